What follows belongs to an exercise in optimizing a design on an open flow for small area, a short achievable clock period and few clock cycles per item; a production flow would make more cautious choices.
Where RTL was checked, it was by simulation tests only, not by an equivalence proof against the original.
Runs are listed by start time; runs that overlapped did not see each other's results, and the first one shown may already differ from the original design.
The series may have gaps, and a smaller design here may also do less where the tests do not look.
No functional check of the RTL was part of run 1.

==> design/flow/design.v <==
module fix_rnd24 #(
    parameter N = 32
) (
    input  wire [N-1:0] x,
    output wire [N:0]   r
);
    wire [N-1:0] mask;
    genvar i;
    generate
        for (i = 0; i < N; i = i + 1) begin : g_mask
            if (i + 24 < N) begin : g_m
                assign mask[i] = |x[N-1:i+24];
            end else begin : g_z
                assign mask[i] = 1'b0;
            end
        end
    endgenerate
    wire [N:0]   m1 = {1'b0, mask};
    wire [N:0]   lo = {mask[N-2:0], 1'b1} & ~m1;         
    wire [N:0]   gb = m1 & ~{1'b0, m1[N:1]};             
    wire [N:0]   sb = {1'b0, m1[N:1]};                   
    wire [N:0]   xx = {1'b0, x};
    wire         g   = |(xx & gb);
    wire         st  = |(xx & sb);
    wire         lsb = |(xx & lo);
    wire         rup = g & (st | lsb);
    assign r = (xx & ~m1) + (rup ? lo : {(N+1){1'b0}});
endmodule
module fix_to_f32 #(
    parameter N = 35,
    parameter ROUND = 1
) (
    input  wire [N-1:0] x,
    output wire [30:0]  f
);
    reg [5:0] lz;
    integer i;
    always @(*) begin
        lz = N;
        for (i = 0; i < N; i = i + 1)
            if (x[i]) lz = N - 1 - i;
    end
    wire [N-1:0] n = x << lz;
    wire [23:0]  mant = n[N-1:N-24];
    wire         g    = n[N-25];
    wire         st   = |n[N-26:0];
    wire         rup  = (ROUND != 0) & g & (st | mant[0]);
    wire [7:0]   e    = (N - 1 + 100) - lz;
    wire [30:0]  v    = {e, mant[22:0]} + {30'b0, rup};
    assign f = (x == 0) ? 31'd0 : v;
endmodule
module fp32_kmul #(
    parameter [31:0] KA = 32'h3F800000,
    parameter [31:0] KB = 32'h3F800000
) (
    input  wire        sel,
    input  wire [31:0] x,
    output wire [31:0] y
);
    wire [23:0] ka = {1'b1, KA[22:0]};
    wire [23:0] kb = {1'b1, KB[22:0]};
    wire [23:0] mk = sel ? ka : kb;
    wire [7:0]  ek = sel ? KA[30:23] : KB[30:23];
    wire        x_nan  = (x[30:23] == 8'hFF) && (x[22:0] != 0);
    wire        x_inf  = (x[30:23] == 8'hFF) && (x[22:0] == 0);
    wire        x_zero = (x[30:23] == 8'h00);
    wire        s = x[31];
    wire [47:0] p = {1'b1, x[22:0]} * mk;
    wire        hi = p[47];
    wire [23:0] mant = hi ? p[47:24] : p[46:23];
    wire        g    = hi ? p[23] : p[22];
    wire        st   = hi ? (|p[22:0]) : (|p[21:0]);
    wire [9:0]  eo = {2'b0, x[30:23]} + {2'b0, ek} - 10'd127 + {9'b0, hi};
    wire        rup = g & (st | mant[0]);
    wire [30:0] rnd = {eo[7:0], mant[22:0]} + {30'b0, rup};
    wire        ovf = (eo >= 10'd255);
    assign y = x_nan  ? 32'h7FC00000 :
               x_inf  ? {s, 8'hFF, 23'b0} :
               x_zero ? {s, 31'b0} :
               ovf    ? {s, 8'hFF, 23'b0} :
               {s, rnd};
endmodule
module fp32_add (
    input  wire [31:0] a,
    input  wire [31:0] b,
    output wire [31:0] y
);
    wire a_nan = (a[30:23] == 8'hFF) && (a[22:0] != 0);
    wire b_nan = (b[30:23] == 8'hFF) && (b[22:0] != 0);
    wire a_inf = (a[30:23] == 8'hFF) && (a[22:0] == 0);
    wire b_inf = (b[30:23] == 8'hFF) && (b[22:0] == 0);
    wire        swap = (b[30:0] > a[30:0]);
    wire [31:0] x = swap ? b : a;
    wire [31:0] z = swap ? a : b;
    wire        xn = (x[30:23] != 0);
    wire        zn = (z[30:23] != 0);
    wire [7:0]  ex = {x[30:24], x[23] | ~xn};
    wire [7:0]  ez = {z[30:24], z[23] | ~zn};
    wire [23:0] mx = {xn, x[22:0]};
    wire [23:0] mz = {zn, z[22:0]};
    wire [7:0]  d  = ex - ez;
    wire        big = (d > 8'd25);
    wire [25:0] zal = big ? 26'd0 : ({mz, 2'b00} >> d[4:0]);
    reg [4:0] tz;
    integer k;
    always @(*) begin
        tz = 5'd24;
        for (k = 23; k >= 0; k = k - 1)
            if (mz[k]) tz = k[4:0];
    end
    wire        zst = (d > {3'b0, tz} + 8'd2);
    wire        esub = x[31] ^ z[31];
    wire [27:0] xo  = {1'b0, mx, 3'b000};
    wire [27:0] zo  = {2'b00, zal, zst};
    wire [27:0] sum = esub ? (xo - zo) : (xo + zo);
    reg [4:0] lz;
    integer i;
    always @(*) begin
        lz = 5'd27;
        for (i = 0; i < 27; i = i + 1)
            if (sum[i]) lz = 5'd26 - i[4:0];
    end
    wire [7:0]  lim = ex - 8'd1;
    wire        lcap = ({3'b0, lz} > lim);
    wire [4:0]  lsh = lcap ? lim[4:0] : lz;
    wire [26:0] nl  = sum[26:0] << lsh;
    wire        cy  = sum[27];
    wire [23:0] mant = cy ? sum[27:4] : nl[26:3];
    wire        g    = cy ? sum[3] : nl[2];
    wire        st   = cy ? (|sum[2:0]) : (|nl[1:0]);
    wire [7:0]  eo   = cy ? (ex + 8'd1) : (nl[26] ? (ex - {3'b0, lsh}) : 8'd0);
    wire        rup  = g & (st | mant[0]);
    wire [30:0] rnd  = {eo, mant[22:0]} + {30'b0, rup};
    wire        ovf  = (eo == 8'hFF);
    wire        zero_sum = (sum == 0);
    assign y = (a_nan || b_nan || (a_inf && b_inf && (a[31] != b[31]))) ? 32'h7FC00000 :
               a_inf    ? {a[31], 8'hFF, 23'b0} :
               b_inf    ? {b[31], 8'hFF, 23'b0} :
               zero_sum ? {(a[31] & b[31]), 31'b0} :
               ovf      ? {x[31], 8'hFF, 23'b0} :
               {x[31], rnd};
endmodule
module csc_clip16 (
    input  wire [31:0] v,
    output wire [15:0] q
);
    wire        vn = (v[30:23] != 0);
    wire [23:0] m  = {vn, v[22:0]};
    wire [32:0] x  = {m, 8'b0} + {9'b0, m};
    wire        hi = x[32];
    wire        g  = hi ? x[8] : x[7];
    wire        st = hi ? (|x[7:0]) : (|x[6:0]);
    wire        lsb = hi ? x[9] : x[8];
    wire        rup = g & (st | lsb);
    wire [24:0] xt = hi ? x[32:8] : {1'b0, x[31:8]};    
    wire [24:0] xr = (hi ? {xt[24:1], 1'b0} : xt) + (rup ? (hi ? 25'd2 : 25'd1) : 25'd0);
    wire [7:0]  e  = {v[30:24], v[23] | ~vn};
    wire [7:0]  sh = 8'd142 - e;       
    wire [24:0] pint = (e > 8'd142) ? 25'h1FFFFFF : (xr >> sh);
    wire is_nan = (v[30:23] == 8'hFF) && (v[22:0] != 0);
    assign q = (is_nan || v[31]) ? 16'd0 :
               (v[30:0] > 31'h437F0000) ? 16'hFFFF :
               pint[15:0];
endmodule
module csc_u8_kprod #(
    parameter [23:0] M = 24'h800000
) (
    input  wire [7:0]  n,
    output wire [32:0] p
);
    wire [31:0] raw = n * M;
    fix_rnd24 #(.N(32)) u_r (.x(raw), .r(p));
endmodule
module csc_fwd (
    input  wire [7:0]  r,
    input  wire [7:0]  g,
    input  wire [7:0]  b,
    output wire [31:0] y,
    output wire [31:0] by,
    output wire [31:0] ry
);
    wire [32:0] pr, pg, pb;      
    csc_u8_kprod #(.M(24'h991687)) u_pr (.n(r), .p(pr));
    csc_u8_kprod #(.M(24'h9645A2)) u_pg (.n(g), .p(pg));
    csc_u8_kprod #(.M(24'hE978D5)) u_pb (.n(b), .p(pb));
    wire [32:0] s1 = pr[32:0] + {pg[31:0], 1'b0};
    wire [33:0] yrg;
    fix_rnd24 #(.N(33)) u_r1 (.x(s1), .r(yrg));
    wire [34:0] s2 = {yrg[32:0], 2'b00} + {2'b00, pb[32:0]};
    wire [35:0] yq;
    fix_rnd24 #(.N(35)) u_r2 (.x(s2), .r(yq));
    wire [35:0] bq = {1'b0, b, 27'b0} - yq;
    wire [35:0] rq = {1'b0, r, 27'b0} - yq;
    wire [34:0] bm = bq[35] ? (~bq[34:0] + 35'd1) : bq[34:0];
    wire [34:0] rm = rq[35] ? (~rq[34:0] + 35'd1) : rq[34:0];
    wire [30:0] yf, bf, rf;
    fix_to_f32 #(.N(35), .ROUND(0)) u_fy (.x(yq[34:0]), .f(yf));
    fix_to_f32 #(.N(35), .ROUND(1)) u_fb (.x(bm), .f(bf));
    fix_to_f32 #(.N(35), .ROUND(1)) u_fr (.x(rm), .f(rf));
    assign y  = {1'b0, yf};
    assign by = {bq[35], bf};
    assign ry = {rq[35], rf};
endmodule
module csc_inv (
    input  wire        mode,
    input  wire [31:0] s1,
    input  wire [31:0] s2,
    input  wire [31:0] s3,
    output wire [31:0] o0,
    output wire [31:0] o1,
    output wire [31:0] o2
);
    localparam [31:0] K1140 = 32'h3F91EB85;
    localparam [31:0] K395  = 32'h3ECA3D71;
    localparam [31:0] K581  = 32'h3F14BC6A;
    localparam [31:0] K2032 = 32'h40020C4A;
    localparam [31:0] K492  = 32'h3EFBE76D;
    localparam [31:0] K877  = 32'h3F608312;
    localparam [31:0] HALF  = 32'h3F000000;
    wire [31:0] m1, m2, m3, m4;
    fp32_kmul #(.KA(K1140), .KB(K877)) u_m1 (.sel(mode), .x(s3), .y(m1));
    fp32_kmul #(.KA(K2032), .KB(K492)) u_m2 (.sel(mode), .x(s2), .y(m2));
    fp32_kmul #(.KA(K395),  .KB(K395)) u_m3 (.sel(1'b1), .x(s2), .y(m3));
    fp32_kmul #(.KA(K581),  .KB(K581)) u_m4 (.sel(1'b1), .x(s3), .y(m4));
    wire [31:0] base = mode ? s1 : HALF;
    wire [31:0] a1, a2, gt, a4;
    fp32_add u_a1 (.a(base), .b(m1), .y(a1));                     
    fp32_add u_a2 (.a(base), .b(m2), .y(a2));                     
    fp32_add u_a3 (.a(s1), .b({~m3[31], m3[30:0]}), .y(gt));
    fp32_add u_a4 (.a(gt), .b({~m4[31], m4[30:0]}), .y(a4));      
    wire [15:0] cr, cg, cb;
    csc_clip16 u_cr (.v(a1), .q(cr));
    csc_clip16 u_cg (.v(a4), .q(cg));
    csc_clip16 u_cb (.v(a2), .q(cb));
    assign o0 = mode ? {16'b0, cr} : s1;
    assign o1 = mode ? {16'b0, cg} : a2;
    assign o2 = mode ? {16'b0, cb} : a1;
endmodule
module csc_top (
    input  wire        clk,
    input  wire        rst,
    input  wire        in_valid,
    output wire        in_ready,
    input  wire        in_mode,      
    input  wire [31:0] in_c0,
    input  wire [31:0] in_c1,
    input  wire [31:0] in_c2,
    input  wire [15:0] in_alpha,
    output reg         out_valid,
    input  wire        out_ready,
    output reg         out_mode,
    output reg  [31:0] out_c0,
    output reg  [31:0] out_c1,
    output reg  [31:0] out_c2,
    output reg  [15:0] out_alpha
);
    localparam [31:0] NHALF = 32'hBF000000;    
    wire en = !out_valid || out_ready;
    reg        k_v;
    reg        k_mode;
    reg [31:0] k_c0, k_c1, k_c2;
    reg [15:0] k_al;
    assign in_ready = !k_v;
    wire accept = in_valid && !k_v;
    reg        a_v, a_mode;
    reg [31:0] a_c0, a_c1, a_c2;
    reg [15:0] a_al;
    always @(posedge clk) begin
        if (rst) begin
            k_v <= 1'b0;
        end else if (en) begin
            k_v <= 1'b0;
        end else if (accept) begin
            k_v <= 1'b1;
        end
        if (!en && accept) begin
            k_mode <= in_mode;
            k_c0 <= in_c0; k_c1 <= in_c1; k_c2 <= in_c2; k_al <= in_alpha;
        end
    end
    always @(posedge clk) begin
        if (rst) begin
            a_v <= 1'b0;
        end else if (en) begin
            a_v <= k_v || accept;
        end
        if (en) begin
            a_mode <= k_v ? k_mode : in_mode;
            a_c0   <= k_v ? k_c0 : in_c0;
            a_c1   <= k_v ? k_c1 : in_c1;
            a_c2   <= k_v ? k_c2 : in_c2;
            a_al   <= k_v ? k_al : in_alpha;
        end
    end
    wire [31:0] fy, fby, fry;
    csc_fwd u_fwd (.r(a_c0[7:0]), .g(a_c1[7:0]), .b(a_c2[7:0]),
                   .y(fy), .by(fby), .ry(fry));
    wire [31:0] tu, tv;
    fp32_add u_tu (.a(a_c1), .b(NHALF), .y(tu));
    fp32_add u_tv (.a(a_c2), .b(NHALF), .y(tv));
    reg        b_v, b_mode;
    reg [31:0] b_s1, b_s2, b_s3;
    reg [15:0] b_al;
    always @(posedge clk) begin
        if (rst) begin
            b_v <= 1'b0;
        end else if (en) begin
            b_v <= a_v;
        end
        if (en) begin
            b_mode <= a_mode;
            b_al   <= a_al;
            b_s1   <= a_mode ? a_c0 : fy;
            b_s2   <= a_mode ? tu : fby;
            b_s3   <= a_mode ? tv : fry;
        end
    end
    wire [31:0] o0, o1, o2;
    csc_inv u_inv (.mode(b_mode), .s1(b_s1), .s2(b_s2), .s3(b_s3),
                   .o0(o0), .o1(o1), .o2(o2));
    always @(posedge clk) begin
        if (rst) begin
            out_valid <= 1'b0;
        end else if (en) begin
            out_valid <= b_v;
        end
        if (en) begin
            out_mode  <= b_mode;
            out_alpha <= b_al;
            out_c0    <= o0;
            out_c1    <= o1;
            out_c2    <= o2;
        end
    end
endmodule
==> design/flow/run.sh <==
#!/bin/bash
# synth_recipe.tcl (not shown) runs the flow's synth.tcl, then flattens the netlist and writes it again
# the make line also repeats each setting of config.mk as NAME=value (left out here)
make -C /OpenROAD-flow-scripts/flow DESIGN_CONFIG=/design/flow/config.mk WORK_HOME=/design/flow/orfs CLKGATE_MAP_FILE= SYNTH_SCRIPT=/design/flow/synth_recipe.tcl finish
==> design/flow/config.mk <==
export PLATFORM = sky130hd
export DESIGN_NAME = csc_top
export DESIGN_NICKNAME = csc_top
export VERILOG_FILES = /design/flow/design.v
export SDC_FILE = /design/flow/constraint.sdc
export NUM_CORES = 4
export LEC_CHECK = 0
export ABC_AREA = 1
export CAP_MARGIN = 20
export CORE_MARGIN = 2
export CORE_UTILIZATION = 45
export PLACE_DENSITY = 0.6
export SLEW_MARGIN = 20
==> design/flow/constraint.sdc <==
create_clock -name core_clock -period 160.0 [get_ports {clk}]
set_input_delay 32.0000 -clock core_clock [delete_from_list [all_inputs] [get_ports {clk}]]
set_output_delay 32.0000 -clock core_clock [all_outputs]
set_load 0.01 [all_outputs]
==> results of run 1 <==
==> cell families after synthesis <==
logic type,after synthesis,synth area share
AO/OA/AOI/OAI,3888,0.135
XOR/XNOR,779,0.0430
adder cells (fa/ha/maj),3246,0.303
buffers and inverters,5443,0.135
flip-flops,456,0.0840
multiplexers,55,0.00340
other,2,0.0000462
AND/OR/NAND/NOR,10900,0.296
==> area by class of cell <==
class	count	area, um2
Tap cell	4773	5970
Timing Repair Buffer	425	3790
Clock inverter	45	465
Fill cell	38100	189000
Sequential cell	456	13700
Inverter	4783	18100
Multi-Input combinational cell	18900	127000
Clock buffer	69	1540
Antenna cell	24	60.1
==> final timing paths <==
kind	start	end
worst max-delay path	b_s2[15]	out_c1[9]
worst min-delay path	a_al[8]	b_al[8]
worst max register to register	b_s2[15]	out_c1[9]
worst min register to register	a_al[8]	b_al[8]
==> placed cells by master, fill, tap and decap left out, types with 185 or more instances in the layout <==
cell,count
xor2_1,593
buf_4,192
nand2_1,5672
o21ai_0,1760
a21oi_1,1049
nor2_1,1987
nor3_1,309
nand4_1,321
inv_1,4628
fa_1,1154
ha_1,2092
nand2_2,313
clkdlybuf4s50_1,231
o21ai_1,185
edfxtp_1,452
nand3_1,1605
==> metal layers <==
metal	up-vias	GRT usage	part of all wire
met5	-	0	0.00013
met3	856	0.0286	0.056
met1	74600	0.402	0.43
li1	79400	-	-
met2	4813	0.512	0.46
met4	10	0.133	0.049
==> cells in the mapped netlist (87+ instances only) <==
cell | instances | area, um2
xor2_1 | 596 | 5220
nand2_2 | 309 | 1930
nand3_1 | 1605 | 8030
fa_1 | 1154 | 23100
or2_2 | 98 | 613
nor2_1 | 1990 | 7470
xnor2_1 | 168 | 1470
o211ai_1 | 125 | 938
nor4_1 | 133 | 832
nand4_1 | 321 | 2010
nand3_2 | 118 | 1180
o21ai_1 | 184 | 921
ha_1 | 2092 | 26200
clkbuf_1 | 398 | 1490
nand2_1 | 5676 | 21300
o21ai_0 | 1762 | 8820
o22ai_1 | 87 | 544
nor3_1 | 311 | 1560
a21oi_1 | 1050 | 5260
a31oi_1 | 124 | 776
edfxtp_1 | 452 | 13600
inv_1 | 4630 | 17400
==> worst register-to-register path: cells and delay by family, from the launching register on <==
kind / cells / cell delay [ns]
compound gates: 54 / 8.82
xor+xnor: 5 / 1.12
fa+ha+maj: 26 / 9.65
buf+inv: 36 / 6.51
flops: 1 / 0.78
simple gates: 143 / 20.86
==> registers in the layout (all words and copies together) (netlist names), 32 cells and up <==
register  count
a_c2         32
out_c0       32
k_c2         32
b_s1         32
out_c1       32
out_c2       32
b_s3         32
a_c0         32
k_c0         32
b_s2         32
k_c1         32
a_c1         32
==> stage by stage <==
step	hold WS [ns]	cell area, um2	utilization	cells	setup WS [ns]
final	0.414	171000	0.475	29500	112.06
after global routing	0.420	171000	0.475	29500	106.95
after CTS	0.416	170000	0.475	29400	112.63
after detailed placement	0.405	168000	0.469	29300	112.93
after global placement	0.401	168000	0.469	29300	113.46
after floorplan	0.400	163000	-	24800	109.27
==> flow_metrics.py, run 1 <==
metrics = {
    "detailed_routing": {
        "drt_wl_total_um": 573000,
        "drc_errors": 0,
        "via_count": 160000,
        "ant_nets": 0,
        "drt_iter0_drc": 13500,
        "drtPass1Iterations": 8,
        "vias_per_cell": 5.42,
        "routedWlPerCell_um": 19.5,
    },
    "critical_path": {
        "crit_family": "simple AND/OR/NAND/NOR gates",
        "worstPathArrival_ns": 48.40,
        "crit_fanout": 82,
        "path_buf_inv": 36,
        "crit_required_ns": 160.46,
        "crit_top_cell": "nand2_1",
        "worst_r2r_path_depth": 264,
        "r2r_setup_slack_ns": 112.06,
        "crit_path_start_kind": "register",
        "worstSetupPathDepth": 264,
        "crit_slowest_cell": "edfxtp_1",
        "end_kind": "register",
        "critPathKind": "reg2reg",
        "slowest_delay_ns": 0.78,
    },
    "timing": {
        "tns_ns": 0,
        "max_freq_mhz": 20.9,
        "finClkSkew_ns": 0.0728,
        "hold_viol": 0,
        "drv_slew": 0,
        "tightestPinTransition_ns": 1.26,
        "setup_viol": 0,
        "period_share": 0.300,
        "finalCriticalPeriod_ns": 47.94,
        "timing.slew.headroom": 0.149,
        "grt_setup_unrepaired": "false",
    },
    "yosys": {
        "synth-edff-count": 452,
        "syn_area_per_cell_um2": 6.56,
        "syn_inst": 24800,
        "synth_cell_type_count": 119,
        "seq_area_frac_synth": 0.0840,
        "synthArstFlopShare": 0,
        "postSynthRegisterBits": 456,
        "syn_area_um2": 163000,
        "ys_warn_count": 4,
        "synth_ff_type": "edfxtp_1",
    },
    "clocking": {
        "holdBufCountCts": 0,
        "path_clk_slew_ns": 0.06,
        "cts_tree": "done",
        "clock_latency_ns": 0.80,
        "cts.path.max_buffers": 3,
        "cts_resized": 0,
        "cts_setup_buffers": 0,
        "cts_root_buffer": "clkbuf_16",
        "htreeDepth": 2,
        "clock_sinks": 456,
        "numCtsBuffers": 60,
    },
    "placed_design": {
        "place_congestion": 0.991,
        "post-dp-hpwl_um": 489000,
        "port_buffers": 231,
    },
    "global_routing": {
        "grt_max_degree": 100,
        "grtUsageTotal": 0.307,
        "grt_pass1_vias": 152000,
        "grt_pass1_wl_um": 879000,
        "antenna_found_initial": 40,
        "overflow": 0,
    },
    "die": {
        "die_x_um": 605,
        "dieArea_um2": 366000,
        "fp.coreArea_um2": 359000,
        "io_pins": 232,
        "floorplan.initialDensity": 0.452,
        "rows": 220,
        "die_h_um": 605,
    },
    "flow_run": {
        "max_cap_viol_count": 0,
    },
    "cells_and_area": {
        "drive_gt1_frac": 0.0517,
        "syn2layout_area_growth_pct": 4.95,
        "nets": 28000,
    },
    "worst_hold_path": {
        "hold_depth": 0,
        "hp-class": "reg2reg",
    },
    "outcome": {
        "status": "timing/DRC/antenna clean",
    },
}
Power of run 1 is left out: the tool's default activity adds up to more than one toggle a clock period on the data nets, which glitch-free logic cannot reach.
==> run 2: too many edits to list; what changed since run 1 <==
design/flow/design.v: 335 -> 4713 lines; modules unchanged: 4
  fp32_kround: new, 34 lines
  kp_1140: new, 604 lines, not shown
  kp_2032: new, 468 lines, not shown
  kp_395: new, 664 lines, not shown
  kp_581: new, 784 lines, shown in part
  kp_492: new, 664 lines, not shown
  kp_877: new, 492 lines, not shown
  kp_299: new, 192 lines
  kp_587: new, 184 lines
  kp_114: new, 232 lines
  fp32_subh: new, 56 lines
  csc_u8_kprods: new, 16 lines
  csc_fwd: edited, 30 -> 20 lines
  fix_s36_to_f32: new, 9 lines
  csc_inv_a: new, 25 lines
  csc_inv: edited, 35 -> 36 lines
  csc_top: edited, 97 -> 100 lines
  removed: fp32_kmul, csc_u8_kprod
==> module fp32_kround as of run 2 <==
module fp32_kround #(
    parameter [7:0] EK  = 8'd127,    
    parameter       TZK = 0          
) (
    input  wire [31:0] x,
    input  wire [47:0] p,
    output wire [31:0] y
);
    wire        x_nan  = (x[30:23] == 8'hFF) && (x[22:0] != 0);
    wire        x_inf  = (x[30:23] == 8'hFF) && (x[22:0] == 0);
    wire        x_zero = (x[30:23] == 8'h00);
    wire        s = x[31];
    reg [4:0] tzx;
    integer i;
    always @(*) begin
        tzx = 5'd23;
        for (i = 22; i >= 0; i = i - 1)
            if (x[i]) tzx = i[4:0];
    end
    wire [5:0]  tzp  = {1'b0, tzx} + TZK;
    wire        hi   = p[47];
    wire [23:0] mant = hi ? p[47:24] : p[46:23];
    wire        g    = hi ? p[23] : p[22];
    wire        st   = hi ? (tzp < 6'd23) : (tzp < 6'd22);
    wire [9:0]  eo   = {2'b0, x[30:23]} + {2'b0, EK} - 10'd127 + {9'b0, hi};
    wire        rup  = g & (st | mant[0]);
    wire [30:0] rnd  = {eo[7:0], mant[22:0]} + {30'b0, rup};
    wire        ovf  = (eo >= 10'd255);
    assign y = x_nan  ? 32'h7FC00000 :
               x_inf  ? {s, 8'hFF, 23'b0} :
               x_zero ? {s, 31'b0} :
               ovf    ? {s, 8'hFF, 23'b0} :
               {s, rnd};
endmodule
==> module kp_581 as of run 2, first 126 of 784 lines <==
module kp_581 (
    input  wire [23:0] x,
    output wire [47:0] p
);
    wire t1;
    wire t2;
    wire t3;
    wire t4;
    wire t5;
    wire t6;
    wire t7;
    wire t8;
    wire t9;
    wire t10;
    wire t11;
    wire t12;
    wire t13;
    wire t14;
    wire t15;
    wire t16;
    wire t17;
    wire t18;
    wire t19;
    wire t20;
    wire t21;
    wire t22;
    wire t23;
    wire t24;
    wire t25;
    wire t26;
    wire t27;
    wire t28;
    wire t29;
    wire t30;
    wire t31;
    wire t32;
    wire t33;
    wire t34;
    wire t35;
    wire t36;
    wire t37;
    wire t38;
    wire t39;
    wire t40;
    wire t41;
    wire t42;
    wire t43;
    wire t44;
    wire t45;
    wire t46;
    wire t47;
    wire t48;
    wire t49;
    wire t50;
    wire t51;
    wire t52;
    wire t53;
    wire t54;
    wire t55;
    wire t56;
    wire t57;
    wire t58;
    wire t59;
    wire t60;
    wire t61;
    wire t62;
    wire t63;
    wire t64;
    wire t65;
    wire t66;
    wire t67;
    wire t68;
    wire t69;
    wire t70;
    wire t71;
    wire t72;
    wire t73;
    wire t74;
    wire t75;
    wire t76;
    wire t77;
    wire t78;
    wire t79;
    wire t80;
    wire t81;
    wire t82;
    wire t83;
    wire t84;
    wire t85;
    wire t86;
    wire t87;
    wire t88;
    wire t89;
    wire t90;
    wire t91;
    wire t92;
    wire t93;
    wire t94;
    wire t95;
    wire t96;
    wire t97;
    wire t98;
    wire t99;
    wire t100;
    wire t101;
    wire t102;
    wire t103;
    wire t104;
    wire t105;
    wire t106;
    wire t107;
    wire t108;
    wire t109;
    wire t110;
    wire t111;
    wire t112;
    wire t113;
    wire t114;
    wire t115;
    wire t116;
    wire t117;
    wire t118;
    wire t119;
    wire t120;
    wire t121;
    wire t122;
==> module kp_299 as of run 2 <==
module kp_299 (
    input  wire [7:0] x,
    output wire [31:0] p
);
    wire t1;
    wire t2;
    wire t3;
    wire t4;
    wire t5;
    wire t6;
    wire t7;
    wire t8;
    wire t9;
    wire t10;
    wire t11;
    wire t12;
    wire t13;
    wire t14;
    wire t15;
    wire t16;
    wire t17;
    wire t18;
    wire t19;
    wire t20;
    wire t21;
    wire t22;
    wire t23;
    wire t24;
    wire t25;
    wire t26;
    wire t27;
    wire t28;
    wire t29;
    wire t30;
    wire t31;
    wire t32;
    wire t33;
    wire t34;
    wire t35;
    wire t36;
    wire t37;
    wire t38;
    wire t39;
    wire t40;
    wire t41;
    wire t42;
    wire t43;
    wire t44;
    wire t45;
    wire t46;
    wire t47;
    wire t48;
    wire t49;
    wire t50;
    wire t51;
    wire t52;
    wire t53;
    wire t54;
    wire t55;
    wire t56;
    wire t57;
    wire t58;
    wire t59;
    wire t60;
    wire t61;
    wire t62;
    wire t63;
    wire t64;
    wire t65;
    wire t66;
    wire t67;
    wire t68;
    wire t69;
    wire t70;
    wire t71;
    wire t72;
    wire t73;
    wire t74;
    wire t75;
    wire t76;
    wire t77;
    wire t78;
    wire t79;
    wire t80;
    wire t81;
    wire t82;
    wire t83;
    wire t84;
    wire t85;
    wire t86;
    wire t87;
    wire t88;
    wire t89;
    wire t90;
    wire t91;
    wire t92;
    assign t1 = x[7] ^ ~x[4];
    assign t2 = x[7] & ~x[4];
    assign t3 = ~x[5] ^ x[3];
    assign t4 = ~x[5] & x[3];
    assign t5 = ~x[6] ^ x[4];
    assign t6 = ~x[6] & x[4];
    assign t7 = ~x[7] ^ x[5];
    assign t8 = ~x[7] & x[5];
    assign t9 = x[4] ^ ~x[2];
    assign t10 = x[4] & ~x[2];
    assign t11 = x[5] ^ ~x[3];
    assign t12 = x[5] & ~x[3];
    assign t13 = x[6] ^ ~x[4] ^ ~x[2];
    assign t14 = (x[6] & ~x[4]) | (x[6] & ~x[2]) | (~x[4] & ~x[2]);
    assign t15 = x[7] ^ ~x[5] ^ ~x[3];
    assign t16 = (x[7] & ~x[5]) | (x[7] & ~x[3]) | (~x[5] & ~x[3]);
    assign t17 = ~x[6] ^ ~x[4];
    assign t18 = ~x[6] & ~x[4];
    assign t19 = ~x[7] ^ ~x[5] ^ x[3];
    assign t20 = (~x[7] & ~x[5]) | (~x[7] & x[3]) | (~x[5] & x[3]);
    assign t21 = ~x[6] ^ x[4] ^ x[1];
    assign t22 = (~x[6] & x[4]) | (~x[6] & x[1]) | (x[4] & x[1]);
    assign t23 = ~x[7] ^ x[5] ^ x[2];
    assign t24 = (~x[7] & x[5]) | (~x[7] & x[2]) | (x[5] & x[2]);
    assign t25 = x[6] ^ x[3] ^ ~x[0];
    assign t26 = (x[6] & x[3]) | (x[6] & ~x[0]) | (x[3] & ~x[0]);
    assign t27 = x[7] ^ x[4] ^ ~x[1];
    assign t28 = (x[7] & x[4]) | (x[7] & ~x[1]) | (x[4] & ~x[1]);
    assign t29 = x[5] ^ ~x[2] ^ x[0];
    assign t30 = (x[5] & ~x[2]) | (x[5] & x[0]) | (~x[2] & x[0]);
    assign t31 = x[6] ^ ~x[3] ^ x[1];
    assign t32 = (x[6] & ~x[3]) | (x[6] & x[1]) | (~x[3] & x[1]);
    assign t33 = x[2] ^ x[0] ^ 1'b1;
    assign t34 = (x[2] & x[0]) | (x[2] & 1'b1) | (x[0] & 1'b1);
    assign t35 = x[1] ^ 1'b1 ^ t3;
    assign t36 = (x[1] & 1'b1) | (x[1] & t3) | (1'b1 & t3);
    assign t37 = x[2] ^ 1'b1 ^ t5;
    assign t38 = (x[2] & 1'b1) | (x[2] & t5) | (1'b1 & t5);
    assign t39 = x[3] ^ 1'b1 ^ t7;
    assign t40 = (x[3] & 1'b1) | (x[3] & t7) | (1'b1 & t7);
    assign t41 = x[6] ^ x[4];
    assign t42 = x[6] & x[4];
    assign t43 = x[7] ^ x[5];
    assign t44 = x[7] & x[5];
    assign t45 = ~x[7] ^ x[4];
    assign t46 = ~x[7] & x[4];
    assign t47 = x[5] ^ x[1] ^ 1'b1;
    assign t48 = (x[5] & x[1]) | (x[5] & 1'b1) | (x[1] & 1'b1);
    assign t49 = x[6] ^ x[2] ^ ~x[0];
    assign t50 = (x[6] & x[2]) | (x[6] & ~x[0]) | (x[2] & ~x[0]);
    assign t51 = x[7] ^ x[3] ^ ~x[1];
    assign t52 = (x[7] & x[3]) | (x[7] & ~x[1]) | (x[3] & ~x[1]);
    assign t53 = ~x[0] ^ 1'b1 ^ t9;
    assign t54 = (~x[0] & 1'b1) | (~x[0] & t9) | (1'b1 & t9);
    assign t55 = ~x[1] ^ t11 ^ t10;
    assign t56 = (~x[1] & t11) | (~x[1] & t10) | (t11 & t10);
    assign t57 = x[0] ^ t13 ^ t12;
    assign t58 = (x[0] & t13) | (x[0] & t12) | (t13 & t12);
    assign t59 = x[1] ^ t15 ^ t14;
    assign t60 = (x[1] & t15) | (x[1] & t14) | (t15 & t14);
    assign t61 = x[2] ^ t17 ^ t16;
    assign t62 = (x[2] & t17) | (x[2] & t16) | (t17 & t16);
    assign t63 = x[0] ^ t19 ^ t18;
    assign t64 = (x[0] & t19) | (x[0] & t18) | (t19 & t18);
    assign t65 = 1'b1 ^ t21 ^ t20;
    assign t66 = (1'b1 & t21) | (1'b1 & t20) | (t21 & t20);
    assign t67 = 1'b1 ^ t23 ^ t22;
    assign t68 = (1'b1 & t23) | (1'b1 & t22) | (t23 & t22);
    assign t69 = 1'b1 ^ t25 ^ t24;
    assign t70 = (1'b1 & t25) | (1'b1 & t24) | (t25 & t24);
    assign t71 = 1'b1 ^ t27 ^ t26;
    assign t72 = (1'b1 & t27) | (1'b1 & t26) | (t27 & t26);
    assign t73 = 1'b1 ^ t29 ^ t28;
    assign t74 = (1'b1 & t29) | (1'b1 & t28) | (t29 & t28);
    assign t75 = 1'b1 ^ t31 ^ t30;
    assign t76 = (1'b1 & t31) | (1'b1 & t30) | (t31 & t30);
    assign t77 = t1 ^ t33 ^ t32;
    assign t78 = (t1 & t33) | (t1 & t32) | (t33 & t32);
    assign t79 = t2 ^ t35 ^ t34;
    assign t80 = (t2 & t35) | (t2 & t34) | (t35 & t34);
    assign t81 = t4 ^ t37 ^ t36;
    assign t82 = (t4 & t37) | (t4 & t36) | (t37 & t36);
    assign t83 = t6 ^ t39 ^ t38;
    assign t84 = (t6 & t39) | (t6 & t38) | (t39 & t38);
    assign t85 = t8 ^ t41 ^ t40;
    assign t86 = (t8 & t41) | (t8 & t40) | (t41 & t40);
    assign t87 = 1'b1 ^ t43 ^ t42;
    assign t88 = (1'b1 & t43) | (1'b1 & t42) | (t43 & t42);
    assign t89 = x[6] ^ 1'b1 ^ t44;
    assign t90 = (x[6] & 1'b1) | (x[6] & t44) | (1'b1 & t44);
    assign t91 = x[7] ^ 1'b1;
    assign t92 = x[7] & 1'b1;
    wire [31:0] r0 = {1'b1, t91, t89, t87, t85, t83, t81, t79, t77, t75, t73, t71, t69, t67, t65, t63, t61, t59, t57, t55, t53, t51, t49, t47, x[0], ~x[6], ~x[5], ~x[4], ~x[3], ~x[2], ~x[1], ~x[0]};
    wire [31:0] r1 = {t92, t90, t88, t86, t84, t82, t80, t78, t76, t74, t72, t70, t68, t66, t64, t62, t60, t58, t56, t54, t52, t50, t48, t46, t45, x[3], x[2], x[1], x[0], 1'b0, 1'b0, 1'b1};
    assign p = r0 + r1;
endmodule
==> module kp_587 as of run 2 <==
module kp_587 (
    input  wire [7:0] x,
    output wire [31:0] p
);
    wire t1;
    wire t2;
    wire t3;
    wire t4;
    wire t5;
    wire t6;
    wire t7;
    wire t8;
    wire t9;
    wire t10;
    wire t11;
    wire t12;
    wire t13;
    wire t14;
    wire t15;
    wire t16;
    wire t17;
    wire t18;
    wire t19;
    wire t20;
    wire t21;
    wire t22;
    wire t23;
    wire t24;
    wire t25;
    wire t26;
    wire t27;
    wire t28;
    wire t29;
    wire t30;
    wire t31;
    wire t32;
    wire t33;
    wire t34;
    wire t35;
    wire t36;
    wire t37;
    wire t38;
    wire t39;
    wire t40;
    wire t41;
    wire t42;
    wire t43;
    wire t44;
    wire t45;
    wire t46;
    wire t47;
    wire t48;
    wire t49;
    wire t50;
    wire t51;
    wire t52;
    wire t53;
    wire t54;
    wire t55;
    wire t56;
    wire t57;
    wire t58;
    wire t59;
    wire t60;
    wire t61;
    wire t62;
    wire t63;
    wire t64;
    wire t65;
    wire t66;
    wire t67;
    wire t68;
    wire t69;
    wire t70;
    wire t71;
    wire t72;
    wire t73;
    wire t74;
    wire t75;
    wire t76;
    wire t77;
    wire t78;
    wire t79;
    wire t80;
    wire t81;
    wire t82;
    wire t83;
    wire t84;
    wire t85;
    wire t86;
    wire t87;
    wire t88;
    assign t1 = x[6] ^ x[2];
    assign t2 = x[6] & x[2];
    assign t3 = x[7] ^ x[3];
    assign t4 = x[7] & x[3];
    assign t5 = x[4] ^ ~x[2] ^ ~x[0];
    assign t6 = (x[4] & ~x[2]) | (x[4] & ~x[0]) | (~x[2] & ~x[0]);
    assign t7 = x[5] ^ ~x[3];
    assign t8 = x[5] & ~x[3];
    assign t9 = x[6] ^ ~x[4] ^ ~x[2];
    assign t10 = (x[6] & ~x[4]) | (x[6] & ~x[2]) | (~x[4] & ~x[2]);
    assign t11 = x[7] ^ ~x[5] ^ ~x[3];
    assign t12 = (x[7] & ~x[5]) | (x[7] & ~x[3]) | (~x[5] & ~x[3]);
    assign t13 = ~x[6] ^ ~x[4];
    assign t14 = ~x[6] & ~x[4];
    assign t15 = ~x[7] ^ ~x[5] ^ x[3];
    assign t16 = (~x[7] & ~x[5]) | (~x[7] & x[3]) | (~x[5] & x[3]);
    assign t17 = ~x[6] ^ x[4] ^ x[1];
    assign t18 = (~x[6] & x[4]) | (~x[6] & x[1]) | (x[4] & x[1]);
    assign t19 = ~x[7] ^ x[5] ^ x[2];
    assign t20 = (~x[7] & x[5]) | (~x[7] & x[2]) | (x[5] & x[2]);
    assign t21 = x[6] ^ x[3] ^ ~x[0];
    assign t22 = (x[6] & x[3]) | (x[6] & ~x[0]) | (x[3] & ~x[0]);
    assign t23 = x[7] ^ x[4] ^ ~x[1];
    assign t24 = (x[7] & x[4]) | (x[7] & ~x[1]) | (x[4] & ~x[1]);
    assign t25 = x[5] ^ ~x[2];
    assign t26 = x[5] & ~x[2];
    assign t27 = x[6] ^ ~x[3];
    assign t28 = x[6] & ~x[3];
    assign t29 = x[7] ^ ~x[4] ^ ~x[2];
    assign t30 = (x[7] & ~x[4]) | (x[7] & ~x[2]) | (~x[4] & ~x[2]);
    assign t31 = ~x[5] ^ ~x[3];
    assign t32 = ~x[5] & ~x[3];
    assign t33 = ~x[6] ^ ~x[4] ^ x[2];
    assign t34 = (~x[6] & ~x[4]) | (~x[6] & x[2]) | (~x[4] & x[2]);
    assign t35 = ~x[7] ^ ~x[5] ^ x[3];
    assign t36 = (~x[7] & ~x[5]) | (~x[7] & x[3]) | (~x[5] & x[3]);
    assign t37 = ~x[6] ^ x[4] ^ x[2];
    assign t38 = (~x[6] & x[4]) | (~x[6] & x[2]) | (x[4] & x[2]);
    assign t39 = ~x[7] ^ x[5] ^ x[3];
    assign t40 = (~x[7] & x[5]) | (~x[7] & x[3]) | (x[5] & x[3]);
    assign t41 = ~x[0] ^ 1'b1;
    assign t42 = ~x[0] & 1'b1;
    assign t43 = ~x[1] ^ t3 ^ t2;
    assign t44 = (~x[1] & t3) | (~x[1] & t2) | (t3 & t2);
    assign t45 = 1'b1 ^ t5 ^ t4;
    assign t46 = (1'b1 & t5) | (1'b1 & t4) | (t5 & t4);
    assign t47 = ~x[1] ^ t7 ^ t6;
    assign t48 = (~x[1] & t7) | (~x[1] & t6) | (t7 & t6);
    assign t49 = x[0] ^ t9 ^ t8;
    assign t50 = (x[0] & t9) | (x[0] & t8) | (t9 & t8);
    assign t51 = x[1] ^ t11 ^ t10;
    assign t52 = (x[1] & t11) | (x[1] & t10) | (t11 & t10);
    assign t53 = x[2] ^ t13 ^ t12;
    assign t54 = (x[2] & t13) | (x[2] & t12) | (t13 & t12);
    assign t55 = x[0] ^ t15 ^ t14;
    assign t56 = (x[0] & t15) | (x[0] & t14) | (t15 & t14);
    assign t57 = 1'b1 ^ t17 ^ t16;
    assign t58 = (1'b1 & t17) | (1'b1 & t16) | (t17 & t16);
    assign t59 = 1'b1 ^ t19 ^ t18;
    assign t60 = (1'b1 & t19) | (1'b1 & t18) | (t19 & t18);
    assign t61 = 1'b1 ^ t21 ^ t20;
    assign t62 = (1'b1 & t21) | (1'b1 & t20) | (t21 & t20);
    assign t63 = 1'b1 ^ t23 ^ t22;
    assign t64 = (1'b1 & t23) | (1'b1 & t22) | (t23 & t22);
    assign t65 = ~x[0] ^ t25 ^ t24;
    assign t66 = (~x[0] & t25) | (~x[0] & t24) | (t25 & t24);
    assign t67 = ~x[1] ^ t27 ^ t26;
    assign t68 = (~x[1] & t27) | (~x[1] & t26) | (t27 & t26);
    assign t69 = x[0] ^ t29 ^ t28;
    assign t70 = (x[0] & t29) | (x[0] & t28) | (t29 & t28);
    assign t71 = x[1] ^ t31 ^ t30;
    assign t72 = (x[1] & t31) | (x[1] & t30) | (t31 & t30);
    assign t73 = x[0] ^ t33 ^ t32;
    assign t74 = (x[0] & t33) | (x[0] & t32) | (t33 & t32);
    assign t75 = x[1] ^ t35 ^ t34;
    assign t76 = (x[1] & t35) | (x[1] & t34) | (t35 & t34);
    assign t77 = 1'b1 ^ t37 ^ t36;
    assign t78 = (1'b1 & t37) | (1'b1 & t36) | (t37 & t36);
    assign t79 = 1'b1 ^ t39 ^ t38;
    assign t80 = (1'b1 & t39) | (1'b1 & t38) | (t39 & t38);
    assign t81 = x[6] ^ x[4] ^ t40;
    assign t82 = (x[6] & x[4]) | (x[6] & t40) | (x[4] & t40);
    assign t83 = x[7] ^ x[5] ^ 1'b1;
    assign t84 = (x[7] & x[5]) | (x[7] & 1'b1) | (x[5] & 1'b1);
    assign t85 = x[6] ^ 1'b1;
    assign t86 = x[6] & 1'b1;
    assign t87 = x[7] ^ 1'b1;
    assign t88 = x[7] & 1'b1;
    wire [31:0] r0 = {1'b1, t87, t85, t83, t81, t79, t77, t75, t73, t71, t69, t67, t65, t63, t61, t59, t57, t55, t53, t51, t49, t47, t45, t43, t1, x[5], x[4], x[3], x[2], x[1], x[0], 1'b0};
    wire [31:0] r1 = {t88, t86, t84, t82, t80, t78, t76, t74, t72, t70, t68, t66, t64, t62, t60, t58, t56, t54, t52, t50, t48, t46, t44, t42, t41, x[1], x[0], 1'b0, 1'b0, 1'b0, 1'b0, 1'b0};
    assign p = r0 + r1;
endmodule
==> module kp_114 as of run 2 <==
module kp_114 (
    input  wire [7:0] x,
    output wire [31:0] p
);
    wire t1;
    wire t2;
    wire t3;
    wire t4;
    wire t5;
    wire t6;
    wire t7;
    wire t8;
    wire t9;
    wire t10;
    wire t11;
    wire t12;
    wire t13;
    wire t14;
    wire t15;
    wire t16;
    wire t17;
    wire t18;
    wire t19;
    wire t20;
    wire t21;
    wire t22;
    wire t23;
    wire t24;
    wire t25;
    wire t26;
    wire t27;
    wire t28;
    wire t29;
    wire t30;
    wire t31;
    wire t32;
    wire t33;
    wire t34;
    wire t35;
    wire t36;
    wire t37;
    wire t38;
    wire t39;
    wire t40;
    wire t41;
    wire t42;
    wire t43;
    wire t44;
    wire t45;
    wire t46;
    wire t47;
    wire t48;
    wire t49;
    wire t50;
    wire t51;
    wire t52;
    wire t53;
    wire t54;
    wire t55;
    wire t56;
    wire t57;
    wire t58;
    wire t59;
    wire t60;
    wire t61;
    wire t62;
    wire t63;
    wire t64;
    wire t65;
    wire t66;
    wire t67;
    wire t68;
    wire t69;
    wire t70;
    wire t71;
    wire t72;
    wire t73;
    wire t74;
    wire t75;
    wire t76;
    wire t77;
    wire t78;
    wire t79;
    wire t80;
    wire t81;
    wire t82;
    wire t83;
    wire t84;
    wire t85;
    wire t86;
    wire t87;
    wire t88;
    wire t89;
    wire t90;
    wire t91;
    wire t92;
    wire t93;
    wire t94;
    wire t95;
    wire t96;
    wire t97;
    wire t98;
    wire t99;
    wire t100;
    wire t101;
    wire t102;
    wire t103;
    wire t104;
    wire t105;
    wire t106;
    wire t107;
    wire t108;
    wire t109;
    wire t110;
    wire t111;
    wire t112;
    assign t1 = x[6] ^ x[4];
    assign t2 = x[6] & x[4];
    assign t3 = x[7] ^ x[5];
    assign t4 = x[7] & x[5];
    assign t5 = x[6] ^ x[4];
    assign t6 = x[6] & x[4];
    assign t7 = x[7] ^ x[5];
    assign t8 = x[7] & x[5];
    assign t9 = x[7] ^ ~x[5];
    assign t10 = x[7] & ~x[5];
    assign t11 = x[7] ^ x[5];
    assign t12 = x[7] & x[5];
    assign t13 = x[6] ^ ~x[4];
    assign t14 = x[6] & ~x[4];
    assign t15 = x[7] ^ ~x[5];
    assign t16 = x[7] & ~x[5];
    assign t17 = x[2] ^ ~x[0];
    assign t18 = x[2] & ~x[0];
    assign t19 = x[3] ^ ~x[1] ^ t3;
    assign t20 = (x[3] & ~x[1]) | (x[3] & t3) | (~x[1] & t3);
    assign t21 = ~x[2] ^ x[0] ^ t5;
    assign t22 = (~x[2] & x[0]) | (~x[2] & t5) | (x[0] & t5);
    assign t23 = ~x[3] ^ x[1] ^ t7;
    assign t24 = (~x[3] & x[1]) | (~x[3] & t7) | (x[1] & t7);
    assign t25 = x[6] ^ ~x[4] ^ x[2];
    assign t26 = (x[6] & ~x[4]) | (x[6] & x[2]) | (~x[4] & x[2]);
    assign t27 = x[3] ^ ~x[0] ^ 1'b1;
    assign t28 = (x[3] & ~x[0]) | (x[3] & 1'b1) | (~x[0] & 1'b1);
    assign t29 = ~x[6] ^ x[4] ^ ~x[1];
    assign t30 = (~x[6] & x[4]) | (~x[6] & ~x[1]) | (x[4] & ~x[1]);
    assign t31 = ~x[7] ^ x[5];
    assign t32 = ~x[7] & x[5];
    assign t33 = x[6] ^ ~x[3];
    assign t34 = x[6] & ~x[3];
    assign t35 = x[7] ^ ~x[4];
    assign t36 = x[7] & ~x[4];
    assign t37 = ~x[4] ^ x[2];
    assign t38 = ~x[4] & x[2];
    assign t39 = ~x[5] ^ x[3] ^ x[1];
    assign t40 = (~x[5] & x[3]) | (~x[5] & x[1]) | (x[3] & x[1]);
    assign t41 = ~x[6] ^ x[4] ^ x[2];
    assign t42 = (~x[6] & x[4]) | (~x[6] & x[2]) | (x[4] & x[2]);
    assign t43 = ~x[7] ^ x[5] ^ x[3];
    assign t44 = (~x[7] & x[5]) | (~x[7] & x[3]) | (x[5] & x[3]);
    assign t45 = x[6] ^ x[4] ^ ~x[2];
    assign t46 = (x[6] & x[4]) | (x[6] & ~x[2]) | (x[4] & ~x[2]);
    assign t47 = ~x[3] ^ x[0] ^ 1'b1;
    assign t48 = (~x[3] & x[0]) | (~x[3] & 1'b1) | (x[0] & 1'b1);
    assign t49 = x[1] ^ 1'b1 ^ t13;
    assign t50 = (x[1] & 1'b1) | (x[1] & t13) | (1'b1 & t13);
    assign t51 = x[2] ^ 1'b1 ^ t15;
    assign t52 = (x[2] & 1'b1) | (x[2] & t15) | (1'b1 & t15);
    assign t53 = ~x[6] ^ x[3] ^ 1'b1;
    assign t54 = (~x[6] & x[3]) | (~x[6] & 1'b1) | (x[3] & 1'b1);
    assign t55 = ~x[7] ^ x[4];
    assign t56 = ~x[7] & x[4];
    assign t57 = x[4] ^ x[2];
    assign t58 = x[4] & x[2];
    assign t59 = x[5] ^ x[3] ^ x[1];
    assign t60 = (x[5] & x[3]) | (x[5] & x[1]) | (x[3] & x[1]);
    assign t61 = 1'b1 ^ t1 ^ t17;
    assign t62 = (1'b1 & t1) | (1'b1 & t17) | (t1 & t17);
    assign t63 = t2 ^ t19 ^ t18;
    assign t64 = (t2 & t19) | (t2 & t18) | (t19 & t18);
    assign t65 = t4 ^ t21 ^ t20;
    assign t66 = (t4 & t21) | (t4 & t20) | (t21 & t20);
    assign t67 = t6 ^ t23 ^ t22;
    assign t68 = (t6 & t23) | (t6 & t22) | (t23 & t22);
    assign t69 = t8 ^ t25 ^ t24;
    assign t70 = (t8 & t25) | (t8 & t24) | (t25 & t24);
    assign t71 = t9 ^ t27 ^ t26;
    assign t72 = (t9 & t27) | (t9 & t26) | (t27 & t26);
    assign t73 = t10 ^ t29 ^ t28;
    assign t74 = (t10 & t29) | (t10 & t28) | (t29 & t28);
    assign t75 = ~x[2] ^ t31 ^ t30;
    assign t76 = (~x[2] & t31) | (~x[2] & t30) | (t31 & t30);
    assign t77 = 1'b1 ^ t33 ^ t32;
    assign t78 = (1'b1 & t33) | (1'b1 & t32) | (t33 & t32);
    assign t79 = ~x[0] ^ t35 ^ t34;
    assign t80 = (~x[0] & t35) | (~x[0] & t34) | (t35 & t34);
    assign t81 = ~x[5] ^ ~x[1] ^ t36;
    assign t82 = (~x[5] & ~x[1]) | (~x[5] & t36) | (~x[1] & t36);
    assign t83 = ~x[6] ^ ~x[2] ^ x[0];
    assign t84 = (~x[6] & ~x[2]) | (~x[6] & x[0]) | (~x[2] & x[0]);
    assign t85 = ~x[7] ^ ~x[3] ^ x[1];
    assign t86 = (~x[7] & ~x[3]) | (~x[7] & x[1]) | (~x[3] & x[1]);
    assign t87 = x[0] ^ 1'b1 ^ t37;
    assign t88 = (x[0] & 1'b1) | (x[0] & t37) | (1'b1 & t37);
    assign t89 = 1'b1 ^ t39 ^ t38;
    assign t90 = (1'b1 & t39) | (1'b1 & t38) | (t39 & t38);
    assign t91 = ~x[0] ^ t41 ^ t40;
    assign t92 = (~x[0] & t41) | (~x[0] & t40) | (t41 & t40);
    assign t93 = ~x[1] ^ t43 ^ t42;
    assign t94 = (~x[1] & t43) | (~x[1] & t42) | (t43 & t42);
    assign t95 = 1'b1 ^ t45 ^ t44;
    assign t96 = (1'b1 & t45) | (1'b1 & t44) | (t45 & t44);
    assign t97 = t11 ^ t47 ^ t46;
    assign t98 = (t11 & t47) | (t11 & t46) | (t47 & t46);
    assign t99 = t12 ^ t49 ^ t48;
    assign t100 = (t12 & t49) | (t12 & t48) | (t49 & t48);
    assign t101 = t14 ^ t51 ^ t50;
    assign t102 = (t14 & t51) | (t14 & t50) | (t51 & t50);
    assign t103 = t16 ^ t53 ^ t52;
    assign t104 = (t16 & t53) | (t16 & t52) | (t53 & t52);
    assign t105 = 1'b1 ^ t55 ^ t54;
    assign t106 = (1'b1 & t55) | (1'b1 & t54) | (t55 & t54);
    assign t107 = x[5] ^ t56;
    assign t108 = x[5] & t56;
    assign t109 = x[6] ^ 1'b1;
    assign t110 = x[6] & 1'b1;
    assign t111 = x[7] ^ 1'b1;
    assign t112 = x[7] & 1'b1;
    wire [31:0] r0 = {t111, t109, t107, t105, t103, t101, t99, t97, t95, t93, t91, t89, t87, t85, t83, t81, t79, t77, t75, t73, t71, t69, t67, t65, t63, t61, t59, x[0], x[3], x[2], x[1], x[0]};
    wire [31:0] r1 = {t110, t108, t106, t104, t102, t100, t98, t96, t94, t92, t90, t88, t86, t84, t82, t80, t78, t76, t74, t72, t70, t68, t66, t64, t62, t60, t58, t57, x[1], x[0], 1'b0, 1'b0};
    assign p = r0 + r1;
endmodule
==> module fp32_subh as of run 2 <==
module fp32_subh (
    input  wire [31:0] u,
    output wire [31:0] y
);
    wire        s  = u[31];
    wire [7:0]  e  = u[30:23];
    wire        un = (e != 0);
    wire [23:0] mu = {un, u[22:0]};
    wire        u_nan = (e == 8'hFF) && (u[22:0] != 0);
    wire        u_inf = (e == 8'hFF) && (u[22:0] == 0);
    wire        big = (e >= 8'd126);
    wire [7:0]  da  = e - 8'd126;                    
    wire [7:0]  db  = 8'd126 - {e[7:1], e[0] | ~un};  
    wire [25:0] za  = (da > 8'd25) ? 26'd0 : (26'h2000000 >> da[4:0]);
    wire        sa  = (da > 8'd25);
    reg [4:0] tz;
    integer k;
    always @(*) begin
        tz = 5'd24;
        for (k = 23; k >= 0; k = k - 1)
            if (mu[k]) tz = k[4:0];
    end
    wire [25:0] zb  = (db > 8'd25) ? 26'd0 : ({mu, 2'b00} >> db[4:0]);
    wire        sb  = (db > {3'b0, tz} + 8'd2);
    wire [23:0] mx  = big ? mu : 24'h800000;
    wire [25:0] zal = big ? za : zb;
    wire        zst = big ? sa : sb;
    wire [7:0]  ex  = big ? e : 8'd126;
    wire        esub = ~s;
    wire [27:0] xo  = {1'b0, mx, 3'b000};
    wire [27:0] zo  = {2'b00, zal, zst};
    wire [27:0] sum = esub ? (xo - zo) : (xo + zo);
    reg [4:0] lz;
    integer i;
    always @(*) begin
        lz = 5'd27;
        for (i = 0; i < 27; i = i + 1)
            if (sum[i]) lz = 5'd26 - i[4:0];
    end
    wire [26:0] nl  = sum[26:0] << lz;
    wire        cy  = sum[27];
    wire [23:0] mant = cy ? sum[27:4] : nl[26:3];
    wire        g    = cy ? sum[3] : nl[2];
    wire        st   = cy ? (|sum[2:0]) : (|nl[1:0]);
    wire [7:0]  eo   = cy ? (ex + 8'd1) : (ex - {3'b0, lz});
    wire        rup  = g & (st | mant[0]);
    wire [30:0] rnd  = {eo, mant[22:0]} + {30'b0, rup};
    wire        ovf  = (eo == 8'hFF);
    wire        zero_sum = (sum == 0);
    wire        sgn  = big ? s : 1'b1;
    assign y = u_nan    ? 32'h7FC00000 :
               u_inf    ? {s, 8'hFF, 23'b0} :
               zero_sum ? 32'h00000000 :
               ovf      ? {sgn, 8'hFF, 23'b0} :
               {sgn, rnd};
endmodule
==> module csc_u8_kprods as of run 2 <==
module csc_u8_kprods (
    input  wire [7:0]  r,
    input  wire [7:0]  g,
    input  wire [7:0]  b,
    output wire [32:0] pr,
    output wire [32:0] pg,
    output wire [32:0] pb
);
    wire [31:0] xr, xg, xb;
    kp_299 u_kr (.x(r), .p(xr));
    kp_587 u_kg (.x(g), .p(xg));
    kp_114 u_kb (.x(b), .p(xb));
    fix_rnd24 #(.N(32)) u_rr (.x(xr), .r(pr));
    fix_rnd24 #(.N(32)) u_rg (.x(xg), .r(pg));
    fix_rnd24 #(.N(32)) u_rb (.x(xb), .r(pb));
endmodule
==> module csc_fwd as of run 2 <==
module csc_fwd (
    input  wire [7:0]  r,
    input  wire [7:0]  g,
    input  wire [7:0]  b,
    output wire [34:0] yq,
    output wire [35:0] bq,
    output wire [35:0] rq
);
    wire [32:0] pr, pg, pb;      
    csc_u8_kprods u_p (.r(r), .g(g), .b(b), .pr(pr), .pg(pg), .pb(pb));
    wire [32:0] s1 = pr[32:0] + {pg[31:0], 1'b0};
    wire [33:0] yrg;
    fix_rnd24 #(.N(33)) u_r1 (.x(s1), .r(yrg));
    wire [34:0] s2 = {yrg[32:0], 2'b00} + {2'b00, pb[32:0]};
    wire [35:0] y36;
    fix_rnd24 #(.N(35)) u_r2 (.x(s2), .r(y36));
    assign yq = y36[34:0];
    assign bq = {1'b0, b, 27'b0} - {1'b0, yq};
    assign rq = {1'b0, r, 27'b0} - {1'b0, yq};
endmodule
==> module fix_s36_to_f32 as of run 2 <==
module fix_s36_to_f32 (
    input  wire [35:0] q,
    output wire [31:0] f
);
    wire [34:0] m = q[35] ? (~q[34:0] + 35'd1) : q[34:0];
    wire [30:0] v;
    fix_to_f32 #(.N(35), .ROUND(1)) u_f (.x(m), .f(v));
    assign f = {q[35], v};
endmodule
==> module csc_inv_a as of run 2 <==
module csc_inv_a (
    input  wire [31:0] y,
    input  wire [31:0] u,
    input  wire [31:0] v,
    output wire [31:0] m1,
    output wire [31:0] m2,
    output wire [31:0] m4,
    output wire [31:0] gt
);
    localparam [31:0] NHALF = 32'hBF000000;    
    wire [31:0] tu, tv;
    fp32_subh u_tu (.u(u), .y(tu));
    fp32_subh u_tv (.u(v), .y(tv));
    wire [47:0] p1, p2, p3, p4;
    kp_1140 u_p1 (.x({1'b1, tv[22:0]}), .p(p1));
    kp_2032 u_p2 (.x({1'b1, tu[22:0]}), .p(p2));
    kp_395  u_p3 (.x({1'b1, tu[22:0]}), .p(p3));
    kp_581  u_p4 (.x({1'b1, tv[22:0]}), .p(p4));
    wire [31:0] m3;
    fp32_kround #(.EK(8'd127), .TZK(0)) u_m1 (.x(tv), .p(p1), .y(m1));
    fp32_kround #(.EK(8'd128), .TZK(1)) u_m2 (.x(tu), .p(p2), .y(m2));
    fp32_kround #(.EK(8'd125), .TZK(0)) u_m3 (.x(tu), .p(p3), .y(m3));
    fp32_kround #(.EK(8'd126), .TZK(1)) u_m4 (.x(tv), .p(p4), .y(m4));
    fp32_add u_gt (.a(y), .b({~m3[31], m3[30:0]}), .y(gt));
endmodule
==> module csc_inv as of run 2 <==
module csc_inv (
    input  wire        mode,
    input  wire [35:0] s1,       
    input  wire [35:0] s2,       
    input  wire [35:0] s3,       
    input  wire [31:0] s4,       
    input  wire [31:0] s5,       
    output wire [31:0] o0,
    output wire [31:0] o1,
    output wire [31:0] o2
);
    localparam [31:0] HALF = 32'h3F000000;
    wire [30:0] yf;
    wire [31:0] bf, rf;
    fix_to_f32 #(.N(35), .ROUND(0)) u_fy (.x(s1[34:0]), .f(yf));
    fix_s36_to_f32 u_fb (.q(s2), .f(bf));
    fix_s36_to_f32 u_fr (.q(s3), .f(rf));
    wire [47:0] pu, pv;
    kp_492 u_pu (.x({1'b1, bf[22:0]}), .p(pu));
    kp_877 u_pv (.x({1'b1, rf[22:0]}), .p(pv));
    wire [31:0] mu, mv;
    fp32_kround #(.EK(8'd125), .TZK(0)) u_mu (.x(bf), .p(pu), .y(mu));
    fp32_kround #(.EK(8'd126), .TZK(1)) u_mv (.x(rf), .p(pv), .y(mv));
    wire [31:0] base = mode ? s1[31:0] : HALF;
    wire [31:0] a1, a2, a4;
    fp32_add u_a1 (.a(base), .b(mode ? s2[31:0] : mv), .y(a1));      
    fp32_add u_a2 (.a(base), .b(mode ? s3[31:0] : mu), .y(a2));      
    fp32_add u_a4 (.a(s5), .b({~s4[31], s4[30:0]}), .y(a4));         
    wire [15:0] cr, cg, cb;
    csc_clip16 u_cr (.v(a1), .q(cr));
    csc_clip16 u_cg (.v(a4), .q(cg));
    csc_clip16 u_cb (.v(a2), .q(cb));
    assign o0 = mode ? {16'b0, cr} : {1'b0, yf};
    assign o1 = mode ? {16'b0, cg} : a2;
    assign o2 = mode ? {16'b0, cb} : a1;
endmodule
==> module csc_top, changes in run 2 <==
@@ -16,7 +16,6 @@
     output reg  [31:0] out_c2,
     output reg  [15:0] out_alpha
 );
-    localparam [31:0] NHALF = 32'hBF000000;    
     wire en = !out_valid || out_ready;
     reg        k_v;
     reg        k_mode;
@@ -54,14 +53,16 @@
             a_al   <= k_v ? k_al : in_alpha;
         end
     end
-    wire [31:0] fy, fby, fry;
+    wire [34:0] fy;
+    wire [35:0] fby, fry;
     csc_fwd u_fwd (.r(a_c0[7:0]), .g(a_c1[7:0]), .b(a_c2[7:0]),
-                   .y(fy), .by(fby), .ry(fry));
-    wire [31:0] tu, tv;
-    fp32_add u_tu (.a(a_c1), .b(NHALF), .y(tu));
-    fp32_add u_tv (.a(a_c2), .b(NHALF), .y(tv));
+                   .yq(fy), .bq(fby), .rq(fry));
+    wire [31:0] m1, m2, m4, gt;
+    csc_inv_a u_inva (.y(a_c0), .u(a_c1), .v(a_c2),
+                      .m1(m1), .m2(m2), .m4(m4), .gt(gt));
     reg        b_v, b_mode;
-    reg [31:0] b_s1, b_s2, b_s3;
+    reg [35:0] b_s1, b_s2, b_s3;
+    reg [31:0] b_s4, b_s5;
     reg [15:0] b_al;
     always @(posedge clk) begin
         if (rst) begin
@@ -72,14 +73,16 @@
         if (en) begin
             b_mode <= a_mode;
             b_al   <= a_al;
-            b_s1   <= a_mode ? a_c0 : fy;
-            b_s2   <= a_mode ? tu : fby;
-            b_s3   <= a_mode ? tv : fry;
+            b_s1   <= a_mode ? {4'b0, a_c0} : {1'b0, fy};
+            b_s2   <= a_mode ? {4'b0, m1} : fby;
+            b_s3   <= a_mode ? {4'b0, m2} : fry;
+            b_s4   <= m4;
+            b_s5   <= gt;
         end
     end
     wire [31:0] o0, o1, o2;
     csc_inv u_inv (.mode(b_mode), .s1(b_s1), .s2(b_s2), .s3(b_s3),
-                   .o0(o0), .o1(o1), .o2(o2));
+                   .s4(b_s4), .s5(b_s5), .o0(o0), .o1(o1), .o2(o2));
     always @(posedge clk) begin
         if (rst) begin
             out_valid <= 1'b0;
==> run 2 against run 1 <==
- still clean on timing, DRC and antenna
- area after synthesis shrank 7.6%
- sequential cell count grew 74
- clock-buffer cell count grew 16
- design area decreased by 7.3%
- via count decreased by 0.48%
- final cell count decreased by 2.9%
- wire length down 0.70%
==> flow_metrics.py, run 2 <==
metrics = {
    "cells_and_area": {
        "nets": 26400,
        "drive_gt1_frac": 0.0532,
        "top_regs": "b_s2 x36, b_s3 x36, b_s1 x35",
        "syn2layout_area_growth_pct": 5.29,
        "layout_common_cells": "6197 x nand2_1, 3961 x inv_1, 2262 x nand3_1",
        "final_common_cell": "nand2_1",
    },
    "critical_path": {
        "end_kind": "register",
        "crit_required_ns": 160.48,
        "slowest_delay_ns": 0.84,
        "crit_path_start_kind": "register",
        "worstPathArrival_ns": 38.84,
        "crit_slowest_cell": "a31oi_1",
        "r2r-start": "b_s2[0]",
        "r2r_setup_slack_ns": 121.65,
        "crit_fanout": 74,
        "worst_r2r_endpoint": "out_c2[2]",
        "worst_r2r_path_depth": 212,
        "critPathKind": "reg2reg",
        "crit_top_cell": "nand2_1",
    },
    "worst_hold_path": {
        "min_from": "b_al[10]",
        "hp-class": "reg2reg",
        "hold_end": "out_alpha[10]",
        "hold_depth": 0,
    },
    "global_routing": {
        "antenna_found_initial": 25,
        "grt_pass1_vias": 149000,
        "grt_pass1_wl_um": 871000,
        "overflow": 0,
        "grt_max_degree": 95,
        "grtUsageTotal": 0.326,
    },
    "clocking": {
        "htreeDepth": 3,
        "numCtsBuffers": 71,
        "holdBufCountCts": 0,
        "clock_sinks": 530,
        "clock_latency_ns": 0.81,
        "cts_root_buffer": "clkbuf_16",
        "cts_tree": "done",
        "cts_setup_buffers": 0,
        "cts.path.max_buffers": 4,
        "path_clk_slew_ns": 0.06,
        "cts_resized": 0,
    },
    "yosys": {
        "syn_inst": 24300,
        "seq_area_frac_synth": 0.106,
        "synth_area_leaders": "nand2_1 15%, ha_1 12%, edfxtp_1 11%",
        "netlist.area_leader.share": 0.155,
        "synth_ff_type": "edfxtp_1",
        "synth-edff-count": 526,
        "yosysMostFrequentCell": "nand2_1",
        "syn_area_per_cell_um2": 6.19,
        "ys_warn_count": 9,
        "postSynthRegisterBits": 530,
        "synth_common_cells": "6199 x nand2_1, 3965 x inv_1, 2262 x nand3_1",
        "synthArstFlopShare": 0,
        "syn_area_um2": 150000,
        "synth_top_area_cell": "nand2_1",
        "synth_cell_type_count": 117,
    },
    "detailed_routing": {
        "ant_nets": 0,
        "drtPass1Iterations": 9,
        "drc_errors": 0,
        "routedWlPerCell_um": 19.9,
        "vias_per_cell": 5.56,
        "drt_iter0_drc": 15000,
        "via_count": 159000,
        "drt_wl_total_um": 569000,
    },
    "die": {
        "io_pins": 232,
        "die_h_um": 582,
        "rows": 212,
        "floorplan.initialDensity": 0.451,
        "fp.coreArea_um2": 333000,
        "dieArea_um2": 338000,
        "die_x_um": 582,
    },
    "flow_run": {
        "max_cap_viol_count": 0,
    },
    "timing": {
        "timing.slew.headroom": 0.0780,
        "tns_ns": 0,
        "period_share": 0.240,
        "tightestPinTransition_ns": 1.37,
        "setup_viol": 0,
        "grt_setup_unrepaired": "false",
        "drv_slew": 0,
        "hold_viol": 0,
        "finClkSkew_ns": 0.0706,
        "finalCriticalPeriod_ns": 38.36,
        "max_freq_mhz": 26.1,
    },
    "outcome": {
        "status": "timing/DRC/antenna clean",
    },
    "placed_design": {
        "post-dp-hpwl_um": 476000,
        "port_buffers": 230,
        "place_congestion": 1.05,
    },
}
==> run 2: cell types whose count changed in the layout (fill, tap and decap cells not counted), moves of 69 or more <==
cell and change:
a21oi_1 +147, fa_1 -429, o21ai_1 +144, edfxtp_1 +74
inv_2 +69, inv_1 -667, o21ai_0 -349, nor2_1 +88
nand2_2 -108, nand3_1 +657, ha_1 -637, nand2_1 +525
==> run 2: layer usage <==
metal  routed length [um]  part of all wire  track usage
met1               248000              0.44        0.432
met2               257000              0.45        0.535
met3                39000             0.068       0.0415
met4                26000             0.046        0.129
met5                  181           0.00032            0
==> run 2: layout make-up <==
type	instances	area [um2]
clock inverter	39	455
timing repair buffer	444	3920
clock buffer	85	1860
tap	4387	5490
sequential	530	15900
inverter	4166	15700
antenna	9	22.5
fill	35800	175000
multi-input combinational	18900	115000
==> run 2: worst max-delay path by stage <==
stage | start | end | slack, ns | depth (start not counted)
global route | b_s2[0] | out_c2[7] | 117.66 | 219
global placement | b_s2[0] | out_c2[5] | 122.04 | 214
CTS | b_s2[0] | out_c2[2] | 122.00 | 222
detailed placement | b_s2[0] | out_c2[2] | 122.13 | 222
floorplan | out_ready | k_al[0] | 105.57 | 3
finish | b_s2[0] | out_c2[2] | 121.65 | 212
==> run 2: critical path: cells and delay by family, from the launching register on <==
kind / cells / cell delay [ns]
AO/OA/AOI/OAI: 55 / 11.97
XOR/XNOR: 3 / 1.08
adder cells (fa/ha/maj): 16 / 5.91
buffers and inverters: 36 / 5.07
flip-flops: 1 / 0.45
AND/OR/NAND/NOR: 102 / 13.42
==> run 2: per-stage QoR <==
step | setup slack [ns] | utilization | hold slack [ns] | cell area, um2 | cells
detailed placement | 122.13 | 0.468 | 0.405 | 156000 | 28500
finish | 121.65 | 0.475 | 0.414 | 158000 | 28600
CTS | 122.00 | 0.475 | 0.416 | 158000 | 28600
global route | 117.66 | 0.475 | 0.418 | 158000 | 28600
floorplan | 105.57 | - | 0.400 | 150000 | 24300
global placement | 122.04 | 0.468 | 0.400 | 156000 | 28500
==> run 2: kinds of logic (layout without fill, tap and decap cells) <==
kind of cell               Yosys count  count (layout)  share of synthesized area
other                                2              20                  0.0000500
xor gates and xnor gates           759             759                     0.0453
buffers and inverters             4807            4734                      0.131
adders and majority gates         2180            2180                      0.218
DFF                                530             530                      0.106
and+or+nand+nor                  12100           12100                      0.350
AOI/OAI and AO/OA                 3883            3883                      0.147
muxes                               43              43                    0.00287
Testbench counts for the RTL of run 2, summed over its fixed seeds: cycles 16,408, items 16,384.
Power of run 2 is left out for the same reason.
## Run 3: large edit since run 2, in outline
design/flow/design.v: 4713 -> 4686 lines; modules unchanged: 6
  fp32_kround: edited, 34 -> 33 lines
  kp_395: edited, 664 -> 664 lines, not shown
  kp_581: edited, 784 -> 784 lines, not shown
  kpm_1: new, 1079 lines, not shown
  kpm_2: new, 1123 lines, shown in part
  kp_299: edited, 192 -> 192 lines
  kp_587: edited, 184 -> 184 lines
  kp_114: edited, 232 -> 232 lines
  fp32_add: edited, 60 -> 60 lines
  fp32_subh: edited, 56 -> 56 lines
  csc_inv_a: edited, 25 -> 16 lines
  csc_inv: edited, 36 -> 38 lines
  csc_top: edited, 100 -> 107 lines
  removed: kp_1140, kp_2032, kp_492, kp_877
==> module fp32_kround as of run 3 <==
module fp32_kround (
    input  wire [7:0]  ek,           
    input  wire [1:0]  tzk,          
    input  wire [31:0] x,
    input  wire [47:0] p,
    output wire [31:0] y
);
    wire        x_nan  = (x[30:23] == 8'hFF) && (x[22:0] != 0);
    wire        x_inf  = (x[30:23] == 8'hFF) && (x[22:0] == 0);
    wire        x_zero = (x[30:23] == 8'h00);
    wire        s = x[31];
    reg [4:0] tzx;
    integer i;
    always @(*) begin
        tzx = 5'd23;
        for (i = 22; i >= 0; i = i - 1)
            if (x[i]) tzx = i[4:0];
    end
    wire [5:0]  tzp  = {1'b0, tzx} + {4'b0, tzk};
    wire        hi   = p[47];
    wire [23:0] mant = hi ? p[47:24] : p[46:23];
    wire        g    = hi ? p[23] : p[22];
    wire        st   = hi ? (tzp < 6'd23) : (tzp < 6'd22);
    wire [9:0]  eo   = {2'b0, x[30:23]} + {2'b0, ek} - 10'd127 + {9'b0, hi};
    wire        rup  = g & (st | mant[0]);
    wire [30:0] rnd  = {eo[7:0], mant[22:0]} + {30'b0, rup};
    wire        ovf  = (eo >= 10'd255);
    assign y = x_nan  ? 32'h7FC00000 :
               x_inf  ? {s, 8'hFF, 23'b0} :
               x_zero ? {s, 31'b0} :
               ovf    ? {s, 8'hFF, 23'b0} :
               {s, rnd};
endmodule
==> module kpm_2 as of run 3, first 126 of 1123 lines <==
module kpm_2 (
    input  wire sel,
    input  wire [23:0] x,
    output wire [47:0] p
);
    wire t1;
    wire t2;
    wire t3;
    wire t4;
    wire t5;
    wire t6;
    wire t7;
    wire t8;
    wire t9;
    wire t10;
    wire t11;
    wire t12;
    wire t13;
    wire t14;
    wire t15;
    wire t16;
    wire t17;
    wire t18;
    wire t19;
    wire t20;
    wire t21;
    wire t22;
    wire t23;
    wire t24;
    wire t25;
    wire t26;
    wire t27;
    wire t28;
    wire t29;
    wire t30;
    wire t31;
    wire t32;
    wire t33;
    wire t34;
    wire t35;
    wire t36;
    wire t37;
    wire t38;
    wire t39;
    wire t40;
    wire t41;
    wire t42;
    wire t43;
    wire t44;
    wire t45;
    wire t46;
    wire t47;
    wire t48;
    wire t49;
    wire t50;
    wire t51;
    wire t52;
    wire t53;
    wire t54;
    wire t55;
    wire t56;
    wire t57;
    wire t58;
    wire t59;
    wire t60;
    wire t61;
    wire t62;
    wire t63;
    wire t64;
    wire t65;
    wire t66;
    wire t67;
    wire t68;
    wire t69;
    wire t70;
    wire t71;
    wire t72;
    wire t73;
    wire t74;
    wire t75;
    wire t76;
    wire t77;
    wire t78;
    wire t79;
    wire t80;
    wire t81;
    wire t82;
    wire t83;
    wire t84;
    wire t85;
    wire t86;
    wire t87;
    wire t88;
    wire t89;
    wire t90;
    wire t91;
    wire t92;
    wire t93;
    wire t94;
    wire t95;
    wire t96;
    wire t97;
    wire t98;
    wire t99;
    wire t100;
    wire t101;
    wire t102;
    wire t103;
    wire t104;
    wire t105;
    wire t106;
    wire t107;
    wire t108;
    wire t109;
    wire t110;
    wire t111;
    wire t112;
    wire t113;
    wire t114;
    wire t115;
    wire t116;
    wire t117;
    wire t118;
    wire t119;
    wire t120;
    wire t121;
==> module kp_299 as of run 3 <==
module kp_299 (
    input  wire [7:0] x,
    output wire [31:0] p
);
    wire t1;
    wire t2;
    wire t3;
    wire t4;
    wire t5;
    wire t6;
    wire t7;
    wire t8;
    wire t9;
    wire t10;
    wire t11;
    wire t12;
    wire t13;
    wire t14;
    wire t15;
    wire t16;
    wire t17;
    wire t18;
    wire t19;
    wire t20;
    wire t21;
    wire t22;
    wire t23;
    wire t24;
    wire t25;
    wire t26;
    wire t27;
    wire t28;
    wire t29;
    wire t30;
    wire t31;
    wire t32;
    wire t33;
    wire t34;
    wire t35;
    wire t36;
    wire t37;
    wire t38;
    wire t39;
    wire t40;
    wire t41;
    wire t42;
    wire t43;
    wire t44;
    wire t45;
    wire t46;
    wire t47;
    wire t48;
    wire t49;
    wire t50;
    wire t51;
    wire t52;
    wire t53;
    wire t54;
    wire t55;
    wire t56;
    wire t57;
    wire t58;
    wire t59;
    wire t60;
    wire t61;
    wire t62;
    wire t63;
    wire t64;
    wire t65;
    wire t66;
    wire t67;
    wire t68;
    wire t69;
    wire t70;
    wire t71;
    wire t72;
    wire t73;
    wire t74;
    wire t75;
    wire t76;
    wire t77;
    wire t78;
    wire t79;
    wire t80;
    wire t81;
    wire t82;
    wire t83;
    wire t84;
    wire t85;
    wire t86;
    wire t87;
    wire t88;
    wire t89;
    wire t90;
    wire t91;
    wire t92;
    assign t1 = x[7] ^ ~x[4];
    assign t2 = x[7] & ~x[4];
    assign t3 = ~x[5] ^ x[3];
    assign t4 = ~x[5] & x[3];
    assign t5 = ~x[6] ^ x[4];
    assign t6 = ~x[6] & x[4];
    assign t7 = ~x[7] ^ x[5];
    assign t8 = ~x[7] & x[5];
    assign t9 = x[4] ^ ~x[2];
    assign t10 = x[4] & ~x[2];
    assign t11 = x[5] ^ ~x[3];
    assign t12 = x[5] & ~x[3];
    assign t13 = x[6] ^ ~x[4] ^ ~x[2];
    assign t14 = (x[6] & ~x[4]) | (x[6] & ~x[2]) | (~x[4] & ~x[2]);
    assign t15 = x[7] ^ ~x[5] ^ ~x[3];
    assign t16 = (x[7] & ~x[5]) | (x[7] & ~x[3]) | (~x[5] & ~x[3]);
    assign t17 = ~x[6] ^ ~x[4];
    assign t18 = ~x[6] & ~x[4];
    assign t19 = ~x[7] ^ ~x[5] ^ x[3];
    assign t20 = (~x[7] & ~x[5]) | (~x[7] & x[3]) | (~x[5] & x[3]);
    assign t21 = ~x[6] ^ x[4] ^ x[1];
    assign t22 = (~x[6] & x[4]) | (~x[6] & x[1]) | (x[4] & x[1]);
    assign t23 = ~x[7] ^ x[5] ^ x[2];
    assign t24 = (~x[7] & x[5]) | (~x[7] & x[2]) | (x[5] & x[2]);
    assign t25 = x[6] ^ x[3] ^ ~x[0];
    assign t26 = (x[6] & x[3]) | (x[6] & ~x[0]) | (x[3] & ~x[0]);
    assign t27 = x[7] ^ x[4] ^ ~x[1];
    assign t28 = (x[7] & x[4]) | (x[7] & ~x[1]) | (x[4] & ~x[1]);
    assign t29 = x[5] ^ ~x[2] ^ x[0];
    assign t30 = (x[5] & ~x[2]) | (x[5] & x[0]) | (~x[2] & x[0]);
    assign t31 = x[6] ^ ~x[3] ^ x[1];
    assign t32 = (x[6] & ~x[3]) | (x[6] & x[1]) | (~x[3] & x[1]);
    assign t33 = x[2] ^ x[0] ^ 1'b1;
    assign t34 = (x[2] & x[0]) | (x[2] & 1'b1) | (x[0] & 1'b1);
    assign t35 = x[1] ^ 1'b1 ^ t2;
    assign t36 = (x[1] & 1'b1) | (x[1] & t2) | (1'b1 & t2);
    assign t37 = x[2] ^ 1'b1 ^ t4;
    assign t38 = (x[2] & 1'b1) | (x[2] & t4) | (1'b1 & t4);
    assign t39 = x[3] ^ 1'b1 ^ t6;
    assign t40 = (x[3] & 1'b1) | (x[3] & t6) | (1'b1 & t6);
    assign t41 = x[6] ^ x[4];
    assign t42 = x[6] & x[4];
    assign t43 = x[7] ^ x[5];
    assign t44 = x[7] & x[5];
    assign t45 = ~x[7] ^ x[4];
    assign t46 = ~x[7] & x[4];
    assign t47 = x[5] ^ x[1] ^ 1'b1;
    assign t48 = (x[5] & x[1]) | (x[5] & 1'b1) | (x[1] & 1'b1);
    assign t49 = x[6] ^ x[2] ^ ~x[0];
    assign t50 = (x[6] & x[2]) | (x[6] & ~x[0]) | (x[2] & ~x[0]);
    assign t51 = x[7] ^ x[3] ^ ~x[1];
    assign t52 = (x[7] & x[3]) | (x[7] & ~x[1]) | (x[3] & ~x[1]);
    assign t53 = ~x[0] ^ 1'b1 ^ t9;
    assign t54 = (~x[0] & 1'b1) | (~x[0] & t9) | (1'b1 & t9);
    assign t55 = ~x[1] ^ t10 ^ t11;
    assign t56 = (~x[1] & t10) | (~x[1] & t11) | (t10 & t11);
    assign t57 = x[0] ^ t12 ^ t13;
    assign t58 = (x[0] & t12) | (x[0] & t13) | (t12 & t13);
    assign t59 = x[1] ^ t14 ^ t15;
    assign t60 = (x[1] & t14) | (x[1] & t15) | (t14 & t15);
    assign t61 = x[2] ^ t16 ^ t17;
    assign t62 = (x[2] & t16) | (x[2] & t17) | (t16 & t17);
    assign t63 = x[0] ^ t18 ^ t19;
    assign t64 = (x[0] & t18) | (x[0] & t19) | (t18 & t19);
    assign t65 = 1'b1 ^ t20 ^ t21;
    assign t66 = (1'b1 & t20) | (1'b1 & t21) | (t20 & t21);
    assign t67 = 1'b1 ^ t22 ^ t23;
    assign t68 = (1'b1 & t22) | (1'b1 & t23) | (t22 & t23);
    assign t69 = 1'b1 ^ t24 ^ t25;
    assign t70 = (1'b1 & t24) | (1'b1 & t25) | (t24 & t25);
    assign t71 = 1'b1 ^ t26 ^ t27;
    assign t72 = (1'b1 & t26) | (1'b1 & t27) | (t26 & t27);
    assign t73 = 1'b1 ^ t28 ^ t29;
    assign t74 = (1'b1 & t28) | (1'b1 & t29) | (t28 & t29);
    assign t75 = 1'b1 ^ t30 ^ t31;
    assign t76 = (1'b1 & t30) | (1'b1 & t31) | (t30 & t31);
    assign t77 = t32 ^ t33 ^ t1;
    assign t78 = (t32 & t33) | (t32 & t1) | (t33 & t1);
    assign t79 = t34 ^ t3 ^ t35;
    assign t80 = (t34 & t3) | (t34 & t35) | (t3 & t35);
    assign t81 = t5 ^ t36 ^ t37;
    assign t82 = (t5 & t36) | (t5 & t37) | (t36 & t37);
    assign t83 = t7 ^ t38 ^ t39;
    assign t84 = (t7 & t38) | (t7 & t39) | (t38 & t39);
    assign t85 = t41 ^ t8 ^ t40;
    assign t86 = (t41 & t8) | (t41 & t40) | (t8 & t40);
    assign t87 = 1'b1 ^ t42 ^ t43;
    assign t88 = (1'b1 & t42) | (1'b1 & t43) | (t42 & t43);
    assign t89 = x[6] ^ 1'b1 ^ t44;
    assign t90 = (x[6] & 1'b1) | (x[6] & t44) | (1'b1 & t44);
    assign t91 = x[7] ^ 1'b1;
    assign t92 = x[7] & 1'b1;
    wire [31:0] r0 = {t92, t90, t88, t86, t84, t82, t80, t78, t76, t74, t72, t70, t68, t66, t64, t62, t60, t58, t56, t54, t52, t50, t48, t46, t45, ~x[6], ~x[5], ~x[4], ~x[3], ~x[2], ~x[1], ~x[0]};
    wire [31:0] r1 = {1'b1, t91, t89, t87, t85, t83, t81, t79, t77, t75, t73, t71, t69, t67, t65, t63, t61, t59, t57, t55, t53, t51, t49, t47, x[0], x[3], x[2], x[1], x[0], 1'b0, 1'b0, 1'b1};
    assign p = r0 + r1;
endmodule
==> module kp_587 as of run 3 <==
module kp_587 (
    input  wire [7:0] x,
    output wire [31:0] p
);
    wire t1;
    wire t2;
    wire t3;
    wire t4;
    wire t5;
    wire t6;
    wire t7;
    wire t8;
    wire t9;
    wire t10;
    wire t11;
    wire t12;
    wire t13;
    wire t14;
    wire t15;
    wire t16;
    wire t17;
    wire t18;
    wire t19;
    wire t20;
    wire t21;
    wire t22;
    wire t23;
    wire t24;
    wire t25;
    wire t26;
    wire t27;
    wire t28;
    wire t29;
    wire t30;
    wire t31;
    wire t32;
    wire t33;
    wire t34;
    wire t35;
    wire t36;
    wire t37;
    wire t38;
    wire t39;
    wire t40;
    wire t41;
    wire t42;
    wire t43;
    wire t44;
    wire t45;
    wire t46;
    wire t47;
    wire t48;
    wire t49;
    wire t50;
    wire t51;
    wire t52;
    wire t53;
    wire t54;
    wire t55;
    wire t56;
    wire t57;
    wire t58;
    wire t59;
    wire t60;
    wire t61;
    wire t62;
    wire t63;
    wire t64;
    wire t65;
    wire t66;
    wire t67;
    wire t68;
    wire t69;
    wire t70;
    wire t71;
    wire t72;
    wire t73;
    wire t74;
    wire t75;
    wire t76;
    wire t77;
    wire t78;
    wire t79;
    wire t80;
    wire t81;
    wire t82;
    wire t83;
    wire t84;
    wire t85;
    wire t86;
    wire t87;
    wire t88;
    assign t1 = x[6] ^ x[2];
    assign t2 = x[6] & x[2];
    assign t3 = x[7] ^ x[3];
    assign t4 = x[7] & x[3];
    assign t5 = x[4] ^ ~x[2] ^ ~x[0];
    assign t6 = (x[4] & ~x[2]) | (x[4] & ~x[0]) | (~x[2] & ~x[0]);
    assign t7 = x[5] ^ ~x[3];
    assign t8 = x[5] & ~x[3];
    assign t9 = x[6] ^ ~x[4] ^ ~x[2];
    assign t10 = (x[6] & ~x[4]) | (x[6] & ~x[2]) | (~x[4] & ~x[2]);
    assign t11 = x[7] ^ ~x[5] ^ ~x[3];
    assign t12 = (x[7] & ~x[5]) | (x[7] & ~x[3]) | (~x[5] & ~x[3]);
    assign t13 = ~x[6] ^ ~x[4];
    assign t14 = ~x[6] & ~x[4];
    assign t15 = ~x[7] ^ ~x[5] ^ x[3];
    assign t16 = (~x[7] & ~x[5]) | (~x[7] & x[3]) | (~x[5] & x[3]);
    assign t17 = ~x[6] ^ x[4] ^ x[1];
    assign t18 = (~x[6] & x[4]) | (~x[6] & x[1]) | (x[4] & x[1]);
    assign t19 = ~x[7] ^ x[5] ^ x[2];
    assign t20 = (~x[7] & x[5]) | (~x[7] & x[2]) | (x[5] & x[2]);
    assign t21 = x[6] ^ x[3] ^ ~x[0];
    assign t22 = (x[6] & x[3]) | (x[6] & ~x[0]) | (x[3] & ~x[0]);
    assign t23 = x[7] ^ x[4] ^ ~x[1];
    assign t24 = (x[7] & x[4]) | (x[7] & ~x[1]) | (x[4] & ~x[1]);
    assign t25 = x[5] ^ ~x[2];
    assign t26 = x[5] & ~x[2];
    assign t27 = x[6] ^ ~x[3];
    assign t28 = x[6] & ~x[3];
    assign t29 = x[7] ^ ~x[4] ^ ~x[2];
    assign t30 = (x[7] & ~x[4]) | (x[7] & ~x[2]) | (~x[4] & ~x[2]);
    assign t31 = ~x[5] ^ ~x[3];
    assign t32 = ~x[5] & ~x[3];
    assign t33 = ~x[6] ^ ~x[4] ^ x[2];
    assign t34 = (~x[6] & ~x[4]) | (~x[6] & x[2]) | (~x[4] & x[2]);
    assign t35 = ~x[7] ^ ~x[5] ^ x[3];
    assign t36 = (~x[7] & ~x[5]) | (~x[7] & x[3]) | (~x[5] & x[3]);
    assign t37 = ~x[6] ^ x[4] ^ x[2];
    assign t38 = (~x[6] & x[4]) | (~x[6] & x[2]) | (x[4] & x[2]);
    assign t39 = ~x[7] ^ x[5] ^ x[3];
    assign t40 = (~x[7] & x[5]) | (~x[7] & x[3]) | (x[5] & x[3]);
    assign t41 = ~x[0] ^ 1'b1;
    assign t42 = ~x[0] & 1'b1;
    assign t43 = ~x[1] ^ t2 ^ t3;
    assign t44 = (~x[1] & t2) | (~x[1] & t3) | (t2 & t3);
    assign t45 = 1'b1 ^ t4 ^ t5;
    assign t46 = (1'b1 & t4) | (1'b1 & t5) | (t4 & t5);
    assign t47 = ~x[1] ^ t6 ^ t7;
    assign t48 = (~x[1] & t6) | (~x[1] & t7) | (t6 & t7);
    assign t49 = x[0] ^ t8 ^ t9;
    assign t50 = (x[0] & t8) | (x[0] & t9) | (t8 & t9);
    assign t51 = x[1] ^ t10 ^ t11;
    assign t52 = (x[1] & t10) | (x[1] & t11) | (t10 & t11);
    assign t53 = x[2] ^ t12 ^ t13;
    assign t54 = (x[2] & t12) | (x[2] & t13) | (t12 & t13);
    assign t55 = x[0] ^ t14 ^ t15;
    assign t56 = (x[0] & t14) | (x[0] & t15) | (t14 & t15);
    assign t57 = 1'b1 ^ t16 ^ t17;
    assign t58 = (1'b1 & t16) | (1'b1 & t17) | (t16 & t17);
    assign t59 = 1'b1 ^ t18 ^ t19;
    assign t60 = (1'b1 & t18) | (1'b1 & t19) | (t18 & t19);
    assign t61 = 1'b1 ^ t20 ^ t21;
    assign t62 = (1'b1 & t20) | (1'b1 & t21) | (t20 & t21);
    assign t63 = 1'b1 ^ t22 ^ t23;
    assign t64 = (1'b1 & t22) | (1'b1 & t23) | (t22 & t23);
    assign t65 = ~x[0] ^ t24 ^ t25;
    assign t66 = (~x[0] & t24) | (~x[0] & t25) | (t24 & t25);
    assign t67 = ~x[1] ^ t26 ^ t27;
    assign t68 = (~x[1] & t26) | (~x[1] & t27) | (t26 & t27);
    assign t69 = x[0] ^ t28 ^ t29;
    assign t70 = (x[0] & t28) | (x[0] & t29) | (t28 & t29);
    assign t71 = x[1] ^ t30 ^ t31;
    assign t72 = (x[1] & t30) | (x[1] & t31) | (t30 & t31);
    assign t73 = x[0] ^ t32 ^ t33;
    assign t74 = (x[0] & t32) | (x[0] & t33) | (t32 & t33);
    assign t75 = x[1] ^ t34 ^ t35;
    assign t76 = (x[1] & t34) | (x[1] & t35) | (t34 & t35);
    assign t77 = 1'b1 ^ t36 ^ t37;
    assign t78 = (1'b1 & t36) | (1'b1 & t37) | (t36 & t37);
    assign t79 = 1'b1 ^ t38 ^ t39;
    assign t80 = (1'b1 & t38) | (1'b1 & t39) | (t38 & t39);
    assign t81 = x[6] ^ x[4] ^ t40;
    assign t82 = (x[6] & x[4]) | (x[6] & t40) | (x[4] & t40);
    assign t83 = x[7] ^ x[5] ^ 1'b1;
    assign t84 = (x[7] & x[5]) | (x[7] & 1'b1) | (x[5] & 1'b1);
    assign t85 = x[6] ^ 1'b1;
    assign t86 = x[6] & 1'b1;
    assign t87 = x[7] ^ 1'b1;
    assign t88 = x[7] & 1'b1;
    wire [31:0] r0 = {t88, t86, t84, t82, t80, t78, t76, t74, t72, t70, t68, t66, t64, t62, t60, t58, t56, t54, t52, t50, t48, t46, t44, t42, t41, x[5], x[4], x[3], x[2], x[1], x[0], 1'b0};
    wire [31:0] r1 = {1'b1, t87, t85, t83, t81, t79, t77, t75, t73, t71, t69, t67, t65, t63, t61, t59, t57, t55, t53, t51, t49, t47, t45, t43, t1, x[1], x[0], 1'b0, 1'b0, 1'b0, 1'b0, 1'b0};
    assign p = r0 + r1;
endmodule
==> module kp_114 as of run 3 <==
module kp_114 (
    input  wire [7:0] x,
    output wire [31:0] p
);
    wire t1;
    wire t2;
    wire t3;
    wire t4;
    wire t5;
    wire t6;
    wire t7;
    wire t8;
    wire t9;
    wire t10;
    wire t11;
    wire t12;
    wire t13;
    wire t14;
    wire t15;
    wire t16;
    wire t17;
    wire t18;
    wire t19;
    wire t20;
    wire t21;
    wire t22;
    wire t23;
    wire t24;
    wire t25;
    wire t26;
    wire t27;
    wire t28;
    wire t29;
    wire t30;
    wire t31;
    wire t32;
    wire t33;
    wire t34;
    wire t35;
    wire t36;
    wire t37;
    wire t38;
    wire t39;
    wire t40;
    wire t41;
    wire t42;
    wire t43;
    wire t44;
    wire t45;
    wire t46;
    wire t47;
    wire t48;
    wire t49;
    wire t50;
    wire t51;
    wire t52;
    wire t53;
    wire t54;
    wire t55;
    wire t56;
    wire t57;
    wire t58;
    wire t59;
    wire t60;
    wire t61;
    wire t62;
    wire t63;
    wire t64;
    wire t65;
    wire t66;
    wire t67;
    wire t68;
    wire t69;
    wire t70;
    wire t71;
    wire t72;
    wire t73;
    wire t74;
    wire t75;
    wire t76;
    wire t77;
    wire t78;
    wire t79;
    wire t80;
    wire t81;
    wire t82;
    wire t83;
    wire t84;
    wire t85;
    wire t86;
    wire t87;
    wire t88;
    wire t89;
    wire t90;
    wire t91;
    wire t92;
    wire t93;
    wire t94;
    wire t95;
    wire t96;
    wire t97;
    wire t98;
    wire t99;
    wire t100;
    wire t101;
    wire t102;
    wire t103;
    wire t104;
    wire t105;
    wire t106;
    wire t107;
    wire t108;
    wire t109;
    wire t110;
    wire t111;
    wire t112;
    assign t1 = x[6] ^ x[4];
    assign t2 = x[6] & x[4];
    assign t3 = x[7] ^ x[5];
    assign t4 = x[7] & x[5];
    assign t5 = x[6] ^ x[4];
    assign t6 = x[6] & x[4];
    assign t7 = x[7] ^ x[5];
    assign t8 = x[7] & x[5];
    assign t9 = x[7] ^ ~x[5];
    assign t10 = x[7] & ~x[5];
    assign t11 = x[7] ^ x[5];
    assign t12 = x[7] & x[5];
    assign t13 = x[6] ^ ~x[4];
    assign t14 = x[6] & ~x[4];
    assign t15 = x[7] ^ ~x[5];
    assign t16 = x[7] & ~x[5];
    assign t17 = x[2] ^ ~x[0];
    assign t18 = x[2] & ~x[0];
    assign t19 = x[3] ^ ~x[1] ^ t2;
    assign t20 = (x[3] & ~x[1]) | (x[3] & t2) | (~x[1] & t2);
    assign t21 = ~x[2] ^ x[0] ^ t4;
    assign t22 = (~x[2] & x[0]) | (~x[2] & t4) | (x[0] & t4);
    assign t23 = ~x[3] ^ x[1] ^ t6;
    assign t24 = (~x[3] & x[1]) | (~x[3] & t6) | (x[1] & t6);
    assign t25 = x[6] ^ ~x[4] ^ x[2];
    assign t26 = (x[6] & ~x[4]) | (x[6] & x[2]) | (~x[4] & x[2]);
    assign t27 = x[3] ^ ~x[0] ^ 1'b1;
    assign t28 = (x[3] & ~x[0]) | (x[3] & 1'b1) | (~x[0] & 1'b1);
    assign t29 = ~x[6] ^ x[4] ^ ~x[1];
    assign t30 = (~x[6] & x[4]) | (~x[6] & ~x[1]) | (x[4] & ~x[1]);
    assign t31 = ~x[7] ^ x[5];
    assign t32 = ~x[7] & x[5];
    assign t33 = x[6] ^ ~x[3];
    assign t34 = x[6] & ~x[3];
    assign t35 = x[7] ^ ~x[4];
    assign t36 = x[7] & ~x[4];
    assign t37 = ~x[4] ^ x[2];
    assign t38 = ~x[4] & x[2];
    assign t39 = ~x[5] ^ x[3] ^ x[1];
    assign t40 = (~x[5] & x[3]) | (~x[5] & x[1]) | (x[3] & x[1]);
    assign t41 = ~x[6] ^ x[4] ^ x[2];
    assign t42 = (~x[6] & x[4]) | (~x[6] & x[2]) | (x[4] & x[2]);
    assign t43 = ~x[7] ^ x[5] ^ x[3];
    assign t44 = (~x[7] & x[5]) | (~x[7] & x[3]) | (x[5] & x[3]);
    assign t45 = x[6] ^ x[4] ^ ~x[2];
    assign t46 = (x[6] & x[4]) | (x[6] & ~x[2]) | (x[4] & ~x[2]);
    assign t47 = ~x[3] ^ x[0] ^ 1'b1;
    assign t48 = (~x[3] & x[0]) | (~x[3] & 1'b1) | (x[0] & 1'b1);
    assign t49 = x[1] ^ 1'b1 ^ t12;
    assign t50 = (x[1] & 1'b1) | (x[1] & t12) | (1'b1 & t12);
    assign t51 = x[2] ^ 1'b1 ^ t14;
    assign t52 = (x[2] & 1'b1) | (x[2] & t14) | (1'b1 & t14);
    assign t53 = ~x[6] ^ x[3] ^ 1'b1;
    assign t54 = (~x[6] & x[3]) | (~x[6] & 1'b1) | (x[3] & 1'b1);
    assign t55 = ~x[7] ^ x[4];
    assign t56 = ~x[7] & x[4];
    assign t57 = x[4] ^ x[2];
    assign t58 = x[4] & x[2];
    assign t59 = x[5] ^ x[3] ^ x[1];
    assign t60 = (x[5] & x[3]) | (x[5] & x[1]) | (x[3] & x[1]);
    assign t61 = 1'b1 ^ t17 ^ t1;
    assign t62 = (1'b1 & t17) | (1'b1 & t1) | (t17 & t1);
    assign t63 = t18 ^ t3 ^ t19;
    assign t64 = (t18 & t3) | (t18 & t19) | (t3 & t19);
    assign t65 = t5 ^ t20 ^ t21;
    assign t66 = (t5 & t20) | (t5 & t21) | (t20 & t21);
    assign t67 = t7 ^ t22 ^ t23;
    assign t68 = (t7 & t22) | (t7 & t23) | (t22 & t23);
    assign t69 = t25 ^ t8 ^ t24;
    assign t70 = (t25 & t8) | (t25 & t24) | (t8 & t24);
    assign t71 = t26 ^ t27 ^ t9;
    assign t72 = (t26 & t27) | (t26 & t9) | (t27 & t9);
    assign t73 = t28 ^ t29 ^ t10;
    assign t74 = (t28 & t29) | (t28 & t10) | (t29 & t10);
    assign t75 = ~x[2] ^ t30 ^ t31;
    assign t76 = (~x[2] & t30) | (~x[2] & t31) | (t30 & t31);
    assign t77 = 1'b1 ^ t32 ^ t33;
    assign t78 = (1'b1 & t32) | (1'b1 & t33) | (t32 & t33);
    assign t79 = ~x[0] ^ t34 ^ t35;
    assign t80 = (~x[0] & t34) | (~x[0] & t35) | (t34 & t35);
    assign t81 = ~x[5] ^ ~x[1] ^ t36;
    assign t82 = (~x[5] & ~x[1]) | (~x[5] & t36) | (~x[1] & t36);
    assign t83 = ~x[6] ^ ~x[2] ^ x[0];
    assign t84 = (~x[6] & ~x[2]) | (~x[6] & x[0]) | (~x[2] & x[0]);
    assign t85 = ~x[7] ^ ~x[3] ^ x[1];
    assign t86 = (~x[7] & ~x[3]) | (~x[7] & x[1]) | (~x[3] & x[1]);
    assign t87 = x[0] ^ 1'b1 ^ t37;
    assign t88 = (x[0] & 1'b1) | (x[0] & t37) | (1'b1 & t37);
    assign t89 = 1'b1 ^ t38 ^ t39;
    assign t90 = (1'b1 & t38) | (1'b1 & t39) | (t38 & t39);
    assign t91 = ~x[0] ^ t40 ^ t41;
    assign t92 = (~x[0] & t40) | (~x[0] & t41) | (t40 & t41);
    assign t93 = ~x[1] ^ t42 ^ t43;
    assign t94 = (~x[1] & t42) | (~x[1] & t43) | (t42 & t43);
    assign t95 = 1'b1 ^ t44 ^ t45;
    assign t96 = (1'b1 & t44) | (1'b1 & t45) | (t44 & t45);
    assign t97 = t46 ^ t47 ^ t11;
    assign t98 = (t46 & t47) | (t46 & t11) | (t47 & t11);
    assign t99 = t48 ^ t13 ^ t49;
    assign t100 = (t48 & t13) | (t48 & t49) | (t13 & t49);
    assign t101 = t15 ^ t50 ^ t51;
    assign t102 = (t15 & t50) | (t15 & t51) | (t50 & t51);
    assign t103 = t53 ^ t16 ^ t52;
    assign t104 = (t53 & t16) | (t53 & t52) | (t16 & t52);
    assign t105 = 1'b1 ^ t54 ^ t55;
    assign t106 = (1'b1 & t54) | (1'b1 & t55) | (t54 & t55);
    assign t107 = x[5] ^ t56;
    assign t108 = x[5] & t56;
    assign t109 = x[6] ^ 1'b1;
    assign t110 = x[6] & 1'b1;
    assign t111 = x[7] ^ 1'b1;
    assign t112 = x[7] & 1'b1;
    wire [31:0] r0 = {t110, t108, t106, t104, t102, t100, t98, t96, t94, t92, t90, t88, t86, t84, t82, t80, t78, t76, t74, t72, t70, t68, t66, t64, t62, t60, t58, t57, x[3], x[2], x[1], x[0]};
    wire [31:0] r1 = {t111, t109, t107, t105, t103, t101, t99, t97, t95, t93, t91, t89, t87, t85, t83, t81, t79, t77, t75, t73, t71, t69, t67, t65, t63, t61, t59, x[0], x[1], x[0], 1'b0, 1'b0};
    assign p = r0 + r1;
endmodule
==> module fp32_add, changes in run 3 <==
@@ -30,7 +30,7 @@
     wire        esub = x[31] ^ z[31];
     wire [27:0] xo  = {1'b0, mx, 3'b000};
     wire [27:0] zo  = {2'b00, zal, zst};
-    wire [27:0] sum = esub ? (xo - zo) : (xo + zo);
+    wire [27:0] sum = xo + (zo ^ {28{esub}}) + {27'b0, esub};
     reg [4:0] lz;
     integer i;
     always @(*) begin
==> module fp32_subh, changes in run 3 <==
@@ -29,7 +29,7 @@
     wire        esub = ~s;
     wire [27:0] xo  = {1'b0, mx, 3'b000};
     wire [27:0] zo  = {2'b00, zal, zst};
-    wire [27:0] sum = esub ? (xo - zo) : (xo + zo);
+    wire [27:0] sum = xo + (zo ^ {28{esub}}) + {27'b0, esub};
     reg [4:0] lz;
     integer i;
     always @(*) begin
==> module csc_inv_a as of run 3 <==
module csc_inv_a (
    input  wire [31:0] y,
    input  wire [31:0] u,
    input  wire [31:0] v,
    output wire [31:0] tu,
    output wire [31:0] tv,
    output wire [31:0] gt
);
    fp32_subh u_tu (.u(u), .y(tu));
    fp32_subh u_tv (.u(v), .y(tv));
    wire [47:0] p3;
    kp_395 u_p3 (.x({1'b1, tu[22:0]}), .p(p3));
    wire [31:0] m3;
    fp32_kround u_m3 (.ek(8'd125), .tzk(2'd0), .x(tu), .p(p3), .y(m3));
    fp32_add u_gt (.a(y), .b({~m3[31], m3[30:0]}), .y(gt));
endmodule
==> module csc_inv as of run 3 <==
module csc_inv (
    input  wire        mode,
    input  wire [35:0] s1,
    input  wire [31:0] s2,
    input  wire [31:0] s3,
    input  wire [31:0] s4,
    output wire [31:0] o0,
    output wire [31:0] o1,
    output wire [31:0] o2
);
    localparam [31:0] HALF = 32'h3F000000;
    wire [30:0] yf;
    fix_to_f32 #(.N(35), .ROUND(0)) u_fy (.x(s1[34:0]), .f(yf));
    wire [31:0] x2 = s2;
    wire [31:0] x3 = s3;
    wire [47:0] p1, p2, p4;
    kpm_1  u_p1 (.sel(mode), .x({1'b1, x3[22:0]}), .p(p1));       
    kpm_2  u_p2 (.sel(mode), .x({1'b1, x2[22:0]}), .p(p2));       
    kp_581 u_p4 (.x({1'b1, s3[22:0]}), .p(p4));
    wire [31:0] m1, m2, m4;
    fp32_kround u_m1 (.ek(mode ? 8'd127 : 8'd126), .tzk(mode ? 2'd0 : 2'd1),
                      .x(x3), .p(p1), .y(m1));
    fp32_kround u_m2 (.ek(mode ? 8'd128 : 8'd125), .tzk(mode ? 2'd1 : 2'd0),
                      .x(x2), .p(p2), .y(m2));
    fp32_kround u_m4 (.ek(8'd126), .tzk(2'd1), .x(s3[31:0]), .p(p4), .y(m4));
    wire [31:0] base = mode ? s1[31:0] : HALF;
    wire [31:0] a1, a2, a4;
    fp32_add u_a1 (.a(base), .b(m1), .y(a1));                        
    fp32_add u_a2 (.a(base), .b(m2), .y(a2));                        
    fp32_add u_a4 (.a(s4), .b({~m4[31], m4[30:0]}), .y(a4));         
    wire [15:0] cr, cg, cb;
    csc_clip16 u_cr (.v(a1), .q(cr));
    csc_clip16 u_cg (.v(a4), .q(cg));
    csc_clip16 u_cb (.v(a2), .q(cb));
    assign o0 = mode ? {16'b0, cr} : {1'b0, yf};
    assign o1 = mode ? {16'b0, cg} : a2;
    assign o2 = mode ? {16'b0, cb} : a1;
endmodule
==> module csc_top as of run 3 <==
module csc_top (
    input  wire        clk,
    input  wire        rst,
    input  wire        in_valid,
    output wire        in_ready,
    input  wire        in_mode,      
    input  wire [31:0] in_c0,
    input  wire [31:0] in_c1,
    input  wire [31:0] in_c2,
    input  wire [15:0] in_alpha,
    output reg         out_valid,
    input  wire        out_ready,
    output reg         out_mode,
    output reg  [31:0] out_c0,
    output reg  [31:0] out_c1,
    output reg  [31:0] out_c2,
    output reg  [15:0] out_alpha
);
    reg        s_v;                  
    reg        rdy;                  
    assign in_ready = rdy;
    wire go     = !s_v;
    wire accept = in_valid && rdy;
    wire ofree  = !out_valid || out_ready;
    reg        a_v, a_mode;
    reg [31:0] a_c0, a_c1, a_c2;
    reg [15:0] a_al;
    always @(posedge clk) begin
        if (rst) begin
            a_v <= 1'b0;
        end else if (go) begin
            a_v <= accept;
        end
        if (go) begin
            a_mode <= in_mode;
            a_c0   <= in_c0;
            a_c1   <= in_c1;
            a_c2   <= in_c2;
            a_al   <= in_alpha;
        end
    end
    wire [34:0] fy;
    wire [35:0] fby, fry;
    csc_fwd u_fwd (.r(a_c0[7:0]), .g(a_c1[7:0]), .b(a_c2[7:0]),
                   .yq(fy), .bq(fby), .rq(fry));
    wire [31:0] fbf, frf;
    fix_s36_to_f32 u_fb (.q(fby), .f(fbf));
    fix_s36_to_f32 u_fr (.q(fry), .f(frf));
    wire [31:0] tu, tv, gt;
    csc_inv_a u_inva (.y(a_c0), .u(a_c1), .v(a_c2), .tu(tu), .tv(tv), .gt(gt));
    reg        b_v, b_mode;
    reg [35:0] b_s1;
    reg [31:0] b_s2, b_s3;
    reg [31:0] b_s4;
    reg [15:0] b_al;
    always @(posedge clk) begin
        if (rst) begin
            b_v <= 1'b0;
        end else if (go) begin
            b_v <= a_v;
        end
        if (go) begin
            b_mode <= a_mode;
            b_al   <= a_al;
            b_s1   <= a_mode ? {4'b0, a_c0} : {1'b0, fy};
            b_s2   <= a_mode ? tu : fbf;
            b_s3   <= a_mode ? tv : frf;
            b_s4   <= gt;
        end
    end
    wire [31:0] o0, o1, o2;
    csc_inv u_inv (.mode(b_mode), .s1(b_s1), .s2(b_s2), .s3(b_s3),
                   .s4(b_s4), .o0(o0), .o1(o1), .o2(o2));
    reg        s_mode;
    reg [31:0] s_c0, s_c1, s_c2;
    reg [15:0] s_al;
    always @(posedge clk) begin
        if (rst) begin
            s_v <= 1'b0;
            rdy <= 1'b1;
        end else begin
            s_v <= s_v ? !ofree : (b_v && !ofree);
            rdy <= s_v ? ofree : !(b_v && !ofree);
        end
        if (go) begin
            s_mode <= b_mode;
            s_al   <= b_al;
            s_c0   <= o0;
            s_c1   <= o1;
            s_c2   <= o2;
        end
    end
    always @(posedge clk) begin
        if (rst) begin
            out_valid <= 1'b0;
        end else if (ofree) begin
            out_valid <= s_v || (b_v && go);
        end
        if (ofree) begin
            out_mode  <= s_v ? s_mode : b_mode;
            out_alpha <= s_v ? s_al   : b_al;
            out_c0    <= s_v ? s_c0   : o0;
            out_c1    <= s_v ? s_c1   : o1;
            out_c2    <= s_v ? s_c2   : o2;
        end
    end
endmodule
==> run 3 against run 2 <==
- clock skew decreased by 0.033 ns
- critical path type unchanged
- highest routed layer unchanged
- critical path depth increased by 35
- clock-buffer cell count decreased by 8
- first-iteration DRC count decreased by 6.1%
- still clean
- via count decreased by 9.5%
- die area decreased by 10%
- synthesized cell count decreased by 8.4%
- register-to-register slack improved by 1.7 ns
- wire length decreased by 13%
==> flow_metrics.py, run 3 <==
metrics = {
    "worst_hold_path": {
        "hp-class": "reg2reg",
        "min_from": "a_al[11]",
        "hold_end": "b_al[11]",
        "hold_depth": 0,
    },
    "die": {
        "die_h_um": 551,
        "io_pins": 232,
        "dieArea_um2": 304000,
        "rows": 200,
        "die_x_um": 551,
        "floorplan.initialDensity": 0.453,
        "fp.coreArea_um2": 297000,
    },
    "yosys": {
        "synth-compound-area-share": 0.140,
        "syn_inst": 22200,
        "synth-edff-count": 374,
        "synth_area_leaders": "nand2_1 16%, ha_1 11%, inv_1 9.8%",
        "synth_ff_type": "edfxtp_1",
        "seq_area_frac_synth": 0.101,
        "synth_cell_type_count": 111,
        "yosysMostFrequentCell": "nand2_1",
        "syn_area_per_cell_um2": 6.06,
        "synthSimpleGateAreaFrac": 0.371,
        "synthMuxAreaShare": 0.00193,
        "synth_comb_area_leader": "simple AND/OR/NAND/NOR gates",
        "synthArstFlopShare": 0,
        "synth_adder_area_share": 0.199,
        "ys_warn_count": 6,
        "synth_common_cells": "5906 x nand2_1, 3511 x inv_1, 2191 x nand3_1",
        "synth_top_area_cell": "nand2_1",
        "postSynthRegisterBits": 492,
        "synth_xor_area_frac": 0.0585,
        "netlist.area_leader.share": 0.165,
        "syn_area_um2": 135000,
    },
    "timing": {
        "drv_slew": 0,
        "finalCriticalPeriod_ns": 36.64,
        "setup_viol": 0,
        "tightestPinTransition_ns": 1.15,
        "period_share": 0.229,
        "grt_setup_unrepaired": "false",
        "finClkSkew_ns": 0.0378,
        "max_freq_mhz": 27.3,
        "tns_ns": 0,
        "hold_viol": 0,
        "timing.slew.headroom": 0.228,
    },
    "critical_path": {
        "critPathKind": "reg2reg",
        "path_buf_inv": 46,
        "worstPathArrival_ns": 37.11,
        "worst_r2r_path_depth": 247,
        "crit_slowest_cell": "fa_1",
        "crit_family": "simple AND/OR/NAND/NOR gates",
        "r2r-start": "a_c1[2]",
        "crit_fanout": 60,
        "crit_path_start_kind": "register",
        "r2r_setup_slack_ns": 123.36,
        "end_kind": "register",
        "crit_required_ns": 160.47,
        "crit_top_cell": "nor2_1",
        "slowest_delay_ns": 0.76,
        "worst_r2r_endpoint": "b_s3[26]",
    },
    "detailed_routing": {
        "via_count": 144000,
        "drt_wl_total_um": 498000,
        "drtPass1Iterations": 9,
        "routedWlPerCell_um": 19.1,
        "ant_nets": 0,
        "drt_iter0_drc": 14100,
        "vias_per_cell": 5.53,
        "drc_errors": 0,
    },
    "placed_design": {
        "placed_cells": 25900,
        "place_congestion": 1.01,
        "post-dp-hpwl_um": 414000,
        "port_buffers": 231,
    },
    "outcome": {
        "status": "timing/DRC/antenna clean",
    },
    "clocking": {
        "clock_sinks": 492,
        "cts_root_buffer": "clkbuf_16",
        "cts_setup_buffers": 0,
        "cts_resized": 0,
        "clock_latency_ns": 0.77,
        "cts.path.max_buffers": 3,
        "path_clk_slew_ns": 0.07,
        "numCtsBuffers": 58,
        "cts_tree": "done",
        "holdBufCountCts": 0,
        "htreeDepth": 2,
    },
    "cells_and_area": {
        "largest_register_ff_count": 35,
        "final_core_util": 0.476,
        "layout_common_cells": "5902 x nand2_1, 3508 x inv_1, 2191 x nand3_1",
        "final_common_cell": "nand2_1",
        "nets": 23900,
        "largest_register": "b_s1",
        "drive_gt1_frac": 0.0452,
        "syn2layout_area_growth_pct": 5.16,
        "fin_cells": 26000,
    },
    "flow_run": {
        "max_cap_viol_count": 0,
    },
    "global_routing": {
        "overflow": 0,
        "antenna_found_initial": 24,
        "grt_pass1_wl_um": 770000,
        "grt_pass1_vias": 134000,
        "grtUsageTotal": 0.319,
        "grt_max_degree": 113,
    },
}
## run 3: worst max-delay path by stage
stage,end,slack [ns],from,cells after the start
final,b_s3[26],123.36,a_c1[2],247
after CTS,b_s3[26],123.56,a_c1[1],244
after floorplan,out_alpha[0],125.30,out_ready,2
after detailed placement,b_s3[26],123.75,a_c1[2],245
after global placement,b_s2[23],123.86,a_c1[1],248
after global routing,b_s3[26],118.24,a_c1[2],244
## run 3: cell families after synthesis
group / count (synthesis)
other cells: 2
buf+inv: 4268
flops: 492
xor+xnor: 881
fa+ha+maj: 1778
mux: 26
compound gates: 3303
simple gates: 11500
## run 3: through the flow
step	instance area (um2)	setup slack, ns	hold WS (ns)
6_report	142000	123.36	0.408
5_1_grt	142000	118.24	0.415
4_1_cts	142000	123.56	0.407
3_5_place_dp	139000	123.75	0.405
3_3_place_gp	139000	123.86	0.401
2_1_floorplan	135000	125.30	0.400
## run 3: layer usage
layer	part of all wire	routed length, um	track usage
met1	0.45	223000	0.436
met2	0.44	220000	0.513
met3	0.067	33200	0.0381
met4	0.043	21200	0.117
met5	0.00084	419	0.00485
## run 3: cell type report
class,count,area (um2)
fill,32400,156000
clock buffer,77,1680
clock inverter,32,424
multi-input combinational,17500,104000
timing repair buffer,379,3420
tap,3939,4930
antenna,7,17.5
sequential,492,13600
inverter,3655,13800
## run 3: worst register-to-register path, delay by kind of cell, from the launching register on
family | cells | cell delay (ns)
XOR/XNOR | 8 | 1.90
AND/OR/NAND/NOR | 113 | 14.02
buffers and inverters | 46 | 5.16
flip-flops | 1 | 0.50
AO/OA/AOI/OAI | 69 | 10.63
adder cells (fa/ha/maj) | 11 | 4.15
Testbench counts for the RTL of run 3, summed over its fixed seeds: cycles 16,408, items 16,384.
Power of run 3 is left out for the same reason.
==> inputs of run 4 (changes only) <==
--- a/design/flow/design.v
+++ b/design/flow/design.v
@@ -49,6 +49,21 @@
     wire [30:0]  v    = {e, mant[22:0]} + {30'b0, rup};
     assign f = (x == 0) ? 31'd0 : v;
 endmodule
+module fix_y_to_f32 (
+    input  wire [34:0] x,
+    output wire [31:0] f
+);
+    reg [3:0] lz;
+    integer i;
+    always @(*) begin
+        lz = 4'd11;
+        for (i = 23; i < 35; i = i + 1)
+            if (x[i]) lz = 34 - i;
+    end
+    wire [34:0] n = x << lz;
+    wire [7:0]  e = 8'd134 - {4'b0, lz};
+    assign f = (x[34:23] == 0) ? 32'd0 : {1'b0, e, n[33:11]};
+endmodule
 module fp32_kround (
     input  wire [7:0]  ek,           
     input  wire [1:0]  tzk,          
@@ -744,7 +759,14 @@
     assign t328 = x[23] & 1'b1;
     wire [47:0] r0 = {t326, t324, t322, t320, t318, t316, t314, t312, t310, t308, t306, t304, t302, t300, t298, t296, t294, t292, t290, t288, t286, t284, t282, t280, t278, t276, t274, t272, t270, t268, t266, t264, t262, t260, t258, t256, t254, t252, t250, t248, t246, t244, t242, t241, x[3], x[2], x[1], x[0]};
     wire [47:0] r1 = {t327, t325, t323, t321, t319, t317, t315, t313, t311, t309, t307, t305, t303, t301, t299, t297, t295, t293, t291, t289, t287, t285, t283, t281, t279, t277, t275, t273, t271, t269, t267, t265, t263, t261, t259, t257, t255, t253, t251, t249, t247, t245, t243, 1'b1, 1'b0, 1'b0, 1'b0, 1'b0};
-    assign p = r0 + r1;
+    wire [22:0] c;
+    assign c[0] = 1'b0;
+    genvar gi;
+    generate for (gi = 0; gi < 22; gi = gi + 1) begin : g_rc
+        assign c[gi+1] = (r0[gi] & r1[gi]) | (r0[gi] & c[gi]) | (r1[gi] & c[gi]);
+    end endgenerate
+    assign p[21:0] = {22{1'b0}};
+    assign p[47:22] = r0[47:22] + r1[47:22] + c[22];
 endmodule
 module kp_581 (
     input  wire [23:0] x,
@@ -1528,7 +1550,14 @@
     assign t388 = x[23] & 1'b1;
     wire [47:0] r0 = {t388, t386, t384, t382, t380, t378, t376, t374, t372, t370, t368, t366, t364, t362, t360, t358, t356, t354, t352, t350, t348, t346, t344, t342, t340, t338, t336, t334, t332, t330, t328, t326, t324, t322, t320, t318, t316, t314, t312, t310, t308, t306, t305, x[3], x[2], x[1], x[0], 1'b0};
     wire [47:0] r1 = {1'b1, t387, t385, t383, t381, t379, t377, t375, t373, t371, t369, t367, t365, t363, t361, t359, t357, t355, t353, t351, t349, t347, t345, t343, t341, t339, t337, t335, t333, t331, t329, t327, t325, t323, t321, t319, t317, t315, t313, t311, t309, t307, t227, x[1], x[0], 1'b0, 1'b0, 1'b0};
-    assign p = r0 + r1;
+    wire [22:0] c;
+    assign c[0] = 1'b0;
+    genvar gi;
+    generate for (gi = 0; gi < 22; gi = gi + 1) begin : g_rc
+        assign c[gi+1] = (r0[gi] & r1[gi]) | (r0[gi] & c[gi]) | (r1[gi] & c[gi]);
+    end endgenerate
+    assign p[21:0] = {22{1'b0}};
+    assign p[47:22] = r0[47:22] + r1[47:22] + c[22];
 endmodule
 module kpm_1 (
     input  wire sel,
@@ -2607,7 +2636,14 @@
     assign t535 = (t183 & 1'b1) | (t183 & t453) | (1'b1 & t453);
     wire [47:0] r0 = {t533, t531, t529, t527, t525, t523, t521, t519, t517, t515, t513, t511, t509, t507, t505, t503, t501, t499, t497, t495, t493, t491, t489, t487, t485, t483, t481, t479, t477, t475, t473, t471, t469, t467, t465, t463, t461, t459, t457, t455, t454, t7, t6, t5, t4, t3, t2, t1};
     wire [47:0] r1 = {t534, t532, t530, t528, t526, t524, t522, t520, t518, t516, t514, t512, t510, t508, t506, t504, t502, t500, t498, t496, t494, t492, t490, t488, t486, t484, t482, t480, t478, t476, t474, t472, t470, t468, t466, t464, t462, t460, t458, t456, t374, t30, t29, t28, t27, t26, 1'b0, 1'b0};
-    assign p = r0 + r1;
+    wire [22:0] c;
+    assign c[0] = 1'b0;
+    genvar gi;
+    generate for (gi = 0; gi < 22; gi = gi + 1) begin : g_rc
+        assign c[gi+1] = (r0[gi] & r1[gi]) | (r0[gi] & c[gi]) | (r1[gi] & c[gi]);
+    end endgenerate
+    assign p[21:0] = {22{1'b0}};
+    assign p[47:22] = r0[47:22] + r1[47:22] + c[22];
 endmodule
 module kpm_2 (
     input  wire sel,
@@ -3730,7 +3766,14 @@
     assign t557 = (t209 & 1'b1) | (t209 & t465) | (1'b1 & t465);
     wire [47:0] r0 = {t555, t553, t551, t549, t547, t545, t543, t541, t539, t537, t535, t533, t531, t529, t527, t525, t523, t521, t519, t517, t515, t513, t511, t509, t507, t505, t503, t501, t499, t497, t495, t493, t491, t489, t487, t485, t483, t481, t479, t477, t475, t473, t471, t469, t467, t466, t2, t1};
     wire [47:0] r1 = {t556, t554, t552, t550, t548, t546, t544, t542, t540, t538, t536, t534, t532, t530, t528, t526, t524, t522, t520, t518, t516, t514, t512, t510, t508, t506, t504, t502, t500, t498, t496, t494, t492, t490, t488, t486, t484, t482, t480, t478, t476, t474, t472, t470, t468, ~sel, 1'b0, 1'b0};
-    assign p = r0 + r1;
+    wire [22:0] c;
+    assign c[0] = 1'b0;
+    genvar gi;
+    generate for (gi = 0; gi < 22; gi = gi + 1) begin : g_rc
+        assign c[gi+1] = (r0[gi] & r1[gi]) | (r0[gi] & c[gi]) | (r1[gi] & c[gi]);
+    end endgenerate
+    assign p[21:0] = {22{1'b0}};
+    assign p[47:22] = r0[47:22] + r1[47:22] + c[22];
 endmodule
 module kp_299 (
     input  wire [7:0] x,
@@ -4541,7 +4584,7 @@
 endmodule
 module csc_inv (
     input  wire        mode,
-    input  wire [35:0] s1,
+    input  wire [31:0] s1,
     input  wire [31:0] s2,
     input  wire [31:0] s3,
     input  wire [31:0] s4,
@@ -4550,8 +4593,6 @@
     output wire [31:0] o2
 );
     localparam [31:0] HALF = 32'h3F000000;
-    wire [30:0] yf;
-    fix_to_f32 #(.N(35), .ROUND(0)) u_fy (.x(s1[34:0]), .f(yf));
     wire [31:0] x2 = s2;
     wire [31:0] x3 = s3;
     wire [47:0] p1, p2, p4;
@@ -4564,7 +4605,7 @@
     fp32_kround u_m2 (.ek(mode ? 8'd128 : 8'd125), .tzk(mode ? 2'd1 : 2'd0),
                       .x(x2), .p(p2), .y(m2));
     fp32_kround u_m4 (.ek(8'd126), .tzk(2'd1), .x(s3[31:0]), .p(p4), .y(m4));
-    wire [31:0] base = mode ? s1[31:0] : HALF;
+    wire [31:0] base = mode ? s1 : HALF;
     wire [31:0] a1, a2, a4;
     fp32_add u_a1 (.a(base), .b(m1), .y(a1));                        
     fp32_add u_a2 (.a(base), .b(m2), .y(a2));                        
@@ -4573,7 +4614,7 @@
     csc_clip16 u_cr (.v(a1), .q(cr));
     csc_clip16 u_cg (.v(a4), .q(cg));
     csc_clip16 u_cb (.v(a2), .q(cb));
-    assign o0 = mode ? {16'b0, cr} : {1'b0, yf};
+    assign o0 = mode ? {16'b0, cr} : s1;
     assign o1 = mode ? {16'b0, cg} : a2;
     assign o2 = mode ? {16'b0, cb} : a1;
 endmodule
@@ -4622,14 +4663,14 @@
     wire [35:0] fby, fry;
     csc_fwd u_fwd (.r(a_c0[7:0]), .g(a_c1[7:0]), .b(a_c2[7:0]),
                    .yq(fy), .bq(fby), .rq(fry));
-    wire [31:0] fbf, frf;
+    wire [31:0] fyf, fbf, frf;
+    fix_y_to_f32 u_fy (.x(fy), .f(fyf));
     fix_s36_to_f32 u_fb (.q(fby), .f(fbf));
     fix_s36_to_f32 u_fr (.q(fry), .f(frf));
     wire [31:0] tu, tv, gt;
     csc_inv_a u_inva (.y(a_c0), .u(a_c1), .v(a_c2), .tu(tu), .tv(tv), .gt(gt));
     reg        b_v, b_mode;
-    reg [35:0] b_s1;
-    reg [31:0] b_s2, b_s3;
+    reg [31:0] b_s1, b_s2, b_s3;
     reg [31:0] b_s4;
     reg [15:0] b_al;
     always @(posedge clk) begin
@@ -4641,7 +4682,7 @@
         if (go) begin
             b_mode <= a_mode;
             b_al   <= a_al;
-            b_s1   <= a_mode ? {4'b0, a_c0} : {1'b0, fy};
+            b_s1   <= a_mode ? a_c0 : fyf;
             b_s2   <= a_mode ? tu : fbf;
             b_s3   <= a_mode ? tv : frf;
             b_s4   <= gt;
==> run 4 against run 3 <==
- register-to-register slack worse by 1.3 ns
- sequential share of layout area is 0.23 points higher
- design area is 3.0% lower
- die area is 3.6% lower
- critical endpoint is now b_s2[28]
- critical path depth is 7 higher
- clock-buffer cell count is 11 lower
- via count is 3.7% lower
- hold slack worse by 0.013 ns
==> flow_metrics.py, run 4 <==
metrics = {
    "outcome": {
        "status": "timing/DRC/antenna clean",
    },
    "timing": {
        "finalCriticalPeriod_ns": 37.89,
        "tightestPinTransition_ns": 1.19,
        "setup_viol": 0,
        "hold_viol": 0,
        "finClkSkew_ns": 0.0934,
        "drv_slew": 0,
        "period_share": 0.237,
        "whs_ns": 0.395,
        "worst_slack_ns": 122.11,
        "max_freq_mhz": 26.4,
        "timing.slew.headroom": 0.207,
        "grt_setup_unrepaired": "false",
        "tns_ns": 0,
    },
    "yosys": {
        "synth_top_area_cell": "nand2_1",
        "syn_inst": 21300,
        "netlist.area_leader.share": 0.162,
        "postSynthRegisterBits": 489,
        "synth_ff_type": "edfxtp_1",
        "synth_common_cells": "5605 x nand2_1, 3394 x inv_1, 2195 x nand3_1",
        "synth_cell_type_count": 115,
        "seq_area_frac_synth": 0.104,
        "synth_area_leaders": "nand2_1 16%, ha_1 11%, inv_1 9.8%",
        "syn_area_um2": 130000,
        "synth-edff-count": 371,
        "syn_area_per_cell_um2": 6.08,
        "synthArstFlopShare": 0,
        "yosysMostFrequentCell": "nand2_1",
        "ys_warn_count": 6,
    },
    "global_routing": {
        "grt_pass1_vias": 130000,
        "grtUsageTotal": 0.325,
        "overflow": 0,
        "grt_max_degree": 121,
        "antenna_found_initial": 18,
        "grt_pass1_wl_um": 756000,
    },
    "worst_hold_path": {
        "hp-class": "reg2reg",
    },
    "clocking": {
        "numCtsBuffers": 61,
        "cts.path.max_buffers": 3,
        "clock_latency_ns": 0.85,
        "cts_tree": "done",
        "clock_sinks": 489,
        "cts_root_buffer": "clkbuf_16",
        "holdBufCountCts": 0,
        "cts_resized": 0,
        "htreeDepth": 2,
        "path_clk_slew_ns": 0.07,
        "cts_setup_buffers": 0,
    },
    "placed_design": {
        "place_congestion": 1.05,
        "port_buffers": 231,
        "dp_slack_ns": 122.42,
        "post-dp-hpwl_um": 407000,
    },
    "die": {
        "die_h_um": 541,
        "floorplan.initialDensity": 0.451,
        "fp.coreArea_um2": 287000,
        "rows": 197,
        "die_x_um": 541,
        "io_pins": 232,
        "dieArea_um2": 293000,
    },
    "cells_and_area": {
        "nets": 23000,
        "layout_common_cells": "5602 x nand2_1, 3390 x inv_1, 2194 x nand3_1",
        "fill_cells": 31200,
        "final_core_util": 0.478,
        "final_common_cell": "nand2_1",
        "drive_gt1_frac": 0.0401,
        "syn2layout_area_growth_pct": 5.86,
    },
    "critical_path": {
        "r2r_setup_slack_ns": 122.11,
        "critPathKind": "reg2reg",
        "worstPathArrival_ns": 38.41,
        "slowest_delay_ns": 0.74,
        "r2r-start": "a_c1[2]",
        "worstSetupEndpoint": "b_s2[28]",
        "worst_r2r_path_depth": 254,
        "crit_slowest_cell": "edfxtp_1",
        "crit_top_cell": "inv_1",
        "worst_r2r_endpoint": "b_s2[28]",
        "crit_required_ns": 160.51,
        "cp-startpoint": "a_c1[2]",
        "end_kind": "register",
        "crit_fanout": 64,
        "crit_path_start_kind": "register",
    },
    "detailed_routing": {
        "drt_iter0_drc": 13200,
        "drc_errors": 0,
        "ant_nets": 0,
        "drt_wl_total_um": 490000,
        "via_count": 139000,
        "vias_per_cell": 5.53,
        "routedWlPerCell_um": 19.5,
        "drtPass1Iterations": 7,
    },
    "flow_run": {
        "max_cap_viol_count": 0,
    },
}
## run 4: cell types whose count changed after synthesis, sizes merged, moves of 28 or more
cell    change
or2        -44
ha         -73
nand4      -37
o211ai     +35
inv       -116
maj3       +28
nand2     -391
a21oi      -69
nand3      -53
o21ai      -57
xor2       +32
nor2      -138
## run 4: cells by family after synthesis
family | after synthesis | synth area share
AND/OR/NAND/NOR | 10800 | 0.357
buffers and inverters | 4143 | 0.128
AO/OA/AOI/OAI | 3230 | 0.144
adder cells (fa/ha/maj) | 1744 | 0.203
XOR/XNOR | 900 | 0.0619
flip-flops | 489 | 0.104
multiplexers | 26 | 0.00202
other | 2 | 0.0000579
## run 4: metal layers
layer,wire length [um],part of all wire,GRT usage,up-vias
met1,212000,0.43,0.426,63900
met3,30500,0.062,0.0376,896
met2,220000,0.45,0.531,4753
met5,82,0.00017,0,-
li1,-,-,-,69100
met4,26900,0.055,0.156,12
## run 4: critical path: cells and delay by family (launching register included)
family | cells | cell delay (ns)
and+or+nand+nor | 112 | 15.02
DFF | 1 | 0.74
xor gates and xnor gates | 2 | 0.49
buffers and inverters | 53 | 5.11
AOI/OAI and AO/OA | 76 | 12.34
adders and majority gates | 11 | 3.81
## run 4: final cells by class
type,count,area (um2),share of cell area
sequential,489,13500,0.0984
clock buffer,66,1550,0.0113
antenna,9,22.5,0.000164
clock inverter,50,649,0.00473
multi-input combinational,16700,99800,0.727
tap,3781,4730,0.0345
timing repair buffer,421,3750,0.0273
inverter,3536,13300,0.0969
## run 4: worst min path at each step
stage	startpoint	end	slack [ns]	cells past startpoint
after floorplan	a_al[0]	b_al[0]	0.40	0
after global placement	a_al[0]	b_al[0]	0.40	0
after detailed placement	a_al[6]	b_al[6]	0.41	0
after CTS	a_al[12]	b_al[12]	0.40	0
after global routing	a_al[11]	b_al[11]	0.43	0
final	a_al[12]	b_al[12]	0.40	0
## run 4: metrics by stage
| stage | instance area [um2] | instances |
|---|---|---|
| final | 137000 | 25100 |
| after global routing | 137000 | 25100 |
| after CTS | 137000 | 25100 |
| after detailed placement | 135000 | 24900 |
| after global placement | 135000 | 24900 |
| after floorplan | 130000 | 21300 |
Testbench counts for the RTL of run 4, summed over its fixed seeds: cycles 16,408, items 16,384.
Power of run 4 is left out for the same reason.
==> inputs of run 5 (changes only) <==
--- a/design/flow/design.v
+++ b/design/flow/design.v
@@ -4521,21 +4521,1756 @@
                (v[30:0] > 31'h437F0000) ? 16'hFFFF :
                pint[15:0];
 endmodule
-module csc_u8_kprods (
+module fwd_dr (
+    input  wire [7:0] n,
+    output reg  [8:0] d
+);
+    always @(*) begin
+        case (n)
+            8'd0: d = 9'd128;
+            8'd1: d = 9'd128;
+            8'd2: d = 9'd128;
+            8'd3: d = 9'd127;
+            8'd4: d = 9'd128;
+            8'd5: d = 9'd129;
+            8'd6: d = 9'd126;
+            8'd7: d = 9'd127;
+            8'd8: d = 9'd128;
+            8'd9: d = 9'd129;
+            8'd10: d = 9'd130;
+            8'd11: d = 9'd131;
+            8'd12: d = 9'd124;
+            8'd13: d = 9'd125;
+            8'd14: d = 9'd126;
+            8'd15: d = 9'd135;
+            8'd16: d = 9'd128;
+            8'd17: d = 9'd121;
+            8'd18: d = 9'd130;
+            8'd19: d = 9'd123;
+            8'd20: d = 9'd132;
+            8'd21: d = 9'd125;
+            8'd22: d = 9'd134;
+            8'd23: d = 9'd127;
+            8'd24: d = 9'd120;
+            8'd25: d = 9'd129;
+            8'd26: d = 9'd122;
+            8'd27: d = 9'd131;
+            8'd28: d = 9'd124;
+            8'd29: d = 9'd117;
+            8'd30: d = 9'd142;
+            8'd31: d = 9'd135;
+            8'd32: d = 9'd128;
+            8'd33: d = 9'd121;
+            8'd34: d = 9'd114;
+            8'd35: d = 9'd139;
+            8'd36: d = 9'd132;
+            8'd37: d = 9'd125;
+            8'd38: d = 9'd118;
+            8'd39: d = 9'd143;
+            8'd40: d = 9'd136;
+            8'd41: d = 9'd129;
+            8'd42: d = 9'd122;
+            8'd43: d = 9'd115;
+            8'd44: d = 9'd140;
+            8'd45: d = 9'd133;
+            8'd46: d = 9'd126;
+            8'd47: d = 9'd119;
+            8'd48: d = 9'd112;
+            8'd49: d = 9'd137;
+            8'd50: d = 9'd130;
+            8'd51: d = 9'd123;
+            8'd52: d = 9'd116;
+            8'd53: d = 9'd141;
+            8'd54: d = 9'd134;
+            8'd55: d = 9'd127;
+            8'd56: d = 9'd120;
+            8'd57: d = 9'd113;
+            8'd58: d = 9'd106;
+            8'd59: d = 9'd99;
+            8'd60: d = 9'd156;
+            8'd61: d = 9'd149;
+            8'd62: d = 9'd142;
+            8'd63: d = 9'd135;
+            8'd64: d = 9'd128;
+            8'd65: d = 9'd121;
+            8'd66: d = 9'd114;
+            8'd67: d = 9'd107;
+            8'd68: d = 9'd100;
+            8'd69: d = 9'd157;
+            8'd70: d = 9'd150;
+            8'd71: d = 9'd143;
+            8'd72: d = 9'd136;
+            8'd73: d = 9'd129;
+            8'd74: d = 9'd122;
+            8'd75: d = 9'd115;
+            8'd76: d = 9'd108;
+            8'd77: d = 9'd101;
+            8'd78: d = 9'd158;
+            8'd79: d = 9'd151;
+            8'd80: d = 9'd144;
+            8'd81: d = 9'd137;
+            8'd82: d = 9'd130;
+            8'd83: d = 9'd123;
+            8'd84: d = 9'd116;
+            8'd85: d = 9'd109;
+            8'd86: d = 9'd102;
+            8'd87: d = 9'd159;
+            8'd88: d = 9'd152;
+            8'd89: d = 9'd145;
+            8'd90: d = 9'd138;
+            8'd91: d = 9'd131;
+            8'd92: d = 9'd124;
+            8'd93: d = 9'd117;
+            8'd94: d = 9'd110;
+            8'd95: d = 9'd103;
+            8'd96: d = 9'd96;
+            8'd97: d = 9'd153;
+            8'd98: d = 9'd146;
+            8'd99: d = 9'd139;
+            8'd100: d = 9'd132;
+            8'd101: d = 9'd125;
+            8'd102: d = 9'd118;
+            8'd103: d = 9'd111;
+            8'd104: d = 9'd104;
+            8'd105: d = 9'd97;
+            8'd106: d = 9'd154;
+            8'd107: d = 9'd147;
+            8'd108: d = 9'd140;
+            8'd109: d = 9'd133;
+            8'd110: d = 9'd126;
+            8'd111: d = 9'd119;
+            8'd112: d = 9'd112;
+            8'd113: d = 9'd105;
+            8'd114: d = 9'd98;
+            8'd115: d = 9'd91;
+            8'd116: d = 9'd84;
+            8'd117: d = 9'd77;
+            8'd118: d = 9'd70;
+            8'd119: d = 9'd191;
+            8'd120: d = 9'd184;
+            8'd121: d = 9'd177;
+            8'd122: d = 9'd170;
+            8'd123: d = 9'd163;
+            8'd124: d = 9'd156;
+            8'd125: d = 9'd149;
+            8'd126: d = 9'd142;
+            8'd127: d = 9'd135;
+            8'd128: d = 9'd128;
+            8'd129: d = 9'd121;
+            8'd130: d = 9'd114;
+            8'd131: d = 9'd107;
+            8'd132: d = 9'd100;
+            8'd133: d = 9'd93;
+            8'd134: d = 9'd86;
+            8'd135: d = 9'd79;
+            8'd136: d = 9'd72;
+            8'd137: d = 9'd65;
+            8'd138: d = 9'd186;
+            8'd139: d = 9'd179;
+            8'd140: d = 9'd172;
+            8'd141: d = 9'd165;
+            8'd142: d = 9'd158;
+            8'd143: d = 9'd151;
+            8'd144: d = 9'd144;
+            8'd145: d = 9'd137;
+            8'd146: d = 9'd130;
+            8'd147: d = 9'd123;
+            8'd148: d = 9'd116;
+            8'd149: d = 9'd109;
+            8'd150: d = 9'd102;
+            8'd151: d = 9'd95;
+            8'd152: d = 9'd88;
+            8'd153: d = 9'd81;
+            8'd154: d = 9'd74;
+            8'd155: d = 9'd67;
+            8'd156: d = 9'd188;
+            8'd157: d = 9'd181;
+            8'd158: d = 9'd174;
+            8'd159: d = 9'd167;
+            8'd160: d = 9'd160;
+            8'd161: d = 9'd153;
+            8'd162: d = 9'd146;
+            8'd163: d = 9'd139;
+            8'd164: d = 9'd132;
+            8'd165: d = 9'd125;
+            8'd166: d = 9'd118;
+            8'd167: d = 9'd111;
+            8'd168: d = 9'd104;
+            8'd169: d = 9'd97;
+            8'd170: d = 9'd90;
+            8'd171: d = 9'd83;
+            8'd172: d = 9'd76;
+            8'd173: d = 9'd69;
+            8'd174: d = 9'd190;
+            8'd175: d = 9'd183;
+            8'd176: d = 9'd176;
+            8'd177: d = 9'd169;
+            8'd178: d = 9'd162;
+            8'd179: d = 9'd155;
+            8'd180: d = 9'd148;
+            8'd181: d = 9'd141;
+            8'd182: d = 9'd134;
+            8'd183: d = 9'd127;
+            8'd184: d = 9'd120;
+            8'd185: d = 9'd113;
+            8'd186: d = 9'd106;
+            8'd187: d = 9'd99;
+            8'd188: d = 9'd92;
+            8'd189: d = 9'd85;
+            8'd190: d = 9'd78;
+            8'd191: d = 9'd71;
+            8'd192: d = 9'd64;
+            8'd193: d = 9'd185;
+            8'd194: d = 9'd178;
+            8'd195: d = 9'd171;
+            8'd196: d = 9'd164;
+            8'd197: d = 9'd157;
+            8'd198: d = 9'd150;
+            8'd199: d = 9'd143;
+            8'd200: d = 9'd136;
+            8'd201: d = 9'd129;
+            8'd202: d = 9'd122;
+            8'd203: d = 9'd115;
+            8'd204: d = 9'd108;
+            8'd205: d = 9'd101;
+            8'd206: d = 9'd94;
+            8'd207: d = 9'd87;
+            8'd208: d = 9'd80;
+            8'd209: d = 9'd73;
+            8'd210: d = 9'd66;
+            8'd211: d = 9'd187;
+            8'd212: d = 9'd180;
+            8'd213: d = 9'd173;
+            8'd214: d = 9'd166;
+            8'd215: d = 9'd31;
+            8'd216: d = 9'd152;
+            8'd217: d = 9'd17;
+            8'd218: d = 9'd138;
+            8'd219: d = 9'd3;
+            8'd220: d = 9'd124;
+            8'd221: d = 9'd245;
+            8'd222: d = 9'd110;
+            8'd223: d = 9'd231;
+            8'd224: d = 9'd96;
+            8'd225: d = 9'd217;
+            8'd226: d = 9'd82;
+            8'd227: d = 9'd203;
+            8'd228: d = 9'd68;
+            8'd229: d = 9'd189;
+            8'd230: d = 9'd54;
+            8'd231: d = 9'd175;
+            8'd232: d = 9'd40;
+            8'd233: d = 9'd161;
+            8'd234: d = 9'd26;
+            8'd235: d = 9'd147;
+            8'd236: d = 9'd12;
+            8'd237: d = 9'd133;
+            8'd238: d = 9'd254;
+            8'd239: d = 9'd119;
+            8'd240: d = 9'd240;
+            8'd241: d = 9'd105;
+            8'd242: d = 9'd226;
+            8'd243: d = 9'd91;
+            8'd244: d = 9'd212;
+            8'd245: d = 9'd77;
+            8'd246: d = 9'd198;
+            8'd247: d = 9'd63;
+            8'd248: d = 9'd184;
+            8'd249: d = 9'd49;
+            8'd250: d = 9'd170;
+            8'd251: d = 9'd35;
+            8'd252: d = 9'd156;
+            8'd253: d = 9'd21;
+            8'd254: d = 9'd142;
+            8'd255: d = 9'd7;
+            default: d = 9'd0;
+        endcase
+    end
+endmodule
+module fwd_dg (
+    input  wire [7:0] n,
+    output reg  [8:0] d
+);
+    always @(*) begin
+        case (n)
+            8'd0: d = 9'd128;
+            8'd1: d = 9'd128;
+            8'd2: d = 9'd128;
+            8'd3: d = 9'd128;
+            8'd4: d = 9'd128;
+            8'd5: d = 9'd126;
+            8'd6: d = 9'd128;
+            8'd7: d = 9'd130;
+            8'd8: d = 9'd128;
+            8'd9: d = 9'd126;
+            8'd10: d = 9'd124;
+            8'd11: d = 9'd130;
+            8'd12: d = 9'd128;
+            8'd13: d = 9'd126;
+            8'd14: d = 9'd132;
+            8'd15: d = 9'd130;
+            8'd16: d = 9'd128;
+            8'd17: d = 9'd126;
+            8'd18: d = 9'd124;
+            8'd19: d = 9'd122;
+            8'd20: d = 9'd120;
+            8'd21: d = 9'd134;
+            8'd22: d = 9'd132;
+            8'd23: d = 9'd130;
+            8'd24: d = 9'd128;
+            8'd25: d = 9'd126;
+            8'd26: d = 9'd124;
+            8'd27: d = 9'd122;
+            8'd28: d = 9'd136;
+            8'd29: d = 9'd134;
+            8'd30: d = 9'd132;
+            8'd31: d = 9'd130;
+            8'd32: d = 9'd128;
+            8'd33: d = 9'd126;
+            8'd34: d = 9'd124;
+            8'd35: d = 9'd122;
+            8'd36: d = 9'd120;
+            8'd37: d = 9'd118;
+            8'd38: d = 9'd116;
+            8'd39: d = 9'd114;
+            8'd40: d = 9'd112;
+            8'd41: d = 9'd142;
+            8'd42: d = 9'd140;
+            8'd43: d = 9'd138;
+            8'd44: d = 9'd136;
+            8'd45: d = 9'd134;
+            8'd46: d = 9'd132;
+            8'd47: d = 9'd130;
+            8'd48: d = 9'd128;
+            8'd49: d = 9'd126;
+            8'd50: d = 9'd124;
+            8'd51: d = 9'd122;
+            8'd52: d = 9'd120;
+            8'd53: d = 9'd118;
+            8'd54: d = 9'd116;
+            8'd55: d = 9'd114;
+            8'd56: d = 9'd144;
+            8'd57: d = 9'd110;
+            8'd58: d = 9'd140;
+            8'd59: d = 9'd106;
+            8'd60: d = 9'd136;
+            8'd61: d = 9'd102;
+            8'd62: d = 9'd132;
+            8'd63: d = 9'd98;
+            8'd64: d = 9'd128;
+            8'd65: d = 9'd158;
+            8'd66: d = 9'd124;
+            8'd67: d = 9'd154;
+            8'd68: d = 9'd120;
+            8'd69: d = 9'd150;
+            8'd70: d = 9'd116;
+            8'd71: d = 9'd146;
+            8'd72: d = 9'd112;
+            8'd73: d = 9'd142;
+            8'd74: d = 9'd108;
+            8'd75: d = 9'd138;
+            8'd76: d = 9'd104;
+            8'd77: d = 9'd134;
+            8'd78: d = 9'd100;
+            8'd79: d = 9'd130;
+            8'd80: d = 9'd96;
+            8'd81: d = 9'd126;
+            8'd82: d = 9'd156;
+            8'd83: d = 9'd122;
+            8'd84: d = 9'd152;
+            8'd85: d = 9'd118;
+            8'd86: d = 9'd148;
+            8'd87: d = 9'd114;
+            8'd88: d = 9'd144;
+            8'd89: d = 9'd110;
+            8'd90: d = 9'd140;
+            8'd91: d = 9'd106;
+            8'd92: d = 9'd136;
+            8'd93: d = 9'd102;
+            8'd94: d = 9'd132;
+            8'd95: d = 9'd98;
+            8'd96: d = 9'd128;
+            8'd97: d = 9'd158;
+            8'd98: d = 9'd124;
+            8'd99: d = 9'd154;
+            8'd100: d = 9'd120;
+            8'd101: d = 9'd150;
+            8'd102: d = 9'd116;
+            8'd103: d = 9'd146;
+            8'd104: d = 9'd112;
+            8'd105: d = 9'd142;
+            8'd106: d = 9'd108;
+            8'd107: d = 9'd138;
+            8'd108: d = 9'd104;
+            8'd109: d = 9'd134;
+            8'd110: d = 9'd100;
+            8'd111: d = 9'd66;
+            8'd112: d = 9'd160;
+            8'd113: d = 9'd126;
+            8'd114: d = 9'd92;
+            8'd115: d = 9'd186;
+            8'd116: d = 9'd152;
+            8'd117: d = 9'd118;
+            8'd118: d = 9'd84;
+            8'd119: d = 9'd178;
+            8'd120: d = 9'd144;
+            8'd121: d = 9'd110;
+            8'd122: d = 9'd76;
+            8'd123: d = 9'd170;
+            8'd124: d = 9'd136;
+            8'd125: d = 9'd102;
+            8'd126: d = 9'd68;
+            8'd127: d = 9'd162;
+            8'd128: d = 9'd128;
+            8'd129: d = 9'd94;
+            8'd130: d = 9'd188;
+            8'd131: d = 9'd154;
+            8'd132: d = 9'd120;
+            8'd133: d = 9'd86;
+            8'd134: d = 9'd180;
+            8'd135: d = 9'd146;
+            8'd136: d = 9'd112;
+            8'd137: d = 9'd78;
+            8'd138: d = 9'd172;
+            8'd139: d = 9'd138;
+            8'd140: d = 9'd104;
+            8'd141: d = 9'd70;
+            8'd142: d = 9'd164;
+            8'd143: d = 9'd130;
+            8'd144: d = 9'd96;
+            8'd145: d = 9'd190;
+            8'd146: d = 9'd156;
+            8'd147: d = 9'd122;
+            8'd148: d = 9'd88;
+            8'd149: d = 9'd182;
+            8'd150: d = 9'd148;
+            8'd151: d = 9'd114;
+            8'd152: d = 9'd80;
+            8'd153: d = 9'd174;
+            8'd154: d = 9'd140;
+            8'd155: d = 9'd106;
+            8'd156: d = 9'd72;
+            8'd157: d = 9'd166;
+            8'd158: d = 9'd132;
+            8'd159: d = 9'd98;
+            8'd160: d = 9'd64;
+            8'd161: d = 9'd158;
+            8'd162: d = 9'd124;
+            8'd163: d = 9'd90;
+            8'd164: d = 9'd184;
+            8'd165: d = 9'd150;
+            8'd166: d = 9'd116;
+            8'd167: d = 9'd82;
+            8'd168: d = 9'd176;
+            8'd169: d = 9'd142;
+            8'd170: d = 9'd108;
+            8'd171: d = 9'd74;
+            8'd172: d = 9'd168;
+            8'd173: d = 9'd134;
+            8'd174: d = 9'd100;
+            8'd175: d = 9'd66;
+            8'd176: d = 9'd160;
+            8'd177: d = 9'd126;
+            8'd178: d = 9'd92;
+            8'd179: d = 9'd186;
+            8'd180: d = 9'd152;
+            8'd181: d = 9'd118;
+            8'd182: d = 9'd84;
+            8'd183: d = 9'd178;
+            8'd184: d = 9'd144;
+            8'd185: d = 9'd110;
+            8'd186: d = 9'd76;
+            8'd187: d = 9'd170;
+            8'd188: d = 9'd136;
+            8'd189: d = 9'd102;
+            8'd190: d = 9'd68;
+            8'd191: d = 9'd162;
+            8'd192: d = 9'd128;
+            8'd193: d = 9'd94;
+            8'd194: d = 9'd188;
+            8'd195: d = 9'd154;
+            8'd196: d = 9'd120;
+            8'd197: d = 9'd86;
+            8'd198: d = 9'd180;
+            8'd199: d = 9'd146;
+            8'd200: d = 9'd112;
+            8'd201: d = 9'd78;
+            8'd202: d = 9'd172;
+            8'd203: d = 9'd138;
+            8'd204: d = 9'd104;
+            8'd205: d = 9'd70;
+            8'd206: d = 9'd164;
+            8'd207: d = 9'd130;
+            8'd208: d = 9'd96;
+            8'd209: d = 9'd190;
+            8'd210: d = 9'd156;
+            8'd211: d = 9'd122;
+            8'd212: d = 9'd88;
+            8'd213: d = 9'd182;
+            8'd214: d = 9'd148;
+            8'd215: d = 9'd114;
+            8'd216: d = 9'd80;
+            8'd217: d = 9'd174;
+            8'd218: d = 9'd140;
+            8'd219: d = 9'd234;
+            8'd220: d = 9'd72;
+            8'd221: d = 9'd166;
+            8'd222: d = 9'd4;
+            8'd223: d = 9'd98;
+            8'd224: d = 9'd192;
+            8'd225: d = 9'd30;
+            8'd226: d = 9'd124;
+            8'd227: d = 9'd218;
+            8'd228: d = 9'd56;
+            8'd229: d = 9'd150;
+            8'd230: d = 9'd244;
+            8'd231: d = 9'd82;
+            8'd232: d = 9'd176;
+            8'd233: d = 9'd14;
+            8'd234: d = 9'd108;
+            8'd235: d = 9'd202;
+            8'd236: d = 9'd40;
+            8'd237: d = 9'd134;
+            8'd238: d = 9'd228;
+            8'd239: d = 9'd66;
+            8'd240: d = 9'd160;
+            8'd241: d = 9'd254;
+            8'd242: d = 9'd92;
+            8'd243: d = 9'd186;
+            8'd244: d = 9'd24;
+            8'd245: d = 9'd118;
+            8'd246: d = 9'd212;
+            8'd247: d = 9'd50;
+            8'd248: d = 9'd144;
+            8'd249: d = 9'd238;
+            8'd250: d = 9'd76;
+            8'd251: d = 9'd170;
+            8'd252: d = 9'd8;
+            8'd253: d = 9'd102;
+            8'd254: d = 9'd196;
+            8'd255: d = 9'd34;
+            default: d = 9'd0;
+        endcase
+    end
+endmodule
+module fwd_db (
+    input  wire [7:0] n,
+    output reg  [8:0] d
+);
+    always @(*) begin
+        case (n)
+            8'd0: d = 9'd128;
+            8'd1: d = 9'd128;
+            8'd2: d = 9'd128;
+            8'd3: d = 9'd129;
+            8'd4: d = 9'd128;
+            8'd5: d = 9'd127;
+            8'd6: d = 9'd130;
+            8'd7: d = 9'd125;
+            8'd8: d = 9'd128;
+            8'd9: d = 9'd131;
+            8'd10: d = 9'd126;
+            8'd11: d = 9'd121;
+            8'd12: d = 9'd132;
+            8'd13: d = 9'd127;
+            8'd14: d = 9'd122;
+            8'd15: d = 9'd133;
+            8'd16: d = 9'd128;
+            8'd17: d = 9'd123;
+            8'd18: d = 9'd134;
+            8'd19: d = 9'd113;
+            8'd20: d = 9'd124;
+            8'd21: d = 9'd135;
+            8'd22: d = 9'd114;
+            8'd23: d = 9'd125;
+            8'd24: d = 9'd136;
+            8'd25: d = 9'd115;
+            8'd26: d = 9'd126;
+            8'd27: d = 9'd137;
+            8'd28: d = 9'd116;
+            8'd29: d = 9'd127;
+            8'd30: d = 9'd138;
+            8'd31: d = 9'd117;
+            8'd32: d = 9'd128;
+            8'd33: d = 9'd139;
+            8'd34: d = 9'd118;
+            8'd35: d = 9'd129;
+            8'd36: d = 9'd140;
+            8'd37: d = 9'd119;
+            8'd38: d = 9'd98;
+            8'd39: d = 9'd141;
+            8'd40: d = 9'd120;
+            8'd41: d = 9'd99;
+            8'd42: d = 9'd142;
+            8'd43: d = 9'd121;
+            8'd44: d = 9'd100;
+            8'd45: d = 9'd143;
+            8'd46: d = 9'd122;
+            8'd47: d = 9'd101;
+            8'd48: d = 9'd144;
+            8'd49: d = 9'd123;
+            8'd50: d = 9'd102;
+            8'd51: d = 9'd145;
+            8'd52: d = 9'd124;
+            8'd53: d = 9'd103;
+            8'd54: d = 9'd146;
+            8'd55: d = 9'd125;
+            8'd56: d = 9'd104;
+            8'd57: d = 9'd147;
+            8'd58: d = 9'd126;
+            8'd59: d = 9'd105;
+            8'd60: d = 9'd148;
+            8'd61: d = 9'd127;
+            8'd62: d = 9'd106;
+            8'd63: d = 9'd149;
+            8'd64: d = 9'd128;
+            8'd65: d = 9'd107;
+            8'd66: d = 9'd150;
+            8'd67: d = 9'd129;
+            8'd68: d = 9'd108;
+            8'd69: d = 9'd151;
+            8'd70: d = 9'd130;
+            8'd71: d = 9'd109;
+            8'd72: d = 9'd152;
+            8'd73: d = 9'd67;
+            8'd74: d = 9'd110;
+            8'd75: d = 9'd153;
+            8'd76: d = 9'd68;
+            8'd77: d = 9'd111;
+            8'd78: d = 9'd154;
+            8'd79: d = 9'd69;
+            8'd80: d = 9'd112;
+            8'd81: d = 9'd155;
+            8'd82: d = 9'd70;
+            8'd83: d = 9'd113;
+            8'd84: d = 9'd156;
+            8'd85: d = 9'd71;
+            8'd86: d = 9'd114;
+            8'd87: d = 9'd157;
+            8'd88: d = 9'd72;
+            8'd89: d = 9'd115;
+            8'd90: d = 9'd158;
+            8'd91: d = 9'd73;
+            8'd92: d = 9'd116;
+            8'd93: d = 9'd159;
+            8'd94: d = 9'd74;
+            8'd95: d = 9'd117;
+            8'd96: d = 9'd160;
+            8'd97: d = 9'd75;
+            8'd98: d = 9'd118;
+            8'd99: d = 9'd161;
+            8'd100: d = 9'd76;
+            8'd101: d = 9'd119;
+            8'd102: d = 9'd162;
+            8'd103: d = 9'd77;
+            8'd104: d = 9'd120;
+            8'd105: d = 9'd163;
+            8'd106: d = 9'd78;
+            8'd107: d = 9'd121;
+            8'd108: d = 9'd164;
+            8'd109: d = 9'd79;
+            8'd110: d = 9'd122;
+            8'd111: d = 9'd165;
+            8'd112: d = 9'd80;
+            8'd113: d = 9'd123;
+            8'd114: d = 9'd166;
+            8'd115: d = 9'd81;
+            8'd116: d = 9'd124;
+            8'd117: d = 9'd167;
+            8'd118: d = 9'd82;
+            8'd119: d = 9'd125;
+            8'd120: d = 9'd168;
+            8'd121: d = 9'd83;
+            8'd122: d = 9'd126;
+            8'd123: d = 9'd169;
+            8'd124: d = 9'd84;
+            8'd125: d = 9'd127;
+            8'd126: d = 9'd170;
+            8'd127: d = 9'd85;
+            8'd128: d = 9'd128;
+            8'd129: d = 9'd171;
+            8'd130: d = 9'd86;
+            8'd131: d = 9'd129;
+            8'd132: d = 9'd172;
+            8'd133: d = 9'd87;
+            8'd134: d = 9'd130;
+            8'd135: d = 9'd173;
+            8'd136: d = 9'd88;
+            8'd137: d = 9'd131;
+            8'd138: d = 9'd174;
+            8'd139: d = 9'd89;
+            8'd140: d = 9'd132;
+            8'd141: d = 9'd47;
+            8'd142: d = 9'd90;
+            8'd143: d = 9'd133;
+            8'd144: d = 9'd176;
+            8'd145: d = 9'd219;
+            8'd146: d = 9'd6;
+            8'd147: d = 9'd49;
+            8'd148: d = 9'd92;
+            8'd149: d = 9'd135;
+            8'd150: d = 9'd178;
+            8'd151: d = 9'd221;
+            8'd152: d = 9'd8;
+            8'd153: d = 9'd51;
+            8'd154: d = 9'd94;
+            8'd155: d = 9'd137;
+            8'd156: d = 9'd180;
+            8'd157: d = 9'd223;
+            8'd158: d = 9'd10;
+            8'd159: d = 9'd53;
+            8'd160: d = 9'd96;
+            8'd161: d = 9'd139;
+            8'd162: d = 9'd182;
+            8'd163: d = 9'd225;
+            8'd164: d = 9'd12;
+            8'd165: d = 9'd55;
+            8'd166: d = 9'd98;
+            8'd167: d = 9'd141;
+            8'd168: d = 9'd184;
+            8'd169: d = 9'd227;
+            8'd170: d = 9'd14;
+            8'd171: d = 9'd57;
+            8'd172: d = 9'd100;
+            8'd173: d = 9'd143;
+            8'd174: d = 9'd186;
+            8'd175: d = 9'd229;
+            8'd176: d = 9'd16;
+            8'd177: d = 9'd59;
+            8'd178: d = 9'd102;
+            8'd179: d = 9'd145;
+            8'd180: d = 9'd188;
+            8'd181: d = 9'd231;
+            8'd182: d = 9'd18;
+            8'd183: d = 9'd61;
+            8'd184: d = 9'd104;
+            8'd185: d = 9'd147;
+            8'd186: d = 9'd190;
+            8'd187: d = 9'd233;
+            8'd188: d = 9'd20;
+            8'd189: d = 9'd63;
+            8'd190: d = 9'd106;
+            8'd191: d = 9'd149;
+            8'd192: d = 9'd192;
+            8'd193: d = 9'd235;
+            8'd194: d = 9'd22;
+            8'd195: d = 9'd65;
+            8'd196: d = 9'd108;
+            8'd197: d = 9'd151;
+            8'd198: d = 9'd194;
+            8'd199: d = 9'd237;
+            8'd200: d = 9'd24;
+            8'd201: d = 9'd67;
+            8'd202: d = 9'd110;
+            8'd203: d = 9'd153;
+            8'd204: d = 9'd196;
+            8'd205: d = 9'd239;
+            8'd206: d = 9'd26;
+            8'd207: d = 9'd69;
+            8'd208: d = 9'd112;
+            8'd209: d = 9'd155;
+            8'd210: d = 9'd198;
+            8'd211: d = 9'd241;
+            8'd212: d = 9'd28;
+            8'd213: d = 9'd71;
+            8'd214: d = 9'd114;
+            8'd215: d = 9'd157;
+            8'd216: d = 9'd200;
+            8'd217: d = 9'd243;
+            8'd218: d = 9'd30;
+            8'd219: d = 9'd73;
+            8'd220: d = 9'd116;
+            8'd221: d = 9'd159;
+            8'd222: d = 9'd202;
+            8'd223: d = 9'd245;
+            8'd224: d = 9'd32;
+            8'd225: d = 9'd75;
+            8'd226: d = 9'd118;
+            8'd227: d = 9'd161;
+            8'd228: d = 9'd204;
+            8'd229: d = 9'd247;
+            8'd230: d = 9'd34;
+            8'd231: d = 9'd77;
+            8'd232: d = 9'd120;
+            8'd233: d = 9'd163;
+            8'd234: d = 9'd206;
+            8'd235: d = 9'd249;
+            8'd236: d = 9'd36;
+            8'd237: d = 9'd79;
+            8'd238: d = 9'd122;
+            8'd239: d = 9'd165;
+            8'd240: d = 9'd208;
+            8'd241: d = 9'd251;
+            8'd242: d = 9'd38;
+            8'd243: d = 9'd81;
+            8'd244: d = 9'd124;
+            8'd245: d = 9'd167;
+            8'd246: d = 9'd210;
+            8'd247: d = 9'd253;
+            8'd248: d = 9'd40;
+            8'd249: d = 9'd83;
+            8'd250: d = 9'd126;
+            8'd251: d = 9'd169;
+            8'd252: d = 9'd212;
+            8'd253: d = 9'd255;
+            8'd254: d = 9'd42;
+            8'd255: d = 9'd85;
+            default: d = 9'd0;
+        endcase
+    end
+endmodule
+module fwd_s1 (
     input  wire [7:0]  r,
     input  wire [7:0]  g,
+    input  wire [8:0]  dr,
+    input  wire [8:0]  dg,
+    output wire [33:0] s
+);
+    wire t1;
+    wire t2;
+    wire t3;
+    wire t4;
+    wire t5;
+    wire t6;
+    wire t7;
+    wire t8;
+    wire t9;
+    wire t10;
+    wire t11;
+    wire t12;
+    wire t13;
+    wire t14;
+    wire t15;
+    wire t16;
+    wire t17;
+    wire t18;
+    wire t19;
+    wire t20;
+    wire t21;
+    wire t22;
+    wire t23;
+    wire t24;
+    wire t25;
+    wire t26;
+    wire t27;
+    wire t28;
+    wire t29;
+    wire t30;
+    wire t31;
+    wire t32;
+    wire t33;
+    wire t34;
+    wire t35;
+    wire t36;
+    wire t37;
+    wire t38;
+    wire t39;
+    wire t40;
+    wire t41;
+    wire t42;
+    wire t43;
+    wire t44;
+    wire t45;
+    wire t46;
+    wire t47;
+    wire t48;
+    wire t49;
+    wire t50;
+    wire t51;
+    wire t52;
+    wire t53;
+    wire t54;
+    wire t55;
+    wire t56;
+    wire t57;
+    wire t58;
+    wire t59;
+    wire t60;
+    wire t61;
+    wire t62;
+    wire t63;
+    wire t64;
+    wire t65;
+    wire t66;
+    wire t67;
+    wire t68;
+    wire t69;
+    wire t70;
+    wire t71;
+    wire t72;
+    wire t73;
+    wire t74;
+    wire t75;
+    wire t76;
+    wire t77;
+    wire t78;
+    wire t79;
+    wire t80;
+    wire t81;
+    wire t82;
+    wire t83;
+    wire t84;
+    wire t85;
+    wire t86;
+    wire t87;
+    wire t88;
+    wire t89;
+    wire t90;
+    wire t91;
+    wire t92;
+    wire t93;
+    wire t94;
+    wire t95;
+    wire t96;
+    wire t97;
+    wire t98;
+    wire t99;
+    wire t100;
+    wire t101;
+    wire t102;
+    wire t103;
+    wire t104;
+    wire t105;
+    wire t106;
+    wire t107;
+    wire t108;
+    wire t109;
+    wire t110;
+    wire t111;
+    wire t112;
+    wire t113;
+    wire t114;
+    wire t115;
+    wire t116;
+    wire t117;
+    wire t118;
+    wire t119;
+    wire t120;
+    wire t121;
+    wire t122;
+    wire t123;
+    wire t124;
+    wire t125;
+    wire t126;
+    wire t127;
+    wire t128;
+    wire t129;
+    wire t130;
+    wire t131;
+    wire t132;
+    wire t133;
+    wire t134;
+    wire t135;
+    wire t136;
+    wire t137;
+    wire t138;
+    wire t139;
+    wire t140;
+    wire t141;
+    wire t142;
+    wire t143;
+    wire t144;
+    wire t145;
+    wire t146;
+    wire t147;
+    wire t148;
+    wire t149;
+    wire t150;
+    wire t151;
+    wire t152;
+    wire t153;
+    wire t154;
+    wire t155;
+    wire t156;
+    wire t157;
+    wire t158;
+    wire t159;
+    wire t160;
+    wire t161;
+    wire t162;
+    wire t163;
+    wire t164;
+    wire t165;
+    wire t166;
+    wire t167;
+    wire t168;
+    wire t169;
+    wire t170;
+    wire t171;
+    wire t172;
+    wire t173;
+    wire t174;
+    wire t175;
+    wire t176;
+    wire t177;
+    wire t178;
+    wire t179;
+    wire t180;
+    wire t181;
+    wire t182;
+    wire t183;
+    wire t184;
+    wire t185;
+    wire t186;
+    wire t187;
+    wire t188;
+    wire t189;
+    wire t190;
+    wire t191;
+    wire t192;
+    wire t193;
+    wire t194;
+    wire t195;
+    wire t196;
+    wire t197;
+    wire t198;
+    wire t199;
+    wire t200;
+    wire t201;
+    wire t202;
+    wire t203;
+    wire t204;
+    wire t205;
+    wire t206;
+    wire t207;
+    wire t208;
+    wire t209;
+    wire t210;
+    wire t211;
+    wire t212;
+    wire t213;
+    wire t214;
+    wire t215;
+    wire t216;
+    wire t217;
+    wire t218;
+    wire t219;
+    wire t220;
+    wire t221;
+    wire t222;
+    wire t223;
+    wire t224;
+    wire t225;
+    wire t226;
+    wire t227;
+    wire t228;
+    wire t229;
+    wire t230;
+    wire t231;
+    wire t232;
+    wire t233;
+    wire t234;
+    wire t235;
+    wire t236;
+    wire t237;
+    wire t238;
+    wire t239;
+    wire t240;
+    wire t241;
+    wire t242;
+    wire t243;
+    wire t244;
+    wire t245;
+    wire t246;
+    wire t247;
+    wire t248;
+    wire t249;
+    wire t250;
+    wire t251;
+    wire t252;
+    wire t253;
+    wire t254;
+    wire t255;
+    wire t256;
+    wire t257;
+    wire t258;
+    wire t259;
+    wire t260;
+    wire t261;
+    wire t262;
+    wire t263;
+    wire t264;
+    wire t265;
+    wire t266;
+    wire t267;
+    wire t268;
+    assign t1 = ~r[7] ^ r[4] ^ r[0];
+    assign t2 = (~r[7] & r[4]) | (~r[7] & r[0]) | (r[4] & r[0]);
+    assign t3 = r[5] ^ r[1] ^ g[6];
+    assign t4 = (r[5] & r[1]) | (r[5] & g[6]) | (r[1] & g[6]);
+    assign t5 = r[6] ^ r[2] ^ ~r[0];
+    assign t6 = (r[6] & r[2]) | (r[6] & ~r[0]) | (r[2] & ~r[0]);
+    assign t7 = r[7] ^ r[3] ^ ~r[1];
+    assign t8 = (r[7] & r[3]) | (r[7] & ~r[1]) | (r[3] & ~r[1]);
+    assign t9 = r[4] ^ ~r[2] ^ ~r[0];
+    assign t10 = (r[4] & ~r[2]) | (r[4] & ~r[0]) | (~r[2] & ~r[0]);
+    assign t11 = r[5] ^ ~r[3] ^ ~r[1];
+    assign t12 = (r[5] & ~r[3]) | (r[5] & ~r[1]) | (~r[3] & ~r[1]);
+    assign t13 = r[6] ^ ~r[4] ^ ~r[2];
+    assign t14 = (r[6] & ~r[4]) | (r[6] & ~r[2]) | (~r[4] & ~r[2]);
+    assign t15 = r[0] ^ g[7];
+    assign t16 = r[0] & g[7];
+    assign t17 = r[7] ^ ~r[5] ^ ~r[3];
+    assign t18 = (r[7] & ~r[5]) | (r[7] & ~r[3]) | (~r[5] & ~r[3]);
+    assign t19 = r[1] ^ ~g[6];
+    assign t20 = r[1] & ~g[6];
+    assign t21 = ~r[6] ^ ~r[4] ^ r[2];
+    assign t22 = (~r[6] & ~r[4]) | (~r[6] & r[2]) | (~r[4] & r[2]);
+    assign t23 = ~g[7] ^ ~g[5];
+    assign t24 = ~g[7] & ~g[5];
+    assign t25 = ~r[7] ^ ~r[5] ^ r[3];
+    assign t26 = (~r[7] & ~r[5]) | (~r[7] & r[3]) | (~r[5] & r[3]);
+    assign t27 = r[0] ^ ~g[6] ^ g[4];
+    assign t28 = (r[0] & ~g[6]) | (r[0] & g[4]) | (~g[6] & g[4]);
+    assign t29 = ~r[6] ^ r[4] ^ r[1];
+    assign t30 = (~r[6] & r[4]) | (~r[6] & r[1]) | (r[4] & r[1]);
+    assign t31 = ~r[7] ^ r[5] ^ r[2];
+    assign t32 = (~r[7] & r[5]) | (~r[7] & r[2]) | (r[5] & r[2]);
+    assign t33 = r[6] ^ r[3] ^ ~r[0];
+    assign t34 = (r[6] & r[3]) | (r[6] & ~r[0]) | (r[3] & ~r[0]);
+    assign t35 = r[7] ^ r[4];
+    assign t36 = r[7] & r[4];
+    assign t37 = r[5] ^ ~r[2];
+    assign t38 = r[5] & ~r[2];
+    assign t39 = r[6] ^ ~r[3] ^ r[1];
+    assign t40 = (r[6] & ~r[3]) | (r[6] & r[1]) | (~r[3] & r[1]);
+    assign t41 = r[7] ^ ~r[4] ^ r[2];
+    assign t42 = (r[7] & ~r[4]) | (r[7] & r[2]) | (~r[4] & r[2]);
+    assign t43 = ~r[5] ^ r[3] ^ r[1];
+    assign t44 = (~r[5] & r[3]) | (~r[5] & r[1]) | (r[3] & r[1]);
+    assign t45 = ~r[6] ^ r[4] ^ r[2];
+    assign t46 = (~r[6] & r[4]) | (~r[6] & r[2]) | (r[4] & r[2]);
+    assign t47 = ~r[7] ^ r[5] ^ r[3];
+    assign t48 = (~r[7] & r[5]) | (~r[7] & r[3]) | (r[5] & r[3]);
+    assign t49 = ~r[3] ^ r[0];
+    assign t50 = ~r[3] & r[0];
+    assign t51 = ~r[4] ^ r[1] ^ g[2];
+    assign t52 = (~r[4] & r[1]) | (~r[4] & g[2]) | (r[1] & g[2]);
+    assign t53 = ~r[5] ^ r[2] ^ g[3];
+    assign t54 = (~r[5] & r[2]) | (~r[5] & g[3]) | (r[2] & g[3]);
+    assign t55 = ~r[6] ^ r[3] ^ g[4];
+    assign t56 = (~r[6] & r[3]) | (~r[6] & g[4]) | (r[3] & g[4]);
+    assign t57 = g[0] ^ dr[6];
+    assign t58 = g[0] & dr[6];
+    assign t59 = g[5] ^ g[1] ^ dr[7];
+    assign t60 = (g[5] & g[1]) | (g[5] & dr[7]) | (g[1] & dr[7]);
+    assign t61 = dg[6] ^ 1'b1 ^ t1;
+    assign t62 = (dg[6] & 1'b1) | (dg[6] & t1) | (1'b1 & t1);
+    assign t63 = g[2] ^ ~g[0] ^ dr[8];
+    assign t64 = (g[2] & ~g[0]) | (g[2] & dr[8]) | (~g[0] & dr[8]);
+    assign t65 = dg[7] ^ t2 ^ t3;
+    assign t66 = (dg[7] & t2) | (dg[7] & t3) | (t2 & t3);
+    assign t67 = g[7] ^ g[3] ^ ~g[1];
+    assign t68 = (g[7] & g[3]) | (g[7] & ~g[1]) | (g[3] & ~g[1]);
+    assign t69 = dg[8] ^ t4 ^ t5;
+    assign t70 = (dg[8] & t4) | (dg[8] & t5) | (t4 & t5);
+    assign t71 = g[4] ^ ~g[2] ^ ~g[0];
+    assign t72 = (g[4] & ~g[2]) | (g[4] & ~g[0]) | (~g[2] & ~g[0]);
+    assign t73 = 1'b1 ^ t6 ^ t7;
+    assign t74 = (1'b1 & t6) | (1'b1 & t7) | (t6 & t7);
+    assign t75 = g[5] ^ ~g[3] ^ ~g[1];
+    assign t76 = (g[5] & ~g[3]) | (g[5] & ~g[1]) | (~g[3] & ~g[1]);
+    assign t77 = 1'b1 ^ t8 ^ t9;
+    assign t78 = (1'b1 & t8) | (1'b1 & t9) | (t8 & t9);
+    assign t79 = g[6] ^ ~g[4] ^ ~g[2];
+    assign t80 = (g[6] & ~g[4]) | (g[6] & ~g[2]) | (~g[4] & ~g[2]);
+    assign t81 = g[0] ^ t10 ^ t11;
+    assign t82 = (g[0] & t10) | (g[0] & t11) | (t10 & t11);
+    assign t83 = ~g[5] ^ ~g[3] ^ g[1];
+    assign t84 = (~g[5] & ~g[3]) | (~g[5] & g[1]) | (~g[3] & g[1]);
+    assign t85 = t12 ^ t13 ^ t15;
+    assign t86 = (t12 & t13) | (t12 & t15) | (t13 & t15);
+    assign t87 = ~g[4] ^ g[2] ^ t14;
+    assign t88 = (~g[4] & g[2]) | (~g[4] & t14) | (g[2] & t14);
+    assign t89 = t16 ^ t17 ^ t19;
+    assign t90 = (t16 & t17) | (t16 & t19) | (t17 & t19);
+    assign t91 = g[3] ^ g[0] ^ t18;
+    assign t92 = (g[3] & g[0]) | (g[3] & t18) | (g[0] & t18);
+    assign t93 = t20 ^ t21 ^ t23;
+    assign t94 = (t20 & t21) | (t20 & t23) | (t21 & t23);
+    assign t95 = g[1] ^ 1'b1 ^ t22;
+    assign t96 = (g[1] & 1'b1) | (g[1] & t22) | (1'b1 & t22);
+    assign t97 = t24 ^ t25 ^ t27;
+    assign t98 = (t24 & t25) | (t24 & t27) | (t25 & t27);
+    assign t99 = ~g[7] ^ g[5] ^ g[2];
+    assign t100 = (~g[7] & g[5]) | (~g[7] & g[2]) | (g[5] & g[2]);
+    assign t101 = t26 ^ t28 ^ t29;
+    assign t102 = (t26 & t28) | (t26 & t29) | (t28 & t29);
+    assign t103 = g[6] ^ g[3] ^ ~g[0];
+    assign t104 = (g[6] & g[3]) | (g[6] & ~g[0]) | (g[3] & ~g[0]);
+    assign t105 = 1'b1 ^ t30 ^ t31;
+    assign t106 = (1'b1 & t30) | (1'b1 & t31) | (t30 & t31);
+    assign t107 = g[7] ^ g[4] ^ ~g[1];
+    assign t108 = (g[7] & g[4]) | (g[7] & ~g[1]) | (g[4] & ~g[1]);
+    assign t109 = 1'b1 ^ t32 ^ t33;
+    assign t110 = (1'b1 & t32) | (1'b1 & t33) | (t32 & t33);
+    assign t111 = ~r[1] ^ g[5] ^ ~g[2];
+    assign t112 = (~r[1] & g[5]) | (~r[1] & ~g[2]) | (g[5] & ~g[2]);
+    assign t113 = ~g[0] ^ t34 ^ t35;
+    assign t114 = (~g[0] & t34) | (~g[0] & t35) | (t34 & t35);
+    assign t115 = r[0] ^ g[6] ^ ~g[3];
+    assign t116 = (r[0] & g[6]) | (r[0] & ~g[3]) | (g[6] & ~g[3]);
+    assign t117 = ~g[1] ^ t36 ^ t37;
+    assign t118 = (~g[1] & t36) | (~g[1] & t37) | (t36 & t37);
+    assign t119 = g[7] ^ ~g[4] ^ ~g[2];
+    assign t120 = (g[7] & ~g[4]) | (g[7] & ~g[2]) | (~g[4] & ~g[2]);
+    assign t121 = g[0] ^ t38 ^ t39;
+    assign t122 = (g[0] & t38) | (g[0] & t39) | (t38 & t39);
+    assign t123 = r[0] ^ ~g[5] ^ ~g[3];
+    assign t124 = (r[0] & ~g[5]) | (r[0] & ~g[3]) | (~g[5] & ~g[3]);
+    assign t125 = g[1] ^ t40 ^ t41;
+    assign t126 = (g[1] & t40) | (g[1] & t41) | (t40 & t41);
+    assign t127 = ~g[6] ^ ~g[4] ^ g[2];
+    assign t128 = (~g[6] & ~g[4]) | (~g[6] & g[2]) | (~g[4] & g[2]);
+    assign t129 = g[0] ^ t42 ^ t43;
+    assign t130 = (g[0] & t42) | (g[0] & t43) | (t42 & t43);
+    assign t131 = ~g[7] ^ ~g[5] ^ g[3];
+    assign t132 = (~g[7] & ~g[5]) | (~g[7] & g[3]) | (~g[5] & g[3]);
+    assign t133 = g[1] ^ t44 ^ t45;
+    assign t134 = (g[1] & t44) | (g[1] & t45) | (t44 & t45);
+    assign t135 = ~g[6] ^ g[4] ^ g[2];
+    assign t136 = (~g[6] & g[4]) | (~g[6] & g[2]) | (g[4] & g[2]);
+    assign t137 = 1'b1 ^ t46 ^ t47;
+    assign t138 = (1'b1 & t46) | (1'b1 & t47) | (t46 & t47);
+    assign t139 = r[6] ^ r[4] ^ ~g[7];
+    assign t140 = (r[6] & r[4]) | (r[6] & ~g[7]) | (r[4] & ~g[7]);
+    assign t141 = g[5] ^ g[3] ^ t48;
+    assign t142 = (g[5] & g[3]) | (g[5] & t48) | (g[3] & t48);
+    assign t143 = r[7] ^ r[5] ^ g[6];
+    assign t144 = (r[7] & r[5]) | (r[7] & g[6]) | (r[5] & g[6]);
+    assign t145 = r[6] ^ g[7];
+    assign t146 = r[6] & g[7];
+    assign t147 = ~r[2] ^ g[0];
+    assign t148 = ~r[2] & g[0];
+    assign t149 = g[1] ^ dr[3] ^ dg[2];
+    assign t150 = (g[1] & dr[3]) | (g[1] & dg[2]) | (dr[3] & dg[2]);
+    assign t151 = dr[4] ^ dg[3] ^ t50;
+    assign t152 = (dr[4] & dg[3]) | (dr[4] & t50) | (dg[3] & t50);
+    assign t153 = dr[5] ^ dg[4] ^ t52;
+    assign t154 = (dr[5] & dg[4]) | (dr[5] & t52) | (dg[4] & t52);
+    assign t155 = dg[5] ^ t54 ^ t55;
+    assign t156 = (dg[5] & t54) | (dg[5] & t55) | (t54 & t55);
+    assign t157 = t56 ^ t58 ^ t59;
+    assign t158 = (t56 & t58) | (t56 & t59) | (t58 & t59);
+    assign t159 = t60 ^ t63 ^ t62;
+    assign t160 = (t60 & t63) | (t60 & t62) | (t63 & t62);
+    assign t161 = t64 ^ t67 ^ t66;
+    assign t162 = (t64 & t67) | (t64 & t66) | (t67 & t66);
+    assign t163 = t68 ^ t71 ^ t70;
+    assign t164 = (t68 & t71) | (t68 & t70) | (t71 & t70);
+    assign t165 = t72 ^ t75 ^ t74;
+    assign t166 = (t72 & t75) | (t72 & t74) | (t75 & t74);
+    assign t167 = t76 ^ t79 ^ t78;
+    assign t168 = (t76 & t79) | (t76 & t78) | (t79 & t78);
+    assign t169 = t80 ^ t83 ^ t82;
+    assign t170 = (t80 & t83) | (t80 & t82) | (t83 & t82);
+    assign t171 = t84 ^ t86 ^ t87;
+    assign t172 = (t84 & t86) | (t84 & t87) | (t86 & t87);
+    assign t173 = t88 ^ t90 ^ t91;
+    assign t174 = (t88 & t90) | (t88 & t91) | (t90 & t91);
+    assign t175 = t92 ^ t94 ^ t95;
+    assign t176 = (t92 & t94) | (t92 & t95) | (t94 & t95);
+    assign t177 = t99 ^ t96 ^ t98;
+    assign t178 = (t99 & t96) | (t99 & t98) | (t96 & t98);
+    assign t179 = t100 ^ t103 ^ t102;
+    assign t180 = (t100 & t103) | (t100 & t102) | (t103 & t102);
+    assign t181 = t104 ^ t107 ^ t106;
+    assign t182 = (t104 & t107) | (t104 & t106) | (t107 & t106);
+    assign t183 = t108 ^ t111 ^ t110;
+    assign t184 = (t108 & t111) | (t108 & t110) | (t111 & t110);
+    assign t185 = t112 ^ t115 ^ t114;
+    assign t186 = (t112 & t115) | (t112 & t114) | (t115 & t114);
+    assign t187 = t116 ^ t119 ^ t118;
+    assign t188 = (t116 & t119) | (t116 & t118) | (t119 & t118);
+    assign t189 = t120 ^ t123 ^ t122;
+    assign t190 = (t120 & t123) | (t120 & t122) | (t123 & t122);
+    assign t191 = t124 ^ t127 ^ t126;
+    assign t192 = (t124 & t127) | (t124 & t126) | (t127 & t126);
+    assign t193 = t128 ^ t131 ^ t130;
+    assign t194 = (t128 & t131) | (t128 & t130) | (t131 & t130);
+    assign t195 = t132 ^ t135 ^ t134;
+    assign t196 = (t132 & t135) | (t132 & t134) | (t135 & t134);
+    assign t197 = t136 ^ t139 ^ t138;
+    assign t198 = (t136 & t139) | (t136 & t138) | (t139 & t138);
+    assign t199 = g[4] ^ t140 ^ t143;
+    assign t200 = (g[4] & t140) | (g[4] & t143) | (t140 & t143);
+    assign t201 = g[5] ^ 1'b1 ^ t144;
+    assign t202 = (g[5] & 1'b1) | (g[5] & t144) | (1'b1 & t144);
+    assign t203 = r[7] ^ g[6] ^ 1'b1;
+    assign t204 = (r[7] & g[6]) | (r[7] & 1'b1) | (g[6] & 1'b1);
+    assign t205 = ~r[0] ^ dr[0];
+    assign t206 = ~r[0] & dr[0];
+    assign t207 = ~r[1] ^ dr[1] ^ dg[0];
+    assign t208 = (~r[1] & dr[1]) | (~r[1] & dg[0]) | (dr[1] & dg[0]);
+    assign t209 = dr[2] ^ dg[1] ^ t147;
+    assign t210 = (dr[2] & dg[1]) | (dr[2] & t147) | (dg[1] & t147);
+    assign t211 = t148 ^ t149 ^ t49;
+    assign t212 = (t148 & t149) | (t148 & t49) | (t149 & t49);
+    assign t213 = t150 ^ t51 ^ t151;
+    assign t214 = (t150 & t51) | (t150 & t151) | (t51 & t151);
+    assign t215 = t53 ^ t152 ^ t153;
+    assign t216 = (t53 & t152) | (t53 & t153) | (t152 & t153);
+    assign t217 = t57 ^ t154 ^ t155;
+    assign t218 = (t57 & t154) | (t57 & t155) | (t154 & t155);
+    assign t219 = t156 ^ t157 ^ t61;
+    assign t220 = (t156 & t157) | (t156 & t61) | (t157 & t61);
+    assign t221 = t158 ^ t65 ^ t159;
+    assign t222 = (t158 & t65) | (t158 & t159) | (t65 & t159);
+    assign t223 = t69 ^ t160 ^ t161;
+    assign t224 = (t69 & t160) | (t69 & t161) | (t160 & t161);
+    assign t225 = t73 ^ t162 ^ t163;
+    assign t226 = (t73 & t162) | (t73 & t163) | (t162 & t163);
+    assign t227 = t77 ^ t164 ^ t165;
+    assign t228 = (t77 & t164) | (t77 & t165) | (t164 & t165);
+    assign t229 = t81 ^ t166 ^ t167;
+    assign t230 = (t81 & t166) | (t81 & t167) | (t166 & t167);
+    assign t231 = t85 ^ t168 ^ t169;
+    assign t232 = (t85 & t168) | (t85 & t169) | (t168 & t169);
+    assign t233 = t89 ^ t170 ^ t171;
+    assign t234 = (t89 & t170) | (t89 & t171) | (t170 & t171);
+    assign t235 = t93 ^ t172 ^ t173;
+    assign t236 = (t93 & t172) | (t93 & t173) | (t172 & t173);
+    assign t237 = t97 ^ t174 ^ t175;
+    assign t238 = (t97 & t174) | (t97 & t175) | (t174 & t175);
+    assign t239 = t101 ^ t176 ^ t177;
+    assign t240 = (t101 & t176) | (t101 & t177) | (t176 & t177);
+    assign t241 = t105 ^ t178 ^ t179;
+    assign t242 = (t105 & t178) | (t105 & t179) | (t178 & t179);
+    assign t243 = t109 ^ t180 ^ t181;
+    assign t244 = (t109 & t180) | (t109 & t181) | (t180 & t181);
+    assign t245 = t113 ^ t182 ^ t183;
+    assign t246 = (t113 & t182) | (t113 & t183) | (t182 & t183);
+    assign t247 = t117 ^ t184 ^ t185;
+    assign t248 = (t117 & t184) | (t117 & t185) | (t184 & t185);
+    assign t249 = t121 ^ t186 ^ t187;
+    assign t250 = (t121 & t186) | (t121 & t187) | (t186 & t187);
+    assign t251 = t125 ^ t188 ^ t189;
+    assign t252 = (t125 & t188) | (t125 & t189) | (t188 & t189);
+    assign t253 = t129 ^ t190 ^ t191;
+    assign t254 = (t129 & t190) | (t129 & t191) | (t190 & t191);
+    assign t255 = t133 ^ t192 ^ t193;
+    assign t256 = (t133 & t192) | (t133 & t193) | (t192 & t193);
+    assign t257 = t137 ^ t194 ^ t195;
+    assign t258 = (t137 & t194) | (t137 & t195) | (t194 & t195);
+    assign t259 = t141 ^ t196 ^ t197;
+    assign t260 = (t141 & t196) | (t141 & t197) | (t196 & t197);
+    assign t261 = t199 ^ t142 ^ t198;
+    assign t262 = (t199 & t142) | (t199 & t198) | (t142 & t198);
+    assign t263 = t145 ^ t200 ^ t201;
+    assign t264 = (t145 & t200) | (t145 & t201) | (t200 & t201);
+    assign t265 = t203 ^ t146 ^ t202;
+    assign t266 = (t203 & t146) | (t203 & t202) | (t146 & t202);
+    assign t267 = g[7] ^ 1'b1 ^ t204;
+    assign t268 = (g[7] & 1'b1) | (g[7] & t204) | (1'b1 & t204);
+    wire [33:0] r0 = {1'b1, t268, t266, t264, t262, t260, t258, t256, t254, t252, t250, t248, t246, t244, t242, t240, t238, t236, t234, t232, t230, t228, t226, t224, t222, t220, t218, t216, t214, t212, t210, t208, t206, t205};
+    wire [33:0] r1 = {1'b0, 1'b1, t267, t265, t263, t261, t259, t257, t255, t253, t251, t249, t247, t245, t243, t241, t239, t237, t235, t233, t231, t229, t227, t225, t223, t221, t219, t217, t215, t213, t211, t209, t207, 1'b1};
+    assign s = r0 + r1;
+endmodule
+module fwd_s2 (
+    input  wire [33:0] y,
     input  wire [7:0]  b,
-    output wire [32:0] pr,
-    output wire [32:0] pg,
-    output wire [32:0] pb
-);
-    wire [31:0] xr, xg, xb;
-    kp_299 u_kr (.x(r), .p(xr));
-    kp_587 u_kg (.x(g), .p(xg));
-    kp_114 u_kb (.x(b), .p(xb));
-    fix_rnd24 #(.N(32)) u_rr (.x(xr), .r(pr));
-    fix_rnd24 #(.N(32)) u_rg (.x(xg), .r(pg));
-    fix_rnd24 #(.N(32)) u_rb (.x(xb), .r(pb));
+    input  wire [8:0]  db,
+    output wire [35:0] s
+);
+    wire t1;
+    wire t2;
+    wire t3;
+    wire t4;
+    wire t5;
+    wire t6;
+    wire t7;
+    wire t8;
+    wire t9;
+    wire t10;
+    wire t11;
+    wire t12;
+    wire t13;
+    wire t14;
+    wire t15;
+    wire t16;
+    wire t17;
+    wire t18;
+    wire t19;
+    wire t20;
+    wire t21;
+    wire t22;
+    wire t23;
+    wire t24;
+    wire t25;
+    wire t26;
+    wire t27;
+    wire t28;
+    wire t29;
+    wire t30;
+    wire t31;
+    wire t32;
+    wire t33;
+    wire t34;
+    wire t35;
+    wire t36;
+    wire t37;
+    wire t38;
+    wire t39;
+    wire t40;
+    wire t41;
+    wire t42;
+    wire t43;
+    wire t44;
+    wire t45;
+    wire t46;
+    wire t47;
+    wire t48;
+    wire t49;
+    wire t50;
+    wire t51;
+    wire t52;
+    wire t53;
+    wire t54;
+    wire t55;
+    wire t56;
+    wire t57;
+    wire t58;
+    wire t59;
+    wire t60;
+    wire t61;
+    wire t62;
+    wire t63;
+    wire t64;
+    wire t65;
+    wire t66;
+    wire t67;
+    wire t68;
+    wire t69;
+    wire t70;
+    wire t71;
+    wire t72;
+    wire t73;
+    wire t74;
+    wire t75;
+    wire t76;
+    wire t77;
+    wire t78;
+    wire t79;
+    wire t80;
+    wire t81;
+    wire t82;
+    wire t83;
+    wire t84;
+    wire t85;
+    wire t86;
+    wire t87;
+    wire t88;
+    wire t89;
+    wire t90;
+    wire t91;
+    wire t92;
+    wire t93;
+    wire t94;
+    wire t95;
+    wire t96;
+    wire t97;
+    wire t98;
+    wire t99;
+    wire t100;
+    wire t101;
+    wire t102;
+    wire t103;
+    wire t104;
+    wire t105;
+    wire t106;
+    wire t107;
+    wire t108;
+    wire t109;
+    wire t110;
+    wire t111;
+    wire t112;
+    wire t113;
+    wire t114;
+    wire t115;
+    wire t116;
+    wire t117;
+    wire t118;
+    wire t119;
+    wire t120;
+    wire t121;
+    wire t122;
+    wire t123;
+    wire t124;
+    wire t125;
+    wire t126;
+    wire t127;
+    wire t128;
+    wire t129;
+    wire t130;
+    wire t131;
+    wire t132;
+    wire t133;
+    wire t134;
+    wire t135;
+    wire t136;
+    wire t137;
+    wire t138;
+    wire t139;
+    wire t140;
+    wire t141;
+    wire t142;
+    wire t143;
+    wire t144;
+    wire t145;
+    wire t146;
+    wire t147;
+    wire t148;
+    wire t149;
+    wire t150;
+    wire t151;
+    wire t152;
+    wire t153;
+    wire t154;
+    wire t155;
+    wire t156;
+    wire t157;
+    wire t158;
+    wire t159;
+    wire t160;
+    wire t161;
+    wire t162;
+    wire t163;
+    wire t164;
+    wire t165;
+    wire t166;
+    wire t167;
+    wire t168;
+    wire t169;
+    wire t170;
+    wire t171;
+    wire t172;
+    wire t173;
+    wire t174;
+    wire t175;
+    wire t176;
+    wire t177;
+    wire t178;
+    wire t179;
+    wire t180;
+    wire t181;
+    wire t182;
+    wire t183;
+    wire t184;
+    wire t185;
+    wire t186;
+    wire t187;
+    wire t188;
+    wire t189;
+    wire t190;
+    wire t191;
+    wire t192;
+    wire t193;
+    wire t194;
+    wire t195;
+    wire t196;
+    wire t197;
+    wire t198;
+    assign t1 = y[4] ^ b[6];
+    assign t2 = y[4] & b[6];
+    assign t3 = y[5] ^ b[7] ^ b[5];
+    assign t4 = (y[5] & b[7]) | (y[5] & b[5]) | (b[7] & b[5]);
+    assign t5 = y[6] ^ b[6] ^ b[4];
+    assign t6 = (y[6] & b[6]) | (y[6] & b[4]) | (b[6] & b[4]);
+    assign t7 = y[7] ^ b[7];
+    assign t8 = y[7] & b[7];
+    assign t9 = y[2] ^ b[4];
+    assign t10 = y[2] & b[4];
+    assign t11 = y[3] ^ b[5] ^ b[3];
+    assign t12 = (y[3] & b[5]) | (y[3] & b[3]) | (b[5] & b[3]);
+    assign t13 = b[4] ^ b[2] ^ ~b[0];
+    assign t14 = (b[4] & b[2]) | (b[4] & ~b[0]) | (b[2] & ~b[0]);
+    assign t15 = db[6] ^ 1'b1;
+    assign t16 = db[6] & 1'b1;
+    assign t17 = b[3] ^ ~b[1] ^ db[7];
+    assign t18 = (b[3] & ~b[1]) | (b[3] & db[7]) | (~b[1] & db[7]);
+    assign t19 = 1'b1 ^ t2 ^ t3;
+    assign t20 = (1'b1 & t2) | (1'b1 & t3) | (t2 & t3);
+    assign t21 = ~b[2] ^ b[0] ^ db[8];
+    assign t22 = (~b[2] & b[0]) | (~b[2] & db[8]) | (b[0] & db[8]);
+    assign t23 = 1'b1 ^ t4 ^ t5;
+    assign t24 = (1'b1 & t4) | (1'b1 & t5) | (t4 & t5);
+    assign t25 = b[5] ^ ~b[3] ^ b[1];
+    assign t26 = (b[5] & ~b[3]) | (b[5] & b[1]) | (~b[3] & b[1]);
+    assign t27 = 1'b1 ^ t6 ^ t7;
+    assign t28 = (1'b1 & t6) | (1'b1 & t7) | (t6 & t7);
+    assign t29 = y[8] ^ b[6] ^ ~b[4];
+    assign t30 = (y[8] & b[6]) | (y[8] & ~b[4]) | (b[6] & ~b[4]);
+    assign t31 = b[2] ^ 1'b1 ^ t8;
+    assign t32 = (b[2] & 1'b1) | (b[2] & t8) | (1'b1 & t8);
+    assign t33 = y[9] ^ b[7] ^ ~b[5];
+    assign t34 = (y[9] & b[7]) | (y[9] & ~b[5]) | (b[7] & ~b[5]);
+    assign t35 = b[3] ^ ~b[0];
+    assign t36 = b[3] & ~b[0];
+    assign t37 = y[10] ^ ~b[6] ^ b[4];
+    assign t38 = (y[10] & ~b[6]) | (y[10] & b[4]) | (~b[6] & b[4]);
+    assign t39 = y[11] ^ ~b[7];
+    assign t40 = y[11] & ~b[7];
+    assign t41 = y[12] ^ b[6];
+    assign t42 = y[12] & b[6];
+    assign t43 = y[13] ^ b[7];
+    assign t44 = y[13] & b[7];
+    assign t45 = y[17] ^ ~b[4];
+    assign t46 = y[17] & ~b[4];
+    assign t47 = y[18] ^ ~b[5] ^ b[3];
+    assign t48 = (y[18] & ~b[5]) | (y[18] & b[3]) | (~b[5] & b[3]);
+    assign t49 = y[19] ^ ~b[6] ^ b[4];
+    assign t50 = (y[19] & ~b[6]) | (y[19] & b[4]) | (~b[6] & b[4]);
+    assign t51 = y[20] ^ ~b[7] ^ b[5];
+    assign t52 = (y[20] & ~b[7]) | (y[20] & b[5]) | (~b[7] & b[5]);
+    assign t53 = y[21] ^ b[6] ^ b[4];
+    assign t54 = (y[21] & b[6]) | (y[21] & b[4]) | (b[6] & b[4]);
+    assign t55 = y[22] ^ b[7] ^ b[5];
+    assign t56 = (y[22] & b[7]) | (y[22] & b[5]) | (b[7] & b[5]);
+    assign t57 = ~b[3] ^ b[0];
+    assign t58 = ~b[3] & b[0];
+    assign t59 = y[23] ^ b[6] ^ ~b[4];
+    assign t60 = (y[23] & b[6]) | (y[23] & ~b[4]) | (b[6] & ~b[4]);
+    assign t61 = b[1] ^ 1'b1;
+    assign t62 = b[1] & 1'b1;
+    assign t63 = y[24] ^ b[7] ^ ~b[5];
+    assign t64 = (y[24] & b[7]) | (y[24] & ~b[5]) | (b[7] & ~b[5]);
+    assign t65 = b[2] ^ 1'b1;
+    assign t66 = b[2] & 1'b1;
+    assign t67 = y[25] ^ ~b[6] ^ b[3];
+    assign t68 = (y[25] & ~b[6]) | (y[25] & b[3]) | (~b[6] & b[3]);
+    assign t69 = y[26] ^ ~b[7];
+    assign t70 = y[26] & ~b[7];
+    assign t71 = y[0] ^ b[2];
+    assign t72 = y[0] & b[2];
+    assign t73 = y[1] ^ b[3] ^ b[1];
+    assign t74 = (y[1] & b[3]) | (y[1] & b[1]) | (b[3] & b[1]);
+    assign t75 = b[2] ^ b[0] ^ db[4];
+    assign t76 = (b[2] & b[0]) | (b[2] & db[4]) | (b[0] & db[4]);
+    assign t77 = b[1] ^ db[5] ^ t10;
+    assign t78 = (b[1] & db[5]) | (b[1] & t10) | (db[5] & t10);
+    assign t79 = t12 ^ t13 ^ t15;
+    assign t80 = (t12 & t13) | (t12 & t15) | (t13 & t15);
+    assign t81 = t14 ^ t16 ^ t17;
+    assign t82 = (t14 & t16) | (t14 & t17) | (t16 & t17);
+    assign t83 = t18 ^ t21 ^ t20;
+    assign t84 = (t18 & t21) | (t18 & t20) | (t21 & t20);
+    assign t85 = t22 ^ t25 ^ t24;
+    assign t86 = (t22 & t25) | (t22 & t24) | (t25 & t24);
+    assign t87 = t26 ^ t29 ^ t28;
+    assign t88 = (t26 & t29) | (t26 & t28) | (t29 & t28);
+    assign t89 = t30 ^ t33 ^ t35;
+    assign t90 = (t30 & t33) | (t30 & t35) | (t33 & t35);
+    assign t91 = ~b[1] ^ t34 ^ t36;
+    assign t92 = (~b[1] & t34) | (~b[1] & t36) | (t34 & t36);
+    assign t93 = b[5] ^ ~b[2] ^ t38;
+    assign t94 = (b[5] & ~b[2]) | (b[5] & t38) | (~b[2] & t38);
+    assign t95 = ~b[3] ^ 1'b1 ^ t40;
+    assign t96 = (~b[3] & 1'b1) | (~b[3] & t40) | (1'b1 & t40);
+    assign t97 = ~b[4] ^ ~b[0] ^ t42;
+    assign t98 = (~b[4] & ~b[0]) | (~b[4] & t42) | (~b[0] & t42);
+    assign t99 = y[14] ^ ~b[5] ^ ~b[1];
+    assign t100 = (y[14] & ~b[5]) | (y[14] & ~b[1]) | (~b[5] & ~b[1]);
+    assign t101 = y[15] ^ ~b[6] ^ ~b[2];
+    assign t102 = (y[15] & ~b[6]) | (y[15] & ~b[2]) | (~b[6] & ~b[2]);
+    assign t103 = y[16] ^ ~b[7] ^ ~b[3];
+    assign t104 = (y[16] & ~b[7]) | (y[16] & ~b[3]) | (~b[7] & ~b[3]);
+    assign t105 = b[2] ^ b[0] ^ 1'b1;
+    assign t106 = (b[2] & b[0]) | (b[2] & 1'b1) | (b[0] & 1'b1);
+    assign t107 = b[1] ^ 1'b1 ^ t46;
+    assign t108 = (b[1] & 1'b1) | (b[1] & t46) | (1'b1 & t46);
+    assign t109 = b[2] ^ ~b[0] ^ t48;
+    assign t110 = (b[2] & ~b[0]) | (b[2] & t48) | (~b[0] & t48);
+    assign t111 = b[3] ^ ~b[1] ^ t50;
+    assign t112 = (b[3] & ~b[1]) | (b[3] & t50) | (~b[1] & t50);
+    assign t113 = ~b[2] ^ 1'b1 ^ t52;
+    assign t114 = (~b[2] & 1'b1) | (~b[2] & t52) | (1'b1 & t52);
+    assign t115 = 1'b1 ^ t54 ^ t55;
+    assign t116 = (1'b1 & t54) | (1'b1 & t55) | (t54 & t55);
+    assign t117 = t56 ^ t58 ^ t59;
+    assign t118 = (t56 & t58) | (t56 & t59) | (t58 & t59);
+    assign t119 = t60 ^ t62 ^ t63;
+    assign t120 = (t60 & t62) | (t60 & t63) | (t62 & t63);
+    assign t121 = 1'b1 ^ t64 ^ t66;
+    assign t122 = (1'b1 & t64) | (1'b1 & t66) | (t64 & t66);
+    assign t123 = b[4] ^ 1'b1 ^ t68;
+    assign t124 = (b[4] & 1'b1) | (b[4] & t68) | (1'b1 & t68);
+    assign t125 = y[27] ^ b[5];
+    assign t126 = y[27] & b[5];
+    assign t127 = y[28] ^ b[6];
+    assign t128 = y[28] & b[6];
+    assign t129 = y[29] ^ b[7];
+    assign t130 = y[29] & b[7];
+    assign t131 = b[0] ^ db[2];
+    assign t132 = b[0] & db[2];
+    assign t133 = db[3] ^ t72 ^ t73;
+    assign t134 = (db[3] & t72) | (db[3] & t73) | (t72 & t73);
+    assign t135 = t74 ^ t75 ^ t9;
+    assign t136 = (t74 & t75) | (t74 & t9) | (t75 & t9);
+    assign t137 = t76 ^ t11 ^ t77;
+    assign t138 = (t76 & t11) | (t76 & t77) | (t11 & t77);
+    assign t139 = t1 ^ t78 ^ t79;
+    assign t140 = (t1 & t78) | (t1 & t79) | (t78 & t79);
+    assign t141 = t80 ^ t81 ^ t19;
+    assign t142 = (t80 & t81) | (t80 & t19) | (t81 & t19);
+    assign t143 = t82 ^ t23 ^ t83;
+    assign t144 = (t82 & t23) | (t82 & t83) | (t23 & t83);
+    assign t145 = t27 ^ t84 ^ t85;
+    assign t146 = (t27 & t84) | (t27 & t85) | (t84 & t85);
+    assign t147 = t31 ^ t86 ^ t87;
+    assign t148 = (t31 & t86) | (t31 & t87) | (t86 & t87);
+    assign t149 = t89 ^ t32 ^ t88;
+    assign t150 = (t89 & t32) | (t89 & t88) | (t32 & t88);
+    assign t151 = t37 ^ t90 ^ t91;
+    assign t152 = (t37 & t90) | (t37 & t91) | (t90 & t91);
+    assign t153 = t39 ^ t92 ^ t93;
+    assign t154 = (t39 & t92) | (t39 & t93) | (t92 & t93);
+    assign t155 = t41 ^ t94 ^ t95;
+    assign t156 = (t41 & t94) | (t41 & t95) | (t94 & t95);
+    assign t157 = t43 ^ t96 ^ t97;
+    assign t158 = (t43 & t96) | (t43 & t97) | (t96 & t97);
+    assign t159 = t99 ^ t44 ^ t98;
+    assign t160 = (t99 & t44) | (t99 & t98) | (t44 & t98);
+    assign t161 = b[0] ^ t100 ^ t101;
+    assign t162 = (b[0] & t100) | (b[0] & t101) | (t100 & t101);
+    assign t163 = b[1] ^ t102 ^ t103;
+    assign t164 = (b[1] & t102) | (b[1] & t103) | (t102 & t103);
+    assign t165 = t104 ^ t105 ^ t45;
+    assign t166 = (t104 & t105) | (t104 & t45) | (t105 & t45);
+    assign t167 = t106 ^ t47 ^ t107;
+    assign t168 = (t106 & t47) | (t106 & t107) | (t47 & t107);
+    assign t169 = t49 ^ t108 ^ t109;
+    assign t170 = (t49 & t108) | (t49 & t109) | (t108 & t109);
+    assign t171 = t51 ^ t110 ^ t111;
+    assign t172 = (t51 & t110) | (t51 & t111) | (t110 & t111);
+    assign t173 = t53 ^ t112 ^ t113;
+    assign t174 = (t53 & t112) | (t53 & t113) | (t112 & t113);
+    assign t175 = t57 ^ t114 ^ t115;
+    assign t176 = (t57 & t114) | (t57 & t115) | (t114 & t115);
+    assign t177 = t61 ^ t116 ^ t117;
+    assign t178 = (t61 & t116) | (t61 & t117) | (t116 & t117);
+    assign t179 = t65 ^ t118 ^ t119;
+    assign t180 = (t65 & t118) | (t65 & t119) | (t118 & t119);
+    assign t181 = t67 ^ t120 ^ t121;
+    assign t182 = (t67 & t120) | (t67 & t121) | (t120 & t121);
+    assign t183 = t69 ^ t122 ^ t123;
+    assign t184 = (t69 & t122) | (t69 & t123) | (t122 & t123);
+    assign t185 = t125 ^ t70 ^ t124;
+    assign t186 = (t125 & t70) | (t125 & t124) | (t70 & t124);
+    assign t187 = 1'b1 ^ t126 ^ t127;
+    assign t188 = (1'b1 & t126) | (1'b1 & t127) | (t126 & t127);
+    assign t189 = 1'b1 ^ t128 ^ t129;
+    assign t190 = (1'b1 & t128) | (1'b1 & t129) | (t128 & t129);
+    assign t191 = y[30] ^ 1'b1 ^ t130;
+    assign t192 = (y[30] & 1'b1) | (y[30] & t130) | (1'b1 & t130);
+    assign t193 = y[31] ^ 1'b1;
+    assign t194 = y[31] & 1'b1;
+    assign t195 = y[32] ^ 1'b1;
+    assign t196 = y[32] & 1'b1;
+    assign t197 = y[33] ^ 1'b1;
+    assign t198 = y[33] & 1'b1;
+    wire [35:0] r0 = {t196, t194, t192, t190, t188, t186, t184, t182, t180, t178, t176, t174, t172, t170, t168, t166, t164, t162, t160, t158, t156, t154, t152, t150, t148, t146, t144, t142, t140, t138, t136, t134, t132, t131, b[1], b[0]};
+    wire [35:0] r1 = {t197, t195, t193, t191, t189, t187, t185, t183, t181, t179, t177, t175, t173, t171, t169, t167, t165, t163, t161, t159, t157, t155, t153, t151, t149, t147, t145, t143, t141, t139, t137, t135, t133, t71, db[1], db[0]};
+    assign s = r0 + r1;
 endmodule
 module csc_fwd (
     input  wire [7:0]  r,
@@ -4545,14 +6280,18 @@
     output wire [35:0] bq,
     output wire [35:0] rq
 );
-    wire [32:0] pr, pg, pb;      
-    csc_u8_kprods u_p (.r(r), .g(g), .b(b), .pr(pr), .pg(pg), .pb(pb));
-    wire [32:0] s1 = pr[32:0] + {pg[31:0], 1'b0};
+    wire [8:0]  dr, dg, db;
+    fwd_dr u_dr (.n(r), .d(dr));
+    fwd_dg u_dg (.n(g), .d(dg));
+    fwd_db u_db (.n(b), .d(db));
+    wire [33:0] s1;
+    fwd_s1 u_s1 (.r(r), .g(g), .dr(dr), .dg(dg), .s(s1));
     wire [33:0] yrg;
-    fix_rnd24 #(.N(33)) u_r1 (.x(s1), .r(yrg));
-    wire [34:0] s2 = {yrg[32:0], 2'b00} + {2'b00, pb[32:0]};
+    fix_rnd24 #(.N(33)) u_r1 (.x(s1[32:0]), .r(yrg));
+    wire [35:0] s2;
+    fwd_s2 u_s2 (.y(yrg), .b(b), .db(db), .s(s2));
     wire [35:0] y36;
-    fix_rnd24 #(.N(35)) u_r2 (.x(s2), .r(y36));
+    fix_rnd24 #(.N(35)) u_r2 (.x(s2[34:0]), .r(y36));
     assign yq = y36[34:0];
     assign bq = {1'b0, b, 27'b0} - {1'b0, yq};
     assign rq = {1'b0, r, 27'b0} - {1'b0, yq};
--- a/design/flow/config.mk
+++ b/design/flow/config.mk
@@ -8,6 +8,6 @@
 export ABC_AREA = 1
 export CAP_MARGIN = 20
 export CORE_MARGIN = 2
-export CORE_UTILIZATION = 45
-export PLACE_DENSITY = 0.6
+export CORE_UTILIZATION = 60
+export PLACE_DENSITY = 0.75
 export SLEW_MARGIN = 20
==> run 5 against run 4 <==
- sequential cell count grew 23
- setup slack gained 0.13 ns
- critical path depth shrank 53
- final cell count shrank 5.6%
- design area shrank 0.62%
- non-clock buffer count shrank 21
- fmax grew 0.34%
- largest cell class unchanged
==> flow_metrics.py, run 5 <==
metrics = {
    "die": {
        "rows": 171,
        "dieArea_um2": 223000,
        "die_h_um": 473,
        "io_pins": 232,
        "die_x_um": 473,
        "fp.coreArea_um2": 218000,
        "floorplan.initialDensity": 0.605,
    },
    "critical_path": {
        "crit_fanout": 56,
        "cp-startpoint": "b_mode",
        "crit_required_ns": 160.46,
        "worstPathArrival_ns": 38.22,
        "critPathKind": "reg2reg",
        "r2r-start": "b_mode",
        "crit_top_cell": "nand2_1",
        "end_kind": "register",
        "crit_path_start_kind": "register",
        "slowest_delay_ns": 0.78,
        "worst_r2r_path_depth": 201,
        "crit_slowest_cell": "nand2_2",
    },
    "yosys": {
        "synth_ff_type": "edfxtp_1",
        "synth_area_leaders": "nand2_1 15%, fa_1 11%, ha_1 9.4%",
        "ys_warn_count": 9,
        "synthArstFlopShare": 0,
        "syn_area_um2": 132000,
        "yosysMostFrequentCell": "nand2_1",
        "synth_top_area_cell": "nand2_1",
        "netlist.area_leader.share": 0.150,
        "syn_area_per_cell_um2": 6.30,
        "postSynthRegisterBits": 512,
        "syn_inst": 20900,
        "synth_cell_type_count": 116,
        "seq_area_frac_synth": 0.106,
        "synth_common_cells": "5270 x nand2_1, 3242 x inv_1, 2116 x nand3_1",
        "synth-edff-count": 371,
    },
    "timing": {
        "tns_ns": 0,
        "grt_setup_unrepaired": "false",
        "hold_viol": 0,
        "drv_slew": 0,
        "timing.slew.headroom": 0.175,
        "max_freq_mhz": 26.5,
        "finalCriticalPeriod_ns": 37.77,
        "period_share": 0.236,
        "setup_viol": 0,
        "tightestPinTransition_ns": 1.22,
        "finClkSkew_ns": 0.0841,
    },
    "clocking": {
        "cts_root_buffer": "clkbuf_16",
        "cts_setup_buffers": 0,
        "clock_sinks": 512,
        "htreeDepth": 2,
        "cts_resized": 0,
        "path_clk_slew_ns": 0.07,
        "numCtsBuffers": 58,
        "cts.path.max_buffers": 3,
        "clock_latency_ns": 0.77,
        "holdBufCountCts": 0,
        "cts_tree": "done",
    },
    "cells_and_area": {
        "syn2layout_area_growth_pct": 3.60,
        "nets": 22500,
        "drive_gt1_frac": 0.0714,
        "layout_common_cells": "5267 x nand2_1, 3238 x inv_1, 2116 x nand3_1",
        "final_common_cell": "nand2_1",
    },
    "outcome": {
        "status": "timing/DRC/antenna clean",
    },
    "placed_design": {
        "post-dp-hpwl_um": 398000,
        "place_congestion": 1.05,
        "port_buffers": 231,
    },
    "global_routing": {
        "overflow": 0,
        "grt_pass1_wl_um": 739000,
        "grt_pass1_vias": 130000,
        "busiest_layer": "met2",
        "grt.met2_usage": 0.650,
        "grt_use_met1": 0.550,
        "grtUsageTotal": 0.418,
        "grt_max_degree": 186,
        "use_met3": 0.0824,
        "antenna_found_initial": 21,
    },
    "detailed_routing": {
        "via_count": 141000,
        "drc_errors": 0,
        "routedWlPerCell_um": 20.4,
        "drt_wl_total_um": 481000,
        "drtPass1Iterations": 9,
        "drt_iter0_drc": 17200,
        "vias_per_cell": 5.96,
        "ant_nets": 0,
    },
    "flow_run": {
        "max_cap_viol_count": 0,
    },
    "worst_hold_path": {
        "min_from": "a_al[15]",
        "hp-class": "reg2reg",
        "hold_depth": 0,
    },
}
==> run 5: cells by family after synthesis <==
| logic type | synth area share |
|---|---|
| mux | 0.00228 |
| simple gates | 0.368 |
| fa+ha+maj | 0.201 |
| flops | 0.106 |
| xor+xnor | 0.0534 |
| compound gates | 0.137 |
| other cells | 0.0000570 |
| buf+inv | 0.132 |
==> run 5: final cells by class <==
cell class | instances | area, um2
Clock inverter | 37 | 394
Sequential cell | 512 | 14000
Fill cell | 21200 | 81200
Timing Repair Buffer | 400 | 3590
Tap cell | 2854 | 3570
Antenna cell | 11 | 27.5
Clock buffer | 73 | 1590
Inverter | 3409 | 12900
Multi-Input combinational cell | 16400 | 100000
==> run 5: routing by layer <==
layer	vias up	wire (um)
met5	-	92
met4	14	28500
met3	1317	50700
met2	7216	207000
met1	64800	195000
li1	67500	-
==> run 5: worst paths after layout <==
kind / slack [ns] / endpoint
setup / recovery: 122.24 / out_c2[6]
hold reg to reg: 0.41 / b_al[15]
setup reg to reg: 122.24 / out_c2[6]
hold / removal: 0.41 / b_al[15]
==> run 5: through the flow <==
step | worst slack (ns) | hold slack (ns) | util | area (um2) | std cells
2_1_floorplan | 125.30 | 0.400 | - | 132000 | 20900
3_3_place_gp | 123.42 | 0.401 | 0.618 | 134000 | 23500
3_5_place_dp | 123.00 | 0.405 | 0.618 | 134000 | 23500
4_1_cts | 122.89 | 0.414 | 0.627 | 136000 | 23600
5_1_grt | 118.29 | 0.423 | 0.627 | 136000 | 23600
6_report | 122.24 | 0.414 | 0.627 | 136000 | 23700
==> run 5: worst max-delay path: cells and delay by family, from the launching register on <==
kind                     cells  cell delay [ns]
AO/OA/AOI/OAI               50             8.95
adder cells (fa/ha/maj)     28             9.06
XOR/XNOR                     3             0.75
flip-flops                   1             0.47
buffers and inverters       31             5.24
AND/OR/NAND/NOR             89            12.98
Testbench counts for the RTL of run 5, summed over its fixed seeds: cycles 16,408, items 16,384.
Power of run 5 is left out for the same reason.
==> inputs of run 6 (changes only) <==
--- a/design/flow/design.v
+++ b/design/flow/design.v
@@ -1550,14 +1550,13 @@
     assign t388 = x[23] & 1'b1;
     wire [47:0] r0 = {t388, t386, t384, t382, t380, t378, t376, t374, t372, t370, t368, t366, t364, t362, t360, t358, t356, t354, t352, t350, t348, t346, t344, t342, t340, t338, t336, t334, t332, t330, t328, t326, t324, t322, t320, t318, t316, t314, t312, t310, t308, t306, t305, x[3], x[2], x[1], x[0], 1'b0};
     wire [47:0] r1 = {1'b1, t387, t385, t383, t381, t379, t377, t375, t373, t371, t369, t367, t365, t363, t361, t359, t357, t355, t353, t351, t349, t347, t345, t343, t341, t339, t337, t335, t333, t331, t329, t327, t325, t323, t321, t319, t317, t315, t313, t311, t309, t307, t227, x[1], x[0], 1'b0, 1'b0, 1'b0};
-    wire [22:0] c;
+    wire [48:0] c;
     assign c[0] = 1'b0;
     genvar gi;
-    generate for (gi = 0; gi < 22; gi = gi + 1) begin : g_rc
+    generate for (gi = 0; gi < 48; gi = gi + 1) begin : g_rc
+        assign p[gi] = r0[gi] ^ r1[gi] ^ c[gi];
         assign c[gi+1] = (r0[gi] & r1[gi]) | (r0[gi] & c[gi]) | (r1[gi] & c[gi]);
     end endgenerate
-    assign p[21:0] = {22{1'b0}};
-    assign p[47:22] = r0[47:22] + r1[47:22] + c[22];
 endmodule
 module kpm_1 (
     input  wire sel,
@@ -2636,14 +2635,13 @@
     assign t535 = (t183 & 1'b1) | (t183 & t453) | (1'b1 & t453);
     wire [47:0] r0 = {t533, t531, t529, t527, t525, t523, t521, t519, t517, t515, t513, t511, t509, t507, t505, t503, t501, t499, t497, t495, t493, t491, t489, t487, t485, t483, t481, t479, t477, t475, t473, t471, t469, t467, t465, t463, t461, t459, t457, t455, t454, t7, t6, t5, t4, t3, t2, t1};
     wire [47:0] r1 = {t534, t532, t530, t528, t526, t524, t522, t520, t518, t516, t514, t512, t510, t508, t506, t504, t502, t500, t498, t496, t494, t492, t490, t488, t486, t484, t482, t480, t478, t476, t474, t472, t470, t468, t466, t464, t462, t460, t458, t456, t374, t30, t29, t28, t27, t26, 1'b0, 1'b0};
-    wire [22:0] c;
+    wire [48:0] c;
     assign c[0] = 1'b0;
     genvar gi;
-    generate for (gi = 0; gi < 22; gi = gi + 1) begin : g_rc
+    generate for (gi = 0; gi < 48; gi = gi + 1) begin : g_rc
+        assign p[gi] = r0[gi] ^ r1[gi] ^ c[gi];
         assign c[gi+1] = (r0[gi] & r1[gi]) | (r0[gi] & c[gi]) | (r1[gi] & c[gi]);
     end endgenerate
-    assign p[21:0] = {22{1'b0}};
-    assign p[47:22] = r0[47:22] + r1[47:22] + c[22];
 endmodule
 module kpm_2 (
     input  wire sel,
@@ -3766,14 +3764,13 @@
     assign t557 = (t209 & 1'b1) | (t209 & t465) | (1'b1 & t465);
     wire [47:0] r0 = {t555, t553, t551, t549, t547, t545, t543, t541, t539, t537, t535, t533, t531, t529, t527, t525, t523, t521, t519, t517, t515, t513, t511, t509, t507, t505, t503, t501, t499, t497, t495, t493, t491, t489, t487, t485, t483, t481, t479, t477, t475, t473, t471, t469, t467, t466, t2, t1};
     wire [47:0] r1 = {t556, t554, t552, t550, t548, t546, t544, t542, t540, t538, t536, t534, t532, t530, t528, t526, t524, t522, t520, t518, t516, t514, t512, t510, t508, t506, t504, t502, t500, t498, t496, t494, t492, t490, t488, t486, t484, t482, t480, t478, t476, t474, t472, t470, t468, ~sel, 1'b0, 1'b0};
-    wire [22:0] c;
+    wire [48:0] c;
     assign c[0] = 1'b0;
     genvar gi;
-    generate for (gi = 0; gi < 22; gi = gi + 1) begin : g_rc
+    generate for (gi = 0; gi < 48; gi = gi + 1) begin : g_rc
+        assign p[gi] = r0[gi] ^ r1[gi] ^ c[gi];
         assign c[gi+1] = (r0[gi] & r1[gi]) | (r0[gi] & c[gi]) | (r1[gi] & c[gi]);
     end endgenerate
-    assign p[21:0] = {22{1'b0}};
-    assign p[47:22] = r0[47:22] + r1[47:22] + c[22];
 endmodule
 module kp_299 (
     input  wire [7:0] x,
@@ -4383,7 +4380,9 @@
     wire [31:0] r1 = {t111, t109, t107, t105, t103, t101, t99, t97, t95, t93, t91, t89, t87, t85, t83, t81, t79, t77, t75, t73, t71, t69, t67, t65, t63, t61, t59, x[0], x[1], x[0], 1'b0, 1'b0};
     assign p = r0 + r1;
 endmodule
-module fp32_add (
+module fp32_add #(
+    parameter RIPPLE = 0             
+) (
     input  wire [31:0] a,
     input  wire [31:0] b,
     output wire [31:0] y
@@ -4415,7 +4414,15 @@
     wire        esub = x[31] ^ z[31];
     wire [27:0] xo  = {1'b0, mx, 3'b000};
     wire [27:0] zo  = {2'b00, zal, zst};
-    wire [27:0] sum = xo + (zo ^ {28{esub}}) + {27'b0, esub};
+    wire [27:0] sum;
+    generate
+        if (RIPPLE) begin : g_rs
+            wire co_unused;
+            rca #(.N(28)) u_s (.a(xo), .b(zo ^ {28{esub}}), .ci(esub), .s(sum), .co(co_unused));
+        end else begin : g_ks
+            assign sum = xo + (zo ^ {28{esub}}) + {27'b0, esub};
+        end
+    endgenerate
     reg [4:0] lz;
     integer i;
     always @(*) begin
@@ -4443,7 +4450,9 @@
                ovf      ? {x[31], 8'hFF, 23'b0} :
                {x[31], rnd};
 endmodule
-module fp32_subh (
+module fp32_subh #(
+    parameter RIPPLE = 0             
+) (
     input  wire [31:0] u,
     output wire [31:0] y
 );
@@ -4474,7 +4483,15 @@
     wire        esub = ~s;
     wire [27:0] xo  = {1'b0, mx, 3'b000};
     wire [27:0] zo  = {2'b00, zal, zst};
-    wire [27:0] sum = xo + (zo ^ {28{esub}}) + {27'b0, esub};
+    wire [27:0] sum;
+    generate
+        if (RIPPLE) begin : g_rs
+            wire co_unused;
+            rca #(.N(28)) u_s (.a(xo), .b(zo ^ {28{esub}}), .ci(esub), .s(sum), .co(co_unused));
+        end else begin : g_ks
+            assign sum = xo + (zo ^ {28{esub}}) + {27'b0, esub};
+        end
+    endgenerate
     reg [4:0] lz;
     integer i;
     always @(*) begin
@@ -4499,6 +4516,26 @@
                ovf      ? {sgn, 8'hFF, 23'b0} :
                {sgn, rnd};
 endmodule
+module rca #(
+    parameter N = 8
+) (
+    input  wire [N-1:0] a,
+    input  wire [N-1:0] b,
+    input  wire         ci,
+    output wire [N-1:0] s,
+    output wire         co
+);
+    wire [N:0] c;
+    assign c[0] = ci;
+    genvar i;
+    generate
+        for (i = 0; i < N; i = i + 1) begin : g_fa
+            assign s[i]   = a[i] ^ b[i] ^ c[i];
+            assign c[i+1] = (a[i] & b[i]) | (a[i] & c[i]) | (b[i] & c[i]);
+        end
+    endgenerate
+    assign co = c[N];
+endmodule
 module csc_clip16 (
     input  wire [31:0] v,
     output wire [15:0] q
@@ -6305,55 +6342,52 @@
     fix_to_f32 #(.N(35), .ROUND(1)) u_f (.x(m), .f(v));
     assign f = {q[35], v};
 endmodule
-module csc_inv_a (
-    input  wire [31:0] y,
-    input  wire [31:0] u,
-    input  wire [31:0] v,
-    output wire [31:0] tu,
-    output wire [31:0] tv,
+module csc_inv_b (
+    input  wire        mode,
+    input  wire [31:0] s1,
+    input  wire [31:0] s2,
+    input  wire [31:0] s3,
+    output wire [31:0] m1,
+    output wire [31:0] m2,
+    output wire [31:0] m4,
     output wire [31:0] gt
 );
-    fp32_subh u_tu (.u(u), .y(tu));
-    fp32_subh u_tv (.u(v), .y(tv));
-    wire [47:0] p3;
-    kp_395 u_p3 (.x({1'b1, tu[22:0]}), .p(p3));
+    wire [47:0] p1, p2, p3, p4;
+    kpm_1  u_p1 (.sel(mode), .x({1'b1, s3[22:0]}), .p(p1));       
+    kpm_2  u_p2 (.sel(mode), .x({1'b1, s2[22:0]}), .p(p2));       
+    kp_395 u_p3 (.x({1'b1, s2[22:0]}), .p(p3));
+    kp_581 u_p4 (.x({1'b1, s3[22:0]}), .p(p4));
     wire [31:0] m3;
-    fp32_kround u_m3 (.ek(8'd125), .tzk(2'd0), .x(tu), .p(p3), .y(m3));
-    fp32_add u_gt (.a(y), .b({~m3[31], m3[30:0]}), .y(gt));
+    fp32_kround u_m1 (.ek(mode ? 8'd127 : 8'd126), .tzk(mode ? 2'd0 : 2'd1),
+                      .x(s3), .p(p1), .y(m1));
+    fp32_kround u_m2 (.ek(mode ? 8'd128 : 8'd125), .tzk(mode ? 2'd1 : 2'd0),
+                      .x(s2), .p(p2), .y(m2));
+    fp32_kround u_m3 (.ek(8'd125), .tzk(2'd0), .x(s2), .p(p3), .y(m3));
+    fp32_kround u_m4 (.ek(8'd126), .tzk(2'd1), .x(s3), .p(p4), .y(m4));
+    fp32_add #(.RIPPLE(0)) u_gt (.a(s1), .b({~m3[31], m3[30:0]}), .y(gt));
 endmodule
 module csc_inv (
     input  wire        mode,
-    input  wire [31:0] s1,
-    input  wire [31:0] s2,
-    input  wire [31:0] s3,
-    input  wire [31:0] s4,
+    input  wire [31:0] y,
+    input  wire [31:0] m1,
+    input  wire [31:0] m2,
+    input  wire [31:0] m4,
+    input  wire [31:0] gt,
     output wire [31:0] o0,
     output wire [31:0] o1,
     output wire [31:0] o2
 );
     localparam [31:0] HALF = 32'h3F000000;
-    wire [31:0] x2 = s2;
-    wire [31:0] x3 = s3;
-    wire [47:0] p1, p2, p4;
-    kpm_1  u_p1 (.sel(mode), .x({1'b1, x3[22:0]}), .p(p1));       
-    kpm_2  u_p2 (.sel(mode), .x({1'b1, x2[22:0]}), .p(p2));       
-    kp_581 u_p4 (.x({1'b1, s3[22:0]}), .p(p4));
-    wire [31:0] m1, m2, m4;
-    fp32_kround u_m1 (.ek(mode ? 8'd127 : 8'd126), .tzk(mode ? 2'd0 : 2'd1),
-                      .x(x3), .p(p1), .y(m1));
-    fp32_kround u_m2 (.ek(mode ? 8'd128 : 8'd125), .tzk(mode ? 2'd1 : 2'd0),
-                      .x(x2), .p(p2), .y(m2));
-    fp32_kround u_m4 (.ek(8'd126), .tzk(2'd1), .x(s3[31:0]), .p(p4), .y(m4));
-    wire [31:0] base = mode ? s1 : HALF;
+    wire [31:0] base = mode ? y : HALF;
     wire [31:0] a1, a2, a4;
-    fp32_add u_a1 (.a(base), .b(m1), .y(a1));                        
-    fp32_add u_a2 (.a(base), .b(m2), .y(a2));                        
-    fp32_add u_a4 (.a(s4), .b({~m4[31], m4[30:0]}), .y(a4));         
+    fp32_add #(.RIPPLE(1)) u_a1 (.a(base), .b(m1), .y(a1));                        
+    fp32_add #(.RIPPLE(1)) u_a2 (.a(base), .b(m2), .y(a2));                        
+    fp32_add #(.RIPPLE(1)) u_a4 (.a(gt), .b({~m4[31], m4[30:0]}), .y(a4));         
     wire [15:0] cr, cg, cb;
     csc_clip16 u_cr (.v(a1), .q(cr));
     csc_clip16 u_cg (.v(a4), .q(cg));
     csc_clip16 u_cb (.v(a2), .q(cb));
-    assign o0 = mode ? {16'b0, cr} : s1;
+    assign o0 = mode ? {16'b0, cr} : y;
     assign o1 = mode ? {16'b0, cg} : a2;
     assign o2 = mode ? {16'b0, cb} : a1;
 endmodule
@@ -6406,11 +6440,11 @@
     fix_y_to_f32 u_fy (.x(fy), .f(fyf));
     fix_s36_to_f32 u_fb (.q(fby), .f(fbf));
     fix_s36_to_f32 u_fr (.q(fry), .f(frf));
-    wire [31:0] tu, tv, gt;
-    csc_inv_a u_inva (.y(a_c0), .u(a_c1), .v(a_c2), .tu(tu), .tv(tv), .gt(gt));
+    wire [31:0] tu, tv;
+    fp32_subh #(.RIPPLE(1)) u_tu (.u(a_c1), .y(tu));
+    fp32_subh #(.RIPPLE(1)) u_tv (.u(a_c2), .y(tv));
     reg        b_v, b_mode;
     reg [31:0] b_s1, b_s2, b_s3;
-    reg [31:0] b_s4;
     reg [15:0] b_al;
     always @(posedge clk) begin
         if (rst) begin
@@ -6424,12 +6458,33 @@
             b_s1   <= a_mode ? a_c0 : fyf;
             b_s2   <= a_mode ? tu : fbf;
             b_s3   <= a_mode ? tv : frf;
-            b_s4   <= gt;
+        end
+    end
+    wire [31:0] m1, m2, m4, gt;
+    csc_inv_b u_invb (.mode(b_mode), .s1(b_s1), .s2(b_s2), .s3(b_s3),
+                      .m1(m1), .m2(m2), .m4(m4), .gt(gt));
+    reg        c_v, c_mode;
+    reg [31:0] c_y, c_m1, c_m2, c_m4, c_gt;
+    reg [15:0] c_al;
+    always @(posedge clk) begin
+        if (rst) begin
+            c_v <= 1'b0;
+        end else if (go) begin
+            c_v <= b_v;
+        end
+        if (go) begin
+            c_mode <= b_mode;
+            c_al   <= b_al;
+            c_y    <= b_s1;
+            c_m1   <= m1;
+            c_m2   <= m2;
+            c_m4   <= m4;
+            c_gt   <= gt;
         end
     end
     wire [31:0] o0, o1, o2;
-    csc_inv u_inv (.mode(b_mode), .s1(b_s1), .s2(b_s2), .s3(b_s3),
-                   .s4(b_s4), .o0(o0), .o1(o1), .o2(o2));
+    csc_inv u_inv (.mode(c_mode), .y(c_y), .m1(c_m1), .m2(c_m2), .m4(c_m4), .gt(c_gt),
+                   .o0(o0), .o1(o1), .o2(o2));
     reg        s_mode;
     reg [31:0] s_c0, s_c1, s_c2;
     reg [15:0] s_al;
@@ -6438,12 +6493,12 @@
             s_v <= 1'b0;
             rdy <= 1'b1;
         end else begin
-            s_v <= s_v ? !ofree : (b_v && !ofree);
-            rdy <= s_v ? ofree : !(b_v && !ofree);
+            s_v <= s_v ? !ofree : (c_v && !ofree);
+            rdy <= s_v ? ofree : !(c_v && !ofree);
         end
         if (go) begin
-            s_mode <= b_mode;
-            s_al   <= b_al;
+            s_mode <= c_mode;
+            s_al   <= c_al;
             s_c0   <= o0;
             s_c1   <= o1;
             s_c2   <= o2;
@@ -6453,11 +6508,11 @@
         if (rst) begin
             out_valid <= 1'b0;
         end else if (ofree) begin
-            out_valid <= s_v || (b_v && go);
+            out_valid <= s_v || (c_v && go);
         end
         if (ofree) begin
-            out_mode  <= s_v ? s_mode : b_mode;
-            out_alpha <= s_v ? s_al   : b_al;
+            out_mode  <= s_v ? s_mode : c_mode;
+            out_alpha <= s_v ? s_al   : c_al;
             out_c0    <= s_v ? s_c0   : o0;
             out_c1    <= s_v ? s_c1   : o1;
             out_c2    <= s_v ? s_c2   : o2;
==> run 6 against run 5 <==
- still clean
- via count is 5.1% lower
- clock skew down 0.010 ns
- utilization grew 1.2 points
- final cell count down 4.0%
- fmax increased by 11%
- critical endpoint is now u_fwd.u_s1.dr[5]
==> flow_metrics.py, run 6 <==
metrics = {
    "critical_path": {
        "crit_fanout": 14,
        "worst_r2r_path_depth": 183,
        "crit_path_start_kind": "input port",
        "path_cells": "clkdlybuf4s50_1, nand2_1, nand2_1, clkinv_1, ha_1, nand2_1, nor2_1, a31oi_1, nand2_1, nand2_1, o221ai_1, nand2_1, inv_1",
        "crit_slowest_cell": "clkinv_1",
        "critPathKind": "in2reg",
        "crit_top_cell": "nand2_1",
        "crit_required_ns": 160.67,
        "crit_family": "buffers and inverters",
        "end_kind": "register",
        "worst_r2r_endpoint": "b_s3[24]",
        "r2r_setup_slack_ns": 128.54,
        "slowest_delay_ns": 0.49,
        "worstPathArrival_ns": 34.67,
        "worstSetupPathDepth": 13,
        "cp-startpoint": "in_c0[2]",
        "path_buf_inv": 3,
        "r2r-start": "a_c0[0]",
        "worstSetupEndpoint": "u_fwd.u_s1.dr[5]",
    },
    "cells_and_area": {
        "multi_input_area_um2": 92800,
        "design_area_um2": 134000,
        "final_common_cell": "nand2_1",
        "regArea_um2": 18300,
        "drive_gt1_frac": 0.0303,
        "fill_cells": 20200,
        "layout_common_cells": "5380 x nand2_1, 3292 x inv_1, 1869 x nand3_1",
        "syn2layout_area_growth_pct": 5.88,
        "nets": 21600,
    },
    "die": {
        "die_h_um": 463,
        "io_pins": 232,
        "die_x_um": 463,
        "rows": 168,
        "dieArea_um2": 214000,
        "floorplan.initialDensity": 0.603,
        "fp.coreArea_um2": 209000,
    },
    "yosys": {
        "synth_common_cells": "5384 x nand2_1, 3295 x inv_1, 1869 x nand3_1",
        "synth_adder_area_share": 0.220,
        "postSynthRegisterBits": 657,
        "synth_ff_type": "edfxtp_1",
        "synth_cell_type_count": 90,
        "synthSimpleGateAreaFrac": 0.333,
        "synth-compound-area-share": 0.136,
        "synth_top_area_cell": "nand2_1",
        "synth-edff-count": 515,
        "synthArstFlopShare": 0,
        "syn_area_um2": 126000,
        "yosysMostFrequentCell": "nand2_1",
        "ys_warn_count": 10,
        "seq_area_frac_synth": 0.145,
        "synth_xor_area_frac": 0.0430,
        "synth_area_leaders": "nand2_1 16%, fa_1 14%, edfxtp_1 12%",
        "synth_comb_area_leader": "simple AND/OR/NAND/NOR gates",
        "syn_area_per_cell_um2": 6.33,
        "netlist.area_leader.share": 0.160,
        "synthMuxAreaShare": 0.00214,
        "syn_inst": 20000,
    },
    "placed_design": {
        "place_congestion": 1.05,
        "dp_slack_ns": 125.22,
        "port_buffers": 231,
        "post-dp-hpwl_um": 364000,
        "placed_area_um2": 131000,
    },
    "global_routing": {
        "grt_max_degree": 162,
        "grt_pass1_vias": 124000,
        "antenna_found_initial": 16,
        "grt_pass1_wl_um": 687000,
        "grtUsageTotal": 0.403,
        "overflow": 0,
    },
    "clocking": {
        "cts.path.max_buffers": 3,
        "cts_setup_buffers": 0,
        "htreeDepth": 3,
        "cts_resized": 0,
        "path_clk_slew_ns": 0.07,
        "clock_latency_ns": 0.78,
        "cts_tree": "done",
        "clock_sinks": 657,
        "holdBufCountCts": 0,
        "cts_root_buffer": "clkbuf_16",
        "numCtsBuffers": 79,
    },
    "timing": {
        "setup_viol": 0,
        "hold_viol": 0,
        "worst_slack_ns": 126.00,
        "timing.slew.headroom": 0.193,
        "grt_setup_unrepaired": "false",
        "tightestPinTransition_ns": 1.20,
        "finalCriticalPeriod_ns": 34.00,
        "tns_ns": 0,
        "finClkSkew_ns": 0.0738,
        "drv_slew": 0,
        "period_share": 0.213,
        "max_freq_mhz": 29.4,
    },
    "detailed_routing": {
        "drc_errors": 0,
        "via_count": 134000,
        "drt_iter0_drc": 16200,
        "drtPass1Iterations": 11,
        "routedWlPerCell_um": 19.6,
        "vias_per_cell": 5.89,
        "ant_nets": 0,
        "drt_wl_total_um": 445000,
    },
    "flow_run": {
        "max_cap_viol_count": 0,
    },
    "worst_hold_path": {
        "hp-class": "reg2reg",
    },
    "outcome": {
        "status": "timing/DRC/antenna clean",
    },
}
[run 6: area by class of cell]
class | count | area share
diodes | 7 | 0.000131
flip-flops and latches | 657 | 0.137
multi-input cells | 15300 | 0.694
repair buffers | 397 | 0.0267
well taps | 2805 | 0.0263
inverters | 3377 | 0.0949
clock buffers | 87 | 0.0153
clock inverters | 61 | 0.00575
[run 6: cell families (layout without fill, tap and decap cells)]
family | after synthesis | count (layout)
AO/OA/AOI/OAI | 3033 | 3033
XOR/XNOR | 615 | 615
adder cells (fa/ha/maj) | 1697 | 1697
buffers and inverters | 3987 | 3922
flip-flops | 657 | 657
multiplexers | 27 | 27
other | 1 | 11
AND/OR/NAND/NOR | 9939 | 9939
[run 6: how the worst min path moves through the flow]
stage                        from       to  slack, ns  depth (start not counted)
after floorplan           a_al[0]  b_al[0]       0.40                          0
after global placement    b_al[3]  c_al[3]       0.40                          0
after detailed placement  b_al[2]  c_al[2]       0.41                          0
after CTS                 b_al[2]  c_al[2]       0.39                          0
after global routing      b_al[2]  c_al[2]       0.40                          0
final                     b_al[2]  c_al[2]       0.39                          0
[run 6: metrics by stage]
| step | std cells | hold WS (ns) | util |
|---|---|---|---|
| after CTS | 22700 | 0.391 | 0.639 |
| final | 22700 | 0.392 | 0.639 |
| after floorplan | 20000 | 0.400 | - |
| after detailed placement | 22600 | 0.405 | 0.625 |
| after global routing | 22700 | 0.397 | 0.639 |
| after global placement | 22500 | 0.400 | 0.625 |
[run 6: per-layer routing]
metal  GRT usage  part of all wire
met2       0.638              0.44
met5           0           0.00024
met4       0.220             0.066
met3      0.0783              0.10
met1       0.518              0.39
Testbench counts for the RTL of run 6, summed over its fixed seeds: cycles 16,416, items 16,384.
Power of run 6 is left out for the same reason.
==> inputs of run 7 (changes only) <==
--- a/design/flow/config.mk
+++ b/design/flow/config.mk
@@ -8,6 +8,6 @@
 export ABC_AREA = 1
 export CAP_MARGIN = 20
 export CORE_MARGIN = 2
-export CORE_UTILIZATION = 60
-export PLACE_DENSITY = 0.75
+export CORE_UTILIZATION = 45
+export PLACE_DENSITY = 0.6
 export SLEW_MARGIN = 20
==> run 7 against run 6 <==
- clock-buffer cell count rose by 17
- critical path type unchanged
- die area rose by 33%
- synthesized cell count did not move
- register-to-register slack improved by 0.07 ns
- final cell count rose by 4.2%
- critical endpoint is now u_fwd.u_s1.dr[6]
- clock skew rose by 0.0076 ns
- fmax fell by 0.59%
- wire length rose by 5.1%
==> flow_metrics.py, run 7 <==
metrics = {
    "worst_hold_path": {
        "min_from": "b_al[3]",
        "hp-class": "reg2reg",
        "hold_depth": 0,
        "hold_end": "c_al[3]",
    },
    "yosys": {
        "syn_area_um2": 126000,
        "synth_area_leaders": "nand2_1 16%, fa_1 14%, edfxtp_1 12%",
        "synth_xor_area_frac": 0.0430,
        "synth_common_cells": "5384 x nand2_1, 3295 x inv_1, 1869 x nand3_1",
        "ys_warn_count": 10,
        "synth_adder_area_share": 0.220,
        "syn_area_per_cell_um2": 6.33,
        "synth_top_area_cell": "nand2_1",
        "synth_cell_type_count": 90,
        "netlist.area_leader.share": 0.160,
        "seq_area_frac_synth": 0.145,
        "synthSimpleGateAreaFrac": 0.333,
        "synth_comb_area_leader": "simple AND/OR/NAND/NOR gates",
        "synthMuxAreaShare": 0.00214,
        "postSynthRegisterBits": 657,
        "syn_inst": 20000,
        "synth-edff-count": 515,
        "yosysMostFrequentCell": "nand2_1",
        "synth_ff_type": "edfxtp_1",
        "synthArstFlopShare": 0,
        "synth-compound-area-share": 0.136,
    },
    "global_routing": {
        "antenna_found_initial": 15,
        "overflow": 0,
        "grt_max_degree": 144,
        "grt_pass1_vias": 122000,
        "grtUsageTotal": 0.319,
        "grt_pass1_wl_um": 716000,
    },
    "placed_design": {
        "dp_slack_ns": 124.96,
        "place_congestion": 1.02,
        "port_buffers": 231,
        "post-dp-hpwl_um": 386000,
    },
    "clocking": {
        "cts_setup_buffers": 0,
        "cts_tree": "done",
        "cts.path.max_buffers": 4,
        "holdBufCountCts": 0,
        "path_clk_slew_ns": 0.06,
        "htreeDepth": 3,
        "numCtsBuffers": 88,
        "cts_root_buffer": "clkbuf_16",
        "clock_latency_ns": 0.84,
        "cts_resized": 0,
        "clock_sinks": 657,
    },
    "die": {
        "fp.coreArea_um2": 279000,
        "dieArea_um2": 285000,
        "rows": 194,
        "floorplan.initialDensity": 0.452,
        "io_pins": 232,
        "die_h_um": 534,
        "die_x_um": 534,
    },
    "cells_and_area": {
        "final_common_cell": "nand2_1",
        "layout_common_cells": "5380 x nand2_1, 3292 x inv_1, 1869 x nand3_1",
        "syn2layout_area_growth_pct": 7.01,
        "fill_cells": 29700,
        "nets": 21700,
        "drive_gt1_frac": 0.0315,
    },
    "critical_path": {
        "r2r-start": "a_c1[2]",
        "r2r_setup_slack_ns": 128.61,
        "critPathKind": "in2reg",
        "crit_fanout": 6,
        "worst_r2r_path_depth": 184,
        "worst_r2r_endpoint": "b_s3[16]",
        "crit_required_ns": 160.71,
        "crit_path_start_kind": "input port",
        "end_kind": "register",
        "worstPathArrival_ns": 34.91,
    },
    "detailed_routing": {
        "vias_per_cell": 5.53,
        "routedWlPerCell_um": 19.8,
        "ant_nets": 0,
        "drtPass1Iterations": 10,
        "drc_errors": 0,
        "via_count": 131000,
        "drt_iter0_drc": 13100,
        "drt_wl_total_um": 468000,
    },
    "timing": {
        "finClkSkew_ns": 0.0814,
        "drv_slew": 0,
        "worst_slack_ns": 125.80,
        "hold_viol": 0,
        "max_freq_mhz": 29.2,
        "tightestPinTransition_ns": 1.15,
        "tns_ns": 0,
        "grt_setup_unrepaired": "false",
        "period_share": 0.214,
        "timing.slew.headroom": 0.229,
        "setup_viol": 0,
        "finalCriticalPeriod_ns": 34.20,
    },
    "flow_run": {
        "max_cap_viol_count": 0,
    },
    "outcome": {
        "status": "timing/DRC/antenna clean",
    },
}
## run 7: cell counts after synthesis
Identical to the previous run, type by type.
## run 7: metal layers
layer / share of wire / up-vias / wire, um / GRT usage
met2: 0.46 / 4856 / 214000 / 0.526
met4: 0.047 / 6 / 21800 / 0.130
met1: 0.43 / 60700 / 201000 / 0.422
met3: 0.068 / 882 / 31700 / 0.0393
li1: - / 64300 / - / -
met5: 0.000081 / - / 38 / 0
## run 7: worst max path at each step
stage                     startpoint          endpoint  slack, ns  depth (start not counted)
after global routing         a_c1[2]          b_s3[18]     125.34                        184
after global placement      in_c0[1]  u_fwd.u_s1.dr[6]     124.91                         14
after floorplan            out_ready      out_alpha[0]     125.30                          2
after CTS                   in_c0[1]  u_fwd.u_s1.dr[6]     125.80                         14
after detailed placement    in_c0[1]  u_fwd.u_s1.dr[6]     124.96                         14
final                       in_c0[1]  u_fwd.u_s1.dr[6]     125.80                         14
## run 7: cell type report
type                       instances  area (um2)  area share
clock buffer                     104        2340      0.0173
inverter                        3377       12700      0.0939
antenna                            4        10.0   0.0000741
multi-input combinational      15300       92800       0.687
clock inverter                    50         592     0.00438
sequential                       657       18300       0.136
timing repair buffer             419        3740      0.0276
tap                             3724        4660      0.0345
## run 7: critical path, cell delays in order
cell and delay [ns]:
clkdlybuf4s50_1 0.42, o21ai_0 0.74, inv_1 0.24, ha_1 0.31
inv_1 0.18, ha_1 0.17, nand2_1 0.05, nand2_1 0.11
nand2_1 0.05, nand2_1 0.07, inv_1 0.05, o211ai_1 0.21
o41ai_1 0.12, a41oi_1 0.17
## run 7: metrics by stage
step	utilization	hold WS [ns]	instance area, um2	instances
global route	0.484	0.402	135000	23600
CTS	0.484	0.380	135000	23600
floorplan	-	0.400	126000	20000
detailed placement	0.474	0.405	132000	23500
global placement	0.474	0.401	132000	23500
finish	0.484	0.375	135000	23700
## run 7: cells by family after synthesis
kind of cell,Yosys count
other,1
muxes,27
adders and majority gates,1697
DFF,657
AOI/OAI and AO/OA,3033
buffers and inverters,3987
and+or+nand+nor,9939
xor gates and xnor gates,615
Power of run 7 is left out for the same reason.
==> inputs of run 8 (changes only) <==
--- a/design/flow/design.v
+++ b/design/flow/design.v
@@ -5689,18 +5689,18 @@
     assign t56 = (~r[6] & r[3]) | (~r[6] & g[4]) | (r[3] & g[4]);
     assign t57 = g[0] ^ dr[6];
     assign t58 = g[0] & dr[6];
-    assign t59 = g[5] ^ g[1] ^ dr[7];
-    assign t60 = (g[5] & g[1]) | (g[5] & dr[7]) | (g[1] & dr[7]);
-    assign t61 = dg[6] ^ 1'b1 ^ t1;
-    assign t62 = (dg[6] & 1'b1) | (dg[6] & t1) | (1'b1 & t1);
-    assign t63 = g[2] ^ ~g[0] ^ dr[8];
-    assign t64 = (g[2] & ~g[0]) | (g[2] & dr[8]) | (~g[0] & dr[8]);
-    assign t65 = dg[7] ^ t2 ^ t3;
-    assign t66 = (dg[7] & t2) | (dg[7] & t3) | (t2 & t3);
+    assign t59 = g[5] ^ g[1] ^ 1'b1;
+    assign t60 = (g[5] & g[1]) | (g[5] & 1'b1) | (g[1] & 1'b1);
+    assign t61 = t1 ^ dr[7] ^ dg[6];
+    assign t62 = (t1 & dr[7]) | (t1 & dg[6]) | (dr[7] & dg[6]);
+    assign t63 = g[2] ^ ~g[0] ^ t2;
+    assign t64 = (g[2] & ~g[0]) | (g[2] & t2) | (~g[0] & t2);
+    assign t65 = t3 ^ dr[8] ^ dg[7];
+    assign t66 = (t3 & dr[8]) | (t3 & dg[7]) | (dr[8] & dg[7]);
     assign t67 = g[7] ^ g[3] ^ ~g[1];
     assign t68 = (g[7] & g[3]) | (g[7] & ~g[1]) | (g[3] & ~g[1]);
-    assign t69 = dg[8] ^ t4 ^ t5;
-    assign t70 = (dg[8] & t4) | (dg[8] & t5) | (t4 & t5);
+    assign t69 = t4 ^ t5 ^ dg[8];
+    assign t70 = (t4 & t5) | (t4 & dg[8]) | (t5 & dg[8]);
     assign t71 = g[4] ^ ~g[2] ^ ~g[0];
     assign t72 = (g[4] & ~g[2]) | (g[4] & ~g[0]) | (~g[2] & ~g[0]);
     assign t73 = 1'b1 ^ t6 ^ t7;
@@ -5779,22 +5779,22 @@
     assign t146 = r[6] & g[7];
     assign t147 = ~r[2] ^ g[0];
     assign t148 = ~r[2] & g[0];
-    assign t149 = g[1] ^ dr[3] ^ dg[2];
-    assign t150 = (g[1] & dr[3]) | (g[1] & dg[2]) | (dr[3] & dg[2]);
-    assign t151 = dr[4] ^ dg[3] ^ t50;
-    assign t152 = (dr[4] & dg[3]) | (dr[4] & t50) | (dg[3] & t50);
-    assign t153 = dr[5] ^ dg[4] ^ t52;
-    assign t154 = (dr[5] & dg[4]) | (dr[5] & t52) | (dg[4] & t52);
-    assign t155 = dg[5] ^ t54 ^ t55;
-    assign t156 = (dg[5] & t54) | (dg[5] & t55) | (t54 & t55);
-    assign t157 = t56 ^ t58 ^ t59;
-    assign t158 = (t56 & t58) | (t56 & t59) | (t58 & t59);
+    assign t149 = g[1] ^ t49 ^ dr[3];
+    assign t150 = (g[1] & t49) | (g[1] & dr[3]) | (t49 & dr[3]);
+    assign t151 = t50 ^ t51 ^ dr[4];
+    assign t152 = (t50 & t51) | (t50 & dr[4]) | (t51 & dr[4]);
+    assign t153 = t52 ^ t53 ^ dr[5];
+    assign t154 = (t52 & t53) | (t52 & dr[5]) | (t53 & dr[5]);
+    assign t155 = t54 ^ t55 ^ dg[5];
+    assign t156 = (t54 & t55) | (t54 & dg[5]) | (t55 & dg[5]);
+    assign t157 = t56 ^ t59 ^ t58;
+    assign t158 = (t56 & t59) | (t56 & t58) | (t59 & t58);
     assign t159 = t60 ^ t63 ^ t62;
     assign t160 = (t60 & t63) | (t60 & t62) | (t63 & t62);
-    assign t161 = t64 ^ t67 ^ t66;
-    assign t162 = (t64 & t67) | (t64 & t66) | (t67 & t66);
-    assign t163 = t68 ^ t71 ^ t70;
-    assign t164 = (t68 & t71) | (t68 & t70) | (t71 & t70);
+    assign t161 = t67 ^ t64 ^ t66;
+    assign t162 = (t67 & t64) | (t67 & t66) | (t64 & t66);
+    assign t163 = t68 ^ t71 ^ t73;
+    assign t164 = (t68 & t71) | (t68 & t73) | (t71 & t73);
     assign t165 = t72 ^ t75 ^ t74;
     assign t166 = (t72 & t75) | (t72 & t74) | (t75 & t74);
     assign t167 = t76 ^ t79 ^ t78;
@@ -5835,28 +5835,28 @@
     assign t202 = (g[5] & 1'b1) | (g[5] & t144) | (1'b1 & t144);
     assign t203 = r[7] ^ g[6] ^ 1'b1;
     assign t204 = (r[7] & g[6]) | (r[7] & 1'b1) | (g[6] & 1'b1);
-    assign t205 = ~r[0] ^ dr[0];
-    assign t206 = ~r[0] & dr[0];
+    assign t205 = ~r[0] ^ 1'b1;
+    assign t206 = ~r[0] & 1'b1;
     assign t207 = ~r[1] ^ dr[1] ^ dg[0];
     assign t208 = (~r[1] & dr[1]) | (~r[1] & dg[0]) | (dr[1] & dg[0]);
-    assign t209 = dr[2] ^ dg[1] ^ t147;
-    assign t210 = (dr[2] & dg[1]) | (dr[2] & t147) | (dg[1] & t147);
-    assign t211 = t148 ^ t149 ^ t49;
-    assign t212 = (t148 & t149) | (t148 & t49) | (t149 & t49);
-    assign t213 = t150 ^ t51 ^ t151;
-    assign t214 = (t150 & t51) | (t150 & t151) | (t51 & t151);
-    assign t215 = t53 ^ t152 ^ t153;
-    assign t216 = (t53 & t152) | (t53 & t153) | (t152 & t153);
-    assign t217 = t57 ^ t154 ^ t155;
-    assign t218 = (t57 & t154) | (t57 & t155) | (t154 & t155);
-    assign t219 = t156 ^ t157 ^ t61;
-    assign t220 = (t156 & t157) | (t156 & t61) | (t157 & t61);
-    assign t221 = t158 ^ t65 ^ t159;
-    assign t222 = (t158 & t65) | (t158 & t159) | (t65 & t159);
+    assign t209 = t147 ^ dr[2] ^ dg[1];
+    assign t210 = (t147 & dr[2]) | (t147 & dg[1]) | (dr[2] & dg[1]);
+    assign t211 = t148 ^ dg[2] ^ t149;
+    assign t212 = (t148 & dg[2]) | (t148 & t149) | (dg[2] & t149);
+    assign t213 = dg[3] ^ t150 ^ t151;
+    assign t214 = (dg[3] & t150) | (dg[3] & t151) | (t150 & t151);
+    assign t215 = dg[4] ^ t152 ^ t153;
+    assign t216 = (dg[4] & t152) | (dg[4] & t153) | (t152 & t153);
+    assign t217 = t154 ^ t155 ^ t57;
+    assign t218 = (t154 & t155) | (t154 & t57) | (t155 & t57);
+    assign t219 = t156 ^ t61 ^ t157;
+    assign t220 = (t156 & t61) | (t156 & t157) | (t61 & t157);
+    assign t221 = t65 ^ t158 ^ t159;
+    assign t222 = (t65 & t158) | (t65 & t159) | (t158 & t159);
     assign t223 = t69 ^ t160 ^ t161;
     assign t224 = (t69 & t160) | (t69 & t161) | (t160 & t161);
-    assign t225 = t73 ^ t162 ^ t163;
-    assign t226 = (t73 & t162) | (t73 & t163) | (t162 & t163);
+    assign t225 = t163 ^ t70 ^ t162;
+    assign t226 = (t163 & t70) | (t163 & t162) | (t70 & t162);
     assign t227 = t77 ^ t164 ^ t165;
     assign t228 = (t77 & t164) | (t77 & t165) | (t164 & t165);
     assign t229 = t81 ^ t166 ^ t167;
@@ -5900,7 +5900,7 @@
     assign t267 = g[7] ^ 1'b1 ^ t204;
     assign t268 = (g[7] & 1'b1) | (g[7] & t204) | (1'b1 & t204);
     wire [33:0] r0 = {1'b1, t268, t266, t264, t262, t260, t258, t256, t254, t252, t250, t248, t246, t244, t242, t240, t238, t236, t234, t232, t230, t228, t226, t224, t222, t220, t218, t216, t214, t212, t210, t208, t206, t205};
-    wire [33:0] r1 = {1'b0, 1'b1, t267, t265, t263, t261, t259, t257, t255, t253, t251, t249, t247, t245, t243, t241, t239, t237, t235, t233, t231, t229, t227, t225, t223, t221, t219, t217, t215, t213, t211, t209, t207, 1'b1};
+    wire [33:0] r1 = {1'b0, 1'b1, t267, t265, t263, t261, t259, t257, t255, t253, t251, t249, t247, t245, t243, t241, t239, t237, t235, t233, t231, t229, t227, t225, t223, t221, t219, t217, t215, t213, t211, t209, t207, dr[0]};
     assign s = r0 + r1;
 endmodule
 module fwd_s2 (
@@ -6121,16 +6121,16 @@
     assign t12 = (y[3] & b[5]) | (y[3] & b[3]) | (b[5] & b[3]);
     assign t13 = b[4] ^ b[2] ^ ~b[0];
     assign t14 = (b[4] & b[2]) | (b[4] & ~b[0]) | (b[2] & ~b[0]);
-    assign t15 = db[6] ^ 1'b1;
-    assign t16 = db[6] & 1'b1;
-    assign t17 = b[3] ^ ~b[1] ^ db[7];
-    assign t18 = (b[3] & ~b[1]) | (b[3] & db[7]) | (~b[1] & db[7]);
-    assign t19 = 1'b1 ^ t2 ^ t3;
-    assign t20 = (1'b1 & t2) | (1'b1 & t3) | (t2 & t3);
-    assign t21 = ~b[2] ^ b[0] ^ db[8];
-    assign t22 = (~b[2] & b[0]) | (~b[2] & db[8]) | (b[0] & db[8]);
-    assign t23 = 1'b1 ^ t4 ^ t5;
-    assign t24 = (1'b1 & t4) | (1'b1 & t5) | (t4 & t5);
+    assign t15 = 1'b1 ^ t1;
+    assign t16 = 1'b1 & t1;
+    assign t17 = b[3] ^ ~b[1] ^ 1'b1;
+    assign t18 = (b[3] & ~b[1]) | (b[3] & 1'b1) | (~b[1] & 1'b1);
+    assign t19 = t2 ^ t3 ^ db[7];
+    assign t20 = (t2 & t3) | (t2 & db[7]) | (t3 & db[7]);
+    assign t21 = ~b[2] ^ b[0] ^ 1'b1;
+    assign t22 = (~b[2] & b[0]) | (~b[2] & 1'b1) | (b[0] & 1'b1);
+    assign t23 = t4 ^ t5 ^ db[8];
+    assign t24 = (t4 & t5) | (t4 & db[8]) | (t5 & db[8]);
     assign t25 = b[5] ^ ~b[3] ^ b[1];
     assign t26 = (b[5] & ~b[3]) | (b[5] & b[1]) | (~b[3] & b[1]);
     assign t27 = 1'b1 ^ t6 ^ t7;
@@ -6181,18 +6181,18 @@
     assign t72 = y[0] & b[2];
     assign t73 = y[1] ^ b[3] ^ b[1];
     assign t74 = (y[1] & b[3]) | (y[1] & b[1]) | (b[3] & b[1]);
-    assign t75 = b[2] ^ b[0] ^ db[4];
-    assign t76 = (b[2] & b[0]) | (b[2] & db[4]) | (b[0] & db[4]);
-    assign t77 = b[1] ^ db[5] ^ t10;
-    assign t78 = (b[1] & db[5]) | (b[1] & t10) | (db[5] & t10);
+    assign t75 = b[2] ^ b[0] ^ t9;
+    assign t76 = (b[2] & b[0]) | (b[2] & t9) | (b[0] & t9);
+    assign t77 = b[1] ^ t10 ^ t11;
+    assign t78 = (b[1] & t10) | (b[1] & t11) | (t10 & t11);
     assign t79 = t12 ^ t13 ^ t15;
     assign t80 = (t12 & t13) | (t12 & t15) | (t13 & t15);
-    assign t81 = t14 ^ t16 ^ t17;
-    assign t82 = (t14 & t16) | (t14 & t17) | (t16 & t17);
+    assign t81 = t14 ^ t17 ^ t16;
+    assign t82 = (t14 & t17) | (t14 & t16) | (t17 & t16);
     assign t83 = t18 ^ t21 ^ t20;
     assign t84 = (t18 & t21) | (t18 & t20) | (t21 & t20);
-    assign t85 = t22 ^ t25 ^ t24;
-    assign t86 = (t22 & t25) | (t22 & t24) | (t25 & t24);
+    assign t85 = t22 ^ t25 ^ t27;
+    assign t86 = (t22 & t25) | (t22 & t27) | (t25 & t27);
     assign t87 = t26 ^ t29 ^ t28;
     assign t88 = (t26 & t29) | (t26 & t28) | (t29 & t28);
     assign t89 = t30 ^ t33 ^ t35;
@@ -6237,22 +6237,22 @@
     assign t128 = y[28] & b[6];
     assign t129 = y[29] ^ b[7];
     assign t130 = y[29] & b[7];
-    assign t131 = b[0] ^ db[2];
-    assign t132 = b[0] & db[2];
-    assign t133 = db[3] ^ t72 ^ t73;
-    assign t134 = (db[3] & t72) | (db[3] & t73) | (t72 & t73);
-    assign t135 = t74 ^ t75 ^ t9;
-    assign t136 = (t74 & t75) | (t74 & t9) | (t75 & t9);
-    assign t137 = t76 ^ t11 ^ t77;
-    assign t138 = (t76 & t11) | (t76 & t77) | (t11 & t77);
-    assign t139 = t1 ^ t78 ^ t79;
-    assign t140 = (t1 & t78) | (t1 & t79) | (t78 & t79);
+    assign t131 = b[0] ^ t71;
+    assign t132 = b[0] & t71;
+    assign t133 = t72 ^ t73 ^ db[3];
+    assign t134 = (t72 & t73) | (t72 & db[3]) | (t73 & db[3]);
+    assign t135 = t74 ^ t75 ^ db[4];
+    assign t136 = (t74 & t75) | (t74 & db[4]) | (t75 & db[4]);
+    assign t137 = t76 ^ t77 ^ db[5];
+    assign t138 = (t76 & t77) | (t76 & db[5]) | (t77 & db[5]);
+    assign t139 = t78 ^ t79 ^ db[6];
+    assign t140 = (t78 & t79) | (t78 & db[6]) | (t79 & db[6]);
     assign t141 = t80 ^ t81 ^ t19;
     assign t142 = (t80 & t81) | (t80 & t19) | (t81 & t19);
     assign t143 = t82 ^ t23 ^ t83;
     assign t144 = (t82 & t23) | (t82 & t83) | (t23 & t83);
-    assign t145 = t27 ^ t84 ^ t85;
-    assign t146 = (t27 & t84) | (t27 & t85) | (t84 & t85);
+    assign t145 = t85 ^ t24 ^ t84;
+    assign t146 = (t85 & t24) | (t85 & t84) | (t24 & t84);
     assign t147 = t31 ^ t86 ^ t87;
     assign t148 = (t31 & t86) | (t31 & t87) | (t86 & t87);
     assign t149 = t89 ^ t32 ^ t88;
@@ -6306,7 +6306,7 @@
     assign t197 = y[33] ^ 1'b1;
     assign t198 = y[33] & 1'b1;
     wire [35:0] r0 = {t196, t194, t192, t190, t188, t186, t184, t182, t180, t178, t176, t174, t172, t170, t168, t166, t164, t162, t160, t158, t156, t154, t152, t150, t148, t146, t144, t142, t140, t138, t136, t134, t132, t131, b[1], b[0]};
-    wire [35:0] r1 = {t197, t195, t193, t191, t189, t187, t185, t183, t181, t179, t177, t175, t173, t171, t169, t167, t165, t163, t161, t159, t157, t155, t153, t151, t149, t147, t145, t143, t141, t139, t137, t135, t133, t71, db[1], db[0]};
+    wire [35:0] r1 = {t197, t195, t193, t191, t189, t187, t185, t183, t181, t179, t177, t175, t173, t171, t169, t167, t165, t163, t161, t159, t157, t155, t153, t151, t149, t147, t145, t143, t141, t139, t137, t135, t133, db[2], db[1], db[0]};
     assign s = r0 + r1;
 endmodule
 module csc_fwd (
@@ -6434,8 +6434,10 @@
     end
     wire [34:0] fy;
     wire [35:0] fby, fry;
-    csc_fwd u_fwd (.r(a_c0[7:0]), .g(a_c1[7:0]), .b(a_c2[7:0]),
-                   .yq(fy), .bq(fby), .rq(fry));
+    wire [7:0] fr = a_c0[7:0] & {8{~a_mode}};
+    wire [7:0] fg = a_c1[7:0] & {8{~a_mode}};
+    wire [7:0] fb = a_c2[7:0] & {8{~a_mode}};
+    csc_fwd u_fwd (.r(fr), .g(fg), .b(fb), .yq(fy), .bq(fby), .rq(fry));
     wire [31:0] fyf, fbf, frf;
     fix_y_to_f32 u_fy (.x(fy), .f(fyf));
     fix_s36_to_f32 u_fb (.q(fby), .f(fbf));
--- a/design/flow/config.mk
+++ b/design/flow/config.mk
@@ -8,6 +8,6 @@
 export ABC_AREA = 1
 export CAP_MARGIN = 20
 export CORE_MARGIN = 2
-export CORE_UTILIZATION = 45
-export PLACE_DENSITY = 0.6
+export CORE_UTILIZATION = 60
+export PLACE_DENSITY = 0.75
 export SLEW_MARGIN = 20
==> run 8 against run 7 <==
- still clean on timing, DRC and antenna
- non-clock buffer count down 13
- clock skew down 0.029 ns
- register-to-register slack worse by 0.14 ns
- die area down 25%
- via count up 2.6%
- final cell count down 3.3%
- sequential cell count down 23
- synthesized cell count up 0.79%
- hold slack better by 0.010 ns
- area after synthesis up 0.34%
- global-route usage up 8.3 points
- largest cell class unchanged
- highest routed layer unchanged
==> flow_metrics.py, run 8 <==
metrics = {
    "outcome": {
        "status": "timing/DRC/antenna clean",
    },
    "critical_path": {
        "critPathKind": "reg2out",
        "r2r-start": "c_mode",
        "worstPathArrival_ns": 1.82,
        "worst_r2r_endpoint": "out_c2[1]",
        "crit_fanout": 2,
        "crit_family": "buffers and inverters",
        "path_cells": "clkdlybuf4s50_1",
        "r2r_setup_slack_ns": 128.47,
        "crit_slowest_cell": "clkdlybuf4s50_1",
        "crit_required_ns": 128.00,
        "worst_r2r_path_depth": 143,
        "path_buf_inv": 1,
        "end_kind": "primary output",
        "crit_path_start_kind": "register",
        "slowest_delay_ns": 0.60,
    },
    "placed_design": {
        "port_buffers": 231,
        "place_congestion": 1.06,
        "post-dp-hpwl_um": 365000,
    },
    "detailed_routing": {
        "via_count": 134000,
        "drt_iter0_drc": 15200,
        "drc_errors": 0,
        "vias_per_cell": 5.87,
        "ant_nets": 0,
        "drt_wl_total_um": 445000,
        "routedWlPerCell_um": 19.5,
        "drtPass1Iterations": 10,
    },
    "yosys": {
        "synthSimpleGateAreaFrac": 0.334,
        "synth_top_area_cell": "nand2_1",
        "synth_area_leaders": "nand2_1 16%, fa_1 14%, edfxtp_1 12%",
        "synthArstFlopShare": 0,
        "postSynthRegisterBits": 634,
        "synth-edff-count": 515,
        "synth_adder_area_share": 0.219,
        "synthMuxAreaShare": 0.00237,
        "yosysMostFrequentCell": "nand2_1",
        "synth_xor_area_frac": 0.0431,
        "synth_common_cells": "5429 x nand2_1, 3388 x inv_1, 1789 x nand3_1",
        "synth_cell_type_count": 93,
        "netlist.area_leader.share": 0.161,
        "synth_ff_type": "edfxtp_1",
        "synth-compound-area-share": 0.138,
        "synth_comb_area_leader": "simple AND/OR/NAND/NOR gates",
        "syn_area_um2": 127000,
        "syn_area_per_cell_um2": 6.30,
        "syn_inst": 20100,
        "ys_warn_count": 10,
        "seq_area_frac_synth": 0.141,
    },
    "cells_and_area": {
        "final_common_cell": "nand2_1",
        "layout_common_cells": "5425 x nand2_1, 3385 x inv_1, 1789 x nand3_1",
        "nets": 21800,
        "fill_cells": 20500,
        "drive_gt1_frac": 0.0314,
        "syn2layout_area_growth_pct": 5.77,
    },
    "worst_hold_path": {
        "hp-class": "reg2reg",
        "min_from": "b_al[8]",
        "hold_depth": 0,
        "hold_end": "c_al[8]",
    },
    "clocking": {
        "cts_root_buffer": "clkbuf_16",
        "htreeDepth": 3,
        "clock_sinks": 634,
        "path_clk_slew_ns": 0.07,
        "cts_setup_buffers": 0,
        "holdBufCountCts": 0,
        "clock_latency_ns": 0.77,
        "cts_resized": 0,
        "numCtsBuffers": 74,
        "cts_tree": "done",
        "cts.path.max_buffers": 3,
    },
    "timing": {
        "period_share": 0.211,
        "tightestPinTransition_ns": 1.13,
        "tns_ns": 0,
        "max_freq_mhz": 29.6,
        "drv_slew": 0,
        "finalCriticalPeriod_ns": 33.82,
        "setup_viol": 0,
        "grt_setup_unrepaired": "false",
        "finClkSkew_ns": 0.0527,
        "whs_ns": 0.385,
        "hold_viol": 0,
        "timing.slew.headroom": 0.238,
    },
    "die": {
        "dieArea_um2": 215000,
        "io_pins": 232,
        "rows": 168,
        "die_h_um": 464,
        "die_x_um": 464,
        "fp.coreArea_um2": 210000,
        "floorplan.initialDensity": 0.604,
    },
    "global_routing": {
        "grtUsageTotal": 0.401,
        "grt_max_degree": 127,
        "grt_pass1_wl_um": 687000,
        "overflow": 0,
        "grt_pass1_vias": 124000,
        "antenna_found_initial": 26,
    },
    "flow_run": {
        "max_cap_viol_count": 0,
    },
}
run 8: worst max path at each step:
stage,start,to,slack (ns),cells past startpoint
floorplan,out_ready,out_alpha[0],125.30,2
global placement,out_ready,out_c1[21],125.81,4
detailed placement,out_ready,out_c1[21],125.78,4
CTS,out_valid,out_valid,126.10,1
global route,c_mode,out_c2[15],125.79,141
finish,out_valid,out_valid,126.18,1
run 8: final cells by class:
class                      count  area, um2  area share
clock inverter                44        603     0.00450
sequential                   634      17900       0.133
multi-input combinational  15400      93300       0.697
tap                         2805       3510      0.0262
inverter                    3469      13000      0.0973
timing repair buffer         406       3640      0.0271
antenna                        8       20.0    0.000149
clock buffer                  91       2010      0.0150
run 8: logic make-up after synthesis:
group / after synthesis
fa+ha+maj: 1686
xor+xnor: 618
flops: 634
buf+inv: 4076
other cells: 1
mux: 30
compound gates: 3076
simple gates: 9993
run 8: through the flow:
step                      std cells  setup WS, ns   util  instance area (um2)
after floorplan               20100        125.30      -               127000
after global placement        22700        125.81  0.626               131000
after detailed placement      22700        125.78  0.626               131000
after CTS                     22900        126.10  0.639               134000
after global routing          22900        125.79  0.639               134000
final                         22900        126.18  0.639               134000
run 8: metal layers:
| layer | GRT usage | up-vias | share of wire |
|---|---|---|---|
| met5 | 0 | - | 0.00024 |
| met3 | 0.0636 | 1329 | 0.090 |
| met2 | 0.652 | 6729 | 0.45 |
| met1 | 0.512 | 61400 | 0.39 |
| met4 | 0.218 | 16 | 0.064 |
| li1 | - | 64700 | - |
Testbench counts for the RTL of run 8, summed over its fixed seeds: cycles 16,416, items 16,384.
Power of run 8 is left out for the same reason.
==> inputs of run 9 (changes only) <==
--- a/design/flow/design.v
+++ b/design/flow/design.v
@@ -5689,18 +5689,18 @@
     assign t56 = (~r[6] & r[3]) | (~r[6] & g[4]) | (r[3] & g[4]);
     assign t57 = g[0] ^ dr[6];
     assign t58 = g[0] & dr[6];
-    assign t59 = g[5] ^ g[1] ^ 1'b1;
-    assign t60 = (g[5] & g[1]) | (g[5] & 1'b1) | (g[1] & 1'b1);
-    assign t61 = t1 ^ dr[7] ^ dg[6];
-    assign t62 = (t1 & dr[7]) | (t1 & dg[6]) | (dr[7] & dg[6]);
-    assign t63 = g[2] ^ ~g[0] ^ t2;
-    assign t64 = (g[2] & ~g[0]) | (g[2] & t2) | (~g[0] & t2);
-    assign t65 = t3 ^ dr[8] ^ dg[7];
-    assign t66 = (t3 & dr[8]) | (t3 & dg[7]) | (dr[8] & dg[7]);
+    assign t59 = g[5] ^ g[1] ^ dr[7];
+    assign t60 = (g[5] & g[1]) | (g[5] & dr[7]) | (g[1] & dr[7]);
+    assign t61 = dg[6] ^ 1'b1 ^ t1;
+    assign t62 = (dg[6] & 1'b1) | (dg[6] & t1) | (1'b1 & t1);
+    assign t63 = g[2] ^ ~g[0] ^ dr[8];
+    assign t64 = (g[2] & ~g[0]) | (g[2] & dr[8]) | (~g[0] & dr[8]);
+    assign t65 = dg[7] ^ t2 ^ t3;
+    assign t66 = (dg[7] & t2) | (dg[7] & t3) | (t2 & t3);
     assign t67 = g[7] ^ g[3] ^ ~g[1];
     assign t68 = (g[7] & g[3]) | (g[7] & ~g[1]) | (g[3] & ~g[1]);
-    assign t69 = t4 ^ t5 ^ dg[8];
-    assign t70 = (t4 & t5) | (t4 & dg[8]) | (t5 & dg[8]);
+    assign t69 = dg[8] ^ t4 ^ t5;
+    assign t70 = (dg[8] & t4) | (dg[8] & t5) | (t4 & t5);
     assign t71 = g[4] ^ ~g[2] ^ ~g[0];
     assign t72 = (g[4] & ~g[2]) | (g[4] & ~g[0]) | (~g[2] & ~g[0]);
     assign t73 = 1'b1 ^ t6 ^ t7;
@@ -5779,22 +5779,22 @@
     assign t146 = r[6] & g[7];
     assign t147 = ~r[2] ^ g[0];
     assign t148 = ~r[2] & g[0];
-    assign t149 = g[1] ^ t49 ^ dr[3];
-    assign t150 = (g[1] & t49) | (g[1] & dr[3]) | (t49 & dr[3]);
-    assign t151 = t50 ^ t51 ^ dr[4];
-    assign t152 = (t50 & t51) | (t50 & dr[4]) | (t51 & dr[4]);
-    assign t153 = t52 ^ t53 ^ dr[5];
-    assign t154 = (t52 & t53) | (t52 & dr[5]) | (t53 & dr[5]);
-    assign t155 = t54 ^ t55 ^ dg[5];
-    assign t156 = (t54 & t55) | (t54 & dg[5]) | (t55 & dg[5]);
-    assign t157 = t56 ^ t59 ^ t58;
-    assign t158 = (t56 & t59) | (t56 & t58) | (t59 & t58);
+    assign t149 = g[1] ^ dr[3] ^ dg[2];
+    assign t150 = (g[1] & dr[3]) | (g[1] & dg[2]) | (dr[3] & dg[2]);
+    assign t151 = dr[4] ^ dg[3] ^ t50;
+    assign t152 = (dr[4] & dg[3]) | (dr[4] & t50) | (dg[3] & t50);
+    assign t153 = dr[5] ^ dg[4] ^ t52;
+    assign t154 = (dr[5] & dg[4]) | (dr[5] & t52) | (dg[4] & t52);
+    assign t155 = dg[5] ^ t54 ^ t55;
+    assign t156 = (dg[5] & t54) | (dg[5] & t55) | (t54 & t55);
+    assign t157 = t56 ^ t58 ^ t59;
+    assign t158 = (t56 & t58) | (t56 & t59) | (t58 & t59);
     assign t159 = t60 ^ t63 ^ t62;
     assign t160 = (t60 & t63) | (t60 & t62) | (t63 & t62);
-    assign t161 = t67 ^ t64 ^ t66;
-    assign t162 = (t67 & t64) | (t67 & t66) | (t64 & t66);
-    assign t163 = t68 ^ t71 ^ t73;
-    assign t164 = (t68 & t71) | (t68 & t73) | (t71 & t73);
+    assign t161 = t64 ^ t67 ^ t66;
+    assign t162 = (t64 & t67) | (t64 & t66) | (t67 & t66);
+    assign t163 = t68 ^ t71 ^ t70;
+    assign t164 = (t68 & t71) | (t68 & t70) | (t71 & t70);
     assign t165 = t72 ^ t75 ^ t74;
     assign t166 = (t72 & t75) | (t72 & t74) | (t75 & t74);
     assign t167 = t76 ^ t79 ^ t78;
@@ -5835,28 +5835,28 @@
     assign t202 = (g[5] & 1'b1) | (g[5] & t144) | (1'b1 & t144);
     assign t203 = r[7] ^ g[6] ^ 1'b1;
     assign t204 = (r[7] & g[6]) | (r[7] & 1'b1) | (g[6] & 1'b1);
-    assign t205 = ~r[0] ^ 1'b1;
-    assign t206 = ~r[0] & 1'b1;
+    assign t205 = ~r[0] ^ dr[0];
+    assign t206 = ~r[0] & dr[0];
     assign t207 = ~r[1] ^ dr[1] ^ dg[0];
     assign t208 = (~r[1] & dr[1]) | (~r[1] & dg[0]) | (dr[1] & dg[0]);
-    assign t209 = t147 ^ dr[2] ^ dg[1];
-    assign t210 = (t147 & dr[2]) | (t147 & dg[1]) | (dr[2] & dg[1]);
-    assign t211 = t148 ^ dg[2] ^ t149;
-    assign t212 = (t148 & dg[2]) | (t148 & t149) | (dg[2] & t149);
-    assign t213 = dg[3] ^ t150 ^ t151;
-    assign t214 = (dg[3] & t150) | (dg[3] & t151) | (t150 & t151);
-    assign t215 = dg[4] ^ t152 ^ t153;
-    assign t216 = (dg[4] & t152) | (dg[4] & t153) | (t152 & t153);
-    assign t217 = t154 ^ t155 ^ t57;
-    assign t218 = (t154 & t155) | (t154 & t57) | (t155 & t57);
-    assign t219 = t156 ^ t61 ^ t157;
-    assign t220 = (t156 & t61) | (t156 & t157) | (t61 & t157);
-    assign t221 = t65 ^ t158 ^ t159;
-    assign t222 = (t65 & t158) | (t65 & t159) | (t158 & t159);
+    assign t209 = dr[2] ^ dg[1] ^ t147;
+    assign t210 = (dr[2] & dg[1]) | (dr[2] & t147) | (dg[1] & t147);
+    assign t211 = t148 ^ t149 ^ t49;
+    assign t212 = (t148 & t149) | (t148 & t49) | (t149 & t49);
+    assign t213 = t150 ^ t51 ^ t151;
+    assign t214 = (t150 & t51) | (t150 & t151) | (t51 & t151);
+    assign t215 = t53 ^ t152 ^ t153;
+    assign t216 = (t53 & t152) | (t53 & t153) | (t152 & t153);
+    assign t217 = t57 ^ t154 ^ t155;
+    assign t218 = (t57 & t154) | (t57 & t155) | (t154 & t155);
+    assign t219 = t156 ^ t157 ^ t61;
+    assign t220 = (t156 & t157) | (t156 & t61) | (t157 & t61);
+    assign t221 = t158 ^ t65 ^ t159;
+    assign t222 = (t158 & t65) | (t158 & t159) | (t65 & t159);
     assign t223 = t69 ^ t160 ^ t161;
     assign t224 = (t69 & t160) | (t69 & t161) | (t160 & t161);
-    assign t225 = t163 ^ t70 ^ t162;
-    assign t226 = (t163 & t70) | (t163 & t162) | (t70 & t162);
+    assign t225 = t73 ^ t162 ^ t163;
+    assign t226 = (t73 & t162) | (t73 & t163) | (t162 & t163);
     assign t227 = t77 ^ t164 ^ t165;
     assign t228 = (t77 & t164) | (t77 & t165) | (t164 & t165);
     assign t229 = t81 ^ t166 ^ t167;
@@ -5900,7 +5900,7 @@
     assign t267 = g[7] ^ 1'b1 ^ t204;
     assign t268 = (g[7] & 1'b1) | (g[7] & t204) | (1'b1 & t204);
     wire [33:0] r0 = {1'b1, t268, t266, t264, t262, t260, t258, t256, t254, t252, t250, t248, t246, t244, t242, t240, t238, t236, t234, t232, t230, t228, t226, t224, t222, t220, t218, t216, t214, t212, t210, t208, t206, t205};
-    wire [33:0] r1 = {1'b0, 1'b1, t267, t265, t263, t261, t259, t257, t255, t253, t251, t249, t247, t245, t243, t241, t239, t237, t235, t233, t231, t229, t227, t225, t223, t221, t219, t217, t215, t213, t211, t209, t207, dr[0]};
+    wire [33:0] r1 = {1'b0, 1'b1, t267, t265, t263, t261, t259, t257, t255, t253, t251, t249, t247, t245, t243, t241, t239, t237, t235, t233, t231, t229, t227, t225, t223, t221, t219, t217, t215, t213, t211, t209, t207, 1'b1};
     assign s = r0 + r1;
 endmodule
 module fwd_s2 (
@@ -6121,16 +6121,16 @@
     assign t12 = (y[3] & b[5]) | (y[3] & b[3]) | (b[5] & b[3]);
     assign t13 = b[4] ^ b[2] ^ ~b[0];
     assign t14 = (b[4] & b[2]) | (b[4] & ~b[0]) | (b[2] & ~b[0]);
-    assign t15 = 1'b1 ^ t1;
-    assign t16 = 1'b1 & t1;
-    assign t17 = b[3] ^ ~b[1] ^ 1'b1;
-    assign t18 = (b[3] & ~b[1]) | (b[3] & 1'b1) | (~b[1] & 1'b1);
-    assign t19 = t2 ^ t3 ^ db[7];
-    assign t20 = (t2 & t3) | (t2 & db[7]) | (t3 & db[7]);
-    assign t21 = ~b[2] ^ b[0] ^ 1'b1;
-    assign t22 = (~b[2] & b[0]) | (~b[2] & 1'b1) | (b[0] & 1'b1);
-    assign t23 = t4 ^ t5 ^ db[8];
-    assign t24 = (t4 & t5) | (t4 & db[8]) | (t5 & db[8]);
+    assign t15 = db[6] ^ 1'b1;
+    assign t16 = db[6] & 1'b1;
+    assign t17 = b[3] ^ ~b[1] ^ db[7];
+    assign t18 = (b[3] & ~b[1]) | (b[3] & db[7]) | (~b[1] & db[7]);
+    assign t19 = 1'b1 ^ t2 ^ t3;
+    assign t20 = (1'b1 & t2) | (1'b1 & t3) | (t2 & t3);
+    assign t21 = ~b[2] ^ b[0] ^ db[8];
+    assign t22 = (~b[2] & b[0]) | (~b[2] & db[8]) | (b[0] & db[8]);
+    assign t23 = 1'b1 ^ t4 ^ t5;
+    assign t24 = (1'b1 & t4) | (1'b1 & t5) | (t4 & t5);
     assign t25 = b[5] ^ ~b[3] ^ b[1];
     assign t26 = (b[5] & ~b[3]) | (b[5] & b[1]) | (~b[3] & b[1]);
     assign t27 = 1'b1 ^ t6 ^ t7;
@@ -6181,18 +6181,18 @@
     assign t72 = y[0] & b[2];
     assign t73 = y[1] ^ b[3] ^ b[1];
     assign t74 = (y[1] & b[3]) | (y[1] & b[1]) | (b[3] & b[1]);
-    assign t75 = b[2] ^ b[0] ^ t9;
-    assign t76 = (b[2] & b[0]) | (b[2] & t9) | (b[0] & t9);
-    assign t77 = b[1] ^ t10 ^ t11;
-    assign t78 = (b[1] & t10) | (b[1] & t11) | (t10 & t11);
+    assign t75 = b[2] ^ b[0] ^ db[4];
+    assign t76 = (b[2] & b[0]) | (b[2] & db[4]) | (b[0] & db[4]);
+    assign t77 = b[1] ^ db[5] ^ t10;
+    assign t78 = (b[1] & db[5]) | (b[1] & t10) | (db[5] & t10);
     assign t79 = t12 ^ t13 ^ t15;
     assign t80 = (t12 & t13) | (t12 & t15) | (t13 & t15);
-    assign t81 = t14 ^ t17 ^ t16;
-    assign t82 = (t14 & t17) | (t14 & t16) | (t17 & t16);
+    assign t81 = t14 ^ t16 ^ t17;
+    assign t82 = (t14 & t16) | (t14 & t17) | (t16 & t17);
     assign t83 = t18 ^ t21 ^ t20;
     assign t84 = (t18 & t21) | (t18 & t20) | (t21 & t20);
-    assign t85 = t22 ^ t25 ^ t27;
-    assign t86 = (t22 & t25) | (t22 & t27) | (t25 & t27);
+    assign t85 = t22 ^ t25 ^ t24;
+    assign t86 = (t22 & t25) | (t22 & t24) | (t25 & t24);
     assign t87 = t26 ^ t29 ^ t28;
     assign t88 = (t26 & t29) | (t26 & t28) | (t29 & t28);
     assign t89 = t30 ^ t33 ^ t35;
@@ -6237,22 +6237,22 @@
     assign t128 = y[28] & b[6];
     assign t129 = y[29] ^ b[7];
     assign t130 = y[29] & b[7];
-    assign t131 = b[0] ^ t71;
-    assign t132 = b[0] & t71;
-    assign t133 = t72 ^ t73 ^ db[3];
-    assign t134 = (t72 & t73) | (t72 & db[3]) | (t73 & db[3]);
-    assign t135 = t74 ^ t75 ^ db[4];
-    assign t136 = (t74 & t75) | (t74 & db[4]) | (t75 & db[4]);
-    assign t137 = t76 ^ t77 ^ db[5];
-    assign t138 = (t76 & t77) | (t76 & db[5]) | (t77 & db[5]);
-    assign t139 = t78 ^ t79 ^ db[6];
-    assign t140 = (t78 & t79) | (t78 & db[6]) | (t79 & db[6]);
+    assign t131 = b[0] ^ db[2];
+    assign t132 = b[0] & db[2];
+    assign t133 = db[3] ^ t72 ^ t73;
+    assign t134 = (db[3] & t72) | (db[3] & t73) | (t72 & t73);
+    assign t135 = t74 ^ t75 ^ t9;
+    assign t136 = (t74 & t75) | (t74 & t9) | (t75 & t9);
+    assign t137 = t76 ^ t11 ^ t77;
+    assign t138 = (t76 & t11) | (t76 & t77) | (t11 & t77);
+    assign t139 = t1 ^ t78 ^ t79;
+    assign t140 = (t1 & t78) | (t1 & t79) | (t78 & t79);
     assign t141 = t80 ^ t81 ^ t19;
     assign t142 = (t80 & t81) | (t80 & t19) | (t81 & t19);
     assign t143 = t82 ^ t23 ^ t83;
     assign t144 = (t82 & t23) | (t82 & t83) | (t23 & t83);
-    assign t145 = t85 ^ t24 ^ t84;
-    assign t146 = (t85 & t24) | (t85 & t84) | (t24 & t84);
+    assign t145 = t27 ^ t84 ^ t85;
+    assign t146 = (t27 & t84) | (t27 & t85) | (t84 & t85);
     assign t147 = t31 ^ t86 ^ t87;
     assign t148 = (t31 & t86) | (t31 & t87) | (t86 & t87);
     assign t149 = t89 ^ t32 ^ t88;
@@ -6306,7 +6306,7 @@
     assign t197 = y[33] ^ 1'b1;
     assign t198 = y[33] & 1'b1;
     wire [35:0] r0 = {t196, t194, t192, t190, t188, t186, t184, t182, t180, t178, t176, t174, t172, t170, t168, t166, t164, t162, t160, t158, t156, t154, t152, t150, t148, t146, t144, t142, t140, t138, t136, t134, t132, t131, b[1], b[0]};
-    wire [35:0] r1 = {t197, t195, t193, t191, t189, t187, t185, t183, t181, t179, t177, t175, t173, t171, t169, t167, t165, t163, t161, t159, t157, t155, t153, t151, t149, t147, t145, t143, t141, t139, t137, t135, t133, db[2], db[1], db[0]};
+    wire [35:0] r1 = {t197, t195, t193, t191, t189, t187, t185, t183, t181, t179, t177, t175, t173, t171, t169, t167, t165, t163, t161, t159, t157, t155, t153, t151, t149, t147, t145, t143, t141, t139, t137, t135, t133, t71, db[1], db[0]};
     assign s = r0 + r1;
 endmodule
 module csc_fwd (
@@ -6364,7 +6364,7 @@
                       .x(s2), .p(p2), .y(m2));
     fp32_kround u_m3 (.ek(8'd125), .tzk(2'd0), .x(s2), .p(p3), .y(m3));
     fp32_kround u_m4 (.ek(8'd126), .tzk(2'd1), .x(s3), .p(p4), .y(m4));
-    fp32_add #(.RIPPLE(0)) u_gt (.a(s1), .b({~m3[31], m3[30:0]}), .y(gt));
+    fp32_add #(.RIPPLE(1)) u_gt (.a(s1), .b({~m3[31], m3[30:0]}), .y(gt));
 endmodule
 module csc_inv (
     input  wire        mode,
@@ -6434,10 +6434,8 @@
     end
     wire [34:0] fy;
     wire [35:0] fby, fry;
-    wire [7:0] fr = a_c0[7:0] & {8{~a_mode}};
-    wire [7:0] fg = a_c1[7:0] & {8{~a_mode}};
-    wire [7:0] fb = a_c2[7:0] & {8{~a_mode}};
-    csc_fwd u_fwd (.r(fr), .g(fg), .b(fb), .yq(fy), .bq(fby), .rq(fry));
+    csc_fwd u_fwd (.r(a_c0[7:0]), .g(a_c1[7:0]), .b(a_c2[7:0]),
+                   .yq(fy), .bq(fby), .rq(fry));
     wire [31:0] fyf, fbf, frf;
     fix_y_to_f32 u_fy (.x(fy), .f(fyf));
     fix_s36_to_f32 u_fb (.q(fby), .f(fbf));
==> run 9 against run 8 <==
- wire length decreased by 0.57%
- fmax is 0.29% lower
- setup slack got worse by 0.099 ns
- largest cell class unchanged
==> flow_metrics.py, run 9 <==
metrics = {
    "outcome": {
        "status": "timing/DRC/antenna clean",
    },
    "die": {
        "die_h_um": 465,
        "die_x_um": 465,
        "dieArea_um2": 216000,
        "fp.coreArea_um2": 212000,
        "io_pins": 232,
        "floorplan.initialDensity": 0.603,
        "rows": 169,
    },
    "yosys": {
        "syn_inst": 19900,
        "synthSimpleGateAreaFrac": 0.337,
        "netlist.area_leader.share": 0.155,
        "synthMuxAreaShare": 0.00243,
        "postSynthRegisterBits": 657,
        "synth_adder_area_share": 0.218,
        "synth_ff_type": "edfxtp_1",
        "yosysMostFrequentCell": "nand2_1",
        "syn_area_per_cell_um2": 6.42,
        "syn_area_um2": 128000,
        "synthArstFlopShare": 0,
        "synth_cell_type_count": 108,
        "ys_warn_count": 9,
        "synth_comb_area_leader": "simple AND/OR/NAND/NOR gates",
        "synth_xor_area_frac": 0.0418,
        "synth-compound-area-share": 0.133,
        "synth-edff-count": 515,
        "synth_area_leaders": "nand2_1 16%, fa_1 14%, edfxtp_1 12%",
        "synth_common_cells": "5278 x nand2_1, 3213 x inv_1, 1918 x nand3_1",
        "synth_top_area_cell": "nand2_1",
        "seq_area_frac_synth": 0.143,
    },
    "clocking": {
        "htreeDepth": 3,
        "cts_root_buffer": "clkbuf_16",
        "cts.path.max_buffers": 3,
        "cts_tree": "done",
        "numCtsBuffers": 80,
        "clock_latency_ns": 0.79,
        "holdBufCountCts": 0,
        "clock_sinks": 657,
        "path_clk_slew_ns": 0.06,
        "cts_resized": 0,
        "cts_setup_buffers": 0,
    },
    "critical_path": {
        "crit_required_ns": 160.66,
        "crit_fanout": 7,
        "worst_r2r_endpoint": "c_gt[22]",
        "critPathKind": "in2reg",
        "r2r-start": "b_s2[5]",
        "crit_path_start_kind": "input port",
        "end_kind": "register",
        "worstPathArrival_ns": 34.58,
        "worst_r2r_path_depth": 139,
        "r2r_setup_slack_ns": 127.90,
    },
    "detailed_routing": {
        "drt_wl_total_um": 443000,
        "drc_errors": 0,
        "vias_per_cell": 5.83,
        "ant_nets": 0,
        "drt_iter0_drc": 14400,
        "routedWlPerCell_um": 19.6,
        "via_count": 132000,
        "drtPass1Iterations": 7,
    },
    "timing": {
        "drv_slew": 0,
        "hold_viol": 0,
        "tns_ns": 0,
        "tightestPinTransition_ns": 1.30,
        "setup_viol": 0,
        "timing.slew.headroom": 0.122,
        "max_freq_mhz": 29.5,
        "period_share": 0.212,
        "finClkSkew_ns": 0.0666,
        "finalCriticalPeriod_ns": 33.92,
        "grt_setup_unrepaired": "false",
    },
    "cells_and_area": {
        "nets": 21500,
        "final_common_cell": "nand2_1",
        "fill_cells": 20300,
        "design_area_um2": 135000,
        "syn2layout_area_growth_pct": 5.44,
        "regArea_um2": 18300,
        "drive_gt1_frac": 0.0458,
        "layout_common_cells": "5277 x nand2_1, 3211 x inv_1, 1918 x nand3_1",
        "multi_input_area_um2": 93700,
    },
    "placed_design": {
        "port_buffers": 231,
        "post-dp-hpwl_um": 361000,
        "placed_area_um2": 132000,
        "place_congestion": 1.06,
    },
    "worst_hold_path": {
        "hold_depth": 0,
        "min_from": "b_al[12]",
        "hp-class": "reg2reg",
        "hold_end": "c_al[12]",
    },
    "global_routing": {
        "grt_pass1_vias": 123000,
        "grtUsageTotal": 0.398,
        "grt_pass1_wl_um": 683000,
        "grt_max_degree": 129,
        "overflow": 0,
        "antenna_found_initial": 14,
    },
    "flow_run": {
        "max_cap_viol_count": 0,
    },
}
[run 9: cell types whose count changed after synthesis, moves of 58 or more]
cell	delta
nand3_1	+129
inv_1	-175
nor2_1	-111
o21ai_0	-164
nand4_1	-71
nand2_1	-151
inv_2	+69
nor2_2	+70
a21oi_1	-58
o21ai_1	+69
clkbuf_1	-89
[run 9: logic make-up (layout without fill, tap and decap cells)]
group                    Yosys count  after routing
AO/OA/AOI/OAI                   2945           2945
XOR/XNOR                         605            605
adder cells (fa/ha/maj)         1683           1683
buffers and inverters           3971           3908
flip-flops                       657            657
multiplexers                      31             31
other                              1             11
AND/OR/NAND/NOR                 9976           9976
[run 9: layer usage]
| metal | wire length (um) | vias to the layer above | global-route usage |
|---|---|---|---|
| met1 | 171000 | 60500 | 0.490 |
| li1 | - | 64000 | - |
| met2 | 201000 | 6134 | 0.651 |
| met4 | 33700 | 8 | 0.256 |
| met3 | 36200 | 1427 | 0.0622 |
| met5 | 55 | - | 0 |
[run 9: worst max-delay path, stage by stage]
cell and delay (ns):
clkdlybuf4s50_1 0.42, o21ai_0 0.62, inv_1 0.18, ha_1 0.44, o31ai_1 0.33, nand2_1 0.08, nand2_1 0.12, nand2_1 0.06
nand3_1 0.11, o21ai_0 0.08, a21oi_1 0.12
[run 9: area by class of cell]
cell class	count	share of cell area
inverter	3370	0.0942
multi-input combinational	15200	0.696
timing repair buffer	391	0.0262
clock inverter	44	0.00470
sequential	657	0.136
tap	2821	0.0262
clock buffer	103	0.0164
antenna	7	0.000130
[run 9: worst max-delay path by stage]
stage                          from          endpoint  cells after the start
after global placement     in_c0[0]  u_fwd.u_s1.dr[7]                     14
after detailed placement   in_c2[0]  u_fwd.u_s2.db[7]                     16
after global routing        b_s2[5]           c_gt[4]                    139
after floorplan           out_ready      out_alpha[0]                      2
final                      in_c1[1]  u_fwd.u_s1.dg[6]                     11
after CTS                  in_c0[4]  u_fwd.u_s1.dr[7]                     12
[run 9: per-stage QoR]
step           hold WS (ns)  setup slack (ns)  utilization  cells
3_3_place_gp          0.401            125.29        0.622  22500
4_1_cts               0.399            126.08        0.636  22600
5_1_grt               0.410            125.53        0.636  22600
3_5_place_dp          0.407            125.30        0.622  22500
6_report              0.401            126.08        0.636  22600
2_1_floorplan         0.400            125.30            -  19900
Testbench counts for the RTL of run 9, summed over its fixed seeds: cycles 16,416, items 16,384.
Power of run 9 is left out for the same reason.
==> inputs of run 10 (changes only) <==
==> design/flow/design.v: back to that of run 8 <==
==> design/flow/flow/run.sh (new file) <==
#!/bin/bash
# The standard layout (standard.sh: its synthesis and every ORFS step
# unchanged), with one difference: the buffer that ORFS's buffer_ports puts on
# every input and output port is a sky130_fd_sc_hd__buf_2 cell instead of its
# default choice, the delay cell clkdlybuf4s50_1. Each tool's full log stays in
# orfs/logs/ as ORFS writes it; make's own output goes to standard.log here.
set -euo pipefail
export BUFFER_PORTS_ARGS="-buffer_cell sky130_fd_sc_hd__buf_2"
bash standard.sh > standard.log 2>&1
==> design/flow/standard.sh (new file) <==
#!/bin/bash
# synth_recipe.tcl (not shown) runs the flow's synth.tcl, then flattens the netlist and writes it again
# the make line also repeats each setting of config.mk as NAME=value (left out here)
make -C /OpenROAD-flow-scripts/flow DESIGN_CONFIG=/design/flow/config.mk WORK_HOME=/design/flow/orfs CLKGATE_MAP_FILE= SYNTH_SCRIPT=/design/flow/synth_recipe.tcl "${@:-finish}"
removed: design/flow/run.sh
==> run 10 against run 9 <==
- register-to-register slack improved by 1.2 ns
- final cell count grew 1.0%
- global-route usage is 0.13 points higher
- die area decreased by 0.70%
- sequential cell count down 23
- synthesized cell count up 1.2%
- hold slack improved by 0.013 ns
- non-clock buffer count grew 19
- critical endpoint is now out_c0[4]
==> flow_metrics.py, run 10 <==
metrics = {
    "cells_and_area": {
        "drive_gt1_frac": 0.0428,
        "layout_common_cells": "5426 x nand2_1, 3385 x inv_1, 1789 x nand3_1",
        "nets": 21800,
        "final_common_cell": "nand2_1",
        "syn2layout_area_growth_pct": 4.77,
        "design_area_um2": 133000,
    },
    "global_routing": {
        "grt_max_degree": 151,
        "overflow": 0,
        "grt_pass1_vias": 124000,
        "antenna_found_initial": 20,
        "grtUsageTotal": 0.399,
        "grt_pass1_wl_um": 684000,
    },
    "yosys": {
        "yosysMostFrequentCell": "nand2_1",
        "synthArstFlopShare": 0,
        "postSynthRegisterBits": 634,
        "syn_area_per_cell_um2": 6.30,
        "synth-edff-count": 515,
        "syn_area_um2": 127000,
        "seq_area_frac_synth": 0.141,
        "synth_cell_type_count": 93,
        "synth_top_area_cell": "nand2_1",
        "synth_common_cells": "5429 x nand2_1, 3388 x inv_1, 1789 x nand3_1",
        "syn_inst": 20100,
        "synth_ff_type": "edfxtp_1",
        "ys_warn_count": 10,
        "synth_area_leaders": "nand2_1 16%, fa_1 14%, edfxtp_1 12%",
        "netlist.area_leader.share": 0.161,
    },
    "critical_path": {
        "end_kind": "primary output",
        "crit_path_start_kind": "register",
        "worst_r2r_path_depth": 143,
        "worstSetupPathDepth": 1,
        "crit_family": "flip-flops",
        "path_buf_inv": 1,
        "worstPathArrival_ns": 1.30,
        "crit_required_ns": 128.00,
        "r2r_setup_slack_ns": 129.06,
        "critPathKind": "reg2out",
        "slowest_delay_ns": 0.40,
        "crit_fanout": 1,
        "crit_slowest_cell": "edfxtp_1",
        "path_cells": "buf_2",
    },
    "detailed_routing": {
        "drc_errors": 0,
        "drtPass1Iterations": 12,
        "via_count": 134000,
        "drt_wl_total_um": 443000,
        "ant_nets": 0,
        "drt_iter0_drc": 15500,
        "vias_per_cell": 5.86,
        "routedWlPerCell_um": 19.4,
    },
    "placed_design": {
        "place_congestion": 1.08,
        "dp_slack_ns": 126.21,
        "placed_area_um2": 130000,
        "port_buffers": 231,
        "post-dp-hpwl_um": 365000,
    },
    "timing": {
        "setup_viol": 0,
        "tns_ns": 0,
        "max_freq_mhz": 30.0,
        "grt_setup_unrepaired": "false",
        "tightestPinTransition_ns": 1.27,
        "hold_viol": 0,
        "finalCriticalPeriod_ns": 33.30,
        "period_share": 0.208,
        "finClkSkew_ns": 0.0588,
        "worst_slack_ns": 126.70,
        "timing.slew.headroom": 0.150,
        "drv_slew": 0,
    },
    "worst_hold_path": {
        "hp-class": "reg2reg",
        "hold_depth": 0,
    },
    "clocking": {
        "cts_setup_buffers": 0,
        "cts_root_buffer": "clkbuf_16",
        "cts_tree": "done",
        "numCtsBuffers": 72,
        "clock_sinks": 634,
        "cts.path.max_buffers": 3,
        "holdBufCountCts": 0,
        "cts_resized": 0,
        "path_clk_slew_ns": 0.06,
        "htreeDepth": 3,
        "clock_latency_ns": 0.77,
    },
    "outcome": {
        "status": "timing/DRC/antenna clean",
    },
    "die": {
        "floorplan.initialDensity": 0.604,
        "fp.coreArea_um2": 210000,
        "io_pins": 232,
        "rows": 168,
        "die_x_um": 464,
        "dieArea_um2": 215000,
        "die_h_um": 464,
    },
    "flow_run": {
        "max_cap_viol_count": 0,
    },
}
[run 10: kinds of logic (layout without fill, tap and decap cells)]
family	after synthesis	in the layout	synth area share
simple gates	9993	9993	0.334
other cells	1	11	0.0000296
flops	634	634	0.141
buf+inv	4076	4012	0.123
xor+xnor	618	618	0.0431
fa+ha+maj	1686	1686	0.219
mux	30	30	0.00237
compound gates	3076	3076	0.138
[run 10: final cells by class]
class,instances,area [um2]
antenna,7,17.5
clock buffer,79,1880
clock inverter,54,589
fill,20700,77000
inverter,3469,13000
multi-input combinational,15400,93300
sequential,634,17900
tap,2805,3510
timing repair buffer,410,2520
[run 10: metal layers]
| metal | global-route usage | vias to the layer above | part of all wire |
|---|---|---|---|
| li1 | - | 64700 | - |
| met2 | 0.643 | 6491 | 0.45 |
| met4 | 0.224 | 10 | 0.065 |
| met1 | 0.513 | 61400 | 0.40 |
| met5 | 0 | - | 0.00016 |
| met3 | 0.0607 | 1346 | 0.088 |
[run 10: through the flow]
step / utilization / std cells / hold slack [ns]
detailed placement: 0.621 / 22700 / 0.405
CTS: 0.633 / 22900 / 0.416
floorplan: - / 20100 / 0.400
finish: 0.633 / 22900 / 0.414
global placement: 0.621 / 22700 / 0.400
global route: 0.633 / 22900 / 0.424
[run 10: path summary, 6_finish.rpt]
kind / startpoint / to
worst max-delay path: out_c0[4] / out_c0[4]
worst min-delay path: b_al[6] / c_al[6]
worst max register to register: c_mode / out_c2[5]
worst min register to register: b_al[6] / c_al[6]
Testbench counts for the RTL of run 10, summed over its fixed seeds: cycles 16,416, items 16,384.
Power of run 10 is left out for the same reason.
==> inputs of run 11 (changes only) <==
--- a/design/flow/design.v
+++ b/design/flow/design.v
@@ -6364,7 +6364,7 @@
                       .x(s2), .p(p2), .y(m2));
     fp32_kround u_m3 (.ek(8'd125), .tzk(2'd0), .x(s2), .p(p3), .y(m3));
     fp32_kround u_m4 (.ek(8'd126), .tzk(2'd1), .x(s3), .p(p4), .y(m4));
-    fp32_add #(.RIPPLE(0)) u_gt (.a(s1), .b({~m3[31], m3[30:0]}), .y(gt));
+    fp32_add #(.RIPPLE(1)) u_gt (.a(s1), .b({~m3[31], m3[30:0]}), .y(gt));
 endmodule
 module csc_inv (
     input  wire        mode,
==> design/flow/run.sh (new file) <==
#!/bin/bash
# synth_recipe.tcl (not shown) runs the flow's synth.tcl, then flattens the netlist and writes it again
# the make line also repeats each setting of config.mk as NAME=value (left out here)
make -C /OpenROAD-flow-scripts/flow DESIGN_CONFIG=/design/flow/config.mk WORK_HOME=/design/flow/orfs CLKGATE_MAP_FILE= SYNTH_SCRIPT=/design/flow/synth_recipe.tcl finish
removed: design/flow/flow/run.sh
removed: design/flow/standard.sh
==> run 11 against run 10 <==
- via count shrank 0.31%
- setup slack lost 0.41 ns
- still clean
- first-iteration DRC count grew 1.6%
- highest routed layer unchanged
- global-route usage grew 1.4 points
- final cell count shrank 0.96%
- critical endpoint is now out_c2[28]
- sequential share of layout area shrank 0.094 points
- register-to-register slack lost 0.92 ns
- fmax shrank 1.2%
- die area is essentially flat
- clock skew shrank 0.022 ns
==> flow_metrics.py, run 11 <==
metrics = {
    "yosys": {
        "netlist.area_leader.share": 0.159,
        "synth_top_area_cell": "nand2_1",
        "yosysMostFrequentCell": "nand2_1",
        "synth_cell_type_count": 99,
        "syn_inst": 19900,
        "syn_area_um2": 127000,
        "ys_warn_count": 9,
        "syn_area_per_cell_um2": 6.37,
        "synth_area_leaders": "nand2_1 16%, fa_1 14%, edfxtp_1 12%",
        "postSynthRegisterBits": 634,
        "synthArstFlopShare": 0,
        "seq_area_frac_synth": 0.141,
        "synth-edff-count": 515,
        "synth_common_cells": "5358 x nand2_1, 3245 x inv_1, 1853 x nand3_1",
        "synth_ff_type": "edfxtp_1",
    },
    "critical_path": {
        "path_buf_inv": 1,
        "crit_required_ns": 128.00,
        "crit_slowest_cell": "clkdlybuf4s50_1",
        "worstPathArrival_ns": 1.71,
        "worst_r2r_endpoint": "c_gt[13]",
        "slowest_delay_ns": 0.59,
        "crit_path_start_kind": "register",
        "r2r_setup_slack_ns": 128.14,
        "crit_family": "buffers and inverters",
        "path_cells": "clkdlybuf4s50_1",
        "r2r-start": "b_s2[6]",
        "worst_r2r_path_depth": 135,
        "crit_fanout": 1,
        "end_kind": "primary output",
        "critPathKind": "reg2out",
    },
    "detailed_routing": {
        "vias_per_cell": 5.90,
        "drt_wl_total_um": 458000,
        "drtPass1Iterations": 13,
        "drc_errors": 0,
        "drt_iter0_drc": 15700,
        "via_count": 134000,
        "routedWlPerCell_um": 20.2,
        "ant_nets": 0,
    },
    "timing": {
        "period_share": 0.211,
        "setup_viol": 0,
        "hold_viol": 0,
        "finalCriticalPeriod_ns": 33.71,
        "max_freq_mhz": 29.7,
        "finClkSkew_ns": 0.0364,
        "tightestPinTransition_ns": 1.24,
        "grt_setup_unrepaired": "false",
        "tns_ns": 0,
        "timing.slew.headroom": 0.162,
        "drv_slew": 0,
    },
    "clocking": {
        "htreeDepth": 3,
        "holdBufCountCts": 0,
        "cts.path.max_buffers": 3,
        "clock_latency_ns": 0.75,
        "clock_sinks": 634,
        "cts_setup_buffers": 0,
        "path_clk_slew_ns": 0.06,
        "cts_tree": "done",
        "numCtsBuffers": 74,
        "cts_root_buffer": "clkbuf_16",
        "cts_resized": 0,
    },
    "outcome": {
        "status": "timing/DRC/antenna clean",
    },
    "cells_and_area": {
        "fin_cells": 22600,
        "drive_gt1_frac": 0.0387,
        "layout_common_cells": "5357 x nand2_1, 3241 x inv_1, 1853 x nand3_1",
        "final_common_cell": "nand2_1",
        "fill_cells": 20400,
        "design_area_um2": 134000,
        "syn2layout_area_growth_pct": 5.43,
        "nets": 21600,
    },
    "die": {
        "fp.coreArea_um2": 210000,
        "dieArea_um2": 215000,
        "die_x_um": 464,
        "io_pins": 232,
        "rows": 168,
        "floorplan.initialDensity": 0.604,
        "die_h_um": 464,
    },
    "worst_hold_path": {
        "hold_end": "b_al[8]",
        "hold_depth": 0,
        "hp-class": "reg2reg",
        "min_from": "a_al[8]",
    },
    "flow_run": {
        "max_cap_viol_count": 0,
    },
    "placed_design": {
        "placed_area_um2": 131000,
        "place_congestion": 1.10,
        "post-dp-hpwl_um": 376000,
        "placed_cells": 22500,
        "port_buffers": 231,
    },
    "global_routing": {
        "grtUsageTotal": 0.414,
        "overflow": 0,
        "grt_pass1_vias": 123000,
        "grt_max_degree": 196,
        "grt_pass1_wl_um": 700000,
        "antenna_found_initial": 18,
    },
}
run 11: how the worst max path moves through the flow:
stage               startpoint           end  slack (ns)  cells after the start
finish              out_c2[28]    out_c2[28]      126.29                      1
CTS                 out_c2[28]    out_c2[28]      126.24                      1
detailed placement   out_ready    out_c0[18]      125.78                      4
global placement     out_ready    out_c0[18]      125.85                      4
floorplan            out_ready  out_alpha[0]      125.30                      2
global route           b_s2[6]       c_gt[0]      125.74                    135
run 11: area by class of cell:
type	count	area [um2]	share of cell area
clock buffer	90	1970	0.0148
multi-input combinational	15300	93500	0.699
sequential	634	17900	0.134
antenna	6	15.0	0.000112
timing repair buffer	397	3600	0.0269
clock inverter	46	582	0.00435
tap	2805	3510	0.0263
inverter	3374	12700	0.0949
run 11: metal layers:
| metal | part of all wire | wire, um | vias up | GRT usage |
|---|---|---|---|---|
| met4 | 0.079 | 36300 | 12 | 0.273 |
| met5 | 0.00017 | 80 | - | 0 |
| met2 | 0.45 | 205000 | 6881 | 0.665 |
| met1 | 0.38 | 175000 | 61200 | 0.512 |
| li1 | - | - | 64000 | - |
| met3 | 0.091 | 41500 | 1499 | 0.0691 |
run 11: cell families (layout without fill, tap and decap cells):
| kind of cell | after synthesis | count (layout) | synth area share |
|---|---|---|---|
| fa+ha+maj | 1687 | 1687 | 0.220 |
| mux | 32 | 32 | 0.00254 |
| buf+inv | 3980 | 3907 | 0.123 |
| compound gates | 2964 | 2964 | 0.134 |
| flops | 634 | 634 | 0.141 |
| other cells | 1 | 10 | 0.0000296 |
| xor+xnor | 615 | 615 | 0.0428 |
| simple gates | 9992 | 9992 | 0.337 |
run 11: metrics by stage:
step / hold WS (ns) / setup slack [ns] / utilization
after CTS: 0.420 / 126.24 / 0.637
after floorplan: 0.400 / 125.30 / -
after global routing: 0.424 / 125.74 / 0.637
after global placement: 0.401 / 125.85 / 0.625
final: 0.419 / 126.29 / 0.637
after detailed placement: 0.405 / 125.78 / 0.625
run 11: worst reg2reg max path: cells and delay by family, from the launching register on:
kind            cells  cell delay, ns
xor+xnor            2            0.33
buf+inv            22            4.38
simple gates       35            4.94
fa+ha+maj          39           14.80
compound gates     37            6.44
flops               1            0.67
Testbench counts for the RTL of run 11, summed over its fixed seeds: cycles 16,416, items 16,384.
Power of run 11 is left out for the same reason.
==> inputs of run 12 (changes only) <==
==> design/flow/flow/run.sh (new file) <==
#!/bin/bash
# The standard layout (standard.sh: its synthesis and every ORFS step
# unchanged), with one difference: the buffer that ORFS's buffer_ports puts on
# every input and output port is a sky130_fd_sc_hd__buf_2 cell instead of its
# default choice, the delay cell clkdlybuf4s50_1. Each tool's full log stays in
# orfs/logs/ as ORFS writes it; make's own output goes to standard.log here.
set -euo pipefail
export BUFFER_PORTS_ARGS="-buffer_cell sky130_fd_sc_hd__buf_2"
bash standard.sh > standard.log 2>&1
==> design/flow/standard.sh (new file) <==
#!/bin/bash
# synth_recipe.tcl (not shown) runs the flow's synth.tcl, then flattens the netlist and writes it again
# the make line also repeats each setting of config.mk as NAME=value (left out here)
make -C /OpenROAD-flow-scripts/flow DESIGN_CONFIG=/design/flow/config.mk WORK_HOME=/design/flow/orfs CLKGATE_MAP_FILE= SYNTH_SCRIPT=/design/flow/synth_recipe.tcl "${@:-finish}"
removed: design/flow/run.sh
==> run 12 against run 11 <==
- non-clock buffer count up 14
- utilization down 0.56 points
- clock-buffer cell count down 4
- first-iteration DRC count up 4.5%
- wire length up 1.5%
- register-to-register slack better by 0.07 ns
- synthesized cell count unchanged
- critical endpoint is now out_c1[9]
- setup slack better by 0.39 ns
- final cell count about the same
- hold slack worse by 0.0012 ns
- still clean on timing, DRC and antenna
==> flow_metrics.py, run 12 <==
metrics = {
    "outcome": {
        "status": "timing/DRC/antenna clean",
    },
    "timing": {
        "setup_viol": 0,
        "drv_slew": 0,
        "worst_slack_ns": 126.69,
        "max_freq_mhz": 30.0,
        "finClkSkew_ns": 0.0599,
        "whs_ns": 0.418,
        "finalCriticalPeriod_ns": 33.32,
        "timing.slew.headroom": 0.203,
        "tightestPinTransition_ns": 1.18,
        "period_share": 0.208,
        "grt_setup_unrepaired": "false",
        "hold_viol": 0,
        "tns_ns": 0,
    },
    "yosys": {
        "syn_area_um2": 127000,
        "seq_area_frac_synth": 0.141,
        "synth_common_cells": "5358 x nand2_1, 3245 x inv_1, 1853 x nand3_1",
        "yosysMostFrequentCell": "nand2_1",
        "syn_area_per_cell_um2": 6.37,
        "synthArstFlopShare": 0,
        "synth_ff_type": "edfxtp_1",
        "synth_cell_type_count": 99,
        "synth-edff-count": 515,
        "syn_inst": 19900,
        "synth_area_leaders": "nand2_1 16%, fa_1 14%, edfxtp_1 12%",
        "synth_top_area_cell": "nand2_1",
        "postSynthRegisterBits": 634,
        "netlist.area_leader.share": 0.159,
        "ys_warn_count": 9,
    },
    "detailed_routing": {
        "drtPass1Iterations": 9,
        "drt_iter0_drc": 16400,
        "vias_per_cell": 5.90,
        "routedWlPerCell_um": 20.5,
        "drt_wl_total_um": 464000,
        "drc_errors": 0,
        "via_count": 134000,
        "ant_nets": 0,
    },
    "worst_hold_path": {
        "hp-class": "reg2reg",
        "min_from": "b_al[10]",
        "hold_end": "c_al[10]",
        "hold_depth": 0,
    },
    "critical_path": {
        "slowest_delay_ns": 0.39,
        "crit_slowest_cell": "edfxtp_1",
        "crit_required_ns": 128.00,
        "r2r-start": "b_s2[5]",
        "worstPathArrival_ns": 1.31,
        "worst_r2r_path_depth": 133,
        "critPathKind": "reg2out",
        "path_buf_inv": 1,
        "end_kind": "primary output",
        "r2r_setup_slack_ns": 128.21,
        "worst_r2r_endpoint": "c_gt[0]",
        "worstSetupPathDepth": 1,
        "crit_fanout": 1,
        "path_cells": "buf_2",
        "crit_family": "flip-flops",
        "crit_path_start_kind": "register",
    },
    "die": {
        "dieArea_um2": 215000,
        "io_pins": 232,
        "rows": 168,
        "fp.coreArea_um2": 210000,
        "floorplan.initialDensity": 0.604,
        "die_h_um": 464,
        "die_x_um": 464,
    },
    "clocking": {
        "cts_tree": "done",
        "holdBufCountCts": 0,
        "path_clk_slew_ns": 0.06,
        "cts_setup_buffers": 0,
        "cts.path.max_buffers": 3,
        "numCtsBuffers": 72,
        "cts_resized": 0,
        "htreeDepth": 3,
        "cts_root_buffer": "clkbuf_16",
        "clock_sinks": 634,
        "clock_latency_ns": 0.77,
    },
    "global_routing": {
        "grt_pass1_wl_um": 708000,
        "overflow": 0,
        "grt_max_degree": 147,
        "grt_pass1_vias": 124000,
        "antenna_found_initial": 15,
        "grtUsageTotal": 0.420,
    },
    "cells_and_area": {
        "final_common_cell": "nand2_1",
        "nets": 21600,
        "drive_gt1_frac": 0.0512,
        "layout_common_cells": "5357 x nand2_1, 3241 x inv_1, 1853 x nand3_1",
        "syn2layout_area_growth_pct": 4.51,
        "fill_cells": 20200,
    },
    "placed_design": {
        "place_congestion": 1.09,
        "dp_slack_ns": 126.21,
        "port_buffers": 231,
        "post-dp-hpwl_um": 381000,
    },
    "flow_run": {
        "max_cap_viol_count": 0,
    },
}
run 12: cell families after synthesis:
kind of cell             share of synthesized area
AND/OR/NAND/NOR                              0.337
AO/OA/AOI/OAI                                0.134
flip-flops                                   0.141
adder cells (fa/ha/maj)                      0.220
multiplexers                               0.00254
XOR/XNOR                                    0.0428
other                                    0.0000296
buffers and inverters                        0.123
run 12: area by class of cell:
cell class | instances | area (um2) | area share
Clock buffer | 86 | 1940 | 0.0146
Antenna cell | 8 | 20.0 | 0.000151
Multi-Input combinational cell | 15300 | 93500 | 0.705
Tap cell | 2805 | 3510 | 0.0265
Clock inverter | 45 | 509 | 0.00384
Inverter | 3374 | 12700 | 0.0957
Sequential cell | 634 | 17900 | 0.135
Timing Repair Buffer | 411 | 2520 | 0.0190
run 12: worst max path at each step:
stage / endpoint / slack, ns / startpoint
4_1_cts: out_c1[9] / 126.64 / out_c1[9]
3_3_place_gp: out_c0[18] / 126.25 / out_ready
3_5_place_dp: out_c0[18] / 126.21 / out_ready
6_report: out_c1[9] / 126.69 / out_c1[9]
5_1_grt: b_s3[20] / 125.44 / a_mode
2_1_floorplan: out_alpha[0] / 125.30 / out_ready
run 12: per-stage QoR:
stage               instances  instance area (um2)  utilization
global placement        22500               130000        0.620
global route            22700               133000        0.632
CTS                     22600               132000        0.632
detailed placement      22500               130000        0.620
finish                  22700               133000        0.632
floorplan               19900               127000            -
run 12: metal layers:
layer  vias up  GRT usage  wire length, um
met2      7057      0.676           208000
met5         -          0               26
li1      64000          -                -
met3      1562     0.0662            42100
met4         4      0.284            37400
met1     61100      0.519           177000
Power of run 12 is left out for the same reason.

[separate check: timing with driven ports]
No port has a modelled driver above. Below, the same layouts with a new extraction and two added sets of constraints. Step 1 (the two cells are an assumption about what drives the block):
set clk [get_ports {clk}]
set_driving_cell -lib_cell sky130_fd_sc_hd__clkbuf_16 $clk
set_driving_cell -lib_cell sky130_fd_sc_hd__buf_2 [delete_from_list [all_inputs] $clk]
Step 2 adds t to the input delays and takes it off the output delays; t is the mean of the earliest and latest rising clock arrival at the registers after step 1. Input paths then give back, and output paths get back, about the clock's delay inside the block. a / b / c = ideal / step 1 / step 2; a / b = the first two.
run | t, ns | setup slack, ns | worst register clock-pin slew, ns | pins driven straight from the clock port
run 1 | 0.879 | 112.063 / 112.063 / 112.063 | 0.07 / 0.07 | 1
run 2 | 0.886 | 121.645 / 121.645 / 121.645 | 0.08 / 0.08 | 1
run 3 | 0.845 | 123.361 / 123.361 / 123.361 | 0.09 / 0.09 | 1
run 4 | 0.914 | 122.105 / 122.105 / 122.105 | 0.09 / 0.09 | 1
run 5 | 0.826 | 122.235 / 122.235 / 122.235 | 0.10 / 0.10 | 1
run 6 | 0.850 | 125.998 / 126.061 / 125.211 | 0.08 / 0.08 | 1
run 7 | 0.896 | 125.796 / 125.873 / 124.976 | 0.07 / 0.07 | 1
run 8 | 0.839 | 126.179 / 126.083 / 125.720 | 0.07 / 0.07 | 1
run 9 | 0.865 | 126.080 / 126.170 / 125.305 | 0.08 / 0.08 | 1
run 10 | 0.845 | 126.700 / 126.593 / 126.166 | 0.07 / 0.07 | 1
run 11 | 0.837 | 126.290 / 126.190 / 125.738 | 0.07 / 0.07 | 1
run 12 | 0.837 | 126.685 / 126.589 / 126.139 | 0.07 / 0.07 | 1
After both steps every run listed still meets setup and hold. For run 7, which loses most, drivers alone change the setup slack by +0.077 ns; drivers and shift together by -0.820 ns.
